This is an optimization exercise on Yosys and OpenROAD, whose aim is small area, a short achievable clock period and few clock cycles, not a production implementation. RTL that was checked went through simulation tests only; none was proved equivalent to the original. Runs are listed by start time; runs that overlapped did not see each other's results, and the first one shown may already differ from the original design. Some runs may be left out. An edit can pass the tests and still lose a function that they never use. Function not checked in runs 2 to 4, 6 to 12 and 17 to 19: the RTL went through the layout flow alone.

### design/flow/run.sh
#!/bin/bash
# synth_recipe.tcl (not shown) runs the flow's synth.tcl, then flattens the netlist and writes it again
# the make line also repeats each setting of config.mk as NAME=value (left out here)
make -C /OpenROAD-flow-scripts/flow DESIGN_CONFIG=/design/flow/config.mk WORK_HOME=/design/flow/orfs CLKGATE_MAP_FILE= SYNTH_SCRIPT=/design/flow/synth_recipe.tcl finish
### design/flow/config.mk
export PLATFORM = sky130hd
export DESIGN_NAME = sonpe
export DESIGN_NICKNAME = sonpe
export VERILOG_FILES = /design/flow/design.v
export SDC_FILE = /design/flow/constraint.sdc
export NUM_CORES = 4
export LEC_CHECK = 0
export CAP_MARGIN = 20
export CORE_MARGIN = 2
export CORE_UTILIZATION = 40
export SLEW_MARGIN = 20
### design/flow/constraint.sdc
create_clock -name core_clock -period 10.0 [get_ports {clk}]
set_input_delay 2.0000 -clock core_clock [delete_from_list [all_inputs] [get_ports {clk}]]
set_output_delay 2.0000 -clock core_clock [all_outputs]
set_load 0.01 [all_outputs]
### design/flow/design.v
module sonpe_sha256 (
    input  wire         clk,
    input  wire         rst,
    input  wire         start,
    input  wire [511:0] block,     
    output reg          done,
    output reg  [255:0] digest     
);
    localparam [255:0] IV = {
        32'h6a09e667, 32'hbb67ae85, 32'h3c6ef372, 32'ha54ff53a,
        32'h510e527f, 32'h9b05688c, 32'h1f83d9ab, 32'h5be0cd19
    };
    reg         busy;
    reg  [5:0]  t;
    reg  [31:0] a, b, c, d, e, f, g, h;
    reg  [31:0] w [0:15];    
    reg  [31:0] k_t;
    always @(*) begin
        case (t)
            6'd0:   k_t = 32'h428a2f98; 6'd1:   k_t = 32'h71374491;
            6'd2:   k_t = 32'hb5c0fbcf; 6'd3:   k_t = 32'he9b5dba5;
            6'd4:   k_t = 32'h3956c25b; 6'd5:   k_t = 32'h59f111f1;
            6'd6:   k_t = 32'h923f82a4; 6'd7:   k_t = 32'hab1c5ed5;
            6'd8:   k_t = 32'hd807aa98; 6'd9:   k_t = 32'h12835b01;
            6'd10:  k_t = 32'h243185be; 6'd11:  k_t = 32'h550c7dc3;
            6'd12:  k_t = 32'h72be5d74; 6'd13:  k_t = 32'h80deb1fe;
            6'd14:  k_t = 32'h9bdc06a7; 6'd15:  k_t = 32'hc19bf174;
            6'd16:  k_t = 32'he49b69c1; 6'd17:  k_t = 32'hefbe4786;
            6'd18:  k_t = 32'h0fc19dc6; 6'd19:  k_t = 32'h240ca1cc;
            6'd20:  k_t = 32'h2de92c6f; 6'd21:  k_t = 32'h4a7484aa;
            6'd22:  k_t = 32'h5cb0a9dc; 6'd23:  k_t = 32'h76f988da;
            6'd24:  k_t = 32'h983e5152; 6'd25:  k_t = 32'ha831c66d;
            6'd26:  k_t = 32'hb00327c8; 6'd27:  k_t = 32'hbf597fc7;
            6'd28:  k_t = 32'hc6e00bf3; 6'd29:  k_t = 32'hd5a79147;
            6'd30:  k_t = 32'h06ca6351; 6'd31:  k_t = 32'h14292967;
            6'd32:  k_t = 32'h27b70a85; 6'd33:  k_t = 32'h2e1b2138;
            6'd34:  k_t = 32'h4d2c6dfc; 6'd35:  k_t = 32'h53380d13;
            6'd36:  k_t = 32'h650a7354; 6'd37:  k_t = 32'h766a0abb;
            6'd38:  k_t = 32'h81c2c92e; 6'd39:  k_t = 32'h92722c85;
            6'd40:  k_t = 32'ha2bfe8a1; 6'd41:  k_t = 32'ha81a664b;
            6'd42:  k_t = 32'hc24b8b70; 6'd43:  k_t = 32'hc76c51a3;
            6'd44:  k_t = 32'hd192e819; 6'd45:  k_t = 32'hd6990624;
            6'd46:  k_t = 32'hf40e3585; 6'd47:  k_t = 32'h106aa070;
            6'd48:  k_t = 32'h19a4c116; 6'd49:  k_t = 32'h1e376c08;
            6'd50:  k_t = 32'h2748774c; 6'd51:  k_t = 32'h34b0bcb5;
            6'd52:  k_t = 32'h391c0cb3; 6'd53:  k_t = 32'h4ed8aa4a;
            6'd54:  k_t = 32'h5b9cca4f; 6'd55:  k_t = 32'h682e6ff3;
            6'd56:  k_t = 32'h748f82ee; 6'd57:  k_t = 32'h78a5636f;
            6'd58:  k_t = 32'h84c87814; 6'd59:  k_t = 32'h8cc70208;
            6'd60:  k_t = 32'h90befffa; 6'd61:  k_t = 32'ha4506ceb;
            6'd62:  k_t = 32'hbef9a3f7; default: k_t = 32'hc67178f2;
        endcase
    end
    wire [31:0] big_s0 = {a[1:0], a[31:2]} ^ {a[12:0], a[31:13]} ^ {a[21:0], a[31:22]};
    wire [31:0] big_s1 = {e[5:0], e[31:6]} ^ {e[10:0], e[31:11]} ^ {e[24:0], e[31:25]};
    wire [31:0] ch     = (e & f) ^ (~e & g);
    wire [31:0] maj    = (a & b) ^ (a & c) ^ (b & c);
    wire [31:0] t1     = h + big_s1 + ch + k_t + w[0];
    wire [31:0] t2     = big_s0 + maj;
    wire [31:0] sm_s0  = {w[1][6:0], w[1][31:7]} ^ {w[1][17:0], w[1][31:18]} ^ (w[1] >> 3);
    wire [31:0] sm_s1  = {w[14][16:0], w[14][31:17]} ^ {w[14][18:0], w[14][31:19]} ^ (w[14] >> 10);
    wire [31:0] w_next = sm_s1 + w[9] + sm_s0 + w[0];
    integer i;
    always @(posedge clk) begin
        if (rst) begin
            busy <= 1'b0;
            done <= 1'b0;
            t    <= 6'd0;
        end else begin
            done <= 1'b0;
            if (start && !busy) begin
                busy <= 1'b1;
                t    <= 6'd0;
            end else if (busy) begin
                t <= t + 6'd1;
                if (t == 6'd63) begin
                    busy <= 1'b0;
                    done <= 1'b1;
                end
            end
        end
    end
    always @(posedge clk) begin
        if (start && !busy) begin
            {a, b, c, d, e, f, g, h} <= IV;
            for (i = 0; i < 16; i = i + 1)
                w[i] <= block[511 - 32*i -: 32];
        end else if (busy) begin
            h <= g;
            g <= f;
            f <= e;
            e <= d + t1;
            d <= c;
            c <= b;
            b <= a;
            a <= t1 + t2;
            for (i = 0; i < 15; i = i + 1)
                w[i] <= w[i+1];
            w[15] <= w_next;
        end
        if (busy && t == 6'd63) begin
            digest <= {IV[255:224] + t1 + t2, IV[223:192] + a,
                       IV[191:160] + b,       IV[159:128] + c,
                       IV[127:96]  + d + t1,  IV[95:64]   + e,
                       IV[63:32]   + f,       IV[31:0]    + g};
        end
    end
endmodule
module sonpe (
    input  wire         clk,
    input  wire         rst,           
    input  wire         start,
    input  wire [255:0] seed,          
    input  wire [63:0]  index,
    input  wire [63:0]  list_size,
    output wire         ready,
    output reg          done,
    output reg  [1:0]   err,           
    output reg  [63:0]  result
);
    localparam [2:0] S_IDLE    = 3'd0,
                     S_PIV     = 3'd1,
                     S_PIV_W   = 3'd2,
                     S_MOD     = 3'd3,
                     S_FLIP    = 3'd4,
                     S_SRC     = 3'd5,
                     S_SRC_W   = 3'd6,
                     S_DONE    = 3'd7;
    reg  [2:0]   state;
    reg  [255:0] seed_q;
    reg  [39:0]  widx;
    reg  [40:0]  n;
    reg  [6:0]   round;
    reg  [63:0]  dividend;
    reg  [40:0]  rem;
    reg  [5:0]   cnt;
    reg  [39:0]  flip;
    reg  [39:0]  pos;
    reg  [1:0]   err_q;
    wire [7:0]   r8 = {1'b0, round};
    wire [31:0]  blk = pos[39:8];
    wire [255:0] seed_be;
    genvar k;
    generate
        for (k = 0; k < 32; k = k + 1) begin : g_seed
            assign seed_be[255 - 8*k -: 8] = seed_q[8*k +: 8];
        end
    endgenerate
    wire [511:0] piv_block = {seed_be, r8, 8'h80, 16'h0000,
                              32'h0, 32'h0, 32'h0, 32'h0, 32'h0, 32'h0,
                              32'h00000108};
    wire [511:0] src_block = {seed_be, r8, blk[7:0], blk[15:8], blk[23:16],
                              blk[31:24], 8'h80, 16'h0000,
                              32'h0, 32'h0, 32'h0, 32'h0, 32'h0,
                              32'h00000128};
    wire         sha_start = (state == S_PIV) || (state == S_SRC);
    wire [511:0] sha_block = (state == S_PIV) ? piv_block : src_block;
    wire         sha_done;
    wire [255:0] digest;
    sonpe_sha256 u_sha (
        .clk    (clk),
        .rst    (rst),
        .start  (sha_start),
        .block  (sha_block),
        .done   (sha_done),
        .digest (digest)
    );
    wire [63:0]  raw;
    generate
        for (k = 0; k < 8; k = k + 1) begin : g_raw
            assign raw[8*k +: 8] = digest[255 - 8*k -: 8];
        end
    endgenerate
    wire [7:0]   src_byte = digest[255 - 8*pos[7:3] -: 8];
    wire         src_bit  = src_byte[pos[2:0]];
    wire [41:0]  rem_sh  = {rem, dividend[63]};
    wire         rem_ge  = rem_sh >= {1'b0, n};
    wire [41:0]  rem_sub = rem_sh - {1'b0, n};
    wire [40:0]  flip_c = (rem[39:0] >= widx) ? (rem - {1'b0, widx})
                                                : (rem + n - {1'b0, widx});
    wire [39:0]  pos_c  = (flip_c[39:0] > widx) ? flip_c[39:0] : widx;
    assign ready = (state == S_IDLE);
    always @(posedge clk) begin
        if (rst) begin
            state <= S_IDLE;
            done  <= 1'b0;
        end else begin
            done <= 1'b0;
            case (state)
                S_IDLE: if (start) begin
                    seed_q <= seed;
                    if (index >= list_size) begin
                        err_q <= 2'd1;
                        state <= S_DONE;
                    end else if (list_size > 64'h0000_0100_0000_0000) begin
                        err_q <= 2'd2;
                        state <= S_DONE;
                    end else begin
                        err_q <= 2'd0;
                        widx  <= index[39:0];
                        n     <= list_size[40:0];
                        round <= 7'd0;
                        state <= S_PIV;
                    end
                end
                S_PIV:   state <= S_PIV_W;
                S_PIV_W: if (sha_done) begin
                    dividend <= raw;
                    rem      <= 41'd0;
                    cnt      <= 6'd0;
                    state    <= S_MOD;
                end
                S_MOD: begin
                    rem      <= rem_ge ? rem_sub[40:0] : rem_sh[40:0];
                    dividend <= {dividend[62:0], 1'b0};
                    cnt      <= cnt + 6'd1;
                    if (cnt == 6'd63)
                        state <= S_FLIP;
                end
                S_FLIP: begin
                    flip  <= flip_c[39:0];
                    pos   <= pos_c;
                    state <= S_SRC;
                end
                S_SRC:   state <= S_SRC_W;
                S_SRC_W: if (sha_done) begin
                    if (src_bit)
                        widx <= flip;
                    if (round == 7'd89)
                        state <= S_DONE;
                    else begin
                        round <= round + 7'd1;
                        state <= S_PIV;
                    end
                end
                S_DONE: begin
                    done   <= 1'b1;
                    err    <= err_q;
                    result <= (err_q == 2'd0) ? {24'd0, widx} : 64'd0;
                    state  <= S_IDLE;
                end
                default: state <= S_IDLE;
            endcase
        end
    end
endmodule
==> results of run 1 <==
==> logic make-up (layout without fill, tap and decap cells) <==
kind of cell	after synthesis	count (layout)	share of synthesized area, %
flip-flops	1647	1647	49.1
multiplexers	236	236	3.64
AND/OR/NAND/NOR	2614	2614	12.2
XOR/XNOR	728	728	6.74
other	1	50	0.00397
AO/OA/AOI/OAI	1663	1663	11.3
buffers and inverters	1305	1765	5.34
adder cells (fa/ha/maj)	745	745	11.6
==> per-stage QoR <==
| stage | instances | area (µm²) | hold WS, ps | setup WS [ps] | utilization, % |
|---|---|---|---|---|---|
| final | 12600 | 108000 | 485 | 1530 | 46.1 |
| after global routing | 12600 | 108000 | 505 | 953 | 46.1 |
| after CTS | 12600 | 108000 | 483 | 1570 | 46.1 |
| after detailed placement | 12200 | 102000 | 490 | 1570 | 43.5 |
| after global placement | 12200 | 102000 | 478 | 1660 | 43.5 |
| after floorplan | 8962 | 94700 | 406 | 546 | - |
==> placed cells by master, fill, tap and decap left out, types with 38 or more instances in the layout <==
cell type and instances:
sky130_fd_sc_hd__o211ai_1 42, sky130_fd_sc_hd__and2_1 203, sky130_fd_sc_hd__nor2_1 421, sky130_fd_sc_hd__mux2i_1 65
sky130_fd_sc_hd__buf_4 86, sky130_fd_sc_hd__and3_1 38, sky130_fd_sc_hd__o21ai_0 350, sky130_fd_sc_hd__a21oi_1 467
sky130_fd_sc_hd__mux2_2 91, sky130_fd_sc_hd__clkbuf_16 182, sky130_fd_sc_hd__xnor2_1 550, sky130_fd_sc_hd__a22o_1 51
sky130_fd_sc_hd__clkbuf_1 40, sky130_fd_sc_hd__a22oi_1 84, sky130_fd_sc_hd__nand4_1 58, sky130_fd_sc_hd__nand2_1 1385
sky130_fd_sc_hd__edfxtp_1 1347, sky130_fd_sc_hd__a31oi_1 55, sky130_fd_sc_hd__ha_1 499, sky130_fd_sc_hd__dfxtp_1 298
sky130_fd_sc_hd__a21o_1 155, sky130_fd_sc_hd__mux4_2 77, sky130_fd_sc_hd__fa_1 227, sky130_fd_sc_hd__nand3_1 145
sky130_fd_sc_hd__nor2b_1 61, sky130_fd_sc_hd__nand2b_1 46, sky130_fd_sc_hd__o21a_1 59, sky130_fd_sc_hd__xor2_1 176
sky130_fd_sc_hd__clkdlybuf4s50_1 430, sky130_fd_sc_hd__o21bai_1 56, sky130_fd_sc_hd__inv_1 896, sky130_fd_sc_hd__nor3_1 126
sky130_fd_sc_hd__a211oi_1 44, sky130_fd_sc_hd__clkinv_1 46
==> state kept, by name, summed over array words and instances (netlist names), 32 cells and up <==
signal	cells
widx	40
n	41
u_sha.b	32
dividend	64
u_sha.digest	256
u_sha.f	32
u_sha.w	512
result	40
seed_q	256
u_sha.k_t	32
pos	40
u_sha.a	32
flip	40
u_sha.g	32
u_sha.c	32
u_sha.d	32
u_sha.e	32
u_sha.h	32
rem	41
==> worst max-delay path: cells and delay by family (launching register included) <==
kind,cells,cell delay (ps)
buffers and inverters,3,200
AND/OR/NAND/NOR,4,730
AO/OA/AOI/OAI,15,3770
adder cells (fa/ha/maj),5,2360
flip-flops,1,600
XOR/XNOR,3,570
==> layer usage <==
metal	part of all wire, %	vias up
li1	-	31700
met1	44	34300
met2	45	2709
met3	6.5	498
met4	4.8	18
met5	0.035	-
==> worst max path at each step <==
stage	start	to	cells past startpoint
floorplan	rst	cnt[0]	2
global placement	u_sha.e[27]	u_sha.digest[253]	30
detailed placement	u_sha.e[27]	u_sha.digest[253]	30
CTS	u_sha.e[27]	u_sha.digest[253]	30
global route	u_sha.e[27]	u_sha.digest[253]	30
finish	u_sha.e[27]	u_sha.digest[253]	30
==> cell type report <==
type | count | area, µm² | area share [%]
sequential | 1647 | 46500 | 42.8
multi-input combinational | 6010 | 43300 | 40.0
timing repair buffer | 523 | 5080 | 4.69
clock buffer | 231 | 4830 | 4.45
tap | 3150 | 3940 | 3.63
inverter | 905 | 3400 | 3.14
clock inverter | 106 | 1340 | 1.23
antenna | 26 | 65.1 | 0.0600
==> run notes, run 1 <==
* Most numerous cell in the Yosys netlist: sky130_fd_sc_hd__nand2_1
* Fmax: 118 MHz
* Routing usage on met2: 41.6%
- The number of antenna violations at the first check in global routing came to 29.
- In this run the tightest slew margin relative to its limit is a little over a fifth.
- Post-synthesis cell area: 94,600 µm²
- Largest stage delay on the critical path: 850 ps
* Number of hold-repair buffers added at the cts stage: 0
- Category of the worst setup path capture point: flip-flop
- Yosys reg bits: about 1,600
* Hpwl dp: between 200 and 250 mm
- EDFF count, synth: 1,347
- After routing, the total negative slack on setup checks comes to 0 ps.
* Hold Fails Final Rpt: 0
- Placeable core area: 235,000 µm²
- The endpoint identified for the worst register-to-register timing path is u_sha.digest[253].
* Actual transition at the worst max-transition pin: about 1200 ps
* Maximum level of the CTS H-tree: 4
- Counting the buffers created by CTS gives 180.
- 455 I/O pins were placed.
- Along the worst hold path, the cell count comes to 2.
* Detail Route Antenna Nets: 0
* Count of warnings emitted by yosys: 3
- STA classifies the critical path startpoint as a flip-flop.
- X dimension of the die: ~500 µm
- Endpoint, Worst Hold: dividend[34]
- Critical path data required time: about 11,000 ps
- Net total in the final layout: roughly 10,000
- Distinct cells, synth: about 100
- Gr ovfl total: 0
* Initial cell density of the core: roughly two fifths
* Classification of the worst-slack hold path: reg2reg
* DRC Markers: 0
- Area growth from synthesis to layout: 14.7%
* Fraction of synthesis flops using an asynchronous set or reset pin: 0%
* Fraction of met1 tracks used by global routing: around 37%
- Clock tree sinks: approximately 1,600
* Maximum fanout count along the critical path: 6
- Setup repair after global routing left no endpoint under its margin.
* Final setup violation count: 0
- Top area cells in the synthesized netlist: sky130_fd_sc_hd__edfxtp_1 (43%), sky130_fd_sc_hd__ha_1 (6.6%), sky130_fd_sc_hd__dfxtp_1 (6.4%)
- Summed over its instances, the top area cell type makes up roughly 43% of the synthesized netlist area.
- Dividing the detail-routed wire length by the instance count gives 26.0 µm.
* Post-detailed-routing wire length: ~330 mm
- Placer Congestion: around 0.97
* WS Path Type: reg2reg
* GR met3 Demand/Resource: under 10%
* Portion of the post-synthesis area used by sequential elements: between 40 and 50%
* Port buffer count: 430
* Root Buffer Master: sky130_fd_sc_hd__clkbuf_16
* Post-CTS Setup Bufs: 0
* Via count of the first global-routing pass: just under 70,000
- From bottom edge to top edge, the die measures slightly below 500 µm.
- The largest total area in the synthesized netlist belongs to sky130_fd_sc_hd__edfxtp_1.
* Outcome: no timing/DRC/antenna violations
- Entering global routing, the biggest net connects between 200 and 250 pins.
- The startpoint identified for the worst hold timing path is dividend[33].
- The clock period could shrink to around 8500 ps.
- Num rows: approximately 180
* Post-CTS sizing: 0
- GRT Resource Usage Total: a little over a quarter
- Worst path slowest cell: sky130_fd_sc_hd__o41ai_1
* Post-Syn Area per Cell: approximately 11 µm²
- Cell types with the highest counts after synthesis: sky130_fd_sc_hd__nand2_1 (1,386), sky130_fd_sc_hd__edfxtp_1 (1,347), sky130_fd_sc_hd__inv_1 (897)
- Fill cell count: about 22,000
* Largest clock skew in the final design: 80.8 ps
- Layer with the highest usage: met2
- Arrival @ worst endpoint: around 9100 ps
* Number of max-cap violations: 0
* Full die area: 240,000 µm²
- Cells with a size suffix above 1 make up under 10% of the layout.
- Final-report max-slew violation count: 0
* Period utilisation layout: roughly 85%
* Drt first-iter violations: about 7,200
- Top FF cell, synth: sky130_fd_sc_hd__edfxtp_1
* Worst Reg2Reg Path Length in Cells: 30
- The longest clock path from root to sink contains 3 buffers.
- First-pass DRT Iterations: 6
- Vias after detailed routing: 69,300
- The first global-routing pass estimated approximately 470 mm of wire.
- Post-CTS clock slew at the launch and capture registers of the worst setup and hold paths: about 60 ps
* TritonCTS clock tree: done
* Clock insertion delay at the later pin of the skew report: between 800 and 900 ps
* Startpoint of the lowest-slack register-to-register path: u_sha.e[27]
* DR vias/cell: ~5.5
* Cell count after synthesis: 8,939
- Register-to-Register Setup Slack: around 1500 ps
Testbench counts, summed over its fixed seeds: cycles 425,572.
Power of run 1 is not shown: default switching activity piles up to over one toggle a cycle in this logic, so the estimate is an artifact.
==> inputs of run 2 (changes only) <==
==> design/flow/design.v (replaced) <==
module sonpe_sha256 (
    input  wire         clk,
    input  wire [5:0]   t,
    input  wire [31:0]  kn,        
    input  wire         sched,     
    input  wire [31:0]  wsrc,      
    input  wire [31:0]  a1,        
    input  wire [31:0]  e1,        
    output wire [31:0]  w0,        
    output wire [255:0] st         
);
    localparam [255:0] IV = {
        32'h6a09e667, 32'hbb67ae85, 32'h3c6ef372, 32'ha54ff53a,
        32'h510e527f, 32'h9b05688c, 32'h1f83d9ab, 32'h5be0cd19
    };
    reg  [31:0] a, b, c, d, e, f, g, h;
    reg  [31:0] hkw;
    reg  [31:0] w [0:15];
    assign st = {a, b, c, d, e, f, g, h};
    assign w0 = w[14];
    wire        ld     = (t == 6'd0);
    wire [31:0] big_s0 = {a[1:0], a[31:2]} ^ {a[12:0], a[31:13]} ^ {a[21:0], a[31:22]};
    wire [31:0] big_s1 = {e[5:0], e[31:6]} ^ {e[10:0], e[31:11]} ^ {e[24:0], e[31:25]};
    wire [31:0] ch     = (e & f) ^ (~e & g);
    wire [31:0] maj    = (a & b) ^ (a & c) ^ (b & c);
    wire [31:0] t1     = hkw + big_s1 + ch;
    wire [31:0] a_n    = t1 + big_s0 + maj;
    wire [31:0] e_n    = d + t1;
    wire [31:0] sm_s0  = {w[1][6:0], w[1][31:7]} ^ {w[1][17:0], w[1][31:18]} ^ (w[1] >> 3);
    wire [31:0] sm_s1  = {w[14][16:0], w[14][31:17]} ^ {w[14][18:0], w[14][31:19]} ^ (w[14] >> 10);
    wire [31:0] w_next = sm_s1 + w[9] + sm_s0 + w[0];
    wire [31:0] h_nx   = ld ? IV[63:32] : g;    
    integer i;
    always @(posedge clk) begin
        for (i = 0; i < 15; i = i + 1)
            w[i] <= w[i+1];
        w[15] <= sched ? w_next : wsrc;
        hkw   <= h_nx + kn + w[15];
        if (ld) begin
            a <= a1;            b <= IV[255:224];
            c <= IV[223:192];   d <= IV[191:160];
            e <= e1;            f <= IV[127:96];
            g <= IV[95:64];     h <= IV[63:32];
        end else begin
            h <= g;
            g <= f;
            f <= e;
            e <= e_n;
            d <= c;
            c <= b;
            b <= a;
            a <= a_n;
        end
    end
endmodule
module sonpe (
    input  wire         clk,
    input  wire         rst,           
    input  wire         start,
    input  wire [255:0] seed,          
    input  wire [63:0]  index,
    input  wire [63:0]  list_size,
    output wire         ready,
    output reg          done,
    output reg  [1:0]   err,           
    output wire [63:0]  result
);
    localparam [1:0] S_IDLE = 2'd0, S_CHECK = 2'd1, S_RUN = 2'd2;
    localparam [31:0] IV0 = 32'h6a09e667, IV1 = 32'hbb67ae85, IV2 = 32'h3c6ef372,
                      IV3 = 32'ha54ff53a, IV4 = 32'h510e527f, IV5 = 32'h9b05688c,
                      IV6 = 32'h1f83d9ab, IV7 = 32'h5be0cd19;
    localparam [31:0] CA = 32'hfc08884d, CE = 32'h98c7e2a2;
    reg  [1:0]   state;
    reg  [5:0]   t;            
    reg  [6:0]   k;            
    reg  [31:0]  ring [0:7];   
    reg  [39:0]  widx;         
    reg  [40:0]  n;
    reg  [39:0]  f;            
    reg          bor;
    reg          gt;           
    reg  [23:0]  ihi, lhi;     
    reg  [63:0]  dv;           
    reg  [39:0]  rem;          
    assign ready  = (state == S_IDLE);
    assign result = {24'd0, widx};
    wire [39:0]  pos = gt ? f : widx;
    reg  [31:0] kn;
    always @(*) begin
        case (t)
            6'd0: kn = 32'h71374491;
            6'd1: kn = 32'hb5c0fbcf;
            6'd2: kn = 32'he9b5dba5;
            6'd3: kn = 32'h3956c25b;
            6'd4: kn = 32'h59f111f1;
            6'd5: kn = 32'h923f82a4;
            6'd6: kn = 32'hab1c5ed5;
            6'd7: kn = 32'hd807aa98;
            6'd8: kn = 32'h12835b01;
            6'd9: kn = 32'h243185be;
            6'd10: kn = 32'h550c7dc3;
            6'd11: kn = 32'h72be5d74;
            6'd12: kn = 32'h80deb1fe;
            6'd13: kn = 32'h9bdc06a7;
            6'd14: kn = 32'hc19bf174;
            6'd15: kn = 32'he49b69c1;
            6'd16: kn = 32'hefbe4786;
            6'd17: kn = 32'h0fc19dc6;
            6'd18: kn = 32'h240ca1cc;
            6'd19: kn = 32'h2de92c6f;
            6'd20: kn = 32'h4a7484aa;
            6'd21: kn = 32'h5cb0a9dc;
            6'd22: kn = 32'h76f988da;
            6'd23: kn = 32'h983e5152;
            6'd24: kn = 32'ha831c66d;
            6'd25: kn = 32'hb00327c8;
            6'd26: kn = 32'hbf597fc7;
            6'd27: kn = 32'hc6e00bf3;
            6'd28: kn = 32'hd5a79147;
            6'd29: kn = 32'h06ca6351;
            6'd30: kn = 32'h14292967;
            6'd31: kn = 32'h27b70a85;
            6'd32: kn = 32'h2e1b2138;
            6'd33: kn = 32'h4d2c6dfc;
            6'd34: kn = 32'h53380d13;
            6'd35: kn = 32'h650a7354;
            6'd36: kn = 32'h766a0abb;
            6'd37: kn = 32'h81c2c92e;
            6'd38: kn = 32'h92722c85;
            6'd39: kn = 32'ha2bfe8a1;
            6'd40: kn = 32'ha81a664b;
            6'd41: kn = 32'hc24b8b70;
            6'd42: kn = 32'hc76c51a3;
            6'd43: kn = 32'hd192e819;
            6'd44: kn = 32'hd6990624;
            6'd45: kn = 32'hf40e3585;
            6'd46: kn = 32'h106aa070;
            6'd47: kn = 32'h19a4c116;
            6'd48: kn = 32'h1e376c08;
            6'd49: kn = 32'h2748774c;
            6'd50: kn = 32'h34b0bcb5;
            6'd51: kn = 32'h391c0cb3;
            6'd52: kn = 32'h4ed8aa4a;
            6'd53: kn = 32'h5b9cca4f;
            6'd54: kn = 32'h682e6ff3;
            6'd55: kn = 32'h748f82ee;
            6'd56: kn = 32'h78a5636f;
            6'd57: kn = 32'h84c87814;
            6'd58: kn = 32'h8cc70208;
            6'd59: kn = 32'h90befffa;
            6'd60: kn = 32'ha4506ceb;
            6'd61: kn = 32'hbef9a3f7;
            6'd62: kn = 32'hc67178f2;
            6'd63: kn = 32'h428a2f98;
            default: kn = 32'h428a2f98;
        endcase
    end
    wire        seed_ph = (t >= 6'd62) || (t <= 6'd5);
    wire        sched   = (t >= 6'd14) && (t <= 6'd61);
    wire [6:0]  rs      = k - 7'd2;
    reg  [31:0] msg_p, msg_s;
    always @(*) begin
        msg_p = 32'd0;
        msg_s = 32'd0;
        if (seed_ph) begin
            msg_p = ring[0];
            msg_s = ring[0];
        end else if (t == 6'd6) begin
            msg_p = {1'b0, k, 8'h80, 16'h0000};
            msg_s = {1'b0, rs, pos[15:8], pos[23:16], pos[31:24]};
        end else if (t == 6'd7) begin
            msg_s = {pos[39:32], 8'h80, 16'h0000};
        end else if (t == 6'd13) begin
            msg_p = 32'h00000108;
            msg_s = 32'h00000128;
        end
    end
    wire [31:0]  w0_p, w0_s;
    wire [255:0] st_p, st_s;
    wire [31:0]  a1 = w0_p + CA;
    wire [31:0]  e1 = w0_p + CE;
    sonpe_sha256 u_piv (
        .clk(clk), .t(t), .kn(kn), .sched(sched), .wsrc(msg_p),
        .a1(a1), .e1(e1), .w0(w0_p), .st(st_p)
    );
    sonpe_sha256 u_src (
        .clk(clk), .t(t), .kn(kn), .sched(sched), .wsrc(msg_s),
        .a1(a1), .e1(e1), .w0(w0_s), .st(st_s)
    );
    wire [31:0] h0 = st_p[255:224] + IV0;
    wire [31:0] h1 = st_p[223:192] + IV1;
    wire [63:0] dig_le = {h1[7:0], h1[15:8], h1[23:16], h1[31:24],
                          h0[7:0], h0[15:8], h0[23:16], h0[31:24]};
    wire [39:0] rin   = (t == 6'd1) ? 40'd0 : rem;
    wire [40:0] rsh   = {rin, dv[63]};
    wire [41:0] rdif  = {1'b0, rsh} - {1'b0, n};
    reg  [31:0] sw, siv;
    always @(*) begin
        case (pos[7:5])
            3'd0: begin sw = st_s[255:224]; siv = IV0; end
            3'd1: begin sw = st_s[223:192]; siv = IV1; end
            3'd2: begin sw = st_s[191:160]; siv = IV2; end
            3'd3: begin sw = st_s[159:128]; siv = IV3; end
            3'd4: begin sw = st_s[127:96];  siv = IV4; end
            3'd5: begin sw = st_s[95:64];   siv = IV5; end
            3'd6: begin sw = st_s[63:32];   siv = IV6; end
            default: begin sw = st_s[31:0]; siv = IV7; end
        endcase
    end
    wire [31:0] ssum    = sw + siv;
    wire        src_bit = ssum[{~pos[4:3], pos[2:0]}];
    wire [40:0] fdif  = {1'b0, rem} - {1'b0, widx};
    wire [39:0] fadd  = f + n[39:0];
    wire        fgt   = f > widx;
    wire        e_idx = {ihi, widx} >= {lhi, n[39:0]};
    wire        e_big = (|lhi[23:1]) || (lhi[0] && (|n[39:0]));
    integer j;
    always @(posedge clk) begin
        t <= t + 6'd1;
        if (t == 6'd63)
            k <= k + 7'd1;
        for (j = 0; j < 8; j = j + 1)
            ring[j] <= ring[(j + 1) % 8];
        dv  <= (t == 6'd0) ? dig_le : {dv[62:0], 1'b0};
        rem <= rdif[41] ? rsh[39:0] : rdif[39:0];
        if (t == 6'd1)
            {bor, f} <= fdif;
        if (t == 6'd2 && bor)
            f <= fadd;
        if (t == 6'd3)
            gt <= fgt;
        if (rst) begin
            state <= S_IDLE;
            done  <= 1'b0;
        end else begin
            done <= 1'b0;
            case (state)
                S_IDLE: if (start) begin
                    for (j = 0; j < 8; j = j + 1)
                        ring[j] <= {seed[32*j +: 8], seed[32*j+8 +: 8],
                                    seed[32*j+16 +: 8], seed[32*j+24 +: 8]};
                    widx  <= index[39:0];
                    ihi   <= index[63:40];
                    n     <= list_size[40:0];
                    lhi   <= list_size[63:40];
                    t     <= 6'd62;
                    k     <= 7'h7f;
                    state <= S_CHECK;
                end
                S_CHECK: begin
                    if (e_idx || e_big) begin
                        err   <= e_idx ? 2'd1 : 2'd2;
                        widx  <= 40'd0;
                        done  <= 1'b1;
                        state <= S_IDLE;
                    end else begin
                        state <= S_RUN;
                    end
                end
                S_RUN: if (t == 6'd0) begin
                    if (k >= 7'd3 && src_bit)
                        widx <= f;
                    if (k == 7'd92) begin
                        err   <= 2'd0;
                        done  <= 1'b1;
                        state <= S_IDLE;
                    end
                end
                default: state <= S_IDLE;
            endcase
        end
    end
endmodule
==> run 2 against run 1 <==
Global-route usage up 1.6 points; setup slack improved by 870 ps; cell area rose by 8.4%; count of clock-buffer cells in the layout up 75; first-iteration DRC count is 1.7% lower; register-to-register slack better by 870 ps; hold slack worse by 230 ps; utilization is 0.21 points higher; clock skew is 24 ps higher; cell count grew 16%; critical path type unchanged.
==> run notes, run 2 <==
- The count of flip-flops with a built-in enable after synthesis is 172 (-87%).
- Portion of the post-synthesis area used by sequential elements: 43.9% (-5.2 points)
* Final setup violation count: 0 (unchanged)
- Detail Route Antenna Nets: 0 (unchanged)
- Chip Height: 509 µm (+3.8%)
- The number of nets in the layout is 12,400 (+19%).
- After synthesis, the largest family of logic cells by area is adder cells.
- The part of the cycle the worst path needs came to 76.0% (-8.7 points).
- The via density per instance was 5.30 (-3.7%).
* Cell types with the highest counts after synthesis: sky130_fd_sc_hd__dfxtp_1 (1,976), sky130_fd_sc_hd__nand2_1 (1,399), sky130_fd_sc_hd__inv_1 (1,007)
* Share of post-route cells with drive strength above 1: 5.14% (-1.1 points)
- The end-of-flow core utilization was 46.3% (+0.21 points).
* Total CTS buffers: 224 (+24%)
- Critical path data required time: 10,510 ps (-100 ps)
* Gr ovfl total: 0 (unchanged)
- Share of the synthesized netlist area taken by xor and xnor gates: 8.73% (+2.0 points)
- The post-cts sizing count is 0 (unchanged).
- Initial antenna violation count: 44 (+52%)
* GRT Resource Usage Total: 28.3% (+1.6 points)
- The die extent in x is 509 µm (+3.8%).
- RSZ-0062 raised after global routing: false
- The first-pass detailed-route iteration total is 6 (unchanged).
- The post-CTS setup buffer count is 0 (unchanged).
* Maximum level of the CTS H-tree: 4 (unchanged)
* TritonCTS clock tree: done
- The count of fill cells added during filler insertion is 24,200 (+10%).
- The worst setup skew after layout is 104 ps (+23.6 ps).
* Root Buffer Master: sky130_fd_sc_hd__clkbuf_16
* Average wire length per cell after detail routing: 25.4 µm (-2.3%)
- The startpoint identified for the worst hold timing path is u_piv.w[5][15].
* Post-synthesis cell area: 102,000 µm² (+7.8%)
- Most frequent standard cell in the layout excluding fill and tap cells: sky130_fd_sc_hd__dfxtp_1
* Num rows: 185 (+3.9%)
- Most numerous cell in the Yosys netlist: sky130_fd_sc_hd__dfxtp_1
- The maximum clock rate was 132 MHz (+11%).
- The number of cells produced by synthesis is 10,800 (+21%).
- The detailed placer's ending HPWL was 300 mm (+20%).
* Worst rel slew slack: 6.41% (-15 points)
* Maximum number of pins on one net before global-route repair: 172 (-18%)
- Post-synth top area cell: sky130_fd_sc_hd__dfxtp_1
- The count of maximum capacitance violations was 0 (unchanged).
* Post-Syn Area per Cell: 9.43 µm² (-11%)
* Type of origin of the critical path: flip-flop
* Fraction of synthesis flops using an asynchronous set or reset pin: 0% (unchanged)
- The count of final hold-check violations was 0 (unchanged).
* Final-report max-slew violation count: 0 (unchanged)
- The critical path is of the reg2reg type.
* Global-route wire length before repair: 532 mm (+12%)
- The maximum buffer depth of the clock tree was 3 (unchanged).
- The global placement routability congestion came to 0.981 (+1.1%).
* Via count of the first global-routing pass: 76,300 (+12%)
- Top FF cell, synth: sky130_fd_sc_hd__dfxtp_1
* Outcome: no timing/DRC/antenna violations
- In this run the critical register-to-register path is launched from gt.
* Top area cells in the synthesized netlist: sky130_fd_sc_hd__dfxtp_1 (39%), sky130_fd_sc_hd__ha_1 (7.3%), sky130_fd_sc_hd__fa_1 (6.3%)
* Drt first-iter violations: 7,126 (-1.7%)
- The clock transition at the registers of the reported paths came to 60 ps (about the same).
- The multiplexer share of the synthesized area is 1.28% (-2.4 points).
- The synthesis-stage register bit count came to 2,148 (+30%).
- The worst register-to-register path ends at widx[16].
* Number of hold-repair buffers added at the cts stage: 0 (unchanged)
* Clock insertion delay at the later pin of the skew report: 910 ps (+40 ps)
- Register-to-Register Setup Slack: 2400 ps (+870 ps)
* Most frequent cells in the layout: sky130_fd_sc_hd__dfxtp_1 (1,976), sky130_fd_sc_hd__nand2_1 (1,398), sky130_fd_sc_hd__inv_1 (1,006)
- Relative to the synthesized area, the layout overhead comes to 15.3%.
- The largest registers in the layout are u_piv.w: 512 flops, u_src.w: 512 flops, ring: 256 flops.
- Adder-cell area share of the yosys netlist: 13.8% (+2.2 points)
* Maximum fanout count along the critical path: 42 (+36)
- The post-synthesis share of cell area spent on and, or, nand and nor gates came to 13.2% (+0.99 points).
- Clock tree sinks: 2,148 (+30%)
- Placeable core area: 254,000 µm² (+7.9%)
- Arrival @ worst endpoint: 8110 ps (-970 ps)
* Endpoint, Worst Hold: u_piv.w[4][15]
- Initial cell density of the core: 40.2% (-0.042 points)
- Port buffer count: 430 (unchanged)
- The count of cells along the worst hold path came to 0 (-2).
- The area fraction in compound gates after synthesis is 13.4% (+2.1 points).
- The count of vias placed by the detailed router came to 77,700 (+12%).
- The area of the die was 259,000 µm² (+7.7%).
* Distinct cells, synth: 110 (+7.8%)
* Post-detailed-routing wire length: 373 mm (+14%)
- Count of warnings emitted by yosys: 4 (+1)
* Final min period: 7600 ps (-866 ps)
* Classification of the worst-slack hold path: reg2reg
- The share of the synthesized area in the top cell type is 38.8% (-4.0 points).
* I/O pin count: 455 (unchanged)
* DRC Markers: 0 (unchanged)
- Setup TNS: 0 ps (unchanged)
- Worst Reg2Reg Path Length in Cells: 19 (-37%)
* Category of the worst setup path capture point: flip-flop
- Actual transition at the worst max-transition pin: 1360 ps (+179 ps)
## run 2: cell types whose count changed after synthesis, moves of 88 or more
cell	change
sky130_fd_sc_hd__dfxtp_1	+1676
sky130_fd_sc_hd__edfxtp_1	-1175
sky130_fd_sc_hd__xor2_1	+285
sky130_fd_sc_hd__nand2b_1	+226
sky130_fd_sc_hd__o21ai_0	+218
sky130_fd_sc_hd__a21o_1	+136
sky130_fd_sc_hd__a21oi_1	+111
sky130_fd_sc_hd__inv_1	+110
sky130_fd_sc_hd__clkbuf_1	+102
sky130_fd_sc_hd__ha_1	+97
sky130_fd_sc_hd__fa_1	+95
sky130_fd_sc_hd__mux2_2	-88
## run 2: metrics by stage
stage	hold slack, ps	worst slack (ps)	cell area [µm²]	std cells
floorplan	310	3560	102000	10800
global placement	309	2640	109000	14200
detailed placement	312	2440	109000	14200
CTS	257	2420	117000	14700
global route	266	1960	117000	14700
finish	259	2400	118000	14700
## run 2: worst max-delay path, stage by stage, from the launching register on
cell                        delay, ps
sky130_fd_sc_hd__edfxtp_1         830
sky130_fd_sc_hd__mux2_4           690
sky130_fd_sc_hd__inv_2            270
sky130_fd_sc_hd__nor2_1           770
sky130_fd_sc_hd__nand2_1          340
sky130_fd_sc_hd__o22a_1           270
sky130_fd_sc_hd__ha_1             380
sky130_fd_sc_hd__and2_1           210
sky130_fd_sc_hd__a311o_2          410
sky130_fd_sc_hd__a2111oi_4        480
sky130_fd_sc_hd__o21ai_2          160
sky130_fd_sc_hd__a41o_1           310
sky130_fd_sc_hd__and3_4           180
sky130_fd_sc_hd__or4_4            430
sky130_fd_sc_hd__a41oi_2          210
sky130_fd_sc_hd__xnor2_1          150
sky130_fd_sc_hd__a21o_1           150
sky130_fd_sc_hd__o211ai_2          90
sky130_fd_sc_hd__a41oi_4          270
sky130_fd_sc_hd__buf_4            480
## run 2: cell families (layout without fill, tap and decap cells)
| logic type | after synthesis | in the layout |
|---|---|---|
| DFF | 2148 | 2148 |
| xor gates and xnor gates | 1016 | 1016 |
| AOI/OAI and AO/OA | 2170 | 2170 |
| buffers and inverters | 1508 | 1963 |
| other | 1 | 43 |
| muxes | 118 | 118 |
| adders and majority gates | 930 | 930 |
| and+or+nand+nor | 2918 | 2918 |
## run 2: routing by layer
metal	vias up	routed length [µm]	track usage [%]
li1	36300	-	-
met1	37900	163000	38.0
met2	2877	168000	45.0
met3	523	27400	5.13
met4	12	14800	10.8
met5	-	84	0
## run 2: worst max path at each step
stage / slack, ps / depth (start not counted) / to / start
after floorplan: 3560 / 22 / widx[0] / gt
after global placement: 2640 / 19 / widx[36] / gt
after detailed placement: 2440 / 19 / widx[37] / gt
after CTS: 2420 / 19 / widx[16] / gt
after global routing: 1960 / 19 / widx[16] / gt
final: 2400 / 19 / widx[16] / gt
## run 2: final cells by class
class                      instances  area, µm²  share of cell area, %
multi-input combinational       7176      51600                   43.9
tap                             3366       4210                   3.58
clock inverter                   115       1610                   1.37
timing repair buffer             530       5090                   4.33
clock buffer                     306       6460                   5.50
inverter                        1012       3810                   3.24
antenna                           19       47.5                 0.0405
sequential                      2148      44700                   38.1
Power of run 2 is left out for the same reason.
==> inputs of run 3 (changes only) <==
--- a/design/flow/design.v
+++ b/design/flow/design.v
@@ -23,19 +23,33 @@
     wire [31:0] big_s1 = {e[5:0], e[31:6]} ^ {e[10:0], e[31:11]} ^ {e[24:0], e[31:25]};
     wire [31:0] ch     = (e & f) ^ (~e & g);
     wire [31:0] maj    = (a & b) ^ (a & c) ^ (b & c);
-    wire [31:0] t1     = hkw + big_s1 + ch;
-    wire [31:0] a_n    = t1 + big_s0 + maj;
-    wire [31:0] e_n    = d + t1;
+    function [63:0] csa;
+        input [31:0] x, y, z;
+        begin
+            csa[31:0]  = x ^ y ^ z;
+            csa[63:32] = {(x[30:0] & y[30:0]) | (x[30:0] & z[30:0]) |
+                          (y[30:0] & z[30:0]), 1'b0};
+        end
+    endfunction
+    wire [63:0] cs1    = csa(hkw, big_s1, ch);
+    wire [63:0] cs2    = csa(cs1[31:0], cs1[63:32], big_s0);
+    wire [63:0] cs3    = csa(cs2[31:0], cs2[63:32], maj);
+    wire [63:0] cs4    = csa(cs1[31:0], cs1[63:32], d);
+    wire [31:0] a_n    = cs3[31:0] + cs3[63:32];
+    wire [31:0] e_n    = cs4[31:0] + cs4[63:32];
     wire [31:0] sm_s0  = {w[1][6:0], w[1][31:7]} ^ {w[1][17:0], w[1][31:18]} ^ (w[1] >> 3);
     wire [31:0] sm_s1  = {w[14][16:0], w[14][31:17]} ^ {w[14][18:0], w[14][31:19]} ^ (w[14] >> 10);
-    wire [31:0] w_next = sm_s1 + w[9] + sm_s0 + w[0];
+    wire [63:0] ws1    = csa(w[9], w[0], sm_s0);
+    wire [63:0] ws2    = csa(ws1[31:0], ws1[63:32], sm_s1);
+    wire [31:0] w_next = ws2[31:0] + ws2[63:32];
     wire [31:0] h_nx   = ld ? IV[63:32] : g;    
+    wire [63:0] hk     = csa(h_nx, kn, w[15]);
     integer i;
     always @(posedge clk) begin
         for (i = 0; i < 15; i = i + 1)
             w[i] <= w[i+1];
         w[15] <= sched ? w_next : wsrc;
-        hkw   <= h_nx + kn + w[15];
+        hkw   <= hk[31:0] + hk[63:32];
         if (ld) begin
             a <= a1;            b <= IV[255:224];
             c <= IV[223:192];   d <= IV[191:160];
@@ -65,7 +79,7 @@
     output reg  [1:0]   err,           
     output wire [63:0]  result
 );
-    localparam [1:0] S_IDLE = 2'd0, S_CHECK = 2'd1, S_RUN = 2'd2;
+    localparam [1:0] S_IDLE = 2'd0, S_CHECK = 2'd1, S_CHECK2 = 2'd3, S_RUN = 2'd2;
     localparam [31:0] IV0 = 32'h6a09e667, IV1 = 32'hbb67ae85, IV2 = 32'h3c6ef372,
                       IV3 = 32'ha54ff53a, IV4 = 32'h510e527f, IV5 = 32'h9b05688c,
                       IV6 = 32'h1f83d9ab, IV7 = 32'h5be0cd19;
@@ -82,6 +96,9 @@
     reg  [23:0]  ihi, lhi;     
     reg  [63:0]  dv;           
     reg  [39:0]  rem;          
+    reg  [7:0]   psel;         
+    reg          sbit;
+    reg          ef_idx, ef_big;         
     assign ready  = (state == S_IDLE);
     assign result = {24'd0, widx};
     wire [39:0]  pos = gt ? f : widx;
@@ -196,7 +213,7 @@
     wire [41:0] rdif  = {1'b0, rsh} - {1'b0, n};
     reg  [31:0] sw, siv;
     always @(*) begin
-        case (pos[7:5])
+        case (psel[7:5])
             3'd0: begin sw = st_s[255:224]; siv = IV0; end
             3'd1: begin sw = st_s[223:192]; siv = IV1; end
             3'd2: begin sw = st_s[191:160]; siv = IV2; end
@@ -208,8 +225,9 @@
         endcase
     end
     wire [31:0] ssum    = sw + siv;
-    wire        src_bit = ssum[{~pos[4:3], pos[2:0]}];
-    wire [40:0] fdif  = {1'b0, rem} - {1'b0, widx};
+    wire        src_bit = ssum[{~psel[4:3], psel[2:0]}];
+    wire [40:0] fdif0 = {1'b0, rem} - {1'b0, widx};
+    wire [40:0] fdif1 = {1'b0, rem} - {1'b0, f};
     wire [39:0] fadd  = f + n[39:0];
     wire        fgt   = f > widx;
     wire        e_idx = {ihi, widx} >= {lhi, n[39:0]};
@@ -224,11 +242,24 @@
         dv  <= (t == 6'd0) ? dig_le : {dv[62:0], 1'b0};
         rem <= rdif[41] ? rsh[39:0] : rdif[39:0];
         if (t == 6'd1)
-            {bor, f} <= fdif;
+            {bor, f} <= sbit ? fdif1 : fdif0;
         if (t == 6'd2 && bor)
             f <= fadd;
         if (t == 6'd3)
             gt <= fgt;
+        if (t == 6'd4)
+            psel <= pos[7:0];
+        if (t == 6'd0)
+            sbit <= src_bit && (k >= 7'd3);
+        if (state == S_IDLE) begin
+            for (j = 0; j < 8; j = j + 1)
+                ring[j] <= {seed[32*j +: 8], seed[32*j+8 +: 8],
+                            seed[32*j+16 +: 8], seed[32*j+24 +: 8]};
+            widx <= index[39:0];
+            ihi  <= index[63:40];
+            n    <= list_size[40:0];
+            lhi  <= list_size[63:40];
+        end
         if (rst) begin
             state <= S_IDLE;
             done  <= 1'b0;
@@ -236,20 +267,18 @@
             done <= 1'b0;
             case (state)
                 S_IDLE: if (start) begin
-                    for (j = 0; j < 8; j = j + 1)
-                        ring[j] <= {seed[32*j +: 8], seed[32*j+8 +: 8],
-                                    seed[32*j+16 +: 8], seed[32*j+24 +: 8]};
-                    widx  <= index[39:0];
-                    ihi   <= index[63:40];
-                    n     <= list_size[40:0];
-                    lhi   <= list_size[63:40];
                     t     <= 6'd62;
                     k     <= 7'h7f;
                     state <= S_CHECK;
                 end
                 S_CHECK: begin
-                    if (e_idx || e_big) begin
-                        err   <= e_idx ? 2'd1 : 2'd2;
+                    ef_idx <= e_idx;
+                    ef_big <= e_big;
+                    state  <= S_CHECK2;
+                end
+                S_CHECK2: begin
+                    if (ef_idx || ef_big) begin
+                        err   <= ef_idx ? 2'd1 : 2'd2;
                         widx  <= 40'd0;
                         done  <= 1'b1;
                         state <= S_IDLE;
@@ -257,8 +286,8 @@
                         state <= S_RUN;
                     end
                 end
-                S_RUN: if (t == 6'd0) begin
-                    if (k >= 7'd3 && src_bit)
+                S_RUN: if (t == 6'd1) begin
+                    if (sbit)
                         widx <= f;
                     if (k == 7'd92) begin
                         err   <= 2'd0;
--- a/design/flow/config.mk
+++ b/design/flow/config.mk
@@ -8,4 +8,5 @@
 export CAP_MARGIN = 20
 export CORE_MARGIN = 2
 export CORE_UTILIZATION = 40
+export SETUP_SLACK_MARGIN = 5
 export SLEW_MARGIN = 20
==> run 3 against run 2 <==
Cell count shrank 6.8%; sequential cell count grew 11; register-to-register slack gained 2500 ps; cell area grew 2.3%; highest routed layer unchanged; utilization grew 1.5 points; synthesized cell count shrank 11%; critical path type unchanged; still clean; largest cell class unchanged; setup slack gained 2500 ps; sequential share of layout area shrank 0.77 points; die area shrank 0.67%.
==> run notes, run 3 <==
* Clock insertion delay at the later pin of the skew report: 920 ps (about the same)
- Maximum number of pins on one net before global-route repair: 166 (-3.5%)
- I/O pin count: 455 (unchanged)
- The part of the cycle the worst path needs was 51.1% (-25 points).
- Proportion of netlist area held by the largest area contributor: 39.9% (+1.1 points)
* X dimension of the die: 507 µm (-0.33%)
* Number of hold-repair buffers added at the cts stage: 0 (unchanged)
- After synthesis, the cell types taking the most area are sky130_fd_sc_hd__dfxtp_1 (40%), sky130_fd_sc_hd__fa_1 (8.6%), sky130_fd_sc_hd__ha_1 (6.6%).
- Clock tree sinks: 2,159 (+0.51%)
* Maximum fanout count along the critical path: 4 (-90%)
- The first-pass detailed-route iteration total came to 7 (+1).
- The path class of the tightest hold or removal check is reg2reg.
- The initial cell density of the core was 40.3% (+0.094 points).
- Root Buffer Master: sky130_fd_sc_hd__clkbuf_16
- Port buffer count: 430 (unchanged)
* Hpwl dp: 269 mm (-10%)
- The area of the core was 251,000 µm² (-0.90%).
* Cell types with the highest counts after synthesis: sky130_fd_sc_hd__dfxtp_1 (2,016), sky130_fd_sc_hd__xnor2_1 (672), sky130_fd_sc_hd__inv_1 (602)
- The number of antenna violations at the first check in global routing was 47 (+6.8%).
* Maximum level of the CTS H-tree: 4 (unchanged)
* GRT Resource Usage Total: 26.6% (-1.6 points)
- Worst rel slew slack: 22.6% (+16 points)
- Number of max-cap violations: 0 (unchanged)
* Post-synth top area cell: sky130_fd_sc_hd__dfxtp_1
- The maximum clock rate was 196 MHz (+49%).
* Fraction of synthesis flops using an asynchronous set or reset pin: 0% (unchanged)
- Num rows: 184 (-0.54%)
- The initial DRC count is 6,607 (-7.3%).
- Via count of the first global-routing pass: 73,600 (-3.6%)
- Outcome: no timing/DRC/antenna violations
- Top FF cell, synth: sky130_fd_sc_hd__dfxtp_1
* Fill cell count: 23,000 (-4.9%)
- The area of the die is 257,000 µm² (-0.67%).
- The data required time of the worst path is 10,770 ps (+260 ps).
- Category of the worst setup path capture point: flip-flop
- Post-synthesis cell area: 101,000 µm² (-0.67%)
- Largest clock skew in the final design: 102 ps (-2.30 ps)
* Post-CTS clock slew at the launch and capture registers of the worst setup and hold paths: 60 ps (about the same)
* DR vias/cell: 5.42 (+2.4%)
- Type of origin of the critical path: flip-flop
- Portion of the post-synthesis area used by sequential elements: 44.1% (+0.23 points)
- The count of cells along the worst hold path came to 0 (unchanged).
- EDFF count, synth: 143 (-17%)
- The largest registers in the layout are u_piv.w: 512 flops, u_src.w: 512 flops, ring: 256 flops.
- Actual transition at the worst max-transition pin: 1160 ps (-209 ps)
- The depth of the most critical reg-to-reg path is 20 (+1).
- The maximum buffer depth of the clock tree came to 3 (unchanged).
- Post-detailed-routing wire length: 353 mm (-5.4%)
- The global placement routability congestion came to 0.987 (+0.64%).
- The average size of a mapped cell came to 10.5 µm² (+11%).
- Average wire length per cell after detail routing: 25.8 µm (+1.5%)
- The sum of overflow across all layers after global routing came to 0 (unchanged).
* Yosys reg bits: 2,159 (+0.51%)
- By startpoint and endpoint, the worst setup path is classified as reg2reg.
- Most frequent standard cell in the layout excluding fill and tap cells: sky130_fd_sc_hd__dfxtp_1
- Cell area after placement: 109,000 µm² (-0.68%)
* DRC Markers: 0 (unchanged)
- The count of vias placed by the detailed router is 74,200 (-4.5%).
* Global-route wire length before repair: 503 mm (-5.3%)
- The number of clock buffers inserted by TritonCTS came to 221 (-1.3%).
- Leaving out fill and tap cells, the most frequent cells in the layout are sky130_fd_sc_hd__dfxtp_1 (1,934), sky130_fd_sc_hd__xnor2_1 (647), sky130_fd_sc_hd__inv_1 (586).
- TritonCTS built the clock tree.
* Most numerous cell in the Yosys netlist: sky130_fd_sc_hd__dfxtp_1
* RSZ-0062 raised after global routing: true
- Area growth from synthesis to layout: 18.7%
* Cell count after synthesis: 9,661 (-11%)
- Detail Route Antenna Nets: 0 (unchanged)
- Hold Fails Final Rpt: 0 (unchanged)
- Count of warnings emitted by yosys: 4 (unchanged)
- Final min period: 5110 ps (-2490 ps)
* Distinct cells, synth: 97 (-12%)
* Setup TNS: 0 ps (unchanged)
- Final setup violation count: 0 (unchanged)
- Chip Height: 507 µm (-0.33%)
* Net total in the final layout: 11,500 (-7.5%)
* Share of post-route cells with drive strength above 1: 13.2% (+8.0 points)
- Final Cell Area: 120,000 µm² (+2.3%)
- The critical path data arrival time is 5880 ps (-2230 ps).
- The count of final max-slew check failures was 0 (unchanged).
## run 3: changes by cell type in the layout (fill, tap and decap cells not counted), moves of 104 or more
cell and delta:
sky130_fd_sc_hd__mux2_2 +319, sky130_fd_sc_hd__xor2_1 -204, sky130_fd_sc_hd__fa_1 +104, sky130_fd_sc_hd__a21oi_1 -121
sky130_fd_sc_hd__inv_1 -420, sky130_fd_sc_hd__nand2_1 -843
## run 3: critical path: stages, from the launching register on
cell and delay (ps):
sky130_fd_sc_hd__dfxtp_4 390, sky130_fd_sc_hd__buf_6 130, sky130_fd_sc_hd__buf_4 140, sky130_fd_sc_hd__xor2_1 150, sky130_fd_sc_hd__xnor2_1 200, sky130_fd_sc_hd__fa_1 480
sky130_fd_sc_hd__inv_2 110, sky130_fd_sc_hd__fa_1 440, sky130_fd_sc_hd__fa_1 560, sky130_fd_sc_hd__ha_4 230, sky130_fd_sc_hd__a21o_1 160, sky130_fd_sc_hd__a21o_1 200
sky130_fd_sc_hd__or4_4 440, sky130_fd_sc_hd__a21oi_4 200, sky130_fd_sc_hd__o31ai_4 80, sky130_fd_sc_hd__o21ai_2 110, sky130_fd_sc_hd__o21ai_2 100, sky130_fd_sc_hd__or4_4 450
sky130_fd_sc_hd__a31oi_4 200, sky130_fd_sc_hd__xor2_1 160, sky130_fd_sc_hd__o21ai_1 70
## run 3: worst paths after layout
path                 start            end  slack, ps
min reg2reg  u_piv.w[4][0]  u_piv.w[3][0]        280
max            u_piv.e[26]    u_piv.a[28]       4890
max reg2reg    u_piv.e[26]    u_piv.a[28]       4890
min          u_piv.w[4][0]  u_piv.w[3][0]        280
## run 3: routing by layer
metal / GRT usage (%) / up-vias / part of all wire (%)
met1: 34.8 / 36600 / 42
met5: 0 / - / 0.058
li1: - / 33800 / -
met2: 41.2 / 3064 / 44
met3: 5.98 / 718 / 8.2
met4: 13.8 / 32 / 5.7
## run 3: area by class of cell
class / count / area, µm² / area share [%]
Multi-Input combinational cell: 6443 / 54200 / 45.1
Sequential cell: 2159 / 44800 / 37.3
Timing Repair Buffer: 670 / 6750 / 5.61
Clock buffer: 287 / 6050 / 5.03
Tap cell: 3348 / 4190 / 3.49
Inverter: 607 / 2320 / 1.93
Clock inverter: 132 / 1830 / 1.52
Antenna cell: 25 / 62.6 / 0.0521
Timing Repair inverter: 1 / 11.3 / 0.00937
## run 3: per-stage QoR
stage	hold WS [ps]	utilization, %	instances	setup slack [ps]
4_1_cts	268	47.2	13600	4900
5_1_grt	271	47.8	13700	4730
3_3_place_gp	310	43.2	13100	3580
2_1_floorplan	310	-	9684	5010
6_report	280	47.8	13700	4890
3_5_place_dp	312	43.2	13100	3530
## run 3: logic make-up (layout without fill, tap and decap cells)
kind of cell / Yosys count / in the layout / synth area share [%]
AO/OA/AOI/OAI: 1936 / 1937 / 12.2
XOR/XNOR: 947 / 947 / 8.20
adder cells (fa/ha/maj): 1036 / 1036 / 15.9
buffers and inverters: 1084 / 1697 / 4.14
flip-flops: 2159 / 2159 / 44.1
multiplexers: 525 / 525 / 5.76
other: 1 / 49 / 0.00371
AND/OR/NAND/NOR: 1973 / 1974 / 9.69
## run 3: repair_timing
action                     in CTS  in global routing
setup buffers                  85                 57
setup endpoints to repair     178                134
gates cloned                   12                  7
pin swaps                     109                134
gates resized for setup       275                225
Power of run 3 is left out for the same reason.
==> inputs of run 4 (changes only) <==
--- a/design/flow/config.mk
+++ b/design/flow/config.mk
@@ -8,5 +8,4 @@
 export CAP_MARGIN = 20
 export CORE_MARGIN = 2
 export CORE_UTILIZATION = 40
-export SETUP_SLACK_MARGIN = 5
 export SLEW_MARGIN = 20
==> run 4 against run 3 <==
Critical path type unchanged; setup slack got worse by 1700 ps; hold slack got worse by 19 ps; global-route usage decreased by 0.13 points; non-clock buffer count decreased by 157; via count decreased by 2.5%; cell count decreased by 1.1%; register-to-register slack got worse by 1700 ps; die area unchanged; utilization decreased by 1.4 points.
==> run notes, run 4 <==
* Post-CTS sizing: 0 (-100%)
- Number of max-cap violations: 0 (unchanged)
* Maximum level of the CTS H-tree: 4 (unchanged)
- Post-synth top area cell: sky130_fd_sc_hd__dfxtp_1
- Post-CTS Setup Bufs: 0 (-100%)
- Hold Fails Final Rpt: 0 (unchanged)
- Outcome: no timing/DRC/antenna violations
- I/O pin count: 455 (unchanged)
- Final min period: 6800 ps (+1690 ps)
* Chip Height: 507 µm (unchanged)
* Category of the worst setup path capture point: flip-flop
- The clock transition at the registers of the reported paths is 60 ps (about the same).
- The clock latency on the worst-skew pair is 900 ps (-20 ps).
- Cell count after synthesis: 9,661 (unchanged)
* Most frequent standard cell in the layout excluding fill and tap cells: sky130_fd_sc_hd__dfxtp_1
- The cell sitting at the root of the clock tree is a sky130_fd_sc_hd__clkbuf_16.
- Final setup violation count: 0 (unchanged)
- Placeable core area: 251,000 µm² (unchanged)
- Worst rel slew slack: 19.1% (-3.5 points)
* Top area cells in the synthesized netlist: sky130_fd_sc_hd__dfxtp_1 (40%), sky130_fd_sc_hd__fa_1 (8.6%), sky130_fd_sc_hd__ha_1 (6.6%)
- The number of antenna violations at the first check in global routing came to 45 (-4.3%).
- The first-pass detailed-route iteration total came to 6 (-1).
- Buffer and inverter count on the worst path: 4 (+1)
* Drt first-iter violations: 6,345 (-4.0%)
- The largest registers in the layout are u_piv.w: 512 flops, u_src.w: 512 flops, ring: 256 flops.
- GR met3 Demand/Resource: 5.02% (-0.96 points)
- Period utilisation layout: 68.0% (+17 points)
* Actual transition at the worst max-transition pin: 1210 ps (+52.7 ps)
* Global-route wire length before repair: 499 mm (-0.83%)
- Register-to-Register Setup Slack: 3200 ps (-1690 ps)
* Arrival @ worst endpoint: 7570 ps (+1690 ps)
* EDFF count, synth: 143 (unchanged)
- Final-report max-slew violation count: 0 (unchanged)
- The pin count of the biggest net entering global routing is 170 (+2.4%).
- Worst Reg2Reg Path Length in Cells: 22 (+10%)
* Maximum fanout count along the critical path: 79 (+75)
- The post-synthesis sequential area ratio was 44.1% (unchanged).
- Post-Syn Area per Cell: 10.5 µm² (unchanged)
* Area growth from synthesis to layout: 15.3%
- GRT Resource Usage Total: 26.5% (-0.13 points)
- The via density per instance was 5.35 (-1.4%).
* Top FF cell, synth: sky130_fd_sc_hd__dfxtp_1
* Port buffer count: 430 (unchanged)
- Origin of the worst min-delay path: u_piv.w[7][12]
* Largest stage delay on the critical path: 760 ps (+200 ps)
* Distinct cells, synth: 97 (unchanged)
- Dominant delay contributor by cell family on the critical path: compound AO/OA/AOI/OAI gates
* Detail Route Antenna Nets: 0 (unchanged)
- Proportion of netlist area held by the largest area contributor: 39.9% (unchanged)
- The worst register-to-register path begins at t[0].
* WP depth: 22 (+10%)
- The routing usage on met2 was 42.0% (+0.77 points).
- DRC Markers: 0 (unchanged)
- Worst R2R End: u_src.hkw[31]
- Post-detailed-routing wire length: 349 mm (-1.2%)
- The total negative slack was 0 ps (unchanged).
- The count of vias placed by the detailed router was 72,300 (-2.5%).
- The sink count of the clock tree came to 2,159 (unchanged).
- The pre-CTS setup slack was 3280 ps (-251 ps).
* Critical path startpoint: t[0]
- Fraction of met1 tracks used by global routing: 35.2% (+0.39 points)
- TritonCTS built the clock tree.
- On the critical path, the stage with the largest delay is an instance of sky130_fd_sc_hd__dfxtp_1.
* Post-synthesis cell area: 101,000 µm² (unchanged)
- Most numerous cell in the Yosys netlist: sky130_fd_sc_hd__dfxtp_1
- Layer with the highest usage: met2
- The maximum clock rate is 147 MHz (-25%).
- The number of nets in the layout is 11,300 (-1.4%).
- Cell types with the highest counts after synthesis: sky130_fd_sc_hd__dfxtp_1 (2,016), sky130_fd_sc_hd__xnor2_1 (672), sky130_fd_sc_hd__inv_1 (602)
- The worst hold path belongs to the class reg2reg.
* Capture point of the worst path: u_src.hkw[31]
* Gr ovfl total: 0 (unchanged)
* Share of post-route cells with drive strength above 1: 8.65% (-4.5 points)
* Largest clock skew in the final design: 90.8 ps (-11.4 ps)
* Total CTS buffers: 225 (+1.8%)
- The maximum buffer depth of the clock tree came to 3 (unchanged).
- The top cell types in the final layout, fill and taps aside, are sky130_fd_sc_hd__dfxtp_1 (2,016), sky130_fd_sc_hd__xnor2_1 (672), sky130_fd_sc_hd__inv_1 (602).
- Setup repair after global routing left no endpoint under its margin.
- The critical path goes through inv_1 > ha_1 > nand2_1 > or3_4 > buf_4 > nand2b_1 > fa_1 > ha_1 > inv_1 > fa_1 > inv_1 > a21o_1 > a211oi_1 > a221o_1 > a211o_1 > a21oi_1 > o31a_1 > o31ai_1 > a21oi_1 > o21a_1 > a311o_1 > xnor2_1.
- Num rows: 184 (unchanged)
- The count of hold-fix buffers inserted at cts came to 0 (unchanged).
* Critical path data required time: 10,770 ps (about the same)
- Initial cell density of the core: 40.3% (unchanged)
- Type of origin of the critical path: flip-flop
* Count of warnings emitted by yosys: 4 (unchanged)
- Critical Path Most Common Cell: sky130_fd_sc_hd__inv_1
* Via count of the first global-routing pass: 71,800 (-2.4%)
- The die extent in x was 507 µm (unchanged).
- Yosys reg bits: 2,159 (unchanged)
* WS Path Type: reg2reg
- The global placement routability congestion came to 0.968 (-2.0%).
* Hpwl dp: 276 mm (+2.6%)
- Fraction of synthesis flops using an asynchronous set or reset pin: 0% (unchanged)
- Setup ws final: 3200 ps (-1690 ps)
- The final routed wire length divided by cell count came to 25.8 µm (about the same).
* Full die area: 257,000 µm² (unchanged)
run 4: area by class of cell:
cell class | count | area [µm²]
multi-input combinational | 6441 | 52500
clock buffer | 306 | 6380
tap | 3348 | 4190
sequential | 2159 | 44700
inverter | 607 | 2280
fill | 23500 | 135000
timing repair buffer | 513 | 4960
clock inverter | 118 | 1610
antenna | 28 | 70.1
run 4: per-layer routing:
| layer | vias up | routed length (µm) |
|---|---|---|
| met5 | - | 125 |
| met4 | 20 | 16300 |
| met3 | 570 | 24500 |
| met1 | 35600 | 150000 |
| li1 | 33500 | - |
| met2 | 2719 | 157000 |
run 4: worst register-to-register path, cell delays in order (launching register included):
cell                       delay (ps)
sky130_fd_sc_hd__dfxtp_1          760
sky130_fd_sc_hd__inv_1            270
sky130_fd_sc_hd__ha_1             290
sky130_fd_sc_hd__nand2_1           70
sky130_fd_sc_hd__or3_4            550
sky130_fd_sc_hd__buf_4            850
sky130_fd_sc_hd__nand2b_1         270
sky130_fd_sc_hd__fa_1             410
sky130_fd_sc_hd__ha_1             210
sky130_fd_sc_hd__inv_1             90
sky130_fd_sc_hd__fa_1             220
sky130_fd_sc_hd__inv_1             60
sky130_fd_sc_hd__a21o_1           170
sky130_fd_sc_hd__a211oi_1         440
sky130_fd_sc_hd__a221o_1          300
sky130_fd_sc_hd__a211o_1          190
sky130_fd_sc_hd__a21oi_1          120
sky130_fd_sc_hd__o31a_1           280
sky130_fd_sc_hd__o31ai_1          330
sky130_fd_sc_hd__a21oi_1          150
sky130_fd_sc_hd__o21a_1           210
sky130_fd_sc_hd__a311o_1          370
sky130_fd_sc_hd__xnor2_1          130
run 4: cells by family after synthesis:
group                    share of synthesized area (%)
AO/OA/AOI/OAI                                     12.2
XOR/XNOR                                          8.20
adder cells (fa/ha/maj)                           15.9
buffers and inverters                             4.14
flip-flops                                        44.1
multiplexers                                      5.76
other                                          0.00371
AND/OR/NAND/NOR                                   9.69
run 4: how the worst min path moves through the flow:
stage | endpoint | cells after the start
3_5_place_dp | u_piv.w[1][20] | 0
2_1_floorplan | u_piv.w[10][0] | 0
5_1_grt | u_piv.w[4][15] | 0
3_3_place_gp | u_src.w[5][30] | 0
4_1_cts | u_piv.w[6][12] | 0
6_report | u_piv.w[6][12] | 0
run 4: stage by stage:
stage | instance area [µm²] | utilization, % | hold WS, ps | std cells
global route | 117000 | 46.4 | 265 | 13500
global placement | 109000 | 43.2 | 310 | 13100
floorplan | 101000 | - | 310 | 9684
CTS | 117000 | 46.4 | 258 | 13500
detailed placement | 109000 | 43.2 | 312 | 13100
finish | 117000 | 46.4 | 260 | 13500
Power of run 4 is left out for the same reason.
==> inputs of run 5 (changes only) <==
--- a/design/flow/design.v
+++ b/design/flow/design.v
@@ -1,6 +1,6 @@
 module sonpe_sha256 (
     input  wire         clk,
-    input  wire [5:0]   t,
+    input  wire         ld,        
     input  wire [31:0]  kn,        
     input  wire         sched,     
     input  wire [31:0]  wsrc,      
@@ -18,7 +18,6 @@
     reg  [31:0] w [0:15];
     assign st = {a, b, c, d, e, f, g, h};
     assign w0 = w[14];
-    wire        ld     = (t == 6'd0);
     wire [31:0] big_s0 = {a[1:0], a[31:2]} ^ {a[12:0], a[31:13]} ^ {a[21:0], a[31:22]};
     wire [31:0] big_s1 = {e[5:0], e[31:6]} ^ {e[10:0], e[31:11]} ^ {e[24:0], e[31:25]};
     wire [31:0] ch     = (e & f) ^ (~e & g);
@@ -85,6 +84,7 @@
                       IV6 = 32'h1f83d9ab, IV7 = 32'h5be0cd19;
     localparam [31:0] CA = 32'hfc08884d, CE = 32'h98c7e2a2;
     reg  [1:0]   state;
+    reg          rdy;
     reg  [5:0]   t;            
     reg  [6:0]   k;            
     reg  [31:0]  ring [0:7];   
@@ -97,11 +97,13 @@
     reg  [63:0]  dv;           
     reg  [39:0]  rem;          
     reg  [7:0]   psel;         
-    reg          sbit;
-    reg          ef_idx, ef_big;         
-    assign ready  = (state == S_IDLE);
+    reg          sbit;         
+    reg          ef_idx, ef_big;
+    reg          d0, d1, d2, d3, d4, d6, d7, d13, d63, dseed, dsch;
+    assign ready  = rdy;
     assign result = {24'd0, widx};
     wire [39:0]  pos = gt ? f : widx;
+    wire [5:0]   tn = (state == S_CHECK) ? 6'd62 : t + 6'd1;
     reg  [31:0] kn;
     always @(*) begin
         case (t)
@@ -172,22 +174,20 @@
             default: kn = 32'h428a2f98;
         endcase
     end
-    wire        seed_ph = (t >= 6'd62) || (t <= 6'd5);
-    wire        sched   = (t >= 6'd14) && (t <= 6'd61);
-    wire [6:0]  rs      = k - 7'd2;
+    wire [6:0]  rs = k - 7'd2;
     reg  [31:0] msg_p, msg_s;
     always @(*) begin
         msg_p = 32'd0;
         msg_s = 32'd0;
-        if (seed_ph) begin
+        if (dseed) begin
             msg_p = ring[0];
             msg_s = ring[0];
-        end else if (t == 6'd6) begin
+        end else if (d6) begin
             msg_p = {1'b0, k, 8'h80, 16'h0000};
             msg_s = {1'b0, rs, pos[15:8], pos[23:16], pos[31:24]};
-        end else if (t == 6'd7) begin
+        end else if (d7) begin
             msg_s = {pos[39:32], 8'h80, 16'h0000};
-        end else if (t == 6'd13) begin
+        end else if (d13) begin
             msg_p = 32'h00000108;
             msg_s = 32'h00000128;
         end
@@ -197,18 +197,18 @@
     wire [31:0]  a1 = w0_p + CA;
     wire [31:0]  e1 = w0_p + CE;
     sonpe_sha256 u_piv (
-        .clk(clk), .t(t), .kn(kn), .sched(sched), .wsrc(msg_p),
+        .clk(clk), .ld(d0), .kn(kn), .sched(dsch), .wsrc(msg_p),
         .a1(a1), .e1(e1), .w0(w0_p), .st(st_p)
     );
     sonpe_sha256 u_src (
-        .clk(clk), .t(t), .kn(kn), .sched(sched), .wsrc(msg_s),
+        .clk(clk), .ld(d0), .kn(kn), .sched(dsch), .wsrc(msg_s),
         .a1(a1), .e1(e1), .w0(w0_s), .st(st_s)
     );
     wire [31:0] h0 = st_p[255:224] + IV0;
     wire [31:0] h1 = st_p[223:192] + IV1;
     wire [63:0] dig_le = {h1[7:0], h1[15:8], h1[23:16], h1[31:24],
                           h0[7:0], h0[15:8], h0[23:16], h0[31:24]};
-    wire [39:0] rin   = (t == 6'd1) ? 40'd0 : rem;
+    wire [39:0] rin   = d1 ? 40'd0 : rem;
     wire [40:0] rsh   = {rin, dv[63]};
     wire [41:0] rdif  = {1'b0, rsh} - {1'b0, n};
     reg  [31:0] sw, siv;
@@ -226,35 +226,50 @@
     end
     wire [31:0] ssum    = sw + siv;
     wire        src_bit = ssum[{~psel[4:3], psel[2:0]}];
-    wire [40:0] fdif0 = {1'b0, rem} - {1'b0, widx};
-    wire [40:0] fdif1 = {1'b0, rem} - {1'b0, f};
+    wire [39:0] wsel  = sbit ? f : widx;
+    wire [40:0] fdif  = {1'b0, rem} - {1'b0, wsel};
     wire [39:0] fadd  = f + n[39:0];
     wire        fgt   = f > widx;
     wire        e_idx = {ihi, widx} >= {lhi, n[39:0]};
     wire        e_big = (|lhi[23:1]) || (lhi[0] && (|n[39:0]));
     integer j;
     always @(posedge clk) begin
-        t <= t + 6'd1;
-        if (t == 6'd63)
+        t     <= tn;
+        d0    <= (tn == 6'd0);
+        d1    <= (tn == 6'd1);
+        d2    <= (tn == 6'd2);
+        d3    <= (tn == 6'd3);
+        d4    <= (tn == 6'd4);
+        d6    <= (tn == 6'd6);
+        d7    <= (tn == 6'd7);
+        d13   <= (tn == 6'd13);
+        d63   <= (tn == 6'd63);
+        dseed <= (tn >= 6'd62) || (tn <= 6'd5);
+        dsch  <= (tn >= 6'd14) && (tn <= 6'd61);
+        if (state == S_CHECK)
+            k <= 7'h7f;
+        else if (d63)
             k <= k + 7'd1;
         for (j = 0; j < 8; j = j + 1)
             ring[j] <= ring[(j + 1) % 8];
-        dv  <= (t == 6'd0) ? dig_le : {dv[62:0], 1'b0};
+        dv  <= d0 ? dig_le : {dv[62:0], 1'b0};
         rem <= rdif[41] ? rsh[39:0] : rdif[39:0];
-        if (t == 6'd1)
-            {bor, f} <= sbit ? fdif1 : fdif0;
-        if (t == 6'd2 && bor)
+        if (d1)
+            {bor, f} <= fdif;
+        if (d2 && bor)
             f <= fadd;
-        if (t == 6'd3)
+        if (d3)
             gt <= fgt;
-        if (t == 6'd4)
+        if (d4)
             psel <= pos[7:0];
-        if (t == 6'd0)
+        if (d0)
             sbit <= src_bit && (k >= 7'd3);
+        ef_idx <= e_idx;
+        ef_big <= e_big;
         if (state == S_IDLE) begin
             for (j = 0; j < 8; j = j + 1)
-                ring[j] <= {seed[32*j +: 8], seed[32*j+8 +: 8],
-                            seed[32*j+16 +: 8], seed[32*j+24 +: 8]};
+                ring[(j + 1) % 8] <= {seed[32*j +: 8], seed[32*j+8 +: 8],
+                                      seed[32*j+16 +: 8], seed[32*j+24 +: 8]};
             widx <= index[39:0];
             ihi  <= index[63:40];
             n    <= list_size[40:0];
@@ -262,36 +277,33 @@
         end
         if (rst) begin
             state <= S_IDLE;
+            rdy   <= 1'b1;
             done  <= 1'b0;
         end else begin
             done <= 1'b0;
             case (state)
                 S_IDLE: if (start) begin
-                    t     <= 6'd62;
-                    k     <= 7'h7f;
+                    rdy   <= 1'b0;
                     state <= S_CHECK;
                 end
-                S_CHECK: begin
-                    ef_idx <= e_idx;
-                    ef_big <= e_big;
-                    state  <= S_CHECK2;
-                end
+                S_CHECK: state <= S_CHECK2;
                 S_CHECK2: begin
                     if (ef_idx || ef_big) begin
                         err   <= ef_idx ? 2'd1 : 2'd2;
                         widx  <= 40'd0;
                         done  <= 1'b1;
+                        rdy   <= 1'b1;
                         state <= S_IDLE;
                     end else begin
                         state <= S_RUN;
                     end
                 end
-                S_RUN: if (t == 6'd1) begin
-                    if (sbit)
-                        widx <= f;
+                S_RUN: if (d1) begin
+                    widx <= wsel;
                     if (k == 7'd92) begin
                         err   <= 2'd0;
                         done  <= 1'b1;
+                        rdy   <= 1'b1;
                         state <= S_IDLE;
                     end
                 end
--- a/design/flow/config.mk
+++ b/design/flow/config.mk
@@ -8,4 +8,5 @@
 export CAP_MARGIN = 20
 export CORE_MARGIN = 2
 export CORE_UTILIZATION = 40
+export SETUP_SLACK_MARGIN = 5
 export SLEW_MARGIN = 20
==> run 5 against run 4 <==
Sequential cell count up 12; first-iteration DRC count rose by 18%; cell count is 0.11% lower; still clean; utilization rose by 1.0 points; critical path type unchanged; maximum frequency rose by 30%.
==> run notes, run 5 <==
- The critical path is of the reg2reg type.
* Area growth from synthesis to layout: 18.3%
- Drt first-iter violations: 7,518 (+18%)
- The first-pass detailed-route iteration total was 6 (unchanged).
- Fmax: 191 MHz (+30%)
- The detailed placer's ending HPWL was 291 mm (+5.6%).
- Distinct cells, synth: 96 (-1.0%)
- Initial cell density of the core: 40.1% (-0.16 points)
- Initial antenna violation count: 28 (-38%)
* RSZ-0062 raised after global routing: true
- The count of cells along the worst hold path came to 0 (unchanged).
- The part of the cycle the worst path needs is 52.4% (-16 points).
- By instance count, the leading cell after synthesis is sky130_fd_sc_hd__dfxtp_1.
- Post-CTS clock slew at the launch and capture registers of the worst setup and hold paths: 60 ps (about the same)
- The area of the core came to 251,000 µm² (-0.27%).
- Maximum number of buffers from clock root to sink: 3 (unchanged)
* Most frequent cells in the layout: sky130_fd_sc_hd__dfxtp_1 (1,957), sky130_fd_sc_hd__xnor2_1 (647), sky130_fd_sc_hd__inv_1 (591)
- Maximum fanout count along the critical path: 4 (-95%)
- The standard-cell row count was 184 (unchanged).
- The average size of a mapped cell was 10.5 µm² (+0.48%).
- Final setup violation count: 0 (unchanged)
* Full die area: 255,000 µm² (-0.66%)
* Critical path data required time: 10,750 ps (-20 ps)
- Arrival @ worst endpoint: 5990 ps (-1580 ps)
- TritonCTS built the clock tree.
* Post-detailed-routing wire length: 373 mm (+7.1%)
- The clock latency on the worst-skew pair is 930 ps (+30 ps).
- Top area cells in the synthesized netlist: sky130_fd_sc_hd__dfxtp_1 (40%), sky130_fd_sc_hd__fa_1 (8.7%), sky130_fd_sc_hd__ha_1 (6.6%)
- EDFF count, synth: 141 (-1.4%)
* Worst rel slew slack: 9.60% (-9.5 points)
- Most frequent standard cell in the layout excluding fill and tap cells: sky130_fd_sc_hd__dfxtp_1
- I/O pin count: 455 (unchanged)
- Category of the worst setup path capture point: flip-flop
- The final routed wire length divided by cell count came to 27.6 µm (+7.2%).
- Port buffer count: 430 (unchanged)
* Net total in the final layout: 11,300 (-0.062%)
* Proportion of netlist area held by the largest area contributor: 40.4% (+0.54 points)
* Via count of the first global-routing pass: 70,700 (-1.5%)
* DR vias/cell: 5.40 (+0.93%)
* Largest registers: u_piv.w: 512 flops, u_src.w: 512 flops, ring: 256 flops
* Classification of the worst-slack hold path: reg2reg
- The synthesis-stage register bit count is 2,171 (+0.56%).
- Clock tree sinks: 2,171 (+0.56%)
* Global-route wire length before repair: 522 mm (+4.5%)
- Clock tree synthesis selected as its root buffer the cell sky130_fd_sc_hd__clkbuf_16.
- The die extent in x came to 505 µm (-0.33%).
- The number of cells produced by synthesis was 9,551 (-1.1%).
- Vias after detailed routing: 72,900 (+0.82%)
- sky130_fd_sc_hd__dfxtp_1 takes more of the synthesized area than any other cell.
- The count of final hold-check violations is 0 (unchanged).
- Top FF cell, synth: sky130_fd_sc_hd__dfxtp_1
- Portion of the post-synthesis area used by sequential elements: 44.6% (+0.51 points)
- The count of final max-slew check failures is 0 (unchanged).
- Count of warnings emitted by yosys: 4 (unchanged)
- Type of origin of the critical path: flip-flop
* Number of max-cap violations: 0 (unchanged)
* Share of post-route cells with drive strength above 1: 14.3% (+5.7 points)
- DRC Markers: 0 (unchanged)
- Fraction of synthesis flops using an asynchronous set or reset pin: 0% (unchanged)
* Total CTS buffers: 226 (+0.44%)
- Cell types with the highest counts after synthesis: sky130_fd_sc_hd__dfxtp_1 (2,030), sky130_fd_sc_hd__xnor2_1 (670), sky130_fd_sc_hd__inv_1 (605)
* Number of hold-repair buffers added at the cts stage: 0 (unchanged)
- Post-synthesis cell area: 101,000 µm² (-0.66%)
- Outcome: no timing/DRC/antenna violations
- GRT Resource Usage Total: 28.3% (+1.8 points)
- Chip Height: 505 µm (-0.33%)
- Maximum number of pins on one net before global-route repair: 210 (+24%)
* Maximum level of the CTS H-tree: 4 (unchanged)
- Gr ovfl total: 0 (unchanged)
- The worst setup skew after layout came to 102 ps (+11.6 ps).
- The global placement routability congestion was 0.997 (+3.0%).
- Setup TNS: 0 ps (unchanged)
- The minimum clock period was 5240 ps (-1560 ps).
* Detail Route Antenna Nets: 0 (unchanged)
* Actual transition at the worst max-transition pin: 1340 ps (+133 ps)
* Worst Reg2Reg Path Length in Cells: 22 (unchanged)
[run 5: changes by cell type in the layout (fill, tap and decap cells not counted), moves of 41 or more]
cell / previous run / this run
sky130_fd_sc_hd__dfxtp_2: 0 / 47
sky130_fd_sc_hd__dfxtp_1: 2016 / 1957
sky130_fd_sc_hd__or2_2: 19 / 190
sky130_fd_sc_hd__a21oi_2: 4 / 45
sky130_fd_sc_hd__o21ai_1: 1 / 108
sky130_fd_sc_hd__nor2b_1: 74 / 287
sky130_fd_sc_hd__buf_4: 80 / 155
sky130_fd_sc_hd__a21o_1: 251 / 158
sky130_fd_sc_hd__o21ai_0: 537 / 388
sky130_fd_sc_hd__nand2b_1: 259 / 104
sky130_fd_sc_hd__a21oi_1: 487 / 429
sky130_fd_sc_hd__and2_1: 240 / 15
sky130_fd_sc_hd__nand2_1: 560 / 465
sky130_fd_sc_hd__o22ai_1: 21 / 62
[run 5: metrics by stage]
stage	hold WS (ps)	instance area, µm²	setup slack (ps)	cells	utilization, %
6_report	296	119000	4760	13500	47.4
5_1_grt	280	119000	4620	13500	47.4
4_1_cts	284	117000	4740	13400	46.8
3_5_place_dp	312	108000	3740	12900	43.0
3_3_place_gp	310	108000	3790	12900	43.0
2_1_floorplan	310	101000	4950	9574	-
[run 5: per-layer routing]
metal | global-route usage (%) | routed length (µm)
met1 | 40.4 | 168000
met2 | 42.5 | 160000
met3 | 5.19 | 28700
met4 | 10.7 | 16200
met5 | 0 | 47
[run 5: cell type report]
cell class	count	area (µm²)
Fill cell	23000	132000
Multi-Input combinational cell	6314	53200
Sequential cell	2171	45000
Clock buffer	314	6510
Timing Repair Buffer	622	6320
Tap cell	3348	4190
Inverter	611	2310
Clock inverter	108	1350
Antenna cell	17	42.5
[run 5: repair_timing]
item	CTS	global route
cloned	9	4
pin swaps	87	150
setup buffers	46	57
endpoints found under the setup margin	141	124
gates resized for setup	229	257
[run 5: path summary, 6_finish.rpt]
path / start / to / slack [ps]
setup / recovery: u_piv.e[27] / u_piv.a[30] / 4760
hold / removal: u_piv.w[13][28] / u_piv.w[12][28] / 300
setup reg to reg: u_piv.e[27] / u_piv.a[30] / 4760
hold reg to reg: u_piv.w[13][28] / u_piv.w[12][28] / 300
[run 5: kinds of logic (layout without fill, tap and decap cells)]
family                   after synthesis  in the layout  synth area share (%)
flip-flops                          2171           2171                  44.6
AND/OR/NAND/NOR                     1962           1962                  9.77
AO/OA/AOI/OAI                       1809           1809                  11.3
buffers and inverters               1089           1655                  4.18
adder cells (fa/ha/maj)             1032           1032                  15.9
XOR/XNOR                             954            954                  8.31
multiplexers                         533            533                  5.86
other                                  1             41               0.00373
[run 5: worst max-delay path, stage by stage (launching register included)]
cell,delay [ps]
sky130_fd_sc_hd__dfxtp_4,370
sky130_fd_sc_hd__xor2_4,180
sky130_fd_sc_hd__xnor2_2,210
sky130_fd_sc_hd__fa_1,460
sky130_fd_sc_hd__inv_2,110
sky130_fd_sc_hd__fa_1,440
sky130_fd_sc_hd__fa_1,470
sky130_fd_sc_hd__ha_1,320
sky130_fd_sc_hd__a21o_1,210
sky130_fd_sc_hd__a21oi_4,180
sky130_fd_sc_hd__o21ai_2,80
sky130_fd_sc_hd__a31o_2,280
sky130_fd_sc_hd__o2111a_2,310
sky130_fd_sc_hd__nor3_4,240
sky130_fd_sc_hd__o22ai_4,130
sky130_fd_sc_hd__a211oi_4,280
sky130_fd_sc_hd__nor3_4,70
sky130_fd_sc_hd__buf_4,160
sky130_fd_sc_hd__nor2_4,100
sky130_fd_sc_hd__o21ai_2,80
sky130_fd_sc_hd__a21oi_2,170
sky130_fd_sc_hd__xor2_1,160
sky130_fd_sc_hd__o21ai_1,70
Testbench counts for the RTL of run 5, summed over its fixed seeds: cycles 141,460.
Power of run 5 is left out for the same reason.
==> inputs of run 6 (changes only) <==
--- a/design/flow/design.v
+++ b/design/flow/design.v
@@ -34,21 +34,25 @@
     wire [63:0] cs2    = csa(cs1[31:0], cs1[63:32], big_s0);
     wire [63:0] cs3    = csa(cs2[31:0], cs2[63:32], maj);
     wire [63:0] cs4    = csa(cs1[31:0], cs1[63:32], d);
-    wire [31:0] a_n    = cs3[31:0] + cs3[63:32];
-    wire [31:0] e_n    = cs4[31:0] + cs4[63:32];
+    wire [31:0] a_n, e_n;
+    sonpe_add32 u_adda (.x(cs3[31:0]), .y(cs3[63:32]), .s(a_n));
+    sonpe_add32 u_adde (.x(cs4[31:0]), .y(cs4[63:32]), .s(e_n));
     wire [31:0] sm_s0  = {w[1][6:0], w[1][31:7]} ^ {w[1][17:0], w[1][31:18]} ^ (w[1] >> 3);
     wire [31:0] sm_s1  = {w[14][16:0], w[14][31:17]} ^ {w[14][18:0], w[14][31:19]} ^ (w[14] >> 10);
     wire [63:0] ws1    = csa(w[9], w[0], sm_s0);
     wire [63:0] ws2    = csa(ws1[31:0], ws1[63:32], sm_s1);
-    wire [31:0] w_next = ws2[31:0] + ws2[63:32];
+    wire [31:0] w_next;
+    sonpe_add32 u_addw (.x(ws2[31:0]), .y(ws2[63:32]), .s(w_next));
     wire [31:0] h_nx   = ld ? IV[63:32] : g;    
     wire [63:0] hk     = csa(h_nx, kn, w[15]);
+    wire [31:0] hkw_n;
+    sonpe_add32 u_addh (.x(hk[31:0]), .y(hk[63:32]), .s(hkw_n));
     integer i;
     always @(posedge clk) begin
         for (i = 0; i < 15; i = i + 1)
             w[i] <= w[i+1];
         w[15] <= sched ? w_next : wsrc;
-        hkw   <= hk[31:0] + hk[63:32];
+        hkw   <= hkw_n;
         if (ld) begin
             a <= a1;            b <= IV[255:224];
             c <= IV[223:192];   d <= IV[191:160];
@@ -66,6 +70,13 @@
         end
     end
 endmodule
+module sonpe_add32 (
+    input  wire [31:0] x,
+    input  wire [31:0] y,
+    output wire [31:0] s
+);
+    assign s = x + y;
+endmodule
 module sonpe (
     input  wire         clk,
     input  wire         rst,           
@@ -98,7 +109,8 @@
     reg  [39:0]  rem;          
     reg  [7:0]   psel;         
     reg          sbit;         
-    reg          ef_idx, ef_big;
+    reg          ef_hgt, ef_heq, ef_lo, ef_big;
+    wire         ef_idx = ef_hgt || (ef_heq && !ef_lo);
     reg          d0, d1, d2, d3, d4, d6, d7, d13, d63, dseed, dsch;
     assign ready  = rdy;
     assign result = {24'd0, widx};
@@ -226,11 +238,12 @@
     end
     wire [31:0] ssum    = sw + siv;
     wire        src_bit = ssum[{~psel[4:3], psel[2:0]}];
+    wire        chk   = (state == S_CHECK);
     wire [39:0] wsel  = sbit ? f : widx;
-    wire [40:0] fdif  = {1'b0, rem} - {1'b0, wsel};
-    wire [39:0] fadd  = f + n[39:0];
-    wire        fgt   = f > widx;
-    wire        e_idx = {ihi, widx} >= {lhi, n[39:0]};
+    wire [39:0] alu_a = chk ? n[39:0] : (d1 ? rem : f);
+    wire [39:0] alu_b = (d2 && !chk) ? (n[39:0] & {40{bor}})
+                                     : ~((d1 && sbit && !chk) ? f : widx);
+    wire [40:0] alu_s = {1'b0, alu_a} + {1'b0, alu_b} + {40'd0, d1 && !chk};
     wire        e_big = (|lhi[23:1]) || (lhi[0] && (|n[39:0]));
     integer j;
     always @(posedge clk) begin
@@ -255,16 +268,18 @@
         dv  <= d0 ? dig_le : {dv[62:0], 1'b0};
         rem <= rdif[41] ? rsh[39:0] : rdif[39:0];
         if (d1)
-            {bor, f} <= fdif;
-        if (d2 && bor)
-            f <= fadd;
+            {bor, f} <= {~alu_s[40], alu_s[39:0]};
+        if (d2)
+            f <= alu_s[39:0];
         if (d3)
-            gt <= fgt;
+            gt <= alu_s[40];
         if (d4)
             psel <= pos[7:0];
         if (d0)
             sbit <= src_bit && (k >= 7'd3);
-        ef_idx <= e_idx;
+        ef_hgt <= ihi > lhi;
+        ef_heq <= ihi == lhi;
+        ef_lo  <= alu_s[40];
         ef_big <= e_big;
         if (state == S_IDLE) begin
             for (j = 0; j < 8; j = j + 1)
--- a/design/flow/config.mk
+++ b/design/flow/config.mk
@@ -10,3 +10,4 @@
 export CORE_UTILIZATION = 40
 export SETUP_SLACK_MARGIN = 5
 export SLEW_MARGIN = 20
+export SYNTH_HIERARCHICAL = 1
==> run 6 against run 5 <==
First-iteration DRC count is essentially flat; cell area up 1.1%; clock skew fell by 16 ps; maximum frequency grew 3.7%; count of clock-buffer cells in the layout up 5; critical path type unchanged; setup slack gained 190 ps; register-to-register slack improved by 190 ps.
==> run notes, run 6 <==
- The count of fill cells added during filler insertion came to 24,000 (+4.4%).
* Placer Congestion: 1.01 (+1.1%)
* Type of origin of the critical path: flip-flop
- Global-route wire length before repair: 528 mm (+1.3%)
- The number of global-route vias before repair is 73,400 (+3.7%).
- The first-pass detailed-route iteration total was 6 (unchanged).
- Clock insertion delay at the later pin of the skew report: 950 ps (+20 ps)
* Multi-input combinational cell area: 54,200 µm² (+1.9%)
* Gr ovfl total: 0 (unchanged)
- The standard-cell row count is 187 (+1.6%).
- The count of final max-slew check failures was 0 (unchanged).
- The worst setup path is captured at a flip-flop.
- The die extent in x was 514 µm (+1.7%).
* Post-synthesis cell area: 104,000 µm² (+3.4%)
- Number of placed instances with taps included: 13,400 (+3.5%)
- The total track usage came to 27.5% (-0.84 points).
* RSZ-0062 raised after global routing: true
- The number of warnings printed during yosys synthesis came to 10 (+6).
- The clock transition at the registers of the reported paths came to 60 ps (about the same).
* Initial antenna violation count: 95 (+240%)
- Root Buffer Master: sky130_fd_sc_hd__clkbuf_16
- Setup TNS: 0 ps (unchanged)
- Critical path data required time: 10,740 ps (about the same)
- The number of cells produced by synthesis is 9,937 (+4.0%).
- The pin count of the biggest net entering global routing came to 183 (-13%).
* Share of post-route cells with drive strength above 1: 10.8% (-3.5 points)
* Final setup violation count: 0 (unchanged)
- Most frequent cells in the layout: sky130_fd_sc_hd__dfxtp_1 (1,960), sky130_fd_sc_hd__inv_1 (761), sky130_fd_sc_hd__nand2_1 (646)
- The combined flip-flop and latch cell area was 45,400 µm² (+0.74%).
- Hold Fails Final Rpt: 0 (unchanged)
* Maximum number of buffers from clock root to sink: 4 (+1)
- The maximum clock rate is 198 MHz (+3.7%).
- Largest registers: u_piv.w: 512 flops, u_src.w: 512 flops, ring: 256 flops
* DRC Markers: 0 (unchanged)
* Post-layout util: 46.4% (-1.0 points)
* Post-detailed-routing wire length: 373 mm (about the same)
- The final routed wire length divided by cell count was 26.9 µm (-2.9%).
- WS Path Type: reg2reg
- Hpwl dp: 297 mm (+1.8%)
* Detail Route Antenna Nets: 0 (unchanged)
* Initial cell density of the core: 40.1% (about the same)
- Maximum level of the CTS H-tree: 4 (unchanged)
* Actual transition at the worst max-transition pin: 1280 ps (-60.6 ps)
* Number of hold-repair buffers added at the cts stage: 0 (unchanged)
- The number of clock buffers inserted by TritonCTS came to 232 (+2.7%).
* Most frequent standard cell in the layout excluding fill and tap cells: sky130_fd_sc_hd__dfxtp_1
- Final min period: 5050 ps (-186 ps)
- TritonCTS clock tree: done
- Arrival @ worst endpoint: 5800 ps (-190 ps)
* Area growth from synthesis to layout: 15.6%
* Outcome: no timing/DRC/antenna violations
- The via density per instance was 5.40 (about the same).
* Classification of the worst-slack hold path: reg2reg
- Port buffer count: 430 (unchanged)
* Drt first-iter violations: 7,511 (-0.093%)
- I/O pin count: 455 (unchanged)
* Worst rel slew slack: 14.6% (+5.0 points)
- The die span in y is 514 µm (+1.7%).
- The count of vias placed by the detailed router came to 75,100 (+2.9%).
* Net total in the final layout: 11,500 (+1.8%)
- Post-Syn Area per Cell: 10.5 µm² (-0.61%)
- Period utilisation layout: 50.5% (-1.9 points)
- Final cell count without fillers: 13,900 (+2.9%)
* Number of max-cap violations: 0 (unchanged)
- The sink count of the clock tree came to 2,173 (+0.092%).
- Full die area: 264,000 µm² (+3.4%)
* Placeable core area: 259,000 µm² (+3.3%)
- The worst setup skew after layout came to 86.2 ps (-16.2 ps).
* Maximum fanout count along the critical path: 16 (+12)
==> run 6: cell count changes in the layout (fill, tap and decap cells not counted), moves of 61 or more <==
cell / previous run / this run
sky130_fd_sc_hd__a21oi_1: 429 / 497
sky130_fd_sc_hd__or2_1: 1 / 192
sky130_fd_sc_hd__buf_4: 155 / 75
sky130_fd_sc_hd__inv_1: 591 / 761
sky130_fd_sc_hd__mux2_2: 315 / 392
sky130_fd_sc_hd__o21ai_1: 108 / 30
sky130_fd_sc_hd__or2_2: 190 / 34
sky130_fd_sc_hd__nand2b_1: 104 / 36
sky130_fd_sc_hd__nand2_1: 465 / 646
sky130_fd_sc_hd__mux2i_1: 185 / 124
sky130_fd_sc_hd__ha_1: 519 / 419
sky130_fd_sc_hd__mux2_1: 10 / 196
==> run 6: metal layers <==
metal  part of all wire [%]  vias to the layer above  wire, µm  track usage, %
met5                  0.035                        -       132               0
met4                    4.6                       20     17300            11.8
met3                    7.5                      711     28000            5.16
met2                     44                     3151    163000            42.0
met1                     44                    36900    165000            37.9
li1                       -                    34300         -               -
==> run 6: what timing repair did <==
item                                   CTS  global route
resized for setup                       55            69
pin swaps                                0             9
setup buffers                            0            21
gates cloned                             0             5
endpoints found under the hold margin    0             0
setup endpoints to repair               82            80
==> run 6: final timing paths <==
| path | from | to | slack, ps | cells past startpoint |
|---|---|---|---|---|
| worst max-delay path | state[1] | kn[14] | 4950 | 10 |
| worst min-delay path | u_src.w[13][1] | u_src.w[12][1] | 290 | 0 |
| worst max register to register | state[1] | kn[14] | 4950 | 10 |
| worst min register to register | u_src.w[13][1] | u_src.w[12][1] | 290 | 0 |
==> run 6: area by class of cell <==
cell class / count / area share (%)
multi-input cells: 6553 / 45.1
well taps: 3402 / 3.54
repair buffers: 527 / 4.42
clock inverters: 103 / 1.08
inverters: 774 / 2.43
clock buffers: 319 / 5.59
diodes: 49 / 0.102
flip-flops and latches: 2173 / 37.7
==> run 6: metrics by stage <==
step / hold slack [ps] / area (µm²) / setup slack, ps
2_1_floorplan: 310 / 104000 / 5030
3_3_place_gp: 310 / 111000 / 4230
3_5_place_dp: 312 / 111000 / 4240
4_1_cts: 292 / 120000 / 4830
5_1_grt: 298 / 120000 / 4960
6_report: 287 / 120000 / 4950
==> run 6: worst max-delay path, cell delays in order (launching register included) <==
cell and delay, ps:
sky130_fd_sc_hd__dfxtp_2 440, sky130_fd_sc_hd__nand2b_2 230, sky130_fd_sc_hd__buf_4 330, sky130_fd_sc_hd__nand2b_1 550
sky130_fd_sc_hd__inv_1 660, sky130_fd_sc_hd__ha_1 680, sky130_fd_sc_hd__nand2_1 470, sky130_fd_sc_hd__and2_1 300
sky130_fd_sc_hd__o21ai_0 760, sky130_fd_sc_hd__o22ai_1 260, sky130_fd_sc_hd__o41ai_1 180
Power of run 6 is left out for the same reason.
==> inputs of run 7 (changes only) <==
--- a/design/flow/design.v
+++ b/design/flow/design.v
@@ -34,25 +34,21 @@
     wire [63:0] cs2    = csa(cs1[31:0], cs1[63:32], big_s0);
     wire [63:0] cs3    = csa(cs2[31:0], cs2[63:32], maj);
     wire [63:0] cs4    = csa(cs1[31:0], cs1[63:32], d);
-    wire [31:0] a_n, e_n;
-    sonpe_add32 u_adda (.x(cs3[31:0]), .y(cs3[63:32]), .s(a_n));
-    sonpe_add32 u_adde (.x(cs4[31:0]), .y(cs4[63:32]), .s(e_n));
+    wire [31:0] a_n    = cs3[31:0] + cs3[63:32];
+    wire [31:0] e_n    = cs4[31:0] + cs4[63:32];
     wire [31:0] sm_s0  = {w[1][6:0], w[1][31:7]} ^ {w[1][17:0], w[1][31:18]} ^ (w[1] >> 3);
     wire [31:0] sm_s1  = {w[14][16:0], w[14][31:17]} ^ {w[14][18:0], w[14][31:19]} ^ (w[14] >> 10);
     wire [63:0] ws1    = csa(w[9], w[0], sm_s0);
     wire [63:0] ws2    = csa(ws1[31:0], ws1[63:32], sm_s1);
-    wire [31:0] w_next;
-    sonpe_add32 u_addw (.x(ws2[31:0]), .y(ws2[63:32]), .s(w_next));
+    wire [31:0] w_next = ws2[31:0] + ws2[63:32];
     wire [31:0] h_nx   = ld ? IV[63:32] : g;    
     wire [63:0] hk     = csa(h_nx, kn, w[15]);
-    wire [31:0] hkw_n;
-    sonpe_add32 u_addh (.x(hk[31:0]), .y(hk[63:32]), .s(hkw_n));
     integer i;
     always @(posedge clk) begin
         for (i = 0; i < 15; i = i + 1)
             w[i] <= w[i+1];
         w[15] <= sched ? w_next : wsrc;
-        hkw   <= hkw_n;
+        hkw   <= hk[31:0] + hk[63:32];
         if (ld) begin
             a <= a1;            b <= IV[255:224];
             c <= IV[223:192];   d <= IV[191:160];
@@ -70,13 +66,6 @@
         end
     end
 endmodule
-module sonpe_add32 (
-    input  wire [31:0] x,
-    input  wire [31:0] y,
-    output wire [31:0] s
-);
-    assign s = x + y;
-endmodule
 module sonpe (
     input  wire         clk,
     input  wire         rst,           
==> design/flow/flow/run.sh (new file) <==
#!/bin/bash
set -euo pipefail
bash standard.sh SETUP_SLACK_MARGIN=6.5 > standard.log 2>&1
==> design/flow/standard.sh (new file) <==
#!/bin/bash
# synth_recipe.tcl (not shown) runs the flow's synth.tcl, then flattens the netlist and writes it again
# the make line also repeats each setting of config.mk as NAME=value (left out here)
make -C /OpenROAD-flow-scripts/flow DESIGN_CONFIG=/design/flow/config.mk WORK_HOME=/design/flow/orfs CLKGATE_MAP_FILE= SYNTH_SCRIPT=/design/flow/synth_recipe.tcl "${@:-finish}"
--- a/design/flow/config.mk
+++ b/design/flow/config.mk
@@ -10,4 +10,3 @@
 export CORE_UTILIZATION = 40
 export SETUP_SLACK_MARGIN = 5
 export SLEW_MARGIN = 20
-export SYNTH_HIERARCHICAL = 1
removed: design/flow/run.sh
==> run 7 against run 6 <==
Via count shrank 3.1%; utilization increased by 4.2 points; critical path depth increased by 12; setup slack worse by 290 ps; maximum frequency shrank 5.4%; first-iteration DRC count is 18% lower; hold slack got worse by 10 ps; synthesized cell count decreased by 6.1%; critical path type unchanged.
==> run notes, run 7 <==
* Main combinational cell family by area after synthesis: adder cells
- Yosys reg bits: 2,173
- The largest fanout on the critical path is 3 (-13).
* Hpwl dp: 272 mm (-8.2%)
* Maximum number of buffers from clock root to sink: 3 (-1)
- Summing the areas of all compound-gate instances in the mapped netlist gives between 10% and 20% of the synthesized area.
* Share of the synthesized netlist area taken by xor and xnor gates: around 8.2%
- The pre-CTS setup slack is 3920 ps (-323 ps).
- The initial cell density of the core came to 40.2% (+0.069 points).
- Area growth from synthesis to layout: 25.8%
- Simple-gate share of the synthesized area: 9.88%
- Setup TNS: 0 ps (unchanged)
- Leaving out fill and tap cells, the most frequent cell in the layout is sky130_fd_sc_hd__dfxtp_1.
- Final worst hold slack: 277 ps (-10.0 ps)
- Of the total synthesized cell area, the portion taken by full adders, half adders and majority gates is 14.7%.
- Setup ws final: 4660 ps (-287 ps)
- The sum of overflow across all layers after global routing was 0 (unchanged).
- The share of cells above drive strength 1 was 23.6% (+13 points).
- Vias after detailed routing: 72,800 (-3.1%)
- The count of maximum capacitance violations came to 0 (unchanged).
- Port buffer count: 430 (unchanged)
- Post-synthesis cell area: 98,900 µm² (-4.9%)
* Period utilisation layout: 53.4% (+2.9 points)
- Detail Route Antenna Nets: 0 (unchanged)
- Maximum level of the CTS H-tree: 4 (unchanged)
* GRT Resource Usage Total: 28.3% (+0.77 points)
- Num rows: 182 (-2.7%)
- Portion of the post-synthesis area used by sequential elements: a little under half
* Chip Height: 501 µm (-2.5%)
* Distinct cells, synth: 95
- The endpoint identified for the worst register-to-register timing path is u_src.a[31].
- Fmax: 187 MHz (-5.4%)
* Worst Reg2Reg Path Length in Cells: 22 (+12)
- The detailed route wirelength on metal3 came to 26.3 mm (-6.1%).
- EDFF count, synth: ~180
- The number of ports placed on the die boundary is 455 (unchanged).
* Count of warnings emitted by yosys: 4 (-6)
- Via count of the first global-routing pass: 72,400 (-1.4%)
* RSZ-0062 raised after global routing: true
- Post-detailed-routing wire length: 366 mm (-2.0%)
- Mux cell area share after synthesis: ~6.7%
* Post-Syn Area per Cell: 10.6 µm² (+1.3%)
- First-pass DRT Iterations: 8 (+2)
* Placeable core area: 246,000 µm² (-5.0%)
* Top metal layer carrying routed signals: met5
- Arrival @ worst endpoint: 6100 ps (+300 ps)
- The wire length of the first global-routing pass was 514 mm (-2.6%).
- Top FF cell, synth: sky130_fd_sc_hd__dfxtp_1
- The count of hold-fix buffers inserted at cts was 0 (unchanged).
- The number of cells produced by synthesis came to 9,334 (-6.1%).
- The final routed wire length divided by cell count came to 27.1 µm (+0.74%).
* Outcome: no timing/DRC/antenna violations
- The via density per instance was 5.38 (-0.42%).
- After synthesis, the largest area contributor takes up 40.3% of total cell area.
* Clock tree sinks: 2,173 (unchanged)
* Fill cell count: 21,900 (-8.7%)
- For hold timing, the worst endpoint is u_piv.w[3][1].
- Total CTS buffers: 220 (-5.2%)
- The critical path is of the reg2reg type.
- Post-synth top area cell: sky130_fd_sc_hd__dfxtp_1
* Fraction of synthesis flops using an asynchronous set or reset pin: 0%
* Clock insertion delay at the later pin of the skew report: 920 ps (-30 ps)
* Post-CTS clock slew at the launch and capture registers of the worst setup and hold paths: 60 ps (about the same)
* DRC Markers: 0 (unchanged)
- Net total in the final layout: 11,300 (-1.4%)
* Metal2 WL: 167 mm (+2.8%)
- The worst hold path begins at u_piv.w[4][1].
- The register-to-register setup slack came to 4660 ps (-290 ps).
* Most frequent cells in the layout: sky130_fd_sc_hd__dfxtp_1 (1,891), sky130_fd_sc_hd__nand2_1 (619), sky130_fd_sc_hd__xnor2_1 (588)
- The worst setup skew after layout was 102 ps (+15.6 ps).
- Startpoint of the lowest-slack register-to-register path: u_src.e[26]
- Type of origin of the critical path: flip-flop
* Worst rel slew slack: 19.5% (+4.9 points)
- sky130_fd_sc_hd__dfxtp_1 is the most common cell in the netlist.
- The global placement routability congestion was 1.00 (-0.77%).
* Initial antenna violation count: 55 (-42%)
- The data required time of the worst path is 10,760 ps (+20 ps).
- TritonCTS clock tree: done
- By area the synthesized netlist is led by sky130_fd_sc_hd__dfxtp_1 (40%), sky130_fd_sc_hd__fa_1 (8.8%), sky130_fd_sc_hd__xnor2_1 (5.9%).
- Largest registers: u_piv.w: 512 flops, u_src.w: 512 flops, ring: 256 flops
- The area of the die came to 251,000 µm² (-4.8%).
- The die extent in x came to 501 µm (-2.5%).
- Actual transition at the worst max-transition pin: 1210 ps (-75.7 ps)
* Maximum number of pins on one net before global-route repair: 185 (+1.1%)
* Met1 routed wirelength after detailed routing: 153 mm (-7.3%)
* Root Buffer Master: sky130_fd_sc_hd__clkbuf_16
* Classification of the worst-slack hold path: reg2reg
- Sorting the synthesized cells by how often they occur yields sky130_fd_sc_hd__dfxtp_1 (1,992), sky130_fd_sc_hd__xnor2_1 (667), sky130_fd_sc_hd__nand2_1 (648).
- Final min period: 5340 ps (+287 ps)
- Final-report max-slew violation count: 0 (unchanged)
- The count of cells along the worst hold path came to 0 (unchanged).
- Hold Fails Final Rpt: 0 (unchanged)
- Drt first-iter violations: 6,157 (-18%)
- The worst setup path is captured at a flip-flop.
* Final setup violation count: 0 (unchanged)
[run 7: worst max-delay path, cell delays in order (launching register included)]
cell and delay, ps:
sky130_fd_sc_hd__dfxtp_4 380, sky130_fd_sc_hd__xor2_4 200, sky130_fd_sc_hd__xnor2_2 220, sky130_fd_sc_hd__fa_2 520
sky130_fd_sc_hd__fa_1 540, sky130_fd_sc_hd__fa_1 410, sky130_fd_sc_hd__inv_1 70, sky130_fd_sc_hd__ha_2 190
sky130_fd_sc_hd__inv_2 40, sky130_fd_sc_hd__fa_2 390, sky130_fd_sc_hd__nor2b_4 130, sky130_fd_sc_hd__o21ai_2 80
sky130_fd_sc_hd__a21boi_2 150, sky130_fd_sc_hd__o21ai_1 80, sky130_fd_sc_hd__nand2b_1 110, sky130_fd_sc_hd__a21o_1 220
sky130_fd_sc_hd__a21o_1 220, sky130_fd_sc_hd__a221oi_2 110, sky130_fd_sc_hd__o211a_1 270, sky130_fd_sc_hd__o41ai_4 290
sky130_fd_sc_hd__a21oi_2 140, sky130_fd_sc_hd__nor4b_2 320, sky130_fd_sc_hd__a311o_1 170
[run 7: how the worst max path moves through the flow]
stage          cells past startpoint  slack, ps   startpoint           to
3_3_place_gp                      21       3880      psel[5]         sbit
6_report                          22       4660  u_src.e[26]  u_src.a[31]
4_1_cts                           22       4760  u_piv.e[12]  u_piv.a[31]
2_1_floorplan                     23       4950  u_piv.e[26]  u_piv.a[31]
5_1_grt                           22       4580  u_src.e[26]  u_src.a[31]
3_5_place_dp                      22       3920  u_piv.e[26]  u_piv.a[31]
[run 7: layout make-up]
class / instances / area, µm² / share of cell area (%)
tap: 3220 / 4030 / 3.24
antenna: 20 / 50.0 / 0.0402
multi-input combinational: 6130 / 54500 / 43.8
clock buffer: 300 / 6280 / 5.05
timing repair buffer: 1011 / 10200 / 8.20
sequential: 2173 / 45600 / 36.6
inverter: 570 / 2180 / 1.75
clock inverter: 103 / 1580 / 1.27
[run 7: kinds of logic after synthesis]
kind of cell	count (synthesis)
DFF	2173
and+or+nand+nor	2013
AOI/OAI and AO/OA	1662
buffers and inverters	1059
xor gates and xnor gates	928
adders and majority gates	911
muxes	587
other	1
[run 7: stage by stage]
step	utilization [%]	cells	area [µm²]
after floorplan	-	9357	100000
after global placement	43.6	12600	107000
after detailed placement	43.6	12600	107000
after CTS	49.3	13400	121000
after global routing	50.6	13500	124000
final	50.6	13500	124000
[run 7: per-layer routing]
layer	global-route usage, %	vias to the layer above
met5	0	-
li1	-	33000
met1	37.0	36000
met4	12.5	46
met2	45.5	2943
met3	5.16	793
[run 7: what timing repair did]
item,in CTS,in global routing
pin swaps,368,368
resized for setup,956,424
cloned,27,2
setup buffers,314,144
setup endpoints to repair,417,342
Power of run 7 is left out for the same reason.
==> inputs of run 8 (changes only) <==
--- a/design/flow/design.v
+++ b/design/flow/design.v
@@ -34,21 +34,25 @@
     wire [63:0] cs2    = csa(cs1[31:0], cs1[63:32], big_s0);
     wire [63:0] cs3    = csa(cs2[31:0], cs2[63:32], maj);
     wire [63:0] cs4    = csa(cs1[31:0], cs1[63:32], d);
-    wire [31:0] a_n    = cs3[31:0] + cs3[63:32];
-    wire [31:0] e_n    = cs4[31:0] + cs4[63:32];
+    wire [31:0] a_n, e_n;
+    sonpe_add32 u_adda (.x(cs3[31:0]), .y(cs3[63:32]), .s(a_n));
+    sonpe_add32 u_adde (.x(cs4[31:0]), .y(cs4[63:32]), .s(e_n));
     wire [31:0] sm_s0  = {w[1][6:0], w[1][31:7]} ^ {w[1][17:0], w[1][31:18]} ^ (w[1] >> 3);
     wire [31:0] sm_s1  = {w[14][16:0], w[14][31:17]} ^ {w[14][18:0], w[14][31:19]} ^ (w[14] >> 10);
     wire [63:0] ws1    = csa(w[9], w[0], sm_s0);
     wire [63:0] ws2    = csa(ws1[31:0], ws1[63:32], sm_s1);
-    wire [31:0] w_next = ws2[31:0] + ws2[63:32];
+    wire [31:0] w_next;
+    sonpe_add32 u_addw (.x(ws2[31:0]), .y(ws2[63:32]), .s(w_next));
     wire [31:0] h_nx   = ld ? IV[63:32] : g;    
     wire [63:0] hk     = csa(h_nx, kn, w[15]);
+    wire [31:0] hkw_n;
+    sonpe_add32 u_addh (.x(hk[31:0]), .y(hk[63:32]), .s(hkw_n));
     integer i;
     always @(posedge clk) begin
         for (i = 0; i < 15; i = i + 1)
             w[i] <= w[i+1];
         w[15] <= sched ? w_next : wsrc;
-        hkw   <= hk[31:0] + hk[63:32];
+        hkw   <= hkw_n;
         if (ld) begin
             a <= a1;            b <= IV[255:224];
             c <= IV[223:192];   d <= IV[191:160];
@@ -66,6 +70,13 @@
         end
     end
 endmodule
+module sonpe_add32 (
+    input  wire [31:0] x,
+    input  wire [31:0] y,
+    output wire [31:0] s
+);
+    assign s = x + y;
+endmodule
 module sonpe (
     input  wire         clk,
     input  wire         rst,           
--- a/design/flow/config.mk
+++ b/design/flow/config.mk
@@ -10,3 +10,4 @@
 export CORE_UTILIZATION = 40
 export SETUP_SLACK_MARGIN = 5
 export SLEW_MARGIN = 20
+export SYNTH_HIERARCHICAL = 1
==> run 8 against run 7 <==
Still clean; first-iteration DRC count increased by 22%; area after synthesis increased by 5.1%; sequential cell count unchanged; count of clock-buffer cells in the layout increased by 23; die area increased by 5.1%; cell area increased by 7.9%; synthesized cell count increased by 6.5%; via count increased by 9.0%; register-to-register slack improved by 840 ps; non-clock buffer count increased by 82; setup slack improved by 840 ps; critical endpoint is now u_piv.a[8]; highest routed layer unchanged.
==> run notes, run 8 <==
- The area of the die is 264,000 µm² (+5.1%).
- Type of origin of the critical path: flip-flop
- Category of the worst setup path capture point: flip-flop
- Hold Fails Final Rpt: 0 (unchanged)
* Share of post-route cells with drive strength above 1: 26.8% (+3.3 points)
* Net total in the final layout: 12,100 (+6.5%)
* Post-Syn Area per Cell: 10.5 µm² (-1.2%)
- The number of warnings printed during yosys synthesis came to 10 (+6).
- The count of maximum capacitance violations was 0 (unchanged).
- Placeable core area: 259,000 µm² (+5.3%)
- WS Path Type: reg2reg
- The number of clock buffers inserted by TritonCTS is 230 (+4.5%).
* Post-CTS clock slew at the launch and capture registers of the worst setup and hold paths: 60 ps (about the same)
- The maximum buffer depth of the clock tree was 4 (+1).
* Fmax: 222 MHz (+19%)
- The count of hold-fix buffers inserted at cts came to 0 (unchanged).
- The worst setup skew after layout came to 85.2 ps (-16.6 ps).
- Sequential cell area: 45,700 µm² (+0.41%)
* Most frequent standard cell in the layout excluding fill and tap cells: sky130_fd_sc_hd__dfxtp_1
- The number of cells produced by synthesis is 9,937 (+6.5%).
* Classification of the worst-slack hold path: reg2reg
- Chip Height: 514 µm (+2.5%)
* Largest registers: u_piv.w: 512 flops, u_src.w: 512 flops, ring: 256 flops
* Post-detailed-routing wire length: 396 mm (+8.3%)
- The data required time of the worst path was 10,750 ps (about the same).
- Broken down by cell family, the worst path's largest delay share belongs to adder cells.
* Buffer and inverter count on the worst path: 4 (+2)
- The pin count of the biggest net entering global routing is 168 (-9.2%).
- The number of port buffers was 430 (unchanged).
- The slowest stage of the critical path belongs to the cell sky130_fd_sc_hd__fa_1.
- The initial cell density of the core was 40.1% (-0.069 points).
- Maximum fanout count along the critical path: 5 (+2)
- Num rows: 187 (+2.7%)
- The multi-input combinational cell area was 62,100 µm² (+14%).
- Outcome: no timing/DRC/antenna violations
- Global-route wire length before repair: 559 mm (+8.6%)
* Setup TNS: 0 ps (unchanged)
* Clock tree sinks: 2,173 (unchanged)
- Fill cell count: 22,600 (+2.9%)
- Root Buffer Master: sky130_fd_sc_hd__clkbuf_16
- The relative slew slack was 10.9% (-8.6 points).
* First-pass DRT Iterations: 8 (unchanged)
- The initial DRC count was 7,533 (+22%).
- The via density per instance was 5.49 (+2.0%).
- Clock insertion delay at the later pin of the skew report: 940 ps (+20 ps)
* Final setup violation count: 0 (unchanged)
* I/O pin count: 455 (unchanged)
- Final min period: 4510 ps (-835 ps)
- The area growth from synthesis to layout is 29.1%.
* Initial antenna violation count: 61 (+11%)
- The die extent in x is 514 µm (+2.5%).
- The final routed wire length divided by cell count was 27.4 µm (+1.4%).
* Detail Route Antenna Nets: 0 (unchanged)
- Vias after detailed routing: 79,300 (+9.0%)
* Placer Congestion: 0.993 (-0.67%)
- The stage delay of the slowest cell on the critical path came to 490 ps (-50 ps).
* Sequence of cells on the critical path: xnor2_4 > xnor2_2 > fa_1 > inv_2 > fa_1 > inv_2 > fa_2 > fa_2 > a211oi_4 > buf_4 > buf_4 > nor2_1 > o21a_1 > a311o_1 > xor2_2 > mux2_1
- GRT Resource Usage Total: 29.0% (+0.77 points)
* Post-synthesis cell area: 104,000 µm² (+5.1%)
- Setup repair after global routing could not meet its margin everywhere.
- Arrival @ worst endpoint: 5250 ps (-850 ps)
* Via count of the first global-routing pass: 78,400 (+8.3%)
* Register-to-Register Setup Slack: 5490 ps (+840 ps)
- Maximum level of the CTS H-tree: 4 (unchanged)
- Gr ovfl total: 0 (unchanged)
- Period utilisation layout: 45.1% (-8.4 points)
* Most frequent cells in the layout: sky130_fd_sc_hd__dfxtp_1 (1,853), sky130_fd_sc_hd__inv_1 (703), sky130_fd_sc_hd__nand2_1 (582)
- TritonCTS clock tree: done
* DRC Markers: 0 (unchanged)
* Final-report max-slew violation count: 0 (unchanged)
- The detailed placer's ending HPWL is 294 mm (+8.0%).
* Actual transition at the worst max-transition pin: 1330 ps (+122 ps)
-- run 8: repair_timing --
action                                  in CTS  in global routing
resized for setup                         1404                623
gates cloned                                48                  2
setup buffers                              384                166
endpoints found under the setup margin     386                334
pin swaps                                  376                421
-- run 8: path summary, 6_finish.rpt --
kind                      start            end  cells past startpoint
setup / recovery    u_piv.e[12]     u_piv.a[8]                     16
hold reg to reg   u_piv.w[2][9]  u_piv.w[1][9]                      0
hold / removal    u_piv.w[2][9]  u_piv.w[1][9]                      0
setup reg to reg    u_piv.e[12]     u_piv.a[8]                     16
-- run 8: area by class of cell --
type,count,area share [%]
antenna,23,0.0429
clock buffer,323,4.98
clock inverter,100,0.856
inverter,774,2.19
multi-input combinational,6564,46.3
sequential,2173,34.1
tap,3402,3.17
timing repair buffer,1093,8.40
-- run 8: layer usage --
layer | wire length, µm | vias up | GRT usage, %
li1 | - | 35500 | -
met1 | 167000 | 39400 | 39.0
met2 | 174000 | 3585 | 44.5
met3 | 34200 | 850 | 6.22
met4 | 20400 | 28 | 13.4
met5 | 171 | - | 0
-- run 8: per-stage QoR --
step | instances | hold WS, ps | util [%] | area, µm² | worst slack, ps
final | 14500 | 241 | 51.8 | 134000 | 5490
after CTS | 14300 | 238 | 50.1 | 130000 | 5570
after global placement | 13400 | 310 | 43.5 | 113000 | 4160
after global routing | 14400 | 251 | 51.8 | 134000 | 5360
after floorplan | 9966 | 310 | - | 106000 | 5700
after detailed placement | 13400 | 312 | 43.5 | 113000 | 4210
Power of run 8 is left out for the same reason.
==> inputs of run 9 (changes only) <==
--- a/design/flow/design.v
+++ b/design/flow/design.v
@@ -105,85 +105,87 @@
     reg          bor;
     reg          gt;           
     reg  [23:0]  ihi, lhi;     
-    reg  [63:0]  dv;           
+    reg  [64:0]  dv;           
     reg  [39:0]  rem;          
+    reg  [31:0]  swq;          
     reg  [7:0]   psel;         
     reg          sbit;         
     reg          ef_hgt, ef_heq, ef_lo, ef_big;
     wire         ef_idx = ef_hgt || (ef_heq && !ef_lo);
-    reg          d0, d1, d2, d3, d4, d6, d7, d13, d63, dseed, dsch;
+    reg          d0, d1, d2, d3, d4, d5, d6, d7, d13, d63, dseed, dsch;
     assign ready  = rdy;
     assign result = {24'd0, widx};
     wire [39:0]  pos = gt ? f : widx;
     wire [5:0]   tn = (state == S_CHECK) ? 6'd62 : t + 6'd1;
-    reg  [31:0] kn;
+    reg  [5:0]  u;
+    reg  [31:0] kn, kt;
     always @(*) begin
-        case (t)
-            6'd0: kn = 32'h71374491;
-            6'd1: kn = 32'hb5c0fbcf;
-            6'd2: kn = 32'he9b5dba5;
-            6'd3: kn = 32'h3956c25b;
-            6'd4: kn = 32'h59f111f1;
-            6'd5: kn = 32'h923f82a4;
-            6'd6: kn = 32'hab1c5ed5;
-            6'd7: kn = 32'hd807aa98;
-            6'd8: kn = 32'h12835b01;
-            6'd9: kn = 32'h243185be;
-            6'd10: kn = 32'h550c7dc3;
-            6'd11: kn = 32'h72be5d74;
-            6'd12: kn = 32'h80deb1fe;
-            6'd13: kn = 32'h9bdc06a7;
-            6'd14: kn = 32'hc19bf174;
-            6'd15: kn = 32'he49b69c1;
-            6'd16: kn = 32'hefbe4786;
-            6'd17: kn = 32'h0fc19dc6;
-            6'd18: kn = 32'h240ca1cc;
-            6'd19: kn = 32'h2de92c6f;
-            6'd20: kn = 32'h4a7484aa;
-            6'd21: kn = 32'h5cb0a9dc;
-            6'd22: kn = 32'h76f988da;
-            6'd23: kn = 32'h983e5152;
-            6'd24: kn = 32'ha831c66d;
-            6'd25: kn = 32'hb00327c8;
-            6'd26: kn = 32'hbf597fc7;
-            6'd27: kn = 32'hc6e00bf3;
-            6'd28: kn = 32'hd5a79147;
-            6'd29: kn = 32'h06ca6351;
-            6'd30: kn = 32'h14292967;
-            6'd31: kn = 32'h27b70a85;
-            6'd32: kn = 32'h2e1b2138;
-            6'd33: kn = 32'h4d2c6dfc;
-            6'd34: kn = 32'h53380d13;
-            6'd35: kn = 32'h650a7354;
-            6'd36: kn = 32'h766a0abb;
-            6'd37: kn = 32'h81c2c92e;
-            6'd38: kn = 32'h92722c85;
-            6'd39: kn = 32'ha2bfe8a1;
-            6'd40: kn = 32'ha81a664b;
-            6'd41: kn = 32'hc24b8b70;
-            6'd42: kn = 32'hc76c51a3;
-            6'd43: kn = 32'hd192e819;
-            6'd44: kn = 32'hd6990624;
-            6'd45: kn = 32'hf40e3585;
-            6'd46: kn = 32'h106aa070;
-            6'd47: kn = 32'h19a4c116;
-            6'd48: kn = 32'h1e376c08;
-            6'd49: kn = 32'h2748774c;
-            6'd50: kn = 32'h34b0bcb5;
-            6'd51: kn = 32'h391c0cb3;
-            6'd52: kn = 32'h4ed8aa4a;
-            6'd53: kn = 32'h5b9cca4f;
-            6'd54: kn = 32'h682e6ff3;
-            6'd55: kn = 32'h748f82ee;
-            6'd56: kn = 32'h78a5636f;
-            6'd57: kn = 32'h84c87814;
-            6'd58: kn = 32'h8cc70208;
-            6'd59: kn = 32'h90befffa;
-            6'd60: kn = 32'ha4506ceb;
-            6'd61: kn = 32'hbef9a3f7;
-            6'd62: kn = 32'hc67178f2;
-            6'd63: kn = 32'h428a2f98;
-            default: kn = 32'h428a2f98;
+        case (u)
+            6'd0: kt = 32'h71374491;
+            6'd1: kt = 32'hb5c0fbcf;
+            6'd2: kt = 32'he9b5dba5;
+            6'd3: kt = 32'h3956c25b;
+            6'd4: kt = 32'h59f111f1;
+            6'd5: kt = 32'h923f82a4;
+            6'd6: kt = 32'hab1c5ed5;
+            6'd7: kt = 32'hd807aa98;
+            6'd8: kt = 32'h12835b01;
+            6'd9: kt = 32'h243185be;
+            6'd10: kt = 32'h550c7dc3;
+            6'd11: kt = 32'h72be5d74;
+            6'd12: kt = 32'h80deb1fe;
+            6'd13: kt = 32'h9bdc06a7;
+            6'd14: kt = 32'hc19bf174;
+            6'd15: kt = 32'he49b69c1;
+            6'd16: kt = 32'hefbe4786;
+            6'd17: kt = 32'h0fc19dc6;
+            6'd18: kt = 32'h240ca1cc;
+            6'd19: kt = 32'h2de92c6f;
+            6'd20: kt = 32'h4a7484aa;
+            6'd21: kt = 32'h5cb0a9dc;
+            6'd22: kt = 32'h76f988da;
+            6'd23: kt = 32'h983e5152;
+            6'd24: kt = 32'ha831c66d;
+            6'd25: kt = 32'hb00327c8;
+            6'd26: kt = 32'hbf597fc7;
+            6'd27: kt = 32'hc6e00bf3;
+            6'd28: kt = 32'hd5a79147;
+            6'd29: kt = 32'h06ca6351;
+            6'd30: kt = 32'h14292967;
+            6'd31: kt = 32'h27b70a85;
+            6'd32: kt = 32'h2e1b2138;
+            6'd33: kt = 32'h4d2c6dfc;
+            6'd34: kt = 32'h53380d13;
+            6'd35: kt = 32'h650a7354;
+            6'd36: kt = 32'h766a0abb;
+            6'd37: kt = 32'h81c2c92e;
+            6'd38: kt = 32'h92722c85;
+            6'd39: kt = 32'ha2bfe8a1;
+            6'd40: kt = 32'ha81a664b;
+            6'd41: kt = 32'hc24b8b70;
+            6'd42: kt = 32'hc76c51a3;
+            6'd43: kt = 32'hd192e819;
+            6'd44: kt = 32'hd6990624;
+            6'd45: kt = 32'hf40e3585;
+            6'd46: kt = 32'h106aa070;
+            6'd47: kt = 32'h19a4c116;
+            6'd48: kt = 32'h1e376c08;
+            6'd49: kt = 32'h2748774c;
+            6'd50: kt = 32'h34b0bcb5;
+            6'd51: kt = 32'h391c0cb3;
+            6'd52: kt = 32'h4ed8aa4a;
+            6'd53: kt = 32'h5b9cca4f;
+            6'd54: kt = 32'h682e6ff3;
+            6'd55: kt = 32'h748f82ee;
+            6'd56: kt = 32'h78a5636f;
+            6'd57: kt = 32'h84c87814;
+            6'd58: kt = 32'h8cc70208;
+            6'd59: kt = 32'h90befffa;
+            6'd60: kt = 32'ha4506ceb;
+            6'd61: kt = 32'hbef9a3f7;
+            6'd62: kt = 32'hc67178f2;
+            6'd63: kt = 32'h428a2f98;
+            default: kt = 32'h428a2f98;
         endcase
     end
     wire [6:0]  rs = k - 7'd2;
@@ -206,8 +208,8 @@
     end
     wire [31:0]  w0_p, w0_s;
     wire [255:0] st_p, st_s;
-    wire [31:0]  a1 = w0_p + CA;
-    wire [31:0]  e1 = w0_p + CE;
+    wire [31:0]  a1 = ring[6] + CA;
+    wire [31:0]  e1 = ring[6] + CE;
     sonpe_sha256 u_piv (
         .clk(clk), .ld(d0), .kn(kn), .sched(dsch), .wsrc(msg_p),
         .a1(a1), .e1(e1), .w0(w0_p), .st(st_p)
@@ -220,8 +222,8 @@
     wire [31:0] h1 = st_p[223:192] + IV1;
     wire [63:0] dig_le = {h1[7:0], h1[15:8], h1[23:16], h1[31:24],
                           h0[7:0], h0[15:8], h0[23:16], h0[31:24]};
-    wire [39:0] rin   = d1 ? 40'd0 : rem;
-    wire [40:0] rsh   = {rin, dv[63]};
+    wire [39:0] rin   = d2 ? 40'd0 : rem;
+    wire [40:0] rsh   = {rin, dv[64]};
     wire [41:0] rdif  = {1'b0, rsh} - {1'b0, n};
     reg  [31:0] sw, siv;
     always @(*) begin
@@ -236,14 +238,14 @@
             default: begin sw = st_s[31:0]; siv = IV7; end
         endcase
     end
-    wire [31:0] ssum    = sw + siv;
+    wire [31:0] ssum    = swq + siv;
     wire        src_bit = ssum[{~psel[4:3], psel[2:0]}];
     wire        chk   = (state == S_CHECK);
     wire [39:0] wsel  = sbit ? f : widx;
-    wire [39:0] alu_a = chk ? n[39:0] : (d1 ? rem : f);
-    wire [39:0] alu_b = (d2 && !chk) ? (n[39:0] & {40{bor}})
-                                     : ~((d1 && sbit && !chk) ? f : widx);
-    wire [40:0] alu_s = {1'b0, alu_a} + {1'b0, alu_b} + {40'd0, d1 && !chk};
+    wire [39:0] alu_a = chk ? n[39:0] : (d2 ? rem : f);
+    wire [39:0] alu_b = (d3 && !chk) ? (n[39:0] & {40{bor}})
+                                     : ~((d2 && sbit && !chk) ? f : widx);
+    wire [40:0] alu_s = {1'b0, alu_a} + {1'b0, alu_b} + {40'd0, d2 && !chk};
     wire        e_big = (|lhi[23:1]) || (lhi[0] && (|n[39:0]));
     integer j;
     always @(posedge clk) begin
@@ -253,29 +255,33 @@
         d2    <= (tn == 6'd2);
         d3    <= (tn == 6'd3);
         d4    <= (tn == 6'd4);
+        d5    <= (tn == 6'd5);
         d6    <= (tn == 6'd6);
         d7    <= (tn == 6'd7);
         d13   <= (tn == 6'd13);
         d63   <= (tn == 6'd63);
         dseed <= (tn >= 6'd62) || (tn <= 6'd5);
         dsch  <= (tn >= 6'd14) && (tn <= 6'd61);
+        u  <= (state == S_CHECK) ? 6'd63 : u + 6'd1;
+        kn <= kt;
         if (state == S_CHECK)
             k <= 7'h7f;
         else if (d63)
             k <= k + 7'd1;
         for (j = 0; j < 8; j = j + 1)
             ring[j] <= ring[(j + 1) % 8];
-        dv  <= d0 ? dig_le : {dv[62:0], 1'b0};
+        dv  <= d0 ? {dv[63], dig_le} : {dv[63:0], 1'b0};
+        swq <= sw;
         rem <= rdif[41] ? rsh[39:0] : rdif[39:0];
-        if (d1)
-            {bor, f} <= {~alu_s[40], alu_s[39:0]};
         if (d2)
-            f <= alu_s[39:0];
+            {bor, f} <= {~alu_s[40], alu_s[39:0]};
         if (d3)
-            gt <= alu_s[40];
+            f <= alu_s[39:0];
         if (d4)
+            gt <= alu_s[40];
+        if (d5)
             psel <= pos[7:0];
-        if (d0)
+        if (d1)
             sbit <= src_bit && (k >= 7'd3);
         ef_hgt <= ihi > lhi;
         ef_heq <= ihi == lhi;
@@ -313,7 +319,7 @@
                         state <= S_RUN;
                     end
                 end
-                S_RUN: if (d1) begin
+                S_RUN: if (d2) begin
                     widx <= wsel;
                     if (k == 7'd92) begin
                         err   <= 2'd0;
==> run 9 against run 8 <==
Still clean on timing, DRC and antenna; routed wire length decreased by 0.70%; first-iteration DRC count down 3.1%; register-to-register slack worse by 20 ps; area after synthesis grew 1.4%; non-clock buffer count is 84 lower; clock skew up 56 ps.
==> run notes, run 9 <==
- The data required time of the worst path was 10,740 ps (about the same).
- Gr ovfl total: 0 (unchanged)
- The count of final hold-check violations came to 0 (unchanged).
- Placeable core area: 262,000 µm² (+1.3%)
* Fmax: 221 MHz (-0.40%)
* Endpoint, Worst Hold: u_piv.w[5][3]
* Worst rel slew slack: 10.4% (-0.45 points)
* Post-Syn Area per Cell: 10.5 µm² (+0.57%)
- Post-synthesis cell area: 105,000 µm² (+1.4%)
* Num rows: 188 (+0.53%)
- STA classifies the critical path startpoint as a flip-flop.
- Vias after detailed routing: 78,500 (-1.0%)
- Count of warnings emitted by yosys: 10 (unchanged)
- Initial cell density of the core: 40.2% (+0.065 points)
* Global-route wire length before repair: 552 mm (-1.1%)
- The number of antenna violations at the first check in global routing is 59 (-3.3%).
- The clock transition at the registers of the reported paths came to 60 ps (about the same).
- Outcome: no timing/DRC/antenna violations
- STA classifies the critical path endpoint as a flip-flop.
* Arrival @ worst endpoint: 5270 ps (+20 ps)
- GRT Resource Usage Total: 28.4% (-0.62 points)
- The maximum buffer depth of the clock tree came to 4 (unchanged).
- Port buffer count: 430 (unchanged)
- Fill cell count: 23,200 (+2.7%)
- The actual transition at the worst max-transition pin came to 1330 ps (+2.28 ps).
- Root Buffer Master: sky130_fd_sc_hd__clkbuf_16
- Origin of the worst min-delay path: u_piv.w[6][3]
* X dimension of the die: 517 µm (+0.70%)
* TritonCTS clock tree: done
* Sequential cell area: 46,500 µm² (+1.6%)
- Maximum level of the CTS H-tree: 4 (unchanged)
- The number of clock buffers inserted by TritonCTS was 234 (+1.7%).
- Largest clock skew in the final design: 141 ps (+55.9 ps)
- Full die area: 268,000 µm² (+1.4%)
- DRC Markers: 0 (unchanged)
- The multi-input combinational cell area came to 61,600 µm² (-0.74%).
- Post-detailed-routing wire length: 394 mm (-0.70%)
- The largest registers in the layout are u_piv.w: 512 flops, u_src.w: 512 flops, ring: 256 flops.
* Share of post-route cells with drive strength above 1: 25.6% (-1.2 points)
- The top cell types in the final layout, fill and taps aside, are sky130_fd_sc_hd__dfxtp_1 (1,893), sky130_fd_sc_hd__inv_1 (731), sky130_fd_sc_hd__nand2_1 (604).
- The total negative slack was 0 ps (unchanged).
* Period utilisation layout: 45.2% (+0.18 points)
- Most frequent standard cell in the layout excluding fill and tap cells: sky130_fd_sc_hd__dfxtp_1
- The depth of the most critical reg-to-reg path is 16 (unchanged).
* Final min period: 4520 ps (+18.1 ps)
- Drt first-iter violations: 7,301 (-3.1%)
* Maximum number of pins on one net before global-route repair: 165 (-1.8%)
* First-pass DRT Iterations: 6 (-2)
- I/O pin count: 455 (unchanged)
* WS Path Type: reg2reg
- The clock latency on the worst-skew pair was 950 ps (about the same).
* Number of hold-repair buffers added at the cts stage: 0 (unchanged)
* Classification of the worst-slack hold path: reg2reg
* Area growth from synthesis to layout: 26.7%
- The global placement routability congestion came to 0.984 (-0.94%).
- Final setup violation count: 0 (unchanged)
* DR vias/cell: 5.39 (-1.8%)
- Net total in the final layout: 12,100 (-0.033%)
- The count of cells along the worst hold path came to 0 (unchanged).
* RSZ-0062 raised after global routing: true
* Cell count after synthesis: 10,000 (+0.85%)
- The count of maximum capacitance violations is 0 (unchanged).
- The register-to-register setup slack is 5480 ps (-20 ps).
- Clock tree sinks: 2,213 (+1.8%)
- The final routed wire length divided by cell count came to 27.0 µm (-1.4%).
- In this run the critical register-to-register path is launched from u_src.e[1].
- Final-report max-slew violation count: 0 (unchanged)
* Via count of the first global-routing pass: 77,300 (-1.4%)
* Worst R2R End: u_src.a[30]
- The largest fanout on the critical path is 6 (+1).
* Hpwl dp: 299 mm (+1.6%)
* Detail Route Antenna Nets: 0 (unchanged)
* Chip Height: 517 µm (+0.70%)
run 9: what timing repair did:
action	in CTS	in global routing
gates cloned	21	9
resized for setup	1190	588
endpoints found under the setup margin	346	375
pin swaps	352	370
setup buffers	291	212
endpoints found under the hold margin	0	0
run 9: worst max path at each step:
| stage | slack (ps) | cells after the start | startpoint | to |
|---|---|---|---|---|
| floorplan | 5900 | 16 | u_src.e[3] | u_src.a[18] |
| global placement | 4070 | 17 | psel[7] | sbit |
| finish | 5480 | 16 | u_src.e[1] | u_src.a[30] |
| CTS | 5490 | 18 | psel[7] | sbit |
| detailed placement | 4670 | 17 | psel[7] | sbit |
| global route | 5420 | 18 | psel[7] | sbit |
run 9: layout make-up:
type | instances | area share, %
timing repair buffer | 1009 | 7.45
multi-input combinational | 6589 | 46.1
clock buffer | 321 | 5.09
clock inverter | 101 | 0.966
antenna | 27 | 0.0506
tap | 3515 | 3.29
sequential | 2213 | 34.8
inverter | 784 | 2.22
run 9: through the flow:
step	cells	util, %	setup slack (ps)	hold WS [ps]	area [µm²]
after floorplan	10100	-	5900	310	107000
after global placement	13600	43.5	4070	310	114000
after detailed placement	13600	43.5	4670	312	114000
after CTS	14300	49.1	5490	202	129000
after global routing	14500	50.9	5420	202	134000
final	14600	50.9	5480	214	134000
run 9: per-layer routing:
metal	share of wire, %	track usage, %	up-vias
met5	0.019	0	-
met4	3.8	9.07	12
met3	7.6	5.19	631
met2	45	45.3	3176
met1	43	38.9	39200
li1	-	-	35500
run 9: critical path, stage by stage (launching register included):
cell	delay, ps
sky130_fd_sc_hd__dfxtp_4	440
sky130_fd_sc_hd__mux2_4	330
sky130_fd_sc_hd__fa_1	530
sky130_fd_sc_hd__inv_2	50
sky130_fd_sc_hd__fa_1	480
sky130_fd_sc_hd__inv_1	60
sky130_fd_sc_hd__fa_2	480
sky130_fd_sc_hd__fa_2	420
sky130_fd_sc_hd__a211oi_4	290
sky130_fd_sc_hd__o21bai_1	140
sky130_fd_sc_hd__a21oi_2	260
sky130_fd_sc_hd__a21o_4	240
sky130_fd_sc_hd__buf_6	120
sky130_fd_sc_hd__a2bb2oi_4	70
sky130_fd_sc_hd__a21oi_2	140
sky130_fd_sc_hd__xnor2_1	90
sky130_fd_sc_hd__mux2_4	260
Power of run 9 is left out for the same reason.
==> inputs of run 10 (changes only) <==
==> design/flow/run.sh (new file) <==
#!/bin/bash
# synth_recipe.tcl (not shown) runs the flow's synth.tcl, then flattens the netlist and writes it again
# the make line also repeats each setting of config.mk as NAME=value (left out here)
make -C /OpenROAD-flow-scripts/flow DESIGN_CONFIG=/design/flow/config.mk WORK_HOME=/design/flow/orfs CLKGATE_MAP_FILE= SYNTH_SCRIPT=/design/flow/synth_recipe.tcl finish
removed: design/flow/flow/run.sh
removed: design/flow/standard.sh
==> run 10 against run 9 <==
Still clean; setup slack got worse by 400 ps; die area unchanged; utilization shrank 4.8 points; sequential cell count did not move; maximum frequency down 8.0%; largest cell class unchanged; highest routed layer unchanged.
==> run notes, run 10 <==
- Clock insertion delay at the later pin of the skew report: 940 ps (about the same)
- Period utilisation layout: 49.2% (+4.0 points)
* Classification of the worst-slack hold path: reg2reg
- The worst register-to-register path begins at state[1].
- Origin of the worst min-delay path: u_src.w[11][29]
* Setup TNS: 0 ps (unchanged)
* Full die area: 268,000 µm² (unchanged)
- The share of cells above drive strength 1 came to 11.2% (-14 points).
- Setup ws final: 5080 ps (-395 ps)
- Register-to-Register Setup Slack: 5080 ps (-400 ps)
- The multi-input combinational cell area is 54,600 µm² (-11%).
* Largest clock skew in the final design: 71.3 ps (-69.7 ps)
- Worst rel slew slack: 24.8% (+14 points)
* Chip Height: 517 µm (unchanged)
- The number of cells produced by synthesis is 10,000 (unchanged).
* Fmax: 203 MHz (-8.0%)
* I/O pin count: 455 (unchanged)
- Maximum fanout count along the critical path: 80 (+74)
* DRC Markers: 0 (unchanged)
- Initial cell density of the core: 40.2% (unchanged)
* Num rows: 188 (unchanged)
- The hold slack was 309 ps (+94.6 ps).
- Cell count of the worst hold path: 0 (unchanged)
- Maximum level of the CTS H-tree: 4 (unchanged)
- The count of maximum capacitance violations came to 0 (unchanged).
* Cell area after placement: 113,000 µm² (-1.1%)
* Fill cell count: 24,500 (+5.6%)
* Post-detailed-routing wire length: 355 mm (-9.8%)
- The minimum clock period was 4920 ps (+395 ps).
- Type of origin of the critical path: flip-flop
- The largest registers in the layout are u_piv.w: 512 flops, u_src.w: 512 flops, ring: 256 flops.
- Total CTS buffers: 233 (-0.43%)
* Placer Congestion: 1.02 (+3.2%)
- The count of final hold-check violations came to 0 (unchanged).
- Maximum number of pins on one net before global-route repair: 181 (+9.7%)
* Post-synthesis cell area: 105,000 µm² (unchanged)
* Gr ovfl total: 0 (unchanged)
- Outcome: no timing/DRC/antenna violations
* Dominant delay contributor by cell family on the critical path: simple AND/OR/NAND/NOR gates
- The slowest stage of the critical path is the sky130_fd_sc_hd__or4_4 cell.
- The actual transition at the worst max-transition pin was 1120 ps (-212 ps).
- GRT Resource Usage Total: 26.1% (-2.3 points)
* Via count of the first global-routing pass: 73,800 (-4.5%)
- Buffer and inverter count on the worst path: 2 (-1)
- CTS placed an instance of sky130_fd_sc_hd__clkbuf_16 at the clock tree root.
- The setup-violating endpoint count in the final report came to 0 (unchanged).
* Critical path startpoint: state[1]
- TritonCTS clock tree: done
* Sequence of cells on the critical path: nand2b_4 > nand2_2 > clkbuf_8 > nand3_1 > o21ai_0 > fa_1 > inv_1 > fa_1 > nor2b_1 > o21ai_0 > a21oi_1 > o31ai_1 > nand3_2 > or4_4 > a21oi_2 > o41ai_2 > or4_1 > nand4_1
- Category of the worst setup path capture point: flip-flop
* Clock tree sinks: 2,213 (unchanged)
- The number of nets in the layout came to 11,500 (-4.4%).
- Largest stage delay on the critical path: 560 ps (+30 ps)
- Pre-CTS setup slack: 4450 ps (-222 ps)
* Final Cell Area: 121,000 µm² (-9.4%)
- The final routed wire length divided by cell count was 25.2 µm (-6.6%).
* Worst Reg2Reg Path Length in Cells: 18 (+2)
* Initial antenna violation count: 36 (-39%)
* Count of warnings emitted by yosys: 10 (unchanged)
* Port buffer count: 430 (unchanged)
- Leaving out fill and tap cells, the most frequent cell in the layout is sky130_fd_sc_hd__dfxtp_1.
* DR vias/cell: 5.29 (-1.9%)
- Relative to the synthesized area, the layout overhead comes to 14.8%.
* Post-CTS clock slew at the launch and capture registers of the worst setup and hold paths: 60 ps (about the same)
* Endpoint, Worst Hold: u_src.w[10][29]
- The area of the core is 262,000 µm² (unchanged).
- Leaving out fill and tap cells, the most frequent cells in the layout are sky130_fd_sc_hd__dfxtp_1 (1,995), sky130_fd_sc_hd__inv_1 (777), sky130_fd_sc_hd__xnor2_1 (651).
- The initial DRC count came to 6,867 (-5.9%).
- Final-report max-slew violation count: 0 (unchanged)
* Post-Syn Area per Cell: 10.5 µm² (unchanged)
- X dimension of the die: 517 µm (unchanged)
* Vias after detailed routing: 74,400 (-5.3%)
- Global-route wire length before repair: 513 mm (-7.2%)
* Arrival @ worst endpoint: 5690 ps (+420 ps)
- The endpoint identified for the worst register-to-register timing path is f[38].
* Critical path data required time: 10,780 ps (+40 ps)
- Detail Route Antenna Nets: 0 (unchanged)
* RSZ-0062 raised after global routing: true
- The detailed placer's ending HPWL was 280 mm (-6.2%).
- Sequential cell area: 46,200 µm² (-0.67%)
- WS Path Type: reg2reg
- First-pass DRT Iterations: 8 (+2)
* Maximum number of buffers from clock root to sink: 4 (unchanged)
==> run 10: stage by stage <==
stage          util [%]  instances
2_1_floorplan         -      10100
3_3_place_gp       43.0      13600
3_5_place_dp       43.0      13600
4_1_cts            46.0      14000
5_1_grt            46.1      14000
6_report           46.2      14100
==> run 10: worst max-delay path by stage <==
stage	end	cells past startpoint
after floorplan	f[38]	18
after global placement	f[38]	17
after detailed placement	f[38]	17
after CTS	u_src.a[25]	16
after global routing	f[38]	18
final	f[38]	18
==> run 10: timing repair <==
item	in CTS	in global routing
gates resized for setup	8	53
endpoints found under the setup margin	53	78
gates cloned	0	2
setup buffers	0	5
endpoints found under the hold margin	0	0
hold buffers	0	0
pin swaps	0	3
==> run 10: per-layer routing <==
metal	vias to the layer above	wire [µm]	GRT usage [%]	part of all wire, %
li1	34400	-	-	-
met1	36400	156000	35.6	44
met2	2848	153000	39.5	43
met3	633	27600	5.47	7.8
met4	10	17600	11.7	4.9
met5	-	57	0	0.016
==> run 10: area by class of cell <==
class | count | share of cell area [%]
Multi-Input combinational cell | 6583 | 45.1
Sequential cell | 2213 | 38.1
Clock buffer | 318 | 5.48
Timing Repair Buffer | 489 | 4.01
Tap cell | 3515 | 3.63
Inverter | 784 | 2.43
Clock inverter | 109 | 1.07
Antenna cell | 49 | 0.101
Power of run 10 is left out for the same reason.
==> inputs of run 11 (changes only) <==
--- a/design/flow/design.v
+++ b/design/flow/design.v
@@ -104,14 +104,15 @@
     reg  [39:0]  f;            
     reg          bor;
     reg          gt;           
-    reg  [23:0]  ihi, lhi;     
+    reg          hgt, heq;     
+    reg          lbig;         
     reg  [64:0]  dv;           
     reg  [39:0]  rem;          
     reg  [31:0]  swq;          
     reg  [7:0]   psel;         
     reg          sbit;         
-    reg          ef_hgt, ef_heq, ef_lo, ef_big;
-    wire         ef_idx = ef_hgt || (ef_heq && !ef_lo);
+    reg          ef_lo, ef_big;
+    wire         ef_idx = hgt || (heq && !ef_lo);
     reg          d0, d1, d2, d3, d4, d5, d6, d7, d13, d63, dseed, dsch;
     assign ready  = rdy;
     assign result = {24'd0, widx};
@@ -246,7 +247,7 @@
     wire [39:0] alu_b = (d3 && !chk) ? (n[39:0] & {40{bor}})
                                      : ~((d2 && sbit && !chk) ? f : widx);
     wire [40:0] alu_s = {1'b0, alu_a} + {1'b0, alu_b} + {40'd0, d2 && !chk};
-    wire        e_big = (|lhi[23:1]) || (lhi[0] && (|n[39:0]));
+    wire        e_big = lbig || (n[40] && (|n[39:0]));
     integer j;
     always @(posedge clk) begin
         t     <= tn;
@@ -283,8 +284,6 @@
             psel <= pos[7:0];
         if (d1)
             sbit <= src_bit && (k >= 7'd3);
-        ef_hgt <= ihi > lhi;
-        ef_heq <= ihi == lhi;
         ef_lo  <= alu_s[40];
         ef_big <= e_big;
         if (state == S_IDLE) begin
@@ -292,9 +291,10 @@
                 ring[(j + 1) % 8] <= {seed[32*j +: 8], seed[32*j+8 +: 8],
                                       seed[32*j+16 +: 8], seed[32*j+24 +: 8]};
             widx <= index[39:0];
-            ihi  <= index[63:40];
             n    <= list_size[40:0];
-            lhi  <= list_size[63:40];
+            hgt  <= index[63:40] > list_size[63:40];
+            heq  <= index[63:40] == list_size[63:40];
+            lbig <= |list_size[63:41];
         end
         if (rst) begin
             state <= S_IDLE;
--- a/design/flow/config.mk
+++ b/design/flow/config.mk
@@ -7,7 +7,9 @@
 export LEC_CHECK = 0
 export CAP_MARGIN = 20
 export CORE_MARGIN = 2
-export CORE_UTILIZATION = 40
+export CORE_UTILIZATION = 55
+export CTS_BUF_LIST = sky130_fd_sc_hd__clkbuf_8
+export PLACE_DENSITY = 0.65
 export SETUP_SLACK_MARGIN = 5
 export SLEW_MARGIN = 20
 export SYNTH_HIERARCHICAL = 1
==> run 11 against run 10 <==
Still clean on timing, DRC and antenna; cell area is 3.0% lower; first-iteration DRC count is 10% higher; sequential cell count is 46 lower; critical endpoint is now u_piv.a[28]; largest cell class unchanged; global-route usage is 10 points higher; routed wire length is 0.76% lower; utilization is 16 points higher; cell count is 6.8% lower; sequential share of layout area hardly changed; via count is 1.4% higher; area after synthesis is 1.9% lower; hold slack worse by 70 ps; synthesized cell count is 1.2% lower.
==> run notes, run 11 <==
- Outcome: no timing/DRC/antenna violations
- Average wire length per cell after detail routing: 26.9 µm (+6.5%)
- Worst Reg2Reg Path Length in Cells: 14 (-4)
- The first-pass detailed-route iteration total was 6 (-2).
- The worst setup skew after layout was 114 ps (+42.7 ps).
- The number of port buffers was 430 (unchanged).
* Critical path data required time: 10,910 ps (+130 ps)
* Classification of the worst-slack hold path: reg2reg
- The total negative slack was 0 ps (unchanged).
- Full die area: 192,000 µm² (-28%)
- The relative slew slack was 21.3% (-3.5 points).
* Dominant delay contributor by cell family on the critical path: adder cells
- The area of the mapped netlist was 103,000 µm² (-1.9%).
- The via density per instance is 5.75 (+8.8%).
- The number of clock buffers inserted by TritonCTS was 354 (+52%).
* Worst R2R End: u_piv.a[28]
- Initial antenna violation count: 53 (+47%)
- The register-to-register setup slack is 5020 ps (-60 ps).
- DRC Markers: 0 (unchanged)
* Num rows: 159 (-15%)
* Maximum level of the CTS H-tree: 5 (+1)
- Via count of the first global-routing pass: 74,500 (+0.93%)
- TritonCTS built the clock tree.
- Fill cell count: 15,300 (-37%)
- Initial cell density of the core: 55.2% (+15 points)
- Count of warnings emitted by yosys: 10 (unchanged)
- The total track usage was 36.1% (+10 points).
- Post-Syn Area per Cell: 10.4 µm² (-0.71%)
- Critical path startpoint: u_piv.a[23]
- The maximum buffer depth of the clock tree came to 4 (unchanged).
- Gr ovfl total: 0 (unchanged)
- Following the worst setup path forward leads to its endpoint at u_piv.a[28].
- Maximum fanout count along the critical path: 7 (-91%)
- Global-route wire length before repair: 506 mm (-1.2%)
- The share of cells above drive strength 1 came to 12.2% (+1.0 points).
* Period utilisation layout: 49.8% (+0.64 points)
* Detail Route Antenna Nets: 0 (unchanged)
- Largest stage delay on the critical path: 680 ps (+120 ps)
* Vias after detailed routing: 75,400 (+1.4%)
- Critical Path Most Common Cell: sky130_fd_sc_hd__fa_1
- Clock tree sinks: 2,167 (-2.1%)
- Chip Height: 438 µm (-15%)
- The largest registers in the layout are u_piv.w: 512 flops, u_src.w: 512 flops, ring: 256 flops.
- Final min period: 4980 ps (+64.3 ps)
- The count of final hold-check violations came to 0 (unchanged).
* Post-CTS clock slew at the launch and capture registers of the worst setup and hold paths: 70 ps (about the same)
- Drt first-iter violations: 7,587 (+10%)
- The top cell types in the final layout, fill and taps aside, are sky130_fd_sc_hd__dfxtp_1 (1,997), sky130_fd_sc_hd__inv_1 (868), sky130_fd_sc_hd__xnor2_1 (657).
- Post-detailed-routing wire length: 352 mm (-0.76%)
- The number of ports placed on the die boundary was 455 (unchanged).
- The count of maximum capacitance violations is 0 (unchanged).
- Number of hold-repair buffers added at the cts stage: 0 (unchanged)
* Root Buffer Master: sky130_fd_sc_hd__clkbuf_8
* Most frequent standard cell in the layout excluding fill and tap cells: sky130_fd_sc_hd__dfxtp_1
- The maximum clock rate is 201 MHz (-1.3%).
- Placeable core area: 187,000 µm² (-29%)
- Category of the worst setup path capture point: flip-flop
- Maximum number of pins on one net before global-route repair: 215 (+19%)
- Net total in the final layout: 11,600 (+0.27%)
* Cell count after synthesis: 9,902 (-1.2%)
- Type of origin of the critical path: flip-flop
- Actual transition at the worst max-transition pin: 1180 ps (+62.1 ps)
- Startpoint of the lowest-slack register-to-register path: u_piv.a[23]
- Hpwl dp: 276 mm (-1.5%)
- RSZ-0062 raised after global routing: true
- Final-report max-slew violation count: 0 (unchanged)
* Area growth from synthesis to layout: 13.5%
* Clock insertion delay at the later pin of the skew report: 1120 ps (+180 ps)
- The setup path with the least slack is of type reg2reg.
* WP depth: 14 (-4)
* Sequence of cells on the critical path: xor2_1 > xnor2_1 > fa_1 > inv_1 > fa_1 > fa_1 > a211oi_1 > o21bai_1 > a21oi_2 > a21o_4 > nor3_1 > a31oi_1 > xnor2_1 > mux2_1
* Buffer and inverter count on the worst path: 1 (-1)
* Placer Congestion: 1.00 (-1.2%)
* Final setup violation count: 0 (unchanged)
- The die extent in x came to 438 µm (-15%).
* Worst path slowest cell: sky130_fd_sc_hd__dfxtp_1
- Arrival @ worst endpoint: 5890 ps (+200 ps)
[run 11: metrics by stage]
| step | hold slack [ps] | util [%] | worst slack [ps] | cell area, µm² | std cells |
|---|---|---|---|---|---|
| after global placement | 309 | 58.4 | 3970 | 109000 | 12500 |
| after detailed placement | 312 | 58.4 | 3920 | 109000 | 12500 |
| final | 239 | 62.6 | 5020 | 117000 | 13100 |
| after CTS | 241 | 62.4 | 4830 | 117000 | 13100 |
| after global routing | 241 | 62.6 | 4840 | 117000 | 13100 |
| after floorplan | 310 | - | 5220 | 104000 | 9931 |
[run 11: area by class of cell]
class	count	area [µm²]	share of cell area, %
Antenna cell	22	55.1	0.0469
Tap cell	2495	3120	2.66
Clock inverter	173	1230	1.05
Clock buffer	437	6010	5.12
Sequential cell	2167	44800	38.2
Inverter	784	2950	2.51
Multi-Input combinational cell	6522	54100	46.1
Timing Repair Buffer	506	5080	4.33
[run 11: worst min path at each step]
| stage | start | to | slack [ps] | depth (start not counted) |
|---|---|---|---|---|
| floorplan | dv[63] | dv[64] | 310 | 0 |
| global placement | u_src.w[4][7] | u_src.w[3][7] | 310 | 0 |
| detailed placement | u_piv.w[11][18] | u_piv.w[10][18] | 310 | 0 |
| CTS | u_piv.w[5][10] | u_piv.w[4][10] | 240 | 0 |
| global route | u_piv.w[5][10] | u_piv.w[4][10] | 240 | 0 |
| finish | u_src.w[3][7] | u_src.w[2][7] | 240 | 0 |
[run 11: repair_timing]
item,4_1_cts,5_1_grt
gates resized for setup,25,72
endpoints found under the setup margin,15,40
cloned,0,3
pin swaps,3,11
hold endpoints to repair,0,0
setup buffers,7,13
[run 11: metal layers]
layer / part of all wire, % / routed length [µm] / GRT usage (%)
met5: 0.045 / 159 / 0
met4: 4.9 / 17200 / 16.1
met3: 9.3 / 32800 / 8.72
met2: 44 / 154000 / 54.8
met1: 42 / 148000 / 48.9
Power of run 11 is left out for the same reason.
==> inputs of run 12 (changes only) <==
--- a/design/flow/config.mk
+++ b/design/flow/config.mk
@@ -7,9 +7,7 @@
 export LEC_CHECK = 0
 export CAP_MARGIN = 20
 export CORE_MARGIN = 2
-export CORE_UTILIZATION = 55
-export CTS_BUF_LIST = sky130_fd_sc_hd__clkbuf_8
-export PLACE_DENSITY = 0.65
+export CORE_UTILIZATION = 40
 export SETUP_SLACK_MARGIN = 5
 export SLEW_MARGIN = 20
 export SYNTH_HIERARCHICAL = 1
==> run 12 against run 11 <==
Still clean; clock skew shrank 12 ps; area after synthesis unchanged; count of clock-buffer cells in the layout shrank 125; cell count rose by 5.1%; critical path type unchanged; critical endpoint is now u_piv.e[31]; largest cell class unchanged.
==> run notes, run 12 <==
- TritonCTS built the clock tree.
- Most frequent cells in the layout: sky130_fd_sc_hd__dfxtp_1 (1,986), sky130_fd_sc_hd__inv_1 (774), sky130_fd_sc_hd__xnor2_1 (655)
- Cell area after placement: 111,000 µm² (+0.99%)
- Classification of the worst-slack hold path: reg2reg
- The global placement routability congestion came to 0.966 (-3.8%).
- Sequential cell area: 44,800 µm² (about the same)
- RSZ-0062 raised after global routing: true
- Net total in the final layout: 11,500 (-1.1%)
- The worst setup margin was 5070 ps (+54.5 ps).
- Post-detailed-routing wire length: 368 mm (+4.4%)
- Area growth from synthesis to layout: 14.9%
- The critical path data arrival time came to 5660 ps (-230 ps).
* DR vias/cell: 5.37 (-6.6%)
- The detailed placer's ending HPWL is 295 mm (+6.9%).
- The die extent in x is 513 µm (+17%).
* Average wire length per cell after detail routing: 26.7 µm (-0.69%)
* GRT Resource Usage Total: 27.3% (-8.8 points)
- The tree is rooted in a sky130_fd_sc_hd__clkbuf_16.
* DRC Markers: 0 (unchanged)
- The count of maximum capacitance violations came to 0 (unchanged).
- The area of the die was 263,000 µm² (+37%).
* Global-route wire length before repair: 523 mm (+3.4%)
* Gr ovfl total: 0 (unchanged)
- Final Cell Area: 119,000 µm² (+1.3%)
- The share of cells above drive strength 1 came to 11.1% (-1.1 points).
- The first-pass detailed-route iteration total is 7 (+1).
- Via count of the first global-routing pass: 73,600 (-1.2%)
* Cell count after synthesis: 9,902 (unchanged)
- Clock insertion delay at the later pin of the skew report: 930 ps (-190 ps)
- I/O pin count: 455 (unchanged)
- Worst rel slew slack: 23.5% (+2.1 points)
* Final min period: 4930 ps (-54.5 ps)
- Detail Route Antenna Nets: 0 (unchanged)
* Post-CTS clock slew at the launch and capture registers of the worst setup and hold paths: 60 ps (about the same)
* Port buffer count: 430 (unchanged)
* Final-report max-slew violation count: 0 (unchanged)
- Maximum number of pins on one net before global-route repair: 194 (-9.8%)
- The count of placed standard cells in the final layout, fillers left out came to 13,800 (+5.1%).
* Final setup violation count: 0 (unchanged)
- The sink count of the clock tree is 2,167 (unchanged).
- The total instance count after detailed placement was 13,300 (+7.1%).
- The area of the mapped netlist came to 103,000 µm² (unchanged).
- Num rows: 186 (+17%)
- The maximum buffer depth of the clock tree is 4 (unchanged).
- Setup TNS: 0 ps (unchanged)
- Chip Height: 513 µm (+17%)
- The largest fanout on the critical path was 6 (-1).
- The maximum clock rate came to 203 MHz (+1.1%).
- The initial DRC count is 6,435 (-15%).
- The number of warnings printed during yosys synthesis is 10 (unchanged).
- Type of origin of the critical path: flip-flop
- Largest clock skew in the final design: 102 ps (-12.2 ps)
* Total CTS buffers: 230 (-35%)
* Period utilisation layout: 49.3% (-0.54 points)
* Initial antenna violation count: 39 (-26%)
* Placeable core area: 257,000 µm² (+37%)
- Maximum level of the CTS H-tree: 4 (-1)
- Category of the worst setup path capture point: flip-flop
- The count of fill cells added during filler insertion was 24,000 (+57%).
- Post-Syn Area per Cell: 10.4 µm² (unchanged)
- Hold Fails Final Rpt: 0 (unchanged)
- The largest registers in the layout are u_piv.w: 512 flops, u_src.w: 512 flops, ring: 256 flops.
* Vias after detailed routing: 74,000 (-1.8%)
- The critical path is of the reg2reg type.
- Most frequent standard cell in the layout excluding fill and tap cells: sky130_fd_sc_hd__dfxtp_1
* Critical path data required time: 10,740 ps (-170 ps)
- The multi-input combinational cell area was 54,100 µm² (about the same).
- Actual transition at the worst max-transition pin: 1150 ps (-32.1 ps)
- The initial cell density of the core came to 40.3% (-15 points).
- Outcome: no timing/DRC/antenna violations
- The pre-CTS setup slack is 4000 ps (+85.3 ps).
==> run 12: repair_timing <==
item / in CTS / in global routing
setup buffers: 4 / 13
hold buffers: 0 / 0
resized for setup: 27 / 86
setup endpoints to repair: 58 / 81
pin swaps: 2 / 11
cloned: 0 / 4
==> run 12: area by class of cell <==
| cell class | instances | share of cell area, % |
|---|---|---|
| flip-flops and latches | 2167 | 37.7 |
| inverters | 784 | 2.48 |
| well taps | 3384 | 3.56 |
| clock buffers | 312 | 5.50 |
| multi-input cells | 6522 | 45.5 |
| repair buffers | 503 | 4.28 |
| clock inverters | 95 | 0.949 |
| diodes | 9 | 0.0189 |
==> run 12: path summary, 6_finish.rpt <==
check	startpoint	endpoint	slack [ps]	depth (start not counted)
worst max-delay path	u_piv.e[25]	u_piv.e[31]	5070	12
worst min-delay path	u_src.w[8][22]	u_src.w[7][22]	260	0
worst max register to register	u_piv.e[25]	u_piv.e[31]	5070	12
worst min register to register	u_src.w[8][22]	u_src.w[7][22]	260	0
==> run 12: routing by layer <==
metal	vias up	global-route usage (%)	share of wire (%)
met5	-	0	0.020
met4	10	9.75	4.1
met3	543	4.88	7.3
met2	2737	43.7	45
met1	36700	36.8	43
li1	34000	-	-
==> run 12: through the flow <==
stage / hold WS, ps / utilization, %
6_report: 259 / 46.3
5_1_grt: 256 / 46.3
4_1_cts: 256 / 46.1
3_5_place_dp: 312 / 43.0
3_3_place_gp: 310 / 43.0
2_1_floorplan: 310 / -
==> run 12: critical path, stage by stage (launching register included) <==
cell                       delay (ps)
sky130_fd_sc_hd__dfxtp_1          510
sky130_fd_sc_hd__mux2_2           400
sky130_fd_sc_hd__fa_1             640
sky130_fd_sc_hd__inv_1            120
sky130_fd_sc_hd__fa_1             490
sky130_fd_sc_hd__inv_1             40
sky130_fd_sc_hd__ha_1             400
sky130_fd_sc_hd__nand4_1          320
sky130_fd_sc_hd__nor4_2           630
sky130_fd_sc_hd__nand2_1          100
sky130_fd_sc_hd__o21bai_1         420
sky130_fd_sc_hd__o311ai_0         320
sky130_fd_sc_hd__mux2_1           400
Power of run 12 is left out for the same reason.
==> inputs of run 13 (changes only) <==
--- a/design/flow/design.v
+++ b/design/flow/design.v
@@ -1,27 +1,30 @@
 module sonpe_sha256 (
     input  wire         clk,
-    input  wire         ld,        
+    input  wire         l63,       
     input  wire [31:0]  kn,        
     input  wire         sched,     
     input  wire [31:0]  wsrc,      
-    input  wire [31:0]  a1,        
-    input  wire [31:0]  e1,        
     output wire [31:0]  w0,        
     output wire [255:0] st         
 );
+    localparam [31:0] CA = 32'hfc08884d, CE = 32'h98c7e2a2, K0 = 32'h428a2f98;
     localparam [255:0] IV = {
         32'h6a09e667, 32'hbb67ae85, 32'h3c6ef372, 32'ha54ff53a,
         32'h510e527f, 32'h9b05688c, 32'h1f83d9ab, 32'h5be0cd19
     };
     reg  [31:0] a, b, c, d, e, f, g, h;
     reg  [31:0] hkw;
+    reg         ld;        
     reg  [31:0] w [0:15];
     assign st = {a, b, c, d, e, f, g, h};
     assign w0 = w[14];
-    wire [31:0] big_s0 = {a[1:0], a[31:2]} ^ {a[12:0], a[31:13]} ^ {a[21:0], a[31:22]};
-    wire [31:0] big_s1 = {e[5:0], e[31:6]} ^ {e[10:0], e[31:11]} ^ {e[24:0], e[31:25]};
-    wire [31:0] ch     = (e & f) ^ (~e & g);
-    wire [31:0] maj    = (a & b) ^ (a & c) ^ (b & c);
+    wire [31:0] big_s0 = ({a[1:0], a[31:2]} ^ {a[12:0], a[31:13]} ^ {a[21:0], a[31:22]})
+                         & {32{~ld}};
+    wire [31:0] big_s1 = ({e[5:0], e[31:6]} ^ {e[10:0], e[31:11]} ^ {e[24:0], e[31:25]})
+                         & {32{~ld}};
+    wire [31:0] ch     = ((e & f) | (~e & g)) & {32{~ld}};
+    wire [31:0] maj    = ((a & b) | (a & c) | (b & c)) & {32{~ld}};
+    wire [31:0] dd     = ld ? (CE - CA) : d;
     function [63:0] csa;
         input [31:0] x, y, z;
         begin
@@ -33,7 +36,7 @@
     wire [63:0] cs1    = csa(hkw, big_s1, ch);
     wire [63:0] cs2    = csa(cs1[31:0], cs1[63:32], big_s0);
     wire [63:0] cs3    = csa(cs2[31:0], cs2[63:32], maj);
-    wire [63:0] cs4    = csa(cs1[31:0], cs1[63:32], d);
+    wire [63:0] cs4    = csa(cs1[31:0], cs1[63:32], dd);
     wire [31:0] a_n, e_n;
     sonpe_add32 u_adda (.x(cs3[31:0]), .y(cs3[63:32]), .s(a_n));
     sonpe_add32 u_adde (.x(cs4[31:0]), .y(cs4[63:32]), .s(e_n));
@@ -43,7 +46,7 @@
     wire [63:0] ws2    = csa(ws1[31:0], ws1[63:32], sm_s1);
     wire [31:0] w_next;
     sonpe_add32 u_addw (.x(ws2[31:0]), .y(ws2[63:32]), .s(w_next));
-    wire [31:0] h_nx   = ld ? IV[63:32] : g;    
+    wire [31:0] h_nx   = ld ? IV[63:32] : (l63 ? (CA - K0) : g);
     wire [63:0] hk     = csa(h_nx, kn, w[15]);
     wire [31:0] hkw_n;
     sonpe_add32 u_addh (.x(hk[31:0]), .y(hk[63:32]), .s(hkw_n));
@@ -53,20 +56,19 @@
             w[i] <= w[i+1];
         w[15] <= sched ? w_next : wsrc;
         hkw   <= hkw_n;
+        ld <= l63;
+        a <= a_n;
+        e <= e_n;
         if (ld) begin
-            a <= a1;            b <= IV[255:224];
-            c <= IV[223:192];   d <= IV[191:160];
-            e <= e1;            f <= IV[127:96];
-            g <= IV[95:64];     h <= IV[63:32];
+            b <= IV[255:224];   c <= IV[223:192];   d <= IV[191:160];
+            f <= IV[127:96];    g <= IV[95:64];     h <= IV[63:32];
         end else begin
             h <= g;
             g <= f;
             f <= e;
-            e <= e_n;
             d <= c;
             c <= b;
             b <= a;
-            a <= a_n;
         end
     end
 endmodule
@@ -93,7 +95,6 @@
     localparam [31:0] IV0 = 32'h6a09e667, IV1 = 32'hbb67ae85, IV2 = 32'h3c6ef372,
                       IV3 = 32'ha54ff53a, IV4 = 32'h510e527f, IV5 = 32'h9b05688c,
                       IV6 = 32'h1f83d9ab, IV7 = 32'h5be0cd19;
-    localparam [31:0] CA = 32'hfc08884d, CE = 32'h98c7e2a2;
     reg  [1:0]   state;
     reg          rdy;
     reg  [5:0]   t;            
@@ -113,7 +114,7 @@
     reg          sbit;         
     reg          ef_lo, ef_big;
     wire         ef_idx = hgt || (heq && !ef_lo);
-    reg          d0, d1, d2, d3, d4, d5, d6, d7, d13, d63, dseed, dsch;
+    reg          d0, d1, d2, d3, d4, d5, d6, d7, d13, d61, d62, d63, dseed, dsch;
     assign ready  = rdy;
     assign result = {24'd0, widx};
     wire [39:0]  pos = gt ? f : widx;
@@ -209,15 +210,13 @@
     end
     wire [31:0]  w0_p, w0_s;
     wire [255:0] st_p, st_s;
-    wire [31:0]  a1 = ring[6] + CA;
-    wire [31:0]  e1 = ring[6] + CE;
     sonpe_sha256 u_piv (
-        .clk(clk), .ld(d0), .kn(kn), .sched(dsch), .wsrc(msg_p),
-        .a1(a1), .e1(e1), .w0(w0_p), .st(st_p)
+        .clk(clk), .l63(d63), .kn(kn), .sched(dsch), .wsrc(msg_p),
+        .w0(w0_p), .st(st_p)
     );
     sonpe_sha256 u_src (
-        .clk(clk), .ld(d0), .kn(kn), .sched(dsch), .wsrc(msg_s),
-        .a1(a1), .e1(e1), .w0(w0_s), .st(st_s)
+        .clk(clk), .l63(d63), .kn(kn), .sched(dsch), .wsrc(msg_s),
+        .w0(w0_s), .st(st_s)
     );
     wire [31:0] h0 = st_p[255:224] + IV0;
     wire [31:0] h1 = st_p[223:192] + IV1;
@@ -226,19 +225,23 @@
     wire [39:0] rin   = d2 ? 40'd0 : rem;
     wire [40:0] rsh   = {rin, dv[64]};
     wire [41:0] rdif  = {1'b0, rsh} - {1'b0, n};
-    reg  [31:0] sw, siv;
+    reg  [31:0] siv;
     always @(*) begin
         case (psel[7:5])
-            3'd0: begin sw = st_s[255:224]; siv = IV0; end
-            3'd1: begin sw = st_s[223:192]; siv = IV1; end
-            3'd2: begin sw = st_s[191:160]; siv = IV2; end
-            3'd3: begin sw = st_s[159:128]; siv = IV3; end
-            3'd4: begin sw = st_s[127:96];  siv = IV4; end
-            3'd5: begin sw = st_s[95:64];   siv = IV5; end
-            3'd6: begin sw = st_s[63:32];   siv = IV6; end
-            default: begin sw = st_s[31:0]; siv = IV7; end
+            3'd0: siv = IV0;
+            3'd1: siv = IV1;
+            3'd2: siv = IV2;
+            3'd3: siv = IV3;
+            3'd4: siv = IV4;
+            3'd5: siv = IV5;
+            3'd6: siv = IV6;
+            default: siv = IV7;
         endcase
     end
+    wire        sw_en = (psel[6:5] == 2'd0) ? d0 :
+                        (psel[6:5] == 2'd1) ? d63 :
+                        (psel[6:5] == 2'd2) ? d62 : d61;
+    wire [31:0] sw    = psel[7] ? st_s[127:96] : st_s[255:224];
     wire [31:0] ssum    = swq + siv;
     wire        src_bit = ssum[{~psel[4:3], psel[2:0]}];
     wire        chk   = (state == S_CHECK);
@@ -260,6 +263,8 @@
         d6    <= (tn == 6'd6);
         d7    <= (tn == 6'd7);
         d13   <= (tn == 6'd13);
+        d61   <= (tn == 6'd61);
+        d62   <= (tn == 6'd62);
         d63   <= (tn == 6'd63);
         dseed <= (tn >= 6'd62) || (tn <= 6'd5);
         dsch  <= (tn >= 6'd14) && (tn <= 6'd61);
@@ -272,7 +277,8 @@
         for (j = 0; j < 8; j = j + 1)
             ring[j] <= ring[(j + 1) % 8];
         dv  <= d0 ? {dv[63], dig_le} : {dv[63:0], 1'b0};
-        swq <= sw;
+        if (sw_en)
+            swq <= sw;
         rem <= rdif[41] ? rsh[39:0] : rdif[39:0];
         if (d2)
             {bor, f} <= {~alu_s[40], alu_s[39:0]};
--- a/design/flow/config.mk
+++ b/design/flow/config.mk
@@ -8,6 +8,8 @@
 export CAP_MARGIN = 20
 export CORE_MARGIN = 2
 export CORE_UTILIZATION = 40
+export CTS_CLUSTER_DIAMETER = 80
+export CTS_CLUSTER_SIZE = 30
 export SETUP_SLACK_MARGIN = 5
 export SLEW_MARGIN = 20
 export SYNTH_HIERARCHICAL = 1
==> run 13 against run 12 <==
Still clean on timing, DRC and antenna; via count shrank 5.3%; routed wire length is 13% lower; cell area decreased by 5.4%; cell count shrank 3.4%; setup slack better by 37 ps; utilization decreased by 1.1 points; die area down 3.0%; hold slack better by 45 ps; global-route usage down 2.8 points; critical endpoint is now u_src.a[27]; highest routed layer unchanged.
==> run notes, run 13 <==
- The flow ran to the end and the layout has no timing, DRC or antenna violations.
- The minimum clock period was 4890 ps (-37.3 ps).
* Post-CTS clock slew at the launch and capture registers of the worst setup and hold paths: 100 ps (+40 ps)
* Maximum number of pins on one net before global-route repair: 202 (+4.1%)
* Drt first-iter violations: 6,262 (-2.7%)
* Number of hold-repair buffers added at the cts stage: 0 (unchanged)
* Placer Congestion: 0.984 (+1.9%)
- The final routed wire length divided by cell count is 24.1 µm (-9.7%).
* DRC Markers: 0 (unchanged)
- The combined buffer and inverter count along the critical path was 2 (unchanged).
* I/O pin count: 455 (unchanged)
* Setup TNS: 0 ps (unchanged)
* Hpwl dp: 254 mm (-14%)
- GRT Resource Usage Total: 24.5% (-2.8 points)
- The die span in y was 505 µm (-1.5%).
- Dominant delay contributor by cell family on the critical path: adder cells
- The routing usage on met2 came to 38.8% (-4.9 points).
- The count of maximum capacitance violations was 0 (unchanged).
- The standard-cell row count came to 183 (-1.6%).
* Final worst hold slack: 304 ps (+45.1 ps)
- Most frequent standard cell in the layout excluding fill and tap cells: sky130_fd_sc_hd__dfxtp_1
* Fmax: 204 MHz (+0.76%)
- Post-synthesis cell area: 100,000 µm² (-3.1%)
- The pre-CTS setup slack was 4220 ps (+214 ps).
- The critical path data arrival time was 5650 ps (about the same).
- Clock insertion delay at the later pin of the skew report: 850 ps (-80 ps)
- Final-report max-slew violation count: 0 (unchanged)
* Most frequent cells in the layout: sky130_fd_sc_hd__dfxtp_1 (1,949), sky130_fd_sc_hd__nand2_1 (669), sky130_fd_sc_hd__inv_1 (640)
- Maximum level of the CTS H-tree: 3 (-1)
- Via count of the first global-routing pass: 69,100 (-6.1%)
- The data required time of the worst path is 10,760 ps (+20 ps).
- The most numerous cell type found on the critical path is sky130_fd_sc_hd__fa_1.
- Total CTS buffers: 119 (-48%)
* Global-route wire length before repair: 468 mm (-11%)
* Period utilisation layout: 48.9% (-0.37 points)
- The area of the die was 255,000 µm² (-3.0%).
- The worst setup margin came to 5110 ps (+37.3 ps).
- Root Buffer Master: sky130_fd_sc_hd__clkbuf_16
* Largest registers: u_piv.w: 512 flops, u_src.w: 512 flops, ring: 256 flops
* Worst path slowest cell: sky130_fd_sc_hd__dfxtp_1
* Maximum fanout count along the critical path: 7 (+1)
* WS Path Type: reg2reg
* Type of origin of the critical path: flip-flop
* Detail Route Antenna Nets: 0 (unchanged)
- Sequence of cells on the critical path: mux2i_1 > nor2_1 > fa_1 > fa_1 > inv_1 > fa_1 > inv_1 > ha_1 > nand4_1 > nor4_4 > and3_1 > o21bai_2 > or2_1 > xor2_1
* Count of warnings emitted by yosys: 10 (unchanged)
- The via density per instance was 5.27 (-2.0%).
- Fraction of met1 tracks used by global routing: 34.0% (-2.8 points)
- In this run the worst hold path is classified as reg2reg.
- Cell count after synthesis: 9,674 (-2.3%)
- The worst setup skew after layout is 77.5 ps (-24.3 ps).
- Hold Fails Final Rpt: 0 (unchanged)
* GR met3 Demand/Resource: 3.44% (-1.4 points)
- Port buffer count: 430 (unchanged)
- The relative slew slack came to 19.2% (-4.3 points).
* Area growth from synthesis to layout: 12.1%
- Initial cell density of the core: 40.3% (about the same)
* Category of the worst setup path capture point: flip-flop
- TritonCTS clock tree: done
- Post-Syn Area per Cell: 10.4 µm² (-0.77%)
* Layer with the highest usage: met2
- The actual transition at the worst max-transition pin is 1200 ps (+55.4 ps).
- Final setup violation count: 0 (unchanged)
- The first-pass detailed-route iteration total is 6 (-1).
* Largest stage delay on the critical path: 700 ps (+60 ps)
* Maximum number of buffers from clock root to sink: 3 (-1)
* Placeable core area: 249,000 µm² (-3.1%)
- The sink count of the clock tree is 2,139 (-1.3%).
- X dimension of the die: 505 µm (-1.5%)
- RSZ-0062 raised after global routing: true
- The number of antenna violations at the first check in global routing came to 39 (unchanged).
- Post-detailed-routing wire length: 321 mm (-13%)
* Net total in the final layout: 11,100 (-2.9%)
* Share of post-route cells with drive strength above 1: 10.6% (-0.54 points)
* Gr ovfl total: 0 (unchanged)
- The count of vias placed by the detailed router was 70,100 (-5.3%).
run 13: timing repair:
| item | CTS | global route |
|---|---|---|
| setup buffers | 4 | 5 |
| cloned | 1 | 4 |
| pin swaps | 1 | 5 |
| endpoints found under the setup margin | 86 | 54 |
| gates resized for setup | 21 | 34 |
run 13: path summary, 6_finish.rpt:
| path | startpoint | end | slack [ps] | depth (start not counted) |
|---|---|---|---|---|
| max | u_src.e[24] | u_src.a[27] | 5110 | 14 |
| min | u_src.w[12][11] | u_src.w[11][11] | 300 | 0 |
| max reg2reg | u_src.e[24] | u_src.a[27] | 5110 | 14 |
| min reg2reg | u_src.w[12][11] | u_src.w[11][11] | 300 | 0 |
run 13: per-layer routing:
layer,vias up,wire [µm]
met5,-,126
met4,18,12200
met3,441,19400
met2,2302,145000
met1,34500,144000
li1,32800,-
run 13: final cells by class:
class | instances | area [µm²]
antenna | 11 | 27.5
fill | 23400 | 136000
clock buffer | 130 | 3100
multi-input combinational | 6476 | 51700
sequential | 2139 | 44600
timing repair buffer | 497 | 5080
inverter | 649 | 2440
clock inverter | 81 | 1390
tap | 3330 | 4170
run 13: per-stage QoR:
stage | cells | util, % | area, µm²
6_report | 13300 | 45.2 | 112000
5_1_grt | 13300 | 45.2 | 112000
3_5_place_dp | 13100 | 43.2 | 107000
2_1_floorplan | 9703 | - | 100000
4_1_cts | 13300 | 45.1 | 112000
3_3_place_gp | 13100 | 43.2 | 107000
run 13: worst reg2reg max path: stages, from the launching register on:
cell,delay (ps)
sky130_fd_sc_hd__dfxtp_1,700
sky130_fd_sc_hd__mux2i_1,380
sky130_fd_sc_hd__nor2_1,110
sky130_fd_sc_hd__fa_1,530
sky130_fd_sc_hd__fa_1,520
sky130_fd_sc_hd__inv_1,50
sky130_fd_sc_hd__fa_1,540
sky130_fd_sc_hd__inv_1,60
sky130_fd_sc_hd__ha_1,430
sky130_fd_sc_hd__nand4_1,310
sky130_fd_sc_hd__nor4_4,500
sky130_fd_sc_hd__and3_1,220
sky130_fd_sc_hd__o21bai_2,170
sky130_fd_sc_hd__or2_1,160
sky130_fd_sc_hd__xor2_1,160
Testbench counts for the RTL of run 13, summed over its fixed seeds: cycles 141,484.
Power of run 13 is left out for the same reason.
==> inputs of run 14 (changes only) <==
--- a/design/flow/config.mk
+++ b/design/flow/config.mk
@@ -8,8 +8,6 @@
 export CAP_MARGIN = 20
 export CORE_MARGIN = 2
 export CORE_UTILIZATION = 40
-export CTS_CLUSTER_DIAMETER = 80
-export CTS_CLUSTER_SIZE = 30
 export SETUP_SLACK_MARGIN = 5
 export SLEW_MARGIN = 20
 export SYNTH_HIERARCHICAL = 1
==> run 14 against run 13 <==
Still clean on timing, DRC and antenna; synthesized cell count is the same; routed wire length rose by 1.1%; cell count increased by 1.5%; cell area is 2.9% higher; die area did not move; clock skew shrank 3.6 ps; sequential cell count unchanged; hold slack worse by 17 ps; setup slack improved by 33 ps; via count rose by 1.2%; global-route usage grew 0.34 points; utilization increased by 1.3 points; critical path type unchanged; largest cell class unchanged.
==> run notes, run 14 <==
* I/O pin count: 455 (unchanged)
- The share of cells above drive strength 1 is 12.0% (+1.4 points).
- Clock tree sinks: 2,139 (unchanged)
- Maximum level of the CTS H-tree: 4 (+1)
- Fmax: 206 MHz (+0.68%)
- Port buffer count: 430 (unchanged)
- The total negative slack was 0 ps (unchanged).
- The number of warnings printed during yosys synthesis came to 10 (unchanged).
- Category of the worst setup path capture point: flip-flop
- Area growth from synthesis to layout: 15.4%
- Dominant delay contributor by cell family on the critical path: adder cells
- The die extent in x is 505 µm (unchanged).
* Post-layout util: 46.5% (+1.3 points)
* Average wire length per cell after detail routing: 24.0 µm (-0.40%)
* Vias after detailed routing: 71,000 (+1.2%)
- In the layout the commonest cells are sky130_fd_sc_hd__dfxtp_1 (1,952), sky130_fd_sc_hd__nand2_1 (669), sky130_fd_sc_hd__inv_1 (640).
* Largest clock skew in the final design: 74.0 ps (-3.57 ps)
* Arrival @ worst endpoint: 5690 ps (+40 ps)
- The register-to-register setup slack came to 5140 ps (+30 ps).
- Hold Fails Final Rpt: 0 (unchanged)
- Worst path slowest cell: sky130_fd_sc_hd__dfxtp_4
- The maximum buffer depth of the clock tree is 3 (unchanged).
- The wire length after detailed routing is 324 mm (+1.1%).
* Critical Path Most Common Cell: sky130_fd_sc_hd__fa_1
- Largest stage delay on the critical path: 620 ps (-80 ps)
* Outcome: no timing/DRC/antenna violations
* Final-report max-slew violation count: 0 (unchanged)
- The setup-violating endpoint count in the final report is 0 (unchanged).
- Worst rel slew slack: 21.3% (+2.1 points)
* Initial antenna violation count: 41 (+5.1%)
* RSZ-0062 raised after global routing: true
* Cell count after synthesis: 9,674 (unchanged)
- The clock transition at the registers of the reported paths came to 60 ps (-40 ps).
- Type of origin of the critical path: flip-flop
- The standard-cell row count is 183 (unchanged).
* Number of hold-repair buffers added at the cts stage: 0 (unchanged)
* Total CTS buffers: 219 (+84%)
* DR vias/cell: 5.25 (-0.26%)
- The area of the mapped netlist is 100,000 µm² (unchanged).
- Maximum number of pins on one net before global-route repair: 202 (unchanged)
- Chip Height: 505 µm (unchanged)
* Placeable core area: 249,000 µm² (unchanged)
* Root Buffer Master: sky130_fd_sc_hd__clkbuf_16
- By startpoint and endpoint, the worst setup path is classified as reg2reg.
* Sequence of cells on the critical path: buf_16 > nor2_1 > fa_1 > xnor2_1 > xor2_1 > fa_1 > fa_1 > a211oi_1 > o21bai_1 > a21oi_2 > a21o_4 > o31ai_2 > a21oi_1 > xnor2_1
- The total track usage came to 24.8% (+0.34 points).
- Period utilisation layout: 48.6% (-0.33 points)
- The average size of a mapped cell is 10.4 µm² (unchanged).
- The initial DRC count was 6,428 (+2.7%).
- Global-route wire length before repair: 474 mm (+1.3%)
- The min-delay analysis places its worst path in the category reg2reg.
- Maximum fanout count along the critical path: 76 (+69)
- Largest registers: u_piv.w: 512 flops, u_src.w: 512 flops, ring: 256 flops
- Via count of the first global-routing pass: 70,400 (+1.9%)
- The initial cell density of the core came to 40.3% (unchanged).
- Gr ovfl total: 0 (unchanged)
- Detail Route Antenna Nets: 0 (unchanged)
- The detailed placer's ending HPWL was 254 mm (unchanged).
- Number of max-cap violations: 0 (unchanged)
- Net total in the final layout: 11,200 (+0.90%)
* Placer Congestion: 0.984 (unchanged)
- The count of fill cells added during filler insertion is 23,200 (-1.0%).
- Clock insertion delay at the later pin of the skew report: 900 ps (+50 ps)
- The actual transition at the worst max-transition pin is 1170 ps (-31.4 ps).
- DRC Markers: 0 (unchanged)
- The area of the die is 255,000 µm² (unchanged).
* Buffer and inverter count on the worst path: 1 (-1)
* Critical path data required time: 10,830 ps (+70 ps)
* First-pass DRT Iterations: 6 (unchanged)
* TritonCTS clock tree: done
* Final min period: 4860 ps (-32.8 ps)
- Leaving out fill and tap cells, the most frequent cell in the layout is sky130_fd_sc_hd__dfxtp_1.
-- run 14: worst paths after layout --
path / startpoint / endpoint / cells after the start
max reg2reg: u_piv.ld / u_piv.a[24] / 14
min reg2reg: u_piv.w[6][18] / u_piv.w[5][18] / 0
max: u_piv.ld / u_piv.a[24] / 14
min: u_piv.w[6][18] / u_piv.w[5][18] / 0
-- run 14: stage by stage --
step	cells	instance area [µm²]	setup WS [ps]	hold WS, ps
finish	13500	116000	5140	287
global route	13500	116000	4980	293
CTS	13500	115000	4940	282
detailed placement	13100	107000	4220	312
global placement	13100	107000	4180	310
floorplan	9703	100000	5440	310
-- run 14: worst reg2reg max path, cell delays in order (launching register included) --
cell and delay [ps]:
sky130_fd_sc_hd__dfxtp_4 620, sky130_fd_sc_hd__buf_16 350, sky130_fd_sc_hd__nor2_1 190, sky130_fd_sc_hd__fa_1 520, sky130_fd_sc_hd__xnor2_1 390, sky130_fd_sc_hd__xor2_1 220
sky130_fd_sc_hd__fa_1 480, sky130_fd_sc_hd__fa_1 470, sky130_fd_sc_hd__a211oi_1 370, sky130_fd_sc_hd__o21bai_1 170, sky130_fd_sc_hd__a21oi_2 300, sky130_fd_sc_hd__a21o_4 240
sky130_fd_sc_hd__o31ai_2 100, sky130_fd_sc_hd__a21oi_1 270, sky130_fd_sc_hd__xnor2_1 160
-- run 14: routing by layer --
| metal | share of wire, % | wire, µm | up-vias | GRT usage, % |
|---|---|---|---|---|
| met5 | 0.052 | 169 | - | 0 |
| met4 | 3.9 | 12800 | 20 | 8.95 |
| met3 | 6.2 | 20100 | 534 | 4.20 |
| met2 | 45 | 146000 | 2367 | 39.2 |
| met1 | 45 | 145000 | 34900 | 34.1 |
| li1 | - | - | 33100 | - |
-- run 14: what timing repair did --
action,4_1_cts,5_1_grt
cloned,2,3
pin swaps,0,5
setup buffers,2,7
gates resized for setup,21,30
endpoints found under the setup margin,78,54
-- run 14: final cells by class --
cell class                      instances  area (µm²)  share of cell area (%)
Clock inverter                        108        1420                    1.22
Sequential cell                      2139       44600                    38.5
Clock buffer                          301        6370                    5.51
Inverter                              649        2440                    2.11
Antenna cell                           11        27.5                  0.0238
Tap cell                             3330        4170                    3.60
Timing Repair Buffer                  497        5080                    4.39
Multi-Input combinational cell       6476       51700                    44.6
Power of run 14 is left out for the same reason.
==> inputs of run 15 (changes only) <==
==> design/flow/flow/run.sh (new file) <==
#!/bin/bash
# The standard layout (standard.sh: the ORFS flow, synthesis unchanged),
# except that the port buffers are the smallest buffer cell rather than the
# delay buffer buffer_ports picks by default. Every port still gets a buffer.
set -euo pipefail
bash standard.sh 'BUFFER_PORTS_ARGS=-buffer_cell sky130_fd_sc_hd__buf_1' finish > standard.log 2>&1
==> design/flow/standard.sh (new file) <==
#!/bin/bash
# synth_recipe.tcl (not shown) runs the flow's synth.tcl, then flattens the netlist and writes it again
# the make line also repeats each setting of config.mk as NAME=value (left out here)
make -C /OpenROAD-flow-scripts/flow DESIGN_CONFIG=/design/flow/config.mk WORK_HOME=/design/flow/orfs CLKGATE_MAP_FILE= SYNTH_SCRIPT=/design/flow/synth_recipe.tcl "${@:-finish}"
removed: design/flow/run.sh
==> run 15 against run 14 <==
Still clean on timing, DRC and antenna; cell count rose by 0.16%; first-iteration DRC count about the same; hold slack lost 9.0 ps; die area is the same; utilization decreased by 0.92 points; critical path depth fell by 2; setup slack worse by 40 ps; critical path type unchanged; critical endpoint is now rem[4].
==> run notes, run 15 <==
- Outcome: no timing/DRC/antenna violations
* Final min period: 4900 ps (+39.6 ps)
- Fill cell count: 23,500 (+1.6%)
* Critical path data required time: 10,750 ps (-80 ps)
* RSZ-0062 raised after global routing: true
- The critical path is of the reg2reg type.
- Drt first-iter violations: 6,434 (+0.093%)
- The standard-cell row count was 183 (unchanged).
- The final routed wire length divided by cell count is 24.3 µm (+1.1%).
- The worst hold path terminates at u_piv.w[2][0].
* Initial antenna violation count: 56 (+37%)
- Vias after detailed routing: 71,000 (+0.037%)
- The maximum buffer depth of the clock tree was 3 (unchanged).
- Startpoint of the lowest-slack register-to-register path: d2
- Final setup violation count: 0 (unchanged)
- Clock insertion delay at the later pin of the skew report: 900 ps (about the same)
- Number of hold-repair buffers added at the cts stage: 0 (unchanged)
- Arrival @ worst endpoint: 5650 ps (-40 ps)
* Worst R2R End: rem[4]
- Fmax: 204 MHz (-0.81%)
- The number of nets in the layout is 11,200 (+0.045%).
* Initial cell density of the core: 40.3% (unchanged)
* Largest clock skew in the final design: 68.3 ps (-5.66 ps)
* Largest registers: u_piv.w: 512 flops, u_src.w: 512 flops, ring: 256 flops
- The total track usage was 25.2% (+0.39 points).
- In this run the clock root is driven by a sky130_fd_sc_hd__clkbuf_16.
* Multi-input combinational cell area: 51,700 µm² (about the same)
- Share of post-route cells with drive strength above 1: 12.2% (+0.18 points)
- DRC Markers: 0 (unchanged)
* Worst Reg2Reg Path Length in Cells: 12 (-2)
- The relative slew slack is 24.6% (+3.3 points).
- Leaving out fill and tap cells, the most frequent cells in the layout are sky130_fd_sc_hd__dfxtp_1 (1,938), sky130_fd_sc_hd__nand2_1 (671), sky130_fd_sc_hd__inv_1 (640).
* Cell count of the worst hold path: 0 (unchanged)
- Maximum level of the CTS H-tree: 4 (unchanged)
- STA classifies the critical path endpoint as a flip-flop.
* Clock tree sinks: 2,139 (unchanged)
* Type of origin of the critical path: flip-flop
- The die extent in x is 505 µm (unchanged).
* Final worst hold slack: 278 ps (-9.04 ps)
- Placer Congestion: 0.999 (+1.5%)
* Full die area: 255,000 µm² (unchanged)
* Hold Fails Final Rpt: 0 (unchanged)
- Maximum number of pins on one net before global-route repair: 196 (-3.0%)
- Maximum fanout count along the critical path: 34 (-55%)
- Count of warnings emitted by yosys: 10 (unchanged)
* TritonCTS clock tree: done
- Port buffer count: 430 (unchanged)
- Post-synthesis cell area: 100,000 µm² (unchanged)
- The min-delay analysis places its worst path in the category reg2reg.
- The average size of a mapped cell was 10.4 µm² (unchanged).
* Placeable core area: 249,000 µm² (unchanged)
* Via count of the first global-routing pass: 70,200 (-0.29%)
- Period utilisation layout: 49.0% (+0.40 points)
* First-pass DRT Iterations: 6 (unchanged)
* Chip Height: 505 µm (unchanged)
* Hpwl dp: 258 mm (+1.4%)
* Post-detailed-routing wire length: 328 mm (+1.2%)
- Gr ovfl total: 0 (unchanged)
- Setup TNS: 0 ps (unchanged)
- Number of max-cap violations: 0 (unchanged)
* Origin of the worst min-delay path: u_piv.w[3][0]
- The area growth from synthesis to layout is 13.1%.
- The number of ports placed on the die boundary is 455 (unchanged).
* Global-route wire length before repair: 479 mm (+1.2%)
- Post-CTS clock slew at the launch and capture registers of the worst setup and hold paths: 60 ps (about the same)
- The number of clock buffers inserted by TritonCTS is 220 (+0.46%).
- Sequential cell area: 44,600 µm² (about the same)
- Actual transition at the worst max-transition pin: 1130 ps (-41.0 ps)
- Detail Route Antenna Nets: 0 (unchanged)
- The number of cells produced by synthesis came to 9,674 (unchanged).
* Most frequent standard cell in the layout excluding fill and tap cells: sky130_fd_sc_hd__dfxtp_1
- Final-report max-slew violation count: 0 (unchanged)
- The via density per instance was 5.25 (-0.13%).
- Register-to-Register Setup Slack: 5100 ps (-40 ps)
==> run 15: what timing repair did <==
| item | in CTS | in global routing |
|---|---|---|
| pin swaps | 2 | 6 |
| endpoints found under the setup margin | 77 | 48 |
| setup buffers | 5 | 7 |
| cloned | 5 | 2 |
| hold endpoints to repair | 0 | 0 |
| gates resized for setup | 19 | 43 |
==> run 15: how the worst max path moves through the flow <==
stage          startpoint  cells after the start     endpoint
6_report               d2                     12       rem[4]
5_1_grt        u_piv.e[7]                     15  u_piv.a[26]
4_1_cts        u_src.e[0]                     15  u_src.a[27]
3_5_place_dp     state[0]                     22           gt
3_3_place_gp     state[0]                     22           gt
2_1_floorplan          d2                     19           gt
==> run 15: area by class of cell <==
type,instances,area share (%)
multi-input cells,6476,45.6
inverters,649,2.15
diodes,21,0.0463
flip-flops and latches,2139,39.3
clock inverters,113,1.49
repair buffers,501,2.18
well taps,3330,3.67
clock buffers,304,5.62
==> run 15: worst max-delay path, cell delays in order (launching register included) <==
cell and delay (ps):
sky130_fd_sc_hd__dfxtp_4 540, sky130_fd_sc_hd__nor2b_1 110, sky130_fd_sc_hd__ha_1 380, sky130_fd_sc_hd__and3_1 290, sky130_fd_sc_hd__or4b_1 540, sky130_fd_sc_hd__a311oi_1 490
sky130_fd_sc_hd__nor3_1 290, sky130_fd_sc_hd__a211oi_2 510, sky130_fd_sc_hd__o21ai_1 160, sky130_fd_sc_hd__o211ai_2 160, sky130_fd_sc_hd__a221o_4 500, sky130_fd_sc_hd__buf_6 360
sky130_fd_sc_hd__mux2_2 380
==> run 15: layer usage <==
layer	part of all wire, %	GRT usage (%)
met2	45	39.9
met5	0.075	0
met1	45	34.8
met3	6.7	4.38
met4	3.4	8.13
==> run 15: stage by stage <==
step | utilization [%] | area (µm²) | instances | worst slack, ps
CTS | 45.5 | 113000 | 13500 | 4960
detailed placement | 42.1 | 105000 | 13100 | 4190
global placement | 42.1 | 105000 | 13100 | 4160
floorplan | - | 100000 | 9703 | 5440
finish | 45.6 | 113000 | 13500 | 5100
global route | 45.6 | 113000 | 13500 | 4970
Power of run 15 is left out for the same reason.
==> inputs of run 16 (changes only) <==
--- a/design/flow/config.mk
+++ b/design/flow/config.mk
@@ -8,6 +8,8 @@
 export CAP_MARGIN = 20
 export CORE_MARGIN = 2
 export CORE_UTILIZATION = 40
+export CTS_CLUSTER_DIAMETER = 80
+export CTS_CLUSTER_SIZE = 24
 export SETUP_SLACK_MARGIN = 5
 export SLEW_MARGIN = 20
 export SYNTH_HIERARCHICAL = 1
==> run 16 against run 15 <==
Setup slack worse by 12 ps; utilization down 1.3 points; still clean on timing, DRC and antenna; cell area down 2.9%; via count down 0.89%; largest cell class unchanged; register-to-register slack about the same; critical endpoint unchanged; hold slack better by 17 ps; count of clock-buffer cells in the layout down 151; die area unchanged.
==> run notes, run 16 <==
- The first-pass detailed-route iteration total is 6 (unchanged).
- WS Path Type: reg2reg
* Most frequent cells in the layout: sky130_fd_sc_hd__dfxtp_1 (1,938), sky130_fd_sc_hd__nand2_1 (670), sky130_fd_sc_hd__inv_1 (640)
- Number of max-cap violations: 0 (unchanged)
- The share of cells above drive strength 1 came to 10.8% (-1.4 points).
- The global placement routability congestion was 0.999 (unchanged).
- Port buffer count: 430 (unchanged)
* Post-CTS clock slew at the launch and capture registers of the worst setup and hold paths: 90 ps (+30 ps)
* Average wire length per cell after detail routing: 24.4 µm (+0.72%)
* Register-to-Register Setup Slack: 5090 ps (about the same)
* Gr ovfl total: 0 (unchanged)
- The count of cells along the worst hold path was 0 (unchanged).
* Maximum number of buffers from clock root to sink: 3 (unchanged)
- From synthesis to final layout, the design area changed by 9.86%.
- The pre-CTS setup slack came to 4190 ps (unchanged).
- DR vias/cell: 5.27 (+0.54%)
- Setup repair after global routing could not meet its margin everywhere.
- Hold Fails Final Rpt: 0 (unchanged)
- Classification of the worst-slack hold path: reg2reg
* Global-route wire length before repair: 475 mm (-0.83%)
* Num rows: 183 (unchanged)
- Category of the worst setup path capture point: flip-flop
- Period utilisation layout: 49.1% (+0.12 points)
- The number of warnings printed during yosys synthesis is 10 (unchanged).
- Post-Syn Area per Cell: 10.4 µm² (unchanged)
- The root buffer cell chosen for the clock tree is sky130_fd_sc_hd__clkbuf_16.
* Hpwl dp: 258 mm (unchanged)
- GRT Resource Usage Total: 25.0% (-0.20 points)
* Sequential cell area: 44,600 µm² (unchanged)
- The total number of H-tree levels came to 4 (unchanged).
- Actual transition at the worst max-transition pin: 1110 ps (-19.1 ps)
- Capture point of the worst path: rem[4]
- Multi-input combinational cell area: 51,700 µm² (about the same)
- Setup TNS: 0 ps (unchanged)
- Full die area: 255,000 µm² (unchanged)
* Most frequent standard cell in the layout excluding fill and tap cells: sky130_fd_sc_hd__dfxtp_1
- Final-report max-slew violation count: 0 (unchanged)
* Critical path startpoint: d2
* Largest registers: u_piv.w: 512 flops, u_src.w: 512 flops, ring: 256 flops
- Detail Route Antenna Nets: 0 (unchanged)
* DRC Markers: 0 (unchanged)
- TritonCTS clock tree: done
- The relative slew slack was 25.9% (+1.3 points).
* Final min period: 4910 ps (+12.4 ps)
- The worst register-to-register path begins at d2.
- Cell count after synthesis: 9,674 (unchanged)
- Worst R2R End: rem[4]
- The critical path data arrival time is 5620 ps (-30 ps).
- The number of antenna violations at the first check in global routing was 52 (-7.1%).
- Drt first-iter violations: 6,652 (+3.4%)
- Clock tree sinks: 2,139 (unchanged)
* Fill cell count: 23,800 (+1.1%)
* X dimension of the die: 505 µm (unchanged)
- Worst Reg2Reg Path Length in Cells: 12 (unchanged)
- The wire length after detailed routing came to 326 mm (-0.71%).
- The area of the mapped netlist is 100,000 µm² (unchanged).
* Via count of the first global-routing pass: 69,400 (-1.1%)
- Final worst hold slack: 295 ps (+17.4 ps)
* Chip Height: 505 µm (unchanged)
- Fmax: 204 MHz (-0.25%)
- Critical path data required time: 10,710 ps (-40 ps)
- The number of nets in the layout was 11,100 (-0.73%).
- The flow ran to the end and the layout has no timing, DRC or antenna violations.
* Setup ws final: 5090 ps (-12.4 ps)
- The count of hold-fix buffers inserted at cts came to 0 (unchanged).
- The number of clock buffers inserted by TritonCTS came to 141 (-36%).
- The clock latency on the worst-skew pair was 850 ps (-50 ps).
* Placeable core area: 249,000 µm² (unchanged)
* Vias after detailed routing: 70,400 (-0.89%)
- Maximum fanout count along the critical path: 34 (unchanged)
* Final setup violation count: 0 (unchanged)
- The worst setup path is launched from a flip-flop.
- The worst setup skew after layout is 47.1 ps (-21.2 ps).
- Initial cell density of the core: 40.3% (unchanged)
* I/O pin count: 455 (unchanged)
- Maximum number of pins on one net before global-route repair: 196 (unchanged)
## run 16: cell count changes in the layout (fill, tap and decap cells not counted), sizes merged
cell	previous run	this run
diode	21	24
buf	495	491
clkinv	65	38
bufinv	27	2
clkinvlp	14	4
clkbuf	306	156
inv	656	677
## run 16: worst min-delay path by stage
| stage | startpoint | endpoint |
|---|---|---|
| final | u_src.w[6][1] | u_src.w[5][1] |
| after global routing | u_piv.w[2][24] | u_piv.w[1][24] |
| after CTS | u_src.w[6][1] | u_src.w[5][1] |
| after detailed placement | u_src.w[2][5] | u_src.w[1][5] |
| after global placement | u_piv.w[7][20] | u_piv.w[6][20] |
| after floorplan | dv[63] | dv[64] |
## run 16: what timing repair did
action / 4_1_cts / 5_1_grt
gates resized for setup: 24 / 39
hold endpoints to repair: 0 / 0
gates cloned: 4 / 4
endpoints found under the setup margin: 76 / 45
setup buffers: 4 / 4
pin swaps: 1 / 5
## run 16: critical path, stage by stage, from the launching register on
cell and delay, ps:
sky130_fd_sc_hd__dfxtp_4 550, sky130_fd_sc_hd__nor2b_1 120, sky130_fd_sc_hd__ha_1 380, sky130_fd_sc_hd__and3_1 290, sky130_fd_sc_hd__or4b_1 540, sky130_fd_sc_hd__a311oi_1 480, sky130_fd_sc_hd__nor3_1 280, sky130_fd_sc_hd__a211oi_2 520
sky130_fd_sc_hd__o21ai_1 160, sky130_fd_sc_hd__o211ai_2 160, sky130_fd_sc_hd__a221o_4 500, sky130_fd_sc_hd__buf_6 360, sky130_fd_sc_hd__mux2_2 380
## run 16: cell type report
class	instances	share of cell area, %
antenna	24	0.0545
clock buffer	153	3.33
clock inverter	72	1.02
inverter	649	2.21
multi-input combinational	6476	46.9
sequential	2139	40.4
tap	3330	3.78
timing repair buffer	498	2.23
## run 16: stage by stage
stage,util [%],area (µm²),std cells
2_1_floorplan,-,100000,9703
3_3_place_gp,42.1,105000,13100
3_5_place_dp,42.1,105000,13100
4_1_cts,44.1,110000,13300
5_1_grt,44.2,110000,13300
6_report,44.3,110000,13300
## run 16: layer usage
metal  wire length [µm]  share of wire (%)  GRT usage, %  vias up
met5                220              0.067             0        -
met4              10700                3.3          7.64       34
met1             146000                 45          34.7    34600
met3              21900                6.7          4.20      456
li1                   -                  -             -    32900
met2             147000                 45          39.7     2351
Power of run 16 is left out for the same reason.
==> inputs of run 17 (changes only) <==
--- a/design/flow/design.v
+++ b/design/flow/design.v
@@ -109,8 +109,6 @@
     reg          lbig;         
     reg  [64:0]  dv;           
     reg  [39:0]  rem;          
-    reg  [31:0]  swq;          
-    reg  [7:0]   psel;         
     reg          sbit;         
     reg          ef_lo, ef_big;
     wire         ef_idx = hgt || (heq && !ef_lo);
@@ -119,77 +117,40 @@
     assign result = {24'd0, widx};
     wire [39:0]  pos = gt ? f : widx;
     wire [5:0]   tn = (state == S_CHECK) ? 6'd62 : t + 6'd1;
-    reg  [5:0]  u;
-    reg  [31:0] kn, kt;
-    always @(*) begin
-        case (u)
-            6'd0: kt = 32'h71374491;
-            6'd1: kt = 32'hb5c0fbcf;
-            6'd2: kt = 32'he9b5dba5;
-            6'd3: kt = 32'h3956c25b;
-            6'd4: kt = 32'h59f111f1;
-            6'd5: kt = 32'h923f82a4;
-            6'd6: kt = 32'hab1c5ed5;
-            6'd7: kt = 32'hd807aa98;
-            6'd8: kt = 32'h12835b01;
-            6'd9: kt = 32'h243185be;
-            6'd10: kt = 32'h550c7dc3;
-            6'd11: kt = 32'h72be5d74;
-            6'd12: kt = 32'h80deb1fe;
-            6'd13: kt = 32'h9bdc06a7;
-            6'd14: kt = 32'hc19bf174;
-            6'd15: kt = 32'he49b69c1;
-            6'd16: kt = 32'hefbe4786;
-            6'd17: kt = 32'h0fc19dc6;
-            6'd18: kt = 32'h240ca1cc;
-            6'd19: kt = 32'h2de92c6f;
-            6'd20: kt = 32'h4a7484aa;
-            6'd21: kt = 32'h5cb0a9dc;
-            6'd22: kt = 32'h76f988da;
-            6'd23: kt = 32'h983e5152;
-            6'd24: kt = 32'ha831c66d;
-            6'd25: kt = 32'hb00327c8;
-            6'd26: kt = 32'hbf597fc7;
-            6'd27: kt = 32'hc6e00bf3;
-            6'd28: kt = 32'hd5a79147;
-            6'd29: kt = 32'h06ca6351;
-            6'd30: kt = 32'h14292967;
-            6'd31: kt = 32'h27b70a85;
-            6'd32: kt = 32'h2e1b2138;
-            6'd33: kt = 32'h4d2c6dfc;
-            6'd34: kt = 32'h53380d13;
-            6'd35: kt = 32'h650a7354;
-            6'd36: kt = 32'h766a0abb;
-            6'd37: kt = 32'h81c2c92e;
-            6'd38: kt = 32'h92722c85;
-            6'd39: kt = 32'ha2bfe8a1;
-            6'd40: kt = 32'ha81a664b;
-            6'd41: kt = 32'hc24b8b70;
-            6'd42: kt = 32'hc76c51a3;
-            6'd43: kt = 32'hd192e819;
-            6'd44: kt = 32'hd6990624;
-            6'd45: kt = 32'hf40e3585;
-            6'd46: kt = 32'h106aa070;
-            6'd47: kt = 32'h19a4c116;
-            6'd48: kt = 32'h1e376c08;
-            6'd49: kt = 32'h2748774c;
-            6'd50: kt = 32'h34b0bcb5;
-            6'd51: kt = 32'h391c0cb3;
-            6'd52: kt = 32'h4ed8aa4a;
-            6'd53: kt = 32'h5b9cca4f;
-            6'd54: kt = 32'h682e6ff3;
-            6'd55: kt = 32'h748f82ee;
-            6'd56: kt = 32'h78a5636f;
-            6'd57: kt = 32'h84c87814;
-            6'd58: kt = 32'h8cc70208;
-            6'd59: kt = 32'h90befffa;
-            6'd60: kt = 32'ha4506ceb;
-            6'd61: kt = 32'hbef9a3f7;
-            6'd62: kt = 32'hc67178f2;
-            6'd63: kt = 32'h428a2f98;
-            default: kt = 32'h428a2f98;
-        endcase
-    end
+    wire [63:0] tdec = 64'd1 << t;
+    localparam [63:0] KM0 = 64'h316c2dd4fd08a55f;
+    localparam [63:0] KM1 = 64'h79f885345cdb360a;
+    localparam [63:0] KM2 = 64'h23a6b06ad52f7a66;
+    localparam [63:0] KM3 = 64'h9db30933037c128a;
+    localparam [63:0] KM4 = 64'hea4cca1f28e05ad9;
+    localparam [63:0] KM5 = 64'h79cc56b349187a34;
+    localparam [63:0] KM6 = 64'h79f2430a7feedc5a;
+    localparam [63:0] KM7 = 64'hf8cc24d28e77b6f7;
+    localparam [63:0] KM8 = 64'ha942a62f7ea7df16;
+    localparam [63:0] KM9 = 64'hadf21318af0121ee;
+    localparam [63:0] KM10 = 64'h984f3146071b2e41;
+    localparam [63:0] KM11 = 64'hda7d0af6cc6a8dc6;
+    localparam [63:0] KM12 = 64'h4a06240814825d56;
+    localparam [63:0] KM13 = 64'hfb5769cb662cd482;
+    localparam [63:0] KM14 = 64'h5b638daa2581cd4f;
+    localparam [63:0] KM15 = 64'h28b4caa0117652ae;
+    localparam [63:0] KM16 = 64'h65811281d74ac3b5;
+    localparam [63:0] KM17 = 64'h8cc16bf9b281d9a9;
+    localparam [63:0] KM18 = 64'h0de9a48290953ced;
+    localparam [63:0] KM19 = 64'haafa779f64cdfc60;
+    localparam [63:0] KM20 = 64'h783d19c585f1fa7d;
+    localparam [63:0] KM21 = 64'h6945c4d6d9f90a35;
+    localparam [63:0] KM22 = 64'h761246702c5a301a;
+    localparam [63:0] KM23 = 64'hafb498a0b86bf916;
+    localparam [63:0] KM24 = 64'h002a8c2e940b645f;
+    localparam [63:0] KM25 = 64'he03316d5ac532960;
+    localparam [63:0] KM26 = 64'h7697341bfc6f8602;
+    localparam [63:0] KM27 = 64'h2579810305bb20dc;
+    localparam [63:0] KM28 = 64'h29adf85456e02dbb;
+    localparam [63:0] KM29 = 64'h31ce2199874d8a4f;
+    localparam [63:0] KM30 = 64'hc1f03e1e1871cc95;
+    localparam [63:0] KM31 = 64'h7e003fe01f81f0e6;
+    wire [31:0] kn = {|(tdec & KM31), |(tdec & KM30), |(tdec & KM29), |(tdec & KM28), |(tdec & KM27), |(tdec & KM26), |(tdec & KM25), |(tdec & KM24), |(tdec & KM23), |(tdec & KM22), |(tdec & KM21), |(tdec & KM20), |(tdec & KM19), |(tdec & KM18), |(tdec & KM17), |(tdec & KM16), |(tdec & KM15), |(tdec & KM14), |(tdec & KM13), |(tdec & KM12), |(tdec & KM11), |(tdec & KM10), |(tdec & KM9), |(tdec & KM8), |(tdec & KM7), |(tdec & KM6), |(tdec & KM5), |(tdec & KM4), |(tdec & KM3), |(tdec & KM2), |(tdec & KM1), |(tdec & KM0)};
     wire [6:0]  rs = k - 7'd2;
     reg  [31:0] msg_p, msg_s;
     always @(*) begin
@@ -225,6 +186,7 @@
     wire [39:0] rin   = d2 ? 40'd0 : rem;
     wire [40:0] rsh   = {rin, dv[64]};
     wire [41:0] rdif  = {1'b0, rsh} - {1'b0, n};
+    wire [7:0]  psel = pos[7:0];
     reg  [31:0] siv;
     always @(*) begin
         case (psel[7:5])
@@ -242,7 +204,7 @@
                         (psel[6:5] == 2'd1) ? d63 :
                         (psel[6:5] == 2'd2) ? d62 : d61;
     wire [31:0] sw    = psel[7] ? st_s[127:96] : st_s[255:224];
-    wire [31:0] ssum    = swq + siv;
+    wire [31:0] ssum    = sw + siv;
     wire        src_bit = ssum[{~psel[4:3], psel[2:0]}];
     wire        chk   = (state == S_CHECK);
     wire [39:0] wsel  = sbit ? f : widx;
@@ -268,8 +230,6 @@
         d63   <= (tn == 6'd63);
         dseed <= (tn >= 6'd62) || (tn <= 6'd5);
         dsch  <= (tn >= 6'd14) && (tn <= 6'd61);
-        u  <= (state == S_CHECK) ? 6'd63 : u + 6'd1;
-        kn <= kt;
         if (state == S_CHECK)
             k <= 7'h7f;
         else if (d63)
@@ -277,8 +237,6 @@
         for (j = 0; j < 8; j = j + 1)
             ring[j] <= ring[(j + 1) % 8];
         dv  <= d0 ? {dv[63], dig_le} : {dv[63:0], 1'b0};
-        if (sw_en)
-            swq <= sw;
         rem <= rdif[41] ? rsh[39:0] : rdif[39:0];
         if (d2)
             {bor, f} <= {~alu_s[40], alu_s[39:0]};
@@ -286,10 +244,10 @@
             f <= alu_s[39:0];
         if (d4)
             gt <= alu_s[40];
-        if (d5)
-            psel <= pos[7:0];
-        if (d1)
-            sbit <= src_bit && (k >= 7'd3);
+        if (state != S_RUN || d2)
+            sbit <= 1'b0;
+        else if (sw_en)
+            sbit <= src_bit && (d0 ? (k >= 7'd3) : (k >= 7'd2 && k != 7'h7f));
         ef_lo  <= alu_s[40];
         ef_big <= e_big;
         if (state == S_IDLE) begin
==> design/flow/flow/run.sh (replaced) <==
#!/bin/bash
set -euo pipefail
bash standard.sh 'BUFFER_PORTS_ARGS=-buffer_cell sky130_fd_sc_hd__buf_1' SETUP_SLACK_MARGIN=6.5 finish > standard.log 2>&1
==> run 17 against run 16 <==
Setup slack better by 260 ps; area after synthesis decreased by 2.4%; die area fell by 2.3%; utilization grew 7.2 points; via count increased by 7.7%; sequential cell count is 80 lower; cell count grew 4.8%; still clean on timing, DRC and antenna; critical path type unchanged.
==> run notes, run 17 <==
* Maximum fanout count along the critical path: 8 (-76%)
- Maximum number of pins on one net before global-route repair: 172 (-12%)
- Num rows: 181 (-1.1%)
- The data required time of the worst path is 10,730 ps (+20 ps).
- Traced cell by cell, the critical path runs through inv_4 > ha_4 > clkinvlp_4 > buf_6 > nor2_4 > nand2_4 > buf_4 > nand3_4 > a21oi_1 > o22a_1 > nand3_1 > buf_4 > inv_1 > fa_1 > inv_1 > ha_4 > nand4_1 > nor4_4 > buf_4 > and3_1 > o21bai_4 > buf_4 > o311ai_4.
- The setup-violating endpoint count in the final report is 0 (unchanged).
- The total track usage came to 28.5% (+3.5 points).
- Drt first-iter violations: 6,959 (+4.6%)
- The run finished with no timing, DRC or antenna violations.
- Number of max-cap violations: 0 (unchanged)
- The initial cell density of the core came to 40.2% (-0.069 points).
- The path class of the tightest hold or removal check is reg2reg.
* Cell count after synthesis: 9,648 (-0.27%)
- First-pass DRT Iterations: 6 (unchanged)
* Post-CTS clock slew at the launch and capture registers of the worst setup and hold paths: 90 ps (about the same)
- The number of global-route vias before repair is 74,200 (+6.9%).
- The die extent in x is 499 µm (-1.2%).
- The count of final hold-check violations is 0 (unchanged).
* Largest clock skew in the final design: 72.3 ps (+25.3 ps)
- The relative slew slack was 18.5% (-7.4 points).
* Gr ovfl total: 0 (unchanged)
- Category of the worst setup path capture point: flip-flop
- Post-detailed-routing wire length: 371 mm (+14%)
- The area of the die was 249,000 µm² (-2.3%).
- Worst path slowest cell: sky130_fd_sc_hd__fa_1
- The number of nets in the layout was 11,900 (+6.9%).
* Port buffer count: 430 (unchanged)
- Number of hold-repair buffers added at the cts stage: 0 (unchanged)
- Maximum level of the CTS H-tree: 4 (unchanged)
* TritonCTS clock tree: done
- DRC Markers: 0 (unchanged)
- The average size of a mapped cell is 10.2 µm² (-2.1%).
* Clock insertion delay at the later pin of the skew report: 870 ps (+20 ps)
- The area of the mapped netlist was 97,900 µm² (-2.4%).
- Most frequent cells in the layout: sky130_fd_sc_hd__dfxtp_1 (1,786), sky130_fd_sc_hd__nand2_1 (728), sky130_fd_sc_hd__inv_1 (596)
- In this design, the critical path's most frequently occurring cell is sky130_fd_sc_hd__buf_4.
* Maximum number of buffers from clock root to sink: 3 (unchanged)
* Average wire length per cell after detail routing: 26.5 µm (+8.5%)
* Largest stage delay on the critical path: 550 ps (about the same)
- Share of post-route cells with drive strength above 1: 30.1% (+19 points)
- The number of warnings printed during yosys synthesis was 10 (unchanged).
* Fmax: 215 MHz (+5.5%)
- The critical path data arrival time is 5380 ps (-240 ps).
* Chip Height: 499 µm (-1.2%)
* Final-report max-slew violation count: 0 (unchanged)
- In the final layout, the registers with the most flip-flops are u_piv.w: 512 flops, u_src.w: 512 flops, ring: 256 flops.
- Actual transition at the worst max-transition pin: 1190 ps (+77.2 ps)
- The count of vias placed by the detailed router came to 75,800 (+7.7%).
* Placeable core area: 243,000 µm² (-2.2%)
* DR vias/cell: 5.42 (+2.8%)
- Hpwl dp: 270 mm (+4.8%)
* Placer Congestion: 0.970 (-2.9%)
- The wire length of the first global-routing pass came to 521 mm (+9.7%).
- The number of antenna violations at the first check in global routing is 23 (-56%).
- The total negative slack came to 0 ps (unchanged).
- I/O pin count: 455 (unchanged)
* Most frequent standard cell in the layout excluding fill and tap cells: sky130_fd_sc_hd__dfxtp_1
- Type of origin of the critical path: flip-flop
- The number of clock buffers inserted by TritonCTS was 134 (-5.0%).
- Period utilisation layout: 46.5% (-2.6 points)
- The sink count of the clock tree was 2,059 (-3.7%).
* Detail Route Antenna Nets: 0 (unchanged)
* Area growth from synthesis to layout: 27.9%
* WS Path Type: reg2reg
- Setup repair after global routing could not meet its margin everywhere.
* Root Buffer Master: sky130_fd_sc_hd__clkbuf_16
* Final min period: 4650 ps (-257 ps)
run 17: area by class of cell:
type	count	area, µm²
repair buffers	1283	10400
fillers	21700	118000
inverters	657	2540
well taps	3202	4010
flip-flops and latches	2059	42900
clock buffers	144	3440
diodes	12	30.0
repair inverters	1	11.3
multi-input cells	6551	60700
clock inverters	73	1170
run 17: timing repair:
action                                   CTS  global route
gates resized for setup                 1362           784
pin swaps                                505           462
setup buffers                            495           264
endpoints found under the setup margin   398           350
cloned                                    38            16
hold endpoints to repair                   0             0
run 17: worst paths after layout:
| check | start | slack, ps | cells after the start | endpoint |
|---|---|---|---|---|
| max | t[1] | 5350 | 23 | u_src.hkw[31] |
| min | u_piv.w[2][22] | 310 | 0 | u_piv.w[1][22] |
| max reg2reg | t[1] | 5350 | 23 | u_src.hkw[31] |
| min reg2reg | u_piv.w[2][22] | 310 | 0 | u_piv.w[1][22] |
run 17: worst max-delay path: cells and delay by family (launching register included):
| family | cells | cell delay (ps) |
|---|---|---|
| AO/OA/AOI/OAI | 4 | 570 |
| adder cells (fa/ha/maj) | 3 | 1080 |
| buffers and inverters | 9 | 1220 |
| flip-flops | 1 | 380 |
| AND/OR/NAND/NOR | 7 | 1240 |
run 17: per-layer routing:
metal / global-route usage, % / vias to the layer above / share of wire, %
met5: 0 / - / 0.039
met4: 11.3 / 10 / 5.2
met3: 4.60 / 796 / 6.7
met2: 44.9 / 2965 / 45
met1: 39.0 / 37700 / 43
li1: - / 34400 / -
run 17: stage by stage:
| stage | hold slack [ps] | setup slack (ps) | util (%) | std cells | cell area (µm²) |
|---|---|---|---|---|---|
| floorplan | 310 | 5930 | - | 9677 | 100000 |
| global placement | 309 | 4030 | 42.7 | 12900 | 104000 |
| detailed placement | 312 | 4120 | 42.7 | 12900 | 104000 |
| CTS | 311 | 5450 | 49.0 | 13700 | 119000 |
| global route | 316 | 5290 | 51.4 | 14000 | 125000 |
| finish | 311 | 5350 | 51.4 | 14000 | 125000 |
Power of run 17 is left out for the same reason.
==> inputs of run 18 (changes only) <==
==> design/flow/flow/run.sh (replaced) <==
#!/bin/bash
set -euo pipefail
bash standard.sh 'BUFFER_PORTS_ARGS=-buffer_cell sky130_fd_sc_hd__buf_1' SETUP_SLACK_MARGIN=6 finish > standard.log 2>&1
==> run 18 against run 17 <==
Count of clock-buffer cells in the layout decreased by 3; clock skew shrank 8.1 ps; critical path depth is 3 lower; synthesized cell count unchanged; register-to-register slack improved by 30 ps; critical endpoint is now u_piv.hkw[27]; routed wire length fell by 8.7%; sequential cell count did not move; die area did not move.
==> run notes, run 18 <==
- The clock latency on the worst-skew pair came to 870 ps (about the same).
- Maximum fanout count along the critical path: 8 (unchanged)
- Top metal layer carrying routed signals: met5
* Amount of wire on met3 after detailed routing: 23.1 mm (-6.9%)
- The part of the cycle the worst path needs is 46.2% (-0.35 points).
* RSZ-0062 raised after global routing: true
- Initial antenna violation count: 29 (+26%)
- The global placement routability congestion is 0.982 (+1.2%).
- The number of warnings printed during yosys synthesis was 10 (unchanged).
- Detail Route Antenna Nets: 0 (unchanged)
- Met1 routed wirelength after detailed routing: 154 mm (-3.9%)
* Maximum number of pins on one net before global-route repair: 94 (-45%)
* Startpoint of the lowest-slack register-to-register path: t[0]
* Total CTS buffers: 130 (-3.0%)
- The depth of the most critical reg-to-reg path is 20 (-13%).
- The count of final hold-check violations is 0 (unchanged).
- The number of global-route vias before repair was 72,300 (-2.5%).
- In this run the clock root is driven by a sky130_fd_sc_hd__clkbuf_16.
- The count of final max-slew check failures is 0 (unchanged).
- Full die area: 249,000 µm² (unchanged)
* Actual transition at the worst max-transition pin: 1240 ps (+49.2 ps)
- The clock transition at the registers of the reported paths was 100 ps (about the same).
- The wire length of the first global-routing pass was 487 mm (-6.6%).
* Share of post-route cells with drive strength above 1: 23.0% (-7.1 points)
- The setup-violating endpoint count in the final report is 0 (unchanged).
- Worst rel slew slack: 15.1% (-3.4 points)
* Origin of the worst min-delay path: u_src.w[13][31]
* I/O pin count: 455 (unchanged)
* Post-Syn Area per Cell: 10.2 µm² (unchanged)
- Post-synthesis cell area: 97,900 µm² (unchanged)
- Metal2 WL: 146 mm (-12%)
* Drt first-iter violations: 6,228 (-11%)
* DR vias/cell: 5.36 (-1.2%)
- The total negative slack is 0 ps (unchanged).
- DRC Markers: 0 (unchanged)
* Number of max-cap violations: 0 (unchanged)
- The standard-cell row count was 181 (unchanged).
* Post-detailed-routing wire length: 338 mm (-8.7%)
- The run finished with no timing, DRC or antenna violations.
* Critical path startpoint: t[0]
- The worst setup path is launched from a flip-flop.
- The min-delay analysis places its worst path in the category reg2reg.
- Arrival @ worst endpoint: 5400 ps (+20 ps)
- The count of cells along the worst hold path came to 0 (unchanged).
- The area of the core came to 243,000 µm² (unchanged).
- Largest registers: u_piv.w: 512 flops, u_src.w: 512 flops, ring: 256 flops
* WS Path Type: reg2reg
- The library cell used most frequently in the layout, excluding fill and tap cells, is sky130_fd_sc_hd__dfxtp_1.
- Cell count after synthesis: 9,648 (unchanged)
- The data required time of the worst path was 10,780 ps (+50 ps).
* Maximum level of the CTS H-tree: 4 (unchanged)
- The detailed placer's ending HPWL was 253 mm (-6.4%).
- Most frequent cells in the layout: sky130_fd_sc_hd__dfxtp_1 (1,801), sky130_fd_sc_hd__nand2_1 (765), sky130_fd_sc_hd__inv_1 (606)
- Largest clock skew in the final design: 64.3 ps (-8.05 ps)
- Number of hold-repair buffers added at the cts stage: 0 (unchanged)
* Category of the worst setup path capture point: flip-flop
- TritonCTS built the clock tree.
* Average wire length per cell after detail routing: 24.8 µm (-6.5%)
- Final min period: 4620 ps (-34.7 ps)
* Gr ovfl total: 0 (unchanged)
- Compared with the post-synthesis result, the final layout area differs by 20.4%.
- The count of vias placed by the detailed router is 73,100 (-3.6%).
* Clock tree sinks: 2,059 (unchanged)
* Fmax: 217 MHz (+0.75%)
- Maximum number of buffers from clock root to sink: 3 (unchanged)
- The number of port buffers is 430 (unchanged).
* GRT Resource Usage Total: 26.3% (-2.2 points)
- Chip Height: 499 µm (unchanged)
- The initial cell density of the core is 40.2% (unchanged).
* First-pass DRT Iterations: 6 (unchanged)
* Net total in the final layout: 11,600 (-2.7%)
- The die extent in x was 499 µm (unchanged).
[run 18: final timing paths]
| kind | end | slack (ps) |
|---|---|---|
| max | u_piv.hkw[27] | 5380 |
| min | u_src.w[12][31] | 300 |
| max reg2reg | u_piv.hkw[27] | 5380 |
| min reg2reg | u_src.w[12][31] | 300 |
[run 18: final cells by class]
cell class                      instances  area, µm²
Tap cell                             3202       4010
Clock inverter                         64        976
Sequential cell                      2059      42900
Fill cell                           22500     126000
Clock buffer                          141       3370
Inverter                              657       2510
Multi-Input combinational cell       6544      56800
Timing Repair Buffer                  968       7310
Timing Repair inverter                  1       7.51
Antenna cell                           10       25.0
[run 18: worst max-delay path, cell delays in order (launching register included)]
cell	delay, ps
sky130_fd_sc_hd__dfxtp_4	420
sky130_fd_sc_hd__inv_4	60
sky130_fd_sc_hd__ha_4	190
sky130_fd_sc_hd__buf_4	170
sky130_fd_sc_hd__nand2_1	290
sky130_fd_sc_hd__nor2_1	160
sky130_fd_sc_hd__nor4_1	280
sky130_fd_sc_hd__a31oi_1	80
sky130_fd_sc_hd__nor4b_2	430
sky130_fd_sc_hd__nand3_2	210
sky130_fd_sc_hd__inv_1	210
sky130_fd_sc_hd__fa_1	410
sky130_fd_sc_hd__inv_1	70
sky130_fd_sc_hd__ha_2	260
sky130_fd_sc_hd__nand4_1	130
sky130_fd_sc_hd__buf_4	170
sky130_fd_sc_hd__nor4_4	360
sky130_fd_sc_hd__and3_1	220
sky130_fd_sc_hd__o21bai_4	150
sky130_fd_sc_hd__or2_1	150
sky130_fd_sc_hd__xor2_1	140
[run 18: metrics by stage]
step | utilization (%) | instances | setup WS, ps | hold WS [ps] | instance area (µm²)
3_5_place_dp | 42.4 | 12900 | 4030 | 312 | 103000
4_1_cts | 47.1 | 13500 | 5510 | 300 | 115000
5_1_grt | 48.4 | 13600 | 5300 | 307 | 118000
2_1_floorplan | - | 9677 | 5950 | 310 | 99000
3_3_place_gp | 42.3 | 12900 | 4080 | 310 | 103000
6_report | 48.4 | 13600 | 5380 | 298 | 118000
[run 18: routing by layer]
metal | track usage, % | vias up
met2 | 39.3 | 2615
met3 | 4.64 | 576
met1 | 37.5 | 36200
met5 | 0 | -
met4 | 10.1 | 16
li1 | - | 33700
[run 18: repair_timing]
item	CTS	global route
cloned	34	6
setup buffers	317	129
endpoints found under the setup margin	264	207
resized for setup	924	462
pin swaps	288	314
Power of run 18 is left out for the same reason.
==> inputs of run 19 (changes only) <==
==> design/flow/flow/run.sh (replaced) <==
#!/bin/bash
set -euo pipefail
bash standard.sh 'BUFFER_PORTS_ARGS=-buffer_cell sky130_fd_sc_hd__buf_1' SETUP_SLACK_MARGIN=5.5 finish > standard.log 2>&1
==> run 19 against run 18 <==
Still clean; cell count is 1.6% lower; non-clock buffer count is 238 lower; count of clock-buffer cells in the layout is 1 lower; via count is 0.98% lower; die area stayed put; area after synthesis stayed put; sequential cell count stayed put; utilization is 2.2 points lower.
==> run notes, run 19 <==
- Outcome: no timing/DRC/antenna violations
- Total CTS buffers: 134 (+3.1%)
- Initial antenna violation count: 39 (+34%)
- STA classifies the critical path endpoint as a flip-flop.
* Vias after detailed routing: 72,400 (-0.98%)
- The total track usage is 26.7% (+0.48 points).
- Pre-CTS setup slack: 3680 ps (-356 ps)
* Area growth from synthesis to layout: 15.0%
- Post-Syn Area per Cell: 10.2 µm² (unchanged)
- The sum of overflow across all layers after global routing was 0 (unchanged).
- The setup path with the least slack is of type reg2reg.
* Net total in the final layout: 11,400 (-2.0%)
- Full die area: 249,000 µm² (unchanged)
* X dimension of the die: 499 µm (unchanged)
- Type of origin of the critical path: flip-flop
* Final-report max-slew violation count: 0 (unchanged)
- The total negative slack came to 0 ps (unchanged).
* Root Buffer Master: sky130_fd_sc_hd__clkbuf_16
- In this run the worst hold path is classified as reg2reg.
- I/O pin count: 455 (unchanged)
* Final min period: 4590 ps (-32.2 ps)
- The final routed wire length divided by cell count was 25.8 µm (+4.0%).
- Initial cell density of the core: 40.2% (unchanged)
- Actual transition at the worst max-transition pin: 1250 ps (+12.5 ps)
* Placeable core area: 243,000 µm² (unchanged)
- The post-route standard cell area excluding fillers came to 113,000 µm² (-4.5%).
* Largest clock skew in the final design: 66.7 ps (+2.40 ps)
- Register-to-Register Setup Slack: 5410 ps (+30 ps)
- The first-pass detailed-route iteration total is 6 (unchanged).
- Count of warnings emitted by yosys: 10 (unchanged)
- Hpwl dp: 267 mm (+5.5%)
- Global-route wire length before repair: 490 mm (+0.63%)
* Cell count after synthesis: 9,648 (unchanged)
* Maximum number of buffers from clock root to sink: 3 (unchanged)
* Hold Fails Final Rpt: 0 (unchanged)
* Most frequent cells in the layout: sky130_fd_sc_hd__dfxtp_1 (1,857), sky130_fd_sc_hd__nand2_1 (782), sky130_fd_sc_hd__inv_1 (627)
* Detail Route Antenna Nets: 0 (unchanged)
* Cell area after placement: 102,000 µm² (-0.69%)
- The sink count of the clock tree came to 2,059 (unchanged).
- Most frequent standard cell in the layout excluding fill and tap cells: sky130_fd_sc_hd__dfxtp_1
* Critical path data required time: 10,770 ps (about the same)
* Final cell count without fillers: 13,400 (-1.6%)
- Chip Height: 499 µm (unchanged)
- Arrival @ worst endpoint: 5360 ps (-40 ps)
* Period utilisation layout: 45.9% (-0.32 points)
* Final setup violation count: 0 (unchanged)
* Num rows: 181 (unchanged)
* Maximum level of the CTS H-tree: 4 (unchanged)
* DRC Markers: 0 (unchanged)
- RSZ-0062 raised after global routing: true
* Post-detailed-routing wire length: 346 mm (+2.3%)
- Worst rel slew slack: 14.2% (-0.86 points)
* Number of hold-repair buffers added at the cts stage: 0 (unchanged)
- The area of the mapped netlist is 97,900 µm² (unchanged).
- The count of maximum capacitance violations was 0 (unchanged).
* Maximum number of pins on one net before global-route repair: 183 (+95%)
* Number of placed instances with taps included: 12,900 (unchanged)
- TritonCTS clock tree: done
* Fmax: 218 MHz (+0.70%)
- The number of port buffers came to 430 (unchanged).
- Post-CTS clock slew at the launch and capture registers of the worst setup and hold paths: 90 ps (about the same)
- The initial DRC count is 6,704 (+7.6%).
* Setup ws final: 5410 ps (+32.2 ps)
- Share of post-route cells with drive strength above 1: 16.5% (-6.5 points)
- Clock insertion delay at the later pin of the skew report: 840 ps (-30 ps)
* Placer Congestion: 0.995 (+1.4%)
- Largest registers: u_piv.w: 512 flops, u_src.w: 512 flops, ring: 256 flops
- Via count of the first global-routing pass: 70,500 (-2.5%)
- DR vias/cell: 5.39 (+0.63%)
- Maximum fanout count along the critical path: 15 (+7)
[run 19: path summary, 6_finish.rpt]
path                  startpoint        endpoint  cells after the start
hold reg to reg   u_src.w[5][28]  u_src.w[4][28]                      0
hold / removal    u_src.w[5][28]  u_src.w[4][28]                      0
setup / recovery            t[2]   u_piv.hkw[19]                     18
setup reg to reg            t[2]   u_piv.hkw[19]                     18
[run 19: repair_timing]
action	in CTS	in global routing
cloned	15	10
pin swaps	74	165
gates resized for setup	385	383
setup buffers	122	105
setup endpoints to repair	204	117
[run 19: area by class of cell]
cell class | count | area, µm²
Multi-Input combinational cell | 6548 | 53900
Sequential cell | 2059 | 42700
Clock inverter | 79 | 1260
Antenna cell | 12 | 30.0
Timing Repair inverter | 1 | 7.51
Fill cell | 22700 | 131000
Timing Repair Buffer | 730 | 4790
Tap cell | 3202 | 4010
Inverter | 657 | 2500
Clock buffer | 140 | 3400
[run 19: worst max-delay path, stage by stage, from the launching register on]
cell	delay [ps]
sky130_fd_sc_hd__dfxtp_2	340
sky130_fd_sc_hd__buf_12	130
sky130_fd_sc_hd__buf_12	130
sky130_fd_sc_hd__ha_4	240
sky130_fd_sc_hd__nand2_2	290
sky130_fd_sc_hd__a31oi_1	200
sky130_fd_sc_hd__a21oi_2	160
sky130_fd_sc_hd__nand3_1	130
sky130_fd_sc_hd__or4_4	670
sky130_fd_sc_hd__fa_1	530
sky130_fd_sc_hd__ha_4	220
sky130_fd_sc_hd__a211oi_4	280
sky130_fd_sc_hd__nor2_2	90
sky130_fd_sc_hd__o311ai_4	370
sky130_fd_sc_hd__o311ai_4	180
sky130_fd_sc_hd__buf_4	180
sky130_fd_sc_hd__a21o_1	160
sky130_fd_sc_hd__a21oi_2	140
sky130_fd_sc_hd__xnor2_1	130
[run 19: metrics by stage]
step	hold WS, ps	util [%]
final	313	46.2
after detailed placement	312	42.1
after global routing	322	46.2
after global placement	310	42.1
after floorplan	310	-
after CTS	318	45.1
[run 19: layer usage]
metal  wire (µm)  vias to the layer above  global-route usage [%]
li1            -                    33200                       -
met1      158000                    35800                    38.2
met2      149000                     2690                    40.0
met3       23700                      581                    4.65
met4       15400                        6                    10.4
met5          41                        -                       0
Power of run 19 is left out for the same reason.
==> inputs of run 20 (changes only) <==
--- a/design/flow/design.v
+++ b/design/flow/design.v
@@ -105,19 +105,23 @@
     reg  [39:0]  f;            
     reg          bor;
     reg          gt;           
-    reg          hgt, heq;     
+    reg  [2:0]   hgtb, heqb;   
     reg          lbig;         
     reg  [64:0]  dv;           
     reg  [39:0]  rem;          
     reg          sbit;         
     reg          ef_lo, ef_big;
+    wire         hgt = hgtb[2] || (heqb[2] && (hgtb[1] || (heqb[1] && hgtb[0])));
+    wire         heq = &heqb;
     wire         ef_idx = hgt || (heq && !ef_lo);
     reg          d0, d1, d2, d3, d4, d5, d6, d7, d13, d61, d62, d63, dseed, dsch;
     assign ready  = rdy;
     assign result = {24'd0, widx};
     wire [39:0]  pos = gt ? f : widx;
     wire [5:0]   tn = (state == S_CHECK) ? 6'd62 : t + 6'd1;
-    wire [63:0] tdec = 64'd1 << t;
+    reg  [5:0]  u;
+    reg  [31:0] kn;
+    wire [63:0] tdec = 64'd1 << u;
     localparam [63:0] KM0 = 64'h316c2dd4fd08a55f;
     localparam [63:0] KM1 = 64'h79f885345cdb360a;
     localparam [63:0] KM2 = 64'h23a6b06ad52f7a66;
@@ -150,7 +154,7 @@
     localparam [63:0] KM29 = 64'h31ce2199874d8a4f;
     localparam [63:0] KM30 = 64'hc1f03e1e1871cc95;
     localparam [63:0] KM31 = 64'h7e003fe01f81f0e6;
-    wire [31:0] kn = {|(tdec & KM31), |(tdec & KM30), |(tdec & KM29), |(tdec & KM28), |(tdec & KM27), |(tdec & KM26), |(tdec & KM25), |(tdec & KM24), |(tdec & KM23), |(tdec & KM22), |(tdec & KM21), |(tdec & KM20), |(tdec & KM19), |(tdec & KM18), |(tdec & KM17), |(tdec & KM16), |(tdec & KM15), |(tdec & KM14), |(tdec & KM13), |(tdec & KM12), |(tdec & KM11), |(tdec & KM10), |(tdec & KM9), |(tdec & KM8), |(tdec & KM7), |(tdec & KM6), |(tdec & KM5), |(tdec & KM4), |(tdec & KM3), |(tdec & KM2), |(tdec & KM1), |(tdec & KM0)};
+    wire [31:0] kt = {|(tdec & KM31), |(tdec & KM30), |(tdec & KM29), |(tdec & KM28), |(tdec & KM27), |(tdec & KM26), |(tdec & KM25), |(tdec & KM24), |(tdec & KM23), |(tdec & KM22), |(tdec & KM21), |(tdec & KM20), |(tdec & KM19), |(tdec & KM18), |(tdec & KM17), |(tdec & KM16), |(tdec & KM15), |(tdec & KM14), |(tdec & KM13), |(tdec & KM12), |(tdec & KM11), |(tdec & KM10), |(tdec & KM9), |(tdec & KM8), |(tdec & KM7), |(tdec & KM6), |(tdec & KM5), |(tdec & KM4), |(tdec & KM3), |(tdec & KM2), |(tdec & KM1), |(tdec & KM0)};
     wire [6:0]  rs = k - 7'd2;
     reg  [31:0] msg_p, msg_s;
     always @(*) begin
@@ -185,7 +189,8 @@
                           h0[7:0], h0[15:8], h0[23:16], h0[31:24]};
     wire [39:0] rin   = d2 ? 40'd0 : rem;
     wire [40:0] rsh   = {rin, dv[64]};
-    wire [41:0] rdif  = {1'b0, rsh} - {1'b0, n};
+    wire [41:0] rdif;
+    sonpe_addc #(.W(42)) u_rsub (.x({1'b0, rsh}), .y(~{1'b0, n}), .ci(1'b1), .s(rdif));
     wire [7:0]  psel = pos[7:0];
     reg  [31:0] siv;
     always @(*) begin
@@ -211,7 +216,9 @@
     wire [39:0] alu_a = chk ? n[39:0] : (d2 ? rem : f);
     wire [39:0] alu_b = (d3 && !chk) ? (n[39:0] & {40{bor}})
                                      : ~((d2 && sbit && !chk) ? f : widx);
-    wire [40:0] alu_s = {1'b0, alu_a} + {1'b0, alu_b} + {40'd0, d2 && !chk};
+    wire [40:0] alu_s;
+    sonpe_addc #(.W(41)) u_alu (.x({1'b0, alu_a}), .y({1'b0, alu_b}), .ci(d2 && !chk),
+                                .s(alu_s));
     wire        e_big = lbig || (n[40] && (|n[39:0]));
     integer j;
     always @(posedge clk) begin
@@ -229,6 +236,8 @@
         d62   <= (tn == 6'd62);
         d63   <= (tn == 6'd63);
         dseed <= (tn >= 6'd62) || (tn <= 6'd5);
+        u     <= (state == S_CHECK) ? 6'd63 : u + 6'd1;
+        kn    <= kt;
         dsch  <= (tn >= 6'd14) && (tn <= 6'd61);
         if (state == S_CHECK)
             k <= 7'h7f;
@@ -256,8 +265,10 @@
                                       seed[32*j+16 +: 8], seed[32*j+24 +: 8]};
             widx <= index[39:0];
             n    <= list_size[40:0];
-            hgt  <= index[63:40] > list_size[63:40];
-            heq  <= index[63:40] == list_size[63:40];
+            for (j = 0; j < 3; j = j + 1) begin
+                hgtb[j] <= index[40+8*j +: 8] > list_size[40+8*j +: 8];
+                heqb[j] <= index[40+8*j +: 8] == list_size[40+8*j +: 8];
+            end
             lbig <= |list_size[63:41];
         end
         if (rst) begin
@@ -297,3 +308,13 @@
         end
     end
 endmodule
+module sonpe_addc #(
+    parameter W = 41
+) (
+    input  wire [W-1:0] x,
+    input  wire [W-1:0] y,
+    input  wire         ci,
+    output wire [W-1:0] s
+);
+    assign s = x + y + {{(W-1){1'b0}}, ci};
+endmodule
==> run 20 against run 19 <==
Via count decreased by 0.89%; maximum frequency increased by 2.8%; clock skew decreased by 2.3 ps; non-clock buffer count decreased by 184; critical path type unchanged.
==> run notes, run 20 <==
- Clock tree sinks: 2,101 (+2.0%)
- Critical Path Most Common Cell: sky130_fd_sc_hd__fa_1
- The total negative slack was 0 ps (unchanged).
* Total CTS buffers: 133 (-0.75%)
- The number of antenna violations at the first check in global routing is 25 (-36%).
- Actual transition at the worst max-transition pin: 1270 ps (+20.6 ps)
* WS Path Type: reg2reg
* Full die area: 255,000 µm² (+2.5%)
* Final-report max-slew violation count: 0 (unchanged)
- The detailed placer's ending HPWL is 253 mm (-5.2%).
- The relative slew slack is 15.0% (+0.79 points).
- Via count of the first global-routing pass: 70,900 (+0.58%)
* Sequence of cells on the critical path: xor2_1 > xnor2_1 > nor2_1 > fa_1 > fa_1 > inv_1 > fa_1 > inv_1 > ha_1 > a21oi_1 > o21a_1 > a2bb2oi_2 > o311ai_4 > o2bb2ai_4 > o21ai_0 > xor2_1
* RSZ-0062 raised after global routing: true
- The final routed wire length divided by cell count came to 23.8 µm (-7.5%).
* X dimension of the die: 505 µm (+1.2%)
- Vias after detailed routing: 71,700 (-0.89%)
- Maximum fanout count along the critical path: 6 (-9)
* Most frequent cells in the layout: sky130_fd_sc_hd__dfxtp_1 (1,895), sky130_fd_sc_hd__nand2_1 (823), sky130_fd_sc_hd__inv_1 (652)
- Clock tree synthesis selected as its root buffer the cell sky130_fd_sc_hd__clkbuf_16.
- Placeable core area: 249,000 µm² (+2.3%)
* Maximum level of the CTS H-tree: 4 (unchanged)
- The pin count of the biggest net entering global routing is 156 (-15%).
- Worst path slowest cell: sky130_fd_sc_hd__fa_1
- GRT Resource Usage Total: 24.6% (-2.1 points)
* Share of post-route cells with drive strength above 1: 12.2% (-4.3 points)
- The number of nets in the layout is 11,400 (+0.13%).
- The run finished with no timing, DRC or antenna violations.
* Number of max-cap violations: 0 (unchanged)
- The maximum buffer depth of the clock tree is 3 (unchanged).
* Dominant delay contributor by cell family on the critical path: adder cells
* Largest stage delay on the critical path: 530 ps (-140 ps)
- Post-detailed-routing wire length: 323 mm (-6.6%)
- Setup ws final: 5540 ps (+127 ps)
* Final setup violation count: 0 (unchanged)
* Area growth from synthesis to layout: 10.6%
- Fmax: 224 MHz (+2.8%)
* Category of the worst setup path capture point: flip-flop
* Largest clock skew in the final design: 64.4 ps (-2.31 ps)
- Chip Height: 505 µm (+1.2%)
- Clock insertion delay at the later pin of the skew report: 870 ps (+30 ps)
* I/O pin count: 455 (unchanged)
- The area of the mapped netlist came to 100,000 µm² (+2.5%).
- Gr ovfl total: 0 (unchanged)
- The average size of a mapped cell was 10.2 µm² (about the same).
- The pre-CTS setup slack is 4590 ps (+917 ps).
* Detail Route Antenna Nets: 0 (unchanged)
- Final cell count without fillers: 13,600 (+1.0%)
- Count of warnings emitted by yosys: 10 (unchanged)
- The clock transition at the registers of the reported paths was 90 ps (about the same).
* Placer Congestion: 0.985 (-1.0%)
- Fill cell count: 23,900 (+5.3%)
- The hold slack is 298 ps (-14.1 ps).
* Buffer and inverter count on the worst path: 2 (-1)
- Num rows: 183 (+1.1%)
- Hold Fails Final Rpt: 0 (unchanged)
- The worst setup path is launched from a flip-flop.
* First-pass DRT Iterations: 6 (unchanged)
- Number of placed instances with taps included: 13,300 (+2.6%)
* Most frequent standard cell in the layout excluding fill and tap cells: sky130_fd_sc_hd__dfxtp_1
- DR vias/cell: 5.29 (-1.9%)
- The initial cell density of the core is 40.3% (+0.082 points).
- Critical path data required time: 10,730 ps (-40 ps)
* Largest registers: u_piv.w: 512 flops, u_src.w: 512 flops, ring: 256 flops
- The part of the cycle the worst path needs came to 44.6% (-1.3 points).
- The minimum clock period was 4460 ps (-127 ps).
* Port buffer count: 430 (unchanged)
* Global-route wire length before repair: 472 mm (-3.6%)
- The number of cells produced by synthesis came to 9,890 (+2.5%).
- Number of hold-repair buffers added at the cts stage: 0 (unchanged)
- TritonCTS built the clock tree.
* Classification of the worst-slack hold path: reg2reg
* Arrival @ worst endpoint: 5190 ps (-170 ps)
- The initial DRC count was 6,292 (-6.1%).
- The detailed-route DRC error count came to 0 (unchanged).
run 20: cell types whose count changed in the layout (fill, tap and decap cells not counted), sizes merged, moves of 20 or more:
| cell | before | now |
|---|---|---|
| buf | 715 | 534 |
| dfxtp | 1931 | 1969 |
| mux2 | 372 | 408 |
| a21oi | 504 | 533 |
| o21ai | 453 | 427 |
| nor2 | 609 | 629 |
run 20: per-stage QoR:
stage                     area, µm²  utilization, %
after global routing         111000            44.6
after detailed placement     105000            42.1
after CTS                    110000            44.2
final                        111000            44.6
after global placement       105000            42.1
after floorplan              101000               -
run 20: final cells by class:
cell class / count / area (µm²) / share of cell area, %
antenna: 11 / 27.5 / 0.0248
clock buffer: 138 / 3360 / 3.02
clock inverter: 74 / 1240 / 1.11
inverter: 657 / 2480 / 2.24
multi-input combinational: 6706 / 53300 / 48.0
sequential: 2101 / 43600 / 39.2
tap: 3330 / 4170 / 3.75
timing repair buffer: 546 / 2980 / 2.68
run 20: path summary, 6_finish.rpt:
kind | start | endpoint | slack [ps] | depth (start not counted)
hold / removal | u_src.w[8][17] | u_src.w[7][17] | 300 | 0
hold reg to reg | u_src.w[8][17] | u_src.w[7][17] | 300 | 0
setup reg to reg | u_src.e[23] | u_src.a[25] | 5540 | 16
setup / recovery | u_src.e[23] | u_src.a[25] | 5540 | 16
run 20: repair_timing:
item	CTS	global route
resized for setup	103	143
pin swaps	4	21
setup buffers	11	35
gates cloned	6	6
setup endpoints to repair	139	103
run 20: metal layers:
metal / up-vias / wire length [µm] / GRT usage [%]
li1: 33600 / - / -
met5: - / 42 / 0
met2: 2481 / 141000 / 37.5
met3: 490 / 20600 / 3.66
met1: 35200 / 150000 / 35.5
met4: 6 / 11800 / 8.37
run 20: worst reg2reg max path, stage by stage (launching register included):
cell                        delay, ps
sky130_fd_sc_hd__dfxtp_4          480
sky130_fd_sc_hd__xor2_1           190
sky130_fd_sc_hd__xnor2_1          160
sky130_fd_sc_hd__nor2_1            80
sky130_fd_sc_hd__fa_1             530
sky130_fd_sc_hd__fa_1             520
sky130_fd_sc_hd__inv_1             60
sky130_fd_sc_hd__fa_1             480
sky130_fd_sc_hd__inv_1             40
sky130_fd_sc_hd__ha_1             360
sky130_fd_sc_hd__a21oi_1          250
sky130_fd_sc_hd__o21a_1           210
sky130_fd_sc_hd__a2bb2oi_2        180
sky130_fd_sc_hd__o311ai_4         180
sky130_fd_sc_hd__o2bb2ai_4        290
sky130_fd_sc_hd__o21ai_0          170
sky130_fd_sc_hd__xor2_1           160
Testbench counts for the RTL of run 20, summed over its fixed seeds: cycles 141,484.
Power of run 20 is left out for the same reason.
==> inputs of run 21 (changes only) <==
==> design/flow/design.v: back to that of run 13 <==
==> run 21 against run 20 <==
Still clean; cell count is 1.5% lower; utilization is 0.066 points higher; synthesized cell count is 2.2% lower; clock skew is 18 ps lower; first-iteration DRC count is 2.1% lower; sequential share of layout area is 1.0 points higher; die area is 0.12% lower; critical endpoint is now gt; largest cell class unchanged.
==> run notes, run 21 <==
* Outcome: no timing/DRC/antenna violations
- Classification of the worst-slack hold path: reg2reg
- The critical path is of the reg2reg type.
* Maximum level of the CTS H-tree: 4 (unchanged)
- Clock insertion delay at the later pin of the skew report: 840 ps (-30 ps)
- The area of the core was 249,000 µm² (about the same).
- The critical path data arrival time is 5050 ps (-140 ps).
- Worst rel slew slack: 20.8% (+5.8 points)
- The number of global-route vias before repair was 69,900 (-1.4%).
- Post-Syn Area per Cell: 10.4 µm² (+2.1%)
- Detail Route Antenna Nets: 0 (unchanged)
* GRT Resource Usage Total: 24.8% (+0.16 points)
- Full die area: 255,000 µm² (-0.12%)
- Period utilisation layout: 44.6% (+0.045 points)
- The count of cells along the worst hold path came to 0 (unchanged).
* Post-CTS clock slew at the launch and capture registers of the worst setup and hold paths: 90 ps (about the same)
- The maximum clock rate is 224 MHz (-0.10%).
- DR vias/cell: 5.30 (+0.19%)
* RSZ-0062 raised after global routing: true
- Average wire length per cell after detail routing: 24.2 µm (+1.7%)
* TritonCTS clock tree: done
- Critical path data required time: 10,590 ps (-140 ps)
- The wire length of the first global-routing pass is 473 mm (+0.18%).
* Port buffer count: 430 (unchanged)
* Post-synthesis cell area: 100,000 µm² (-0.12%)
- The initial DRC count came to 6,158 (-2.1%).
* X dimension of the die: 505 µm (about the same)
- The library cells used most frequently in the layout, excluding fill and tap cells, are sky130_fd_sc_hd__dfxtp_1 (1,891), sky130_fd_sc_hd__nand2_1 (668), sky130_fd_sc_hd__inv_1 (639).
- The number of clock buffers inserted by TritonCTS came to 133 (unchanged).
- The sum of overflow across all layers after global routing was 0 (unchanged).
- Area growth from synthesis to layout: 10.8%
* Worst Reg2Reg Path Length in Cells: 21 (+5)
- The maximum buffer depth of the clock tree is 3 (unchanged).
- The number of antenna violations at the first check in global routing came to 41 (+64%).
- CTS placed an instance of sky130_fd_sc_hd__clkbuf_16 at the clock tree root.
* Type of origin of the critical path: flip-flop
* Cell count after synthesis: 9,674 (-2.2%)
- Largest registers: u_piv.w: 512 flops, u_src.w: 512 flops, ring: 256 flops
- The number of warnings printed during yosys synthesis is 10 (unchanged).
- The detailed-route DRC error count came to 0 (unchanged).
* Hold Fails Final Rpt: 0 (unchanged)
- Actual transition at the worst max-transition pin: 1180 ps (-95.4 ps)
- The setup-violating endpoint count in the final report came to 0 (unchanged).
* First-pass DRT Iterations: 6 (unchanged)
- The die span in y is 505 µm (about the same).
- Initial cell density of the core: 40.3% (about the same)
* Vias after detailed routing: 70,800 (-1.3%)
- The count of final max-slew check failures came to 0 (unchanged).
* Clock tree sinks: 2,139 (+1.8%)
- Number of max-cap violations: 0 (unchanged)
* Hpwl dp: 254 mm (+0.64%)
- The library cell used most frequently in the layout, excluding fill and tap cells, is sky130_fd_sc_hd__dfxtp_1.
- I/O pin count: 455 (unchanged)
* Net total in the final layout: 11,200 (-1.7%)
- Final min period: 4460 ps (+4.48 ps)
* Maximum number of pins on one net before global-route repair: 187 (+20%)
- The total negative slack was 0 ps (unchanged).
- Placer Congestion: 0.999 (+1.4%)
- The worst setup skew after layout was 46.4 ps (-17.9 ps).
- Share of post-route cells with drive strength above 1: 12.5% (+0.33 points)
- Maximum fanout count along the critical path: 11 (+5)
- Post-detailed-routing wire length: 324 mm (+0.10%)
- The worst setup path is captured at a flip-flop.
- Num rows: 183 (unchanged)
==> run 21: worst paths after layout <==
path / end / slack [ps] / start
max: gt / 5540 / state[1]
min: u_src.w[10][14] / 310 / u_src.w[11][14]
max reg2reg: gt / 5540 / state[1]
min reg2reg: u_src.w[10][14] / 310 / u_src.w[11][14]
==> run 21: repair_timing <==
action | in CTS | in global routing
hold buffers | 0 | 0
resized for setup | 121 | 163
gates cloned | 6 | 3
endpoints found under the setup margin | 160 | 61
setup buffers | 18 | 29
pin swaps | 12 | 38
==> run 21: metal layers <==
layer  up-vias  GRT usage, %  routed length [µm]
met5         -             0                 195
met1     35000          34.5              145000
li1      32900             -                   -
met2      2312          39.6              147000
met4        30          7.28               10400
met3       487          3.89               20900
==> run 21: cell type report <==
class / count / area (µm²)
clock inverters: 68 / 1090
clock buffers: 141 / 3410
flip-flops and latches: 2139 / 44700
fillers: 23700 / 138000
repair buffers: 541 / 2950
diodes: 12 / 30.0
well taps: 3330 / 4170
multi-input cells: 6475 / 52400
inverters: 649 / 2440
==> run 21: worst max-delay path: stages (launching register included) <==
cell	delay, ps
sky130_fd_sc_hd__dfxtp_4	400
sky130_fd_sc_hd__nand2b_4	180
sky130_fd_sc_hd__buf_12	150
sky130_fd_sc_hd__and3_4	210
sky130_fd_sc_hd__buf_12	130
sky130_fd_sc_hd__nand2_1	60
sky130_fd_sc_hd__nand3_1	90
sky130_fd_sc_hd__o21ai_1	100
sky130_fd_sc_hd__fa_2	380
sky130_fd_sc_hd__inv_1	70
sky130_fd_sc_hd__fa_1	200
sky130_fd_sc_hd__nor2b_1	70
sky130_fd_sc_hd__o2111ai_1	220
sky130_fd_sc_hd__nand3_2	160
sky130_fd_sc_hd__a31o_2	230
sky130_fd_sc_hd__a21o_4	210
sky130_fd_sc_hd__a211oi_4	280
sky130_fd_sc_hd__o21bai_4	130
sky130_fd_sc_hd__a211oi_4	320
sky130_fd_sc_hd__o31ai_1	120
sky130_fd_sc_hd__a21o_1	220
sky130_fd_sc_hd__a31o_2	260
==> run 21: per-stage QoR <==
step                cell area [µm²]  worst slack [ps]  hold WS [ps]  cells  util (%)
floorplan                    100000              5530           310   9703         -
global placement             105000              4560           310  13100      42.1
detailed placement           105000              4570           312  13100      42.1
CTS                          110000              5410           311  13300      44.3
global route                 111000              5420           312  13300      44.7
finish                       111000              5540           310  13400      44.7
Testbench counts for the RTL of run 21, summed over its fixed seeds: cycles 141,484.
Power of run 21 is left out for the same reason.
==> inputs of run 22 (changes only) <==
==> design/flow/design.v: back to that of run 20 <==
==> design/flow/flow/run.sh (replaced) <==
#!/bin/bash
set -euo pipefail
bash standard.sh 'BUFFER_PORTS_ARGS=-buffer_cell sky130_fd_sc_hd__buf_1' SETUP_SLACK_MARGIN=5.75 finish > standard.log 2>&1
==> run 22 against run 21 <==
Still clean; routed wire length rose by 2.5%; count of clock-buffer cells in the layout is 2 higher; critical path type unchanged; critical endpoint is now u_src.a[29]; largest cell class unchanged; global-route usage rose by 0.39 points; first-iteration DRC count increased by 10%; highest routed layer unchanged.
==> run notes, run 22 <==
- The combined buffer and inverter count along the critical path is 2 (-1).
* DRC Markers: 0 (unchanged)
- The total number of H-tree levels is 4 (unchanged).
* Post-detailed-routing wire length: 332 mm (+2.5%)
- The flow ran to the end and the layout has no timing, DRC or antenna violations.
- TritonCTS clock tree: done
* Worst Reg2Reg Path Length in Cells: 15 (-29%)
* Sequential cell area: 43,700 µm² (-2.3%)
- The number of antenna violations at the first check in global routing came to 20 (-51%).
- Setup TNS: 0 ps (unchanged)
- Sequence of cells on the critical path: xor2_2 > xnor2_2 > nor2_2 > fa_2 > fa_1 > inv_1 > fa_1 > inv_1 > ha_4 > and3_4 > o311ai_4 > o311ai_4 > o2bb2ai_4 > o41ai_2 > xor2_1
- The number of clock buffers inserted by TritonCTS came to 135 (+1.5%).
- The maximum buffer depth of the clock tree was 3 (unchanged).
* GRT Resource Usage Total: 25.2% (+0.39 points)
- Count of warnings emitted by yosys: 10 (unchanged)
* Average wire length per cell after detail routing: 24.2 µm (about the same)
* Cell count after synthesis: 9,890 (+2.2%)
- The critical path data arrival time is 5110 ps (+60 ps).
* Classification of the worst-slack hold path: reg2reg
* Final min period: 4340 ps (-119 ps)
- The area of the mapped netlist is 100,000 µm² (+0.12%).
- The wire length of the first global-routing pass was 482 mm (+1.9%).
- The count of final max-slew check failures was 0 (unchanged).
- The count of final hold-check violations was 0 (unchanged).
- Worst rel slew slack: 19.6% (-1.1 points)
- Category of the worst setup path capture point: flip-flop
- Num rows: 183 (unchanged)
- Root Buffer Master: sky130_fd_sc_hd__clkbuf_16
- RSZ-0062 raised after global routing: true
* Largest registers: u_piv.w: 512 flops, u_src.w: 512 flops, ring: 256 flops
* Placer Congestion: 0.964 (-3.4%)
- The share of cells above drive strength 1 was 15.8% (+3.2 points).
- Most frequent standard cell in the layout excluding fill and tap cells: sky130_fd_sc_hd__dfxtp_1
- Critical path data required time: 10,770 ps (+180 ps)
- Fmax: 230 MHz (+2.7%)
- The worst setup path is launched from a flip-flop.
- The worst setup skew after layout was 68.0 ps (+21.6 ps).
- The count of vias placed by the detailed router was 72,600 (+2.7%).
- Post-CTS clock slew at the launch and capture registers of the worst setup and hold paths: 100 ps (about the same)
- Origin of the worst min-delay path: u_src.w[7][25]
* First-pass DRT Iterations: 9 (+3)
- Fill cell count: 23,700 (-0.080%)
- The average size of a mapped cell is 10.2 µm² (-2.1%).
- Endpoint, Worst Hold: u_src.w[6][25]
- Maximum fanout count along the critical path: 6 (-5)
- The number of port buffers came to 430 (unchanged).
- DR vias/cell: 5.30 (+0.11%)
- Number of max-cap violations: 0 (unchanged)
- Relative to the synthesized area, the layout overhead comes to 13.6%.
* Gr ovfl total: 0 (unchanged)
- Most frequent cells in the layout: sky130_fd_sc_hd__dfxtp_1 (1,863), sky130_fd_sc_hd__nand2_1 (820), sky130_fd_sc_hd__inv_1 (646)
- Drt first-iter violations: 6,774 (+10%)
* Clock insertion delay at the later pin of the skew report: 850 ps (about the same)
- The register-to-register setup slack is 5660 ps (+120 ps).
* Actual transition at the worst max-transition pin: 1200 ps (+22.3 ps)
- The startpoint identified for the worst register-to-register timing path is u_src.e[12].
- The count of cells along the worst hold path came to 0 (unchanged).
* Clock tree sinks: 2,101 (-1.8%)
* Detail Route Antenna Nets: 0 (unchanged)
* Placeable core area: 249,000 µm² (about the same)
- Chip Height: 505 µm (about the same)
- Worst R2R End: u_src.a[29]
* WS Path Type: reg2reg
- On the critical path, the stage with the largest delay is an instance of sky130_fd_sc_hd__fa_1.
- Via count of the first global-routing pass: 71,900 (+2.8%)
- The number of nets in the layout was 11,500 (+2.9%).
- The area of the die was 255,000 µm² (+0.12%).
- Maximum number of pins on one net before global-route repair: 198 (+5.9%)
* Final setup violation count: 0 (unchanged)
- The stage delay of the slowest cell on the critical path is 500 ps (+100 ps).
* Hpwl dp: 256 mm (+0.47%)
- The initial cell density of the core was 40.3% (about the same).
- Period utilisation layout: 43.4% (-1.2 points)
* Dominant delay contributor by cell family on the critical path: adder cells
- X dimension of the die: 505 µm (about the same)
- Multi-input combinational cell area: 54,900 µm² (+4.8%)
- The number of ports placed on the die boundary was 455 (unchanged).
- The hold slack came to 308 ps (-2.47 ps).
## run 22: cell types whose count changed in the layout (fill, tap and decap cells not counted), sizes merged, moves of 12 or more
cell	change
ha	-14
o22ai	+17
edfxtp	-37
buf	+126
nand4	+20
a22oi	+12
inv	+18
nand2	+158
## run 22: per-stage QoR
step / util [%] / cell area [µm²] / setup slack [ps] / cells
4_1_cts: 44.9 / 112000 / 5710 / 13600
2_1_floorplan: - / 101000 / 5740 / 9923
3_5_place_dp: 42.1 / 105000 / 4270 / 13300
5_1_grt: 45.8 / 114000 / 5540 / 13700
6_report: 45.8 / 114000 / 5660 / 13700
3_3_place_gp: 42.1 / 105000 / 4370 / 13300
## run 22: worst max-delay path by stage
stage,start,to,slack (ps),depth (start not counted)
3_3_place_gp,u_piv.ld,u_piv.a[28],4370,16
4_1_cts,u_piv.e[27],u_piv.a[31],5710,16
2_1_floorplan,state[0],gt,5740,19
6_report,u_src.e[12],u_src.a[29],5660,15
5_1_grt,gt,sbit,5540,19
3_5_place_dp,u_piv.ld,u_piv.a[30],4270,16
## run 22: area by class of cell
type,count,area share [%]
multi-input cells,6707,48.1
flip-flops and latches,2101,38.3
repair buffers,677,3.73
well taps,3330,3.65
clock buffers,143,3.05
inverters,657,2.20
clock inverters,69,0.937
diodes,11,0.0241
## run 22: per-layer routing
layer | part of all wire [%] | wire length [µm] | global-route usage (%) | up-vias
met5 | 0.0081 | 27 | 0 | -
met4 | 3.3 | 11100 | 7.40 | 4
met3 | 6.5 | 21600 | 3.63 | 480
met2 | 44 | 146000 | 38.7 | 2544
met1 | 46 | 153000 | 36.5 | 35700
li1 | - | - | - | 33900
## run 22: what timing repair did
action,CTS,global route
hold buffers,0,0
setup endpoints to repair,242,122
gates resized for setup,329,298
gates cloned,12,7
setup buffers,83,84
pin swaps,47,119
Testbench counts for the RTL of run 22, summed over its fixed seeds: cycles 141,484.
Power of run 22 is left out for the same reason.
==> inputs of run 23 (changes only) <==
==> design/flow/flow/run.sh (replaced) <==
#!/bin/bash
set -euo pipefail
bash standard.sh 'BUFFER_PORTS_ARGS=-buffer_cell sky130_fd_sc_hd__buf_1' SETUP_SLACK_MARGIN=6 finish > standard.log 2>&1
==> run 23 against run 22 <==
Area after synthesis unchanged; critical path depth increased by 4; global-route usage increased by 0.44 points; sequential share of layout area decreased by 0.77 points; cell area increased by 2.2%; synthesized cell count unchanged; routed wire length increased by 2.6%; first-iteration DRC count decreased by 2.6%; register-to-register slack improved by 30 ps; setup slack improved by 28 ps; non-clock buffer count increased by 91.
==> run notes, run 23 <==
* Critical path data required time: 10,770 ps (about the same)
- Full die area: 255,000 µm² (unchanged)
- Net total in the final layout: 11,600 (+0.80%)
- In this run the worst setup path begins at u_src.e[9].
- The detailed route wirelength on metal3 is 22.8 mm (+6.0%).
- The count of antenna-violating nets left after detailed routing was 0 (unchanged).
- The setup-violating endpoint count in the final report is 0 (unchanged).
* Maximum level of the CTS H-tree: 4 (unchanged)
* Actual transition at the worst max-transition pin: 1210 ps (+15.7 ps)
- Register-to-Register Setup Slack: 5680 ps (+30 ps)
- The count of vias placed by the detailed router was 73,700 (+1.5%).
* Num rows: 183 (unchanged)
- GRT Resource Usage Total: 25.6% (+0.44 points)
- Met1 routed wirelength after detailed routing: 156 mm (+2.0%)
- The worst setup skew after layout came to 62.8 ps (-5.19 ps).
- The number of antenna violations at the first check in global routing was 20 (unchanged).
* Via count of the first global-routing pass: 72,100 (+0.37%)
* Number of hold-repair buffers added at the cts stage: 0 (unchanged)
- The detailed-route DRC error count was 0 (unchanged).
- Hpwl dp: 259 mm (+1.2%)
- Startpoint of the lowest-slack register-to-register path: u_src.e[9]
* Initial cell density of the core: 40.3% (unchanged)
- The tree is rooted in a sky130_fd_sc_hd__clkbuf_16.
* Clock tree sinks: 2,101 (unchanged)
* Post-CTS clock slew at the launch and capture registers of the worst setup and hold paths: 80 ps (-20 ps)
- The total negative slack came to 0 ps (unchanged).
- In this run the critical register-to-register path is captured at u_src.e[25].
* WS Path Type: reg2reg
- The area of the core was 249,000 µm² (unchanged).
* TritonCTS clock tree: done
* Endpoint, Worst Hold: u_src.w[6][3]
- The via density per instance was 5.35 (+0.82%).
- Average wire length per cell after detail routing: 24.7 µm (+1.9%)
- Placer Congestion: 1.01 (+4.4%)
- Metal2 WL: 148 mm (+1.7%)
* Most frequent standard cell in the layout excluding fill and tap cells: sky130_fd_sc_hd__dfxtp_1
- The die span in y was 505 µm (unchanged).
- The die extent in x is 505 µm (unchanged).
- Port buffer count: 430 (unchanged)
- Count of warnings emitted by yosys: 10 (unchanged)
- The wire length of the first global-routing pass is 488 mm (+1.3%).
* Period utilisation layout: 43.2% (-0.28 points)
- Post-detailed-routing wire length: 341 mm (+2.6%)
- The number of cells produced by synthesis was 9,890 (unchanged).
* Share of post-route cells with drive strength above 1: 18.7% (+2.9 points)
* Post-Syn Area per Cell: 10.2 µm² (unchanged)
- RSZ-0062 raised after global routing: true
- Most frequent cells in the layout: sky130_fd_sc_hd__dfxtp_1 (1,839), sky130_fd_sc_hd__nand2_1 (816), sky130_fd_sc_hd__inv_1 (631)
- The area of the mapped netlist came to 100,000 µm² (unchanged).
- The count of final max-slew check failures is 0 (unchanged).
- The largest fanout on the critical path was 3 (-3).
- STA classifies the critical path endpoint as a flip-flop.
- The number of ports placed on the die boundary came to 455 (unchanged).
- The minimum clock period was 4320 ps (-28.0 ps).
- The count of fill cells added during filler insertion came to 23,400 (-1.1%).
- Relative to the synthesized area, the layout overhead comes to 16.1%.
* Total CTS buffers: 137 (+1.5%)
- The clock latency on the worst-skew pair came to 880 ps (+30 ps).
- The first-pass detailed-route iteration total came to 6 (-3).
- The critical path data arrival time came to 5080 ps (-30 ps).
- Maximum number of pins on one net before global-route repair: 197 (-0.51%)
- Largest registers: u_piv.w: 512 flops, u_src.w: 512 flops, ring: 256 flops
- The worst hold path belongs to the class reg2reg.
* Gr ovfl total: 0 (unchanged)
- The count of final hold-check violations came to 0 (unchanged).
* Fmax: 232 MHz (+0.65%)
- The count of maximum capacitance violations was 0 (unchanged).
- Worst Reg2Reg Path Length in Cells: 19 (+4)
* Drt first-iter violations: 6,596 (-2.6%)
- Outcome: no timing/DRC/antenna violations
- The maximum buffer depth of the clock tree was 3 (unchanged).
* Cell count of the worst hold path: 0 (unchanged)
- The relative slew slack came to 19.1% (-0.56 points).
- Signal routing reaches up to met5.
- The worst setup path is launched from a flip-flop.
- Origin of the worst min-delay path: u_src.w[7][3]
## run 23: worst max path at each step
stage / endpoint / cells after the start
finish: u_src.e[25] / 19
global route: u_src.a[29] / 17
CTS: sbit / 18
detailed placement: sbit / 18
global placement: gt / 14
floorplan: gt / 19
## run 23: what timing repair did
action	CTS	global route
pin swaps	145	184
setup buffers	135	117
hold endpoints to repair	0	0
gates resized for setup	494	415
endpoints found under the setup margin	254	159
cloned	16	8
## run 23: final cells by class
type / count / area (µm²) / area share [%]
well taps: 3330 / 4170 / 3.57
multi-input cells: 6706 / 56200 / 48.2
clock buffers: 143 / 3500 / 3.01
repair buffers: 768 / 5170 / 4.43
flip-flops and latches: 2101 / 43700 / 37.5
diodes: 11 / 27.5 / 0.0236
clock inverters: 76 / 1260 / 1.09
inverters: 657 / 2500 / 2.14
## run 23: metal layers
| metal | vias to the layer above | global-route usage [%] |
|---|---|---|
| li1 | 34100 | - |
| met5 | - | 0 |
| met1 | 36400 | 36.8 |
| met4 | 2 | 8.72 |
| met2 | 2743 | 38.8 |
| met3 | 503 | 4.17 |
## run 23: per-stage QoR
| step | cell area, µm² | utilization (%) | setup slack (ps) | cells | hold slack (ps) |
|---|---|---|---|---|---|
| 2_1_floorplan | 101000 | - | 6000 | 9923 | 310 |
| 3_3_place_gp | 105000 | 42.2 | 4810 | 13300 | 310 |
| 3_5_place_dp | 105000 | 42.2 | 4720 | 13300 | 312 |
| 4_1_cts | 114000 | 45.6 | 5720 | 13700 | 269 |
| 5_1_grt | 117000 | 46.8 | 5600 | 13800 | 294 |
| 6_report | 117000 | 46.8 | 5680 | 13800 | 274 |
## run 23: critical path, stage by stage (launching register included)
cell                        delay, ps
sky130_fd_sc_hd__dfxtp_4          390
sky130_fd_sc_hd__xor2_2           190
sky130_fd_sc_hd__xnor2_2          320
sky130_fd_sc_hd__nor2_1           110
sky130_fd_sc_hd__fa_2             610
sky130_fd_sc_hd__buf_6            120
sky130_fd_sc_hd__buf_6             80
sky130_fd_sc_hd__buf_6             80
sky130_fd_sc_hd__inv_2             30
sky130_fd_sc_hd__fa_2             530
sky130_fd_sc_hd__inv_2             50
sky130_fd_sc_hd__ha_4             280
sky130_fd_sc_hd__o21ai_4           70
sky130_fd_sc_hd__nor2_4           150
sky130_fd_sc_hd__o311ai_4         140
sky130_fd_sc_hd__o311ai_4         400
sky130_fd_sc_hd__o2bb2ai_4        160
sky130_fd_sc_hd__buf_6            150
sky130_fd_sc_hd__o21ai_2          130
sky130_fd_sc_hd__xor2_1           220
Power of run 23 is left out for the same reason.
==> inputs of run 24 (changes only) <==
==> design/flow/flow/run.sh (replaced) <==
#!/bin/bash
set -euo pipefail
bash standard.sh 'BUFFER_PORTS_ARGS=-buffer_cell sky130_fd_sc_hd__buf_1' SETUP_SLACK_MARGIN=5.5 finish > standard.log 2>&1
--- a/design/flow/config.mk
+++ b/design/flow/config.mk
@@ -7,9 +7,10 @@
 export LEC_CHECK = 0
 export CAP_MARGIN = 20
 export CORE_MARGIN = 2
-export CORE_UTILIZATION = 40
+export CORE_UTILIZATION = 55
 export CTS_CLUSTER_DIAMETER = 80
 export CTS_CLUSTER_SIZE = 24
+export PLACE_DENSITY = 0.65
 export SETUP_SLACK_MARGIN = 5
 export SLEW_MARGIN = 20
 export SYNTH_HIERARCHICAL = 1
==> run 24 against run 23 <==
Area after synthesis is the same; utilization grew 13 points; clock skew grew 4.2 ps; cell area shrank 6.4%; first-iteration DRC count shrank 4.8%; still clean; sequential share of layout area grew 2.4 points; register-to-register slack lost 160 ps; die area shrank 27%; cell count shrank 8.9%; hold slack gained 43 ps; via count shrank 2.3%; non-clock buffer count shrank 227; largest cell class unchanged.
==> run notes, run 24 <==
- Maximum number of pins on one net before global-route repair: 181 (-8.1%)
- The register-to-register setup slack is 5520 ps (-160 ps).
* Placer Congestion: 1.03 (+2.3%)
- The detailed-route DRC error count is 0 (unchanged).
* Type of origin of the critical path: flip-flop
- Final min period: 4480 ps (+165 ps)
* RSZ-0062 raised after global routing: true
- Initial cell density of the core: 55.4% (+15 points)
- The multi-input combinational cell area was 53,200 µm² (-5.3%).
* Post-Syn Area per Cell: 10.2 µm² (unchanged)
* Clock tree sinks: 2,101 (unchanged)
- The worst setup skew after layout was 67.0 ps (+4.21 ps).
* Detail Route Antenna Nets: 0 (unchanged)
* Via count of the first global-routing pass: 70,300 (-2.5%)
- The wire length of the first global-routing pass was 455 mm (-6.8%).
- Cell count of the worst hold path: 0 (unchanged)
* Capture point of the worst path: sbit
- The number of cells produced by synthesis was 9,890 (unchanged).
- The worst setup path is captured at a flip-flop.
* Critical path startpoint: gt
* Final setup violation count: 0 (unchanged)
- Worst R2R End: sbit
- The area of the mapped netlist was 100,000 µm² (unchanged).
* Maximum number of buffers from clock root to sink: 3 (unchanged)
* Largest registers: u_piv.w: 512 flops, u_src.w: 512 flops, ring: 256 flops
- The sum of overflow across all layers after global routing was 0 (unchanged).
* WS Path Type: reg2reg
- First-pass DRT Iterations: 8 (+2)
- The count of final max-slew check failures is 0 (unchanged).
- Total CTS buffers: 121 (-12%)
- Leaving out fill and tap cells, the most frequent cell in the layout is sky130_fd_sc_hd__dfxtp_1.
* Maximum level of the CTS H-tree: 3 (-1)
* Startpoint of the lowest-slack register-to-register path: gt
* Arrival @ worst endpoint: 5140 ps (+60 ps)
- The area of the die came to 186,000 µm² (-27%).
- The data required time of the worst path came to 10,660 ps (-110 ps).
- The count of vias placed by the detailed router was 72,000 (-2.3%).
* Number of hold-repair buffers added at the cts stage: 0 (unchanged)
- The total track usage was 32.7% (+7.1 points).
- TritonCTS built the clock tree.
- Num rows: 156 (-15%)
- The clock latency on the worst-skew pair came to 840 ps (-40 ps).
- Share of post-route cells with drive strength above 1: 11.8% (-6.9 points)
* Net total in the final layout: 11,400 (-2.1%)
* Drt first-iter violations: 6,278 (-4.8%)
* Placeable core area: 181,000 µm² (-27%)
- The relative slew slack is 24.1% (+5.0 points).
- Maximum fanout count along the critical path: 14 (+11)
- Fill cell count: 15,500 (-34%)
* Number of max-cap violations: 0 (unchanged)
- The via density per instance came to 5.73 (+7.2%).
- Worst Reg2Reg Path Length in Cells: 18 (-1)
* Sequential cell area: 43,600 µm² (-0.41%)
* Count of warnings emitted by yosys: 10 (unchanged)
* Pre-CTS setup slack: 4440 ps (-279 ps)
* Initial antenna violation count: 28 (+40%)
- The number of port buffers came to 430 (unchanged).
- Post-CTS clock slew at the launch and capture registers of the worst setup and hold paths: 100 ps (+20 ps)
- Fmax: 223 MHz (-3.7%)
- The detailed placer's ending HPWL was 243 mm (-6.2%).
* Post-detailed-routing wire length: 313 mm (-8.1%)
- The count of final hold-check violations came to 0 (unchanged).
- The number of ports placed on the die boundary was 455 (unchanged).
- The hold slack is 317 ps (+43.4 ps).
* Period utilisation layout: 44.8% (+1.6 points)
* Area growth from synthesis to layout: 8.64%
- The total negative slack was 0 ps (unchanged).
- Chip Height: 431 µm (-15%)
* Classification of the worst-slack hold path: reg2reg
- Average wire length per cell after detail routing: 24.9 µm (+0.89%)
- The library cells used most frequently in the layout, excluding fill and tap cells, are sky130_fd_sc_hd__dfxtp_1 (1,898), sky130_fd_sc_hd__nand2_1 (823), sky130_fd_sc_hd__inv_1 (651).
* Outcome: no timing/DRC/antenna violations
- Setup ws final: 5520 ps (-165 ps)
* X dimension of the die: 431 µm (-15%)
* Root Buffer Master: sky130_fd_sc_hd__clkbuf_16
- Actual transition at the worst max-transition pin: 1110 ps (-107 ps)
==> run 24: cell types whose count changed in the layout (fill, tap and decap cells not counted), moves of 31 or more <==
| cell | change |
|---|---|
| sky130_fd_sc_hd__buf_4 | -176 |
| sky130_fd_sc_hd__ha_1 | +107 |
| sky130_fd_sc_hd__dfxtp_1 | +59 |
| sky130_fd_sc_hd__ha_4 | -57 |
| sky130_fd_sc_hd__ha_2 | -50 |
| sky130_fd_sc_hd__nor2_1 | +47 |
| sky130_fd_sc_hd__dfxtp_4 | -43 |
| sky130_fd_sc_hd__nor2_2 | -40 |
| sky130_fd_sc_hd__a21oi_1 | +39 |
| sky130_fd_sc_hd__xnor2_1 | +39 |
| sky130_fd_sc_hd__fa_1 | +37 |
| sky130_fd_sc_hd__fa_2 | -37 |
| sky130_fd_sc_hd__xnor2_2 | -32 |
| sky130_fd_sc_hd__a21oi_2 | -31 |
==> run 24: layout make-up <==
cell class,count,share of cell area [%]
multi-input combinational,6706,48.8
sequential,2101,39.9
clock buffer,128,2.87
tap,2370,2.72
timing repair buffer,541,2.67
inverter,657,2.28
clock inverter,56,0.755
antenna,8,0.0184
==> run 24: worst max-delay path: stages (launching register included) <==
cell and delay (ps):
sky130_fd_sc_hd__edfxtp_1 410, sky130_fd_sc_hd__buf_4 220, sky130_fd_sc_hd__buf_4 170, sky130_fd_sc_hd__mux2i_1 200, sky130_fd_sc_hd__buf_4 250, sky130_fd_sc_hd__inv_1 170
sky130_fd_sc_hd__o21ai_1 290, sky130_fd_sc_hd__ha_2 300, sky130_fd_sc_hd__nor2_1 50, sky130_fd_sc_hd__mux2_2 310, sky130_fd_sc_hd__o31ai_1 330, sky130_fd_sc_hd__o2111a_1 290
sky130_fd_sc_hd__nor2_1 110, sky130_fd_sc_hd__o21ai_2 240, sky130_fd_sc_hd__a21oi_1 110, sky130_fd_sc_hd__mux2i_1 130, sky130_fd_sc_hd__or4b_1 520, sky130_fd_sc_hd__o2111ai_1 120
sky130_fd_sc_hd__a31oi_1 100
==> run 24: worst min path at each step <==
| stage | from | endpoint | slack, ps |
|---|---|---|---|
| final | u_piv.w[11][25] | u_piv.w[10][25] | 320 |
| after CTS | u_piv.w[11][28] | u_piv.w[10][28] | 320 |
| after detailed placement | u_piv.w[11][16] | u_piv.w[10][16] | 310 |
| after floorplan | dv[63] | dv[64] | 310 |
| after global placement | u_piv.w[13][24] | u_piv.w[12][24] | 310 |
| after global routing | u_piv.w[11][28] | u_piv.w[10][28] | 330 |
==> run 24: per-stage QoR <==
step                      cell area [µm²]  std cells  util, %
after floorplan                    101000       9923        -
after global placement             104000      12300     57.2
after detailed placement           104000      12300     57.2
after CTS                          108000      12500     59.8
after global routing               109000      12600     60.2
final                              109000      12600     60.2
==> run 24: per-layer routing <==
metal	track usage, %	wire length (µm)	vias up
li1	-	-	33600
met1	46.5	139000	35200
met2	50.8	139000	2728
met3	4.93	23300	530
met4	11.3	12100	16
met5	0	95	-
==> run 24: repair_timing <==
| item | in CTS | in global routing |
|---|---|---|
| cloned | 6 | 5 |
| pin swaps | 2 | 22 |
| setup buffers | 11 | 34 |
| resized for setup | 107 | 125 |
| endpoints found under the setup margin | 186 | 90 |
Power of run 24 is left out for the same reason.
==> inputs of run 25 (changes only) <==
--- a/design/flow/config.mk
+++ b/design/flow/config.mk
@@ -7,10 +7,10 @@
 export LEC_CHECK = 0
 export CAP_MARGIN = 20
 export CORE_MARGIN = 2
-export CORE_UTILIZATION = 55
+export CORE_UTILIZATION = 62
 export CTS_CLUSTER_DIAMETER = 80
 export CTS_CLUSTER_SIZE = 24
-export PLACE_DENSITY = 0.65
+export PLACE_DENSITY = 0.72
 export SETUP_SLACK_MARGIN = 5
 export SLEW_MARGIN = 20
 export SYNTH_HIERARCHICAL = 1
==> run 25 against run 24 <==
First-iteration DRC count increased by 34%; via count increased by 2.8%; area after synthesis unchanged; sequential share of layout area increased by 0.12 points; highest routed layer unchanged.
==> run notes, run 25 <==
* First-pass DRT Iterations: 6 (-2)
* Final setup violation count: 0 (unchanged)
- Classification of the worst-slack hold path: reg2reg
- Post-CTS clock slew at the launch and capture registers of the worst setup and hold paths: 100 ps (about the same)
* Detail Route Antenna Nets: 0 (unchanged)
* Cell area after placement: 103,000 µm² (-0.22%)
- The stage delay of the slowest cell on the critical path came to 600 ps (+80 ps).
* Post-detailed-routing wire length: 322 mm (+2.8%)
- The part of the cycle the worst path needs is 44.7% (-0.091 points).
- The number of warnings printed during yosys synthesis is 10 (unchanged).
- The number of ports placed on the die boundary is 455 (unchanged).
* Num rows: 147 (-5.8%)
- TritonCTS clock tree: done
* Critical path data required time: 10,740 ps (+80 ps)
- CTS placed an instance of sky130_fd_sc_hd__clkbuf_16 at the clock tree root.
- Arrival @ worst endpoint: 5210 ps (+70 ps)
- The post-route standard cell area excluding fillers came to 109,000 µm² (-0.27%).
- Net total in the final layout: 11,400 (+0.11%)
- Final min period: 4470 ps (-9.11 ps)
- The number of cells produced by synthesis was 9,890 (unchanged).
* Placer Congestion: 1.03 (+0.19%)
* X dimension of the die: 406 µm (-5.8%)
- The worst setup path is launched from a flip-flop.
* Actual transition at the worst max-transition pin: 1170 ps (+58.9 ps)
- The share of cells above drive strength 1 came to 11.9% (+0.11 points).
* Number of max-cap violations: 0 (unchanged)
* DR vias/cell: 5.99 (+4.5%)
- The count of vias placed by the detailed router is 74,000 (+2.8%).
- Category of the worst setup path capture point: flip-flop
- The detailed placer's ending HPWL is 242 mm (-0.18%).
- GRT Resource Usage Total: 37.8% (+5.1 points)
- Post-Syn Area per Cell: 10.2 µm² (unchanged)
- The library cell used most frequently in the layout, excluding fill and tap cells, is sky130_fd_sc_hd__dfxtp_1.
- The sum of overflow across all layers after global routing is 0 (unchanged).
- The detailed-route DRC error count is 0 (unchanged).
- Placeable core area: 161,000 µm² (-11%)
- Chip Height: 406 µm (-5.8%)
- Clock tree sinks: 2,101 (unchanged)
- Outcome: no timing/DRC/antenna violations
* Maximum number of pins on one net before global-route repair: 101 (-44%)
* Number of placed instances with taps included: 12,100 (-1.7%)
- Post-layout util: 67.7% (+7.5 points)
- Maximum level of the CTS H-tree: 3 (unchanged)
* Worst rel slew slack: 22.1% (-2.0 points)
- The maximum buffer depth of the clock tree is 3 (unchanged).
- The count of placed standard cells in the final layout, fillers left out is 12,400 (-1.6%).
- Dominant delay contributor by cell family on the critical path: simple AND/OR/NAND/NOR gates
- The worst setup path is of the reg2reg kind.
- Largest clock skew in the final design: 84.8 ps (+17.7 ps)
* Global-route wire length before repair: 463 mm (+1.8%)
- The initial cell density of the core came to 62.5% (+7.0 points).
- The largest registers in the layout are u_piv.w: 512 flops, u_src.w: 512 flops, ring: 256 flops.
* Via count of the first global-routing pass: 72,000 (+2.4%)
- Drt first-iter violations: 8,403 (+34%)
- The maximum clock rate was 224 MHz (+0.20%).
- The number of clock buffers inserted by TritonCTS is 117 (-3.3%).
- Most frequent cells in the layout: sky130_fd_sc_hd__dfxtp_1 (1,883), sky130_fd_sc_hd__nand2_1 (826), sky130_fd_sc_hd__inv_1 (652)
- The count of final hold-check violations was 0 (unchanged).
* Port buffer count: 430 (unchanged)
- The area of the die was 165,000 µm² (-11%).
- Number of hold-repair buffers added at the cts stage: 0 (unchanged)
- Buffer and inverter count on the worst path: 3 (-1)
- The largest fanout on the critical path is 13 (-1).
- RSZ-0062 raised after global routing: true
- The final routed wire length divided by cell count was 26.0 µm (+4.5%).
* Worst path slowest cell: sky130_fd_sc_hd__nor4_2
- The clock latency on the worst-skew pair came to 830 ps (about the same).
- Post-synthesis cell area: 100,000 µm² (unchanged)
- Compared with the post-synthesis result, the final layout area differs by 8.35%.
* Sequence of cells on the critical path: buf_4 > clkinv_2 > nand2_2 > nor2_1 > fa_1 > inv_1 > ha_1 > nand4_1 > nor4_2 > nand2_1 > o21bai_1 > or2_1 > xor2_1
- Final-report max-slew violation count: 0 (unchanged)
* Initial antenna violation count: 20 (-29%)
- The total negative slack was 0 ps (unchanged).
[run 25: per-stage QoR]
stage	setup WS, ps	hold slack (ps)
2_1_floorplan	5520	310
3_3_place_gp	4870	310
3_5_place_dp	4710	312
4_1_cts	5470	305
5_1_grt	5440	313
6_report	5530	306
[run 25: worst paths after layout]
path	start	to	slack, ps	cells after the start
worst min-delay path	u_piv.w[12][15]	u_piv.w[11][15]	310	0
worst max register to register	d63	u_src.hkw[27]	5530	13
worst max-delay path	d63	u_src.hkw[27]	5530	13
worst min register to register	u_piv.w[12][15]	u_piv.w[11][15]	310	0
[run 25: metal layers]
metal  up-vias  global-route usage, %  routed length, µm
met4        18                   15.6              15600
met1     36100                   52.4             134000
met3       721                   6.45              28400
met2      3630                   58.6             144000
li1      33600                      -                  -
met5         -                      0                126
[run 25: cell type report]
cell class	count	area (µm²)
antenna	6	15.0
clock buffer	124	3020
clock inverter	49	759
fill	12300	51900
inverter	657	2490
multi-input combinational	6706	53200
sequential	2101	43600
tap	2160	2700
timing repair buffer	557	3060
[run 25: repair_timing]
item / 4_1_cts / 5_1_grt
setup buffers: 12 / 42
setup endpoints to repair: 93 / 63
pin swaps: 5 / 20
cloned: 5 / 7
gates resized for setup: 101 / 135
Power of run 25 is left out for the same reason.
==> inputs of run 26 (changes only) <==
==> design/flow/config.mk (replaced) <==
export PLATFORM = sky130hd
export DESIGN_NAME = sonpe
export DESIGN_NICKNAME = sonpe
export VERILOG_FILES = /design/flow/design.v
export SDC_FILE = /design/flow/constraint.sdc
export NUM_CORES = 4
export LEC_CHECK = 0
export ABC_AREA = 1
export CAP_MARGIN = 20
export CORE_MARGIN = 2
export CORE_UTILIZATION = 40
export CTS_CLUSTER_DIAMETER = 80
export CTS_CLUSTER_SIZE = 24
export SETUP_SLACK_MARGIN = 5
export SLEW_MARGIN = 20
export SYNTH_HIERARCHICAL = 1
==> run 26 against run 25 <==
Still clean; sequential share of layout area is 3.2 points lower; count of clock-buffer cells in the layout is 41 higher; hold slack better by 0.86 ps; sequential cell count stayed put; critical endpoint is now u_src.a[31].
==> run notes, run 26 <==
- Cell count of the worst hold path: 0 (unchanged)
* Routing usage on met2: 42.6% (-16 points)
- The min-delay analysis places its worst path in the category reg2reg.
- The depth of the most critical reg-to-reg path came to 18 (+5).
- The clock latency on the worst-skew pair is 900 ps (+70 ps).
- Final cell count without fillers: 18,000 (+46%)
- The total number of H-tree levels came to 4 (+1).
- The met1 usage in global routing was 39.9% (-13 points).
* Final setup violation count: 0 (unchanged)
- The worst register-to-register path ends at u_src.a[31].
* Post-Syn Area per Cell: 7.69 µm² (-24%)
- The area of the mapped netlist was 107,000 µm² (+6.7%).
* Setup ws final: 5690 ps (+159 ps)
- Via count of the first global-routing pass: 83,300 (+16%)
- The actual transition at the worst max-transition pin came to 1350 ps (+181 ps).
* Type of origin of the critical path: flip-flop
* Root Buffer Master: sky130_fd_sc_hd__clkbuf_16
- Setup repair after global routing could not meet its margin everywhere.
- The pin count of the biggest net entering global routing came to 175 (+73%).
* TritonCTS clock tree: done
- The total negative slack came to 0 ps (unchanged).
- The pre-CTS setup slack came to 5070 ps (+363 ps).
- Largest registers: u_piv.w: 512 flops, u_src.w: 512 flops, ring: 256 flops
* Share of post-route cells with drive strength above 1: 5.68% (-6.2 points)
- Maximum fanout count along the critical path: 5 (-8)
* Number of hold-repair buffers added at the cts stage: 0 (unchanged)
- Net total in the final layout: 15,600 (+37%)
* Clock tree sinks: 2,101 (unchanged)
* Placer Congestion: 1.06 (+2.5%)
- I/O pin count: 455 (unchanged)
- The count of fill cells added during filler insertion is 27,700 (+130%).
- Total CTS buffers: 149 (+27%)
- First-pass DRT Iterations: 8 (+2)
- Global-route wire length before repair: 562 mm (+21%)
- The number of antenna violations at the first check in global routing came to 43 (+110%).
* Most frequent cells in the layout: sky130_fd_sc_hd__nand2_1 (3,996), sky130_fd_sc_hd__inv_1 (2,501), sky130_fd_sc_hd__dfxtp_1 (1,934)
- DRC Markers: 0 (unchanged)
* Full die area: 272,000 µm² (+65%)
- Count of warnings emitted by yosys: 10 (unchanged)
- WS Path Type: reg2reg
* Hold Fails Final Rpt: 0 (unchanged)
- Final-report max-slew violation count: 0 (unchanged)
- Placeable core area: 267,000 µm² (+66%)
- Most frequent standard cell in the layout excluding fill and tap cells: sky130_fd_sc_hd__nand2_1
* Area growth from synthesis to layout: 10.1%
- Cell count after synthesis: 13,900 (+41%)
- Critical path startpoint: u_src.e[30]
- The die extent in x is 522 µm (+28%).
- The initial DRC count came to 8,580 (+2.1%).
- The number of port buffers came to 430 (unchanged).
- Post-detailed-routing wire length: 394 mm (+22%)
- Number of placed instances with taps included: 17,700 (+46%)
- The sum of overflow across all layers after global routing came to 0 (unchanged).
* Startpoint of the lowest-slack register-to-register path: u_src.e[30]
- The maximum buffer depth of the clock tree was 4 (+1).
- The maximum clock rate is 232 MHz (+3.7%).
- The count of antenna-violating nets left after detailed routing came to 0 (unchanged).
- Critical path data required time: 10,680 ps (-60 ps)
* Chip Height: 522 µm (+28%)
- The run finished with no timing, DRC or antenna violations.
* Num rows: 190 (+29%)
- The count of maximum capacitance violations was 0 (unchanged).
* GRT Resource Usage Total: 28.2% (-9.6 points)
* Period utilisation layout: 43.1% (-1.6 points)
- The minimum clock period came to 4310 ps (-159 ps).
- Arrival @ worst endpoint: 5000 ps (-210 ps)
* Worst rel slew slack: 9.24% (-13 points)
* Largest clock skew in the final design: 116 ps (+31.0 ps)
- GR met3 Demand/Resource: 6.01% (-0.43 points)
* Average wire length per cell after detail routing: 21.9 µm (-16%)
- The register-to-register setup slack was 5690 ps (+160 ps).
- Final worst hold slack: 306 ps (+0.857 ps)
- The count of vias placed by the detailed router was 88,600 (+20%).
- Initial cell density of the core: 40.1% (-22 points)
- The worst setup path is captured at a flip-flop.
* DR vias/cell: 4.92 (-18%)
- Post-CTS clock slew at the launch and capture registers of the worst setup and hold paths: 100 ps (about the same)
- The detailed placer's ending HPWL was 326 mm (+34%).
* Layer with the highest usage: met2
* Origin of the worst min-delay path: u_src.w[3][5]
- Endpoint, Worst Hold: u_src.w[2][5]
run 26: cell count changes in the layout (fill, tap and decap cells not counted), sizes merged, moves of 136 or more:
cell,delta
nand2,+3296
nor2,+545
xnor2,-295
inv,+1886
mux2i,-186
mux2,-304
nand3,+343
a21o,-136
nor2b,-252
run 26: cell type report:
cell class | count | area (µm²) | share of cell area (%)
repair buffers | 524 | 2500 | 2.12
clock inverters | 72 | 966 | 0.819
inverters | 2528 | 9540 | 8.09
diodes | 22 | 55.1 | 0.0467
flip-flops and latches | 2101 | 43400 | 36.8
well taps | 3552 | 4440 | 3.77
multi-input cells | 9050 | 53100 | 45.1
clock buffers | 165 | 3860 | 3.27
run 26: what timing repair did:
item | in CTS | in global routing
setup buffers | 4 | 11
pin swaps | 1 | 1
cloned | 0 | 3
gates resized for setup | 16 | 59
setup endpoints to repair | 51 | 64
run 26: critical path: stages, from the launching register on:
cell and delay (ps):
sky130_fd_sc_hd__dfxtp_1 830, sky130_fd_sc_hd__xor2_1 310, sky130_fd_sc_hd__nor2_1 90, sky130_fd_sc_hd__fa_1 530, sky130_fd_sc_hd__fa_1 540, sky130_fd_sc_hd__inv_1 50
sky130_fd_sc_hd__fa_1 470, sky130_fd_sc_hd__inv_1 50, sky130_fd_sc_hd__ha_1 330, sky130_fd_sc_hd__nand2_1 140, sky130_fd_sc_hd__inv_1 50, sky130_fd_sc_hd__a21oi_1 160
sky130_fd_sc_hd__nand2_2 100, sky130_fd_sc_hd__nand2_1 80, sky130_fd_sc_hd__nand2_2 140, sky130_fd_sc_hd__nand2_1 120, sky130_fd_sc_hd__nand2_1 50, sky130_fd_sc_hd__nand2_1 50
sky130_fd_sc_hd__nand2_1 50
run 26: worst max-delay path by stage:
stage	endpoint	slack (ps)	cells after the start
2_1_floorplan	u_piv.a[28]	6350	21
3_3_place_gp	u_src.a[24]	5040	17
3_5_place_dp	u_src.a[30]	5070	18
4_1_cts	u_src.a[28]	5500	20
5_1_grt	u_src.a[31]	5500	18
6_report	u_src.a[31]	5690	18
run 26: through the flow:
| step | area [µm²] | utilization (%) |
|---|---|---|
| floorplan | 107000 | - |
| global placement | 113000 | 42.1 |
| detailed placement | 113000 | 42.2 |
| CTS | 118000 | 44.0 |
| global route | 118000 | 44.1 |
| finish | 118000 | 44.1 |
run 26: metal layers:
| layer | wire, µm | vias to the layer above |
|---|---|---|
| met2 | 166000 | 3405 |
| met5 | 264 | - |
| met4 | 14200 | 24 |
| met1 | 178000 | 41400 |
| met3 | 34700 | 569 |
| li1 | - | 43200 |
Power of run 26 is left out for the same reason.
==> inputs of run 27 (changes only) <==
==> design/flow/flow/run.sh (replaced) <==
#!/bin/bash
set -euo pipefail
bash standard.sh 'BUFFER_PORTS_ARGS=-buffer_cell sky130_fd_sc_hd__buf_1' SETUP_SLACK_MARGIN=6.5 finish > standard.log 2>&1
==> run 27 against run 26 <==
Count of clock-buffer cells in the layout down 6; maximum frequency up 7.7%; global-route usage up 1.1 points; clock skew down 58 ps; synthesized cell count unchanged; utilization up 5.2 points; cell count up 2.2%; critical path type unchanged; largest cell class unchanged; highest routed layer unchanged.
==> run notes, run 27 <==
- The count of final hold-check violations was 0 (unchanged).
- The count of hold-fix buffers inserted at cts is 0 (unchanged).
* Final-report max-slew violation count: 0 (unchanged)
- The min-delay analysis places its worst path in the category reg2reg.
- Category of the worst setup path capture point: flip-flop
- The number of nets in the layout was 16,000 (+2.5%).
- Clock insertion delay at the later pin of the skew report: 870 ps (-30 ps)
- Sequence of cells on the critical path: xnor2_1 > o21ai_0 > a21oi_1 > fa_1 > inv_1 > fa_1 > inv_1 > ha_4 > nand2_1 > nand2_2 > a21oi_4 > inv_1 > a21oi_2 > nand3_1 > nand2_1 > nand2_1
- Buffer and inverter count on the worst path: 3 (unchanged)
- Chip Height: 522 µm (unchanged)
- Setup repair after global routing could not meet its margin everywhere.
* Critical path data required time: 10,750 ps (+70 ps)
* Largest clock skew in the final design: 57.7 ps (-58.1 ps)
* First-pass DRT Iterations: 6 (-2)
* Most frequent standard cell in the layout excluding fill and tap cells: sky130_fd_sc_hd__nand2_1
- The largest fanout on the critical path was 8 (+3).
* Arrival @ worst endpoint: 4750 ps (-250 ps)
* Placeable core area: 267,000 µm² (unchanged)
- X dimension of the die: 522 µm (unchanged)
- GRT Resource Usage Total: 29.2% (+1.1 points)
* Dominant delay contributor by cell family on the critical path: adder cells
- Maximum number of pins on one net before global-route repair: 196 (+12%)
- Placer Congestion: 1.05 (-0.53%)
- Total CTS buffers: 150 (+0.67%)
* Global-route wire length before repair: 583 mm (+3.8%)
* Hpwl dp: 324 mm (-0.55%)
- Worst path slowest cell: sky130_fd_sc_hd__dfxtp_1
* Setup TNS: 0 ps (unchanged)
- Vias after detailed routing: 92,300 (+4.2%)
* Outcome: no timing/DRC/antenna violations
- Largest registers: u_piv.w: 512 flops, u_src.w: 512 flops, ring: 256 flops
- Via count of the first global-routing pass: 86,300 (+3.7%)
- Cell count after synthesis: 13,900 (unchanged)
- Root Buffer Master: sky130_fd_sc_hd__clkbuf_16
* Gr ovfl total: 0 (unchanged)
* Maximum number of buffers from clock root to sink: 4 (unchanged)
* Clock tree sinks: 2,101 (unchanged)
* TritonCTS clock tree: done
- The stage delay of the slowest cell on the critical path is 790 ps (-40 ps).
* Post-Syn Area per Cell: 7.69 µm² (unchanged)
- The via density per instance came to 5.02 (+1.9%).
* Post-layout util: 49.3% (+5.2 points)
- Final worst hold slack: 297 ps (-8.98 ps)
* Detail Route Antenna Nets: 0 (unchanged)
* I/O pin count: 455 (unchanged)
- Worst rel slew slack: 16.4% (+7.1 points)
* Maximum level of the CTS H-tree: 4 (unchanged)
- Average wire length per cell after detail routing: 22.6 µm (+3.3%)
- The wire length after detailed routing is 416 mm (+5.6%).
- Full die area: 272,000 µm² (unchanged)
- The clock transition at the registers of the reported paths came to 90 ps (about the same).
- The initial DRC count was 8,667 (+1.0%).
- Final setup violation count: 0 (unchanged)
* Area growth from synthesis to layout: 23.0%
- The area of the mapped netlist was 107,000 µm² (unchanged).
- Number of max-cap violations: 0 (unchanged)
- The critical path in this run is classified as reg2reg.
* Num rows: 190 (unchanged)
- Actual transition at the worst max-transition pin: 1240 ps (-106 ps)
- Share of post-route cells with drive strength above 1: 19.7% (+14 points)
- Type of origin of the critical path: flip-flop
* Fmax: 250 MHz (+7.7%)
* DRC Markers: 0 (unchanged)
* Initial antenna violation count: 56 (+30%)
* Count of warnings emitted by yosys: 10 (unchanged)
- Final min period: 4010 ps (-307 ps)
- Leaving out fill and tap cells, the most frequent cells in the layout are sky130_fd_sc_hd__nand2_1 (3,433), sky130_fd_sc_hd__inv_1 (2,359), sky130_fd_sc_hd__dfxtp_1 (1,844).
* Period utilisation layout: 40.1% (-3.1 points)
* Port buffer count: 430 (unchanged)
* Initial cell density of the core: 40.1% (unchanged)
## run 27: changes by cell type in the layout (fill, tap and decap cells not counted), moves of 188 or more
| cell | before | now |
|---|---|---|
| sky130_fd_sc_hd__nand2_2 | 117 | 474 |
| sky130_fd_sc_hd__buf_4 | 71 | 343 |
| sky130_fd_sc_hd__a21oi_1 | 496 | 287 |
| sky130_fd_sc_hd__nand2_4 | 11 | 199 |
| sky130_fd_sc_hd__nand2_1 | 3996 | 3433 |
| sky130_fd_sc_hd__ha_1 | 403 | 203 |
## run 27: path summary, 6_finish.rpt
path	start	end	cells past startpoint	slack (ps)
worst min register to register	u_piv.w[4][1]	u_piv.w[3][1]	0	300
worst max register to register	u_piv.a[20]	u_piv.a[25]	16	5990
worst min-delay path	u_piv.w[4][1]	u_piv.w[3][1]	0	300
worst max-delay path	u_piv.a[20]	u_piv.a[25]	16	5990
## run 27: cell type report
cell class / instances / area, µm²
tap: 3552 / 4440
sequential: 2101 / 43700
timing repair buffer: 903 / 6900
fill: 26000 / 135000
timing repair inverter: 9 / 92.6
multi-input combinational: 9054 / 61900
antenna: 32 / 80.1
clock buffer: 159 / 3870
clock inverter: 72 / 1070
inverter: 2528 / 9640
## run 27: worst reg2reg max path, stage by stage (launching register included)
cell and delay, ps:
sky130_fd_sc_hd__dfxtp_1 790, sky130_fd_sc_hd__xnor2_1 220, sky130_fd_sc_hd__o21ai_0 100, sky130_fd_sc_hd__a21oi_1 650, sky130_fd_sc_hd__fa_1 540, sky130_fd_sc_hd__inv_1 90, sky130_fd_sc_hd__fa_1 420, sky130_fd_sc_hd__inv_1 100
sky130_fd_sc_hd__ha_4 230, sky130_fd_sc_hd__nand2_1 80, sky130_fd_sc_hd__nand2_2 80, sky130_fd_sc_hd__a21oi_4 170, sky130_fd_sc_hd__inv_1 60, sky130_fd_sc_hd__a21oi_2 170, sky130_fd_sc_hd__nand3_1 90, sky130_fd_sc_hd__nand2_1 60
sky130_fd_sc_hd__nand2_1 40
## run 27: stage by stage
stage | area, µm² | cells | worst slack, ps
2_1_floorplan | 107000 | 14000 | 6500
3_5_place_dp | 113000 | 17700 | 4560
4_1_cts | 124000 | 18200 | 6080
3_3_place_gp | 113000 | 17700 | 4570
5_1_grt | 132000 | 18400 | 5900
6_report | 132000 | 18400 | 5990
## run 27: what timing repair did
action	4_1_cts	5_1_grt
setup buffers	173	195
gates resized for setup	1118	1436
cloned	41	8
setup endpoints to repair	358	280
pin swaps	285	543
## run 27: layer usage
metal	up-vias	track usage (%)	part of all wire (%)
li1	44100	-	-
met1	43700	41.0	44
met2	3781	43.8	43
met3	698	6.16	9.4
met4	38	11.3	4.4
met5	-	0	0.057
Power of run 27 is left out for the same reason.
==> inputs of run 28 (changes only) <==
==> design/flow/flow/run.sh (replaced) <==
#!/bin/bash
set -euo pipefail
bash standard.sh 'BUFFER_PORTS_ARGS=-buffer_cell sky130_fd_sc_hd__buf_1' SETUP_SLACK_MARGIN=6 finish > standard.log 2>&1
--- a/design/flow/config.mk
+++ b/design/flow/config.mk
@@ -13,4 +13,3 @@
 export CTS_CLUSTER_SIZE = 24
 export SETUP_SLACK_MARGIN = 5
 export SLEW_MARGIN = 20
-export SYNTH_HIERARCHICAL = 1
==> run 28 against run 27 <==
Register-to-register slack got worse by 840 ps; first-iteration DRC count down 15%; die area shrank 10%; area after synthesis down 10%; via count shrank 14%; maximum frequency down 17%; count of clock-buffer cells in the layout fell by 12; critical path depth rose by 7; sequential share of layout area is 4.5 points higher.
==> run notes, run 28 <==
- Setup repair after global routing could not meet its margin everywhere.
- The clock latency on the worst-skew pair is 880 ps (about the same).
* Maximum number of buffers from clock root to sink: 3 (-1)
* Post-CTS clock slew at the launch and capture registers of the worst setup and hold paths: 100 ps (about the same)
- The actual transition at the worst max-transition pin is 1230 ps (-13.8 ps).
- TritonCTS clock tree: done
* Clock tree sinks: 2,100 (-0.048%)
- The critical path data arrival time was 5590 ps (+840 ps).
- Hpwl dp: 283 mm (-13%)
- The top cell types in the final layout, fill and taps aside, are sky130_fd_sc_hd__nand2_1 (1,920), sky130_fd_sc_hd__dfxtp_1 (1,895), sky130_fd_sc_hd__inv_1 (1,544).
- The detailed-route DRC error count came to 0 (unchanged).
* GRT Resource Usage Total: 29.0% (-0.24 points)
- Proportion of netlist area held by the largest area contributor: 40.9%
* DR vias/cell: 5.23 (+4.3%)
* Period utilisation layout: 48.5% (+8.4 points)
* Critical Path Most Common Cell: sky130_fd_sc_hd__o21ai_2
* Hold Fails Final Rpt: 0 (unchanged)
- Initial antenna violation count: 38 (-32%)
- I/O pin count: 455 (unchanged)
- Placeable core area: 240,000 µm² (-10%)
* Portion of the post-synthesis area used by sequential elements: between 40% and 50%
- The combined buffer and inverter count along the critical path came to 3 (unchanged).
* Category of the worst setup path capture point: flip-flop
* Critical path data required time: 10,750 ps (about the same)
- Outcome: no timing/DRC/antenna violations
- The number of global-route vias before repair was 76,100 (-12%).
- The worst setup path is launched from a flip-flop.
- EDFF count, synth: 132
- The initial cell density of the core came to 40.1% (about the same).
- The number of cells produced by synthesis is 11,100 (-21%).
* Yosys reg bits: 2,100
- The synthesized netlist contains 71 unique library cells.
- The total negative slack was 0 ps (unchanged).
- The minimum clock period was 4850 ps (+839 ps).
- Largest stage delay on the critical path: 460 ps (-330 ps)
* First-pass DRT Iterations: 8 (+2)
- The die extent in x is 495 µm (-5.1%).
- Walking the worst path, the cells encountered are buf_16 > buf_16 > a21oi_2 > o21ai_2 > fa_2 > inv_2 > fa_1 > fa_1 > ha_2 > fa_2 > nand3_2 > nand2_2 > a21boi_4 > o21ai_4 > a21boi_2 > o21ai_2 > a21oi_2 > nor3_2 > nand2_1 > nand2_2 > a21oi_4 > o21ai_2 > xor2_1.
- Maximum level of the CTS H-tree: 4 (unchanged)
- WS Path Type: reg2reg
* Total CTS buffers: 136 (-9.3%)
- Maximum number of pins on one net before global-route repair: 187 (-4.6%)
- The count of vias placed by the detailed router came to 79,000 (-14%).
- Placer Congestion: 1.05 (-0.53%)
* Top FF cell, synth: sky130_fd_sc_hd__dfxtp_1
* Worst path slowest cell: sky130_fd_sc_hd__fa_1
* Maximum fanout count along the critical path: 6 (-2)
- Most frequent standard cell in the layout excluding fill and tap cells: sky130_fd_sc_hd__nand2_1
* Cell types with the highest counts after synthesis: sky130_fd_sc_hd__nand2_1 (2,017), sky130_fd_sc_hd__dfxtp_1 (1,968), sky130_fd_sc_hd__inv_1 (1,599)
* Fraction of synthesis flops using an asynchronous set or reset pin: 0%
* Classification of the worst-slack hold path: reg2reg
- The average size of a mapped cell was 8.72 µm² (+13%).
* Count of warnings emitted by yosys: 4 (-6)
- The final routed wire length divided by cell count came to 24.4 µm (+8.2%).
- Full die area: 245,000 µm² (-10%)
- The cell family contributing the most delay on the critical path is adder cells.
- Gr ovfl total: 0 (unchanged)
- Net total in the final layout: 13,000 (-18%)
- Post-detailed-routing wire length: 369 mm (-11%)
* Final setup violation count: 0 (unchanged)
* Worst rel slew slack: 18.2% (+1.8 points)
* Fmax: 206 MHz (-17%)
* Area growth from synthesis to layout: 19.9%
- The standard-cell row count is 180 (-5.3%).
- Most numerous cell in the Yosys netlist: sky130_fd_sc_hd__nand2_1
- The count of fill cells added during filler insertion came to 22,900 (-12%).
* Post-synth top area cell: sky130_fd_sc_hd__dfxtp_1
* Drt first-iter violations: 7,333 (-15%)
- The wire length of the first global-routing pass is 518 mm (-11%).
- The root buffer cell chosen for the clock tree is sky130_fd_sc_hd__clkbuf_16.
- The count of final max-slew check failures came to 0 (unchanged).
* Largest clock skew in the final design: 100 ps (+42.7 ps)
* Number of max-cap violations: 0 (unchanged)
* Post-synthesis cell area: 96,300 µm² (-10%)
* Number of hold-repair buffers added at the cts stage: 0 (unchanged)
* Share of post-route cells with drive strength above 1: 15.4% (-4.3 points)
* Detail Route Antenna Nets: 0 (unchanged)
* Chip Height: 495 µm (-5.1%)
* Port buffer count: 430 (unchanged)
- The largest registers in the layout are u_piv.w: 512 flops, u_src.w: 512 flops, ring: 256 flops.
- In the post-synthesis netlist, the biggest area contributors are sky130_fd_sc_hd__dfxtp_1 (41%), sky130_fd_sc_hd__fa_1 (9.1%), sky130_fd_sc_hd__nand2_1 (7.9%).
==> run 28: path summary, 6_finish.rpt <==
path	depth (start not counted)	startpoint	end	slack, ps
setup / recovery	23	u_src.ld	u_piv.a[31]	5150
hold / removal	0	u_src.w[2][28]	u_src.w[1][28]	300
setup reg to reg	23	u_src.ld	u_piv.a[31]	5150
hold reg to reg	0	u_src.w[2][28]	u_src.w[1][28]	300
==> run 28: timing repair <==
item	4_1_cts	5_1_grt
pin swaps	219	305
gates resized for setup	675	580
endpoints found under the setup margin	282	175
setup buffers	236	176
gates cloned	33	5
==> run 28: per-stage QoR <==
| stage | instance area [µm²] | instances | setup WS [ps] | hold slack (ps) | util, % |
|---|---|---|---|---|---|
| after floorplan | 96800 | 11100 | 5460 | 310 | - |
| after global placement | 101000 | 14400 | 3590 | 310 | 42.3 |
| after detailed placement | 101000 | 14400 | 3590 | 312 | 42.3 |
| after CTS | 111000 | 14900 | 5250 | 302 | 46.4 |
| after global routing | 115000 | 15100 | 5020 | 315 | 48.1 |
| final | 115000 | 15100 | 5150 | 300 | 48.1 |
==> run 28: final cells by class <==
cell class                      count  area (µm²)  area share, %
Multi-Input combinational cell   7019       50100           43.4
Sequential cell                  2100       43500           37.7
Timing Repair Buffer              936        6850           5.93
Inverter                         1613        6130           5.31
Tap cell                         3185        3990           3.45
Clock buffer                      147        3460           3.00
Clock inverter                     77        1270           1.10
Timing Repair inverter              7         101         0.0878
Antenna cell                       18        45.0         0.0390
==> run 28: routing by layer <==
| metal | global-route usage (%) | vias up | routed length [µm] |
|---|---|---|---|
| li1 | - | 36500 | - |
| met1 | 39.6 | 38500 | 157000 |
| met3 | 5.86 | 677 | 30900 |
| met2 | 45.0 | 3206 | 164000 |
| met4 | 11.1 | 36 | 16700 |
| met5 | 0 | - | 228 |
==> run 28: logic make-up after synthesis <==
kind of cell / share of synthesized area [%]
flip-flops: 45.0
multiplexers: 0.0104
other: 0.00389
adder cells (fa/ha/maj): 14.2
XOR/XNOR: 6.64
buffers and inverters: 7.75
AND/OR/NAND/NOR: 16.0
AO/OA/AOI/OAI: 10.4
Power of run 28 is left out for the same reason.
==> inputs of run 29 (changes only) <==
==> design/flow/flow/run.sh (replaced) <==
#!/bin/bash
set -euo pipefail
bash standard.sh 'BUFFER_PORTS_ARGS=-buffer_cell sky130_fd_sc_hd__buf_1' SETUP_SLACK_MARGIN=5.5 finish > standard.log 2>&1
==> run 29 against run 28 <==
Still clean on timing, DRC and antenna; maximum frequency increased by 3.6%; count of clock-buffer cells in the layout unchanged; register-to-register slack improved by 170 ps; global-route usage decreased by 0.63 points; critical endpoint is now u_piv.a[29]; highest routed layer unchanged.
==> run notes, run 29 <==
* Most frequent standard cell in the layout excluding fill and tap cells: sky130_fd_sc_hd__nand2_1
* Root Buffer Master: sky130_fd_sc_hd__clkbuf_16
- The die extent in x came to 495 µm (unchanged).
- The most used flip-flop cell after synthesis is sky130_fd_sc_hd__dfxtp_1.
* Net total in the final layout: 12,800 (-2.1%)
- Area growth from synthesis to layout: 14.1%
* Fill cell count: 23,500 (+2.6%)
* Proportion of netlist area held by the largest area contributor: 40.9% (unchanged)
- The maximum buffer depth of the clock tree came to 3 (unchanged).
- The share of cells above drive strength 1 is 9.60% (-5.8 points).
* DRC Markers: 0 (unchanged)
- The register-to-register setup slack was 5320 ps (+170 ps).
- The largest individual stage delay along the critical path comes from the cell sky130_fd_sc_hd__fa_1.
* GRT Resource Usage Total: 28.4% (-0.63 points)
- Number of hold-repair buffers added at the cts stage: 0 (unchanged)
- Clock tree sinks: 2,100 (unchanged)
- The actual transition at the worst max-transition pin was 1110 ps (-114 ps).
* Count of warnings emitted by yosys: 4 (unchanged)
* Gr ovfl total: 0 (unchanged)
* Arrival @ worst endpoint: 5420 ps (-170 ps)
- WP depth: 20 (-13%)
- Broken down by cell family, the worst path's largest delay share belongs to adder cells.
- Sequence of cells on the critical path: inv_1 > o21ai_0 > a21oi_2 > fa_1 > fa_1 > ha_2 > fa_2 > nand3_2 > nand2_4 > a21boi_4 > o21ai_2 > a21boi_2 > o21ai_4 > a21oi_4 > nor3_4 > nand2_1 > nand2_2 > a21oi_4 > o21ai_1 > xor2_1
- Maximum level of the CTS H-tree: 4 (unchanged)
- Fraction of synthesis flops using an asynchronous set or reset pin: 0% (unchanged)
- The setup-violating endpoint count in the final report is 0 (unchanged).
- By startpoint and endpoint, the worst setup path is classified as reg2reg.
* Global-route wire length before repair: 506 mm (-2.2%)
- Chip Height: 495 µm (unchanged)
- Cell count of the worst hold path: 0 (unchanged)
* Cell count after synthesis: 11,100 (unchanged)
- Most numerous cell in the Yosys netlist: sky130_fd_sc_hd__nand2_1
- Hpwl dp: 283 mm (about the same)
- The initial cell density of the core is 40.1% (unchanged).
- The pin count of the biggest net entering global routing came to 118 (-37%).
* Post-Syn Area per Cell: 8.72 µm² (unchanged)
- Full die area: 245,000 µm² (unchanged)
* Critical path startpoint: u_piv.a[23]
- The count of final max-slew check failures came to 0 (unchanged).
- Setup repair after global routing could not meet its margin everywhere.
* Num rows: 180 (unchanged)
* Yosys reg bits: 2,100 (unchanged)
* Top area cells in the synthesized netlist: sky130_fd_sc_hd__dfxtp_1 (41%), sky130_fd_sc_hd__fa_1 (9.1%), sky130_fd_sc_hd__nand2_1 (7.9%)
- The number of global-route vias before repair came to 73,900 (-2.9%).
- The wire length after detailed routing was 359 mm (-2.6%).
* Capture point of the worst path: u_piv.a[29]
* Outcome: no timing/DRC/antenna violations
- The number of clock buffers inserted by TritonCTS is 135 (-0.74%).
* Final cell count without fillers: 14,800 (-1.9%)
- Critical path data required time: 10,740 ps (about the same)
* Average wire length per cell after detail routing: 24.3 µm (-0.73%)
- The count of flip-flops with a built-in enable after synthesis came to 132 (unchanged).
- Worst rel slew slack: 25.8% (+7.6 points)
* DR vias/cell: 5.20 (-0.70%)
- Startpoint of the lowest-slack register-to-register path: u_piv.a[23]
- Post-synthesis cell area: 96,300 µm² (unchanged)
- I/O pin count: 455 (unchanged)
- Period utilisation layout: 46.8% (-1.7 points)
* Number of max-cap violations: 0 (unchanged)
* Portion of the post-synthesis area used by sequential elements: 45.0% (unchanged)
- Clock insertion delay at the later pin of the skew report: 860 ps (-20 ps)
* Detail Route Antenna Nets: 0 (unchanged)
- Buffer and inverter count on the worst path: 1 (-2)
- Placeable core area: 240,000 µm² (unchanged)
- Category of the worst setup path capture point: flip-flop
- Final min period: 4680 ps (-169 ps)
- The clock transition at the registers of the reported paths is 100 ps (about the same).
- Port buffer count: 430 (unchanged)
* Worst R2R End: u_piv.a[29]
* Type of origin of the critical path: flip-flop
* Hold Fails Final Rpt: 0 (unchanged)
- The total negative slack came to 0 ps (unchanged).
* Largest clock skew in the final design: 88.2 ps (-12.2 ps)
- The largest fanout on the critical path came to 6 (unchanged).
- The total instance count after detailed placement came to 14,400 (-0.049%).
- The unique cell type count in the Yosys netlist came to 71 (unchanged).
- By count the netlist is led by sky130_fd_sc_hd__nand2_1 (2,017), sky130_fd_sc_hd__dfxtp_1 (1,968), sky130_fd_sc_hd__inv_1 (1,599).
- First-pass DRT Iterations: 8 (unchanged)
- TritonCTS clock tree: done
- Of all cell types, the one taking the most synthesized area is sky130_fd_sc_hd__dfxtp_1.
* Fmax: 214 MHz (+3.6%)
- Initial antenna violation count: 30 (-21%)
* Classification of the worst-slack hold path: reg2reg
- The depth of the most critical reg-to-reg path came to 20 (-13%).
- Largest registers: u_piv.w: 512 flops, u_src.w: 512 flops, ring: 256 flops
* Largest stage delay on the critical path: 600 ps (+140 ps)
- Vias after detailed routing: 77,000 (-2.6%)
- In the layout the commonest cells are sky130_fd_sc_hd__nand2_1 (1,990), sky130_fd_sc_hd__dfxtp_1 (1,890), sky130_fd_sc_hd__inv_1 (1,579).
- Drt first-iter violations: 7,867 (+7.3%)
* Placer Congestion: 0.994 (-5.1%)
==> run 29: cell counts after synthesis <==
No cell type changed its count.
==> run 29: worst reg2reg max path, cell delays in order, from the launching register on <==
cell,delay [ps]
sky130_fd_sc_hd__dfxtp_1,560
sky130_fd_sc_hd__inv_1,310
sky130_fd_sc_hd__o21ai_0,290
sky130_fd_sc_hd__a21oi_2,130
sky130_fd_sc_hd__fa_1,610
sky130_fd_sc_hd__fa_1,440
sky130_fd_sc_hd__ha_2,210
sky130_fd_sc_hd__fa_2,360
sky130_fd_sc_hd__nand3_2,100
sky130_fd_sc_hd__nand2_4,70
sky130_fd_sc_hd__a21boi_4,160
sky130_fd_sc_hd__o21ai_2,100
sky130_fd_sc_hd__a21boi_2,230
sky130_fd_sc_hd__o21ai_4,110
sky130_fd_sc_hd__a21oi_4,220
sky130_fd_sc_hd__nor3_4,70
sky130_fd_sc_hd__nand2_1,80
sky130_fd_sc_hd__nand2_2,80
sky130_fd_sc_hd__a21oi_4,200
sky130_fd_sc_hd__o21ai_1,120
sky130_fd_sc_hd__xor2_1,150
==> run 29: layout make-up <==
type / count / area, µm² / share of cell area [%]
clock inverters: 71 / 1160 / 1.06
flip-flops and latches: 2100 / 43500 / 39.6
inverters: 1613 / 6110 / 5.56
multi-input cells: 7018 / 47400 / 43.2
clock buffers: 147 / 3510 / 3.19
repair inverters: 7 / 87.6 / 0.0797
well taps: 3185 / 3990 / 3.63
diodes: 6 / 15.0 / 0.0137
repair buffers: 668 / 4060 / 3.69
==> run 29: repair_timing <==
item | CTS | global route
pin swaps | 60 | 118
gates resized for setup | 287 | 295
endpoints found under the setup margin | 194 | 137
setup buffers | 72 | 93
cloned | 20 | 4
endpoints found under the hold margin | 0 | 0
==> run 29: how the worst min path moves through the flow <==
stage                               start         endpoint  slack, ps
after CTS                 u_src.w[11][19]  u_src.w[10][19]        320
after floorplan                    dv[63]           dv[64]        310
final                     u_src.w[11][31]  u_src.w[10][31]        320
after detailed placement    u_piv.w[8][0]    u_piv.w[7][0]        310
after global routing       u_src.w[13][7]   u_src.w[12][7]        320
after global placement     u_piv.w[8][22]   u_piv.w[7][22]        310
==> run 29: logic make-up after synthesis <==
kind of cell,after synthesis,synth area share [%]
buffers and inverters,1960,7.75
AOI/OAI and AO/OA,1780,10.4
xor gates and xnor gates,730,6.64
and+or+nand+nor,3648,16.0
muxes,1,0.0104
DFF,2100,45.0
other,1,0.00389
adders and majority gates,833,14.2
==> run 29: metrics by stage <==
stage	cell area, µm²	utilization [%]	hold slack (ps)	setup slack (ps)
after floorplan	96600	-	310	5460
after global placement	101000	42.2	310	3830
after detailed placement	101000	42.2	312	3860
after CTS	108000	44.9	316	5390
after global routing	110000	45.8	318	5160
final	110000	45.8	315	5320
==> run 29: layer usage <==
layer	up-vias	track usage, %	part of all wire [%]	wire [µm]
li1	36000	-	-	-
met1	37400	40.1	45	160000
met2	3002	44.4	44	160000
met3	542	4.13	7.1	25400
met4	10	9.43	3.9	14000
met5	-	0	0.029	103
Power of run 29 is left out for the same reason.
==> inputs of run 30 (changes only) <==
==> design/flow/flow/run.sh (replaced) <==
#!/bin/bash
set -euo pipefail
bash standard.sh 'BUFFER_PORTS_ARGS=-buffer_cell sky130_fd_sc_hd__buf_1' SETUP_SLACK_MARGIN=6 finish > standard.log 2>&1
--- a/design/flow/config.mk
+++ b/design/flow/config.mk
@@ -13,3 +13,4 @@
 export CTS_CLUSTER_SIZE = 24
 export SETUP_SLACK_MARGIN = 5
 export SLEW_MARGIN = 20
+export SYNTH_HIERARCHICAL = 1
==> run 30 against run 29 <==
Still clean; utilization shrank 0.36 points; die area grew 11%; first-iteration DRC count grew 8.8%; sequential share of layout area shrank 3.7 points; hold slack lost 10 ps; area after synthesis grew 11%; maximum frequency grew 18%; register-to-register slack gained 710 ps; critical path type unchanged.
==> run notes, run 30 <==
- The hold slack is 305 ps (-10.4 ps).
- Setup repair after global routing could not meet its margin everywhere.
- Full die area: 272,000 µm² (+11%)
- The worst setup path is captured at a flip-flop.
- The pin count of the biggest net entering global routing came to 175 (+48%).
* Period utilisation layout: 39.7% (-7.1 points)
- The worst setup skew after layout is 114 ps (+25.4 ps).
* Average wire length per cell after detail routing: 22.2 µm (-8.6%)
- Classification of the worst-slack hold path: reg2reg
- The maximum buffer depth of the clock tree is 4 (+1).
- The library cell used most frequently in the layout, excluding fill and tap cells, is sky130_fd_sc_hd__nand2_1.
* Arrival @ worst endpoint: 4720 ps (-700 ps)
- The via density per instance was 4.95 (-4.7%).
- The count of fill cells added during filler insertion is 27,300 (+16%).
* Actual transition at the worst max-transition pin: 1220 ps (+104 ps)
- Global-route wire length before repair: 566 mm (+12%)
- The average size of a mapped cell is 7.69 µm² (-12%).
- Vias after detailed routing: 89,700 (+17%)
* Port buffer count: 430 (unchanged)
- The initial DRC count was 8,557 (+8.8%).
- The setup path with the least slack is of type reg2reg.
- The setup-violating endpoint count in the final report came to 0 (unchanged).
* Detail Route Antenna Nets: 0 (unchanged)
- Number of max-cap violations: 0 (unchanged)
* Count of warnings emitted by yosys: 10 (+6)
- Number of hold-repair buffers added at the cts stage: 0 (unchanged)
* Share of post-route cells with drive strength above 1: 9.28% (-0.33 points)
- The end-of-flow core utilization came to 45.4% (-0.36 points).
* Num rows: 190 (+5.6%)
- Maximum level of the CTS H-tree: 4 (unchanged)
- The minimum clock period came to 3970 ps (-710 ps).
* Cell count after synthesis: 13,900 (+26%)
- The number of nets in the layout came to 15,700 (+23%).
- Total CTS buffers: 149 (+10%)
- Hold Fails Final Rpt: 0 (unchanged)
- The detailed-route DRC error count came to 0 (unchanged).
- The number of ports placed on the die boundary is 455 (unchanged).
- Relative to the synthesized area, the layout overhead comes to 13.3%.
- The sum of overflow across all layers after global routing was 0 (unchanged).
* Worst Reg2Reg Path Length in Cells: 16 (-20%)
- TritonCTS clock tree: done
- The total track usage is 28.4% (+0.053 points).
- The die extent in x was 522 µm (+5.4%).
- Type of origin of the critical path: flip-flop
* Placeable core area: 267,000 µm² (+11%)
- CTS placed an instance of sky130_fd_sc_hd__clkbuf_16 at the clock tree root.
- The clock transition at the registers of the reported paths came to 90 ps (about the same).
- The global placement routability congestion was 1.06 (+6.5%).
- Initial antenna violation count: 42 (+40%)
- Post-synthesis cell area: 107,000 µm² (+11%)
* Via count of the first global-routing pass: 83,700 (+13%)
* Outcome: no timing/DRC/antenna violations
- The wire length after detailed routing came to 402 mm (+12%).
- Maximum fanout count along the critical path: 14 (+8)
* Hpwl dp: 326 mm (+15%)
* Final-report max-slew violation count: 0 (unchanged)
- Cell count of the worst hold path: 0 (unchanged)
- Initial cell density of the core: 40.1% (about the same)
- The top cell types in the final layout, fill and taps aside, are sky130_fd_sc_hd__nand2_1 (3,927), sky130_fd_sc_hd__inv_1 (2,478), sky130_fd_sc_hd__dfxtp_1 (1,887).
- The relative slew slack was 18.0% (-7.8 points).
- Clock tree sinks: 2,101 (+0.048%)
* Clock insertion delay at the later pin of the skew report: 900 ps (+40 ps)
- The total negative slack was 0 ps (unchanged).
- Chip Height: 522 µm (+5.4%)
- Fmax: 252 MHz (+18%)
* Critical path data required time: 10,750 ps (about the same)
- The first-pass detailed-route iteration total was 13 (+5).
- Largest registers: u_piv.w: 512 flops, u_src.w: 512 flops, ring: 256 flops
==> run 30: critical path, stage by stage (launching register included) <==
cell	delay, ps
sky130_fd_sc_hd__dfxtp_4	560
sky130_fd_sc_hd__buf_12	170
sky130_fd_sc_hd__buf_16	150
sky130_fd_sc_hd__nor2_1	80
sky130_fd_sc_hd__fa_2	670
sky130_fd_sc_hd__buf_4	140
sky130_fd_sc_hd__fa_1	400
sky130_fd_sc_hd__ha_1	390
sky130_fd_sc_hd__nand2_1	130
sky130_fd_sc_hd__inv_1	90
sky130_fd_sc_hd__nand2_1	70
sky130_fd_sc_hd__inv_1	250
sky130_fd_sc_hd__a21oi_1	110
sky130_fd_sc_hd__nand2_1	350
sky130_fd_sc_hd__nand2_1	140
sky130_fd_sc_hd__nand3_1	100
sky130_fd_sc_hd__nand2_1	50
==> run 30: area by class of cell <==
cell class              count  area [µm²]  area share [%]
clock buffers             165        3860            3.18
repair inverters            5        53.8          0.0443
diodes                     26        65.1          0.0536
repair buffers            621        3750            3.09
multi-input cells        9052       55000            45.4
well taps                3552        4440            3.66
inverters                2528        9580            7.89
clock inverters            72         966           0.796
flip-flops and latches   2101       43600            35.9
==> run 30: path summary, 6_finish.rpt <==
kind / startpoint / to / slack (ps)
worst max-delay path: u_piv.ld / u_piv.e[21] / 6030
worst min-delay path: u_piv.w[7][31] / u_piv.w[6][31] / 310
worst max register to register: u_piv.ld / u_piv.e[21] / 6030
worst min register to register: u_piv.w[7][31] / u_piv.w[6][31] / 310
==> run 30: routing by layer <==
metal	GRT usage, %	routed length (µm)
met1	40.0	179000
met2	42.9	170000
met3	6.36	37300
met4	9.22	15100
met5	0.316	296
==> run 30: timing repair <==
action	4_1_cts	5_1_grt
gates cloned	8	17
endpoints found under the setup margin	143	83
pin swaps	14	101
setup buffers	24	73
gates resized for setup	185	497
hold endpoints to repair	0	0
==> run 30: through the flow <==
stage / instance area [µm²] / setup WS [ps] / cells
2_1_floorplan: 107000 / 6350 / 14000
6_report: 121000 / 6030 / 18100
4_1_cts: 118000 / 5960 / 18000
3_3_place_gp: 113000 / 5040 / 17700
3_5_place_dp: 113000 / 5070 / 17700
5_1_grt: 121000 / 5940 / 18100
Power of run 30 is left out for the same reason.
==> inputs of run 31 (changes only) <==
--- a/design/flow/design.v
+++ b/design/flow/design.v
@@ -20,9 +20,8 @@
     assign w0 = w[14];
     wire [31:0] big_s0 = ({a[1:0], a[31:2]} ^ {a[12:0], a[31:13]} ^ {a[21:0], a[31:22]})
                          & {32{~ld}};
-    wire [31:0] big_s1 = ({e[5:0], e[31:6]} ^ {e[10:0], e[31:11]} ^ {e[24:0], e[31:25]})
-                         & {32{~ld}};
-    wire [31:0] ch     = ((e & f) | (~e & g)) & {32{~ld}};
+    wire [31:0] big_s1 = {e[5:0], e[31:6]} ^ {e[10:0], e[31:11]} ^ {e[24:0], e[31:25]};
+    wire [31:0] ch     = (e & f) | (~e & g);
     wire [31:0] maj    = ((a & b) | (a & c) | (b & c)) & {32{~ld}};
     wire [31:0] dd     = ld ? (CE - CA) : d;
     function [63:0] csa;
@@ -33,7 +32,8 @@
                           (y[30:0] & z[30:0]), 1'b0};
         end
     endfunction
-    wire [63:0] cs1    = csa(hkw, big_s1, ch);
+    wire [63:0] cs0    = csa(hkw, big_s1, ch);
+    wire [63:0] cs1    = ld ? {32'd0, hkw} : cs0;
     wire [63:0] cs2    = csa(cs1[31:0], cs1[63:32], big_s0);
     wire [63:0] cs3    = csa(cs2[31:0], cs2[63:32], maj);
     wire [63:0] cs4    = csa(cs1[31:0], cs1[63:32], dd);
==> design/flow/flow/run.sh (replaced) <==
#!/bin/bash
set -euo pipefail
bash standard.sh 'BUFFER_PORTS_ARGS=-buffer_cell sky130_fd_sc_hd__buf_1' SETUP_SLACK_MARGIN=6.25 finish > standard.log 2>&1
==> run 31 against run 30 <==
First-iteration DRC count down 1.4%; sequential cell count stayed put; routed wire length rose by 4.1%; setup slack gained 43 ps; area after synthesis is 0.90% higher; clock skew down 26 ps; die area grew 0.90%; utilization up 1.2 points; hold slack worse by 0.78 ps; critical path type unchanged; critical endpoint is now u_piv.a[14].
==> run notes, run 31 <==
* Outcome: no timing/DRC/antenna violations
- Chip Height: 524 µm (+0.45%)
* Most frequent cells in the layout: sky130_fd_sc_hd__nand2_1 (3,847), sky130_fd_sc_hd__inv_1 (2,543), sky130_fd_sc_hd__dfxtp_1 (1,846)
* Number of max-cap violations: 0 (unchanged)
- Largest registers: u_piv.w: 512 flops, u_src.w: 512 flops, ring: 256 flops
* Port buffer count: 430 (unchanged)
* Initial antenna violation count: 46 (+9.5%)
- The root buffer cell chosen for the clock tree is sky130_fd_sc_hd__clkbuf_16.
- The number of warnings printed during yosys synthesis is 10 (unchanged).
- Drt first-iter violations: 8,440 (-1.4%)
- Setup repair after global routing could not meet its margin everywhere.
* Actual transition at the worst max-transition pin: 1270 ps (+53.5 ps)
- The minimum clock period came to 3920 ps (-43.1 ps).
- TritonCTS built the clock tree.
- Traced cell by cell, the critical path runs through xnor2_4 > xor2_4 > fa_1 > o21ai_4 > fa_1 > fa_1 > fa_2 > buf_6 > nand2_4 > nand3_4 > nand2_4 > nand2_4 > buf_4 > xor2_1.
- The critical path data arrival time came to 4660 ps (-60 ps).
- First-pass DRT Iterations: 7 (-6)
* Total CTS buffers: 146 (-2.0%)
* Area growth from synthesis to layout: 15.8%
- The die extent in x is 524 µm (+0.45%).
- The count of vias placed by the detailed router came to 91,400 (+1.9%).
* Setup TNS: 0 ps (unchanged)
* Maximum number of buffers from clock root to sink: 4 (unchanged)
- Net total in the final layout: 16,000 (+1.7%)
- The sum of overflow across all layers after global routing is 0 (unchanged).
- Placeable core area: 268,000 µm² (+0.44%)
- The final routed wire length divided by cell count is 22.8 µm (+2.7%).
- The standard-cell row count came to 190 (unchanged).
- Maximum level of the CTS H-tree: 4 (unchanged)
- The wire length after detailed routing is 418 mm (+4.1%).
- Buffer and inverter count on the worst path: 2 (-3)
* Final setup violation count: 0 (unchanged)
- Most frequent standard cell in the layout excluding fill and tap cells: sky130_fd_sc_hd__nand2_1
- Worst rel slew slack: 14.7% (-3.3 points)
- The data required time of the worst path was 10,740 ps (about the same).
- The part of the cycle the worst path needs was 39.2% (-0.43 points).
- The via density per instance is 4.97 (+0.49%).
- The tightest min-delay check is of the reg2reg type.
* Global-route wire length before repair: 591 mm (+4.3%)
- The worst setup path is launched from a flip-flop.
* Hpwl dp: 338 mm (+3.8%)
- The pin count of the biggest net entering global routing is 180 (+2.9%).
- The cell family contributing the most delay on the critical path is adder cells.
- Maximum fanout count along the critical path: 4 (-10)
- Clock tree sinks: 2,101 (unchanged)
- The number of cells produced by synthesis was 14,200 (+1.8%).
- The average size of a mapped cell is 7.62 µm² (-0.89%).
* Final-report max-slew violation count: 0 (unchanged)
* Share of post-route cells with drive strength above 1: 12.6% (+3.4 points)
- The stage delay of the slowest cell on the critical path is 510 ps (-160 ps).
- Clock insertion delay at the later pin of the skew report: 880 ps (-20 ps)
- The initial cell density of the core is 40.3% (+0.18 points).
- Origin of the worst min-delay path: u_src.w[7][15]
* Post-CTS clock slew at the launch and capture registers of the worst setup and hold paths: 90 ps (about the same)
- The global placement routability congestion was 1.01 (-4.4%).
* WS Path Type: reg2reg
* Fmax: 255 MHz (+1.1%)
- Startpoint of the lowest-slack register-to-register path: u_piv.e[7]
- Largest clock skew in the final design: 87.7 ps (-25.9 ps)
* GRT Resource Usage Total: 29.6% (+1.2 points)
- The detailed-route DRC error count was 0 (unchanged).
* Category of the worst setup path capture point: flip-flop
* I/O pin count: 455 (unchanged)
- The area of the die is 274,000 µm² (+0.90%).
* Detail Route Antenna Nets: 0 (unchanged)
- On the critical path, the stage with the largest delay is an instance of sky130_fd_sc_hd__fa_1.
- The number of global-route vias before repair is 85,900 (+2.7%).
* Post-synthesis cell area: 108,000 µm² (+0.90%)
* Critical path startpoint: u_piv.e[7]
* Hold Fails Final Rpt: 0 (unchanged)
==> run 31: final timing paths <==
kind                    endpoint  slack, ps  depth (start not counted)
hold reg to reg   u_src.w[6][15]        300                          0
hold / removal    u_src.w[6][15]        300                          0
setup / recovery     u_piv.a[14]       6080                         14
setup reg to reg     u_piv.a[14]       6080                         14
==> run 31: timing repair <==
item                       CTS  global route
resized for setup          733           659
hold buffers                 0             0
setup endpoints to repair  250           167
gates cloned                 9             5
pin swaps                  117           190
setup buffers              101            93
==> run 31: routing by layer <==
layer | track usage (%) | up-vias | share of wire, %
met2 | 46.1 | 3480 | 44
li1 | - | 44100 | -
met1 | 41.1 | 43100 | 44
met5 | 0 | - | 0.047
met4 | 10.9 | 28 | 4.5
met3 | 4.82 | 674 | 7.6
==> run 31: worst reg2reg max path: stages, from the launching register on <==
cell	delay (ps)
sky130_fd_sc_hd__dfxtp_4	420
sky130_fd_sc_hd__xnor2_4	250
sky130_fd_sc_hd__xor2_4	230
sky130_fd_sc_hd__fa_1	460
sky130_fd_sc_hd__o21ai_4	290
sky130_fd_sc_hd__fa_1	520
sky130_fd_sc_hd__fa_1	510
sky130_fd_sc_hd__fa_2	380
sky130_fd_sc_hd__buf_6	140
sky130_fd_sc_hd__nand2_4	70
sky130_fd_sc_hd__nand3_4	80
sky130_fd_sc_hd__nand2_4	90
sky130_fd_sc_hd__nand2_4	70
sky130_fd_sc_hd__buf_4	140
sky130_fd_sc_hd__xor2_1	130
==> run 31: metrics by stage <==
step	setup WS (ps)	area (µm²)	utilization (%)	instances	hold slack (ps)
finish	6080	125000	46.6	18400	304
global route	5970	125000	46.6	18400	319
CTS	6090	122000	45.3	18300	308
detailed placement	4750	113000	42.2	17900	312
global placement	4750	113000	42.2	17900	310
floorplan	6300	108000	-	14200	310
==> run 31: cell type report <==
cell class | count | area, µm²
fillers | 27000 | 143000
multi-input cells | 9144 | 58000
flip-flops and latches | 2101 | 43800
inverters | 2636 | 9980
well taps | 3552 | 4440
repair buffers | 696 | 4220
clock buffers | 159 | 3760
clock inverters | 66 | 925
diodes | 16 | 40.0
repair inverters | 1 | 8.76
Testbench counts for the RTL of run 31, summed over its fixed seeds: cycles 141,484.
Power of run 31 is left out for the same reason.
==> inputs of run 32 (changes only) <==
==> design/flow/flow/run.sh (replaced) <==
#!/bin/bash
set -euo pipefail
bash standard.sh 'BUFFER_PORTS_ARGS=-buffer_cell sky130_fd_sc_hd__buf_1' SETUP_SLACK_MARGIN=6 finish > standard.log 2>&1
==> run 32 against run 31 <==
Still clean; area after synthesis stayed put; setup slack worse by 30 ps; count of clock-buffer cells in the layout is 2 higher; cell area is 2.7% lower; routed wire length is 4.0% lower; utilization is 1.3 points lower; die area stayed put; global-route usage is 1.1 points lower; critical path depth stayed put; first-iteration DRC count is 3.2% higher; sequential cell count stayed put; sequential share of layout area is 0.86 points higher; highest routed layer unchanged.
==> run notes, run 32 <==
- The flow ran to the end and the layout has no timing, DRC or antenna violations.
- Post-detailed-routing wire length: 402 mm (-4.0%)
- Maximum fanout count along the critical path: 7 (+3)
- The maximum buffer depth of the clock tree was 4 (unchanged).
- I/O pin count: 455 (unchanged)
* Gr ovfl total: 0 (unchanged)
* Detail Route Antenna Nets: 0 (unchanged)
- The wire length of the first global-routing pass was 573 mm (-3.1%).
- Type of origin of the critical path: flip-flop
- X dimension of the die: 524 µm (unchanged)
* First-pass DRT Iterations: 9 (+2)
- Net total in the final layout: 15,900 (-0.58%)
* Category of the worst setup path capture point: flip-flop
- The sink count of the clock tree came to 2,101 (unchanged).
- Actual transition at the worst max-transition pin: 1250 ps (-23.9 ps)
* Chip Height: 524 µm (unchanged)
* Number of hold-repair buffers added at the cts stage: 0 (unchanged)
* Vias after detailed routing: 90,400 (-1.1%)
* Hold Fails Final Rpt: 0 (unchanged)
* Setup TNS: 0 ps (unchanged)
- Initial cell density of the core: 40.3% (unchanged)
- Most frequent cells in the layout: sky130_fd_sc_hd__nand2_1 (3,999), sky130_fd_sc_hd__inv_1 (2,594), sky130_fd_sc_hd__dfxtp_1 (1,895)
* Area growth from synthesis to layout: 12.6%
- Clock insertion delay at the later pin of the skew report: 880 ps (about the same)
- Placeable core area: 268,000 µm² (unchanged)
- RSZ-0062 raised after global routing: true
- The cell sitting at the root of the clock tree is a sky130_fd_sc_hd__clkbuf_16.
* Largest registers: u_piv.w: 512 flops, u_src.w: 512 flops, ring: 256 flops
* Full die area: 274,000 µm² (unchanged)
- The part of the cycle the worst path needs was 39.5% (+0.30 points).
* DR vias/cell: 4.94 (-0.67%)
* Port buffer count: 430 (unchanged)
- Post-Syn Area per Cell: 7.62 µm² (unchanged)
- The worst setup skew after layout came to 74.5 ps (-13.2 ps).
- The area of the mapped netlist came to 108,000 µm² (unchanged).
- DRC Markers: 0 (unchanged)
- Maximum number of pins on one net before global-route repair: 89 (-51%)
* Total CTS buffers: 150 (+2.7%)
- Cell count after synthesis: 14,200 (unchanged)
- The critical path is of the reg2reg type.
- The number of global-route vias before repair came to 85,300 (-0.70%).
- The number of antenna violations at the first check in global routing came to 52 (+13%).
- Hpwl dp: 327 mm (-3.1%)
* Placer Congestion: 1.03 (+2.3%)
* Maximum level of the CTS H-tree: 4 (unchanged)
- The count of final max-slew check failures came to 0 (unchanged).
- Share of post-route cells with drive strength above 1: 8.91% (-3.7 points)
- The minimum clock period was 3950 ps (+30.5 ps).
- Most frequent standard cell in the layout excluding fill and tap cells: sky130_fd_sc_hd__nand2_1
- Worst rel slew slack: 16.0% (+1.3 points)
* Average wire length per cell after detail routing: 22.0 µm (-3.5%)
* TritonCTS clock tree: done
* GRT Resource Usage Total: 28.5% (-1.1 points)
* Number of max-cap violations: 0 (unchanged)
- The data required time of the worst path came to 10,710 ps (-30 ps).
- Post-CTS clock slew at the launch and capture registers of the worst setup and hold paths: 80 ps (about the same)
- The critical path data arrival time was 4660 ps (about the same).
* Count of warnings emitted by yosys: 10 (unchanged)
* Final setup violation count: 0 (unchanged)
- The path class of the tightest hold or removal check is reg2reg.
- Num rows: 190 (unchanged)
* Drt first-iter violations: 8,713 (+3.2%)
- Fmax: 253 MHz (-0.77%)
run 32: final timing paths:
kind | startpoint | end | slack [ps] | depth (start not counted)
hold reg to reg | u_src.w[4][18] | u_src.w[3][18] | 290 | 0
setup reg to reg | u_src.e[12] | u_src.a[14] | 6050 | 14
hold / removal | u_src.w[4][18] | u_src.w[3][18] | 290 | 0
setup / recovery | u_src.e[12] | u_src.a[14] | 6050 | 14
run 32: repair_timing:
| item | CTS | global route |
|---|---|---|
| cloned | 1 | 5 |
| setup buffers | 31 | 72 |
| endpoints found under the setup margin | 184 | 67 |
| pin swaps | 10 | 82 |
| resized for setup | 289 | 412 |
| hold endpoints to repair | 0 | 0 |
run 32: routing by layer:
metal	global-route usage, %	vias to the layer above	share of wire, %
met2	44.6	3444	44
met5	0	-	0.039
met1	39.2	42400	44
met4	11.0	18	4.5
met3	4.89	684	7.5
li1	-	43900	-
run 32: through the flow:
| step | setup slack [ps] | instance area, µm² | util [%] | instances | hold slack (ps) |
|---|---|---|---|---|---|
| floorplan | 6220 | 108000 | - | 14200 | 310 |
| global placement | 4740 | 113000 | 42.2 | 17900 | 310 |
| detailed placement | 4760 | 113000 | 42.2 | 17900 | 312 |
| CTS | 5980 | 119000 | 44.5 | 18200 | 281 |
| global route | 5900 | 122000 | 45.4 | 18300 | 299 |
| finish | 6050 | 122000 | 45.4 | 18300 | 288 |
run 32: critical path: stages (launching register included):
cell	delay (ps)
sky130_fd_sc_hd__dfxtp_4	420
sky130_fd_sc_hd__xnor2_4	170
sky130_fd_sc_hd__xor2_2	190
sky130_fd_sc_hd__fa_1	490
sky130_fd_sc_hd__o21ai_2	240
sky130_fd_sc_hd__fa_2	530
sky130_fd_sc_hd__fa_2	530
sky130_fd_sc_hd__fa_2	460
sky130_fd_sc_hd__buf_4	160
sky130_fd_sc_hd__nand2_1	70
sky130_fd_sc_hd__nand3_2	90
sky130_fd_sc_hd__nand2_2	110
sky130_fd_sc_hd__nand2_4	80
sky130_fd_sc_hd__buf_4	140
sky130_fd_sc_hd__xor2_1	130
run 32: cell type report:
cell class / count / area (µm²)
antenna: 26 / 65.1
inverter: 2636 / 9960
sequential: 2101 / 43600
clock inverter: 72 / 975
fill: 27200 / 147000
timing repair buffer: 601 / 3190
multi-input combinational: 9144 / 55600
clock buffer: 161 / 3880
tap: 3552 / 4440
Power of run 32 is left out for the same reason.
==> inputs of run 33 (changes only) <==
--- a/design/flow/config.mk
+++ b/design/flow/config.mk
@@ -8,9 +8,10 @@
 export ABC_AREA = 1
 export CAP_MARGIN = 20
 export CORE_MARGIN = 2
-export CORE_UTILIZATION = 40
+export CORE_UTILIZATION = 50
 export CTS_CLUSTER_DIAMETER = 80
 export CTS_CLUSTER_SIZE = 24
+export PLACE_DENSITY = 0.62
 export SETUP_SLACK_MARGIN = 5
 export SLEW_MARGIN = 20
 export SYNTH_HIERARCHICAL = 1
==> run 33 against run 32 <==
Still clean on timing, DRC and antenna; sequential share of layout area up 0.52 points; utilization up 11 points; first-iteration DRC count up 5.3%; hold slack better by 4.7 ps; global-route usage up 6.6 points; routed wire length down 1.6%; clock skew down 8.1 ps; register-to-register slack better by 50 ps; largest cell class unchanged.
==> run notes, run 33 <==
- RSZ-0062 raised after global routing: true
* Total CTS buffers: 134 (-11%)
- Post-Syn Area per Cell: 7.62 µm² (unchanged)
* Final setup violation count: 0 (unchanged)
- Worst path slowest cell: sky130_fd_sc_hd__fa_1
* Port buffer count: 430 (unchanged)
- First-pass DRT Iterations: 7 (-2)
* Chip Height: 469 µm (-10%)
* I/O pin count: 455 (unchanged)
- The number of antenna violations at the first check in global routing is 27 (-48%).
* Net total in the final layout: 15,800 (-0.42%)
- The total track usage is 35.1% (+6.6 points).
- Cell count after synthesis: 14,200 (unchanged)
- Largest registers: u_piv.w: 512 flops, u_src.w: 512 flops, ring: 256 flops
- Worst rel slew slack: 14.3% (-1.7 points)
* Maximum fanout count along the critical path: 7 (unchanged)
* Sequence of cells on the critical path: o21ai_1 > fa_1 > nand2_1 > o21ai_2 > inv_1 > fa_1 > inv_1 > fa_1 > inv_1 > ha_4 > nand2_1 > inv_1 > nand2_1 > inv_2 > a21oi_4 > nand2_4 > buf_4 > xor2_1
- Full die area: 220,000 µm² (-20%)
* Outcome: no timing/DRC/antenna violations
- Worst Reg2Reg Path Length in Cells: 18 (+4)
- The wire length of the first global-routing pass was 561 mm (-2.0%).
- TritonCTS clock tree: done
* Worst R2R End: u_src.a[14]
- Maximum level of the CTS H-tree: 4 (unchanged)
- The pin count of the biggest net entering global routing came to 95 (+6.7%).
* Register-to-Register Setup Slack: 6100 ps (+50 ps)
- The final routed wire length divided by cell count came to 22.6 µm (+2.9%).
* Most frequent standard cell in the layout excluding fill and tap cells: sky130_fd_sc_hd__nand2_1
* Number of max-cap violations: 0 (unchanged)
- The global placement routability congestion is 1.02 (-1.6%).
- Root Buffer Master: sky130_fd_sc_hd__clkbuf_16
* Number of hold-repair buffers added at the cts stage: 0 (unchanged)
- Count of warnings emitted by yosys: 10 (unchanged)
- The stage delay of the slowest cell on the critical path is 550 ps (+20 ps).
- The part of the cycle the worst path needs is 39.0% (-0.54 points).
- Sequential cell area: 43,600 µm² (about the same)
- Fill cell count: 20,900 (-23%)
- Counting stages on the worst path, the most repeated cell is sky130_fd_sc_hd__inv_1.
- The count of antenna-violating nets left after detailed routing came to 0 (unchanged).
- Via count of the first global-routing pass: 84,400 (-1.1%)
- The count of final hold-check violations is 0 (unchanged).
- Vias after detailed routing: 90,000 (-0.48%)
- The startpoint identified for the worst hold timing path is u_src.w[11][19].
- Largest clock skew in the final design: 66.4 ps (-8.12 ps)
- The area of the mapped netlist came to 108,000 µm² (unchanged).
- Final-report max-slew violation count: 0 (unchanged)
- WS Path Type: reg2reg
- Type of origin of the critical path: flip-flop
* Critical path data required time: 10,720 ps (about the same)
- Multi-input combinational cell area: 55,500 µm² (-0.31%)
- The maximum clock rate came to 256 MHz (+1.4%).
- The clock latency on the worst-skew pair was 890 ps (about the same).
- The area of the core is 215,000 µm² (-20%).
- The initial cell density of the core was 50.3% (+10 points).
- The maximum buffer depth of the clock tree was 3 (-1).
- Area growth from synthesis to layout: 11.1%
- The count of cells along the worst hold path was 0 (unchanged).
* X dimension of the die: 469 µm (-10%)
- Leaving out fill and tap cells, the most frequent cells in the layout are sky130_fd_sc_hd__nand2_1 (4,008), sky130_fd_sc_hd__inv_1 (2,599), sky130_fd_sc_hd__dfxtp_1 (1,876).
* Final min period: 3900 ps (-54.4 ps)
- The sink count of the clock tree came to 2,101 (unchanged).
* Actual transition at the worst max-transition pin: 1270 ps (+24.7 ps)
- The wire length after detailed routing is 395 mm (-1.6%).
* Category of the worst setup path capture point: flip-flop
* DRC Markers: 0 (unchanged)
* Post-CTS clock slew at the launch and capture registers of the worst setup and hold paths: 90 ps (about the same)
* Drt first-iter violations: 9,178 (+5.3%)
* DR vias/cell: 5.14 (+4.0%)
- Gr ovfl total: 0 (unchanged)
* Setup TNS: 0 ps (unchanged)
* Startpoint of the lowest-slack register-to-register path: u_src.e[11]
- Share of post-route cells with drive strength above 1: 8.34% (-0.57 points)
* Hpwl dp: 323 mm (-1.2%)
* Num rows: 170 (-11%)
- The min-delay analysis places its worst path in the category reg2reg.
- The path with the worst hold slack has its endpoint at u_src.w[10][19].
- The critical path data arrival time was 4620 ps (-40 ps).
-- run 33: critical path, delay by kind of cell (launching register included) --
family                   cells  cell delay [ps]
adder cells (fa/ha/maj)      4             1780
AND/OR/NAND/NOR              4              410
flip-flops                   1              470
AO/OA/AOI/OAI                3              470
buffers and inverters        6              510
XOR/XNOR                     1              130
-- run 33: worst max-delay path by stage --
stage | start | end | slack, ps | cells past startpoint
after floorplan | u_src.e[7] | u_src.a[28] | 6220 | 18
after global placement | u_piv.ld | u_piv.a[25] | 5180 | 16
after detailed placement | u_src.ld | u_src.a[21] | 5110 | 19
after CTS | gt | sbit | 6000 | 26
after global routing | u_piv.e[8] | u_piv.a[29] | 5930 | 20
final | u_src.e[11] | u_src.a[14] | 6100 | 18
-- run 33: timing repair --
item | CTS | global route
setup buffers | 17 | 45
gates resized for setup | 244 | 412
setup endpoints to repair | 185 | 97
endpoints found under the hold margin | 0 | 0
cloned | 2 | 7
pin swaps | 6 | 63
-- run 33: final cells by class --
cell class / instances / share of cell area [%]
Clock inverter: 74 / 0.964
Clock buffer: 139 / 2.82
Multi-Input combinational cell: 9144 / 46.2
Antenna cell: 19 / 0.0396
Timing Repair Buffer: 550 / 2.37
Inverter: 2636 / 8.30
Timing Repair inverter: 1 / 0.00729
Tap cell: 2838 / 2.96
Sequential cell: 2101 / 36.3
-- run 33: metal layers --
metal | share of wire [%] | vias up | global-route usage (%) | routed length [µm]
met3 | 8.6 | 728 | 6.12 | 34100
li1 | - | 43800 | - | -
met2 | 43 | 3702 | 53.3 | 169000
met5 | 0.034 | - | 0 | 136
met1 | 42 | 41700 | 47.7 | 168000
met4 | 6.1 | 20 | 18.6 | 24300
-- run 33: stage by stage --
step / hold slack, ps / utilization (%) / worst slack, ps / instance area [µm²] / std cells
floorplan: 310 / - / 6220 / 108000 / 14200
global placement: 310 / 52.3 / 5180 / 112000 / 17200
detailed placement: 312 / 52.3 / 5110 / 112000 / 17200
CTS: 287 / 54.8 / 6000 / 118000 / 17400
global route: 309 / 55.9 / 5930 / 120000 / 17500
finish: 293 / 55.9 / 6100 / 120000 / 17500
Power of run 33 is left out for the same reason.

what the ideal ports hide:
Ports are ideal in the flow. The routed layouts listed here were re-timed in OpenROAD. Step 1: set_driving_cell puts a clkbuf_16 on clk and a buf_2 on each other input, an assumption about the parent block. Step 2 moves the port delays by t, midway between the first and last clock arrival at a register: inputs arrive t later, outputs are due t later. That takes back most of the time a late clock gives input paths. a / b / c = ideal ports / drivers / drivers and shift; a / b = the first two.
| run | t (ns) | setup slack, ns | clock arrival spread, ns | worst register clock-pin slew, ns |
|---|---|---|---|---|
| run 1 | 0.930 | 1.531 / 1.531 / 1.531 | 0.089 / 0.089 | 0.07 / 0.07 |
| run 2 | 0.980 | 2.397 / 2.397 / 2.397 | 0.134 / 0.134 | 0.07 / 0.07 |
| run 3 | 0.970 | 4.891 / 4.891 / 4.253 | 0.110 / 0.110 | 0.08 / 0.08 |
| run 4 | 0.960 | 3.204 / 3.204 / 3.204 | 0.097 / 0.097 | 0.07 / 0.07 |
| run 5 | 0.984 | 4.761 / 4.761 / 4.761 | 0.107 / 0.107 | 0.07 / 0.07 |
| run 6 | 0.985 | 4.946 / 4.946 / 4.946 | 0.092 / 0.092 | 0.08 / 0.08 |
| run 7 | 0.979 | 4.660 / 4.660 / 4.660 | 0.112 / 0.112 | 0.07 / 0.07 |
| run 8 | 0.997 | 5.495 / 5.495 / 5.495 | 0.086 / 0.086 | 0.07 / 0.07 |
| run 9 | 0.969 | 5.477 / 5.477 / 5.477 | 0.142 / 0.142 | 0.07 / 0.07 |
| run 10 | 0.994 | 5.081 / 5.081 / 5.081 | 0.081 / 0.081 | 0.07 / 0.07 |
| run 11 | 1.169 | 5.017 / 5.017 / 5.017 | 0.130 / 0.130 | 0.07 / 0.07 |
| run 12 | 0.973 | 5.072 / 5.072 / 5.072 | 0.108 / 0.107 | 0.07 / 0.07 |
| run 13 | 0.913 | 5.109 / 5.109 / 5.109 | 0.091 / 0.090 | 0.12 / 0.12 |
| run 14 | 0.964 | 5.142 / 5.142 / 5.142 | 0.084 / 0.084 | 0.07 / 0.07 |
| run 15 | 0.964 | 5.102 / 5.102 / 5.102 | 0.075 / 0.075 | 0.07 / 0.07 |
| run 16 | 0.918 | 5.090 / 5.090 / 5.090 | 0.062 / 0.062 | 0.10 / 0.10 |
| run 17 | 0.921 | 5.347 / 5.347 / 5.347 | 0.073 / 0.073 | 0.10 / 0.10 |
| run 18 | 0.930 | 5.382 / 5.382 / 5.382 | 0.070 / 0.070 | 0.10 / 0.10 |
| run 19 | 0.891 | 5.414 / 5.414 / 5.414 | 0.069 / 0.069 | 0.10 / 0.10 |
| run 20 | 0.924 | 5.541 / 5.541 / 5.541 | 0.075 / 0.075 | 0.11 / 0.11 |
| run 21 | 0.918 | 5.537 / 5.537 / 5.537 | 0.063 / 0.063 | 0.10 / 0.10 |
| run 22 | 0.907 | 5.655 / 5.655 / 5.655 | 0.069 / 0.069 | 0.10 / 0.10 |
| run 23 | 0.948 | 5.683 / 5.683 / 5.683 | 0.072 / 0.073 | 0.10 / 0.10 |
| run 24 | 0.902 | 5.519 / 5.519 / 5.519 | 0.076 / 0.076 | 0.10 / 0.10 |
| run 25 | 0.885 | 5.528 / 5.528 / 5.528 | 0.094 / 0.094 | 0.10 / 0.10 |
| run 26 | 0.943 | 5.687 / 5.687 / 5.687 | 0.116 / 0.116 | 0.10 / 0.10 |
| run 27 | 0.940 | 5.993 / 5.993 / 5.588 | 0.077 / 0.077 | 0.10 / 0.10 |
| run 28 | 0.933 | 5.154 / 5.154 / 5.154 | 0.103 / 0.103 | 0.10 / 0.10 |
| run 29 | 0.917 | 5.323 / 5.323 / 5.323 | 0.088 / 0.088 | 0.10 / 0.10 |
| run 30 | 0.944 | 6.033 / 6.033 / 6.033 | 0.114 / 0.114 | 0.10 / 0.10 |
| run 31 | 0.928 | 6.076 / 6.076 / 5.951 | 0.098 / 0.098 | 0.10 / 0.10 |
| run 32 | 0.936 | 6.046 / 6.046 / 5.747 | 0.074 / 0.075 | 0.10 / 0.10 |
| run 33 | 0.939 | 6.100 / 6.085 / 5.688 | 0.073 / 0.073 | 0.10 / 0.10 |
After both steps every run listed still meets setup and hold. The setup slack of run 3, which loses most, moves by 0.000 ns with the drivers and by -0.638 ns with both steps.
